Background: an optimization exercise with open tools, aiming at small area, a short achievable clock period and few clock cycles. Do not read the settings as production practice. Function was checked by simulation only, so behaviour that the tests miss may differ from the original. Runs are listed by start time; runs that overlapped did not see each other's results, and the first one shown may already differ from the original design. Some runs may be left out. An edit can pass the tests and still lose a function that they never use.

==> design.v <==
module srsynth_fp_round #(
    parameter W = 48
) (
    input  wire                 sign,
    input  wire signed [13:0]   lsb_exp,
    input  wire [W-1:0]         m,
    input  wire                 sticky,
    output reg  [31:0]          f
);
    integer i;
    reg [7:0]          lz;
    reg [W-1:0]        mn;
    reg signed [13:0]  be;
    reg [13:0]         sh;
    reg [W-1:0]        shifted;
    reg [W-1:0]        mask;
    reg [23:0]         mant;
    reg                g, s;
    reg [30:0]         pk;
    reg                round_up;
    always @* begin
        lz = 8'd0;
        for (i = 0; i < W; i = i + 1)
            if (m[i]) lz = W - 1 - i;
        mn = m << lz;
        be = lsb_exp + (W - 1) + 127 - $signed({6'd0, lz});
        shifted = mn;
        mask    = {W{1'b0}};
        sh      = 14'd0;
        if (be < 1) begin
            sh = 14'd1 - be;
            if (sh > W) begin
                shifted = {W{1'b0}};
                mask    = {W{1'b1}};
            end else begin
                shifted = mn >> sh;
                mask    = ~({W{1'b1}} << sh);
            end
        end
        mant = shifted[W-1 -: 24];
        g    = shifted[W-25];
        s    = sticky | (|shifted[W-26:0]) | (|(mn & mask));
        if (be < 1)
            pk = {8'd0, mant[22:0]};
        else
            pk = {be[7:0], mant[22:0]};
        round_up = g & (s | mant[0]);
        if (m == {W{1'b0}} && !sticky)
            f = {sign, 31'd0};
        else if (be >= 255)
            f = {sign, 8'hFF, 23'd0};
        else
            f = {sign, pk + {30'd0, round_up}};
    end
endmodule
module srsynth_fmul (
    input  wire [31:0] a,
    input  wire [31:0] b,
    output reg  [31:0] y
);
    wire       sa = a[31], sb = b[31];
    wire [7:0] ea = a[30:23], eb = b[30:23];
    wire [22:0] fa = a[22:0], fb = b[22:0];
    wire a_nan  = (ea == 8'hFF) && (fa != 23'd0);
    wire b_nan  = (eb == 8'hFF) && (fb != 23'd0);
    wire a_inf  = (ea == 8'hFF) && (fa == 23'd0);
    wire b_inf  = (eb == 8'hFF) && (fb == 23'd0);
    wire a_zero = (ea == 8'h00) && (fa == 23'd0);
    wire b_zero = (eb == 8'h00) && (fb == 23'd0);
    wire sign   = sa ^ sb;
    wire [23:0] ma = {ea != 8'h00, fa};
    wire [23:0] mb = {eb != 8'h00, fb};
    wire signed [13:0] la = $signed({6'd0, (ea == 8'h00) ? 8'd1 : ea}) - 14'sd150;
    wire signed [13:0] lb = $signed({6'd0, (eb == 8'h00) ? 8'd1 : eb}) - 14'sd150;
    wire [47:0] p = ma * mb;
    wire [31:0] rounded;
    srsynth_fp_round #(.W(48)) u_round (
        .sign    (sign),
        .lsb_exp (la + lb),
        .m       (p),
        .sticky  (1'b0),
        .f       (rounded)
    );
    always @* begin
        if (a_nan || b_nan || (a_inf && b_zero) || (b_inf && a_zero))
            y = 32'h7FC00000;
        else if (a_inf || b_inf)
            y = {sign, 8'hFF, 23'd0};
        else if (a_zero || b_zero)
            y = {sign, 31'd0};
        else
            y = rounded;
    end
endmodule
module srsynth_fdiv (
    input  wire        clk,
    input  wire        rst,
    input  wire        start,
    input  wire [31:0] a,
    input  wire [31:0] b,
    output wire        busy,
    output reg         done,
    output reg  [31:0] q
);
    localparam S_IDLE = 2'd0, S_RUN = 2'd1, S_FIN = 2'd2;
    reg [1:0]          state;
    reg [4:0]          cnt;
    reg [25:0]         rem;
    reg [23:0]         den;
    reg [26:0]         quo;
    reg signed [13:0]  qexp;
    reg                qsign;
    assign busy = (state != S_IDLE);
    wire       sa = a[31], sb = b[31];
    wire [7:0] ea = a[30:23], eb = b[30:23];
    wire [22:0] fa = a[22:0], fb = b[22:0];
    wire a_nan  = (ea == 8'hFF) && (fa != 23'd0);
    wire b_nan  = (eb == 8'hFF) && (fb != 23'd0);
    wire a_inf  = (ea == 8'hFF) && (fa == 23'd0);
    wire b_inf  = (eb == 8'hFF) && (fb == 23'd0);
    wire a_zero = (ea == 8'h00) && (fa == 23'd0);
    wire b_zero = (eb == 8'h00) && (fb == 23'd0);
    wire sign   = sa ^ sb;
    function [28:0] norm24;   
        input [23:0] m;
        integer k;
        reg [4:0] n;
        begin
            n = 5'd0;
            for (k = 0; k < 24; k = k + 1)
                if (m[k]) n = 5'd23 - k[4:0];
            norm24 = {n, m << n};
        end
    endfunction
    wire [28:0] na = norm24({ea != 8'h00, fa});
    wire [28:0] nb = norm24({eb != 8'h00, fb});
    wire signed [13:0] la = $signed({6'd0, (ea == 8'h00) ? 8'd1 : ea}) - 14'sd150 - $signed({9'd0, na[28:24]});
    wire signed [13:0] lb = $signed({6'd0, (eb == 8'h00) ? 8'd1 : eb}) - 14'sd150 - $signed({9'd0, nb[28:24]});
    wire [25:0] rem_sub = rem - {2'b00, den};
    wire        ge      = (rem >= {2'b00, den});
    wire [31:0] rounded;
    srsynth_fp_round #(.W(27)) u_round (
        .sign    (qsign),
        .lsb_exp (qexp),
        .m       (quo),
        .sticky  (rem != 26'd0),
        .f       (rounded)
    );
    always @(posedge clk) begin
        if (rst) begin
            state <= S_IDLE;
            done  <= 1'b0;
        end else begin
            done <= 1'b0;
            case (state)
                S_IDLE: begin
                    if (start) begin
                        if (a_nan || b_nan || (a_inf && b_inf) || (a_zero && b_zero)) begin
                            q    <= 32'h7FC00000;
                            done <= 1'b1;
                        end else if (a_inf || b_zero) begin
                            q    <= {sign, 8'hFF, 23'd0};
                            done <= 1'b1;
                        end else if (a_zero || b_inf) begin
                            q    <= {sign, 31'd0};
                            done <= 1'b1;
                        end else begin
                            rem   <= {2'b00, na[23:0]};
                            den   <= nb[23:0];
                            quo   <= 27'd0;
                            qexp  <= la - lb - 14'sd26;
                            qsign <= sign;
                            cnt   <= 5'd0;
                            state <= S_RUN;
                        end
                    end
                end
                S_RUN: begin
                    quo <= {quo[25:0], ge};
                    rem <= (ge ? rem_sub : rem) << 1;
                    cnt <= cnt + 5'd1;
                    if (cnt == 5'd26)
                        state <= S_FIN;
                end
                S_FIN: begin
                    q     <= rounded;
                    done  <= 1'b1;
                    state <= S_IDLE;
                end
                default: state <= S_IDLE;
            endcase
        end
    end
endmodule
module srsynth_freq_rom (
    input  wire [7:0]  note,
    output reg  [31:0] freq
);
    always @* begin
        case (note)
            8'd0: freq = 32'h4102D012;
            8'd1: freq = 32'h410A9761;
            8'd2: freq = 32'h4112D516;
            8'd3: freq = 32'h411B9041;
            8'd4: freq = 32'h4124D055;
            8'd5: freq = 32'h412E9D36;
            8'd6: freq = 32'h4138FF49;
            8'd7: freq = 32'h4143FF6C;
            8'd8: freq = 32'h414FA6FE;
            8'd9: freq = 32'h415C0000;
            8'd10: freq = 32'h416914F9;
            8'd11: freq = 32'h4176F10E;
            8'd12: freq = 32'h4182D012;
            8'd13: freq = 32'h418A9761;
            8'd14: freq = 32'h4192D516;
            8'd15: freq = 32'h419B9041;
            8'd16: freq = 32'h41A4D055;
            8'd17: freq = 32'h41AE9D36;
            8'd18: freq = 32'h41B8FF49;
            8'd19: freq = 32'h41C3FF6C;
            8'd20: freq = 32'h41CFA6FE;
            8'd21: freq = 32'h41DC0000;
            8'd22: freq = 32'h41E914F5;
            8'd23: freq = 32'h41F6F112;
            8'd24: freq = 32'h4202D012;
            8'd25: freq = 32'h420A9760;
            8'd26: freq = 32'h4212D518;
            8'd27: freq = 32'h421B9041;
            8'd28: freq = 32'h4224D053;
            8'd29: freq = 32'h422E9D37;
            8'd30: freq = 32'h4238FF49;
            8'd31: freq = 32'h4243FF69;
            8'd32: freq = 32'h424FA701;
            8'd33: freq = 32'h425C0000;
            8'd34: freq = 32'h426914F5;
            8'd35: freq = 32'h4276F112;
            8'd36: freq = 32'h4282D012;
            8'd37: freq = 32'h428A9760;
            8'd38: freq = 32'h4292D518;
            8'd39: freq = 32'h429B9041;
            8'd40: freq = 32'h42A4D053;
            8'd41: freq = 32'h42AE9D37;
            8'd42: freq = 32'h42B8FF49;
            8'd43: freq = 32'h42C3FF69;
            8'd44: freq = 32'h42CFA701;
            8'd45: freq = 32'h42DC0000;
            8'd46: freq = 32'h42E914F7;
            8'd47: freq = 32'h42F6F110;
            8'd48: freq = 32'h4302D012;
            8'd49: freq = 32'h430A9761;
            8'd50: freq = 32'h4312D517;
            8'd51: freq = 32'h431B9041;
            8'd52: freq = 32'h4324D054;
            8'd53: freq = 32'h432E9D37;
            8'd54: freq = 32'h4338FF49;
            8'd55: freq = 32'h4343FF6B;
            8'd56: freq = 32'h434FA700;
            8'd57: freq = 32'h435C0000;
            8'd58: freq = 32'h436914F5;
            8'd59: freq = 32'h4376F110;
            8'd60: freq = 32'h4382D012;
            8'd61: freq = 32'h438A9761;
            8'd62: freq = 32'h4392D517;
            8'd63: freq = 32'h439B9041;
            8'd64: freq = 32'h43A4D054;
            8'd65: freq = 32'h43AE9D37;
            8'd66: freq = 32'h43B8FF49;
            8'd67: freq = 32'h43C3FF6A;
            8'd68: freq = 32'h43CFA700;
            8'd69: freq = 32'h43DC0000;
            8'd70: freq = 32'h43E914F7;
            8'd71: freq = 32'h43F6F110;
            8'd72: freq = 32'h4402D012;
            8'd73: freq = 32'h440A9761;
            8'd74: freq = 32'h4412D517;
            8'd75: freq = 32'h441B9041;
            8'd76: freq = 32'h4424D054;
            8'd77: freq = 32'h442E9D37;
            8'd78: freq = 32'h4438FF49;
            8'd79: freq = 32'h4443FF6A;
            8'd80: freq = 32'h444FA700;
            8'd81: freq = 32'h445C0000;
            8'd82: freq = 32'h446914F7;
            8'd83: freq = 32'h4476F110;
            8'd84: freq = 32'h4482D012;
            8'd85: freq = 32'h448A9761;
            8'd86: freq = 32'h4492D517;
            8'd87: freq = 32'h449B9041;
            8'd88: freq = 32'h44A4D054;
            8'd89: freq = 32'h44AE9D37;
            8'd90: freq = 32'h44B8FF49;
            8'd91: freq = 32'h44C3FF6B;
            8'd92: freq = 32'h44CFA700;
            8'd93: freq = 32'h44DC0000;
            8'd94: freq = 32'h44E914F5;
            8'd95: freq = 32'h44F6F112;
            8'd96: freq = 32'h4502D012;
            8'd97: freq = 32'h450A9760;
            8'd98: freq = 32'h4512D518;
            8'd99: freq = 32'h451B9041;
            8'd100: freq = 32'h4524D053;
            8'd101: freq = 32'h452E9D37;
            8'd102: freq = 32'h4538FF49;
            8'd103: freq = 32'h4543FF69;
            8'd104: freq = 32'h454FA701;
            8'd105: freq = 32'h455C0000;
            8'd106: freq = 32'h456914F5;
            8'd107: freq = 32'h4576F112;
            8'd108: freq = 32'h4582D012;
            8'd109: freq = 32'h458A9760;
            8'd110: freq = 32'h4592D518;
            8'd111: freq = 32'h459B9041;
            8'd112: freq = 32'h45A4D053;
            8'd113: freq = 32'h45AE9D37;
            8'd114: freq = 32'h45B8FF49;
            8'd115: freq = 32'h45C3FF69;
            8'd116: freq = 32'h45CFA701;
            8'd117: freq = 32'h45DC0000;
            8'd118: freq = 32'h45E914F9;
            8'd119: freq = 32'h45F6F10E;
            8'd120: freq = 32'h4602D012;
            8'd121: freq = 32'h460A9761;
            8'd122: freq = 32'h4612D516;
            8'd123: freq = 32'h461B9041;
            8'd124: freq = 32'h4624D055;
            8'd125: freq = 32'h462E9D36;
            8'd126: freq = 32'h4638FF49;
            8'd127: freq = 32'h4643FF6C;
            8'd128: freq = 32'h464FA6FE;
            8'd129: freq = 32'h465C0000;
            8'd130: freq = 32'h466914F9;
            8'd131: freq = 32'h4676F10E;
            8'd132: freq = 32'h4682D012;
            8'd133: freq = 32'h468A9761;
            8'd134: freq = 32'h4692D516;
            8'd135: freq = 32'h469B9041;
            8'd136: freq = 32'h46A4D055;
            8'd137: freq = 32'h46AE9D36;
            8'd138: freq = 32'h46B8FF49;
            8'd139: freq = 32'h46C3FF6C;
            8'd140: freq = 32'h46CFA6FE;
            8'd141: freq = 32'h46DC0000;
            8'd142: freq = 32'h46E914F9;
            8'd143: freq = 32'h46F6F10E;
            8'd144: freq = 32'h4702D012;
            8'd145: freq = 32'h470A9761;
            8'd146: freq = 32'h4712D516;
            8'd147: freq = 32'h471B9041;
            8'd148: freq = 32'h4724D055;
            8'd149: freq = 32'h472E9D36;
            8'd150: freq = 32'h4738FF49;
            8'd151: freq = 32'h4743FF6C;
            8'd152: freq = 32'h474FA6FE;
            8'd153: freq = 32'h475C0000;
            8'd154: freq = 32'h476914F9;
            8'd155: freq = 32'h4776F10E;
            8'd156: freq = 32'h4782D012;
            8'd157: freq = 32'h478A9761;
            8'd158: freq = 32'h4792D516;
            8'd159: freq = 32'h479B9041;
            8'd160: freq = 32'h47A4D055;
            8'd161: freq = 32'h47AE9D36;
            8'd162: freq = 32'h47B8FF49;
            8'd163: freq = 32'h47C3FF6C;
            8'd164: freq = 32'h47CFA6FE;
            8'd165: freq = 32'h47DC0000;
            8'd166: freq = 32'h47E914F3;
            8'd167: freq = 32'h47F6F113;
            8'd168: freq = 32'h4802D012;
            8'd169: freq = 32'h480A975E;
            8'd170: freq = 32'h4812D519;
            8'd171: freq = 32'h481B9041;
            8'd172: freq = 32'h4824D051;
            8'd173: freq = 32'h482E9D39;
            8'd174: freq = 32'h4838FF49;
            8'd175: freq = 32'h4843FF68;
            8'd176: freq = 32'h484FA704;
            8'd177: freq = 32'h485C0000;
            8'd178: freq = 32'h486914F3;
            8'd179: freq = 32'h4876F113;
            8'd180: freq = 32'h4882D012;
            8'd181: freq = 32'h488A975E;
            8'd182: freq = 32'h4892D519;
            8'd183: freq = 32'h489B9041;
            8'd184: freq = 32'h48A4D051;
            8'd185: freq = 32'h48AE9D39;
            8'd186: freq = 32'h48B8FF49;
            8'd187: freq = 32'h48C3FF68;
            8'd188: freq = 32'h48CFA704;
            8'd189: freq = 32'h48DC0000;
            8'd190: freq = 32'h48E914F3;
            8'd191: freq = 32'h48F6F113;
            8'd192: freq = 32'h4902D012;
            8'd193: freq = 32'h490A975E;
            8'd194: freq = 32'h4912D519;
            8'd195: freq = 32'h491B9041;
            8'd196: freq = 32'h4924D051;
            8'd197: freq = 32'h492E9D39;
            8'd198: freq = 32'h4938FF49;
            8'd199: freq = 32'h4943FF68;
            8'd200: freq = 32'h494FA704;
            8'd201: freq = 32'h495C0000;
            8'd202: freq = 32'h496914F3;
            8'd203: freq = 32'h4976F113;
            8'd204: freq = 32'h4982D012;
            8'd205: freq = 32'h498A975E;
            8'd206: freq = 32'h4992D519;
            8'd207: freq = 32'h499B9041;
            8'd208: freq = 32'h49A4D051;
            8'd209: freq = 32'h49AE9D39;
            8'd210: freq = 32'h49B8FF49;
            8'd211: freq = 32'h49C3FF68;
            8'd212: freq = 32'h49CFA704;
            8'd213: freq = 32'h49DC0000;
            8'd214: freq = 32'h49E914F3;
            8'd215: freq = 32'h49F6F113;
            8'd216: freq = 32'h4A02D012;
            8'd217: freq = 32'h4A0A975E;
            8'd218: freq = 32'h4A12D519;
            8'd219: freq = 32'h4A1B9041;
            8'd220: freq = 32'h4A24D051;
            8'd221: freq = 32'h4A2E9D39;
            8'd222: freq = 32'h4A38FF49;
            8'd223: freq = 32'h4A43FF68;
            8'd224: freq = 32'h4A4FA704;
            8'd225: freq = 32'h4A5C0000;
            8'd226: freq = 32'h4A6914F3;
            8'd227: freq = 32'h4A76F113;
            8'd228: freq = 32'h4A82D012;
            8'd229: freq = 32'h4A8A975E;
            8'd230: freq = 32'h4A92D519;
            8'd231: freq = 32'h4A9B9041;
            8'd232: freq = 32'h4AA4D051;
            8'd233: freq = 32'h4AAE9D39;
            8'd234: freq = 32'h4AB8FF49;
            8'd235: freq = 32'h4AC3FF68;
            8'd236: freq = 32'h4ACFA704;
            8'd237: freq = 32'h4ADC0000;
            8'd238: freq = 32'h4AE914F3;
            8'd239: freq = 32'h4AF6F113;
            8'd240: freq = 32'h4B02D012;
            8'd241: freq = 32'h4B0A975E;
            8'd242: freq = 32'h4B12D519;
            8'd243: freq = 32'h4B1B9041;
            8'd244: freq = 32'h4B24D051;
            8'd245: freq = 32'h4B2E9D39;
            8'd246: freq = 32'h4B38FF49;
            8'd247: freq = 32'h4B43FF68;
            8'd248: freq = 32'h4B4FA704;
            8'd249: freq = 32'h4B5C0000;
            8'd250: freq = 32'h4B6914F3;
            8'd251: freq = 32'h4B76F113;
            8'd252: freq = 32'h4B82D012;
            8'd253: freq = 32'h4B8A975E;
            8'd254: freq = 32'h4B92D519;
            8'd255: freq = 32'h4B9B9041;
            default: freq = 32'd0;
        endcase
    end
endmodule
module srsynth_voice (
    input  wire        clk,
    input  wire        rst,
    input  wire        cmd_valid,
    output wire        cmd_ready,
    input  wire [1:0]  cmd_op,
    input  wire [31:0] cmd_a,
    input  wire [31:0] cmd_b,
    input  wire        cmd_env,
    output reg         done,
    output reg  [31:0] sample_rate,
    output reg  [31:0] attack_s,
    output reg  [31:0] release_s,
    output reg         env_en,
    output reg  [7:0]  active,
    output reg  [31:0] freq,
    output reg  [31:0] peak,
    output reg  [31:0] inc,
    output reg  [31:0] slope
);
    localparam [31:0] F_ZERO    = 32'h00000000;
    localparam [31:0] F_ONE     = 32'h3F800000;
    localparam [31:0] F_M_ONE   = 32'hBF800000;
    localparam [31:0] F_HALF    = 32'h3F000000;
    localparam [31:0] F_127     = 32'h42FE0000;
    localparam [31:0] F_TWO_PI  = 32'h40C90FDB;
    localparam [31:0] F_10MS    = 32'h3C23D70A;
    localparam [3:0] S_IDLE     = 4'd0,
                     S_PK_DIV   = 4'd1,    
                     S_PK_WAIT  = 4'd2,    
                     S_INC_MUL  = 4'd3,    
                     S_INC_DIV  = 4'd4,    
                     S_INC_WAIT = 4'd5,    
                     S_ATK_MUL  = 4'd6,    
                     S_REL_MUL  = 4'd7,    
                     S_SL_DIV   = 4'd8,    
                     S_SL_WAIT  = 4'd9;    
    reg [3:0]  state;
    reg [7:0]  note_r;
    reg [7:0]  vel_r;
    reg [31:0] tmp;
    reg        slope_neg;
    assign cmd_ready = (state == S_IDLE);
    wire [3:0] nib = cmd_a[23:20];
    wire [7:0] d1  = cmd_a[15:8];
    wire [7:0] d2  = cmd_a[7:0];
    wire is_off = (nib == 4'h8) || (nib == 4'h9 && d2 == 8'd0);
    wire is_on  = (nib == 4'h9) && (d2 != 8'd0);
    function [31:0] i2f8;
        input [7:0] v;
        integer k;
        reg [3:0] msb;
        reg [7:0] m;
        begin
            msb = 4'd0;
            for (k = 0; k < 8; k = k + 1)
                if (v[k]) msb = k[3:0];
            m = v << (4'd7 - msb);
            i2f8 = (v == 8'd0) ? 32'd0 : {1'b0, 8'd127 + {4'd0, msb}, m[6:0], 16'd0};
        end
    endfunction
    reg  [31:0] mul_a, mul_b;
    wire [31:0] mul_y;
    srsynth_fmul u_mul (.a(mul_a), .b(mul_b), .y(mul_y));
    reg         div_start;
    reg  [31:0] div_a, div_b;
    wire        div_busy, div_done;
    wire [31:0] div_q;
    srsynth_fdiv u_div (
        .clk(clk), .rst(rst), .start(div_start), .a(div_a), .b(div_b),
        .busy(div_busy), .done(div_done), .q(div_q)
    );
    wire [31:0] rom_freq;
    srsynth_freq_rom u_rom (.note(note_r), .freq(rom_freq));
    always @* begin
        mul_a     = div_q;
        mul_b     = F_HALF;
        div_start = 1'b0;
        div_a     = tmp;
        div_b     = sample_rate;
        case (state)
            S_PK_DIV: begin
                div_start = 1'b1;
                div_a     = i2f8(vel_r);
                div_b     = F_127;
            end
            S_INC_MUL: begin
                mul_a = freq;
                mul_b = F_TWO_PI;
            end
            S_INC_DIV: begin
                div_start = 1'b1;
                div_a     = tmp;
                div_b     = sample_rate;
            end
            S_ATK_MUL: begin
                mul_a = sample_rate;
                mul_b = attack_s;
            end
            S_REL_MUL: begin
                mul_a = sample_rate;
                mul_b = release_s;
            end
            S_SL_DIV: begin
                div_start = 1'b1;
                div_a     = slope_neg ? F_M_ONE : F_ONE;
                div_b     = tmp;
            end
            default: ;
        endcase
    end
    always @(posedge clk) begin
        if (rst) begin
            state       <= S_IDLE;
            done        <= 1'b0;
            sample_rate <= F_ZERO;
            attack_s    <= F_10MS;
            release_s   <= F_10MS;
            env_en      <= 1'b1;
            active      <= 8'd0;
            freq        <= F_ZERO;
            peak        <= F_ZERO;
            inc         <= F_ZERO;
            slope       <= F_ZERO;
            note_r      <= 8'd0;
            vel_r       <= 8'd0;
            tmp         <= F_ZERO;
            slope_neg   <= 1'b0;
        end else begin
            done <= 1'b0;
            case (state)
                S_IDLE: begin
                    if (cmd_valid) begin
                        case (cmd_op)
                            2'd0: begin
                                sample_rate <= cmd_a;
                                active      <= 8'd0;
                                freq        <= F_ZERO;
                                peak        <= F_ZERO;
                                inc         <= F_ZERO;
                                slope       <= F_ZERO;
                                done        <= 1'b1;
                            end
                            2'd1: begin
                                env_en    <= cmd_env;
                                attack_s  <= cmd_a;
                                release_s <= cmd_b;
                                done      <= 1'b1;
                            end
                            2'd2: begin
                                if (is_on) begin
                                    active <= d1;
                                    note_r <= d1;
                                    vel_r  <= d2;
                                    state  <= S_PK_DIV;
                                end else if (is_off && d1 == active) begin
                                    active <= 8'd0;
                                    state  <= S_REL_MUL;
                                end else begin
                                    done <= 1'b1;
                                end
                            end
                            default: done <= 1'b1;
                        endcase
                    end
                end
                S_PK_DIV:  state <= S_PK_WAIT;
                S_PK_WAIT: begin
                    if (div_done) begin
                        peak  <= mul_y;
                        freq  <= rom_freq;
                        state <= S_INC_MUL;
                    end
                end
                S_INC_MUL: begin
                    tmp   <= mul_y;
                    state <= S_INC_DIV;
                end
                S_INC_DIV: state <= S_INC_WAIT;
                S_INC_WAIT: begin
                    if (div_done) begin
                        inc   <= div_q;
                        state <= S_ATK_MUL;
                    end
                end
                S_ATK_MUL: begin
                    tmp       <= mul_y;
                    slope_neg <= 1'b0;
                    state     <= S_SL_DIV;
                end
                S_REL_MUL: begin
                    tmp       <= mul_y;
                    slope_neg <= 1'b1;
                    state     <= S_SL_DIV;
                end
                S_SL_DIV: state <= S_SL_WAIT;
                S_SL_WAIT: begin
                    if (div_done) begin
                        slope <= div_q;
                        done  <= 1'b1;
                        state <= S_IDLE;
                    end
                end
                default: state <= S_IDLE;
            endcase
        end
    end
endmodule
==> run.sh <==
#!/bin/bash
# synth_recipe.tcl (not shown) runs the flow's synth.tcl, then flattens the netlist and writes it again
# the make line also repeats each setting of config.mk as NAME=value (left out here)
make -C /OpenROAD-flow-scripts/flow DESIGN_CONFIG=/design/flow/config.mk WORK_HOME=/design/flow/orfs CLKGATE_MAP_FILE= SYNTH_SCRIPT=/design/flow/synth_recipe.tcl finish
==> config.mk <==
export PLATFORM = sky130hd
export DESIGN_NAME = srsynth_voice
export DESIGN_NICKNAME = srsynth_voice
export VERILOG_FILES = /design/flow/design.v
export SDC_FILE = /design/flow/constraint.sdc
export NUM_CORES = 4
export LEC_CHECK = 0
export CAP_MARGIN = 40
export CORE_MARGIN = 2
export CORE_UTILIZATION = 35
export SLEW_MARGIN = 20
export SYNTH_MEMORY_MAX_BITS = 8192
==> constraint.sdc <==
create_clock -name core_clock -period 22.0 [get_ports {clk}]
set_input_delay 4.4000 -clock core_clock [delete_from_list [all_inputs] [get_ports {clk}]]
set_output_delay 4.4000 -clock core_clock [all_outputs]
set_load 0.01 [all_outputs]
==> results of run 1 <==
## sequential cells by signal (all words and copies together) (netlist names), 14 cells and up
signal / cells
attack_s: 32
freq: 29
inc: 32
peak: 32
release_s: 32
rom_freq: 28
sample_rate: 32
slope: 32
tmp: 32
u_div.den: 24
u_div.q: 32
u_div.qexp: 14
u_div.quo: 27
u_div.rem: 26
## worst max-delay path, delay by kind of cell, from the launching register on
kind / cells / cell delay, ns
simple gates: 22 / 7.70
fa+ha+maj: 13 / 5.62
compound gates: 13 / 3.71
buf+inv: 10 / 2.34
flops: 1 / 0.62
xor+xnor: 1 / 0.19
## area by class of cell
cell class / count / share of cell area, %
multi-input cells: 7006 / 68.4
flip-flops and latches: 444 / 14.0
repair buffers: 595 / 7.31
well taps: 2464 / 4.23
inverters: 692 / 3.57
clock buffers: 70 / 2.04
clock inverters: 33 / 0.476
diodes: 10 / 0.0344
## kinds of logic (layout without fill, tap and decap cells)
| kind of cell | after synthesis | after routing | synth area share (%) |
|---|---|---|---|
| AOI/OAI and AO/OA | 2482 | 2482 | 26.1 |
| xor gates and xnor gates | 152 | 152 | 2.06 |
| adders and majority gates | 788 | 788 | 21.1 |
| buffers and inverters | 1293 | 1390 | 7.74 |
| DFF | 444 | 444 | 15.8 |
| muxes | 212 | 212 | 3.79 |
| other | 1 | 13 | 0.00581 |
| and+or+nand+nor | 3369 | 3369 | 23.4 |
## cells in the final DEF (no fill, tap or decap), drive strengths merged, types with 58 or more instances in the layout
cell type	synthesis	layout
a21oi	674	674
dfxtp	315	315
a31oi	100	100
nand4	112	112
mux2i	144	144
nor2	1104	1104
and2	72	72
a22oi	140	140
clkbuf	478	72
ha	285	285
nand3	336	336
buf	123	293
o211ai	125	125
xnor2	94	94
or2	69	69
nor3	205	205
a22o	68	68
o22ai	117	117
a21o	89	89
o221ai	62	62
a211oi	124	124
o21ai	424	424
edfxtp	129	129
xor2	58	58
fa	503	503
nand2b	66	66
inv	686	693
clkdlybuf4s50	0	300
nand2	1103	1103
nor4	88	88
## per-layer routing
layer  track usage, %  vias up  routed length (um)
li1                 -    31200                   -
met1             45.9    35700              135000
met2             53.0     4270              147000
met3             7.10      830               32800
met4             22.4       18               25800
met5                0        -                 115
## worst min path at each step
| stage | depth (start not counted) | to | slack (ns) | start |
|---|---|---|---|---|
| 2_1_floorplan | 2 | freq[24] | 0.42 | rom_freq[24] |
| 3_3_place_gp | 2 | freq[23] | 0.42 | rom_freq[23] |
| 3_5_place_dp | 2 | freq[18] | 0.43 | rom_freq[18] |
| 4_1_cts | 2 | freq[18] | 0.43 | rom_freq[18] |
| 5_1_grt | 2 | freq[18] | 0.44 | rom_freq[18] |
| 6_report | 2 | freq[23] | 0.43 | rom_freq[23] |
## through the flow
step	util (%)	cell area, um2	hold WS, ns
5_1_grt	39.8	72800	0.444
4_1_cts	39.7	72700	0.434
3_5_place_dp	38.7	70800	0.425
3_3_place_gp	38.5	70500	0.421
6_report	39.8	72800	0.433
2_1_floorplan	-	64600	0.417
==> results.txt, run 1 <==
* Status: timing/DRC/antenna clean
* GRT Total Usage at 35.2%
* Share of cells above drive strength 1 at 7.82%
* CP Launch Point: state[1]
* Post-synth top cells: nor2_1, nand2_1, inv_1, a21oi_1, fa_1
* Worst hold path class: flop to flop
* Vias at 72000
* Clk slew on worst S/H paths at 0.06 ns
* Fin nets at 9652
* Initial DRT Pass Iterations at 8
* Initial DRC count at 9684
* Top cell by count, worst path: fa_1
* Syn Inst Count at 8741
* Total negative slack at 0 ns
* End of the critical path: peak[24]
* CTS H-Tree Depth at 2
* Hold-fix buffers, CTS at 0
* Initial Utilization at 35.3%
* RePlAce Congestion at 1.09
* Fill cells at 19200
* Num CTS Buffers at 55
* Max FO, Critical Path at 38
* CP max stage cell: a21oi_2
* Residual DRC at 0
* Synth unique cells at 135
* Async S/R FF share, synth at 0%
* Final Hold Viols at 0
* Maximum buffer depth of the clock tree at 3
* Die Y at 433 um
* Share of the synthesized area in the top cell type at 15.6%
* Post-synthesis sequential area ratio at 15.8%
* Slew Limit Fails at 0
* I/O Pins at 305
* First-pass GRT wire length at 489 mm
* Setup CP Type: flop to flop
* Gr ovfl total at 0
* Die width at 433 um
* Most common cell in the netlist: nor2_1
* Dpl ws at 2.21 ns
* CP peak stage delay at 0.73 ns
* Clock root buffer: clkbuf_16
* Rows at 157
* Syn_area_per_cell at 7.39 um2
* FF+latch count, synth at 444
* Worst skew pair latency at 0.75 ns
* Initial antenna violation count at 21
* Final clock skew at 0.0690 ns
* Die area at 188000 um2
* Fin worst setup slack at 1.59 ns
* Worst R2R End: peak[24]
* Headroom to the max-slew limit at 31.4%
* Post-synth EDFFs at 129
* Layout Cells excl Fill at 11300
* Finish-stage setup viols at 0
* Top FF cell, synth: dfxtp_1
* Maxcap violations at 0
* Hpwl dp at 266 mm
* Vias in the first global route at 68300
* Required @ worst endpoint at 22.59 ns
* Area leader, netlist: fa_1
* I/O Buffers at 301
* Area delta synth->final at 12.8%
* Minimum clock period at 20.41 ns
* Crit share post-route at 92.8%
* FF-to-FF setup slack at 1.59 ns
* Detailed Route WL at 341 mm
* Post-Syn Area at 64600 um2
* Tightest Pin Transition at 1.03 ns
* Crit path DAT at 21.00 ns
* Vias per std cell at 6.36
* CP Launch Type: flop
* Reg2reg start: state[1]
* Clock sinks at 444
* Wirelength per Cell at 30.2 um
* Max Clock Freq at 0.0490 GHz
* Synth area leaders: fa_1, dfxtp_1, nor2_1
* Core Box Area at 183000 um2
* Storage cell area at 10200 um2
* CTS tree: built
* Worst reg2reg path depth at 59
* Yosys warns at 6
* Final ANT Viol Nets at 0
* Area of the multi-input gates at 49800 um2
* Setup Buffers After CTS at 0
* PostCTS Resize Cnt at 0
* CP endpoint kind: flop
* Unrepaired setup endpoints after global routing: false
* Pin count of the biggest net entering global routing at 95
* Dpl cells at 11200
Testbench counts, summed over its fixed seeds: cycles 165,482.
Power of run 1 is not shown: the default activity estimate is doubtful for this run.
==> run 2, diff against run 1 <==
==> design.v (replaced) <==
module srsynth_fmul (
    input  wire [7:0]  v,
    output reg  [31:0] y
);
    reg [6:0] r, rot;
    reg [2:0] p;
    integer k;
    always @* begin
        if (v < 8'd127)      r = v[6:0];
        else if (v < 8'd254) r = v[6:0] - 7'd127;    
        else                 r = {6'd0, v[0]};
        p = 3'd0;
        for (k = 0; k < 7; k = k + 1)
            if (r[k]) p = k[2:0];
        case (p)
            3'd6: rot = r;
            3'd5: rot = {r[5:0], r[6]};
            3'd4: rot = {r[4:0], r[6:5]};
            3'd3: rot = {r[3:0], r[6:4]};
            3'd2: rot = {r[2:0], r[6:3]};
            3'd1: rot = {r[1:0], r[6:2]};
            default: rot = {r[0], r[6:1]};
        endcase
        if (v < 8'd127)
            y = {1'b0, 8'd119 + {5'd0, p}, rot[5:0], rot, rot, rot[6:4]} + {31'd0, rot[3]};
        else if (v < 8'd254)
            y = {1'b0, 8'd126, r, r, r, r[6:5]} + {31'd0, r[4]};
        else if (v[0])
            y = 32'h3F808102;
        else
            y = 32'h3F800000;
    end
endmodule
module srsynth_fdiv #(
    parameter K = 4
) (
    input  wire        clk,
    input  wire        rst,
    input  wire        start,
    input  wire        op_div,    
    input  wire [31:0] a,
    input  wire [31:0] b,
    output wire        ready,
    output reg         yv,
    output reg  [31:0] y
);
    localparam integer NQ = ((26 + K - 1) / K) * K;    
    localparam integer CD = NQ / K;                    
    localparam integer CM = 24 / K;                    
    localparam [1:0] S_IDLE = 2'd0, S_NORM = 2'd1, S_ITER = 2'd2, S_RND = 2'd3;
    localparam [1:0] P_NONE = 2'd0, P_NAN = 2'd1, P_INF = 2'd2, P_ZERO = 2'd3;
    reg [1:0]         st;
    reg               dv;
    reg [23:0]        ma;
    reg [24:0]        rr;
    reg [NQ-1:0]      qq;
    reg signed [9:0]  ex;
    reg               sg;
    reg               stk;
    reg               fixed;
    reg [1:0]         spc;
    reg [4:0]         cnt;
    assign ready = (st == S_IDLE) || yv;
    wire [7:0]  ea = a[30:23], eb = b[30:23];
    wire [22:0] fa = a[22:0],  fb = b[22:0];
    wire a_ez = (ea == 8'h00), b_ez = (eb == 8'h00);
    wire a_em = (ea == 8'hFF), b_em = (eb == 8'hFF);
    wire a_fz = (fa == 23'd0), b_fz = (fb == 23'd0);
    wire a_nan = a_em & ~a_fz, b_nan = b_em & ~b_fz;
    wire a_inf = a_em &  a_fz, b_inf = b_em &  b_fz;
    wire a_zero = a_ez & a_fz, b_zero = b_ez & b_fz;
    wire signed [9:0] xa = {2'b00, ea[7:1], ea[0] | a_ez};
    wire signed [9:0] xb = {2'b00, eb[7:1], eb[0] | b_ez};
    reg [1:0] spc_in;
    always @* begin
        if (op_div) begin
            if (a_nan | b_nan | (a_inf & b_inf) | (a_zero & b_zero)) spc_in = P_NAN;
            else if (a_inf | b_zero)                                  spc_in = P_INF;
            else if (a_zero | b_inf)                                  spc_in = P_ZERO;
            else                                                      spc_in = P_NONE;
        end else begin
            if (a_nan | b_nan | (a_inf & b_zero) | (b_inf & a_zero))  spc_in = P_NAN;
            else if (a_inf | b_inf)                                   spc_in = P_INF;
            else if (a_zero | b_zero)                                 spc_in = P_ZERO;
            else                                                      spc_in = P_NONE;
        end
    end
    reg [24:0]   r_t;
    reg [NQ-1:0] q_t;
    reg [25:0]   opx, opy, sum;
    integer i;
    always @* begin
        r_t = rr;
        q_t = qq;
        for (i = 0; i < K; i = i + 1) begin
            if (dv) begin
                opx = {1'b0, r_t};
                opy = ~{2'b00, ma};
            end else begin
                opx = {2'b00, r_t[23:0]};
                opy = q_t[0] ? {2'b00, ma} : 26'd0;
            end
            sum = opx + opy + {25'd0, dv};
            if (dv) begin
                r_t = (sum[25] ? r_t : sum[24:0]) << 1;
                q_t = {q_t[NQ-2:0], ~sum[25]};
            end else begin
                r_t = {1'b0, sum[24:1]};
                q_t = {sum[0], q_t[NQ-1:1]};
            end
        end
    end
    wire lead = dv ? qq[NQ-1] : rr[23];
    wire ld   = fixed | lead;
    reg [23:0] mant;
    reg        g, s;
    reg signed [9:0] ee;
    reg        ru;
    always @* begin
        if (dv) begin
            if (ld) begin
                mant = qq[NQ-1 -: 24];
                g    = qq[NQ-25];
                s    = |qq[NQ-26:0];
            end else begin
                mant = qq[NQ-2 -: 24];
                g    = qq[NQ-26];
                s    = |qq[NQ-27:0];
            end
            s = s | (rr != 25'd0) | stk;
        end else begin
            if (ld) begin
                mant = rr[23:0];
                g    = qq[NQ-1];
                s    = |qq[NQ-2:0];
            end else begin
                mant = {rr[22:0], qq[NQ-1]};
                g    = qq[NQ-2];
                s    = |qq[NQ-3:0];
            end
            s = s | stk;
        end
        if (fixed)
            ee = ex;
        else if (dv)
            ee = lead ? ex : ex - 10'sd1;
        else
            ee = lead ? ex + 10'sd1 : ex;
        ru = g & (s | mant[0]);
        yv = 1'b0;
        y  = {sg, 8'd0, mant[22:0]} + {31'd0, ru};
        if (st == S_RND) begin
            case (spc)
                P_NAN:  begin yv = 1'b1; y = 32'h7FC00000; end
                P_INF:  begin yv = 1'b1; y = {sg, 8'hFF, 23'd0}; end
                P_ZERO: begin yv = 1'b1; y = {sg, 31'd0}; end
                default: begin
                    if (ee >= 10'sd255) begin
                        yv = 1'b1;
                        y  = {sg, 8'hFF, 23'd0};
                    end else if (ee >= 10'sd1) begin
                        yv = 1'b1;
                        y  = {sg, mant[23] ? ee[7:0] : 8'd0, mant[22:0]} + {31'd0, ru};
                    end else if (fixed && mant == 24'd0 && !g) begin
                        yv = 1'b1;
                        y  = {sg, 31'd0};
                    end
                end
            endcase
        end
    end
    always @(posedge clk) begin
        if (rst) begin
            st <= S_IDLE;
        end else if (start && ready) begin
            dv    <= op_div;
            sg    <= a[31] ^ b[31];
            spc   <= spc_in;
            stk   <= 1'b0;
            fixed <= 1'b0;
            cnt   <= 5'd0;
            if (op_div) begin
                ma <= {~b_ez, fb};
                rr <= {1'b0, ~a_ez, fa};
                qq <= {NQ{1'b0}};
                ex <= xa - xb + 10'sd127;
            end else begin
                ma <= {~a_ez, fa};
                rr <= 25'd0;
                qq <= {{(NQ-24){1'b0}}, ~b_ez, fb};
                ex <= xa + xb - 10'sd127;
            end
            if (spc_in != P_NONE)
                st <= S_RND;
            else if (a_ez | b_ez)
                st <= S_NORM;
            else
                st <= S_ITER;
        end else begin
            case (st)
                S_NORM: begin
                    if (!ma[23]) ma <= ma << 1;
                    if (dv) begin
                        if (!rr[23]) rr <= rr << 1;
                        ex <= ex + {9'd0, ~ma[23]} - {9'd0, ~rr[23]};
                        if (ma[23] && rr[23]) st <= S_ITER;
                    end else begin
                        if (!qq[23]) qq[23:0] <= qq[23:0] << 1;
                        ex <= ex - {9'd0, ~ma[23]} - {9'd0, ~qq[23]};
                        if (ma[23] && qq[23]) st <= S_ITER;
                    end
                end
                S_ITER: begin
                    rr  <= r_t;
                    qq  <= q_t;
                    cnt <= cnt + 5'd1;
                    if (cnt == (dv ? CD - 1 : CM - 1)) st <= S_RND;
                end
                S_RND: begin
                    if (yv) begin
                        st <= S_IDLE;
                    end else if (!fixed) begin
                        fixed <= 1'b1;
                        ex    <= ee;
                        if (!lead) begin
                            if (dv) qq <= qq << 1;
                            else    {rr[23:0], qq} <= {rr[23:0], qq} << 1;
                        end
                    end else begin
                        ex  <= ex + 10'sd1;
                        stk <= stk | qq[0];
                        if (dv) qq <= qq >> 1;
                        else    {rr[23:0], qq} <= {rr[23:0], qq} >> 1;
                    end
                end
                default: ;
            endcase
        end
    end
endmodule
module srsynth_freq_rom (
    input  wire [7:0]  note,
    output wire [31:0] freq,
    output wire [31:0] t2
);
    reg [4:0]  q;
    reg [3:0]  r;
    reg [2:0]  fd, td;
    reg [22:0] fb, tb;
    reg        te;
    always @* begin
        case (note)
            8'd0: begin q = 5'd0; r = 4'd0; fd = 3'd0; td = 3'd0; end
            8'd1: begin q = 5'd0; r = 4'd1; fd = 3'd3; td = 3'd5; end
            8'd2: begin q = 5'd0; r = 4'd2; fd = 3'd0; td = 3'd0; end
            8'd3: begin q = 5'd0; r = 4'd3; fd = 3'd0; td = 3'd0; end
            8'd4: begin q = 5'd0; r = 4'd4; fd = 3'd4; td = 3'd3; end
            8'd5: begin q = 5'd0; r = 4'd5; fd = 3'd0; td = 3'd0; end
            8'd6: begin q = 5'd0; r = 4'd6; fd = 3'd0; td = 3'd0; end
            8'd7: begin q = 5'd0; r = 4'd7; fd = 3'd4; td = 3'd3; end
            8'd8: begin q = 5'd0; r = 4'd8; fd = 3'd0; td = 3'd0; end
            8'd9: begin q = 5'd0; r = 4'd9; fd = 3'd0; td = 3'd0; end
            8'd10: begin q = 5'd0; r = 4'd10; fd = 3'd6; td = 3'd5; end
            8'd11: begin q = 5'd0; r = 4'd11; fd = 3'd0; td = 3'd0; end
            8'd12: begin q = 5'd1; r = 4'd0; fd = 3'd0; td = 3'd0; end
            8'd13: begin q = 5'd1; r = 4'd1; fd = 3'd3; td = 3'd5; end
            8'd14: begin q = 5'd1; r = 4'd2; fd = 3'd0; td = 3'd0; end
            8'd15: begin q = 5'd1; r = 4'd3; fd = 3'd0; td = 3'd0; end
            8'd16: begin q = 5'd1; r = 4'd4; fd = 3'd4; td = 3'd3; end
            8'd17: begin q = 5'd1; r = 4'd5; fd = 3'd0; td = 3'd0; end
            8'd18: begin q = 5'd1; r = 4'd6; fd = 3'd0; td = 3'd0; end
            8'd19: begin q = 5'd1; r = 4'd7; fd = 3'd4; td = 3'd3; end
            8'd20: begin q = 5'd1; r = 4'd8; fd = 3'd0; td = 3'd0; end
            8'd21: begin q = 5'd1; r = 4'd9; fd = 3'd0; td = 3'd0; end
            8'd22: begin q = 5'd1; r = 4'd10; fd = 3'd2; td = 3'd2; end
            8'd23: begin q = 5'd1; r = 4'd11; fd = 3'd4; td = 3'd4; end
            8'd24: begin q = 5'd2; r = 4'd0; fd = 3'd0; td = 3'd0; end
            8'd25: begin q = 5'd2; r = 4'd1; fd = 3'd2; td = 3'd4; end
            8'd26: begin q = 5'd2; r = 4'd2; fd = 3'd2; td = 3'd3; end
            8'd27: begin q = 5'd2; r = 4'd3; fd = 3'd0; td = 3'd0; end
            8'd28: begin q = 5'd2; r = 4'd4; fd = 3'd2; td = 3'd1; end
            8'd29: begin q = 5'd2; r = 4'd5; fd = 3'd1; td = 3'd1; end
            8'd30: begin q = 5'd2; r = 4'd6; fd = 3'd0; td = 3'd0; end
            8'd31: begin q = 5'd2; r = 4'd7; fd = 3'd1; td = 3'd1; end
            8'd32: begin q = 5'd2; r = 4'd8; fd = 3'd3; td = 3'd2; end
            8'd33: begin q = 5'd2; r = 4'd9; fd = 3'd0; td = 3'd0; end
            8'd34: begin q = 5'd2; r = 4'd10; fd = 3'd2; td = 3'd2; end
            8'd35: begin q = 5'd2; r = 4'd11; fd = 3'd4; td = 3'd4; end
            8'd36: begin q = 5'd3; r = 4'd0; fd = 3'd0; td = 3'd0; end
            8'd37: begin q = 5'd3; r = 4'd1; fd = 3'd2; td = 3'd4; end
            8'd38: begin q = 5'd3; r = 4'd2; fd = 3'd2; td = 3'd3; end
            8'd39: begin q = 5'd3; r = 4'd3; fd = 3'd0; td = 3'd0; end
            8'd40: begin q = 5'd3; r = 4'd4; fd = 3'd2; td = 3'd1; end
            8'd41: begin q = 5'd3; r = 4'd5; fd = 3'd1; td = 3'd1; end
            8'd42: begin q = 5'd3; r = 4'd6; fd = 3'd0; td = 3'd0; end
            8'd43: begin q = 5'd3; r = 4'd7; fd = 3'd1; td = 3'd1; end
            8'd44: begin q = 5'd3; r = 4'd8; fd = 3'd3; td = 3'd2; end
            8'd45: begin q = 5'd3; r = 4'd9; fd = 3'd0; td = 3'd0; end
            8'd46: begin q = 5'd3; r = 4'd10; fd = 3'd4; td = 3'd4; end
            8'd47: begin q = 5'd3; r = 4'd11; fd = 3'd2; td = 3'd2; end
            8'd48: begin q = 5'd4; r = 4'd0; fd = 3'd0; td = 3'd0; end
            8'd49: begin q = 5'd4; r = 4'd1; fd = 3'd3; td = 3'd5; end
            8'd50: begin q = 5'd4; r = 4'd2; fd = 3'd1; td = 3'd1; end
            8'd51: begin q = 5'd4; r = 4'd3; fd = 3'd0; td = 3'd0; end
            8'd52: begin q = 5'd4; r = 4'd4; fd = 3'd3; td = 3'd2; end
            8'd53: begin q = 5'd4; r = 4'd5; fd = 3'd1; td = 3'd1; end
            8'd54: begin q = 5'd4; r = 4'd6; fd = 3'd0; td = 3'd0; end
            8'd55: begin q = 5'd4; r = 4'd7; fd = 3'd3; td = 3'd3; end
            8'd56: begin q = 5'd4; r = 4'd8; fd = 3'd2; td = 3'd1; end
            8'd57: begin q = 5'd4; r = 4'd9; fd = 3'd0; td = 3'd0; end
            8'd58: begin q = 5'd4; r = 4'd10; fd = 3'd2; td = 3'd2; end
            8'd59: begin q = 5'd4; r = 4'd11; fd = 3'd2; td = 3'd2; end
            8'd60: begin q = 5'd5; r = 4'd0; fd = 3'd0; td = 3'd0; end
            8'd61: begin q = 5'd5; r = 4'd1; fd = 3'd3; td = 3'd5; end
            8'd62: begin q = 5'd5; r = 4'd2; fd = 3'd1; td = 3'd1; end
            8'd63: begin q = 5'd5; r = 4'd3; fd = 3'd0; td = 3'd0; end
            8'd64: begin q = 5'd5; r = 4'd4; fd = 3'd3; td = 3'd2; end
            8'd65: begin q = 5'd5; r = 4'd5; fd = 3'd1; td = 3'd1; end
            8'd66: begin q = 5'd5; r = 4'd6; fd = 3'd0; td = 3'd0; end
            8'd67: begin q = 5'd5; r = 4'd7; fd = 3'd2; td = 3'd2; end
            8'd68: begin q = 5'd5; r = 4'd8; fd = 3'd2; td = 3'd1; end
            8'd69: begin q = 5'd5; r = 4'd9; fd = 3'd0; td = 3'd0; end
            8'd70: begin q = 5'd5; r = 4'd10; fd = 3'd4; td = 3'd4; end
            8'd71: begin q = 5'd5; r = 4'd11; fd = 3'd2; td = 3'd2; end
            8'd72: begin q = 5'd6; r = 4'd0; fd = 3'd0; td = 3'd0; end
            8'd73: begin q = 5'd6; r = 4'd1; fd = 3'd3; td = 3'd5; end
            8'd74: begin q = 5'd6; r = 4'd2; fd = 3'd1; td = 3'd1; end
            8'd75: begin q = 5'd6; r = 4'd3; fd = 3'd0; td = 3'd0; end
            8'd76: begin q = 5'd6; r = 4'd4; fd = 3'd3; td = 3'd2; end
            8'd77: begin q = 5'd6; r = 4'd5; fd = 3'd1; td = 3'd1; end
            8'd78: begin q = 5'd6; r = 4'd6; fd = 3'd0; td = 3'd0; end
            8'd79: begin q = 5'd6; r = 4'd7; fd = 3'd2; td = 3'd2; end
            8'd80: begin q = 5'd6; r = 4'd8; fd = 3'd2; td = 3'd1; end
            8'd81: begin q = 5'd6; r = 4'd9; fd = 3'd0; td = 3'd0; end
            8'd82: begin q = 5'd6; r = 4'd10; fd = 3'd4; td = 3'd4; end
            8'd83: begin q = 5'd6; r = 4'd11; fd = 3'd2; td = 3'd2; end
            8'd84: begin q = 5'd7; r = 4'd0; fd = 3'd0; td = 3'd0; end
            8'd85: begin q = 5'd7; r = 4'd1; fd = 3'd3; td = 3'd5; end
            8'd86: begin q = 5'd7; r = 4'd2; fd = 3'd1; td = 3'd1; end
            8'd87: begin q = 5'd7; r = 4'd3; fd = 3'd0; td = 3'd0; end
            8'd88: begin q = 5'd7; r = 4'd4; fd = 3'd3; td = 3'd2; end
            8'd89: begin q = 5'd7; r = 4'd5; fd = 3'd1; td = 3'd1; end
            8'd90: begin q = 5'd7; r = 4'd6; fd = 3'd0; td = 3'd0; end
            8'd91: begin q = 5'd7; r = 4'd7; fd = 3'd3; td = 3'd3; end
            8'd92: begin q = 5'd7; r = 4'd8; fd = 3'd2; td = 3'd1; end
            8'd93: begin q = 5'd7; r = 4'd9; fd = 3'd0; td = 3'd0; end
            8'd94: begin q = 5'd7; r = 4'd10; fd = 3'd2; td = 3'd2; end
            8'd95: begin q = 5'd7; r = 4'd11; fd = 3'd4; td = 3'd4; end
            8'd96: begin q = 5'd8; r = 4'd0; fd = 3'd0; td = 3'd0; end
            8'd97: begin q = 5'd8; r = 4'd1; fd = 3'd2; td = 3'd4; end
            8'd98: begin q = 5'd8; r = 4'd2; fd = 3'd2; td = 3'd3; end
            8'd99: begin q = 5'd8; r = 4'd3; fd = 3'd0; td = 3'd0; end
            8'd100: begin q = 5'd8; r = 4'd4; fd = 3'd2; td = 3'd1; end
            8'd101: begin q = 5'd8; r = 4'd5; fd = 3'd1; td = 3'd1; end
            8'd102: begin q = 5'd8; r = 4'd6; fd = 3'd0; td = 3'd0; end
            8'd103: begin q = 5'd8; r = 4'd7; fd = 3'd1; td = 3'd1; end
            8'd104: begin q = 5'd8; r = 4'd8; fd = 3'd3; td = 3'd2; end
            8'd105: begin q = 5'd8; r = 4'd9; fd = 3'd0; td = 3'd0; end
            8'd106: begin q = 5'd8; r = 4'd10; fd = 3'd2; td = 3'd2; end
            8'd107: begin q = 5'd8; r = 4'd11; fd = 3'd4; td = 3'd4; end
            8'd108: begin q = 5'd9; r = 4'd0; fd = 3'd0; td = 3'd0; end
            8'd109: begin q = 5'd9; r = 4'd1; fd = 3'd2; td = 3'd4; end
            8'd110: begin q = 5'd9; r = 4'd2; fd = 3'd2; td = 3'd3; end
            8'd111: begin q = 5'd9; r = 4'd3; fd = 3'd0; td = 3'd0; end
            8'd112: begin q = 5'd9; r = 4'd4; fd = 3'd2; td = 3'd1; end
            8'd113: begin q = 5'd9; r = 4'd5; fd = 3'd1; td = 3'd1; end
            8'd114: begin q = 5'd9; r = 4'd6; fd = 3'd0; td = 3'd0; end
            8'd115: begin q = 5'd9; r = 4'd7; fd = 3'd1; td = 3'd1; end
            8'd116: begin q = 5'd9; r = 4'd8; fd = 3'd3; td = 3'd2; end
            8'd117: begin q = 5'd9; r = 4'd9; fd = 3'd0; td = 3'd0; end
            8'd118: begin q = 5'd9; r = 4'd10; fd = 3'd6; td = 3'd5; end
            8'd119: begin q = 5'd9; r = 4'd11; fd = 3'd0; td = 3'd0; end
            8'd120: begin q = 5'd10; r = 4'd0; fd = 3'd0; td = 3'd0; end
            8'd121: begin q = 5'd10; r = 4'd1; fd = 3'd3; td = 3'd5; end
            8'd122: begin q = 5'd10; r = 4'd2; fd = 3'd0; td = 3'd0; end
            8'd123: begin q = 5'd10; r = 4'd3; fd = 3'd0; td = 3'd0; end
            8'd124: begin q = 5'd10; r = 4'd4; fd = 3'd4; td = 3'd3; end
            8'd125: begin q = 5'd10; r = 4'd5; fd = 3'd0; td = 3'd0; end
            8'd126: begin q = 5'd10; r = 4'd6; fd = 3'd0; td = 3'd0; end
            8'd127: begin q = 5'd10; r = 4'd7; fd = 3'd4; td = 3'd3; end
            8'd128: begin q = 5'd10; r = 4'd8; fd = 3'd0; td = 3'd0; end
            8'd129: begin q = 5'd10; r = 4'd9; fd = 3'd0; td = 3'd0; end
            8'd130: begin q = 5'd10; r = 4'd10; fd = 3'd6; td = 3'd5; end
            8'd131: begin q = 5'd10; r = 4'd11; fd = 3'd0; td = 3'd0; end
            8'd132: begin q = 5'd11; r = 4'd0; fd = 3'd0; td = 3'd0; end
            8'd133: begin q = 5'd11; r = 4'd1; fd = 3'd3; td = 3'd5; end
            8'd134: begin q = 5'd11; r = 4'd2; fd = 3'd0; td = 3'd0; end
            8'd135: begin q = 5'd11; r = 4'd3; fd = 3'd0; td = 3'd0; end
            8'd136: begin q = 5'd11; r = 4'd4; fd = 3'd4; td = 3'd3; end
            8'd137: begin q = 5'd11; r = 4'd5; fd = 3'd0; td = 3'd0; end
            8'd138: begin q = 5'd11; r = 4'd6; fd = 3'd0; td = 3'd0; end
            8'd139: begin q = 5'd11; r = 4'd7; fd = 3'd4; td = 3'd3; end
            8'd140: begin q = 5'd11; r = 4'd8; fd = 3'd0; td = 3'd0; end
            8'd141: begin q = 5'd11; r = 4'd9; fd = 3'd0; td = 3'd0; end
            8'd142: begin q = 5'd11; r = 4'd10; fd = 3'd6; td = 3'd5; end
            8'd143: begin q = 5'd11; r = 4'd11; fd = 3'd0; td = 3'd0; end
            8'd144: begin q = 5'd12; r = 4'd0; fd = 3'd0; td = 3'd0; end
            8'd145: begin q = 5'd12; r = 4'd1; fd = 3'd3; td = 3'd5; end
            8'd146: begin q = 5'd12; r = 4'd2; fd = 3'd0; td = 3'd0; end
            8'd147: begin q = 5'd12; r = 4'd3; fd = 3'd0; td = 3'd0; end
            8'd148: begin q = 5'd12; r = 4'd4; fd = 3'd4; td = 3'd3; end
            8'd149: begin q = 5'd12; r = 4'd5; fd = 3'd0; td = 3'd0; end
            8'd150: begin q = 5'd12; r = 4'd6; fd = 3'd0; td = 3'd0; end
            8'd151: begin q = 5'd12; r = 4'd7; fd = 3'd4; td = 3'd3; end
            8'd152: begin q = 5'd12; r = 4'd8; fd = 3'd0; td = 3'd0; end
            8'd153: begin q = 5'd12; r = 4'd9; fd = 3'd0; td = 3'd0; end
            8'd154: begin q = 5'd12; r = 4'd10; fd = 3'd6; td = 3'd5; end
            8'd155: begin q = 5'd12; r = 4'd11; fd = 3'd0; td = 3'd0; end
            8'd156: begin q = 5'd13; r = 4'd0; fd = 3'd0; td = 3'd0; end
            8'd157: begin q = 5'd13; r = 4'd1; fd = 3'd3; td = 3'd5; end
            8'd158: begin q = 5'd13; r = 4'd2; fd = 3'd0; td = 3'd0; end
            8'd159: begin q = 5'd13; r = 4'd3; fd = 3'd0; td = 3'd0; end
            8'd160: begin q = 5'd13; r = 4'd4; fd = 3'd4; td = 3'd3; end
            8'd161: begin q = 5'd13; r = 4'd5; fd = 3'd0; td = 3'd0; end
            8'd162: begin q = 5'd13; r = 4'd6; fd = 3'd0; td = 3'd0; end
            8'd163: begin q = 5'd13; r = 4'd7; fd = 3'd4; td = 3'd3; end
            8'd164: begin q = 5'd13; r = 4'd8; fd = 3'd0; td = 3'd0; end
            8'd165: begin q = 5'd13; r = 4'd9; fd = 3'd0; td = 3'd0; end
            8'd166: begin q = 5'd13; r = 4'd10; fd = 3'd0; td = 3'd0; end
            8'd167: begin q = 5'd13; r = 4'd11; fd = 3'd5; td = 3'd4; end
            8'd168: begin q = 5'd14; r = 4'd0; fd = 3'd0; td = 3'd0; end
            8'd169: begin q = 5'd14; r = 4'd1; fd = 3'd0; td = 3'd0; end
            8'd170: begin q = 5'd14; r = 4'd2; fd = 3'd3; td = 3'd4; end
            8'd171: begin q = 5'd14; r = 4'd3; fd = 3'd0; td = 3'd0; end
            8'd172: begin q = 5'd14; r = 4'd4; fd = 3'd0; td = 3'd0; end
            8'd173: begin q = 5'd14; r = 4'd5; fd = 3'd3; td = 3'd2; end
            8'd174: begin q = 5'd14; r = 4'd6; fd = 3'd0; td = 3'd0; end
            8'd175: begin q = 5'd14; r = 4'd7; fd = 3'd0; td = 3'd0; end
            8'd176: begin q = 5'd14; r = 4'd8; fd = 3'd6; td = 3'd5; end
            8'd177: begin q = 5'd14; r = 4'd9; fd = 3'd0; td = 3'd0; end
            8'd178: begin q = 5'd14; r = 4'd10; fd = 3'd0; td = 3'd0; end
            8'd179: begin q = 5'd14; r = 4'd11; fd = 3'd5; td = 3'd4; end
            8'd180: begin q = 5'd15; r = 4'd0; fd = 3'd0; td = 3'd0; end
            8'd181: begin q = 5'd15; r = 4'd1; fd = 3'd0; td = 3'd0; end
            8'd182: begin q = 5'd15; r = 4'd2; fd = 3'd3; td = 3'd4; end
            8'd183: begin q = 5'd15; r = 4'd3; fd = 3'd0; td = 3'd0; end
            8'd184: begin q = 5'd15; r = 4'd4; fd = 3'd0; td = 3'd0; end
            8'd185: begin q = 5'd15; r = 4'd5; fd = 3'd3; td = 3'd2; end
            8'd186: begin q = 5'd15; r = 4'd6; fd = 3'd0; td = 3'd0; end
            8'd187: begin q = 5'd15; r = 4'd7; fd = 3'd0; td = 3'd0; end
            8'd188: begin q = 5'd15; r = 4'd8; fd = 3'd6; td = 3'd5; end
            8'd189: begin q = 5'd15; r = 4'd9; fd = 3'd0; td = 3'd0; end
            8'd190: begin q = 5'd15; r = 4'd10; fd = 3'd0; td = 3'd0; end
            8'd191: begin q = 5'd15; r = 4'd11; fd = 3'd5; td = 3'd4; end
            8'd192: begin q = 5'd16; r = 4'd0; fd = 3'd0; td = 3'd0; end
            8'd193: begin q = 5'd16; r = 4'd1; fd = 3'd0; td = 3'd0; end
            8'd194: begin q = 5'd16; r = 4'd2; fd = 3'd3; td = 3'd4; end
            8'd195: begin q = 5'd16; r = 4'd3; fd = 3'd0; td = 3'd0; end
            8'd196: begin q = 5'd16; r = 4'd4; fd = 3'd0; td = 3'd0; end
            8'd197: begin q = 5'd16; r = 4'd5; fd = 3'd3; td = 3'd2; end
            8'd198: begin q = 5'd16; r = 4'd6; fd = 3'd0; td = 3'd0; end
            8'd199: begin q = 5'd16; r = 4'd7; fd = 3'd0; td = 3'd0; end
            8'd200: begin q = 5'd16; r = 4'd8; fd = 3'd6; td = 3'd5; end
            8'd201: begin q = 5'd16; r = 4'd9; fd = 3'd0; td = 3'd0; end
            8'd202: begin q = 5'd16; r = 4'd10; fd = 3'd0; td = 3'd0; end
            8'd203: begin q = 5'd16; r = 4'd11; fd = 3'd5; td = 3'd4; end
            8'd204: begin q = 5'd17; r = 4'd0; fd = 3'd0; td = 3'd0; end
            8'd205: begin q = 5'd17; r = 4'd1; fd = 3'd0; td = 3'd0; end
            8'd206: begin q = 5'd17; r = 4'd2; fd = 3'd3; td = 3'd4; end
            8'd207: begin q = 5'd17; r = 4'd3; fd = 3'd0; td = 3'd0; end
            8'd208: begin q = 5'd17; r = 4'd4; fd = 3'd0; td = 3'd0; end
            8'd209: begin q = 5'd17; r = 4'd5; fd = 3'd3; td = 3'd2; end
            8'd210: begin q = 5'd17; r = 4'd6; fd = 3'd0; td = 3'd0; end
            8'd211: begin q = 5'd17; r = 4'd7; fd = 3'd0; td = 3'd0; end
            8'd212: begin q = 5'd17; r = 4'd8; fd = 3'd6; td = 3'd5; end
            8'd213: begin q = 5'd17; r = 4'd9; fd = 3'd0; td = 3'd0; end
            8'd214: begin q = 5'd17; r = 4'd10; fd = 3'd0; td = 3'd0; end
            8'd215: begin q = 5'd17; r = 4'd11; fd = 3'd5; td = 3'd4; end
            8'd216: begin q = 5'd18; r = 4'd0; fd = 3'd0; td = 3'd0; end
            8'd217: begin q = 5'd18; r = 4'd1; fd = 3'd0; td = 3'd0; end
            8'd218: begin q = 5'd18; r = 4'd2; fd = 3'd3; td = 3'd4; end
            8'd219: begin q = 5'd18; r = 4'd3; fd = 3'd0; td = 3'd0; end
            8'd220: begin q = 5'd18; r = 4'd4; fd = 3'd0; td = 3'd0; end
            8'd221: begin q = 5'd18; r = 4'd5; fd = 3'd3; td = 3'd2; end
            8'd222: begin q = 5'd18; r = 4'd6; fd = 3'd0; td = 3'd0; end
            8'd223: begin q = 5'd18; r = 4'd7; fd = 3'd0; td = 3'd0; end
            8'd224: begin q = 5'd18; r = 4'd8; fd = 3'd6; td = 3'd5; end
            8'd225: begin q = 5'd18; r = 4'd9; fd = 3'd0; td = 3'd0; end
            8'd226: begin q = 5'd18; r = 4'd10; fd = 3'd0; td = 3'd0; end
            8'd227: begin q = 5'd18; r = 4'd11; fd = 3'd5; td = 3'd4; end
            8'd228: begin q = 5'd19; r = 4'd0; fd = 3'd0; td = 3'd0; end
            8'd229: begin q = 5'd19; r = 4'd1; fd = 3'd0; td = 3'd0; end
            8'd230: begin q = 5'd19; r = 4'd2; fd = 3'd3; td = 3'd4; end
            8'd231: begin q = 5'd19; r = 4'd3; fd = 3'd0; td = 3'd0; end
            8'd232: begin q = 5'd19; r = 4'd4; fd = 3'd0; td = 3'd0; end
            8'd233: begin q = 5'd19; r = 4'd5; fd = 3'd3; td = 3'd2; end
            8'd234: begin q = 5'd19; r = 4'd6; fd = 3'd0; td = 3'd0; end
            8'd235: begin q = 5'd19; r = 4'd7; fd = 3'd0; td = 3'd0; end
            8'd236: begin q = 5'd19; r = 4'd8; fd = 3'd6; td = 3'd5; end
            8'd237: begin q = 5'd19; r = 4'd9; fd = 3'd0; td = 3'd0; end
            8'd238: begin q = 5'd19; r = 4'd10; fd = 3'd0; td = 3'd0; end
            8'd239: begin q = 5'd19; r = 4'd11; fd = 3'd5; td = 3'd4; end
            8'd240: begin q = 5'd20; r = 4'd0; fd = 3'd0; td = 3'd0; end
            8'd241: begin q = 5'd20; r = 4'd1; fd = 3'd0; td = 3'd0; end
            8'd242: begin q = 5'd20; r = 4'd2; fd = 3'd3; td = 3'd4; end
            8'd243: begin q = 5'd20; r = 4'd3; fd = 3'd0; td = 3'd0; end
            8'd244: begin q = 5'd20; r = 4'd4; fd = 3'd0; td = 3'd0; end
            8'd245: begin q = 5'd20; r = 4'd5; fd = 3'd3; td = 3'd2; end
            8'd246: begin q = 5'd20; r = 4'd6; fd = 3'd0; td = 3'd0; end
            8'd247: begin q = 5'd20; r = 4'd7; fd = 3'd0; td = 3'd0; end
            8'd248: begin q = 5'd20; r = 4'd8; fd = 3'd6; td = 3'd5; end
            8'd249: begin q = 5'd20; r = 4'd9; fd = 3'd0; td = 3'd0; end
            8'd250: begin q = 5'd20; r = 4'd10; fd = 3'd0; td = 3'd0; end
            8'd251: begin q = 5'd20; r = 4'd11; fd = 3'd5; td = 3'd4; end
            8'd252: begin q = 5'd21; r = 4'd0; fd = 3'd0; td = 3'd0; end
            8'd253: begin q = 5'd21; r = 4'd1; fd = 3'd0; td = 3'd0; end
            8'd254: begin q = 5'd21; r = 4'd2; fd = 3'd3; td = 3'd4; end
            8'd255: begin q = 5'd21; r = 4'd3; fd = 3'd0; td = 3'd0; end
            default: begin q = 5'd0; r = 4'd0; fd = 3'd0; td = 3'd0; end
        endcase
        case (r)
            4'd0: begin fb = 23'h02D012; tb = 23'h4D7AF0; te = 1'b0; end
            4'd1: begin fb = 23'h0A975E; tb = 23'h59B2DC; te = 1'b0; end
            4'd2: begin fb = 23'h12D516; tb = 23'h66A4CD; te = 1'b0; end
            4'd3: begin fb = 23'h1B9041; tb = 23'h745BCB; te = 1'b0; end
            4'd4: begin fb = 23'h24D051; tb = 23'h0171C5; te = 1'b1; end
            4'd5: begin fb = 23'h2E9D36; tb = 23'h092440; te = 1'b1; end
            4'd6: begin fb = 23'h38FF49; tb = 23'h114BE6; te = 1'b1; end
            4'd7: begin fb = 23'h43FF68; tb = 23'h19EFAC; te = 1'b1; end
            4'd8: begin fb = 23'h4FA6FE; tb = 23'h2316FA; te = 1'b1; end
            4'd9: begin fb = 23'h5C0000; tb = 23'h2CC9A0; te = 1'b1; end
            4'd10: begin fb = 23'h6914F3; tb = 23'h370FE2; te = 1'b1; end
            4'd11: begin fb = 23'h76F10E; tb = 23'h41F28F; te = 1'b1; end
            default: begin fb = 23'h000000; tb = 23'h000000; te = 1'b0; end
        endcase
    end
    assign freq = {1'b0, 8'd130 + {3'd0, q}, fb + {20'd0, fd}};
    assign t2   = {1'b0, 8'd132 + {3'd0, q} + {7'd0, te}, tb + {20'd0, td}};
endmodule
module srsynth_voice (
    input  wire        clk,
    input  wire        rst,
    input  wire        cmd_valid,
    output wire        cmd_ready,
    input  wire [1:0]  cmd_op,
    input  wire [31:0] cmd_a,
    input  wire [31:0] cmd_b,
    input  wire        cmd_env,
    output reg         done,
    output reg  [31:0] sample_rate,
    output reg  [31:0] attack_s,
    output reg  [31:0] release_s,
    output reg         env_en,
    output reg  [7:0]  active,
    output reg  [31:0] freq,
    output reg  [31:0] peak,
    output reg  [31:0] inc,
    output reg  [31:0] slope
);
    localparam [31:0] F_ZERO    = 32'h00000000;
    localparam [31:0] F_ONE     = 32'h3F800000;
    localparam [31:0] F_M_ONE   = 32'hBF800000;
    localparam [31:0] F_10MS    = 32'h3C23D70A;
    localparam [2:0] S_IDLE = 3'd0,
                     S_ON   = 3'd1,    
                     S_INC  = 3'd2,    
                     S_MUL  = 3'd3,    
                     S_SDIV = 3'd4;    
    reg [2:0]  state;
    reg [7:0]  vel_r;
    reg        neg;         
    reg [31:0] slp_o;       
    reg        sk;          
    reg        sv;          
    reg        ov;          
    assign cmd_ready = (state == S_IDLE);
    wire [3:0] nib = cmd_a[23:20];
    wire [7:0] d1  = cmd_a[15:8];
    wire [7:0] d2  = cmd_a[7:0];
    wire is_off = (nib == 4'h8) || (nib == 4'h9 && d2 == 8'd0);
    wire is_on  = (nib == 4'h9) && (d2 != 8'd0);
    wire [31:0] rom_freq, rom_t2, pk;
    srsynth_freq_rom u_rom (.note(active), .freq(rom_freq), .t2(rom_t2));
    srsynth_fmul u_pk (.v(vel_r), .y(pk));
    reg         u_start, u_div;
    reg  [31:0] u_a, u_b;
    wire        u_ready, u_yv;
    wire [31:0] u_y;
    srsynth_fdiv u_fpu (
        .clk(clk), .rst(rst), .start(u_start), .op_div(u_div), .a(u_a), .b(u_b),
        .ready(u_ready), .yv(u_yv), .y(u_y)
    );
    wire acc = cmd_valid && cmd_ready;
    wire off_go  = acc && cmd_op == 2'd2 && !is_on && is_off && d1 == active;
    wire rel_hit = (sv && sk) || (ov && !sk);
    wire atk_hit = (sv && !sk) || (ov && sk);
    always @* begin
        u_start = 1'b0;
        u_div   = 1'b1;
        u_a     = rom_t2;
        u_b     = sample_rate;
        case (state)
            S_IDLE: begin
                if (off_go && !rel_hit) begin
                    u_start = 1'b1;
                    u_div   = 1'b0;
                    u_a     = sample_rate;
                    u_b     = release_s;
                end
            end
            S_ON: u_start = 1'b1;
            S_INC: begin
                if (u_yv && !atk_hit) begin
                    u_start = 1'b1;
                    u_div   = 1'b0;
                    u_a     = sample_rate;
                    u_b     = attack_s;
                end
            end
            S_MUL: begin
                u_start = u_yv;
                u_a     = neg ? F_M_ONE : F_ONE;
                u_b     = u_y;
            end
            default: ;
        endcase
    end
    always @(posedge clk) begin
        if (rst) begin
            state       <= S_IDLE;
            done        <= 1'b0;
            sample_rate <= F_ZERO;
            attack_s    <= F_10MS;
            release_s   <= F_10MS;
            env_en      <= 1'b1;
            active      <= 8'd0;
            freq        <= F_ZERO;
            peak        <= F_ZERO;
            inc         <= F_ZERO;
            slope       <= F_ZERO;
            vel_r       <= 8'd0;
            neg         <= 1'b0;
            sk          <= 1'b0;
            sv          <= 1'b0;
            ov          <= 1'b0;
        end else begin
            done <= 1'b0;
            case (state)
                S_IDLE: begin
                    if (cmd_valid) begin
                        case (cmd_op)
                            2'd0: begin
                                sample_rate <= cmd_a;
                                active      <= 8'd0;
                                freq        <= F_ZERO;
                                peak        <= F_ZERO;
                                inc         <= F_ZERO;
                                slope       <= F_ZERO;
                                sv          <= 1'b0;
                                ov          <= 1'b0;
                                done        <= 1'b1;
                            end
                            2'd1: begin
                                env_en    <= cmd_env;
                                attack_s  <= cmd_a;
                                release_s <= cmd_b;
                                sv        <= 1'b0;
                                ov        <= 1'b0;
                                done      <= 1'b1;
                            end
                            2'd2: begin
                                if (is_on) begin
                                    active <= d1;
                                    vel_r  <= d2;
                                    state  <= S_ON;
                                end else if (is_off && d1 == active) begin
                                    active <= 8'd0;
                                    if (rel_hit) begin
                                        if (!(sv && sk)) begin
                                            slope <= slp_o;
                                            slp_o <= slope;
                                            sk    <= 1'b1;
                                            sv    <= 1'b1;
                                            ov    <= sv;
                                        end
                                        done <= 1'b1;
                                    end else begin
                                        neg   <= 1'b1;
                                        state <= S_MUL;
                                    end
                                end else begin
                                    done <= 1'b1;
                                end
                            end
                            default: done <= 1'b1;
                        endcase
                    end
                end
                S_ON: state <= S_INC;
                S_INC: begin
                    if (u_yv) begin
                        inc  <= u_y;
                        freq <= rom_freq;
                        peak <= pk;
                        if (atk_hit) begin
                            if (!(sv && !sk)) begin
                                slope <= slp_o;
                                slp_o <= slope;
                                sk    <= 1'b0;
                                sv    <= 1'b1;
                                ov    <= sv;
                            end
                            done  <= 1'b1;
                            state <= S_IDLE;
                        end else begin
                            neg   <= 1'b0;
                            state <= S_MUL;
                        end
                    end
                end
                S_MUL: if (u_yv) state <= S_SDIV;
                S_SDIV: begin
                    if (u_yv) begin
                        slope <= u_y;
                        if (sk != neg) begin
                            slp_o <= slope;
                            ov    <= sv;
                        end
                        sk    <= neg;
                        sv    <= 1'b1;
                        done  <= 1'b1;
                        state <= S_IDLE;
                    end
                end
                default: state <= S_IDLE;
            endcase
        end
    end
endmodule
==> run 2 against run 1 <==
Compared with the run above:
- fmax grew 29%
- still clean
- critical path type unchanged
- register-to-register slack gained 4.5 ns
- first-iteration DRC count shrank 51%
- count of clock-buffer cells in the layout shrank 16
- flip-flop and latch count shrank 51
- worst hold slack gained 0.021 ns
- critical path depth shrank 2
- global-route usage shrank 6.5 points
- sequential share of layout area grew 8.6 points
==> results.txt, run 2 <==
* Headroom to the max-slew limit at 32.2%
* Worst skew pair latency at 0.62 ns
* Required @ worst endpoint at 22.44 ns
* Unrepaired setup endpoints after global routing: false
* Worst hold path class: flop to flop
* Residual DRC at 0
* Detailed Route WL at 154 mm
* Async S/R FF share, synth at 0%
* Post-synthesis sequential area ratio at 26.3%
* CP peak stage delay at 0.65 ns
* Setup CP Type: flop to flop
* Vias in the first global route at 34500
* Top FF cell, synth: dfxtp_1
* Share of the synthesized area in the top cell type at 15.1%
* Pin count of the biggest net entering global routing at 89
* RePlAce Congestion at 1.03
* Clk slew on worst S/H paths at 0.06 ns
* Fin worst setup slack at 6.13 ns
* Max FO, Critical Path at 39
* Total negative slack at 0 ns
* Yosys warns at 4
* Final Hold Viols at 0
* Die area at 102000 um2
* Area leader, netlist: dfxtp_1
* Area delta synth->final at 16.4%
* Post-Syn Area at 34900 um2
* Vias at 37400
* Num CTS Buffers at 43
* Initial Utilization at 35.4%
* Top cell by count, worst path: a21oi_1
* Synth unique cells at 114
* Initial DRC count at 4788
* Max Clock Freq at 0.0630 GHz
* CP Launch Type: flop
* Hold path depth at 2
* Tightest Pin Transition at 1.02 ns
* Wirelength per Cell at 25.4 um
* CTS tree: built
* Setup Buffers After CTS at 0
* WHS Endpoint: peak[25]
* PostCTS Resize Cnt at 0
* Rows at 115
* Final clock skew at 0.0332 ns
* CTS H-Tree Depth at 2
* First-pass GRT wire length at 227 mm
* Post-synth top cells: nor2_1, nand2_1, a21oi_1, o21ai_0, clkbuf_1
* Fill cells at 10100
* Reg2reg start: u_fpu.dv
* Syn_area_per_cell at 7.59 um2
* Synth area leaders: dfxtp_1, edfxtp_1, ha_1
* Dpl ws at 6.32 ns
* CP endpoint kind: flop
* Area of the multi-input gates at 24000 um2
* Crit path DAT at 16.31 ns
* Initial antenna violation count at 0
* Clock sinks at 393
* DP Area at 39100 um2
* Status: timing/DRC/antenna clean
* Crit share post-route at 72.1%
* Clock root buffer: clkbuf_16
* Share of cells above drive strength 1 at 6.69%
* Die Y at 320 um
* Hold-fix buffers, CTS at 0
* Final instance area at 40600 um2
* FF+latch count, synth at 393
* Fin nets at 5010
* Vias per std cell at 6.18
* Storage cell area at 9170 um2
* Worst R2R End: u_fpu.rr[24]
* Post-layout util at 41.2%
* Hpwl dp at 117 mm
* Final ANT Viol Nets at 0
* Post-synth EDFFs at 130
* Finish-stage setup viols at 0
* Syn Inst Count at 4596
* Maximum buffer depth of the clock tree at 3
* I/O Pins at 305
* FF-to-FF setup slack at 6.13 ns
* Die width at 320 um
* Maxcap violations at 0
* CP max stage cell: a221oi_1
* Core Box Area at 98600 um2
* Initial DRT Pass Iterations at 9
* Worst reg2reg path depth at 57
* Slew Limit Fails at 0
* Minimum clock period at 15.87 ns
* Most common cell in the netlist: nor2_1
* HP Start: peak[25]
* Gr ovfl total at 0
* Commonest non-fill, non-tap cell in the layout: nand2_1
* I/O Buffers at 301
* Most frequent cells in the layout: nand2_1, nor2_1, a21oi_1
* GRT Total Usage at 28.7%
-- run 2: cell types whose count changed after synthesis, moves of 88 or more --
cell      before  now
nand2_1     1101  525
nor2_1      1102  526
inv_1        681  133
fa_1         503   11
a21oi_1      665  442
nand3_1      335  119
clkbuf_1     475  267
nor3_1       199   73
o21ai_0      389  278
o211ai_1     119   29
ha_1         285  197
-- run 2: worst max-delay path by stage --
stage / from / to / slack (ns) / depth (start not counted)
final: u_fpu.dv / u_fpu.rr[24] / 6.13 / 57
after global routing: u_fpu.dv / u_fpu.rr[24] / 5.02 / 57
after CTS: u_fpu.dv / u_fpu.rr[23] / 6.29 / 59
after detailed placement: u_fpu.dv / u_fpu.rr[23] / 6.32 / 59
after global placement: u_fpu.dv / u_fpu.rr[24] / 6.61 / 57
after floorplan: u_fpu.dv / u_fpu.rr[23] / 7.30 / 67
-- run 2: per-stage QoR --
stage	hold slack, ns	instances
final	0.454	6053
after global routing	0.469	6052
after CTS	0.456	6046
after detailed placement	0.446	5968
after global placement	0.440	5952
after floorplan	0.476	4598
-- run 2: area by class of cell --
type / instances / share of cell area [%]
multi-input combinational: 3745 / 59.2
sequential: 393 / 22.6
timing repair buffer: 410 / 9.55
tap: 1287 / 3.97
clock buffer: 54 / 2.98
inverter: 139 / 1.29
clock inverter: 24 / 0.475
antenna: 1 / 0.00616
-- run 2: cells by family (layout without fill, tap and decap cells) --
kind of cell | after synthesis | after routing | share of synthesized area [%]
other | 1 | 4 | 0.0108
adder cells (fa/ha/maj) | 208 | 208 | 7.70
multiplexers | 137 | 137 | 4.15
AO/OA/AOI/OAI | 1605 | 1605 | 30.6
buffers and inverters | 460 | 627 | 5.24
XOR/XNOR | 198 | 198 | 4.97
flip-flops | 393 | 393 | 26.3
AND/OR/NAND/NOR | 1594 | 1594 | 21.0
-- run 2: critical path: cells and delay by family, from the launching register on --
kind | cells | cell delay, ns
buf+inv | 6 | 1.99
simple gates | 11 | 2.41
flops | 1 | 0.32
compound gates | 35 | 9.11
mux | 1 | 0.39
fa+ha+maj | 4 | 1.37
-- run 2: per-layer routing --
metal / share of wire, % / GRT usage [%] / vias to the layer above
li1: - / - / 17300
met1: 42 / 39.0 / 17900
met2: 44 / 44.6 / 1963
met3: 8.7 / 4.19 / 309
met4: 5.4 / 13.5 / 0
met5: 0 / 0 / -
Testbench counts for the RTL of run 2, summed over its fixed seeds: cycles 24,541.
Power of run 2 is not shown: the default activity estimate is doubtful for this run.
==> run 3, diff against run 2 <==
==> design.v (replaced) <==
module srsynth_fmul (
    input  wire [7:0]  v,
    output reg  [31:0] y
);
    reg [6:0] r, rot;
    reg [2:0] p;
    integer k;
    always @* begin
        if (v < 8'd127)      r = v[6:0];
        else if (v < 8'd254) r = v[6:0] - 7'd127;    
        else                 r = {6'd0, v[0]};
        p = 3'd0;
        for (k = 0; k < 7; k = k + 1)
            if (r[k]) p = k[2:0];
        case (p)
            3'd6: rot = r;
            3'd5: rot = {r[5:0], r[6]};
            3'd4: rot = {r[4:0], r[6:5]};
            3'd3: rot = {r[3:0], r[6:4]};
            3'd2: rot = {r[2:0], r[6:3]};
            3'd1: rot = {r[1:0], r[6:2]};
            default: rot = {r[0], r[6:1]};
        endcase
        if (v < 8'd127)
            y = {1'b0, 8'd119 + {5'd0, p}, rot[5:0], rot, rot, rot[6:4]} + {31'd0, rot[3]};
        else if (v < 8'd254)
            y = {1'b0, 8'd126, r, r, r, r[6:5]} + {31'd0, r[4]};
        else if (v[0])
            y = 32'h3F808102;
        else
            y = 32'h3F800000;
    end
endmodule
module srsynth_fdiv (
    input  wire        clk,
    input  wire        rst,
    input  wire        start,
    input  wire        op_div,    
    input  wire [31:0] a,
    input  wire        a_ez,
    input  wire        a_em,
    input  wire        a_fz,
    input  wire [31:0] b,
    output wire        ready,
    output reg         yv,
    output reg  [31:0] y
);
    localparam integer NQ = 26;    
    localparam [1:0] S_IDLE = 2'd0, S_NORM = 2'd1, S_ITER = 2'd2, S_RND = 2'd3;
    localparam [1:0] P_NONE = 2'd0, P_NAN = 2'd1, P_INF = 2'd2, P_ZERO = 2'd3;
    reg [1:0]         st;
    reg               dv;
    reg [23:0]        ma;        
    reg [25:0]        d3;        
    reg [25:0]        rr;        
    reg [NQ-1:0]      qq;
    reg signed [9:0]  ex;
    reg               sg;
    reg               stk;
    reg               fixed;
    reg [1:0]         spc;
    reg [4:0]         cnt;
    assign ready = (st == S_IDLE) || yv;
    wire [7:0]  ea = a[30:23], eb = b[30:23];
    wire [22:0] fa = a[22:0],  fb = b[22:0];
    wire b_ez = (eb == 8'h00);
    wire b_em = (eb == 8'hFF);
    wire b_fz = (fb == 23'd0);
    wire a_nan = a_em & ~a_fz, b_nan = b_em & ~b_fz;
    wire a_inf = a_em &  a_fz, b_inf = b_em &  b_fz;
    wire a_zero = a_ez & a_fz, b_zero = b_ez & b_fz;
    wire signed [9:0] xa = {2'b00, ea[7:1], ea[0] | a_ez};
    wire signed [9:0] xb = {2'b00, eb[7:1], eb[0] | b_ez};
    wire signed [9:0] kb = op_div ? 10'sd127 - xb : xb - 10'sd127;
    wire [23:0] mb = {~b_ez, fb};
    reg [1:0] spc_in;
    always @* begin
        if (op_div) begin
            if (a_nan | b_nan | (a_inf & b_inf) | (a_zero & b_zero)) spc_in = P_NAN;
            else if (a_inf | b_zero)                                  spc_in = P_INF;
            else if (a_zero | b_inf)                                  spc_in = P_ZERO;
            else                                                      spc_in = P_NONE;
        end else begin
            if (a_nan | b_nan | (a_inf & b_zero) | (b_inf & a_zero))  spc_in = P_NAN;
            else if (a_inf | b_inf)                                   spc_in = P_INF;
            else if (a_zero | b_zero)                                 spc_in = P_ZERO;
            else                                                      spc_in = P_NONE;
        end
    end
    reg [25:0]   r_t, r_1;
    reg [NQ-1:0] q_t, q_1;
    reg [26:0]   sx, t1, t2, t3, o3;
    reg [23:0]   rem;
    reg          g1, g2, g3;
    reg [1:0]    qd;
    integer i;
    always @* begin
        r_t = rr;
        q_t = qq;
        for (i = 0; i < 2; i = i + 1) begin
            sx = {1'b0, r_t};
            t1 = sx + ~{3'b000, ma} + 27'd1;
            t2 = sx + ~{2'b00, ma, 1'b0} + 27'd1;
            if (dv)
                o3 = ~{1'b0, d3};
            else
                case (qq[2*i+1 -: 2])
                    2'd0:    o3 = 27'd0;
                    2'd1:    o3 = {3'b000, ma};
                    2'd2:    o3 = {2'b00, ma, 1'b0};
                    default: o3 = {1'b0, d3};
                endcase
            t3 = sx + o3 + {26'd0, dv};
            g1 = ~t1[26];
            g2 = ~t2[26];
            g3 = ~t3[26];
            qd = {g2, g3 | (g1 & ~g2)};
            case (qd)
                2'd0:    rem = sx[23:0];
                2'd1:    rem = t1[23:0];
                2'd2:    rem = t2[23:0];
                default: rem = t3[23:0];
            endcase
            if (dv) begin
                r_t = {rem, 2'b00};
                q_t = {q_t[NQ-3:0], qd};
            end else begin
                r_t = {2'b00, t3[25:2]};
                q_t = {t3[1:0], q_t[NQ-1:2]};
            end
            if (i == 0) begin
                r_1 = r_t;
                q_1 = q_t;
            end
        end
    end
    wire          last = (st == S_ITER) && dv && (cnt == 5'd6);
    wire [25:0]   rs   = last ? r_1 : rr;
    wire [NQ-1:0] qs   = last ? q_1 : qq;
    wire lead = dv ? qs[NQ-1] : rr[23];
    wire ld   = fixed | lead;
    reg [23:0] mant;
    reg        g, s;
    reg signed [9:0] ee;
    reg        ru;
    wire zgone = dv ? (qq[NQ-1:1] == 25'd0) : ({rr[23:0], qq[NQ-1]} == 25'd0);
    always @* begin
        if (dv) begin
            if (ld) begin
                mant = qs[25:2];
                g    = qs[1];
                s    = qs[0];
            end else begin
                mant = qs[24:1];
                g    = qs[0];
                s    = 1'b0;
            end
            s = s | (rs != 26'd0) | stk;
        end else begin
            if (ld) begin
                mant = rr[23:0];
                g    = qq[NQ-1];
                s    = |qq[NQ-2:0];
            end else begin
                mant = {rr[22:0], qq[NQ-1]};
                g    = qq[NQ-2];
                s    = |qq[NQ-3:0];
            end
            s = s | stk;
        end
        if (fixed)
            ee = ex;
        else if (dv)
            ee = lead ? ex : ex - 10'sd1;
        else
            ee = lead ? ex + 10'sd1 : ex;
        ru = g & (s | mant[0]);
        yv = 1'b0;
        if (st == S_RND || last)
            yv = (spc != P_NONE) || (ee >= 10'sd1) || (fixed && zgone);
        case (spc)
            P_NAN:   y = 32'h7FC00000;
            P_INF:   y = {sg, 8'hFF, 23'd0};
            P_ZERO:  y = {sg, 31'd0};
            default: begin
                if (ee >= 10'sd255)
                    y = {sg, 8'hFF, 23'd0};
                else
                    y = {sg, mant[23] ? ee[7:0] : 8'd0, mant[22:0]} + {31'd0, ru};
            end
        endcase
    end
    always @(posedge clk) begin
        if (rst) begin
            st <= S_IDLE;
        end else if (start && ready) begin
            dv    <= op_div;
            sg    <= a[31] ^ b[31];
            spc   <= spc_in;
            stk   <= 1'b0;
            fixed <= 1'b0;
            cnt   <= 5'd0;
            ma    <= mb;
            d3    <= {2'b00, mb} + {1'b0, mb, 1'b0};
            ex    <= xa + kb;
            if (op_div) begin
                rr <= {1'b0, ~a_ez, fa, 1'b0};
                qq <= {NQ{1'b0}};
            end else begin
                rr <= 26'd0;
                qq <= {{(NQ-24){1'b0}}, ~a_ez, fa};
            end
            if (spc_in != P_NONE)
                st <= S_RND;
            else if (a_ez | b_ez)
                st <= S_NORM;
            else
                st <= S_ITER;
        end else begin
            case (st)
                S_NORM: begin
                    if (!ma[23]) begin
                        ma <= ma << 1;
                        d3 <= d3 << 1;
                    end
                    if (dv) begin
                        if (!rr[24]) rr <= rr << 1;
                        ex <= ex + {9'd0, ~ma[23]} - {9'd0, ~rr[24]};
                        if (ma[23] && rr[24]) st <= S_ITER;
                    end else begin
                        if (!qq[23]) qq[23:0] <= qq[23:0] << 1;
                        ex <= ex - {9'd0, ~ma[23]} - {9'd0, ~qq[23]};
                        if (ma[23] && qq[23]) st <= S_ITER;
                    end
                end
                S_ITER: begin
                    rr  <= last ? r_1 : r_t;
                    qq  <= last ? q_1 : q_t;
                    cnt <= cnt + 5'd1;
                    if (last)
                        st <= yv ? S_IDLE : S_RND;
                    else if (!dv && cnt == 5'd5)
                        st <= S_RND;
                end
                S_RND: begin
                    if (yv) begin
                        st <= S_IDLE;
                    end else if (!fixed) begin
                        fixed <= 1'b1;
                        ex    <= ee;
                        if (!lead) begin
                            if (dv) qq <= qq << 1;
                            else    {rr[23:0], qq} <= {rr[23:0], qq} << 1;
                        end
                    end else begin
                        ex  <= ex + 10'sd1;
                        stk <= stk | qq[0];
                        if (dv) qq <= qq >> 1;
                        else    {rr[23:0], qq} <= {rr[23:0], qq} >> 1;
                    end
                end
                default: ;
            endcase
        end
    end
endmodule
module srsynth_freq_rom (
    input  wire [7:0]  note,
    output wire [31:0] freq,
    output wire [31:0] t2
);
    reg [7:0]  fe, te;
    reg [3:0]  r;
    reg [2:0]  fd, td;
    reg [22:0] fb, tb;
    always @* begin
        case (note)
            8'd0: begin fe = 8'd130; te = 8'd132; r = 4'd0; fd = 3'd0; td = 3'd0; end
            8'd1: begin fe = 8'd130; te = 8'd132; r = 4'd1; fd = 3'd3; td = 3'd5; end
            8'd2: begin fe = 8'd130; te = 8'd132; r = 4'd2; fd = 3'd0; td = 3'd0; end
            8'd3: begin fe = 8'd130; te = 8'd132; r = 4'd3; fd = 3'd0; td = 3'd0; end
            8'd4: begin fe = 8'd130; te = 8'd133; r = 4'd4; fd = 3'd4; td = 3'd3; end
            8'd5: begin fe = 8'd130; te = 8'd133; r = 4'd5; fd = 3'd0; td = 3'd0; end
            8'd6: begin fe = 8'd130; te = 8'd133; r = 4'd6; fd = 3'd0; td = 3'd0; end
            8'd7: begin fe = 8'd130; te = 8'd133; r = 4'd7; fd = 3'd4; td = 3'd3; end
            8'd8: begin fe = 8'd130; te = 8'd133; r = 4'd8; fd = 3'd0; td = 3'd0; end
            8'd9: begin fe = 8'd130; te = 8'd133; r = 4'd9; fd = 3'd0; td = 3'd0; end
            8'd10: begin fe = 8'd130; te = 8'd133; r = 4'd10; fd = 3'd6; td = 3'd5; end
            8'd11: begin fe = 8'd130; te = 8'd133; r = 4'd11; fd = 3'd0; td = 3'd0; end
            8'd12: begin fe = 8'd131; te = 8'd133; r = 4'd0; fd = 3'd0; td = 3'd0; end
            8'd13: begin fe = 8'd131; te = 8'd133; r = 4'd1; fd = 3'd3; td = 3'd5; end
            8'd14: begin fe = 8'd131; te = 8'd133; r = 4'd2; fd = 3'd0; td = 3'd0; end
            8'd15: begin fe = 8'd131; te = 8'd133; r = 4'd3; fd = 3'd0; td = 3'd0; end
            8'd16: begin fe = 8'd131; te = 8'd134; r = 4'd4; fd = 3'd4; td = 3'd3; end
            8'd17: begin fe = 8'd131; te = 8'd134; r = 4'd5; fd = 3'd0; td = 3'd0; end
            8'd18: begin fe = 8'd131; te = 8'd134; r = 4'd6; fd = 3'd0; td = 3'd0; end
            8'd19: begin fe = 8'd131; te = 8'd134; r = 4'd7; fd = 3'd4; td = 3'd3; end
            8'd20: begin fe = 8'd131; te = 8'd134; r = 4'd8; fd = 3'd0; td = 3'd0; end
            8'd21: begin fe = 8'd131; te = 8'd134; r = 4'd9; fd = 3'd0; td = 3'd0; end
            8'd22: begin fe = 8'd131; te = 8'd134; r = 4'd10; fd = 3'd2; td = 3'd2; end
            8'd23: begin fe = 8'd131; te = 8'd134; r = 4'd11; fd = 3'd4; td = 3'd4; end
            8'd24: begin fe = 8'd132; te = 8'd134; r = 4'd0; fd = 3'd0; td = 3'd0; end
            8'd25: begin fe = 8'd132; te = 8'd134; r = 4'd1; fd = 3'd2; td = 3'd4; end
            8'd26: begin fe = 8'd132; te = 8'd134; r = 4'd2; fd = 3'd2; td = 3'd3; end
            8'd27: begin fe = 8'd132; te = 8'd134; r = 4'd3; fd = 3'd0; td = 3'd0; end
            8'd28: begin fe = 8'd132; te = 8'd135; r = 4'd4; fd = 3'd2; td = 3'd1; end
            8'd29: begin fe = 8'd132; te = 8'd135; r = 4'd5; fd = 3'd1; td = 3'd1; end
            8'd30: begin fe = 8'd132; te = 8'd135; r = 4'd6; fd = 3'd0; td = 3'd0; end
            8'd31: begin fe = 8'd132; te = 8'd135; r = 4'd7; fd = 3'd1; td = 3'd1; end
            8'd32: begin fe = 8'd132; te = 8'd135; r = 4'd8; fd = 3'd3; td = 3'd2; end
            8'd33: begin fe = 8'd132; te = 8'd135; r = 4'd9; fd = 3'd0; td = 3'd0; end
            8'd34: begin fe = 8'd132; te = 8'd135; r = 4'd10; fd = 3'd2; td = 3'd2; end
            8'd35: begin fe = 8'd132; te = 8'd135; r = 4'd11; fd = 3'd4; td = 3'd4; end
            8'd36: begin fe = 8'd133; te = 8'd135; r = 4'd0; fd = 3'd0; td = 3'd0; end
            8'd37: begin fe = 8'd133; te = 8'd135; r = 4'd1; fd = 3'd2; td = 3'd4; end
            8'd38: begin fe = 8'd133; te = 8'd135; r = 4'd2; fd = 3'd2; td = 3'd3; end
            8'd39: begin fe = 8'd133; te = 8'd135; r = 4'd3; fd = 3'd0; td = 3'd0; end
            8'd40: begin fe = 8'd133; te = 8'd136; r = 4'd4; fd = 3'd2; td = 3'd1; end
            8'd41: begin fe = 8'd133; te = 8'd136; r = 4'd5; fd = 3'd1; td = 3'd1; end
            8'd42: begin fe = 8'd133; te = 8'd136; r = 4'd6; fd = 3'd0; td = 3'd0; end
            8'd43: begin fe = 8'd133; te = 8'd136; r = 4'd7; fd = 3'd1; td = 3'd1; end
            8'd44: begin fe = 8'd133; te = 8'd136; r = 4'd8; fd = 3'd3; td = 3'd2; end
            8'd45: begin fe = 8'd133; te = 8'd136; r = 4'd9; fd = 3'd0; td = 3'd0; end
            8'd46: begin fe = 8'd133; te = 8'd136; r = 4'd10; fd = 3'd4; td = 3'd4; end
            8'd47: begin fe = 8'd133; te = 8'd136; r = 4'd11; fd = 3'd2; td = 3'd2; end
            8'd48: begin fe = 8'd134; te = 8'd136; r = 4'd0; fd = 3'd0; td = 3'd0; end
            8'd49: begin fe = 8'd134; te = 8'd136; r = 4'd1; fd = 3'd3; td = 3'd5; end
            8'd50: begin fe = 8'd134; te = 8'd136; r = 4'd2; fd = 3'd1; td = 3'd1; end
            8'd51: begin fe = 8'd134; te = 8'd136; r = 4'd3; fd = 3'd0; td = 3'd0; end
            8'd52: begin fe = 8'd134; te = 8'd137; r = 4'd4; fd = 3'd3; td = 3'd2; end
            8'd53: begin fe = 8'd134; te = 8'd137; r = 4'd5; fd = 3'd1; td = 3'd1; end
            8'd54: begin fe = 8'd134; te = 8'd137; r = 4'd6; fd = 3'd0; td = 3'd0; end
            8'd55: begin fe = 8'd134; te = 8'd137; r = 4'd7; fd = 3'd3; td = 3'd3; end
            8'd56: begin fe = 8'd134; te = 8'd137; r = 4'd8; fd = 3'd2; td = 3'd1; end
            8'd57: begin fe = 8'd134; te = 8'd137; r = 4'd9; fd = 3'd0; td = 3'd0; end
            8'd58: begin fe = 8'd134; te = 8'd137; r = 4'd10; fd = 3'd2; td = 3'd2; end
            8'd59: begin fe = 8'd134; te = 8'd137; r = 4'd11; fd = 3'd2; td = 3'd2; end
            8'd60: begin fe = 8'd135; te = 8'd137; r = 4'd0; fd = 3'd0; td = 3'd0; end
            8'd61: begin fe = 8'd135; te = 8'd137; r = 4'd1; fd = 3'd3; td = 3'd5; end
            8'd62: begin fe = 8'd135; te = 8'd137; r = 4'd2; fd = 3'd1; td = 3'd1; end
            8'd63: begin fe = 8'd135; te = 8'd137; r = 4'd3; fd = 3'd0; td = 3'd0; end
            8'd64: begin fe = 8'd135; te = 8'd138; r = 4'd4; fd = 3'd3; td = 3'd2; end
            8'd65: begin fe = 8'd135; te = 8'd138; r = 4'd5; fd = 3'd1; td = 3'd1; end
            8'd66: begin fe = 8'd135; te = 8'd138; r = 4'd6; fd = 3'd0; td = 3'd0; end
            8'd67: begin fe = 8'd135; te = 8'd138; r = 4'd7; fd = 3'd2; td = 3'd2; end
            8'd68: begin fe = 8'd135; te = 8'd138; r = 4'd8; fd = 3'd2; td = 3'd1; end
            8'd69: begin fe = 8'd135; te = 8'd138; r = 4'd9; fd = 3'd0; td = 3'd0; end
            8'd70: begin fe = 8'd135; te = 8'd138; r = 4'd10; fd = 3'd4; td = 3'd4; end
            8'd71: begin fe = 8'd135; te = 8'd138; r = 4'd11; fd = 3'd2; td = 3'd2; end
            8'd72: begin fe = 8'd136; te = 8'd138; r = 4'd0; fd = 3'd0; td = 3'd0; end
            8'd73: begin fe = 8'd136; te = 8'd138; r = 4'd1; fd = 3'd3; td = 3'd5; end
            8'd74: begin fe = 8'd136; te = 8'd138; r = 4'd2; fd = 3'd1; td = 3'd1; end
            8'd75: begin fe = 8'd136; te = 8'd138; r = 4'd3; fd = 3'd0; td = 3'd0; end
            8'd76: begin fe = 8'd136; te = 8'd139; r = 4'd4; fd = 3'd3; td = 3'd2; end
            8'd77: begin fe = 8'd136; te = 8'd139; r = 4'd5; fd = 3'd1; td = 3'd1; end
            8'd78: begin fe = 8'd136; te = 8'd139; r = 4'd6; fd = 3'd0; td = 3'd0; end
            8'd79: begin fe = 8'd136; te = 8'd139; r = 4'd7; fd = 3'd2; td = 3'd2; end
            8'd80: begin fe = 8'd136; te = 8'd139; r = 4'd8; fd = 3'd2; td = 3'd1; end
            8'd81: begin fe = 8'd136; te = 8'd139; r = 4'd9; fd = 3'd0; td = 3'd0; end
            8'd82: begin fe = 8'd136; te = 8'd139; r = 4'd10; fd = 3'd4; td = 3'd4; end
            8'd83: begin fe = 8'd136; te = 8'd139; r = 4'd11; fd = 3'd2; td = 3'd2; end
            8'd84: begin fe = 8'd137; te = 8'd139; r = 4'd0; fd = 3'd0; td = 3'd0; end
            8'd85: begin fe = 8'd137; te = 8'd139; r = 4'd1; fd = 3'd3; td = 3'd5; end
            8'd86: begin fe = 8'd137; te = 8'd139; r = 4'd2; fd = 3'd1; td = 3'd1; end
            8'd87: begin fe = 8'd137; te = 8'd139; r = 4'd3; fd = 3'd0; td = 3'd0; end
            8'd88: begin fe = 8'd137; te = 8'd140; r = 4'd4; fd = 3'd3; td = 3'd2; end
            8'd89: begin fe = 8'd137; te = 8'd140; r = 4'd5; fd = 3'd1; td = 3'd1; end
            8'd90: begin fe = 8'd137; te = 8'd140; r = 4'd6; fd = 3'd0; td = 3'd0; end
            8'd91: begin fe = 8'd137; te = 8'd140; r = 4'd7; fd = 3'd3; td = 3'd3; end
            8'd92: begin fe = 8'd137; te = 8'd140; r = 4'd8; fd = 3'd2; td = 3'd1; end
            8'd93: begin fe = 8'd137; te = 8'd140; r = 4'd9; fd = 3'd0; td = 3'd0; end
            8'd94: begin fe = 8'd137; te = 8'd140; r = 4'd10; fd = 3'd2; td = 3'd2; end
            8'd95: begin fe = 8'd137; te = 8'd140; r = 4'd11; fd = 3'd4; td = 3'd4; end
            8'd96: begin fe = 8'd138; te = 8'd140; r = 4'd0; fd = 3'd0; td = 3'd0; end
            8'd97: begin fe = 8'd138; te = 8'd140; r = 4'd1; fd = 3'd2; td = 3'd4; end
            8'd98: begin fe = 8'd138; te = 8'd140; r = 4'd2; fd = 3'd2; td = 3'd3; end
            8'd99: begin fe = 8'd138; te = 8'd140; r = 4'd3; fd = 3'd0; td = 3'd0; end
            8'd100: begin fe = 8'd138; te = 8'd141; r = 4'd4; fd = 3'd2; td = 3'd1; end
            8'd101: begin fe = 8'd138; te = 8'd141; r = 4'd5; fd = 3'd1; td = 3'd1; end
            8'd102: begin fe = 8'd138; te = 8'd141; r = 4'd6; fd = 3'd0; td = 3'd0; end
            8'd103: begin fe = 8'd138; te = 8'd141; r = 4'd7; fd = 3'd1; td = 3'd1; end
            8'd104: begin fe = 8'd138; te = 8'd141; r = 4'd8; fd = 3'd3; td = 3'd2; end
            8'd105: begin fe = 8'd138; te = 8'd141; r = 4'd9; fd = 3'd0; td = 3'd0; end
            8'd106: begin fe = 8'd138; te = 8'd141; r = 4'd10; fd = 3'd2; td = 3'd2; end
            8'd107: begin fe = 8'd138; te = 8'd141; r = 4'd11; fd = 3'd4; td = 3'd4; end
            8'd108: begin fe = 8'd139; te = 8'd141; r = 4'd0; fd = 3'd0; td = 3'd0; end
            8'd109: begin fe = 8'd139; te = 8'd141; r = 4'd1; fd = 3'd2; td = 3'd4; end
            8'd110: begin fe = 8'd139; te = 8'd141; r = 4'd2; fd = 3'd2; td = 3'd3; end
            8'd111: begin fe = 8'd139; te = 8'd141; r = 4'd3; fd = 3'd0; td = 3'd0; end
            8'd112: begin fe = 8'd139; te = 8'd142; r = 4'd4; fd = 3'd2; td = 3'd1; end
            8'd113: begin fe = 8'd139; te = 8'd142; r = 4'd5; fd = 3'd1; td = 3'd1; end
            8'd114: begin fe = 8'd139; te = 8'd142; r = 4'd6; fd = 3'd0; td = 3'd0; end
            8'd115: begin fe = 8'd139; te = 8'd142; r = 4'd7; fd = 3'd1; td = 3'd1; end
            8'd116: begin fe = 8'd139; te = 8'd142; r = 4'd8; fd = 3'd3; td = 3'd2; end
            8'd117: begin fe = 8'd139; te = 8'd142; r = 4'd9; fd = 3'd0; td = 3'd0; end
            8'd118: begin fe = 8'd139; te = 8'd142; r = 4'd10; fd = 3'd6; td = 3'd5; end
            8'd119: begin fe = 8'd139; te = 8'd142; r = 4'd11; fd = 3'd0; td = 3'd0; end
            8'd120: begin fe = 8'd140; te = 8'd142; r = 4'd0; fd = 3'd0; td = 3'd0; end
            8'd121: begin fe = 8'd140; te = 8'd142; r = 4'd1; fd = 3'd3; td = 3'd5; end
            8'd122: begin fe = 8'd140; te = 8'd142; r = 4'd2; fd = 3'd0; td = 3'd0; end
            8'd123: begin fe = 8'd140; te = 8'd142; r = 4'd3; fd = 3'd0; td = 3'd0; end
            8'd124: begin fe = 8'd140; te = 8'd143; r = 4'd4; fd = 3'd4; td = 3'd3; end
            8'd125: begin fe = 8'd140; te = 8'd143; r = 4'd5; fd = 3'd0; td = 3'd0; end
            8'd126: begin fe = 8'd140; te = 8'd143; r = 4'd6; fd = 3'd0; td = 3'd0; end
            8'd127: begin fe = 8'd140; te = 8'd143; r = 4'd7; fd = 3'd4; td = 3'd3; end
            8'd128: begin fe = 8'd140; te = 8'd143; r = 4'd8; fd = 3'd0; td = 3'd0; end
            8'd129: begin fe = 8'd140; te = 8'd143; r = 4'd9; fd = 3'd0; td = 3'd0; end
            8'd130: begin fe = 8'd140; te = 8'd143; r = 4'd10; fd = 3'd6; td = 3'd5; end
            8'd131: begin fe = 8'd140; te = 8'd143; r = 4'd11; fd = 3'd0; td = 3'd0; end
            8'd132: begin fe = 8'd141; te = 8'd143; r = 4'd0; fd = 3'd0; td = 3'd0; end
            8'd133: begin fe = 8'd141; te = 8'd143; r = 4'd1; fd = 3'd3; td = 3'd5; end
            8'd134: begin fe = 8'd141; te = 8'd143; r = 4'd2; fd = 3'd0; td = 3'd0; end
            8'd135: begin fe = 8'd141; te = 8'd143; r = 4'd3; fd = 3'd0; td = 3'd0; end
            8'd136: begin fe = 8'd141; te = 8'd144; r = 4'd4; fd = 3'd4; td = 3'd3; end
            8'd137: begin fe = 8'd141; te = 8'd144; r = 4'd5; fd = 3'd0; td = 3'd0; end
            8'd138: begin fe = 8'd141; te = 8'd144; r = 4'd6; fd = 3'd0; td = 3'd0; end
            8'd139: begin fe = 8'd141; te = 8'd144; r = 4'd7; fd = 3'd4; td = 3'd3; end
            8'd140: begin fe = 8'd141; te = 8'd144; r = 4'd8; fd = 3'd0; td = 3'd0; end
            8'd141: begin fe = 8'd141; te = 8'd144; r = 4'd9; fd = 3'd0; td = 3'd0; end
            8'd142: begin fe = 8'd141; te = 8'd144; r = 4'd10; fd = 3'd6; td = 3'd5; end
            8'd143: begin fe = 8'd141; te = 8'd144; r = 4'd11; fd = 3'd0; td = 3'd0; end
            8'd144: begin fe = 8'd142; te = 8'd144; r = 4'd0; fd = 3'd0; td = 3'd0; end
            8'd145: begin fe = 8'd142; te = 8'd144; r = 4'd1; fd = 3'd3; td = 3'd5; end
            8'd146: begin fe = 8'd142; te = 8'd144; r = 4'd2; fd = 3'd0; td = 3'd0; end
            8'd147: begin fe = 8'd142; te = 8'd144; r = 4'd3; fd = 3'd0; td = 3'd0; end
            8'd148: begin fe = 8'd142; te = 8'd145; r = 4'd4; fd = 3'd4; td = 3'd3; end
            8'd149: begin fe = 8'd142; te = 8'd145; r = 4'd5; fd = 3'd0; td = 3'd0; end
            8'd150: begin fe = 8'd142; te = 8'd145; r = 4'd6; fd = 3'd0; td = 3'd0; end
            8'd151: begin fe = 8'd142; te = 8'd145; r = 4'd7; fd = 3'd4; td = 3'd3; end
            8'd152: begin fe = 8'd142; te = 8'd145; r = 4'd8; fd = 3'd0; td = 3'd0; end
            8'd153: begin fe = 8'd142; te = 8'd145; r = 4'd9; fd = 3'd0; td = 3'd0; end
            8'd154: begin fe = 8'd142; te = 8'd145; r = 4'd10; fd = 3'd6; td = 3'd5; end
            8'd155: begin fe = 8'd142; te = 8'd145; r = 4'd11; fd = 3'd0; td = 3'd0; end
            8'd156: begin fe = 8'd143; te = 8'd145; r = 4'd0; fd = 3'd0; td = 3'd0; end
            8'd157: begin fe = 8'd143; te = 8'd145; r = 4'd1; fd = 3'd3; td = 3'd5; end
            8'd158: begin fe = 8'd143; te = 8'd145; r = 4'd2; fd = 3'd0; td = 3'd0; end
            8'd159: begin fe = 8'd143; te = 8'd145; r = 4'd3; fd = 3'd0; td = 3'd0; end
            8'd160: begin fe = 8'd143; te = 8'd146; r = 4'd4; fd = 3'd4; td = 3'd3; end
            8'd161: begin fe = 8'd143; te = 8'd146; r = 4'd5; fd = 3'd0; td = 3'd0; end
            8'd162: begin fe = 8'd143; te = 8'd146; r = 4'd6; fd = 3'd0; td = 3'd0; end
            8'd163: begin fe = 8'd143; te = 8'd146; r = 4'd7; fd = 3'd4; td = 3'd3; end
            8'd164: begin fe = 8'd143; te = 8'd146; r = 4'd8; fd = 3'd0; td = 3'd0; end
            8'd165: begin fe = 8'd143; te = 8'd146; r = 4'd9; fd = 3'd0; td = 3'd0; end
            8'd166: begin fe = 8'd143; te = 8'd146; r = 4'd10; fd = 3'd0; td = 3'd0; end
            8'd167: begin fe = 8'd143; te = 8'd146; r = 4'd11; fd = 3'd5; td = 3'd4; end
            8'd168: begin fe = 8'd144; te = 8'd146; r = 4'd0; fd = 3'd0; td = 3'd0; end
            8'd169: begin fe = 8'd144; te = 8'd146; r = 4'd1; fd = 3'd0; td = 3'd0; end
            8'd170: begin fe = 8'd144; te = 8'd146; r = 4'd2; fd = 3'd3; td = 3'd4; end
            8'd171: begin fe = 8'd144; te = 8'd146; r = 4'd3; fd = 3'd0; td = 3'd0; end
            8'd172: begin fe = 8'd144; te = 8'd147; r = 4'd4; fd = 3'd0; td = 3'd0; end
            8'd173: begin fe = 8'd144; te = 8'd147; r = 4'd5; fd = 3'd3; td = 3'd2; end
            8'd174: begin fe = 8'd144; te = 8'd147; r = 4'd6; fd = 3'd0; td = 3'd0; end
            8'd175: begin fe = 8'd144; te = 8'd147; r = 4'd7; fd = 3'd0; td = 3'd0; end
            8'd176: begin fe = 8'd144; te = 8'd147; r = 4'd8; fd = 3'd6; td = 3'd5; end
            8'd177: begin fe = 8'd144; te = 8'd147; r = 4'd9; fd = 3'd0; td = 3'd0; end
            8'd178: begin fe = 8'd144; te = 8'd147; r = 4'd10; fd = 3'd0; td = 3'd0; end
            8'd179: begin fe = 8'd144; te = 8'd147; r = 4'd11; fd = 3'd5; td = 3'd4; end
            8'd180: begin fe = 8'd145; te = 8'd147; r = 4'd0; fd = 3'd0; td = 3'd0; end
            8'd181: begin fe = 8'd145; te = 8'd147; r = 4'd1; fd = 3'd0; td = 3'd0; end
            8'd182: begin fe = 8'd145; te = 8'd147; r = 4'd2; fd = 3'd3; td = 3'd4; end
            8'd183: begin fe = 8'd145; te = 8'd147; r = 4'd3; fd = 3'd0; td = 3'd0; end
            8'd184: begin fe = 8'd145; te = 8'd148; r = 4'd4; fd = 3'd0; td = 3'd0; end
            8'd185: begin fe = 8'd145; te = 8'd148; r = 4'd5; fd = 3'd3; td = 3'd2; end
            8'd186: begin fe = 8'd145; te = 8'd148; r = 4'd6; fd = 3'd0; td = 3'd0; end
            8'd187: begin fe = 8'd145; te = 8'd148; r = 4'd7; fd = 3'd0; td = 3'd0; end
            8'd188: begin fe = 8'd145; te = 8'd148; r = 4'd8; fd = 3'd6; td = 3'd5; end
            8'd189: begin fe = 8'd145; te = 8'd148; r = 4'd9; fd = 3'd0; td = 3'd0; end
            8'd190: begin fe = 8'd145; te = 8'd148; r = 4'd10; fd = 3'd0; td = 3'd0; end
            8'd191: begin fe = 8'd145; te = 8'd148; r = 4'd11; fd = 3'd5; td = 3'd4; end
            8'd192: begin fe = 8'd146; te = 8'd148; r = 4'd0; fd = 3'd0; td = 3'd0; end
            8'd193: begin fe = 8'd146; te = 8'd148; r = 4'd1; fd = 3'd0; td = 3'd0; end
            8'd194: begin fe = 8'd146; te = 8'd148; r = 4'd2; fd = 3'd3; td = 3'd4; end
            8'd195: begin fe = 8'd146; te = 8'd148; r = 4'd3; fd = 3'd0; td = 3'd0; end
            8'd196: begin fe = 8'd146; te = 8'd149; r = 4'd4; fd = 3'd0; td = 3'd0; end
            8'd197: begin fe = 8'd146; te = 8'd149; r = 4'd5; fd = 3'd3; td = 3'd2; end
            8'd198: begin fe = 8'd146; te = 8'd149; r = 4'd6; fd = 3'd0; td = 3'd0; end
            8'd199: begin fe = 8'd146; te = 8'd149; r = 4'd7; fd = 3'd0; td = 3'd0; end
            8'd200: begin fe = 8'd146; te = 8'd149; r = 4'd8; fd = 3'd6; td = 3'd5; end
            8'd201: begin fe = 8'd146; te = 8'd149; r = 4'd9; fd = 3'd0; td = 3'd0; end
            8'd202: begin fe = 8'd146; te = 8'd149; r = 4'd10; fd = 3'd0; td = 3'd0; end
            8'd203: begin fe = 8'd146; te = 8'd149; r = 4'd11; fd = 3'd5; td = 3'd4; end
            8'd204: begin fe = 8'd147; te = 8'd149; r = 4'd0; fd = 3'd0; td = 3'd0; end
            8'd205: begin fe = 8'd147; te = 8'd149; r = 4'd1; fd = 3'd0; td = 3'd0; end
            8'd206: begin fe = 8'd147; te = 8'd149; r = 4'd2; fd = 3'd3; td = 3'd4; end
            8'd207: begin fe = 8'd147; te = 8'd149; r = 4'd3; fd = 3'd0; td = 3'd0; end
            8'd208: begin fe = 8'd147; te = 8'd150; r = 4'd4; fd = 3'd0; td = 3'd0; end
            8'd209: begin fe = 8'd147; te = 8'd150; r = 4'd5; fd = 3'd3; td = 3'd2; end
            8'd210: begin fe = 8'd147; te = 8'd150; r = 4'd6; fd = 3'd0; td = 3'd0; end
            8'd211: begin fe = 8'd147; te = 8'd150; r = 4'd7; fd = 3'd0; td = 3'd0; end
            8'd212: begin fe = 8'd147; te = 8'd150; r = 4'd8; fd = 3'd6; td = 3'd5; end
            8'd213: begin fe = 8'd147; te = 8'd150; r = 4'd9; fd = 3'd0; td = 3'd0; end
            8'd214: begin fe = 8'd147; te = 8'd150; r = 4'd10; fd = 3'd0; td = 3'd0; end
            8'd215: begin fe = 8'd147; te = 8'd150; r = 4'd11; fd = 3'd5; td = 3'd4; end
            8'd216: begin fe = 8'd148; te = 8'd150; r = 4'd0; fd = 3'd0; td = 3'd0; end
            8'd217: begin fe = 8'd148; te = 8'd150; r = 4'd1; fd = 3'd0; td = 3'd0; end
            8'd218: begin fe = 8'd148; te = 8'd150; r = 4'd2; fd = 3'd3; td = 3'd4; end
            8'd219: begin fe = 8'd148; te = 8'd150; r = 4'd3; fd = 3'd0; td = 3'd0; end
            8'd220: begin fe = 8'd148; te = 8'd151; r = 4'd4; fd = 3'd0; td = 3'd0; end
            8'd221: begin fe = 8'd148; te = 8'd151; r = 4'd5; fd = 3'd3; td = 3'd2; end
            8'd222: begin fe = 8'd148; te = 8'd151; r = 4'd6; fd = 3'd0; td = 3'd0; end
            8'd223: begin fe = 8'd148; te = 8'd151; r = 4'd7; fd = 3'd0; td = 3'd0; end
            8'd224: begin fe = 8'd148; te = 8'd151; r = 4'd8; fd = 3'd6; td = 3'd5; end
            8'd225: begin fe = 8'd148; te = 8'd151; r = 4'd9; fd = 3'd0; td = 3'd0; end
            8'd226: begin fe = 8'd148; te = 8'd151; r = 4'd10; fd = 3'd0; td = 3'd0; end
            8'd227: begin fe = 8'd148; te = 8'd151; r = 4'd11; fd = 3'd5; td = 3'd4; end
            8'd228: begin fe = 8'd149; te = 8'd151; r = 4'd0; fd = 3'd0; td = 3'd0; end
            8'd229: begin fe = 8'd149; te = 8'd151; r = 4'd1; fd = 3'd0; td = 3'd0; end
            8'd230: begin fe = 8'd149; te = 8'd151; r = 4'd2; fd = 3'd3; td = 3'd4; end
            8'd231: begin fe = 8'd149; te = 8'd151; r = 4'd3; fd = 3'd0; td = 3'd0; end
            8'd232: begin fe = 8'd149; te = 8'd152; r = 4'd4; fd = 3'd0; td = 3'd0; end
            8'd233: begin fe = 8'd149; te = 8'd152; r = 4'd5; fd = 3'd3; td = 3'd2; end
            8'd234: begin fe = 8'd149; te = 8'd152; r = 4'd6; fd = 3'd0; td = 3'd0; end
            8'd235: begin fe = 8'd149; te = 8'd152; r = 4'd7; fd = 3'd0; td = 3'd0; end
            8'd236: begin fe = 8'd149; te = 8'd152; r = 4'd8; fd = 3'd6; td = 3'd5; end
            8'd237: begin fe = 8'd149; te = 8'd152; r = 4'd9; fd = 3'd0; td = 3'd0; end
            8'd238: begin fe = 8'd149; te = 8'd152; r = 4'd10; fd = 3'd0; td = 3'd0; end
            8'd239: begin fe = 8'd149; te = 8'd152; r = 4'd11; fd = 3'd5; td = 3'd4; end
            8'd240: begin fe = 8'd150; te = 8'd152; r = 4'd0; fd = 3'd0; td = 3'd0; end
            8'd241: begin fe = 8'd150; te = 8'd152; r = 4'd1; fd = 3'd0; td = 3'd0; end
            8'd242: begin fe = 8'd150; te = 8'd152; r = 4'd2; fd = 3'd3; td = 3'd4; end
            8'd243: begin fe = 8'd150; te = 8'd152; r = 4'd3; fd = 3'd0; td = 3'd0; end
            8'd244: begin fe = 8'd150; te = 8'd153; r = 4'd4; fd = 3'd0; td = 3'd0; end
            8'd245: begin fe = 8'd150; te = 8'd153; r = 4'd5; fd = 3'd3; td = 3'd2; end
            8'd246: begin fe = 8'd150; te = 8'd153; r = 4'd6; fd = 3'd0; td = 3'd0; end
            8'd247: begin fe = 8'd150; te = 8'd153; r = 4'd7; fd = 3'd0; td = 3'd0; end
            8'd248: begin fe = 8'd150; te = 8'd153; r = 4'd8; fd = 3'd6; td = 3'd5; end
            8'd249: begin fe = 8'd150; te = 8'd153; r = 4'd9; fd = 3'd0; td = 3'd0; end
            8'd250: begin fe = 8'd150; te = 8'd153; r = 4'd10; fd = 3'd0; td = 3'd0; end
            8'd251: begin fe = 8'd150; te = 8'd153; r = 4'd11; fd = 3'd5; td = 3'd4; end
            8'd252: begin fe = 8'd151; te = 8'd153; r = 4'd0; fd = 3'd0; td = 3'd0; end
            8'd253: begin fe = 8'd151; te = 8'd153; r = 4'd1; fd = 3'd0; td = 3'd0; end
            8'd254: begin fe = 8'd151; te = 8'd153; r = 4'd2; fd = 3'd3; td = 3'd4; end
            8'd255: begin fe = 8'd151; te = 8'd153; r = 4'd3; fd = 3'd0; td = 3'd0; end
            default: begin fe = 8'd0; te = 8'd0; r = 4'd0; fd = 3'd0; td = 3'd0; end
        endcase
        case (r)
            4'd0: begin fb = 23'h02D012; tb = 23'h4D7AF0; end
            4'd1: begin fb = 23'h0A975E; tb = 23'h59B2DC; end
            4'd2: begin fb = 23'h12D516; tb = 23'h66A4CD; end
            4'd3: begin fb = 23'h1B9041; tb = 23'h745BCB; end
            4'd4: begin fb = 23'h24D051; tb = 23'h0171C5; end
            4'd5: begin fb = 23'h2E9D36; tb = 23'h092440; end
            4'd6: begin fb = 23'h38FF49; tb = 23'h114BE6; end
            4'd7: begin fb = 23'h43FF68; tb = 23'h19EFAC; end
            4'd8: begin fb = 23'h4FA6FE; tb = 23'h2316FA; end
            4'd9: begin fb = 23'h5C0000; tb = 23'h2CC9A0; end
            4'd10: begin fb = 23'h6914F3; tb = 23'h370FE2; end
            4'd11: begin fb = 23'h76F10E; tb = 23'h41F28F; end
            default: begin fb = 23'h000000; tb = 23'h000000; end
        endcase
    end
    assign freq = {1'b0, fe, fb + {20'd0, fd}};
    assign t2   = {1'b0, te, tb + {20'd0, td}};
endmodule
module srsynth_voice (
    input  wire        clk,
    input  wire        rst,
    input  wire        cmd_valid,
    output wire        cmd_ready,
    input  wire [1:0]  cmd_op,
    input  wire [31:0] cmd_a,
    input  wire [31:0] cmd_b,
    input  wire        cmd_env,
    output reg         done,
    output reg  [31:0] sample_rate,
    output reg  [31:0] attack_s,
    output reg  [31:0] release_s,
    output reg         env_en,
    output reg  [7:0]  active,
    output reg  [31:0] freq,
    output reg  [31:0] peak,
    output reg  [31:0] inc,
    output reg  [31:0] slope
);
    localparam [31:0] F_ZERO    = 32'h00000000;
    localparam [31:0] F_ONE     = 32'h3F800000;
    localparam [31:0] F_M_ONE   = 32'hBF800000;
    localparam [31:0] F_10MS    = 32'h3C23D70A;
    localparam [2:0] S_IDLE = 3'd0,
                     S_INC  = 3'd2,    
                     S_MUL  = 3'd3,    
                     S_SDIV = 3'd4;    
    reg [2:0]  state;
    reg [7:0]  vel_r;
    reg        neg;         
    reg [31:0] slp_o;       
    reg        sk;          
    reg        sv;          
    reg        ov;          
    assign cmd_ready = (state == S_IDLE);
    wire [3:0] nib = cmd_a[23:20];
    wire [7:0] d1  = cmd_a[15:8];
    wire [7:0] d2  = cmd_a[7:0];
    wire is_off = (nib == 4'h8) || (nib == 4'h9 && d2 == 8'd0);
    wire is_on  = (nib == 4'h9) && (d2 != 8'd0);
    wire [31:0] rom_freq, rom_t2, pk;
    srsynth_freq_rom u_rom (.note(d1), .freq(rom_freq), .t2(rom_t2));
    srsynth_fmul u_pk (.v(vel_r), .y(pk));
    reg         u_start, u_div;
    reg  [31:0] u_a, u_b;
    reg         u_aez, u_aem, u_afz;
    wire        u_ready, u_yv;
    wire [31:0] u_y;
    srsynth_fdiv u_fpu (
        .clk(clk), .rst(rst), .start(u_start), .op_div(u_div),
        .a(u_a), .a_ez(u_aez), .a_em(u_aem), .a_fz(u_afz), .b(u_b),
        .ready(u_ready), .yv(u_yv), .y(u_y)
    );
    wire acc = cmd_valid && cmd_ready;
    wire on_go   = acc && cmd_op == 2'd2 && is_on;
    wire off_go  = acc && cmd_op == 2'd2 && !is_on && is_off && d1 == active;
    wire rel_hit = (sv && sk) || (ov && !sk);
    wire atk_hit = (sv && !sk) || (ov && sk);
    wire atk_ez = (attack_s[30:23] == 8'h00),  atk_em = (attack_s[30:23] == 8'hFF);
    wire rel_ez = (release_s[30:23] == 8'h00), rel_em = (release_s[30:23] == 8'hFF);
    wire atk_fz = (attack_s[22:0] == 23'd0),   rel_fz = (release_s[22:0] == 23'd0);
    always @* begin
        u_start = 1'b0;
        u_div   = 1'b1;
        u_a     = rom_t2;
        u_b     = sample_rate;
        u_aez   = 1'b0;    
        u_aem   = 1'b0;
        u_afz   = 1'b0;
        case (state)
            S_IDLE: begin
                if (on_go) begin
                    u_start = 1'b1;
                end else if (off_go && !rel_hit) begin
                    u_start = 1'b1;
                    u_div   = 1'b0;
                    u_a     = release_s;
                    u_aez   = rel_ez;
                    u_aem   = rel_em;
                    u_afz   = rel_fz;
                end
            end
            S_INC: begin
                if (u_yv && !atk_hit) begin
                    u_start = 1'b1;
                    u_div   = 1'b0;
                    u_a     = attack_s;
                    u_aez   = atk_ez;
                    u_aem   = atk_em;
                    u_afz   = atk_fz;
                end
            end
            S_MUL: begin
                u_start = u_yv;
                u_a     = neg ? F_M_ONE : F_ONE;
                u_afz   = 1'b1;
                u_b     = u_y;
            end
            default: ;
        endcase
    end
    always @(posedge clk) begin
        if (rst) begin
            state       <= S_IDLE;
            done        <= 1'b0;
            sample_rate <= F_ZERO;
            attack_s    <= F_10MS;
            release_s   <= F_10MS;
            env_en      <= 1'b1;
            active      <= 8'd0;
            freq        <= F_ZERO;
            peak        <= F_ZERO;
            inc         <= F_ZERO;
            slope       <= F_ZERO;
            vel_r       <= 8'd0;
            neg         <= 1'b0;
            sk          <= 1'b0;
            sv          <= 1'b0;
            ov          <= 1'b0;
        end else begin
            done <= 1'b0;
            case (state)
                S_IDLE: begin
                    if (cmd_valid) begin
                        case (cmd_op)
                            2'd0: begin
                                sample_rate <= cmd_a;
                                active      <= 8'd0;
                                freq        <= F_ZERO;
                                peak        <= F_ZERO;
                                inc         <= F_ZERO;
                                slope       <= F_ZERO;
                                sv          <= 1'b0;
                                ov          <= 1'b0;
                                done        <= 1'b1;
                            end
                            2'd1: begin
                                env_en    <= cmd_env;
                                attack_s  <= cmd_a;
                                release_s <= cmd_b;
                                sv        <= 1'b0;
                                ov        <= 1'b0;
                                done      <= 1'b1;
                            end
                            2'd2: begin
                                if (is_on) begin
                                    active <= d1;
                                    vel_r  <= d2;
                                    freq   <= rom_freq;
                                    state  <= S_INC;
                                end else if (is_off && d1 == active) begin
                                    active <= 8'd0;
                                    if (rel_hit) begin
                                        if (!(sv && sk)) begin
                                            slope <= slp_o;
                                            slp_o <= slope;
                                            sk    <= 1'b1;
                                            sv    <= 1'b1;
                                            ov    <= sv;
                                        end
                                        done <= 1'b1;
                                    end else begin
                                        neg   <= 1'b1;
                                        state <= S_MUL;
                                    end
                                end else begin
                                    done <= 1'b1;
                                end
                            end
                            default: done <= 1'b1;
                        endcase
                    end
                end
                S_INC: begin
                    if (u_yv) begin
                        inc  <= u_y;
                        peak <= pk;
                        if (atk_hit) begin
                            if (!(sv && !sk)) begin
                                slope <= slp_o;
                                slp_o <= slope;
                                sk    <= 1'b0;
                                sv    <= 1'b1;
                                ov    <= sv;
                            end
                            done  <= 1'b1;
                            state <= S_IDLE;
                        end else begin
                            neg   <= 1'b0;
                            state <= S_MUL;
                        end
                    end
                end
                S_MUL: if (u_yv) state <= S_SDIV;
                S_SDIV: begin
                    if (u_yv) begin
                        slope <= u_y;
                        if (sk != neg) begin
                            slp_o <= slope;
                            ov    <= sv;
                        end
                        sk    <= neg;
                        sv    <= 1'b1;
                        done  <= 1'b1;
                        state <= S_IDLE;
                    end
                end
                default: state <= S_IDLE;
            endcase
        end
    end
endmodule
==> run 3 against run 2 <==
Compared with the run above:
- register-to-register slack improved by 4.7 ns
- cell count rose by 15%
- sequential share of layout area fell by 1.3 points
- final area rose by 11%
- highest routed layer is now met5
- synthesized cell count rose by 15%
- fmax rose by 42%
- global-route usage rose by 1.7 points
- flip-flop and latch count rose by 9
- still clean
- utilization fell by 0.26 points
- non-clock buffer count rose by 35
- area after synthesis rose by 11%
==> results.txt, run 3 <==
* Finish-stage setup viols at 0
* Fin nets at 5759
* Share of cells above drive strength 1 at 6.29%
* Crit path DAT at 11.49 ns
* CP max stage cell: or4b_2
* Gr ovfl total at 0
* Num CTS Buffers at 48
* CTS H-Tree Depth at 2
* Vias at 43200
* Residual DRC at 0
* Fill cells at 11300
* Final ANT Viol Nets at 0
* Headroom to the max-slew limit at 30.9%
* Async S/R FF share, synth at 0%
* Die Y at 337 um
* Most common cell in the netlist: nand2_1
* Syn_area_per_cell at 7.36 um2
* CP Launch Type: flop
* Total negative slack at 0 ns
* Minimum clock period at 11.17 ns
* Final clock skew at 0.0317 ns
* Rows at 122
* Core Box Area at 110000 um2
* Detailed Route WL at 180 mm
* Initial DRT Pass Iterations at 7
* Max FO, Critical Path at 48
* Post-synth top cells: nand2_1, nor2_1, a21oi_1, o21ai_0, clkbuf_1
* FF+latch count, synth at 402
* Setup CP Type: flop to flop
* Initial DRC count at 5763
* Commonest non-fill, non-tap cell in the layout: nand2_1
* Vias per std cell at 6.22
* Hold-fix buffers, CTS at 0
* GRT Total Usage at 30.4%
* RePlAce Congestion at 1.02
* Synth area leaders: dfxtp_1, edfxtp_1, ha_1
* Share of the synthesized area in the top cell type at 12.7%
* Clock root buffer: clkbuf_16
* Synth unique cells at 107
* Die width at 337 um
* Wirelength per Cell at 26.0 um
* Max Clock Freq at 0.0895 GHz
* Top cell by count, worst path: o21ai_0
* Maximum buffer depth of the clock tree at 3
* I/O Pins at 305
* Die area at 114000 um2
* Vias in the first global route at 39500
* FF-to-FF setup slack at 10.83 ns
* Post-Syn Area at 38900 um2
* Most frequent cells in the layout: nand2_1, nor2_1, a21oi_1
* First-pass GRT wire length at 263 mm
* Tightest Pin Transition at 1.03 ns
* Initial antenna violation count at 10
* Worst hold path class: flop to flop
* Status: timing/DRC/antenna clean
* Required @ worst endpoint at 22.32 ns
* PostCTS Resize Cnt at 0
* Final Hold Viols at 0
* Maxcap violations at 0
* Clk slew on worst S/H paths at 0.07 ns
* Worst skew pair latency at 0.63 ns
* Post-synthesis sequential area ratio at 24.7%
* Initial Utilization at 35.2%
* Clock sinks at 402
* Yosys warns at 4
* CP peak stage delay at 0.68 ns
* Post-synth EDFFs at 155
* Syn Inst Count at 5285
* Hpwl dp at 135 mm
* CTS tree: built
* Area leader, netlist: dfxtp_1
* CP endpoint kind: flop
* Area delta synth->final at 16.2%
* I/O Buffers at 300
* Slew Limit Fails at 0
* Pin count of the biggest net entering global routing at 186
* Setup Buffers After CTS at 0
* Crit share post-route at 50.8%
* Top FF cell, synth: dfxtp_1
* Unrepaired setup endpoints after global routing: false
## run 3: cell families after synthesis
kind of cell | Yosys count | share of synthesized area [%]
other | 1 | 0.00964
buffers and inverters | 555 | 5.49
AO/OA/AOI/OAI | 1801 | 30.0
XOR/XNOR | 243 | 5.47
flip-flops | 402 | 24.7
adder cells (fa/ha/maj) | 278 | 9.20
AND/OR/NAND/NOR | 1911 | 22.5
multiplexers | 94 | 2.68
## run 3: metal layers
metal	vias to the layer above	wire [um]	GRT usage (%)
met5	-	57	0
met4	8	9190	13.6
met3	420	15500	4.88
met2	2367	80900	48.3
met1	20700	74800	40.3
li1	19700	-	-
## run 3: worst paths after layout
check         startpoint           end  cells past startpoint
max reg2reg  u_fpu.qq[0]  u_fpu.d3[24]                     38
max          u_fpu.qq[0]  u_fpu.d3[24]                     38
min            slope[13]     slp_o[13]                      0
min reg2reg    slope[13]     slp_o[13]                      0
## run 3: critical path: cells and delay by family (launching register included)
kind / cells / cell delay (ns)
fa+ha+maj: 2 / 0.53
buf+inv: 4 / 1.01
mux: 1 / 0.28
compound gates: 23 / 5.38
simple gates: 7 / 3.14
flops: 1 / 0.32
xor+xnor: 1 / 0.13
## run 3: final cells by class
type                            instances  area [um2]  area share (%)
Tap cell                             1488        1860            4.12
Antenna cell                            5        12.5          0.0277
Timing Repair Buffer                  445        4140            9.16
Clock buffer                           69        1390            3.08
Inverter                              183         689            1.53
Sequential cell                       402        9600            21.2
Clock inverter                         20         183           0.404
Multi-Input combinational cell       4331       27300            60.4
## run 3: per-stage QoR
step                area (um2)  hold slack, ns  setup WS, ns  std cells  util [%]
CTS                      45100           0.455         10.96       6928      40.8
finish                   45200           0.458         10.83       6943      40.9
global route             45200           0.471         10.06       6938      40.9
detailed placement       43500           0.435         10.99       6839      39.4
global placement         43200           0.433         11.13       6812      39.2
floorplan                38900           0.466         10.59       5288         -
Testbench counts for the RTL of run 3, summed over its fixed seeds: cycles 20,890.
Power of run 3 is not shown: the default activity estimate is doubtful for this run.
==> run 4, diff against run 3 <==
==> design.v (replaced) <==
module srsynth_fmul (
    input  wire [7:0]  v,
    output reg  [31:0] y
);
    reg [6:0] r, rot;
    reg [2:0] p;
    integer k;
    always @* begin
        if (v < 8'd127)      r = v[6:0];
        else if (v < 8'd254) r = v[6:0] - 7'd127;    
        else                 r = {6'd0, v[0]};
        p = 3'd0;
        for (k = 0; k < 7; k = k + 1)
            if (r[k]) p = k[2:0];
        case (p)
            3'd6: rot = r;
            3'd5: rot = {r[5:0], r[6]};
            3'd4: rot = {r[4:0], r[6:5]};
            3'd3: rot = {r[3:0], r[6:4]};
            3'd2: rot = {r[2:0], r[6:3]};
            3'd1: rot = {r[1:0], r[6:2]};
            default: rot = {r[0], r[6:1]};
        endcase
        if (v < 8'd127)
            y = {1'b0, 8'd119 + {5'd0, p}, rot[5:0], rot, rot, rot[6:4]} + {31'd0, rot[3]};
        else if (v < 8'd254)
            y = {1'b0, 8'd126, r, r, r, r[6:5]} + {31'd0, r[4]};
        else if (v[0])
            y = 32'h3F808102;
        else
            y = 32'h3F800000;
    end
endmodule
module srsynth_fdiv (
    input  wire        clk,
    input  wire        rst,
    input  wire        start,
    input  wire        op_div,    
    input  wire [31:0] a,
    input  wire        a_ez,
    input  wire        a_em,
    input  wire        a_fz,
    input  wire [31:0] b,
    output wire        ready,
    output reg         yv,
    output reg  [31:0] y
);
    localparam integer NQ = 26;    
    localparam [1:0] S_IDLE = 2'd0, S_NORM = 2'd1, S_ITER = 2'd2, S_RND = 2'd3;
    localparam [1:0] P_NONE = 2'd0, P_NAN = 2'd1, P_INF = 2'd2, P_ZERO = 2'd3;
    reg [1:0]         st;
    reg               dv;
    reg [23:0]        ma;        
    reg [25:0]        d3;        
    reg [25:0]        rr;        
    reg [NQ-1:0]      qq;
    reg signed [9:0]  ex;
    reg               sg;
    reg               stk;
    reg               fixed;
    reg [1:0]         spc;
    reg [4:0]         cnt;
    assign ready = (st == S_IDLE) || yv;
    wire [7:0]  ea = a[30:23], eb = b[30:23];
    wire [22:0] fa = a[22:0],  fb = b[22:0];
    wire b_ez = (eb == 8'h00);
    wire b_em = (eb == 8'hFF);
    wire b_fz = (fb == 23'd0);
    wire a_nan = a_em & ~a_fz, b_nan = b_em & ~b_fz;
    wire a_inf = a_em &  a_fz, b_inf = b_em &  b_fz;
    wire a_zero = a_ez & a_fz, b_zero = b_ez & b_fz;
    wire signed [9:0] xa = {2'b00, ea[7:1], ea[0] | a_ez};
    wire signed [9:0] xb = {2'b00, eb[7:1], eb[0] | b_ez};
    wire signed [9:0] kb = op_div ? 10'sd127 - xb : xb - 10'sd127;
    wire [23:0] mb = {~b_ez, fb};
    reg [1:0] spc_in;
    always @* begin
        if (op_div) begin
            if (a_nan | b_nan | (a_inf & b_inf) | (a_zero & b_zero)) spc_in = P_NAN;
            else if (a_inf | b_zero)                                  spc_in = P_INF;
            else if (a_zero | b_inf)                                  spc_in = P_ZERO;
            else                                                      spc_in = P_NONE;
        end else begin
            if (a_nan | b_nan | (a_inf & b_zero) | (b_inf & a_zero))  spc_in = P_NAN;
            else if (a_inf | b_inf)                                   spc_in = P_INF;
            else if (a_zero | b_zero)                                 spc_in = P_ZERO;
            else                                                      spc_in = P_NONE;
        end
    end
    reg [25:0]   r_t, r_1;
    reg [NQ-1:0] q_t, q_1;
    reg [26:0]   sx, t1, t2, t3, o3;
    reg [23:0]   rem;
    reg          g1, g2, g3;
    reg [1:0]    qd;
    integer i;
    always @* begin
        r_t = rr;
        q_t = qq;
        for (i = 0; i < 2; i = i + 1) begin
            sx = {1'b0, r_t};
            t1 = sx + ~{3'b000, ma} + 27'd1;
            t2 = sx + ~{2'b00, ma, 1'b0} + 27'd1;
            if (dv)
                o3 = ~{1'b0, d3};
            else
                case (qq[2*i+1 -: 2])
                    2'd0:    o3 = 27'd0;
                    2'd1:    o3 = {3'b000, ma};
                    2'd2:    o3 = {2'b00, ma, 1'b0};
                    default: o3 = {1'b0, d3};
                endcase
            t3 = sx + o3 + {26'd0, dv};
            g1 = ~t1[26];
            g2 = ~t2[26];
            g3 = ~t3[26];
            qd = {g2, g3 | (g1 & ~g2)};
            rem = ({24{dv & ~g1}}      & sx[23:0]) |
                  ({24{dv & g1 & ~g2}} & t1[23:0]) |
                  ({24{dv & g2 & ~g3}} & t2[23:0]) |
                  ({24{dv & g3}}       & t3[23:0]);
            r_t = {rem, 2'b00} | ({26{~dv}} & {2'b00, t3[25:2]});
            if (dv)
                q_t = {q_t[NQ-3:0], qd};
            else
                q_t = {t3[1:0], q_t[NQ-1:2]};
            if (i == 0) begin
                r_1 = r_t;
                q_1 = q_t;
            end
        end
    end
    wire          last = (st == S_ITER) && dv && (cnt == 5'd6);
    wire [25:0]   rs   = last ? r_1 : rr;
    wire [NQ-1:0] qs   = last ? q_1 : qq;
    wire lead = dv ? qs[NQ-1] : rr[23];
    wire ld   = fixed | lead;
    reg [23:0] mant;
    reg        g, s;
    reg signed [9:0] ee;
    reg        ru;
    wire zgone = dv ? (qq[NQ-1:1] == 25'd0) : ({rr[23:0], qq[NQ-1]} == 25'd0);
    always @* begin
        if (dv) begin
            if (ld) begin
                mant = qs[25:2];
                g    = qs[1];
                s    = qs[0];
            end else begin
                mant = qs[24:1];
                g    = qs[0];
                s    = 1'b0;
            end
            s = s | (rs != 26'd0) | stk;
        end else begin
            if (ld) begin
                mant = rr[23:0];
                g    = qq[NQ-1];
                s    = |qq[NQ-2:0];
            end else begin
                mant = {rr[22:0], qq[NQ-1]};
                g    = qq[NQ-2];
                s    = |qq[NQ-3:0];
            end
            s = s | stk;
        end
        if (fixed)
            ee = ex;
        else if (dv)
            ee = lead ? ex : ex - 10'sd1;
        else
            ee = lead ? ex + 10'sd1 : ex;
        ru = g & (s | mant[0]);
        yv = 1'b0;
        if (st == S_RND || last)
            yv = (spc != P_NONE) || (ee >= 10'sd1) || (fixed && zgone);
        case (spc)
            P_NAN:   y = 32'h7FC00000;
            P_INF:   y = {sg, 8'hFF, 23'd0};
            P_ZERO:  y = {sg, 31'd0};
            default: begin
                if (ee >= 10'sd255)
                    y = {sg, 8'hFF, 23'd0};
                else
                    y = {sg, mant[23] ? ee[7:0] : 8'd0, mant[22:0]} + {31'd0, ru};
            end
        endcase
    end
    always @(posedge clk) begin
        if (rst) begin
            st <= S_IDLE;
        end else if (st == S_ITER && !last) begin
            rr  <= r_t;
            qq  <= q_t;
            cnt <= cnt + 5'd1;
            if (!dv && cnt == 5'd5) st <= S_RND;
        end else if (start && ready) begin
            dv    <= op_div;
            sg    <= a[31] ^ b[31];
            spc   <= spc_in;
            stk   <= 1'b0;
            fixed <= 1'b0;
            cnt   <= 5'd0;
            ma    <= mb;
            d3    <= {2'b00, mb} + {1'b0, mb, 1'b0};
            ex    <= xa + kb;
            if (op_div) begin
                rr <= {1'b0, ~a_ez, fa, 1'b0};
                qq <= {NQ{1'b0}};
            end else begin
                rr <= 26'd0;
                qq <= {{(NQ-24){1'b0}}, ~a_ez, fa};
            end
            if (spc_in != P_NONE)
                st <= S_RND;
            else if (a_ez | b_ez)
                st <= S_NORM;
            else
                st <= S_ITER;
        end else begin
            case (st)
                S_NORM: begin
                    if (!ma[23]) begin
                        ma <= ma << 1;
                        d3 <= d3 << 1;
                    end
                    if (dv) begin
                        if (!rr[24]) rr <= rr << 1;
                        ex <= ex + {9'd0, ~ma[23]} - {9'd0, ~rr[24]};
                        if (ma[23] && rr[24]) st <= S_ITER;
                    end else begin
                        if (!qq[23]) qq[23:0] <= qq[23:0] << 1;
                        ex <= ex - {9'd0, ~ma[23]} - {9'd0, ~qq[23]};
                        if (ma[23] && qq[23]) st <= S_ITER;
                    end
                end
                S_ITER: begin
                    rr <= r_1;
                    qq <= q_1;
                    st <= yv ? S_IDLE : S_RND;
                end
                S_RND: begin
                    if (yv) begin
                        st <= S_IDLE;
                    end else if (!fixed) begin
                        fixed <= 1'b1;
                        ex    <= ee;
                        if (!lead) begin
                            if (dv) qq <= qq << 1;
                            else    {rr[23:0], qq} <= {rr[23:0], qq} << 1;
                        end
                    end else begin
                        ex  <= ex + 10'sd1;
                        stk <= stk | qq[0];
                        if (dv) qq <= qq >> 1;
                        else    {rr[23:0], qq} <= {rr[23:0], qq} >> 1;
                    end
                end
                default: ;
            endcase
        end
    end
endmodule
module srsynth_freq_rom (
    input  wire [7:0]  note,
    output wire [31:0] freq,
    output wire [31:0] t2
);
    reg [7:0]  fe, te;
    reg [3:0]  r;
    reg [2:0]  fd;
    reg        tc;
    reg [3:0]  tl;
    reg [22:0] fb;
    reg [18:0] tu, tu1;
    always @* begin
        case (note)
            8'd0: begin fe = 8'd130; te = 8'd132; r = 4'd0; fd = 3'd0; tc = 1'b0; tl = 4'h0; end
            8'd1: begin fe = 8'd130; te = 8'd132; r = 4'd1; fd = 3'd3; tc = 1'b1; tl = 4'h1; end
            8'd2: begin fe = 8'd130; te = 8'd132; r = 4'd2; fd = 3'd0; tc = 1'b0; tl = 4'hD; end
            8'd3: begin fe = 8'd130; te = 8'd132; r = 4'd3; fd = 3'd0; tc = 1'b0; tl = 4'hB; end
            8'd4: begin fe = 8'd130; te = 8'd133; r = 4'd4; fd = 3'd4; tc = 1'b0; tl = 4'h8; end
            8'd5: begin fe = 8'd130; te = 8'd133; r = 4'd5; fd = 3'd0; tc = 1'b0; tl = 4'h0; end
            8'd6: begin fe = 8'd130; te = 8'd133; r = 4'd6; fd = 3'd0; tc = 1'b0; tl = 4'h6; end
            8'd7: begin fe = 8'd130; te = 8'd133; r = 4'd7; fd = 3'd4; tc = 1'b0; tl = 4'hF; end
            8'd8: begin fe = 8'd130; te = 8'd133; r = 4'd8; fd = 3'd0; tc = 1'b0; tl = 4'hA; end
            8'd9: begin fe = 8'd130; te = 8'd133; r = 4'd9; fd = 3'd0; tc = 1'b0; tl = 4'h0; end
            8'd10: begin fe = 8'd130; te = 8'd133; r = 4'd10; fd = 3'd6; tc = 1'b0; tl = 4'h7; end
            8'd11: begin fe = 8'd130; te = 8'd133; r = 4'd11; fd = 3'd0; tc = 1'b0; tl = 4'hF; end
            8'd12: begin fe = 8'd131; te = 8'd133; r = 4'd0; fd = 3'd0; tc = 1'b0; tl = 4'h0; end
            8'd13: begin fe = 8'd131; te = 8'd133; r = 4'd1; fd = 3'd3; tc = 1'b1; tl = 4'h1; end
            8'd14: begin fe = 8'd131; te = 8'd133; r = 4'd2; fd = 3'd0; tc = 1'b0; tl = 4'hD; end
            8'd15: begin fe = 8'd131; te = 8'd133; r = 4'd3; fd = 3'd0; tc = 1'b0; tl = 4'hB; end
            8'd16: begin fe = 8'd131; te = 8'd134; r = 4'd4; fd = 3'd4; tc = 1'b0; tl = 4'h8; end
            8'd17: begin fe = 8'd131; te = 8'd134; r = 4'd5; fd = 3'd0; tc = 1'b0; tl = 4'h0; end
            8'd18: begin fe = 8'd131; te = 8'd134; r = 4'd6; fd = 3'd0; tc = 1'b0; tl = 4'h6; end
            8'd19: begin fe = 8'd131; te = 8'd134; r = 4'd7; fd = 3'd4; tc = 1'b0; tl = 4'hF; end
            8'd20: begin fe = 8'd131; te = 8'd134; r = 4'd8; fd = 3'd0; tc = 1'b0; tl = 4'hA; end
            8'd21: begin fe = 8'd131; te = 8'd134; r = 4'd9; fd = 3'd0; tc = 1'b0; tl = 4'h0; end
            8'd22: begin fe = 8'd131; te = 8'd134; r = 4'd10; fd = 3'd2; tc = 1'b0; tl = 4'h4; end
            8'd23: begin fe = 8'd131; te = 8'd134; r = 4'd11; fd = 3'd4; tc = 1'b1; tl = 4'h3; end
            8'd24: begin fe = 8'd132; te = 8'd134; r = 4'd0; fd = 3'd0; tc = 1'b0; tl = 4'h0; end
            8'd25: begin fe = 8'd132; te = 8'd134; r = 4'd1; fd = 3'd2; tc = 1'b1; tl = 4'h0; end
            8'd26: begin fe = 8'd132; te = 8'd134; r = 4'd2; fd = 3'd2; tc = 1'b1; tl = 4'h0; end
            8'd27: begin fe = 8'd132; te = 8'd134; r = 4'd3; fd = 3'd0; tc = 1'b0; tl = 4'hB; end
            8'd28: begin fe = 8'd132; te = 8'd135; r = 4'd4; fd = 3'd2; tc = 1'b0; tl = 4'h6; end
            8'd29: begin fe = 8'd132; te = 8'd135; r = 4'd5; fd = 3'd1; tc = 1'b0; tl = 4'h1; end
            8'd30: begin fe = 8'd132; te = 8'd135; r = 4'd6; fd = 3'd0; tc = 1'b0; tl = 4'h6; end
            8'd31: begin fe = 8'd132; te = 8'd135; r = 4'd7; fd = 3'd1; tc = 1'b0; tl = 4'hD; end
            8'd32: begin fe = 8'd132; te = 8'd135; r = 4'd8; fd = 3'd3; tc = 1'b0; tl = 4'hC; end
            8'd33: begin fe = 8'd132; te = 8'd135; r = 4'd9; fd = 3'd0; tc = 1'b0; tl = 4'h0; end
            8'd34: begin fe = 8'd132; te = 8'd135; r = 4'd10; fd = 3'd2; tc = 1'b0; tl = 4'h4; end
            8'd35: begin fe = 8'd132; te = 8'd135; r = 4'd11; fd = 3'd4; tc = 1'b1; tl = 4'h3; end
            8'd36: begin fe = 8'd133; te = 8'd135; r = 4'd0; fd = 3'd0; tc = 1'b0; tl = 4'h0; end
            8'd37: begin fe = 8'd133; te = 8'd135; r = 4'd1; fd = 3'd2; tc = 1'b1; tl = 4'h0; end
            8'd38: begin fe = 8'd133; te = 8'd135; r = 4'd2; fd = 3'd2; tc = 1'b1; tl = 4'h0; end
            8'd39: begin fe = 8'd133; te = 8'd135; r = 4'd3; fd = 3'd0; tc = 1'b0; tl = 4'hB; end
            8'd40: begin fe = 8'd133; te = 8'd136; r = 4'd4; fd = 3'd2; tc = 1'b0; tl = 4'h6; end
            8'd41: begin fe = 8'd133; te = 8'd136; r = 4'd5; fd = 3'd1; tc = 1'b0; tl = 4'h1; end
            8'd42: begin fe = 8'd133; te = 8'd136; r = 4'd6; fd = 3'd0; tc = 1'b0; tl = 4'h6; end
            8'd43: begin fe = 8'd133; te = 8'd136; r = 4'd7; fd = 3'd1; tc = 1'b0; tl = 4'hD; end
            8'd44: begin fe = 8'd133; te = 8'd136; r = 4'd8; fd = 3'd3; tc = 1'b0; tl = 4'hC; end
            8'd45: begin fe = 8'd133; te = 8'd136; r = 4'd9; fd = 3'd0; tc = 1'b0; tl = 4'h0; end
            8'd46: begin fe = 8'd133; te = 8'd136; r = 4'd10; fd = 3'd4; tc = 1'b0; tl = 4'h6; end
            8'd47: begin fe = 8'd133; te = 8'd136; r = 4'd11; fd = 3'd2; tc = 1'b1; tl = 4'h1; end
            8'd48: begin fe = 8'd134; te = 8'd136; r = 4'd0; fd = 3'd0; tc = 1'b0; tl = 4'h0; end
            8'd49: begin fe = 8'd134; te = 8'd136; r = 4'd1; fd = 3'd3; tc = 1'b1; tl = 4'h1; end
            8'd50: begin fe = 8'd134; te = 8'd136; r = 4'd2; fd = 3'd1; tc = 1'b0; tl = 4'hE; end
            8'd51: begin fe = 8'd134; te = 8'd136; r = 4'd3; fd = 3'd0; tc = 1'b0; tl = 4'hB; end
            8'd52: begin fe = 8'd134; te = 8'd137; r = 4'd4; fd = 3'd3; tc = 1'b0; tl = 4'h7; end
            8'd53: begin fe = 8'd134; te = 8'd137; r = 4'd5; fd = 3'd1; tc = 1'b0; tl = 4'h1; end
            8'd54: begin fe = 8'd134; te = 8'd137; r = 4'd6; fd = 3'd0; tc = 1'b0; tl = 4'h6; end
            8'd55: begin fe = 8'd134; te = 8'd137; r = 4'd7; fd = 3'd3; tc = 1'b0; tl = 4'hF; end
            8'd56: begin fe = 8'd134; te = 8'd137; r = 4'd8; fd = 3'd2; tc = 1'b0; tl = 4'hB; end
            8'd57: begin fe = 8'd134; te = 8'd137; r = 4'd9; fd = 3'd0; tc = 1'b0; tl = 4'h0; end
            8'd58: begin fe = 8'd134; te = 8'd137; r = 4'd10; fd = 3'd2; tc = 1'b0; tl = 4'h4; end
            8'd59: begin fe = 8'd134; te = 8'd137; r = 4'd11; fd = 3'd2; tc = 1'b1; tl = 4'h1; end
            8'd60: begin fe = 8'd135; te = 8'd137; r = 4'd0; fd = 3'd0; tc = 1'b0; tl = 4'h0; end
            8'd61: begin fe = 8'd135; te = 8'd137; r = 4'd1; fd = 3'd3; tc = 1'b1; tl = 4'h1; end
            8'd62: begin fe = 8'd135; te = 8'd137; r = 4'd2; fd = 3'd1; tc = 1'b0; tl = 4'hE; end
            8'd63: begin fe = 8'd135; te = 8'd137; r = 4'd3; fd = 3'd0; tc = 1'b0; tl = 4'hB; end
            8'd64: begin fe = 8'd135; te = 8'd138; r = 4'd4; fd = 3'd3; tc = 1'b0; tl = 4'h7; end
            8'd65: begin fe = 8'd135; te = 8'd138; r = 4'd5; fd = 3'd1; tc = 1'b0; tl = 4'h1; end
            8'd66: begin fe = 8'd135; te = 8'd138; r = 4'd6; fd = 3'd0; tc = 1'b0; tl = 4'h6; end
            8'd67: begin fe = 8'd135; te = 8'd138; r = 4'd7; fd = 3'd2; tc = 1'b0; tl = 4'hE; end
            8'd68: begin fe = 8'd135; te = 8'd138; r = 4'd8; fd = 3'd2; tc = 1'b0; tl = 4'hB; end
            8'd69: begin fe = 8'd135; te = 8'd138; r = 4'd9; fd = 3'd0; tc = 1'b0; tl = 4'h0; end
            8'd70: begin fe = 8'd135; te = 8'd138; r = 4'd10; fd = 3'd4; tc = 1'b0; tl = 4'h6; end
            8'd71: begin fe = 8'd135; te = 8'd138; r = 4'd11; fd = 3'd2; tc = 1'b1; tl = 4'h1; end
            8'd72: begin fe = 8'd136; te = 8'd138; r = 4'd0; fd = 3'd0; tc = 1'b0; tl = 4'h0; end
            8'd73: begin fe = 8'd136; te = 8'd138; r = 4'd1; fd = 3'd3; tc = 1'b1; tl = 4'h1; end
            8'd74: begin fe = 8'd136; te = 8'd138; r = 4'd2; fd = 3'd1; tc = 1'b0; tl = 4'hE; end
            8'd75: begin fe = 8'd136; te = 8'd138; r = 4'd3; fd = 3'd0; tc = 1'b0; tl = 4'hB; end
            8'd76: begin fe = 8'd136; te = 8'd139; r = 4'd4; fd = 3'd3; tc = 1'b0; tl = 4'h7; end
            8'd77: begin fe = 8'd136; te = 8'd139; r = 4'd5; fd = 3'd1; tc = 1'b0; tl = 4'h1; end
            8'd78: begin fe = 8'd136; te = 8'd139; r = 4'd6; fd = 3'd0; tc = 1'b0; tl = 4'h6; end
            8'd79: begin fe = 8'd136; te = 8'd139; r = 4'd7; fd = 3'd2; tc = 1'b0; tl = 4'hE; end
            8'd80: begin fe = 8'd136; te = 8'd139; r = 4'd8; fd = 3'd2; tc = 1'b0; tl = 4'hB; end
            8'd81: begin fe = 8'd136; te = 8'd139; r = 4'd9; fd = 3'd0; tc = 1'b0; tl = 4'h0; end
            8'd82: begin fe = 8'd136; te = 8'd139; r = 4'd10; fd = 3'd4; tc = 1'b0; tl = 4'h6; end
            8'd83: begin fe = 8'd136; te = 8'd139; r = 4'd11; fd = 3'd2; tc = 1'b1; tl = 4'h1; end
            8'd84: begin fe = 8'd137; te = 8'd139; r = 4'd0; fd = 3'd0; tc = 1'b0; tl = 4'h0; end
            8'd85: begin fe = 8'd137; te = 8'd139; r = 4'd1; fd = 3'd3; tc = 1'b1; tl = 4'h1; end
            8'd86: begin fe = 8'd137; te = 8'd139; r = 4'd2; fd = 3'd1; tc = 1'b0; tl = 4'hE; end
            8'd87: begin fe = 8'd137; te = 8'd139; r = 4'd3; fd = 3'd0; tc = 1'b0; tl = 4'hB; end
            8'd88: begin fe = 8'd137; te = 8'd140; r = 4'd4; fd = 3'd3; tc = 1'b0; tl = 4'h7; end
            8'd89: begin fe = 8'd137; te = 8'd140; r = 4'd5; fd = 3'd1; tc = 1'b0; tl = 4'h1; end
            8'd90: begin fe = 8'd137; te = 8'd140; r = 4'd6; fd = 3'd0; tc = 1'b0; tl = 4'h6; end
            8'd91: begin fe = 8'd137; te = 8'd140; r = 4'd7; fd = 3'd3; tc = 1'b0; tl = 4'hF; end
            8'd92: begin fe = 8'd137; te = 8'd140; r = 4'd8; fd = 3'd2; tc = 1'b0; tl = 4'hB; end
            8'd93: begin fe = 8'd137; te = 8'd140; r = 4'd9; fd = 3'd0; tc = 1'b0; tl = 4'h0; end
            8'd94: begin fe = 8'd137; te = 8'd140; r = 4'd10; fd = 3'd2; tc = 1'b0; tl = 4'h4; end
            8'd95: begin fe = 8'd137; te = 8'd140; r = 4'd11; fd = 3'd4; tc = 1'b1; tl = 4'h3; end
            8'd96: begin fe = 8'd138; te = 8'd140; r = 4'd0; fd = 3'd0; tc = 1'b0; tl = 4'h0; end
            8'd97: begin fe = 8'd138; te = 8'd140; r = 4'd1; fd = 3'd2; tc = 1'b1; tl = 4'h0; end
            8'd98: begin fe = 8'd138; te = 8'd140; r = 4'd2; fd = 3'd2; tc = 1'b1; tl = 4'h0; end
            8'd99: begin fe = 8'd138; te = 8'd140; r = 4'd3; fd = 3'd0; tc = 1'b0; tl = 4'hB; end
            8'd100: begin fe = 8'd138; te = 8'd141; r = 4'd4; fd = 3'd2; tc = 1'b0; tl = 4'h6; end
            8'd101: begin fe = 8'd138; te = 8'd141; r = 4'd5; fd = 3'd1; tc = 1'b0; tl = 4'h1; end
            8'd102: begin fe = 8'd138; te = 8'd141; r = 4'd6; fd = 3'd0; tc = 1'b0; tl = 4'h6; end
            8'd103: begin fe = 8'd138; te = 8'd141; r = 4'd7; fd = 3'd1; tc = 1'b0; tl = 4'hD; end
            8'd104: begin fe = 8'd138; te = 8'd141; r = 4'd8; fd = 3'd3; tc = 1'b0; tl = 4'hC; end
            8'd105: begin fe = 8'd138; te = 8'd141; r = 4'd9; fd = 3'd0; tc = 1'b0; tl = 4'h0; end
            8'd106: begin fe = 8'd138; te = 8'd141; r = 4'd10; fd = 3'd2; tc = 1'b0; tl = 4'h4; end
            8'd107: begin fe = 8'd138; te = 8'd141; r = 4'd11; fd = 3'd4; tc = 1'b1; tl = 4'h3; end
            8'd108: begin fe = 8'd139; te = 8'd141; r = 4'd0; fd = 3'd0; tc = 1'b0; tl = 4'h0; end
            8'd109: begin fe = 8'd139; te = 8'd141; r = 4'd1; fd = 3'd2; tc = 1'b1; tl = 4'h0; end
            8'd110: begin fe = 8'd139; te = 8'd141; r = 4'd2; fd = 3'd2; tc = 1'b1; tl = 4'h0; end
            8'd111: begin fe = 8'd139; te = 8'd141; r = 4'd3; fd = 3'd0; tc = 1'b0; tl = 4'hB; end
            8'd112: begin fe = 8'd139; te = 8'd142; r = 4'd4; fd = 3'd2; tc = 1'b0; tl = 4'h6; end
            8'd113: begin fe = 8'd139; te = 8'd142; r = 4'd5; fd = 3'd1; tc = 1'b0; tl = 4'h1; end
            8'd114: begin fe = 8'd139; te = 8'd142; r = 4'd6; fd = 3'd0; tc = 1'b0; tl = 4'h6; end
            8'd115: begin fe = 8'd139; te = 8'd142; r = 4'd7; fd = 3'd1; tc = 1'b0; tl = 4'hD; end
            8'd116: begin fe = 8'd139; te = 8'd142; r = 4'd8; fd = 3'd3; tc = 1'b0; tl = 4'hC; end
            8'd117: begin fe = 8'd139; te = 8'd142; r = 4'd9; fd = 3'd0; tc = 1'b0; tl = 4'h0; end
            8'd118: begin fe = 8'd139; te = 8'd142; r = 4'd10; fd = 3'd6; tc = 1'b0; tl = 4'h7; end
            8'd119: begin fe = 8'd139; te = 8'd142; r = 4'd11; fd = 3'd0; tc = 1'b0; tl = 4'hF; end
            8'd120: begin fe = 8'd140; te = 8'd142; r = 4'd0; fd = 3'd0; tc = 1'b0; tl = 4'h0; end
            8'd121: begin fe = 8'd140; te = 8'd142; r = 4'd1; fd = 3'd3; tc = 1'b1; tl = 4'h1; end
            8'd122: begin fe = 8'd140; te = 8'd142; r = 4'd2; fd = 3'd0; tc = 1'b0; tl = 4'hD; end
            8'd123: begin fe = 8'd140; te = 8'd142; r = 4'd3; fd = 3'd0; tc = 1'b0; tl = 4'hB; end
            8'd124: begin fe = 8'd140; te = 8'd143; r = 4'd4; fd = 3'd4; tc = 1'b0; tl = 4'h8; end
            8'd125: begin fe = 8'd140; te = 8'd143; r = 4'd5; fd = 3'd0; tc = 1'b0; tl = 4'h0; end
            8'd126: begin fe = 8'd140; te = 8'd143; r = 4'd6; fd = 3'd0; tc = 1'b0; tl = 4'h6; end
            8'd127: begin fe = 8'd140; te = 8'd143; r = 4'd7; fd = 3'd4; tc = 1'b0; tl = 4'hF; end
            8'd128: begin fe = 8'd140; te = 8'd143; r = 4'd8; fd = 3'd0; tc = 1'b0; tl = 4'hA; end
            8'd129: begin fe = 8'd140; te = 8'd143; r = 4'd9; fd = 3'd0; tc = 1'b0; tl = 4'h0; end
            8'd130: begin fe = 8'd140; te = 8'd143; r = 4'd10; fd = 3'd6; tc = 1'b0; tl = 4'h7; end
            8'd131: begin fe = 8'd140; te = 8'd143; r = 4'd11; fd = 3'd0; tc = 1'b0; tl = 4'hF; end
            8'd132: begin fe = 8'd141; te = 8'd143; r = 4'd0; fd = 3'd0; tc = 1'b0; tl = 4'h0; end
            8'd133: begin fe = 8'd141; te = 8'd143; r = 4'd1; fd = 3'd3; tc = 1'b1; tl = 4'h1; end
            8'd134: begin fe = 8'd141; te = 8'd143; r = 4'd2; fd = 3'd0; tc = 1'b0; tl = 4'hD; end
            8'd135: begin fe = 8'd141; te = 8'd143; r = 4'd3; fd = 3'd0; tc = 1'b0; tl = 4'hB; end
            8'd136: begin fe = 8'd141; te = 8'd144; r = 4'd4; fd = 3'd4; tc = 1'b0; tl = 4'h8; end
            8'd137: begin fe = 8'd141; te = 8'd144; r = 4'd5; fd = 3'd0; tc = 1'b0; tl = 4'h0; end
            8'd138: begin fe = 8'd141; te = 8'd144; r = 4'd6; fd = 3'd0; tc = 1'b0; tl = 4'h6; end
            8'd139: begin fe = 8'd141; te = 8'd144; r = 4'd7; fd = 3'd4; tc = 1'b0; tl = 4'hF; end
            8'd140: begin fe = 8'd141; te = 8'd144; r = 4'd8; fd = 3'd0; tc = 1'b0; tl = 4'hA; end
            8'd141: begin fe = 8'd141; te = 8'd144; r = 4'd9; fd = 3'd0; tc = 1'b0; tl = 4'h0; end
            8'd142: begin fe = 8'd141; te = 8'd144; r = 4'd10; fd = 3'd6; tc = 1'b0; tl = 4'h7; end
            8'd143: begin fe = 8'd141; te = 8'd144; r = 4'd11; fd = 3'd0; tc = 1'b0; tl = 4'hF; end
            8'd144: begin fe = 8'd142; te = 8'd144; r = 4'd0; fd = 3'd0; tc = 1'b0; tl = 4'h0; end
            8'd145: begin fe = 8'd142; te = 8'd144; r = 4'd1; fd = 3'd3; tc = 1'b1; tl = 4'h1; end
            8'd146: begin fe = 8'd142; te = 8'd144; r = 4'd2; fd = 3'd0; tc = 1'b0; tl = 4'hD; end
            8'd147: begin fe = 8'd142; te = 8'd144; r = 4'd3; fd = 3'd0; tc = 1'b0; tl = 4'hB; end
            8'd148: begin fe = 8'd142; te = 8'd145; r = 4'd4; fd = 3'd4; tc = 1'b0; tl = 4'h8; end
            8'd149: begin fe = 8'd142; te = 8'd145; r = 4'd5; fd = 3'd0; tc = 1'b0; tl = 4'h0; end
            8'd150: begin fe = 8'd142; te = 8'd145; r = 4'd6; fd = 3'd0; tc = 1'b0; tl = 4'h6; end
            8'd151: begin fe = 8'd142; te = 8'd145; r = 4'd7; fd = 3'd4; tc = 1'b0; tl = 4'hF; end
            8'd152: begin fe = 8'd142; te = 8'd145; r = 4'd8; fd = 3'd0; tc = 1'b0; tl = 4'hA; end
            8'd153: begin fe = 8'd142; te = 8'd145; r = 4'd9; fd = 3'd0; tc = 1'b0; tl = 4'h0; end
            8'd154: begin fe = 8'd142; te = 8'd145; r = 4'd10; fd = 3'd6; tc = 1'b0; tl = 4'h7; end
            8'd155: begin fe = 8'd142; te = 8'd145; r = 4'd11; fd = 3'd0; tc = 1'b0; tl = 4'hF; end
            8'd156: begin fe = 8'd143; te = 8'd145; r = 4'd0; fd = 3'd0; tc = 1'b0; tl = 4'h0; end
            8'd157: begin fe = 8'd143; te = 8'd145; r = 4'd1; fd = 3'd3; tc = 1'b1; tl = 4'h1; end
            8'd158: begin fe = 8'd143; te = 8'd145; r = 4'd2; fd = 3'd0; tc = 1'b0; tl = 4'hD; end
            8'd159: begin fe = 8'd143; te = 8'd145; r = 4'd3; fd = 3'd0; tc = 1'b0; tl = 4'hB; end
            8'd160: begin fe = 8'd143; te = 8'd146; r = 4'd4; fd = 3'd4; tc = 1'b0; tl = 4'h8; end
            8'd161: begin fe = 8'd143; te = 8'd146; r = 4'd5; fd = 3'd0; tc = 1'b0; tl = 4'h0; end
            8'd162: begin fe = 8'd143; te = 8'd146; r = 4'd6; fd = 3'd0; tc = 1'b0; tl = 4'h6; end
            8'd163: begin fe = 8'd143; te = 8'd146; r = 4'd7; fd = 3'd4; tc = 1'b0; tl = 4'hF; end
            8'd164: begin fe = 8'd143; te = 8'd146; r = 4'd8; fd = 3'd0; tc = 1'b0; tl = 4'hA; end
            8'd165: begin fe = 8'd143; te = 8'd146; r = 4'd9; fd = 3'd0; tc = 1'b0; tl = 4'h0; end
            8'd166: begin fe = 8'd143; te = 8'd146; r = 4'd10; fd = 3'd0; tc = 1'b0; tl = 4'h2; end
            8'd167: begin fe = 8'd143; te = 8'd146; r = 4'd11; fd = 3'd5; tc = 1'b1; tl = 4'h3; end
            8'd168: begin fe = 8'd144; te = 8'd146; r = 4'd0; fd = 3'd0; tc = 1'b0; tl = 4'h0; end
            8'd169: begin fe = 8'd144; te = 8'd146; r = 4'd1; fd = 3'd0; tc = 1'b0; tl = 4'hC; end
            8'd170: begin fe = 8'd144; te = 8'd146; r = 4'd2; fd = 3'd3; tc = 1'b1; tl = 4'h1; end
            8'd171: begin fe = 8'd144; te = 8'd146; r = 4'd3; fd = 3'd0; tc = 1'b0; tl = 4'hB; end
            8'd172: begin fe = 8'd144; te = 8'd147; r = 4'd4; fd = 3'd0; tc = 1'b0; tl = 4'h5; end
            8'd173: begin fe = 8'd144; te = 8'd147; r = 4'd5; fd = 3'd3; tc = 1'b0; tl = 4'h2; end
            8'd174: begin fe = 8'd144; te = 8'd147; r = 4'd6; fd = 3'd0; tc = 1'b0; tl = 4'h6; end
            8'd175: begin fe = 8'd144; te = 8'd147; r = 4'd7; fd = 3'd0; tc = 1'b0; tl = 4'hC; end
            8'd176: begin fe = 8'd144; te = 8'd147; r = 4'd8; fd = 3'd6; tc = 1'b0; tl = 4'hF; end
            8'd177: begin fe = 8'd144; te = 8'd147; r = 4'd9; fd = 3'd0; tc = 1'b0; tl = 4'h0; end
            8'd178: begin fe = 8'd144; te = 8'd147; r = 4'd10; fd = 3'd0; tc = 1'b0; tl = 4'h2; end
            8'd179: begin fe = 8'd144; te = 8'd147; r = 4'd11; fd = 3'd5; tc = 1'b1; tl = 4'h3; end
            8'd180: begin fe = 8'd145; te = 8'd147; r = 4'd0; fd = 3'd0; tc = 1'b0; tl = 4'h0; end
            8'd181: begin fe = 8'd145; te = 8'd147; r = 4'd1; fd = 3'd0; tc = 1'b0; tl = 4'hC; end
            8'd182: begin fe = 8'd145; te = 8'd147; r = 4'd2; fd = 3'd3; tc = 1'b1; tl = 4'h1; end
            8'd183: begin fe = 8'd145; te = 8'd147; r = 4'd3; fd = 3'd0; tc = 1'b0; tl = 4'hB; end
            8'd184: begin fe = 8'd145; te = 8'd148; r = 4'd4; fd = 3'd0; tc = 1'b0; tl = 4'h5; end
            8'd185: begin fe = 8'd145; te = 8'd148; r = 4'd5; fd = 3'd3; tc = 1'b0; tl = 4'h2; end
            8'd186: begin fe = 8'd145; te = 8'd148; r = 4'd6; fd = 3'd0; tc = 1'b0; tl = 4'h6; end
            8'd187: begin fe = 8'd145; te = 8'd148; r = 4'd7; fd = 3'd0; tc = 1'b0; tl = 4'hC; end
            8'd188: begin fe = 8'd145; te = 8'd148; r = 4'd8; fd = 3'd6; tc = 1'b0; tl = 4'hF; end
            8'd189: begin fe = 8'd145; te = 8'd148; r = 4'd9; fd = 3'd0; tc = 1'b0; tl = 4'h0; end
            8'd190: begin fe = 8'd145; te = 8'd148; r = 4'd10; fd = 3'd0; tc = 1'b0; tl = 4'h2; end
            8'd191: begin fe = 8'd145; te = 8'd148; r = 4'd11; fd = 3'd5; tc = 1'b1; tl = 4'h3; end
            8'd192: begin fe = 8'd146; te = 8'd148; r = 4'd0; fd = 3'd0; tc = 1'b0; tl = 4'h0; end
            8'd193: begin fe = 8'd146; te = 8'd148; r = 4'd1; fd = 3'd0; tc = 1'b0; tl = 4'hC; end
            8'd194: begin fe = 8'd146; te = 8'd148; r = 4'd2; fd = 3'd3; tc = 1'b1; tl = 4'h1; end
            8'd195: begin fe = 8'd146; te = 8'd148; r = 4'd3; fd = 3'd0; tc = 1'b0; tl = 4'hB; end
            8'd196: begin fe = 8'd146; te = 8'd149; r = 4'd4; fd = 3'd0; tc = 1'b0; tl = 4'h5; end
            8'd197: begin fe = 8'd146; te = 8'd149; r = 4'd5; fd = 3'd3; tc = 1'b0; tl = 4'h2; end
            8'd198: begin fe = 8'd146; te = 8'd149; r = 4'd6; fd = 3'd0; tc = 1'b0; tl = 4'h6; end
            8'd199: begin fe = 8'd146; te = 8'd149; r = 4'd7; fd = 3'd0; tc = 1'b0; tl = 4'hC; end
            8'd200: begin fe = 8'd146; te = 8'd149; r = 4'd8; fd = 3'd6; tc = 1'b0; tl = 4'hF; end
            8'd201: begin fe = 8'd146; te = 8'd149; r = 4'd9; fd = 3'd0; tc = 1'b0; tl = 4'h0; end
            8'd202: begin fe = 8'd146; te = 8'd149; r = 4'd10; fd = 3'd0; tc = 1'b0; tl = 4'h2; end
            8'd203: begin fe = 8'd146; te = 8'd149; r = 4'd11; fd = 3'd5; tc = 1'b1; tl = 4'h3; end
            8'd204: begin fe = 8'd147; te = 8'd149; r = 4'd0; fd = 3'd0; tc = 1'b0; tl = 4'h0; end
            8'd205: begin fe = 8'd147; te = 8'd149; r = 4'd1; fd = 3'd0; tc = 1'b0; tl = 4'hC; end
            8'd206: begin fe = 8'd147; te = 8'd149; r = 4'd2; fd = 3'd3; tc = 1'b1; tl = 4'h1; end
            8'd207: begin fe = 8'd147; te = 8'd149; r = 4'd3; fd = 3'd0; tc = 1'b0; tl = 4'hB; end
            8'd208: begin fe = 8'd147; te = 8'd150; r = 4'd4; fd = 3'd0; tc = 1'b0; tl = 4'h5; end
            8'd209: begin fe = 8'd147; te = 8'd150; r = 4'd5; fd = 3'd3; tc = 1'b0; tl = 4'h2; end
            8'd210: begin fe = 8'd147; te = 8'd150; r = 4'd6; fd = 3'd0; tc = 1'b0; tl = 4'h6; end
            8'd211: begin fe = 8'd147; te = 8'd150; r = 4'd7; fd = 3'd0; tc = 1'b0; tl = 4'hC; end
            8'd212: begin fe = 8'd147; te = 8'd150; r = 4'd8; fd = 3'd6; tc = 1'b0; tl = 4'hF; end
            8'd213: begin fe = 8'd147; te = 8'd150; r = 4'd9; fd = 3'd0; tc = 1'b0; tl = 4'h0; end
            8'd214: begin fe = 8'd147; te = 8'd150; r = 4'd10; fd = 3'd0; tc = 1'b0; tl = 4'h2; end
            8'd215: begin fe = 8'd147; te = 8'd150; r = 4'd11; fd = 3'd5; tc = 1'b1; tl = 4'h3; end
            8'd216: begin fe = 8'd148; te = 8'd150; r = 4'd0; fd = 3'd0; tc = 1'b0; tl = 4'h0; end
            8'd217: begin fe = 8'd148; te = 8'd150; r = 4'd1; fd = 3'd0; tc = 1'b0; tl = 4'hC; end
            8'd218: begin fe = 8'd148; te = 8'd150; r = 4'd2; fd = 3'd3; tc = 1'b1; tl = 4'h1; end
            8'd219: begin fe = 8'd148; te = 8'd150; r = 4'd3; fd = 3'd0; tc = 1'b0; tl = 4'hB; end
            8'd220: begin fe = 8'd148; te = 8'd151; r = 4'd4; fd = 3'd0; tc = 1'b0; tl = 4'h5; end
            8'd221: begin fe = 8'd148; te = 8'd151; r = 4'd5; fd = 3'd3; tc = 1'b0; tl = 4'h2; end
            8'd222: begin fe = 8'd148; te = 8'd151; r = 4'd6; fd = 3'd0; tc = 1'b0; tl = 4'h6; end
            8'd223: begin fe = 8'd148; te = 8'd151; r = 4'd7; fd = 3'd0; tc = 1'b0; tl = 4'hC; end
            8'd224: begin fe = 8'd148; te = 8'd151; r = 4'd8; fd = 3'd6; tc = 1'b0; tl = 4'hF; end
            8'd225: begin fe = 8'd148; te = 8'd151; r = 4'd9; fd = 3'd0; tc = 1'b0; tl = 4'h0; end
            8'd226: begin fe = 8'd148; te = 8'd151; r = 4'd10; fd = 3'd0; tc = 1'b0; tl = 4'h2; end
            8'd227: begin fe = 8'd148; te = 8'd151; r = 4'd11; fd = 3'd5; tc = 1'b1; tl = 4'h3; end
            8'd228: begin fe = 8'd149; te = 8'd151; r = 4'd0; fd = 3'd0; tc = 1'b0; tl = 4'h0; end
            8'd229: begin fe = 8'd149; te = 8'd151; r = 4'd1; fd = 3'd0; tc = 1'b0; tl = 4'hC; end
            8'd230: begin fe = 8'd149; te = 8'd151; r = 4'd2; fd = 3'd3; tc = 1'b1; tl = 4'h1; end
            8'd231: begin fe = 8'd149; te = 8'd151; r = 4'd3; fd = 3'd0; tc = 1'b0; tl = 4'hB; end
            8'd232: begin fe = 8'd149; te = 8'd152; r = 4'd4; fd = 3'd0; tc = 1'b0; tl = 4'h5; end
            8'd233: begin fe = 8'd149; te = 8'd152; r = 4'd5; fd = 3'd3; tc = 1'b0; tl = 4'h2; end
            8'd234: begin fe = 8'd149; te = 8'd152; r = 4'd6; fd = 3'd0; tc = 1'b0; tl = 4'h6; end
            8'd235: begin fe = 8'd149; te = 8'd152; r = 4'd7; fd = 3'd0; tc = 1'b0; tl = 4'hC; end
            8'd236: begin fe = 8'd149; te = 8'd152; r = 4'd8; fd = 3'd6; tc = 1'b0; tl = 4'hF; end
            8'd237: begin fe = 8'd149; te = 8'd152; r = 4'd9; fd = 3'd0; tc = 1'b0; tl = 4'h0; end
            8'd238: begin fe = 8'd149; te = 8'd152; r = 4'd10; fd = 3'd0; tc = 1'b0; tl = 4'h2; end
            8'd239: begin fe = 8'd149; te = 8'd152; r = 4'd11; fd = 3'd5; tc = 1'b1; tl = 4'h3; end
            8'd240: begin fe = 8'd150; te = 8'd152; r = 4'd0; fd = 3'd0; tc = 1'b0; tl = 4'h0; end
            8'd241: begin fe = 8'd150; te = 8'd152; r = 4'd1; fd = 3'd0; tc = 1'b0; tl = 4'hC; end
            8'd242: begin fe = 8'd150; te = 8'd152; r = 4'd2; fd = 3'd3; tc = 1'b1; tl = 4'h1; end
            8'd243: begin fe = 8'd150; te = 8'd152; r = 4'd3; fd = 3'd0; tc = 1'b0; tl = 4'hB; end
            8'd244: begin fe = 8'd150; te = 8'd153; r = 4'd4; fd = 3'd0; tc = 1'b0; tl = 4'h5; end
            8'd245: begin fe = 8'd150; te = 8'd153; r = 4'd5; fd = 3'd3; tc = 1'b0; tl = 4'h2; end
            8'd246: begin fe = 8'd150; te = 8'd153; r = 4'd6; fd = 3'd0; tc = 1'b0; tl = 4'h6; end
            8'd247: begin fe = 8'd150; te = 8'd153; r = 4'd7; fd = 3'd0; tc = 1'b0; tl = 4'hC; end
            8'd248: begin fe = 8'd150; te = 8'd153; r = 4'd8; fd = 3'd6; tc = 1'b0; tl = 4'hF; end
            8'd249: begin fe = 8'd150; te = 8'd153; r = 4'd9; fd = 3'd0; tc = 1'b0; tl = 4'h0; end
            8'd250: begin fe = 8'd150; te = 8'd153; r = 4'd10; fd = 3'd0; tc = 1'b0; tl = 4'h2; end
            8'd251: begin fe = 8'd150; te = 8'd153; r = 4'd11; fd = 3'd5; tc = 1'b1; tl = 4'h3; end
            8'd252: begin fe = 8'd151; te = 8'd153; r = 4'd0; fd = 3'd0; tc = 1'b0; tl = 4'h0; end
            8'd253: begin fe = 8'd151; te = 8'd153; r = 4'd1; fd = 3'd0; tc = 1'b0; tl = 4'hC; end
            8'd254: begin fe = 8'd151; te = 8'd153; r = 4'd2; fd = 3'd3; tc = 1'b1; tl = 4'h1; end
            8'd255: begin fe = 8'd151; te = 8'd153; r = 4'd3; fd = 3'd0; tc = 1'b0; tl = 4'hB; end
            default: begin fe = 8'd0; te = 8'd0; r = 4'd0; fd = 3'd0; tc = 1'b0; tl = 4'h0; end
        endcase
        case (r)
            4'd0: begin fb = 23'h02D012; tu = 19'h4D7AF; tu1 = 19'h4D7B0; end
            4'd1: begin fb = 23'h0A975E; tu = 19'h59B2D; tu1 = 19'h59B2E; end
            4'd2: begin fb = 23'h12D516; tu = 19'h66A4C; tu1 = 19'h66A4D; end
            4'd3: begin fb = 23'h1B9041; tu = 19'h745BC; tu1 = 19'h745BD; end
            4'd4: begin fb = 23'h24D051; tu = 19'h0171C; tu1 = 19'h0171D; end
            4'd5: begin fb = 23'h2E9D36; tu = 19'h09244; tu1 = 19'h09245; end
            4'd6: begin fb = 23'h38FF49; tu = 19'h114BE; tu1 = 19'h114BF; end
            4'd7: begin fb = 23'h43FF68; tu = 19'h19EFA; tu1 = 19'h19EFB; end
            4'd8: begin fb = 23'h4FA6FE; tu = 19'h2316F; tu1 = 19'h23170; end
            4'd9: begin fb = 23'h5C0000; tu = 19'h2CC9A; tu1 = 19'h2CC9B; end
            4'd10: begin fb = 23'h6914F3; tu = 19'h370FE; tu1 = 19'h370FF; end
            4'd11: begin fb = 23'h76F10E; tu = 19'h41F28; tu1 = 19'h41F29; end
            default: begin fb = 23'h000000; tu = 19'h0; tu1 = 19'h0; end
        endcase
    end
    assign freq = {1'b0, fe, fb + {20'd0, fd}};
    assign t2   = {1'b0, te, tc ? tu1 : tu, tl};
endmodule
module srsynth_voice (
    input  wire        clk,
    input  wire        rst,
    input  wire        cmd_valid,
    output wire        cmd_ready,
    input  wire [1:0]  cmd_op,
    input  wire [31:0] cmd_a,
    input  wire [31:0] cmd_b,
    input  wire        cmd_env,
    output reg         done,
    output reg  [31:0] sample_rate,
    output reg  [31:0] attack_s,
    output reg  [31:0] release_s,
    output reg         env_en,
    output reg  [7:0]  active,
    output reg  [31:0] freq,
    output reg  [31:0] peak,
    output reg  [31:0] inc,
    output reg  [31:0] slope
);
    localparam [31:0] F_ZERO    = 32'h00000000;
    localparam [31:0] F_ONE     = 32'h3F800000;
    localparam [31:0] F_M_ONE   = 32'hBF800000;
    localparam [31:0] F_10MS    = 32'h3C23D70A;
    localparam [2:0] S_IDLE = 3'd0,
                     S_INC  = 3'd2,    
                     S_MUL  = 3'd3,    
                     S_XR   = 3'd1,    
                     S_SDIV = 3'd4;    
    reg [2:0]  state;
    reg [7:0]  vel_r;
    reg        neg;         
    reg [31:0] slp_o;       
    reg        sk;          
    reg        sv;          
    reg        ov;          
    assign cmd_ready = (state == S_IDLE);
    wire [3:0] nib = cmd_a[23:20];
    wire [7:0] d1  = cmd_a[15:8];
    wire [7:0] d2  = cmd_a[7:0];
    wire is_off = (nib == 4'h8) || (nib == 4'h9 && d2 == 8'd0);
    wire is_on  = (nib == 4'h9) && (d2 != 8'd0);
    wire [31:0] rom_freq, rom_t2, pk;
    srsynth_freq_rom u_rom (.note(d1), .freq(rom_freq), .t2(rom_t2));
    srsynth_fmul u_pk (.v(vel_r), .y(pk));
    reg         u_start, u_div;
    reg  [31:0] u_a, u_b;
    reg         u_aez, u_aem, u_afz;
    wire        u_ready, u_yv;
    wire [31:0] u_y;
    srsynth_fdiv u_fpu (
        .clk(clk), .rst(rst), .start(u_start), .op_div(u_div),
        .a(u_a), .a_ez(u_aez), .a_em(u_aem), .a_fz(u_afz), .b(u_b),
        .ready(u_ready), .yv(u_yv), .y(u_y)
    );
    reg [31:0] xr;
    always @(posedge clk) xr <= u_y;
    wire acc = cmd_valid && cmd_ready;
    wire on_go   = acc && cmd_op == 2'd2 && is_on;
    wire off_go  = acc && cmd_op == 2'd2 && !is_on && is_off && d1 == active;
    wire rel_hit = (sv && sk) || (ov && !sk);
    wire atk_hit = (sv && !sk) || (ov && sk);
    wire atk_ez = (attack_s[30:23] == 8'h00),  atk_em = (attack_s[30:23] == 8'hFF);
    wire rel_ez = (release_s[30:23] == 8'h00), rel_em = (release_s[30:23] == 8'hFF);
    wire atk_fz = (attack_s[22:0] == 23'd0),   rel_fz = (release_s[22:0] == 23'd0);
    always @* begin
        u_start = 1'b0;
        u_div   = 1'b1;
        u_a     = rom_t2;
        u_b     = sample_rate;
        u_aez   = 1'b0;    
        u_aem   = 1'b0;
        u_afz   = 1'b0;
        case (state)
            S_IDLE: begin
                if (on_go) begin
                    u_start = 1'b1;
                end else if (off_go && !rel_hit) begin
                    u_start = 1'b1;
                    u_div   = 1'b0;
                    u_a     = release_s;
                    u_aez   = rel_ez;
                    u_aem   = rel_em;
                    u_afz   = rel_fz;
                end
            end
            S_INC: begin
                if (u_yv && !atk_hit) begin
                    u_start = 1'b1;
                    u_div   = 1'b0;
                    u_a     = attack_s;
                    u_aez   = atk_ez;
                    u_aem   = atk_em;
                    u_afz   = atk_fz;
                end
            end
            S_XR: begin
                u_start = 1'b1;
                u_a     = neg ? F_M_ONE : F_ONE;
                u_afz   = 1'b1;
                u_b     = xr;
            end
            default: ;
        endcase
    end
    always @(posedge clk) begin
        if (rst) begin
            state       <= S_IDLE;
            done        <= 1'b0;
            sample_rate <= F_ZERO;
            attack_s    <= F_10MS;
            release_s   <= F_10MS;
            env_en      <= 1'b1;
            active      <= 8'd0;
            freq        <= F_ZERO;
            peak        <= F_ZERO;
            inc         <= F_ZERO;
            slope       <= F_ZERO;
            neg         <= 1'b0;
            sk          <= 1'b0;
            sv          <= 1'b0;
            ov          <= 1'b0;
        end else begin
            done <= 1'b0;
            case (state)
                S_IDLE: begin
                    if (cmd_valid) begin
                        case (cmd_op)
                            2'd0: begin
                                sample_rate <= cmd_a;
                                active      <= 8'd0;
                                freq        <= F_ZERO;
                                peak        <= F_ZERO;
                                inc         <= F_ZERO;
                                slope       <= F_ZERO;
                                sv          <= 1'b0;
                                ov          <= 1'b0;
                                done        <= 1'b1;
                            end
                            2'd1: begin
                                env_en    <= cmd_env;
                                attack_s  <= cmd_a;
                                release_s <= cmd_b;
                                sv        <= 1'b0;
                                ov        <= 1'b0;
                                done      <= 1'b1;
                            end
                            2'd2: begin
                                if (is_on) begin
                                    active <= d1;
                                    vel_r  <= d2;
                                    freq   <= rom_freq;
                                    state  <= S_INC;
                                end else if (is_off && d1 == active) begin
                                    active <= 8'd0;
                                    if (rel_hit) begin
                                        if (!(sv && sk)) begin
                                            slope <= slp_o;
                                            slp_o <= slope;
                                            sk    <= 1'b1;
                                            sv    <= 1'b1;
                                            ov    <= sv;
                                        end
                                        done <= 1'b1;
                                    end else begin
                                        neg   <= 1'b1;
                                        state <= S_MUL;
                                    end
                                end else begin
                                    done <= 1'b1;
                                end
                            end
                            default: done <= 1'b1;
                        endcase
                    end
                end
                S_INC: begin
                    if (u_yv) begin
                        inc  <= u_y;
                        peak <= pk;
                        if (atk_hit) begin
                            if (!(sv && !sk)) begin
                                slope <= slp_o;
                                slp_o <= slope;
                                sk    <= 1'b0;
                                sv    <= 1'b1;
                                ov    <= sv;
                            end
                            done  <= 1'b1;
                            state <= S_IDLE;
                        end else begin
                            neg   <= 1'b0;
                            state <= S_MUL;
                        end
                    end
                end
                S_MUL: if (u_yv) state <= S_XR;
                S_XR:  state <= S_SDIV;
                S_SDIV: begin
                    if (u_yv) begin
                        slope <= u_y;
                        if (sk != neg) begin
                            slp_o <= slope;
                            ov    <= sv;
                        end
                        sk    <= neg;
                        sv    <= 1'b1;
                        done  <= 1'b1;
                        state <= S_IDLE;
                    end
                end
                default: state <= S_IDLE;
            endcase
        end
    end
endmodule
==> run 4 against run 3 <==
Compared with the run above:
- worst setup slack better by 1.3 ns
- clock skew is 0.0017 ns lower
- global-route usage is 0.82 points higher
- critical endpoint is now u_fpu.rr[23]
==> results.txt, run 4 <==
* CP max stage cell: nor2_1
* Commonest non-fill, non-tap cell in the layout: nand2_1
* Area of the multi-input gates at 28600 um2
* Die width at 346 um
* PostCTS Resize Cnt at 0
* Core Box Area at 116000 um2
* Die Y at 346 um
* Post-synth EDFFs at 163
* Detailed Route WL at 196 mm
* Storage cell area at 10300 um2
* Layout Cells excl Fill at 7096
* Area delta synth->final at 16.0%
* Clk slew on worst S/H paths at 0.07 ns
* Final Hold Viols at 0
* Wirelength per Cell at 27.6 um
* First-pass GRT wire length at 285 mm
* Most common cell in the netlist: nand2_1
* Share of the synthesized area in the top cell type at 13.2%
* Status: timing/DRC/antenna clean
* Pin count of the biggest net entering global routing at 145
* Initial DRT Pass Iterations at 10
* Crit path DAT at 10.26 ns
* Initial Utilization at 35.3%
* Most frequent cells in the layout: nand2_1, o21ai_0, a21oi_1
* CP endpoint kind: flop
* Area leader, netlist: dfxtp_1
* Unrepaired setup endpoints after global routing: false
* RePlAce Congestion at 1.04
* Syn Inst Count at 5388
* Vias in the first global route at 41700
* Post-layout util at 40.9%
* Top cell by count, worst path: buf_4
* Final ANT Viol Nets at 0
* I/O Buffers at 300
* Worst hold path class: flop to flop
* Hold-fix buffers, CTS at 0
* Worst skew pair latency at 0.64 ns
* Dpl cells at 6986
* Minimum clock period at 9.89 ns
* Initial antenna violation count at 11
* CTS H-Tree Depth at 2
* Vias per std cell at 6.38
* FF+latch count, synth at 434
* Hpwl dp at 148 mm
* Post-Syn Area at 41000 um2
* Synth area leaders: dfxtp_1, edfxtp_1, ha_1
* Post-synthesis sequential area ratio at 25.2%
* Vias at 45300
* Slew Limit Fails at 0
* CP Launch Type: flop
* Max Clock Freq at 0.101 GHz
* Maximum buffer depth of the clock tree at 3
* Fill cells at 12000
* Residual DRC at 0
* GRT Total Usage at 31.2%
* Rows at 125
* Setup Buffers After CTS at 0
* Maxcap violations at 0
* Async S/R FF share, synth at 0%
* Final clock skew at 0.0300 ns
* I/O Pins at 305
* Finish-stage setup viols at 0
* Initial DRC count at 6779
* Yosys warns at 4
* Synth unique cells at 129
* Clock root buffer: clkbuf_16
* Top FF cell, synth: dfxtp_1
* Total negative slack at 0 ns
* Fin nets at 5875
* Syn_area_per_cell at 7.61 um2
* Max FO, Critical Path at 38
* Post-synth top cells: nand2_1, o21ai_0, a21oi_1, nor2_1, clkbuf_1
* Clock sinks at 434
* Gr ovfl total at 0
* Required @ worst endpoint at 22.38 ns
* CTS tree: built
* Die area at 120000 um2
* Num CTS Buffers at 52
* Headroom to the max-slew limit at 33.0%
* Tightest Pin Transition at 0.998 ns
* Setup CP Type: flop to flop
* Share of cells above drive strength 1 at 7.11%
* CP peak stage delay at 0.53 ns
* Crit share post-route at 44.9%
==> run 4: changes by cell type in the layout (fill, tap and decap cells not counted), moves of 28 or more <==
| cell | before | now |
|---|---|---|
| nor3_1 | 110 | 150 |
| xor2_1 | 98 | 70 |
| a31oi_1 | 108 | 57 |
| o21ai_0 | 402 | 445 |
| nor2_1 | 512 | 429 |
| a21oi_1 | 488 | 441 |
==> run 4: final timing paths <==
| path | from | to | slack [ns] | cells past startpoint |
|---|---|---|---|---|
| min reg2reg | freq[17] | freq[17] | 0.45 | 2 |
| min | freq[17] | freq[17] | 0.45 | 2 |
| max | u_fpu.qq[1] | u_fpu.rr[23] | 12.12 | 41 |
| max reg2reg | u_fpu.qq[1] | u_fpu.rr[23] | 12.12 | 41 |
==> run 4: stage by stage <==
| stage | area (um2) | hold WS, ns | worst slack, ns |
|---|---|---|---|
| after global placement | 45400 | 0.439 | 11.98 |
| after global routing | 47600 | 0.477 | 11.61 |
| after floorplan | 41000 | 0.470 | 12.10 |
| after CTS | 47500 | 0.453 | 12.35 |
| after detailed placement | 45700 | 0.441 | 11.93 |
| final | 47600 | 0.450 | 12.12 |
==> run 4: critical path, delay by kind of cell (launching register included) <==
family / cells / cell delay [ns]
AOI/OAI and AO/OA: 20 / 4.44
and+or+nand+nor: 12 / 2.11
buffers and inverters: 5 / 1.43
DFF: 1 / 0.36
adders and majority gates: 4 / 1.25
==> run 4: kinds of logic (layout without fill, tap and decap cells) <==
group | Yosys count | count (layout) | share of synthesized area [%]
simple gates | 1884 | 1884 | 21.9
flops | 434 | 434 | 25.2
compound gates | 1903 | 1903 | 31.0
fa+ha+maj | 279 | 279 | 8.75
buf+inv | 556 | 735 | 5.45
other cells | 1 | 6 | 0.00915
mux | 103 | 103 | 2.80
xor+xnor | 228 | 228 | 4.87
==> run 4: layer usage <==
| layer | wire length [um] | vias up | GRT usage (%) |
|---|---|---|---|
| li1 | - | 20400 | - |
| met1 | 79200 | 21600 | 41.5 |
| met2 | 84400 | 2772 | 47.5 |
| met3 | 21300 | 516 | 6.80 |
| met4 | 11200 | 10 | 15.4 |
| met5 | 53 | - | 0 |
==> run 4: area by class of cell <==
| type | instances | area share [%] |
|---|---|---|
| tap | 1524 | 4.01 |
| timing repair buffer | 456 | 8.95 |
| antenna | 2 | 0.0105 |
| sequential | 434 | 21.7 |
| clock buffer | 78 | 3.35 |
| clock inverter | 20 | 0.458 |
| inverter | 181 | 1.43 |
| multi-input combinational | 4401 | 60.1 |
Testbench counts for the RTL of run 4, summed over its fixed seeds: cycles 21,357.
Power of run 4 is not shown: the default activity estimate is doubtful for this run.
==> run 5, diff against run 4 <==
--- a/design.v
+++ b/design.v
@@ -52,6 +52,7 @@
     reg               dv;
     reg [23:0]        ma;        
     reg [25:0]        d3;        
+    wire              mlead = ma[23] ^ dv;    
     reg [25:0]        rr;        
     reg [NQ-1:0]      qq;
     reg signed [9:0]  ex;
@@ -59,7 +60,7 @@
     reg               stk;
     reg               fixed;
     reg [1:0]         spc;
-    reg [4:0]         cnt;
+    reg [2:0]         cnt;
     assign ready = (st == S_IDLE) || yv;
     wire [7:0]  ea = a[30:23], eb = b[30:23];
     wire [22:0] fa = a[22:0],  fb = b[22:0];
@@ -89,48 +90,44 @@
     end
     reg [25:0]   r_t, r_1;
     reg [NQ-1:0] q_t, q_1;
-    reg [26:0]   sx, t1, t2, t3, o3;
-    reg [23:0]   rem;
+    reg [26:0]   sx, t1, t2, t3, v;
     reg          g1, g2, g3;
+    reg          e0, e1, e2, e3;
     reg [1:0]    qd;
-    integer i;
+    integer i, k;
     always @* begin
         r_t = rr;
         q_t = qq;
         for (i = 0; i < 2; i = i + 1) begin
             sx = {1'b0, r_t};
-            t1 = sx + ~{3'b000, ma} + 27'd1;
-            t2 = sx + ~{2'b00, ma, 1'b0} + 27'd1;
-            if (dv)
-                o3 = ~{1'b0, d3};
-            else
-                case (qq[2*i+1 -: 2])
-                    2'd0:    o3 = 27'd0;
-                    2'd1:    o3 = {3'b000, ma};
-                    2'd2:    o3 = {2'b00, ma, 1'b0};
-                    default: o3 = {1'b0, d3};
-                endcase
-            t3 = sx + o3 + {26'd0, dv};
+            t1 = sx + {{3{dv}}, ma} + {26'd0, dv};
+            t2 = sx + {{2{dv}}, ma, dv} + {26'd0, dv};
+            t3 = sx + {dv, d3} + {26'd0, dv};
             g1 = ~t1[26];
             g2 = ~t2[26];
             g3 = ~t3[26];
             qd = {g2, g3 | (g1 & ~g2)};
-            rem = ({24{dv & ~g1}}      & sx[23:0]) |
-                  ({24{dv & g1 & ~g2}} & t1[23:0]) |
-                  ({24{dv & g2 & ~g3}} & t2[23:0]) |
-                  ({24{dv & g3}}       & t3[23:0]);
-            r_t = {rem, 2'b00} | ({26{~dv}} & {2'b00, t3[25:2]});
-            if (dv)
-                q_t = {q_t[NQ-3:0], qd};
-            else
-                q_t = {t3[1:0], q_t[NQ-1:2]};
+            if (dv) begin
+                e0 = ~g1;
+                e1 = g1 & ~g2;
+                e2 = g2 & ~g3;
+                e3 = g3;
+            end else begin
+                e0 = ~qq[24-2*i] & ~qq[25-2*i];
+                e1 = ~qq[24-2*i] &  qq[25-2*i];
+                e2 =  qq[24-2*i] & ~qq[25-2*i];
+                e3 =  qq[24-2*i] &  qq[25-2*i];
+            end
+            v = ({27{e0}} & sx) | ({27{e1}} & t1) | ({27{e2}} & t2) | ({27{e3}} & t3);
+            r_t = dv ? {v[23:0], 2'b00} : {2'b00, v[25:2]};
+            q_t = {q_t[NQ-3:0], dv ? qd : v[1:0]};
             if (i == 0) begin
                 r_1 = r_t;
                 q_1 = q_t;
             end
         end
     end
-    wire          last = (st == S_ITER) && dv && (cnt == 5'd6);
+    wire          last = (st == S_ITER) && dv && (cnt == 3'd6);
     wire [25:0]   rs   = last ? r_1 : rr;
     wire [NQ-1:0] qs   = last ? q_1 : qq;
     wire lead = dv ? qs[NQ-1] : rr[23];
@@ -139,7 +136,7 @@
     reg        g, s;
     reg signed [9:0] ee;
     reg        ru;
-    wire zgone = dv ? (qq[NQ-1:1] == 25'd0) : ({rr[23:0], qq[NQ-1]} == 25'd0);
+    wire zgone = (qq[NQ-1:1] == 25'd0);
     always @* begin
         if (dv) begin
             if (ld) begin
@@ -153,14 +150,14 @@
             end
             s = s | (rs != 26'd0) | stk;
         end else begin
-            if (ld) begin
+            if (lead) begin
                 mant = rr[23:0];
-                g    = qq[NQ-1];
-                s    = |qq[NQ-2:0];
+                g    = qq[1];
+                s    = (|qq[23:2]) | qq[0];
             end else begin
-                mant = {rr[22:0], qq[NQ-1]};
-                g    = qq[NQ-2];
-                s    = |qq[NQ-3:0];
+                mant = {rr[22:0], qq[1]};
+                g    = qq[0];
+                s    = |qq[23:2];
             end
             s = s | stk;
         end
@@ -186,74 +183,85 @@
             end
         endcase
     end
+    wire iter_run = (st == S_ITER) && !last;
     always @(posedge clk) begin
         if (rst) begin
             st <= S_IDLE;
-        end else if (st == S_ITER && !last) begin
+        end else if (iter_run) begin
+            if (!dv && cnt == 3'd5) st <= S_RND;
+        end else if (start && ready) begin
+            if (spc_in != P_NONE)
+                st <= S_RND;
+            else if (a_ez | b_ez)
+                st <= S_NORM;
+            else
+                st <= S_ITER;
+        end else if (ready) begin
+            st <= S_IDLE;
+        end else begin
+            case (st)
+                S_NORM: if (mlead && (dv ? rr[24] : qq[2])) st <= S_ITER;
+                S_ITER: st <= S_RND;    
+                default: ;
+            endcase
+        end
+    end
+    always @(posedge clk) begin
+        if (iter_run) begin
             rr  <= r_t;
             qq  <= q_t;
-            cnt <= cnt + 5'd1;
-            if (!dv && cnt == 5'd5) st <= S_RND;
-        end else if (start && ready) begin
+            cnt <= cnt + 3'd1;
+            if (dv && cnt == 3'd0) ex <= ex + $signed(qq[NQ-1:NQ-10]);
+        end else if (ready) begin
             dv    <= op_div;
             sg    <= a[31] ^ b[31];
             spc   <= spc_in;
             stk   <= 1'b0;
             fixed <= 1'b0;
-            cnt   <= 5'd0;
-            ma    <= mb;
-            d3    <= {2'b00, mb} + {1'b0, mb, 1'b0};
-            ex    <= xa + kb;
+            cnt   <= 3'd0;
+            ma    <= mb ^ {24{op_div}};
+            d3    <= ({2'b00, mb} + {1'b0, mb, 1'b0}) ^ {26{op_div}};
             if (op_div) begin
+                ex <= kb;
                 rr <= {1'b0, ~a_ez, fa, 1'b0};
-                qq <= {NQ{1'b0}};
+                qq <= {xa, {(NQ-10){1'b0}}};
             end else begin
+                ex <= xa + kb;
                 rr <= 26'd0;
-                qq <= {{(NQ-24){1'b0}}, ~a_ez, fa};
+                for (k = 0; k < 23; k = k + 1) qq[25-k] <= fa[k];
+                qq[2]   <= ~a_ez;
+                qq[1:0] <= 2'b00;
             end
-            if (spc_in != P_NONE)
-                st <= S_RND;
-            else if (a_ez | b_ez)
-                st <= S_NORM;
-            else
-                st <= S_ITER;
         end else begin
             case (st)
                 S_NORM: begin
-                    if (!ma[23]) begin
-                        ma <= ma << 1;
-                        d3 <= d3 << 1;
+                    if (!mlead) begin
+                        ma <= {ma[22:0], dv};
+                        d3 <= {d3[24:0], dv};
                     end
                     if (dv) begin
                         if (!rr[24]) rr <= rr << 1;
-                        ex <= ex + {9'd0, ~ma[23]} - {9'd0, ~rr[24]};
-                        if (ma[23] && rr[24]) st <= S_ITER;
+                        ex <= ex + {9'd0, ~mlead} - {9'd0, ~rr[24]};
                     end else begin
-                        if (!qq[23]) qq[23:0] <= qq[23:0] << 1;
-                        ex <= ex - {9'd0, ~ma[23]} - {9'd0, ~qq[23]};
-                        if (ma[23] && qq[23]) st <= S_ITER;
+                        if (!qq[2]) qq[25:2] <= {1'b0, qq[25:3]};
+                        ex <= ex - {9'd0, ~mlead} - {9'd0, ~qq[2]};
                     end
                 end
                 S_ITER: begin
                     rr <= r_1;
                     qq <= q_1;
-                    st <= yv ? S_IDLE : S_RND;
                 end
                 S_RND: begin
-                    if (yv) begin
-                        st <= S_IDLE;
-                    end else if (!fixed) begin
+                    if (!fixed) begin
                         fixed <= 1'b1;
+                        dv    <= 1'b1;
                         ex    <= ee;
-                        if (!lead) begin
-                            if (dv) qq <= qq << 1;
-                            else    {rr[23:0], qq} <= {rr[23:0], qq} << 1;
-                        end
+                        qq    <= {mant, g, s};
+                        rr    <= 26'd0;
                     end else begin
                         ex  <= ex + 10'sd1;
                         stk <= stk | qq[0];
-                        if (dv) qq <= qq >> 1;
-                        else    {rr[23:0], qq} <= {rr[23:0], qq} >> 1;
+                        qq  <= qq >> 1;
                     end
                 end
                 default: ;
@@ -580,7 +588,8 @@
                      S_INC  = 3'd2,    
                      S_MUL  = 3'd3,    
                      S_XR   = 3'd1,    
-                     S_SDIV = 3'd4;    
+                     S_SDIV = 3'd4,    
+                     S_OFF  = 3'd5;    
     reg [2:0]  state;
     reg [7:0]  vel_r;
     reg        neg;         
@@ -611,7 +620,6 @@
     always @(posedge clk) xr <= u_y;
     wire acc = cmd_valid && cmd_ready;
     wire on_go   = acc && cmd_op == 2'd2 && is_on;
-    wire off_go  = acc && cmd_op == 2'd2 && !is_on && is_off && d1 == active;
     wire rel_hit = (sv && sk) || (ov && !sk);
     wire atk_hit = (sv && !sk) || (ov && sk);
     wire atk_ez = (attack_s[30:23] == 8'h00),  atk_em = (attack_s[30:23] == 8'hFF);
@@ -627,16 +635,15 @@
         u_afz   = 1'b0;
         case (state)
             S_IDLE: begin
-                if (on_go) begin
-                    u_start = 1'b1;
-                end else if (off_go && !rel_hit) begin
-                    u_start = 1'b1;
-                    u_div   = 1'b0;
-                    u_a     = release_s;
-                    u_aez   = rel_ez;
-                    u_aem   = rel_em;
-                    u_afz   = rel_fz;
-                end
+                u_start = on_go;
+            end
+            S_OFF: begin
+                u_start = 1'b1;
+                u_div   = 1'b0;
+                u_a     = release_s;
+                u_aez   = rel_ez;
+                u_aem   = rel_em;
+                u_afz   = rel_fz;
             end
             S_INC: begin
                 if (u_yv && !atk_hit) begin
@@ -718,7 +725,7 @@
                                         done <= 1'b1;
                                     end else begin
                                         neg   <= 1'b1;
-                                        state <= S_MUL;
+                                        state <= S_OFF;
                                     end
                                 end else begin
                                     done <= 1'b1;
@@ -748,6 +755,7 @@
                         end
                     end
                 end
+                S_OFF: state <= S_MUL;
                 S_MUL: if (u_yv) state <= S_XR;
                 S_XR:  state <= S_SDIV;
                 S_SDIV: begin
==> run 5 against run 4 <==
Compared with the run above:
- still clean
- register-to-register slack better by 0.99 ns
- critical path depth is 24 lower
- die area down 4.3%
- area after synthesis decreased by 4.3%
- flip-flop and latch count is 3 lower
- utilization grew 0.065 points
- sequential share of layout area is 0.79 points higher
- worst hold slack gained 0.0070 ns
- count of clock-buffer cells in the layout fell by 15
- synthesized cell count fell by 3.6%
- largest cell class unchanged
==> results.txt, run 5 <==
* Initial DRC count at 5672
* Initial antenna violation count at 3
* FF+latch count, synth at 431
* Vias in the first global route at 39700
* Maximum buffer depth of the clock tree at 3
* Worst skew pair latency at 0.62 ns
* Post-synth EDFFs at 160
* Slew Limit Fails at 0
* First-pass GRT wire length at 265 mm
* Post-synth top cells: nand2_1, a21oi_1, nor2_1, o21ai_0, ha_1
* Post-Syn Area at 39200 um2
* Top FF cell, synth: dfxtp_1
* Clk slew on worst S/H paths at 0.06 ns
* Clock sinks at 431
* CP max stage cell: a221oi_1
* RePlAce Congestion at 1.01
* Final ANT Viol Nets at 0
* # diodes at 0
* Total negative slack at 0 ns
* Synth area leaders: dfxtp_1, edfxtp_1, ha_1
* Dpl cells at 6778
* Hpwl dp at 137 mm
* Initial DRT Pass Iterations at 9
* Initial Utilization at 35.3%
* Gr ovfl total at 0
* Finish-stage setup viols at 0
* Yosys warns at 4
* Final Hold Viols at 0
* Syn_area_per_cell at 7.55 um2
* Status: timing/DRC/antenna clean
* Crit path DAT at 9.52 ns
* Num CTS Buffers at 49
* Crit-path cells: clkdlybuf4s50_1, buf_4, clkinv_1, ha_1, inv_1, ha_1, mux2_2, a221oi_1, o211ai_1, o21ai_0, nor2_1, a31oi_1, nor3_1, a221oi_1, nor2_1, a221oi_1, o221ai_1
* Commonest non-fill, non-tap cell in the layout: nand2_1
* Die Y at 339 um
* Detailed Route WL at 180 mm
* Max FO, Critical Path at 30
* Residual DRC at 0
* Vias per std cell at 6.23
* Layout Cells excl Fill at 6876
* Core Box Area at 111000 um2
* CP peak stage delay at 0.81 ns
* Area delta synth->final at 16.0%
* I/O Buffers at 300
* Synth unique cells at 116
* Post-synthesis sequential area ratio at 26.1%
* I/O Pins at 305
* Required @ worst endpoint at 22.32 ns
* Pin count of the biggest net entering global routing at 129
* Share of cells above drive strength 1 at 6.07%
* CP Buf/Inv Count at 4
* Maxcap violations at 0
* Share of the synthesized area in the top cell type at 13.8%
* Rows at 122
* Minimum clock period at 9.21 ns
* Final clock skew at 0.0326 ns
* Unrepaired setup endpoints after global routing: false
* Worst hold path class: flop to flop
* Die area at 115000 um2
* Max Clock Freq at 0.109 GHz
* Top cell by count, worst path: a221oi_1
* Most frequent cells in the layout: nand2_1, a21oi_1, nor2_1
* Die width at 339 um
* Hold-fix buffers, CTS at 0
* Headroom to the max-slew limit at 32.8%
* CTS H-Tree Depth at 2
* Tightest Pin Transition at 1.01 ns
* CTS tree: built
* GRT Total Usage at 29.8%
* CP endpoint kind: flop
* Setup CP Type: input port to flop
* Setup Buffers After CTS at 0
* Fin nets at 5705
* Crit share post-route at 41.8%
* Syn Inst Count at 5195
* Wirelength per Cell at 26.2 um
* Most common cell in the netlist: nand2_1
* CP Launch Type: input port
* PostCTS Resize Cnt at 0
* Async S/R FF share, synth at 0%
* Area leader, netlist: dfxtp_1
* Vias at 42800
* CP delay by family, top: compound AO/OA/AOI/OAI gates
* Clock root buffer: clkbuf_16
[run 5: worst paths after layout]
path | end | start | depth (start not counted) | slack, ns
max | u_fpu.rr[3] | cmd_a[9] | 17 | 12.79
max reg2reg | u_fpu.rr[7] | u_fpu.rr[0] | 27 | 13.11
min | inc[23] | inc[23] | 2 | 0.46
min reg2reg | inc[23] | inc[23] | 2 | 0.46
[run 5: kinds of logic after synthesis]
| kind of cell | synth area share [%] |
|---|---|
| and+or+nand+nor | 21.4 |
| AOI/OAI and AO/OA | 29.6 |
| buffers and inverters | 4.84 |
| DFF | 26.1 |
| xor gates and xnor gates | 6.74 |
| adders and majority gates | 9.38 |
| muxes | 1.95 |
| other | 0.00956 |
[run 5: area by class of cell]
class	count	area, um2
Timing Repair Buffer	431	3990
Inverter	152	572
Clock buffer	63	1360
Clock inverter	28	279
Tap cell	1488	1860
Fill cell	11400	65500
Multi-Input combinational cell	4283	27200
Sequential cell	431	10200
[run 5: routing by layer]
layer  share of wire [%]  GRT usage (%)  up-vias
li1                    -              -    19500
met1                  41           40.0    20500
met2                  43           46.2     2418
met4                 5.3           13.5        6
met3                  10           5.88      376
met5               0.019              0        -
[run 5: worst register-to-register path: stages, from the launching register on]
cell	delay (ns)
edfxtp_1	0.58
fa_1	0.57
inv_1	0.16
fa_1	0.24
nor2b_1	0.07
o31a_1	0.28
o21bai_2	0.28
a21oi_2	0.16
a32oi_4	0.34
o21ai_1	0.17
a31oi_1	0.49
o211ai_1	0.29
o21ai_0	0.57
inv_1	0.24
ha_1	0.29
or3_1	0.37
a21oi_1	0.26
o21ai_0	0.28
a21oi_1	0.46
o21ai_0	0.23
a21oi_1	0.26
a21oi_1	0.19
o211ai_1	0.40
nand2_1	0.45
a222oi_1	0.36
o21ai_0	0.18
a222oi_1	0.31
o21ai_0	0.13
[run 5: through the flow]
| step | cell area, um2 | setup WS [ns] | hold WS [ns] | utilization (%) |
|---|---|---|---|---|
| global route | 45500 | 12.48 | 0.466 | 41.0 |
| CTS | 45400 | 13.01 | 0.455 | 40.9 |
| finish | 45500 | 12.79 | 0.457 | 41.0 |
| global placement | 43700 | 12.50 | 0.430 | 39.4 |
| floorplan | 39200 | 13.05 | 0.467 | - |
| detailed placement | 43800 | 12.41 | 0.439 | 39.5 |
Testbench counts for the RTL of run 5, summed over its fixed seeds: cycles 21,558.
Power of run 5 is left out: the tool's default activity adds up to more than one toggle a clock period on the data nets, which glitch-free logic cannot reach.
==> run 6, diff against run 5 <==
==> flow/run.sh (new file) <==
#!/bin/bash
set -e
export SETUP_SLACK_MARGIN=15
bash standard.sh > standard.log 2>&1
==> standard.sh (new file) <==
#!/bin/bash
# synth_recipe.tcl (not shown) runs the flow's synth.tcl, then flattens the netlist and writes it again
# the make line also repeats each setting of config.mk as NAME=value (left out here)
make -C /OpenROAD-flow-scripts/flow DESIGN_CONFIG=/design/flow/config.mk WORK_HOME=/design/flow/orfs CLKGATE_MAP_FILE= SYNTH_SCRIPT=/design/flow/synth_recipe.tcl "${@:-finish}"
--- a/config.mk
+++ b/config.mk
@@ -5,8 +5,9 @@
 export SDC_FILE = /design/flow/constraint.sdc
 export NUM_CORES = 4
 export LEC_CHECK = 0
-export CAP_MARGIN = 40
+export CAP_MARGIN = 10
 export CORE_MARGIN = 2
 export CORE_UTILIZATION = 35
-export SLEW_MARGIN = 20
+export CTS_BUF_LIST = sky130_fd_sc_hd__clkbuf_4 sky130_fd_sc_hd__clkbuf_8
+export SLEW_MARGIN = 10
 export SYNTH_MEMORY_MAX_BITS = 8192
removed: run.sh
==> run 6 against run 5 <==
Compared with the run above:
- still clean
- non-clock buffer count grew 237
- register-to-register slack improved by 1.8 ns
- first-iteration DRC count is 6.9% higher
- count of clock-buffer cells in the layout up 52
- die area unchanged
- cell count up 4.4%
- critical path type unchanged
==> results.txt, run 6 <==
* Reg2reg start: u_fpu.dv
* Vias at 45400
* Finish-stage setup viols at 0
* CP Buf/Inv Count at 8
* Vias in the first global route at 41600
* CP Depth at 27
* Core Box Area at 111000 um2
* Rows at 122
* Syn_area_per_cell at 7.55 um2
* Post-Syn Area at 39200 um2
* GRT Total Usage at 31.6%
* Clock sinks at 431
* I/O Buffers at 300
* I/O Pins at 305
* CP peak stage delay at 0.35 ns
* WHS Endpoint: freq[10]
* Commonest non-fill, non-tap cell in the layout: nand2_1
* Worst R2R End: u_fpu.ex[6]
* Setup CP Type: input port to flop
* Initial DRT Pass Iterations at 7
* Required @ worst endpoint at 22.41 ns
* Area delta synth->final at 28.5%
* Num CTS Buffers at 80
* Post-synthesis sequential area ratio at 26.1%
* DP Area at 43900 um2
* First-pass GRT wire length at 278 mm
* FF+latch count, synth at 431
* Crit path DAT at 7.65 ns
* Top FF cell, synth: dfxtp_1
* Yosys warns at 4
* Pin count of the biggest net entering global routing at 90
* Slew Limit Fails at 0
* Detailed Route WL at 194 mm
* Post-synth top cells: nand2_1, a21oi_1, nor2_1, o21ai_0, ha_1
* Max FO, Critical Path at 7
* Clk slew on worst S/H paths at 0.06 ns
* Area leader, netlist: dfxtp_1
* Die Y at 339 um
* Wirelength per Cell at 27.0 um
* WHS at 0.458 ns
* Initial antenna violation count at 5
* Share of the synthesized area in the top cell type at 13.8%
* Unrepaired setup endpoints after global routing: true
* Fill cells at 11000
* Hold path depth at 2
* Residual DRC at 0
* Synth area leaders: dfxtp_1, edfxtp_1, ha_1
* Final instance area at 50400 um2
* Syn Inst Count at 5195
* HP Start: freq[10]
* CTS H-Tree Depth at 3
* Die width at 339 um
* Most frequent cells in the layout: nand2_1, a21oi_1, nor2_1
* Top cell by count, worst path: buf_4
* Worst reg2reg path depth at 32
* Most common cell in the netlist: nand2_1
* Maxcap violations at 0
* Post-synth EDFFs at 160
* Clock root buffer: clkbuf_8
* CP Launch Type: input port
* Worst hold path class: flop to flop
* Minimum clock period at 7.24 ns
* Crit share post-route at 32.9%
* CP endpoint kind: flop
* CP delay by family, top: compound AO/OA/AOI/OAI gates
* Final ANT Viol Nets at 0
* Worst skew pair latency at 0.74 ns
* Maximum buffer depth of the clock tree at 3
* FF-to-FF setup slack at 14.91 ns
* CP max stage cell: a2111oi_4
* Initial Utilization at 35.3%
* Max Clock Freq at 0.138 GHz
* Share of cells above drive strength 1 at 16.0%
* RePlAce Congestion at 1.01
* Vias per std cell at 6.32
* Hpwl dp at 139 mm
* Gr ovfl total at 0
* Headroom to the max-slew limit at 20.2%
* Status: timing/DRC/antenna clean
* CTS tree: built
* Fin nets at 5977
* Final clock skew at 0.0762 ns
* Initial DRC count at 6065
* Total negative slack at 0 ns
* Async S/R FF share, synth at 0%
* Tightest Pin Transition at 1.19 ns
* Synth unique cells at 116
* Final Hold Viols at 0
* Die area at 115000 um2
[run 6: cell types whose count changed in the layout (fill, tap and decap cells not counted), sizes merged, moves of 2 or more]
cell and change:
clkinv +2, clkinvlp +3, buf +223, clkbuf +49
diode +6, bufbuf +18, inv -3, clkdlybuf4s50 -3
dlymetal6s2s +2
[run 6: final cells by class]
class | count | area (um2) | share of cell area, %
Antenna cell | 6 | 15.0 | 0.0298
Clock buffer | 115 | 1380 | 2.74
Clock inverter | 29 | 305 | 0.606
Inverter | 152 | 646 | 1.28
Multi-Input combinational cell | 4285 | 29200 | 58.0
Sequential cell | 431 | 10200 | 20.3
Tap cell | 1488 | 1860 | 3.69
Timing Repair Buffer | 668 | 6720 | 13.3
Timing Repair inverter | 2 | 17.5 | 0.0347
[run 6: layer usage]
| layer | vias to the layer above | track usage (%) | share of wire, % |
|---|---|---|---|
| met5 | - | 0 | 0.013 |
| met1 | 21700 | 42.0 | 40 |
| met3 | 637 | 7.09 | 11 |
| li1 | 20100 | - | - |
| met4 | 4 | 16.1 | 6.4 |
| met2 | 2939 | 47.7 | 42 |
[run 6: timing repair]
item                                    CTS  global route
gates resized for setup                 271           232
hold buffers                              0             0
endpoints found under the setup margin  121           111
setup buffers                           106           121
pin swaps                                60           131
gates cloned                             21             3
[run 6: how the worst max path moves through the flow]
stage,startpoint,end,slack [ns]
5_1_grt,cmd_a[13],u_fpu.ex[8],14.59
3_5_place_dp,cmd_a[12],u_fpu.rr[13],12.81
4_1_cts,cmd_a[15],u_fpu.ex[8],14.89
3_3_place_gp,cmd_a[9],u_fpu.rr[3],12.69
2_1_floorplan,cmd_a[10],u_fpu.ex[8],14.21
6_report,cmd_a[13],u_fpu.ex[6],14.76
[run 6: worst register-to-register path, delay by kind of cell, from the launching register on]
family                     cells  cell delay, ns
adders and majority gates      2            0.48
buffers and inverters         11            2.21
xor gates and xnor gates       2            0.35
and+or+nand+nor                5            0.65
DFF                            1            0.42
AOI/OAI and AO/OA             12            2.73
[run 6: logic make-up after synthesis]
kind of cell | after synthesis | share of synthesized area [%]
compound gates | 1788 | 29.6
xor+xnor | 302 | 6.74
fa+ha+maj | 287 | 9.38
buf+inv | 484 | 4.84
flops | 431 | 26.1
mux | 71 | 1.95
other cells | 1 | 0.00956
simple gates | 1831 | 21.4
[run 6: stage by stage]
stage                     std cells  util, %  setup slack [ns]
after floorplan                5198        -             14.21
after global placement         6775     39.6             12.69
after detailed placement       6775     39.6             12.81
after CTS                      7046     43.4             14.89
after global routing           7171     45.4             14.59
final                          7176     45.4             14.76
Power of run 6 is left out for the same reason.
==> run 7, diff against run 6 <==
==> flow/run.sh (replaced) <==
#!/bin/bash
set -e
export SETUP_SLACK_MARGIN=14
bash standard.sh > standard.log 2>&1
==> config.mk (replaced) <==
export PLATFORM = sky130hd
export DESIGN_NAME = srsynth_voice
export DESIGN_NICKNAME = srsynth_voice
export VERILOG_FILES = /design/flow/design.v
export SDC_FILE = /design/flow/constraint.sdc
export NUM_CORES = 4
export LEC_CHECK = 0
export CAP_MARGIN = 40
export CORE_MARGIN = 2
export CORE_UTILIZATION = 35
export SLEW_MARGIN = 20
export SYNTH_MEMORY_MAX_BITS = 8192
==> run 7 against run 6 <==
Compared with the run above:
- still clean
- fmax is 7.5% lower
- flip-flop and latch count unchanged
- area after synthesis is the same
- die area is the same
- clock skew fell by 0.035 ns
- register-to-register slack worse by 0.70 ns
- sequential share of layout area up 1.7 points
- cell count fell by 3.5%
==> results.txt, run 7 <==
* Status: timing/DRC/antenna clean
* RePlAce Congestion at 1.04
* Vias at 43200
* Worst reg2reg path depth at 29
* Worst skew pair latency at 0.63 ns
* Initial antenna violation count at 6
* GRT Total Usage at 29.7%
* Maximum buffer depth of the clock tree at 3
* Hold path depth at 0
* Fin nets at 5757
* Residual DRC at 0
* CTS tree: built
* Syn Inst Count at 5195
* Max Clock Freq at 0.128 GHz
* CP endpoint kind: flop
* FF-to-FF setup slack at 14.21 ns
* CP delay by family, top: compound AO/OA/AOI/OAI gates
* Synth unique cells at 116
* Initial DRT Pass Iterations at 10
* Async S/R FF share, synth at 0%
* I/O Buffers at 300
* Minimum clock period at 7.82 ns
* Clk slew on worst S/H paths at 0.06 ns
* Slew Limit Fails at 0
* Final Hold Viols at 0
* Post-Syn Area at 39200 um2
* First-pass GRT wire length at 263 mm
* CTS H-Tree Depth at 2
* Tightest Pin Transition at 0.905 ns
* Share of the synthesized area in the top cell type at 13.8%
* Maxcap violations at 0
* Vias in the first global route at 39600
* Layout Cells excl Fill at 6928
* Final ANT Viol Nets at 0
* Yosys warns at 4
* Gr ovfl total at 0
* Most common cell in the netlist: nand2_1
* CP Launch Type: input port
* Unrepaired setup endpoints after global routing: true
* Commonest non-fill, non-tap cell in the layout: nand2_1
* Most frequent cells in the layout: nand2_1, a21oi_1, nor2_1
* Detailed Route WL at 181 mm
* Dpl ws at 12.35 ns
* Area leader, netlist: dfxtp_1
* Clock sinks at 431
* Die Y at 339 um
* Final clock skew at 0.0412 ns
* Synth area leaders: dfxtp_1, edfxtp_1, ha_1
* Wirelength per Cell at 26.1 um
* Worst R2R End: u_fpu.rr[13]
* Crit share post-route at 35.5%
* Die width at 339 um
* Syn_area_per_cell at 7.55 um2
* Post-synthesis sequential area ratio at 26.1%
* Headroom to the max-slew limit at 39.7%
* Post-synth top cells: nand2_1, a21oi_1, nor2_1, o21ai_0, ha_1
* HP Start: slope[2]
* Crit path DAT at 8.37 ns
* CP Buf/Inv Count at 5
* Dpl cells at 6783
* Fin worst setup slack at 14.18 ns
* I/O Pins at 305
* Core Box Area at 111000 um2
* Worst hold path class: flop to flop
* Rows at 122
* CP max stage cell: a221o_1
* Die area at 115000 um2
* Vias per std cell at 6.23
* Hold-fix buffers, CTS at 0
* Clock root buffer: clkbuf_16
* Max FO, Critical Path at 15
* CP peak stage delay at 0.42 ns
* Finish-stage setup viols at 0
* Total negative slack at 0 ns
* Top FF cell, synth: dfxtp_1
* Share of cells above drive strength 1 at 7.85%
* Initial Utilization at 35.3%
* Num CTS Buffers at 49
* Setup CP Type: input port to flop
* Post-synth EDFFs at 160
* WHS Endpoint: slp_o[2]
* Area delta synth->final at 18.5%
* FF+latch count, synth at 431
* Hpwl dp at 136 mm
* Required @ worst endpoint at 22.55 ns
* WHS at 0.439 ns
* Reg2reg start: u_fpu.dv
* Pin count of the biggest net entering global routing at 80
* Initial DRC count at 6041
* Top cell by count, worst path: nor2_1
* Crit-path cells: clkdlybuf4s15_2, buf_12, inv_4, ha_4, buf_4, ha_2, inv_2, nor2_1, a31oi_1, o21ai_0, nor2_1, a21oi_1, o21ai_0, a21oi_1, a221o_1, ha_1, fa_1, a21oi_1, nor2_1, nand3_2, xor2_1, a22oi_1, nor2_1
run 7: cell counts after synthesis:
Identical to the previous run, type by type.
run 7: what timing repair did:
item,CTS,global route
setup buffers,6,36
pin swaps,0,14
gates cloned,2,4
resized for setup,52,69
setup endpoints to repair,47,40
run 7: worst max path at each step:
stage               from            to  slack, ns  depth (start not counted)
2_1_floorplan  cmd_a[11]   u_fpu.ex[8]      14.00                         27
4_1_cts         cmd_a[9]       freq[8]      14.00                         23
5_1_grt         u_fpu.dv  u_fpu.rr[13]      13.95                         29
3_5_place_dp    cmd_a[9]      freq[11]      12.35                         20
3_3_place_gp    cmd_a[9]   u_fpu.rr[7]      12.39                         16
6_report        cmd_a[9]       freq[8]      14.18                         23
run 7: kinds of logic (layout without fill, tap and decap cells):
logic type,after synthesis,count (layout),synth area share [%]
compound gates,1788,1788,29.6
xor+xnor,302,302,6.74
fa+ha+maj,287,287,9.38
buf+inv,484,723,4.84
flops,431,431,26.1
mux,71,71,1.95
other cells,1,7,0.00956
simple gates,1831,1831,21.4
run 7: per-layer routing:
metal	vias to the layer above	part of all wire, %	track usage [%]
met2	2612	43	45.3
met5	-	0.040	0
met3	429	11	5.34
met1	20500	41	40.5
met4	10	5.5	14.0
li1	19600	-	-
run 7: final cells by class:
class	count	area, um2
multi-input combinational	4283	27600
tap	1488	1860
antenna	3	7.51
clock inverter	17	208
fill	11400	64500
sequential	431	10200
clock buffer	71	1360
timing repair buffer	482	4680
inverter	152	586
timing repair inverter	1	5.00
run 7: worst reg2reg max path, delay by kind of cell (launching register included):
kind	cells	cell delay, ns
adder cells (fa/ha/maj)	4	1.29
buffers and inverters	2	0.34
flip-flops	1	0.46
AND/OR/NAND/NOR	3	0.36
AO/OA/AOI/OAI	20	5.07
run 7: metrics by stage:
step           util [%]  area, um2
6_report           41.9      46500
3_3_place_gp       39.4      43700
5_1_grt            41.9      46500
2_1_floorplan         -      39300
4_1_cts            41.2      45700
3_5_place_dp       39.6      43900
Power of run 7 is left out for the same reason.
==> run 8, diff against run 7 <==
==> design.v (replaced) <==
module srsynth_fmul (
    input  wire [7:0]  v,
    output reg  [31:0] y
);
    reg [6:0] r, rot;
    reg [2:0] p;
    integer k;
    always @* begin
        if (v < 8'd127)      r = v[6:0];
        else if (v < 8'd254) r = v[6:0] - 7'd127;    
        else                 r = {6'd0, v[0]};
        p = 3'd0;
        for (k = 0; k < 7; k = k + 1)
            if (r[k]) p = k[2:0];
        case (p)
            3'd6: rot = r;
            3'd5: rot = {r[5:0], r[6]};
            3'd4: rot = {r[4:0], r[6:5]};
            3'd3: rot = {r[3:0], r[6:4]};
            3'd2: rot = {r[2:0], r[6:3]};
            3'd1: rot = {r[1:0], r[6:2]};
            default: rot = {r[0], r[6:1]};
        endcase
        if (v < 8'd127)
            y = {1'b0, 8'd119 + {5'd0, p}, rot[5:0], rot, rot, rot[6:4]} + {31'd0, rot[3]};
        else if (v < 8'd254)
            y = {1'b0, 8'd126, r, r, r, r[6:5]} + {31'd0, r[4]};
        else if (v[0])
            y = 32'h3F808102;
        else
            y = 32'h3F800000;
    end
endmodule
module srsynth_fdiv (
    input  wire        clk,
    input  wire        rst,
    input  wire        start,
    input  wire        op_div,    
    input  wire [31:0] a,
    input  wire        a_ez,
    input  wire        a_em,
    input  wire        a_fz,
    input  wire [31:0] b,
    output wire        ready,
    output reg         yv,
    output reg  [31:0] y
);
    localparam integer NQ = 26;    
    localparam [1:0] S_IDLE = 2'd0, S_NORM = 2'd1, S_ITER = 2'd2, S_RND = 2'd3;
    localparam [1:0] P_NONE = 2'd0, P_NAN = 2'd1, P_INF = 2'd2, P_ZERO = 2'd3;
    reg [1:0]         st;
    reg               dv;
    reg [23:0]        ma;        
    reg [25:0]        d3;        
    wire              mlead = ma[23] ^ dv;    
    reg [25:0]        rr;        
    reg [NQ-1:0]      qq;
    reg signed [9:0]  ex;
    reg               sg;
    reg               stk;
    reg               fixed;
    reg [1:0]         spc;
    reg [2:0]         cnt;
    assign ready = (st == S_IDLE) || yv;
    wire [7:0]  ea = a[30:23], eb = b[30:23];
    wire [22:0] fa = a[22:0],  fb = b[22:0];
    wire b_ez = (eb == 8'h00);
    wire b_em = (eb == 8'hFF);
    wire b_fz = (fb == 23'd0);
    wire a_nan = a_em & ~a_fz, b_nan = b_em & ~b_fz;
    wire a_inf = a_em &  a_fz, b_inf = b_em &  b_fz;
    wire a_zero = a_ez & a_fz, b_zero = b_ez & b_fz;
    wire signed [9:0] xa = {2'b00, ea[7:1], ea[0] | a_ez};
    wire signed [9:0] xb = {2'b00, eb[7:1], eb[0] | b_ez};
    wire signed [9:0] kb = op_div ? 10'sd127 - xb : xb - 10'sd127;
    wire [23:0] mb = {~b_ez, fb};
    reg [1:0] spc_in;
    always @* begin
        if (op_div) begin
            if (a_nan | b_nan | (a_inf & b_inf) | (a_zero & b_zero)) spc_in = P_NAN;
            else if (a_inf | b_zero)                                  spc_in = P_INF;
            else if (a_zero | b_inf)                                  spc_in = P_ZERO;
            else                                                      spc_in = P_NONE;
        end else begin
            if (a_nan | b_nan | (a_inf & b_zero) | (b_inf & a_zero))  spc_in = P_NAN;
            else if (a_inf | b_inf)                                   spc_in = P_INF;
            else if (a_zero | b_zero)                                 spc_in = P_ZERO;
            else                                                      spc_in = P_NONE;
        end
    end
    reg [25:0]   r_t, r_1;
    reg [NQ-1:0] q_t, q_1;
    reg [26:0]   sx, t1, t2, t3, v;
    reg          g1, g2, g3;
    reg          e0, e1, e2, e3;
    reg [1:0]    qd;
    integer i, k;
    always @* begin
        r_t = rr;
        q_t = qq;
        for (i = 0; i < 2; i = i + 1) begin
            sx = {1'b0, r_t};
            t1 = sx + {{3{dv}}, ma} + {26'd0, dv};
            t2 = sx + {{2{dv}}, ma, dv} + {26'd0, dv};
            t3 = sx + {dv, d3} + {26'd0, dv};
            g1 = ~t1[26];
            g2 = ~t2[26];
            g3 = ~t3[26];
            qd = {g2, g3 | (g1 & ~g2)};
            if (dv) begin
                e0 = ~g1;
                e1 = g1 & ~g2;
                e2 = g2 & ~g3;
                e3 = g3;
            end else begin
                e0 = ~qq[24-2*i] & ~qq[25-2*i];
                e1 = ~qq[24-2*i] &  qq[25-2*i];
                e2 =  qq[24-2*i] & ~qq[25-2*i];
                e3 =  qq[24-2*i] &  qq[25-2*i];
            end
            v = ({27{e0}} & sx) | ({27{e1}} & t1) | ({27{e2}} & t2) | ({27{e3}} & t3);
            r_t = dv ? {v[23:0], 2'b00} : {2'b00, v[25:2]};
            q_t = {q_t[NQ-3:0], dv ? qd : v[1:0]};
            if (i == 0) begin
                r_1 = r_t;
                q_1 = q_t;
            end
        end
    end
    wire          last = (st == S_ITER) && dv && (cnt == 3'd6);
    wire [25:0]   rs   = last ? r_1 : rr;
    wire [NQ-1:0] qs   = last ? q_1 : qq;
    wire lead = dv ? qs[NQ-1] : rr[23];
    wire ld   = fixed | lead;
    reg [23:0] mant;
    reg        g, s;
    reg signed [9:0] ee;
    reg        ru;
    wire zgone = (qq[NQ-1:1] == 25'd0);
    always @* begin
        if (dv) begin
            if (ld) begin
                mant = qs[25:2];
                g    = qs[1];
                s    = qs[0];
            end else begin
                mant = qs[24:1];
                g    = qs[0];
                s    = 1'b0;
            end
            s = s | (rs != 26'd0) | stk;
        end else begin
            if (lead) begin
                mant = rr[23:0];
                g    = qq[1];
                s    = (|qq[23:2]) | qq[0];
            end else begin
                mant = {rr[22:0], qq[1]};
                g    = qq[0];
                s    = |qq[23:2];
            end
            s = s | stk;
        end
        if (fixed)
            ee = ex;
        else if (dv)
            ee = lead ? ex : ex - 10'sd1;
        else
            ee = lead ? ex + 10'sd1 : ex;
        ru = g & (s | mant[0]);
        yv = 1'b0;
        if (st == S_RND || last)
            yv = (spc != P_NONE) || (ee >= 10'sd1) || (fixed && zgone);
        case (spc)
            P_NAN:   y = 32'h7FC00000;
            P_INF:   y = {sg, 8'hFF, 23'd0};
            P_ZERO:  y = {sg, 31'd0};
            default: begin
                if (ee >= 10'sd255)
                    y = {sg, 8'hFF, 23'd0};
                else
                    y = {sg, mant[23] ? ee[7:0] : 8'd0, mant[22:0]} + {31'd0, ru};
            end
        endcase
    end
    wire iter_run = (st == S_ITER) && !last;
    always @(posedge clk) begin
        if (rst) begin
            st <= S_IDLE;
        end else if (iter_run) begin
            if (!dv && cnt == 3'd5) st <= S_RND;
        end else if (start && ready) begin
            if (spc_in != P_NONE)
                st <= S_RND;
            else if (a_ez | b_ez)
                st <= S_NORM;
            else
                st <= S_ITER;
        end else if (ready) begin
            st <= S_IDLE;
        end else begin
            case (st)
                S_NORM: if (mlead && (dv ? rr[24] : qq[2])) st <= S_ITER;
                S_ITER: st <= S_RND;    
                default: ;
            endcase
        end
    end
    always @(posedge clk) begin
        if (iter_run) begin
            rr  <= r_t;
            qq  <= q_t;
            cnt <= cnt + 3'd1;
            if (dv && cnt == 3'd0) ex <= ex + $signed(qq[NQ-1:NQ-10]);
        end else if (ready) begin
            dv    <= op_div;
            sg    <= a[31] ^ b[31];
            spc   <= spc_in;
            stk   <= 1'b0;
            fixed <= 1'b0;
            cnt   <= 3'd0;
            ma    <= mb ^ {24{op_div}};
            d3    <= ({2'b00, mb} + {1'b0, mb, 1'b0}) ^ {26{op_div}};
            if (op_div) begin
                ex <= kb;
                rr <= {1'b0, ~a_ez, fa, 1'b0};
                qq <= {xa, {(NQ-10){1'b0}}};
            end else begin
                ex <= xa + kb;
                rr <= 26'd0;
                for (k = 0; k < 23; k = k + 1) qq[25-k] <= fa[k];
                qq[2]   <= ~a_ez;
                qq[1:0] <= 2'b00;
            end
        end else begin
            case (st)
                S_NORM: begin
                    if (!mlead) begin
                        ma <= {ma[22:0], dv};
                        d3 <= {d3[24:0], dv};
                    end
                    if (dv) begin
                        if (!rr[24]) rr <= rr << 1;
                        ex <= ex + {9'd0, ~mlead} - {9'd0, ~rr[24]};
                    end else begin
                        if (!qq[2]) qq[25:2] <= {1'b0, qq[25:3]};
                        ex <= ex - {9'd0, ~mlead} - {9'd0, ~qq[2]};
                    end
                end
                S_ITER: begin
                    rr <= r_1;
                    qq <= q_1;
                end
                S_RND: begin
                    if (!fixed) begin
                        fixed <= 1'b1;
                        dv    <= 1'b1;
                        ex    <= ee;
                        qq    <= {mant, g, s};
                        rr    <= 26'd0;
                    end else begin
                        ex  <= ex + 10'sd1;
                        stk <= stk | qq[0];
                        qq  <= qq >> 1;
                    end
                end
                default: ;
            endcase
        end
    end
endmodule
module srsynth_freq_rom (
    input  wire [7:0]  note,
    output wire [31:0] freq,
    output wire [31:0] t2
);
    reg [7:0]  fe, te;
    reg [3:0]  r;
    reg [2:0]  fd, td;
    reg [22:0] fb, tb;
    always @* begin
        case (note)
            8'd0: begin fe = 8'd130; te = 8'd132; r = 4'd0; fd = 3'd0; td = 3'd0; end
            8'd1: begin fe = 8'd130; te = 8'd132; r = 4'd1; fd = 3'd3; td = 3'd5; end
            8'd2: begin fe = 8'd130; te = 8'd132; r = 4'd2; fd = 3'd0; td = 3'd0; end
            8'd3: begin fe = 8'd130; te = 8'd132; r = 4'd3; fd = 3'd0; td = 3'd0; end
            8'd4: begin fe = 8'd130; te = 8'd133; r = 4'd4; fd = 3'd4; td = 3'd3; end
            8'd5: begin fe = 8'd130; te = 8'd133; r = 4'd5; fd = 3'd0; td = 3'd0; end
            8'd6: begin fe = 8'd130; te = 8'd133; r = 4'd6; fd = 3'd0; td = 3'd0; end
            8'd7: begin fe = 8'd130; te = 8'd133; r = 4'd7; fd = 3'd4; td = 3'd3; end
            8'd8: begin fe = 8'd130; te = 8'd133; r = 4'd8; fd = 3'd0; td = 3'd0; end
            8'd9: begin fe = 8'd130; te = 8'd133; r = 4'd9; fd = 3'd0; td = 3'd0; end
            8'd10: begin fe = 8'd130; te = 8'd133; r = 4'd10; fd = 3'd6; td = 3'd5; end
            8'd11: begin fe = 8'd130; te = 8'd133; r = 4'd11; fd = 3'd0; td = 3'd0; end
            8'd12: begin fe = 8'd131; te = 8'd133; r = 4'd0; fd = 3'd0; td = 3'd0; end
            8'd13: begin fe = 8'd131; te = 8'd133; r = 4'd1; fd = 3'd3; td = 3'd5; end
            8'd14: begin fe = 8'd131; te = 8'd133; r = 4'd2; fd = 3'd0; td = 3'd0; end
            8'd15: begin fe = 8'd131; te = 8'd133; r = 4'd3; fd = 3'd0; td = 3'd0; end
            8'd16: begin fe = 8'd131; te = 8'd134; r = 4'd4; fd = 3'd4; td = 3'd3; end
            8'd17: begin fe = 8'd131; te = 8'd134; r = 4'd5; fd = 3'd0; td = 3'd0; end
            8'd18: begin fe = 8'd131; te = 8'd134; r = 4'd6; fd = 3'd0; td = 3'd0; end
            8'd19: begin fe = 8'd131; te = 8'd134; r = 4'd7; fd = 3'd4; td = 3'd3; end
            8'd20: begin fe = 8'd131; te = 8'd134; r = 4'd8; fd = 3'd0; td = 3'd0; end
            8'd21: begin fe = 8'd131; te = 8'd134; r = 4'd9; fd = 3'd0; td = 3'd0; end
            8'd22: begin fe = 8'd131; te = 8'd134; r = 4'd10; fd = 3'd2; td = 3'd2; end
            8'd23: begin fe = 8'd131; te = 8'd134; r = 4'd11; fd = 3'd4; td = 3'd4; end
            8'd24: begin fe = 8'd132; te = 8'd134; r = 4'd0; fd = 3'd0; td = 3'd0; end
            8'd25: begin fe = 8'd132; te = 8'd134; r = 4'd1; fd = 3'd2; td = 3'd4; end
            8'd26: begin fe = 8'd132; te = 8'd134; r = 4'd2; fd = 3'd2; td = 3'd3; end
            8'd27: begin fe = 8'd132; te = 8'd134; r = 4'd3; fd = 3'd0; td = 3'd0; end
            8'd28: begin fe = 8'd132; te = 8'd135; r = 4'd4; fd = 3'd2; td = 3'd1; end
            8'd29: begin fe = 8'd132; te = 8'd135; r = 4'd5; fd = 3'd1; td = 3'd1; end
            8'd30: begin fe = 8'd132; te = 8'd135; r = 4'd6; fd = 3'd0; td = 3'd0; end
            8'd31: begin fe = 8'd132; te = 8'd135; r = 4'd7; fd = 3'd1; td = 3'd1; end
            8'd32: begin fe = 8'd132; te = 8'd135; r = 4'd8; fd = 3'd3; td = 3'd2; end
            8'd33: begin fe = 8'd132; te = 8'd135; r = 4'd9; fd = 3'd0; td = 3'd0; end
            8'd34: begin fe = 8'd132; te = 8'd135; r = 4'd10; fd = 3'd2; td = 3'd2; end
            8'd35: begin fe = 8'd132; te = 8'd135; r = 4'd11; fd = 3'd4; td = 3'd4; end
            8'd36: begin fe = 8'd133; te = 8'd135; r = 4'd0; fd = 3'd0; td = 3'd0; end
            8'd37: begin fe = 8'd133; te = 8'd135; r = 4'd1; fd = 3'd2; td = 3'd4; end
            8'd38: begin fe = 8'd133; te = 8'd135; r = 4'd2; fd = 3'd2; td = 3'd3; end
            8'd39: begin fe = 8'd133; te = 8'd135; r = 4'd3; fd = 3'd0; td = 3'd0; end
            8'd40: begin fe = 8'd133; te = 8'd136; r = 4'd4; fd = 3'd2; td = 3'd1; end
            8'd41: begin fe = 8'd133; te = 8'd136; r = 4'd5; fd = 3'd1; td = 3'd1; end
            8'd42: begin fe = 8'd133; te = 8'd136; r = 4'd6; fd = 3'd0; td = 3'd0; end
            8'd43: begin fe = 8'd133; te = 8'd136; r = 4'd7; fd = 3'd1; td = 3'd1; end
            8'd44: begin fe = 8'd133; te = 8'd136; r = 4'd8; fd = 3'd3; td = 3'd2; end
            8'd45: begin fe = 8'd133; te = 8'd136; r = 4'd9; fd = 3'd0; td = 3'd0; end
            8'd46: begin fe = 8'd133; te = 8'd136; r = 4'd10; fd = 3'd4; td = 3'd4; end
            8'd47: begin fe = 8'd133; te = 8'd136; r = 4'd11; fd = 3'd2; td = 3'd2; end
            8'd48: begin fe = 8'd134; te = 8'd136; r = 4'd0; fd = 3'd0; td = 3'd0; end
            8'd49: begin fe = 8'd134; te = 8'd136; r = 4'd1; fd = 3'd3; td = 3'd5; end
            8'd50: begin fe = 8'd134; te = 8'd136; r = 4'd2; fd = 3'd1; td = 3'd1; end
            8'd51: begin fe = 8'd134; te = 8'd136; r = 4'd3; fd = 3'd0; td = 3'd0; end
            8'd52: begin fe = 8'd134; te = 8'd137; r = 4'd4; fd = 3'd3; td = 3'd2; end
            8'd53: begin fe = 8'd134; te = 8'd137; r = 4'd5; fd = 3'd1; td = 3'd1; end
            8'd54: begin fe = 8'd134; te = 8'd137; r = 4'd6; fd = 3'd0; td = 3'd0; end
            8'd55: begin fe = 8'd134; te = 8'd137; r = 4'd7; fd = 3'd3; td = 3'd3; end
            8'd56: begin fe = 8'd134; te = 8'd137; r = 4'd8; fd = 3'd2; td = 3'd1; end
            8'd57: begin fe = 8'd134; te = 8'd137; r = 4'd9; fd = 3'd0; td = 3'd0; end
            8'd58: begin fe = 8'd134; te = 8'd137; r = 4'd10; fd = 3'd2; td = 3'd2; end
            8'd59: begin fe = 8'd134; te = 8'd137; r = 4'd11; fd = 3'd2; td = 3'd2; end
            8'd60: begin fe = 8'd135; te = 8'd137; r = 4'd0; fd = 3'd0; td = 3'd0; end
            8'd61: begin fe = 8'd135; te = 8'd137; r = 4'd1; fd = 3'd3; td = 3'd5; end
            8'd62: begin fe = 8'd135; te = 8'd137; r = 4'd2; fd = 3'd1; td = 3'd1; end
            8'd63: begin fe = 8'd135; te = 8'd137; r = 4'd3; fd = 3'd0; td = 3'd0; end
            8'd64: begin fe = 8'd135; te = 8'd138; r = 4'd4; fd = 3'd3; td = 3'd2; end
            8'd65: begin fe = 8'd135; te = 8'd138; r = 4'd5; fd = 3'd1; td = 3'd1; end
            8'd66: begin fe = 8'd135; te = 8'd138; r = 4'd6; fd = 3'd0; td = 3'd0; end
            8'd67: begin fe = 8'd135; te = 8'd138; r = 4'd7; fd = 3'd2; td = 3'd2; end
            8'd68: begin fe = 8'd135; te = 8'd138; r = 4'd8; fd = 3'd2; td = 3'd1; end
            8'd69: begin fe = 8'd135; te = 8'd138; r = 4'd9; fd = 3'd0; td = 3'd0; end
            8'd70: begin fe = 8'd135; te = 8'd138; r = 4'd10; fd = 3'd4; td = 3'd4; end
            8'd71: begin fe = 8'd135; te = 8'd138; r = 4'd11; fd = 3'd2; td = 3'd2; end
            8'd72: begin fe = 8'd136; te = 8'd138; r = 4'd0; fd = 3'd0; td = 3'd0; end
            8'd73: begin fe = 8'd136; te = 8'd138; r = 4'd1; fd = 3'd3; td = 3'd5; end
            8'd74: begin fe = 8'd136; te = 8'd138; r = 4'd2; fd = 3'd1; td = 3'd1; end
            8'd75: begin fe = 8'd136; te = 8'd138; r = 4'd3; fd = 3'd0; td = 3'd0; end
            8'd76: begin fe = 8'd136; te = 8'd139; r = 4'd4; fd = 3'd3; td = 3'd2; end
            8'd77: begin fe = 8'd136; te = 8'd139; r = 4'd5; fd = 3'd1; td = 3'd1; end
            8'd78: begin fe = 8'd136; te = 8'd139; r = 4'd6; fd = 3'd0; td = 3'd0; end
            8'd79: begin fe = 8'd136; te = 8'd139; r = 4'd7; fd = 3'd2; td = 3'd2; end
            8'd80: begin fe = 8'd136; te = 8'd139; r = 4'd8; fd = 3'd2; td = 3'd1; end
            8'd81: begin fe = 8'd136; te = 8'd139; r = 4'd9; fd = 3'd0; td = 3'd0; end
            8'd82: begin fe = 8'd136; te = 8'd139; r = 4'd10; fd = 3'd4; td = 3'd4; end
            8'd83: begin fe = 8'd136; te = 8'd139; r = 4'd11; fd = 3'd2; td = 3'd2; end
            8'd84: begin fe = 8'd137; te = 8'd139; r = 4'd0; fd = 3'd0; td = 3'd0; end
            8'd85: begin fe = 8'd137; te = 8'd139; r = 4'd1; fd = 3'd3; td = 3'd5; end
            8'd86: begin fe = 8'd137; te = 8'd139; r = 4'd2; fd = 3'd1; td = 3'd1; end
            8'd87: begin fe = 8'd137; te = 8'd139; r = 4'd3; fd = 3'd0; td = 3'd0; end
            8'd88: begin fe = 8'd137; te = 8'd140; r = 4'd4; fd = 3'd3; td = 3'd2; end
            8'd89: begin fe = 8'd137; te = 8'd140; r = 4'd5; fd = 3'd1; td = 3'd1; end
            8'd90: begin fe = 8'd137; te = 8'd140; r = 4'd6; fd = 3'd0; td = 3'd0; end
            8'd91: begin fe = 8'd137; te = 8'd140; r = 4'd7; fd = 3'd3; td = 3'd3; end
            8'd92: begin fe = 8'd137; te = 8'd140; r = 4'd8; fd = 3'd2; td = 3'd1; end
            8'd93: begin fe = 8'd137; te = 8'd140; r = 4'd9; fd = 3'd0; td = 3'd0; end
            8'd94: begin fe = 8'd137; te = 8'd140; r = 4'd10; fd = 3'd2; td = 3'd2; end
            8'd95: begin fe = 8'd137; te = 8'd140; r = 4'd11; fd = 3'd4; td = 3'd4; end
            8'd96: begin fe = 8'd138; te = 8'd140; r = 4'd0; fd = 3'd0; td = 3'd0; end
            8'd97: begin fe = 8'd138; te = 8'd140; r = 4'd1; fd = 3'd2; td = 3'd4; end
            8'd98: begin fe = 8'd138; te = 8'd140; r = 4'd2; fd = 3'd2; td = 3'd3; end
            8'd99: begin fe = 8'd138; te = 8'd140; r = 4'd3; fd = 3'd0; td = 3'd0; end
            8'd100: begin fe = 8'd138; te = 8'd141; r = 4'd4; fd = 3'd2; td = 3'd1; end
            8'd101: begin fe = 8'd138; te = 8'd141; r = 4'd5; fd = 3'd1; td = 3'd1; end
            8'd102: begin fe = 8'd138; te = 8'd141; r = 4'd6; fd = 3'd0; td = 3'd0; end
            8'd103: begin fe = 8'd138; te = 8'd141; r = 4'd7; fd = 3'd1; td = 3'd1; end
            8'd104: begin fe = 8'd138; te = 8'd141; r = 4'd8; fd = 3'd3; td = 3'd2; end
            8'd105: begin fe = 8'd138; te = 8'd141; r = 4'd9; fd = 3'd0; td = 3'd0; end
            8'd106: begin fe = 8'd138; te = 8'd141; r = 4'd10; fd = 3'd2; td = 3'd2; end
            8'd107: begin fe = 8'd138; te = 8'd141; r = 4'd11; fd = 3'd4; td = 3'd4; end
            8'd108: begin fe = 8'd139; te = 8'd141; r = 4'd0; fd = 3'd0; td = 3'd0; end
            8'd109: begin fe = 8'd139; te = 8'd141; r = 4'd1; fd = 3'd2; td = 3'd4; end
            8'd110: begin fe = 8'd139; te = 8'd141; r = 4'd2; fd = 3'd2; td = 3'd3; end
            8'd111: begin fe = 8'd139; te = 8'd141; r = 4'd3; fd = 3'd0; td = 3'd0; end
            8'd112: begin fe = 8'd139; te = 8'd142; r = 4'd4; fd = 3'd2; td = 3'd1; end
            8'd113: begin fe = 8'd139; te = 8'd142; r = 4'd5; fd = 3'd1; td = 3'd1; end
            8'd114: begin fe = 8'd139; te = 8'd142; r = 4'd6; fd = 3'd0; td = 3'd0; end
            8'd115: begin fe = 8'd139; te = 8'd142; r = 4'd7; fd = 3'd1; td = 3'd1; end
            8'd116: begin fe = 8'd139; te = 8'd142; r = 4'd8; fd = 3'd3; td = 3'd2; end
            8'd117: begin fe = 8'd139; te = 8'd142; r = 4'd9; fd = 3'd0; td = 3'd0; end
            8'd118: begin fe = 8'd139; te = 8'd142; r = 4'd10; fd = 3'd6; td = 3'd5; end
            8'd119: begin fe = 8'd139; te = 8'd142; r = 4'd11; fd = 3'd0; td = 3'd0; end
            8'd120: begin fe = 8'd140; te = 8'd142; r = 4'd0; fd = 3'd0; td = 3'd0; end
            8'd121: begin fe = 8'd140; te = 8'd142; r = 4'd1; fd = 3'd3; td = 3'd5; end
            8'd122: begin fe = 8'd140; te = 8'd142; r = 4'd2; fd = 3'd0; td = 3'd0; end
            8'd123: begin fe = 8'd140; te = 8'd142; r = 4'd3; fd = 3'd0; td = 3'd0; end
            8'd124: begin fe = 8'd140; te = 8'd143; r = 4'd4; fd = 3'd4; td = 3'd3; end
            8'd125: begin fe = 8'd140; te = 8'd143; r = 4'd5; fd = 3'd0; td = 3'd0; end
            8'd126: begin fe = 8'd140; te = 8'd143; r = 4'd6; fd = 3'd0; td = 3'd0; end
            8'd127: begin fe = 8'd140; te = 8'd143; r = 4'd7; fd = 3'd4; td = 3'd3; end
            8'd128: begin fe = 8'd140; te = 8'd143; r = 4'd8; fd = 3'd0; td = 3'd0; end
            8'd129: begin fe = 8'd140; te = 8'd143; r = 4'd9; fd = 3'd0; td = 3'd0; end
            8'd130: begin fe = 8'd140; te = 8'd143; r = 4'd10; fd = 3'd6; td = 3'd5; end
            8'd131: begin fe = 8'd140; te = 8'd143; r = 4'd11; fd = 3'd0; td = 3'd0; end
            8'd132: begin fe = 8'd141; te = 8'd143; r = 4'd0; fd = 3'd0; td = 3'd0; end
            8'd133: begin fe = 8'd141; te = 8'd143; r = 4'd1; fd = 3'd3; td = 3'd5; end
            8'd134: begin fe = 8'd141; te = 8'd143; r = 4'd2; fd = 3'd0; td = 3'd0; end
            8'd135: begin fe = 8'd141; te = 8'd143; r = 4'd3; fd = 3'd0; td = 3'd0; end
            8'd136: begin fe = 8'd141; te = 8'd144; r = 4'd4; fd = 3'd4; td = 3'd3; end
            8'd137: begin fe = 8'd141; te = 8'd144; r = 4'd5; fd = 3'd0; td = 3'd0; end
            8'd138: begin fe = 8'd141; te = 8'd144; r = 4'd6; fd = 3'd0; td = 3'd0; end
            8'd139: begin fe = 8'd141; te = 8'd144; r = 4'd7; fd = 3'd4; td = 3'd3; end
            8'd140: begin fe = 8'd141; te = 8'd144; r = 4'd8; fd = 3'd0; td = 3'd0; end
            8'd141: begin fe = 8'd141; te = 8'd144; r = 4'd9; fd = 3'd0; td = 3'd0; end
            8'd142: begin fe = 8'd141; te = 8'd144; r = 4'd10; fd = 3'd6; td = 3'd5; end
            8'd143: begin fe = 8'd141; te = 8'd144; r = 4'd11; fd = 3'd0; td = 3'd0; end
            8'd144: begin fe = 8'd142; te = 8'd144; r = 4'd0; fd = 3'd0; td = 3'd0; end
            8'd145: begin fe = 8'd142; te = 8'd144; r = 4'd1; fd = 3'd3; td = 3'd5; end
            8'd146: begin fe = 8'd142; te = 8'd144; r = 4'd2; fd = 3'd0; td = 3'd0; end
            8'd147: begin fe = 8'd142; te = 8'd144; r = 4'd3; fd = 3'd0; td = 3'd0; end
            8'd148: begin fe = 8'd142; te = 8'd145; r = 4'd4; fd = 3'd4; td = 3'd3; end
            8'd149: begin fe = 8'd142; te = 8'd145; r = 4'd5; fd = 3'd0; td = 3'd0; end
            8'd150: begin fe = 8'd142; te = 8'd145; r = 4'd6; fd = 3'd0; td = 3'd0; end
            8'd151: begin fe = 8'd142; te = 8'd145; r = 4'd7; fd = 3'd4; td = 3'd3; end
            8'd152: begin fe = 8'd142; te = 8'd145; r = 4'd8; fd = 3'd0; td = 3'd0; end
            8'd153: begin fe = 8'd142; te = 8'd145; r = 4'd9; fd = 3'd0; td = 3'd0; end
            8'd154: begin fe = 8'd142; te = 8'd145; r = 4'd10; fd = 3'd6; td = 3'd5; end
            8'd155: begin fe = 8'd142; te = 8'd145; r = 4'd11; fd = 3'd0; td = 3'd0; end
            8'd156: begin fe = 8'd143; te = 8'd145; r = 4'd0; fd = 3'd0; td = 3'd0; end
            8'd157: begin fe = 8'd143; te = 8'd145; r = 4'd1; fd = 3'd3; td = 3'd5; end
            8'd158: begin fe = 8'd143; te = 8'd145; r = 4'd2; fd = 3'd0; td = 3'd0; end
            8'd159: begin fe = 8'd143; te = 8'd145; r = 4'd3; fd = 3'd0; td = 3'd0; end
            8'd160: begin fe = 8'd143; te = 8'd146; r = 4'd4; fd = 3'd4; td = 3'd3; end
            8'd161: begin fe = 8'd143; te = 8'd146; r = 4'd5; fd = 3'd0; td = 3'd0; end
            8'd162: begin fe = 8'd143; te = 8'd146; r = 4'd6; fd = 3'd0; td = 3'd0; end
            8'd163: begin fe = 8'd143; te = 8'd146; r = 4'd7; fd = 3'd4; td = 3'd3; end
            8'd164: begin fe = 8'd143; te = 8'd146; r = 4'd8; fd = 3'd0; td = 3'd0; end
            8'd165: begin fe = 8'd143; te = 8'd146; r = 4'd9; fd = 3'd0; td = 3'd0; end
            8'd166: begin fe = 8'd143; te = 8'd146; r = 4'd10; fd = 3'd0; td = 3'd0; end
            8'd167: begin fe = 8'd143; te = 8'd146; r = 4'd11; fd = 3'd5; td = 3'd4; end
            8'd168: begin fe = 8'd144; te = 8'd146; r = 4'd0; fd = 3'd0; td = 3'd0; end
            8'd169: begin fe = 8'd144; te = 8'd146; r = 4'd1; fd = 3'd0; td = 3'd0; end
            8'd170: begin fe = 8'd144; te = 8'd146; r = 4'd2; fd = 3'd3; td = 3'd4; end
            8'd171: begin fe = 8'd144; te = 8'd146; r = 4'd3; fd = 3'd0; td = 3'd0; end
            8'd172: begin fe = 8'd144; te = 8'd147; r = 4'd4; fd = 3'd0; td = 3'd0; end
            8'd173: begin fe = 8'd144; te = 8'd147; r = 4'd5; fd = 3'd3; td = 3'd2; end
            8'd174: begin fe = 8'd144; te = 8'd147; r = 4'd6; fd = 3'd0; td = 3'd0; end
            8'd175: begin fe = 8'd144; te = 8'd147; r = 4'd7; fd = 3'd0; td = 3'd0; end
            8'd176: begin fe = 8'd144; te = 8'd147; r = 4'd8; fd = 3'd6; td = 3'd5; end
            8'd177: begin fe = 8'd144; te = 8'd147; r = 4'd9; fd = 3'd0; td = 3'd0; end
            8'd178: begin fe = 8'd144; te = 8'd147; r = 4'd10; fd = 3'd0; td = 3'd0; end
            8'd179: begin fe = 8'd144; te = 8'd147; r = 4'd11; fd = 3'd5; td = 3'd4; end
            8'd180: begin fe = 8'd145; te = 8'd147; r = 4'd0; fd = 3'd0; td = 3'd0; end
            8'd181: begin fe = 8'd145; te = 8'd147; r = 4'd1; fd = 3'd0; td = 3'd0; end
            8'd182: begin fe = 8'd145; te = 8'd147; r = 4'd2; fd = 3'd3; td = 3'd4; end
            8'd183: begin fe = 8'd145; te = 8'd147; r = 4'd3; fd = 3'd0; td = 3'd0; end
            8'd184: begin fe = 8'd145; te = 8'd148; r = 4'd4; fd = 3'd0; td = 3'd0; end
            8'd185: begin fe = 8'd145; te = 8'd148; r = 4'd5; fd = 3'd3; td = 3'd2; end
            8'd186: begin fe = 8'd145; te = 8'd148; r = 4'd6; fd = 3'd0; td = 3'd0; end
            8'd187: begin fe = 8'd145; te = 8'd148; r = 4'd7; fd = 3'd0; td = 3'd0; end
            8'd188: begin fe = 8'd145; te = 8'd148; r = 4'd8; fd = 3'd6; td = 3'd5; end
            8'd189: begin fe = 8'd145; te = 8'd148; r = 4'd9; fd = 3'd0; td = 3'd0; end
            8'd190: begin fe = 8'd145; te = 8'd148; r = 4'd10; fd = 3'd0; td = 3'd0; end
            8'd191: begin fe = 8'd145; te = 8'd148; r = 4'd11; fd = 3'd5; td = 3'd4; end
            8'd192: begin fe = 8'd146; te = 8'd148; r = 4'd0; fd = 3'd0; td = 3'd0; end
            8'd193: begin fe = 8'd146; te = 8'd148; r = 4'd1; fd = 3'd0; td = 3'd0; end
            8'd194: begin fe = 8'd146; te = 8'd148; r = 4'd2; fd = 3'd3; td = 3'd4; end
            8'd195: begin fe = 8'd146; te = 8'd148; r = 4'd3; fd = 3'd0; td = 3'd0; end
            8'd196: begin fe = 8'd146; te = 8'd149; r = 4'd4; fd = 3'd0; td = 3'd0; end
            8'd197: begin fe = 8'd146; te = 8'd149; r = 4'd5; fd = 3'd3; td = 3'd2; end
            8'd198: begin fe = 8'd146; te = 8'd149; r = 4'd6; fd = 3'd0; td = 3'd0; end
            8'd199: begin fe = 8'd146; te = 8'd149; r = 4'd7; fd = 3'd0; td = 3'd0; end
            8'd200: begin fe = 8'd146; te = 8'd149; r = 4'd8; fd = 3'd6; td = 3'd5; end
            8'd201: begin fe = 8'd146; te = 8'd149; r = 4'd9; fd = 3'd0; td = 3'd0; end
            8'd202: begin fe = 8'd146; te = 8'd149; r = 4'd10; fd = 3'd0; td = 3'd0; end
            8'd203: begin fe = 8'd146; te = 8'd149; r = 4'd11; fd = 3'd5; td = 3'd4; end
            8'd204: begin fe = 8'd147; te = 8'd149; r = 4'd0; fd = 3'd0; td = 3'd0; end
            8'd205: begin fe = 8'd147; te = 8'd149; r = 4'd1; fd = 3'd0; td = 3'd0; end
            8'd206: begin fe = 8'd147; te = 8'd149; r = 4'd2; fd = 3'd3; td = 3'd4; end
            8'd207: begin fe = 8'd147; te = 8'd149; r = 4'd3; fd = 3'd0; td = 3'd0; end
            8'd208: begin fe = 8'd147; te = 8'd150; r = 4'd4; fd = 3'd0; td = 3'd0; end
            8'd209: begin fe = 8'd147; te = 8'd150; r = 4'd5; fd = 3'd3; td = 3'd2; end
            8'd210: begin fe = 8'd147; te = 8'd150; r = 4'd6; fd = 3'd0; td = 3'd0; end
            8'd211: begin fe = 8'd147; te = 8'd150; r = 4'd7; fd = 3'd0; td = 3'd0; end
            8'd212: begin fe = 8'd147; te = 8'd150; r = 4'd8; fd = 3'd6; td = 3'd5; end
            8'd213: begin fe = 8'd147; te = 8'd150; r = 4'd9; fd = 3'd0; td = 3'd0; end
            8'd214: begin fe = 8'd147; te = 8'd150; r = 4'd10; fd = 3'd0; td = 3'd0; end
            8'd215: begin fe = 8'd147; te = 8'd150; r = 4'd11; fd = 3'd5; td = 3'd4; end
            8'd216: begin fe = 8'd148; te = 8'd150; r = 4'd0; fd = 3'd0; td = 3'd0; end
            8'd217: begin fe = 8'd148; te = 8'd150; r = 4'd1; fd = 3'd0; td = 3'd0; end
            8'd218: begin fe = 8'd148; te = 8'd150; r = 4'd2; fd = 3'd3; td = 3'd4; end
            8'd219: begin fe = 8'd148; te = 8'd150; r = 4'd3; fd = 3'd0; td = 3'd0; end
            8'd220: begin fe = 8'd148; te = 8'd151; r = 4'd4; fd = 3'd0; td = 3'd0; end
            8'd221: begin fe = 8'd148; te = 8'd151; r = 4'd5; fd = 3'd3; td = 3'd2; end
            8'd222: begin fe = 8'd148; te = 8'd151; r = 4'd6; fd = 3'd0; td = 3'd0; end
            8'd223: begin fe = 8'd148; te = 8'd151; r = 4'd7; fd = 3'd0; td = 3'd0; end
            8'd224: begin fe = 8'd148; te = 8'd151; r = 4'd8; fd = 3'd6; td = 3'd5; end
            8'd225: begin fe = 8'd148; te = 8'd151; r = 4'd9; fd = 3'd0; td = 3'd0; end
            8'd226: begin fe = 8'd148; te = 8'd151; r = 4'd10; fd = 3'd0; td = 3'd0; end
            8'd227: begin fe = 8'd148; te = 8'd151; r = 4'd11; fd = 3'd5; td = 3'd4; end
            8'd228: begin fe = 8'd149; te = 8'd151; r = 4'd0; fd = 3'd0; td = 3'd0; end
            8'd229: begin fe = 8'd149; te = 8'd151; r = 4'd1; fd = 3'd0; td = 3'd0; end
            8'd230: begin fe = 8'd149; te = 8'd151; r = 4'd2; fd = 3'd3; td = 3'd4; end
            8'd231: begin fe = 8'd149; te = 8'd151; r = 4'd3; fd = 3'd0; td = 3'd0; end
            8'd232: begin fe = 8'd149; te = 8'd152; r = 4'd4; fd = 3'd0; td = 3'd0; end
            8'd233: begin fe = 8'd149; te = 8'd152; r = 4'd5; fd = 3'd3; td = 3'd2; end
            8'd234: begin fe = 8'd149; te = 8'd152; r = 4'd6; fd = 3'd0; td = 3'd0; end
            8'd235: begin fe = 8'd149; te = 8'd152; r = 4'd7; fd = 3'd0; td = 3'd0; end
            8'd236: begin fe = 8'd149; te = 8'd152; r = 4'd8; fd = 3'd6; td = 3'd5; end
            8'd237: begin fe = 8'd149; te = 8'd152; r = 4'd9; fd = 3'd0; td = 3'd0; end
            8'd238: begin fe = 8'd149; te = 8'd152; r = 4'd10; fd = 3'd0; td = 3'd0; end
            8'd239: begin fe = 8'd149; te = 8'd152; r = 4'd11; fd = 3'd5; td = 3'd4; end
            8'd240: begin fe = 8'd150; te = 8'd152; r = 4'd0; fd = 3'd0; td = 3'd0; end
            8'd241: begin fe = 8'd150; te = 8'd152; r = 4'd1; fd = 3'd0; td = 3'd0; end
            8'd242: begin fe = 8'd150; te = 8'd152; r = 4'd2; fd = 3'd3; td = 3'd4; end
            8'd243: begin fe = 8'd150; te = 8'd152; r = 4'd3; fd = 3'd0; td = 3'd0; end
            8'd244: begin fe = 8'd150; te = 8'd153; r = 4'd4; fd = 3'd0; td = 3'd0; end
            8'd245: begin fe = 8'd150; te = 8'd153; r = 4'd5; fd = 3'd3; td = 3'd2; end
            8'd246: begin fe = 8'd150; te = 8'd153; r = 4'd6; fd = 3'd0; td = 3'd0; end
            8'd247: begin fe = 8'd150; te = 8'd153; r = 4'd7; fd = 3'd0; td = 3'd0; end
            8'd248: begin fe = 8'd150; te = 8'd153; r = 4'd8; fd = 3'd6; td = 3'd5; end
            8'd249: begin fe = 8'd150; te = 8'd153; r = 4'd9; fd = 3'd0; td = 3'd0; end
            8'd250: begin fe = 8'd150; te = 8'd153; r = 4'd10; fd = 3'd0; td = 3'd0; end
            8'd251: begin fe = 8'd150; te = 8'd153; r = 4'd11; fd = 3'd5; td = 3'd4; end
            8'd252: begin fe = 8'd151; te = 8'd153; r = 4'd0; fd = 3'd0; td = 3'd0; end
            8'd253: begin fe = 8'd151; te = 8'd153; r = 4'd1; fd = 3'd0; td = 3'd0; end
            8'd254: begin fe = 8'd151; te = 8'd153; r = 4'd2; fd = 3'd3; td = 3'd4; end
            8'd255: begin fe = 8'd151; te = 8'd153; r = 4'd3; fd = 3'd0; td = 3'd0; end
            default: begin fe = 8'd0; te = 8'd0; r = 4'd0; fd = 3'd0; td = 3'd0; end
        endcase
        case (r)
            4'd0: begin fb = 23'h02D012; tb = 23'h4D7AF0; end
            4'd1: begin fb = 23'h0A975E; tb = 23'h59B2DC; end
            4'd2: begin fb = 23'h12D516; tb = 23'h66A4CD; end
            4'd3: begin fb = 23'h1B9041; tb = 23'h745BCB; end
            4'd4: begin fb = 23'h24D051; tb = 23'h0171C5; end
            4'd5: begin fb = 23'h2E9D36; tb = 23'h092440; end
            4'd6: begin fb = 23'h38FF49; tb = 23'h114BE6; end
            4'd7: begin fb = 23'h43FF68; tb = 23'h19EFAC; end
            4'd8: begin fb = 23'h4FA6FE; tb = 23'h2316FA; end
            4'd9: begin fb = 23'h5C0000; tb = 23'h2CC9A0; end
            4'd10: begin fb = 23'h6914F3; tb = 23'h370FE2; end
            4'd11: begin fb = 23'h76F10E; tb = 23'h41F28F; end
            default: begin fb = 23'h000000; tb = 23'h000000; end
        endcase
    end
    assign freq = {1'b0, fe, fb + {20'd0, fd}};
    assign t2   = {1'b0, te, tb + {20'd0, td}};
endmodule
module srsynth_voice (
    input  wire        clk,
    input  wire        rst,
    input  wire        cmd_valid,
    output wire        cmd_ready,
    input  wire [1:0]  cmd_op,
    input  wire [31:0] cmd_a,
    input  wire [31:0] cmd_b,
    input  wire        cmd_env,
    output reg         done,
    output reg  [31:0] sample_rate,
    output reg  [31:0] attack_s,
    output reg  [31:0] release_s,
    output reg         env_en,
    output reg  [7:0]  active,
    output reg  [31:0] freq,
    output reg  [31:0] peak,
    output reg  [31:0] inc,
    output reg  [31:0] slope
);
    localparam [31:0] F_ZERO    = 32'h00000000;
    localparam [31:0] F_ONE     = 32'h3F800000;
    localparam [31:0] F_M_ONE   = 32'hBF800000;
    localparam [31:0] F_10MS    = 32'h3C23D70A;
    localparam [2:0] S_IDLE = 3'd0,
                     S_INC  = 3'd2,    
                     S_MUL  = 3'd3,    
                     S_XR   = 3'd1,    
                     S_SDIV = 3'd4,    
                     S_OFF  = 3'd5;    
    reg [2:0]  state;
    reg [7:0]  vel_r;
    reg        neg;         
    reg [31:0] slp_o;       
    reg        sk;          
    reg        sv;          
    reg        ov;          
    assign cmd_ready = (state == S_IDLE);
    wire [3:0] nib = cmd_a[23:20];
    wire [7:0] d1  = cmd_a[15:8];
    wire [7:0] d2  = cmd_a[7:0];
    wire is_off = (nib == 4'h8) || (nib == 4'h9 && d2 == 8'd0);
    wire is_on  = (nib == 4'h9) && (d2 != 8'd0);
    wire [31:0] rom_freq, rom_t2, pk;
    srsynth_freq_rom u_rom (.note(d1), .freq(rom_freq), .t2(rom_t2));
    srsynth_fmul u_pk (.v(vel_r), .y(pk));
    reg         u_start, u_div;
    reg  [31:0] u_a, u_b;
    reg         u_aez, u_aem, u_afz;
    wire        u_ready, u_yv;
    wire [31:0] u_y;
    srsynth_fdiv u_fpu (
        .clk(clk), .rst(rst), .start(u_start), .op_div(u_div),
        .a(u_a), .a_ez(u_aez), .a_em(u_aem), .a_fz(u_afz), .b(u_b),
        .ready(u_ready), .yv(u_yv), .y(u_y)
    );
    reg [31:0] xr;
    always @(posedge clk) xr <= u_y;
    wire acc = cmd_valid && cmd_ready;
    wire on_go   = acc && cmd_op == 2'd2 && is_on;
    wire rel_hit = (sv && sk) || (ov && !sk);
    wire atk_hit = (sv && !sk) || (ov && sk);
    wire atk_ez = (attack_s[30:23] == 8'h00),  atk_em = (attack_s[30:23] == 8'hFF);
    wire rel_ez = (release_s[30:23] == 8'h00), rel_em = (release_s[30:23] == 8'hFF);
    wire atk_fz = (attack_s[22:0] == 23'd0),   rel_fz = (release_s[22:0] == 23'd0);
    always @* begin
        u_start = 1'b0;
        u_div   = 1'b1;
        u_a     = rom_t2;
        u_b     = sample_rate;
        u_aez   = 1'b0;    
        u_aem   = 1'b0;
        u_afz   = 1'b0;
        case (state)
            S_IDLE: begin
                u_start = on_go;
            end
            S_OFF: begin
                u_start = 1'b1;
                u_div   = 1'b0;
                u_a     = release_s;
                u_aez   = rel_ez;
                u_aem   = rel_em;
                u_afz   = rel_fz;
            end
            S_INC: begin
                if (u_yv && !atk_hit) begin
                    u_start = 1'b1;
                    u_div   = 1'b0;
                    u_a     = attack_s;
                    u_aez   = atk_ez;
                    u_aem   = atk_em;
                    u_afz   = atk_fz;
                end
            end
            S_XR: begin
                u_start = 1'b1;
                u_a     = neg ? F_M_ONE : F_ONE;
                u_afz   = 1'b1;
                u_b     = xr;
            end
            default: ;
        endcase
    end
    always @(posedge clk) begin
        if (rst) begin
            state       <= S_IDLE;
            done        <= 1'b0;
            sample_rate <= F_ZERO;
            attack_s    <= F_10MS;
            release_s   <= F_10MS;
            env_en      <= 1'b1;
            active      <= 8'd0;
            freq        <= F_ZERO;
            peak        <= F_ZERO;
            inc         <= F_ZERO;
            slope       <= F_ZERO;
            neg         <= 1'b0;
            sk          <= 1'b0;
            sv          <= 1'b0;
            ov          <= 1'b0;
        end else begin
            done <= 1'b0;
            case (state)
                S_IDLE: begin
                    if (cmd_valid) begin
                        case (cmd_op)
                            2'd0: begin
                                sample_rate <= cmd_a;
                                active      <= 8'd0;
                                freq        <= F_ZERO;
                                peak        <= F_ZERO;
                                inc         <= F_ZERO;
                                slope       <= F_ZERO;
                                sv          <= 1'b0;
                                ov          <= 1'b0;
                                done        <= 1'b1;
                            end
                            2'd1: begin
                                env_en    <= cmd_env;
                                attack_s  <= cmd_a;
                                release_s <= cmd_b;
                                sv        <= 1'b0;
                                ov        <= 1'b0;
                                done      <= 1'b1;
                            end
                            2'd2: begin
                                if (is_on) begin
                                    active <= d1;
                                    vel_r  <= d2;
                                    freq   <= rom_freq;
                                    state  <= S_INC;
                                end else if (is_off && d1 == active) begin
                                    active <= 8'd0;
                                    if (rel_hit) begin
                                        if (!(sv && sk)) begin
                                            slope <= slp_o;
                                            slp_o <= slope;
                                            sk    <= 1'b1;
                                            sv    <= 1'b1;
                                            ov    <= sv;
                                        end
                                        done <= 1'b1;
                                    end else begin
                                        neg   <= 1'b1;
                                        state <= S_OFF;
                                    end
                                end else begin
                                    done <= 1'b1;
                                end
                            end
                            default: done <= 1'b1;
                        endcase
                    end
                end
                S_INC: begin
                    if (u_yv) begin
                        inc  <= u_y;
                        peak <= pk;
                        if (atk_hit) begin
                            if (!(sv && !sk)) begin
                                slope <= slp_o;
                                slp_o <= slope;
                                sk    <= 1'b0;
                                sv    <= 1'b1;
                                ov    <= sv;
                            end
                            done  <= 1'b1;
                            state <= S_IDLE;
                        end else begin
                            neg   <= 1'b0;
                            state <= S_MUL;
                        end
                    end
                end
                S_OFF: state <= S_MUL;
                S_MUL: if (u_yv) state <= S_XR;
                S_XR:  state <= S_SDIV;
                S_SDIV: begin
                    if (u_yv) begin
                        slope <= u_y;
                        if (sk != neg) begin
                            slp_o <= slope;
                            ov    <= sv;
                        end
                        sk    <= neg;
                        sv    <= 1'b1;
                        done  <= 1'b1;
                        state <= S_IDLE;
                    end
                end
                default: state <= S_IDLE;
            endcase
        end
    end
endmodule
==> flow/run.sh (replaced) <==
#!/bin/bash
set -e
export SETUP_SLACK_MARGIN=15
bash standard.sh > standard.log 2>&1
--- a/config.mk
+++ b/config.mk
@@ -5,8 +5,9 @@
 export SDC_FILE = /design/flow/constraint.sdc
 export NUM_CORES = 4
 export LEC_CHECK = 0
-export CAP_MARGIN = 40
+export CAP_MARGIN = 10
 export CORE_MARGIN = 2
 export CORE_UTILIZATION = 35
-export SLEW_MARGIN = 20
+export CTS_BUF_LIST = sky130_fd_sc_hd__clkbuf_4 sky130_fd_sc_hd__clkbuf_8
+export SLEW_MARGIN = 10
 export SYNTH_MEMORY_MAX_BITS = 8192
==> run 8 against run 7 <==
Compared with the run above:
- global-route usage up 2.3 points
- still clean
- register-to-register slack better by 0.50 ns
- die area down 1.9%
==> results.txt, run 8 <==
* Tightest Pin Transition at 1.25 ns
* Setup CP Type: input port to flop
* Pin count of the biggest net entering global routing at 61
* Status: timing/DRC/antenna clean
* CTS H-Tree Depth at 3
* Share of the synthesized area in the top cell type at 14.1%
* Area delta synth->final at 30.0%
* GRT Total Usage at 32.0%
* I/O Buffers at 300
* Initial antenna violation count at 8
* Worst skew pair latency at 0.76 ns
* Post-synth top cells: nand2_1, a21oi_1, nor2_1, o21ai_0, ha_1
* FF+latch count, synth at 431
* Wirelength per Cell at 27.5 um
* Maximum buffer depth of the clock tree at 3
* First-pass GRT wire length at 273 mm
* Hold-fix buffers, CTS at 0
* Final clock skew at 0.0525 ns
* Residual DRC at 0
* CP Launch Type: input port
* Gr ovfl total at 0
* Final Hold Viols at 0
* Vias at 44000
* Max Clock Freq at 0.133 GHz
* Top cell by count, worst path: buf_4
* CP Buf/Inv Count at 6
* Most common cell in the netlist: nand2_1
* Finish-stage setup viols at 0
* Initial DRT Pass Iterations at 9
* CP peak stage delay at 0.53 ns
* Clk slew on worst S/H paths at 0.07 ns
* Vias per std cell at 6.36
* Worst hold path class: flop to flop
* Die area at 113000 um2
* Required @ worst endpoint at 22.46 ns
* Crit-path cells: buf_8, buf_12, buf_4, clkinvlp_4, buf_4, mux2i_1, o21ai_4, buf_4, nor2_1, nand2_1, a21oi_1, a31oi_1, o211ai_1, nand2_1, o21ai_2, o41ai_2, a222oi_1, o211ai_1
* Final ANT Viol Nets at 0
* Num CTS Buffers at 77
* Vias in the first global route at 41100
* Clock root buffer: clkbuf_8
* Syn Inst Count at 4949
* Share of cells above drive strength 1 at 17.9%
* Die width at 336 um
* Fill cells at 10700
* DP Area at 43000 um2
* Final instance area at 50000 um2
* Syn_area_per_cell at 7.78 um2
* Synth unique cells at 119
* Initial DRC count at 6029
* Minimum clock period at 7.53 ns
* Post-Syn Area at 38500 um2
* Rows at 121
* Crit path DAT at 8.00 ns
* Post-synthesis sequential area ratio at 26.6%
* CTS tree: built
* Post-synth EDFFs at 160
* Slew Limit Fails at 0
* Max FO, Critical Path at 9
* Detailed Route WL at 190 mm
* CP delay by family, top: compound AO/OA/AOI/OAI gates
* Crit share post-route at 34.2%
* Async S/R FF share, synth at 0%
* Area leader, netlist: dfxtp_1
* Total negative slack at 0 ns
* FF-to-FF setup slack at 14.71 ns
* Fin nets at 5793
* Most frequent cells in the layout: nand2_1, a21oi_1, nor2_1
* Clock sinks at 431
* Initial Utilization at 35.3%
* Yosys warns at 4
* Storage cell area at 10200 um2
* Maxcap violations at 0
* Die Y at 336 um
* I/O Pins at 305
* Unrepaired setup endpoints after global routing: true
* Headroom to the max-slew limit at 15.8%
* RePlAce Congestion at 0.990
* CP max stage cell: mux2i_1
* Area of the multi-input gates at 28700 um2
* Synth area leaders: dfxtp_1, edfxtp_1, ha_1
* Top FF cell, synth: dfxtp_1
* Hpwl dp at 133 mm
* CP endpoint kind: flop
* Core Box Area at 109000 um2
* Commonest non-fill, non-tap cell in the layout: nand2_1
-- run 8: cell types whose count changed after synthesis, sizes merged, moves of 19 or more --
cell    change
nor2b      +19
nand2     -100
inv        +21
buf        -33
a22o       +22
nand3b     -30
nor2       -52
o21ai      -47
a211oi     +25
mux2i      +30
a21oi      -46
a22oi      -20
-- run 8: layout make-up --
class | instances | area share [%]
Clock buffer | 108 | 2.68
Multi-Input combinational cell | 4044 | 57.4
Tap cell | 1414 | 3.54
Clock inverter | 31 | 0.660
Timing Repair inverter | 2 | 0.0350
Antenna cell | 6 | 0.0300
Sequential cell | 431 | 20.4
Timing Repair Buffer | 706 | 13.8
Inverter | 172 | 1.45
-- run 8: what timing repair did --
action	4_1_cts	5_1_grt
cloned	25	4
pin swaps	127	95
setup buffers	214	78
endpoints found under the setup margin	156	127
resized for setup	425	152
-- run 8: cell families (layout without fill, tap and decap cells) --
group,count (synthesis),count (layout),synth area share [%]
AO/OA/AOI/OAI,1694,1697,29.2
AND/OR/NAND/NOR,1642,1645,19.9
buffers and inverters,483,1019,4.89
multiplexers,108,108,2.94
flip-flops,431,431,26.6
adder cells (fa/ha/maj),289,289,9.65
XOR/XNOR,301,301,6.85
other,1,10,0.00974
-- run 8: worst min-delay path, cell delays in order, from the launching register on --
cell	delay, ns
dfxtp_1	0.31
nand2_1	0.05
nand2_1	0.04
-- run 8: final timing paths --
| kind | startpoint | end | cells past startpoint |
|---|---|---|---|
| max | cmd_a[15] | u_fpu.rr[8] | 18 |
| min | peak[24] | peak[24] | 2 |
| max reg2reg | u_fpu.ma[18] | u_fpu.rr[9] | 29 |
| min reg2reg | peak[24] | peak[24] | 2 |
-- run 8: metrics by stage --
step	setup WS, ns	cells	utilization (%)	hold slack [ns]
after detailed placement	12.09	6448	39.4	0.433
after global placement	12.05	6448	39.4	0.432
after CTS	14.61	6826	44.6	0.445
final	14.47	6914	45.9	0.443
after global routing	14.23	6909	45.9	0.465
after floorplan	13.84	4952	-	0.463
-- run 8: metal layers --
layer / vias to the layer above / track usage, % / wire length, um
li1: 19400 / - / -
met1: 20900 / 40.7 / 72700
met2: 3020 / 49.4 / 82200
met3: 681 / 7.61 / 22000
met4: 10 / 18.3 / 12900
met5: - / 0 / 57
Testbench counts for the RTL of run 8, summed over its fixed seeds: cycles 21,558.
Power of run 8 is left out for the same reason.
==> run 9, diff against run 8 <==
==> flow/run.sh (replaced) <==
#!/bin/bash
set -e
export SETUP_SLACK_MARGIN=14
bash standard.sh > standard.log 2>&1
==> config.mk (replaced) <==
export PLATFORM = sky130hd
export DESIGN_NAME = srsynth_voice
export DESIGN_NICKNAME = srsynth_voice
export VERILOG_FILES = /design/flow/design.v
export SDC_FILE = /design/flow/constraint.sdc
export NUM_CORES = 4
export LEC_CHECK = 0
export CAP_MARGIN = 40
export CORE_MARGIN = 2
export CORE_UTILIZATION = 35
export SLEW_MARGIN = 20
export SYNTH_MEMORY_MAX_BITS = 8192
==> run 9 against run 8 <==
Compared with the run above:
- still clean
- first-iteration DRC count shrank 7.7%
- flip-flop and latch count is the same
- count of clock-buffer cells in the layout shrank 37
- final area shrank 7.0%
- global-route usage decreased by 1.7 points
- sequential share of layout area grew 1.5 points
- register-to-register slack got worse by 0.55 ns
- critical path type unchanged
==> results.txt, run 9 <==
* Rows at 121
* Final ANT Viol Nets at 0
* End of the critical path: u_fpu.st[1]
* Simple-gate share of the synthesized area at 19.9%
* Status: timing/DRC/antenna clean
* Vias in the first global route at 38700
* Maximum buffer depth of the clock tree at 3
* CTS H-Tree Depth at 2
* Setup CP Type: input port to flop
* Worst reg2reg path depth at 29
* Core Box Area at 109000 um2
* Fin worst setup slack at 14.00 ns
* I/O Pins at 305
* Headroom to the max-slew limit at 32.9%
* CP endpoint kind: flop
* Reg2reg start: u_fpu.rr[0]
* Gr ovfl total at 0
* Clock root buffer: clkbuf_16
* Vias at 41900
* Area leader, netlist: dfxtp_1
* Initial antenna violation count at 5
* Slew Limit Fails at 0
* Adder-Cell Fraction of Synth Area at 9.65%
* Async S/R FF share, synth at 0%
* Clock sinks at 431
* Most frequent cells in the layout: nand2_1, a21oi_1, nor2_1
* Minimum clock period at 8.00 ns
* Required @ worst endpoint at 22.49 ns
* Max FO, Critical Path at 9
* CTS tree: built
* Syn_area_per_cell at 7.78 um2
* Commonest non-fill, non-tap cell in the layout: nand2_1
* Worst hold path class: flop to flop
* Initial Utilization at 35.3%
* Post-synthesis sequential area ratio at 26.6%
* Initial DRC count at 5564
* Synth area leaders: dfxtp_1, edfxtp_1, ha_1
* Vias per std cell at 6.30
* I/O Buffers at 300
* Share of cells above drive strength 1 at 10.3%
* Tightest Pin Transition at 1.01 ns
* Crit share post-route at 36.4%
* Num CTS Buffers at 48
* Die Y at 336 um
* Mux share of post-synthesis cell area at 2.94%
* Share of the synthesized area in the top cell type at 14.1%
* Dpl ws at 12.02 ns
* CP Launch Point: cmd_a[7]
* Final instance area at 46500 um2
* WHS at 0.454 ns
* Initial DRT Pass Iterations at 8
* Syn Inst Count at 4949
* Post-synth EDFFs at 160
* Top FF cell, synth: dfxtp_1
* Maxcap violations at 0
* GRT Total Usage at 30.3%
* DP Area at 43100 um2
* First-pass GRT wire length at 259 mm
* FF+latch count, synth at 431
* Unrepaired setup endpoints after global routing: true
* Xor/xnor share of the synthesized area at 6.85%
* Post-Syn Area at 38500 um2
* Final clock skew at 0.0400 ns
* Area delta synth->final at 20.9%
* Wirelength per Cell at 27.3 um
* Detailed Route WL at 181 mm
* Largest family of logic cells by synthesized area: compound AO/OA/AOI/OAI gates
* Post-synth top cells: nand2_1, a21oi_1, nor2_1, o21ai_0, ha_1
* Synth unique cells at 119
* Post-synthesis compound-gate area fraction at 29.2%
* Fin nets at 5561
* Max Clock Freq at 0.125 GHz
* Residual DRC at 0
* Crit path DAT at 8.49 ns
* Die width at 336 um
* Finish-stage setup viols at 0
* Hpwl dp at 133 mm
* Most common cell in the netlist: nand2_1
* Clk slew on worst S/H paths at 0.06 ns
* FF-to-FF setup slack at 14.16 ns
* Worst R2R End: u_fpu.rr[4]
* Yosys warns at 4
* Worst skew pair latency at 0.65 ns
* Pin count of the biggest net entering global routing at 106
* Die area at 113000 um2
* # diodes at 0
* RePlAce Congestion at 0.978
* Final Hold Viols at 0
* CP Launch Type: input port
* Total negative slack at 0 ns
==> run 9: layout make-up <==
type / count / area [um2]
repair buffers: 507 / 4870
multi-input cells: 4042 / 27300
clock buffers: 71 / 1500
inverters: 172 / 697
well taps: 1414 / 1770
clock inverters: 17 / 165
flip-flops and latches: 431 / 10200
fillers: 11100 / 62500
==> run 9: timing repair <==
item,4_1_cts,5_1_grt
endpoints found under the setup margin,56,42
resized for setup,99,133
setup buffers,31,50
endpoints found under the hold margin,0,0
cloned,5,9
hold buffers,0,0
pin swaps,18,49
==> run 9: worst min path at each step <==
stage | to | slack, ns | start | cells past startpoint
3_5_place_dp | freq[30] | 0.44 | freq[30] | 1
3_3_place_gp | slp_o[22] | 0.43 | slope[22] | 0
2_1_floorplan | peak[24] | 0.46 | peak[24] | 2
4_1_cts | slp_o[12] | 0.46 | slope[12] | 0
5_1_grt | slp_o[12] | 0.47 | slope[12] | 0
6_report | peak[24] | 0.45 | peak[24] | 2
==> run 9: through the flow <==
| stage | utilization [%] | std cells |
|---|---|---|
| after floorplan | - | 4952 |
| after global placement | 39.4 | 6454 |
| final | 42.7 | 6654 |
| after global routing | 42.7 | 6654 |
| after detailed placement | 39.5 | 6469 |
| after CTS | 41.7 | 6593 |
==> run 9: layer usage <==
metal	up-vias	GRT usage (%)	part of all wire, %
met5	-	0	0.038
met4	8	14.0	5.6
met3	471	5.58	10
met2	2488	47.8	44
met1	20100	39.9	40
li1	18900	-	-
==> run 9: kinds of logic after synthesis <==
| group | count (synthesis) |
|---|---|
| AO/OA/AOI/OAI | 1694 |
| flip-flops | 431 |
| adder cells (fa/ha/maj) | 289 |
| AND/OR/NAND/NOR | 1642 |
| other | 1 |
| XOR/XNOR | 301 |
| multiplexers | 108 |
| buffers and inverters | 483 |
==> run 9: worst max-delay path: stages <==
cell             delay, ns
clkdlybuf4s50_1       0.90
nor4_1                0.09
a21boi_0              0.50
nand2_1               0.39
nor2_1                0.72
nand3_1               0.58
nand2_1               0.34
o31ai_1               0.12
a211oi_1              0.44
Power of run 9 is left out for the same reason.
==> run 10, diff against run 9 <==
==> design.v: back to that of run 5 <==
==> flow/run.sh (replaced) <==
#!/bin/bash
set -e
export SETUP_SLACK_MARGIN=14.5
bash standard.sh > standard.log 2>&1
==> run 10 against run 9 <==
Compared with the run above:
- flip-flop and latch count did not move
- critical endpoint is now freq[4]
- global-route usage up 0.58 points
- cell count is 5.2% higher
- still clean
- register-to-register slack gained 0.53 ns
- die area is 1.9% higher
==> results.txt, run 10 <==
* Worst hold path class: flop to flop
* Vias in the first global route at 40300
* Crit path DAT at 7.96 ns
* Top FF cell, synth: dfxtp_1
* Commonest non-fill, non-tap cell in the layout: nand2_1
* Initial DRT Pass Iterations at 12
* Most frequent cells in the layout: nand2_1, a21oi_1, nor2_1
* Maxcap violations at 0
* Async S/R FF share, synth at 0%
* HP Start: freq[27]
* Clock sinks at 431
* First-pass GRT wire length at 273 mm
* Unrepaired setup endpoints after global routing: true
* Share of the synthesized area in the top cell type at 13.8%
* Synth unique cells at 116
* CTS H-Tree Depth at 2
* Top cell by count, worst path: nor2_1
* Slew Limit Fails at 0
* Status: timing/DRC/antenna clean
* Finish-stage setup viols at 0
* Initial Utilization at 35.3%
* Minimum clock period at 7.45 ns
* Headroom to the max-slew limit at 37.8%
* Syn Inst Count at 5195
* CP peak stage delay at 0.42 ns
* Hold-fix buffers, CTS at 0
* Rows at 122
* Die width at 339 um
* Wirelength per Cell at 27.1 um
* Die Y at 339 um
* Yosys warns at 4
* Vias at 44200
* Clock root buffer: clkbuf_16
* Area delta synth->final at 22.6%
* CP Launch Point: cmd_a[10]
* FF+latch count, synth at 431
* Clk slew on worst S/H paths at 0.06 ns
* I/O Pins at 305
* Most common cell in the netlist: nand2_1
* Post-synth top cells: nand2_1, a21oi_1, nor2_1, o21ai_0, ha_1
* Vias per std cell at 6.31
* Reg2reg start: u_fpu.dv
* Final clock skew at 0.0788 ns
* Num CTS Buffers at 50
* Max FO, Critical Path at 70
* Tightest Pin Transition at 0.926 ns
* Post-Syn Area at 39200 um2
* Residual DRC at 0
* Die area at 115000 um2
* CTS tree: built
* Pin count of the biggest net entering global routing at 91
* Maximum buffer depth of the clock tree at 3
* Setup CP Type: input port to flop
* Worst skew pair latency at 0.66 ns
* Synth area leaders: dfxtp_1, edfxtp_1, ha_1
* CP endpoint kind: flop
* RePlAce Congestion at 1.00
* Detailed Route WL at 190 mm
* Final Hold Viols at 0
* Fin nets at 5826
* Core Box Area at 111000 um2
* Post-synth EDFFs at 160
* Initial DRC count at 5975
* GRT Total Usage at 30.9%
* Final ANT Viol Nets at 0
* Gr ovfl total at 0
* Syn_area_per_cell at 7.55 um2
* Area leader, netlist: dfxtp_1
* Initial antenna violation count at 5
* CP Launch Type: input port
* CP max stage cell: a221o_1
* Crit-path cells: buf_16, buf_12, nand2_1, nand2_1, nor2_1, nor3_1, a211oi_1, a311oi_1, a21oi_1, a221o_1, ha_2, fa_2, a21oi_1, nor2_1, xor2_1, a22oi_1, nor2_1
* Total negative slack at 0 ns
* I/O Buffers at 300
* Max Clock Freq at 0.134 GHz
* Post-synthesis sequential area ratio at 26.1%
* Hpwl dp at 140 mm
* Share of cells above drive strength 1 at 10.8%
* Required @ worst endpoint at 22.51 ns
* Crit share post-route at 33.9%
-- run 10: cell types whose count changed after synthesis, sizes merged, moves of 19 or more --
cell / change
nor2b: -19
nand3b: +30
o21ai: +47
a211oi: -25
a22o: -22
mux2i: -30
inv: -21
buf: +33
a21oi: +46
nand2: +100
a22oi: +20
nor2: +52
-- run 10: path summary, 6_finish.rpt --
check	to	slack, ns	cells after the start
min reg2reg	freq[27]	0.45	2
max reg2reg	u_fpu.rr[13]	14.69	31
min	freq[27]	0.45	2
max	freq[4]	14.55	17
-- run 10: repair_timing --
action	4_1_cts	5_1_grt
gates cloned	7	13
setup buffers	25	73
resized for setup	121	145
pin swaps	15	46
endpoints found under the setup margin	66	70
endpoints found under the hold margin	0	0
-- run 10: logic make-up after synthesis --
group / share of synthesized area (%)
AO/OA/AOI/OAI: 29.6
XOR/XNOR: 6.74
adder cells (fa/ha/maj): 9.38
buffers and inverters: 4.84
flip-flops: 26.1
multiplexers: 1.95
other: 0.00956
AND/OR/NAND/NOR: 21.4
-- run 10: per-stage QoR --
step           instances  hold WS [ns]  instance area (um2)  setup WS, ns  util [%]
6_report            7000         0.454                48100         14.55      43.3
5_1_grt             6999         0.462                48100         14.33      43.3
4_1_cts             6907         0.453                46600         14.42      42.0
3_5_place_dp        6781         0.442                43900         12.44      39.6
3_3_place_gp        6769         0.434                43800         12.36      39.5
2_1_floorplan       5198         0.467                39500         14.20         -
-- run 10: worst max-delay path, delay by kind of cell --
family	cells	cell delay, ns
AO/OA/AOI/OAI	6	1.19
XOR/XNOR	1	0.19
AND/OR/NAND/NOR	6	1.14
adder cells (fa/ha/maj)	2	0.57
buffers and inverters	2	0.42
-- run 10: layout make-up --
class                   instances  area [um2]
diodes                          1        2.50
inverters                     152         651
well taps                    1488        1860
repair buffers                549        5570
clock buffers                  65        1420
multi-input cells            4283       28000
flip-flops and latches        431       10200
clock inverters                29         327
repair inverters                2        22.5
fillers                     11300       62900
-- run 10: per-layer routing --
metal / routed length (um) / GRT usage (%) / part of all wire, % / vias to the layer above
met5: 28 / 0 / 0.015 / -
met4: 11400 / 14.7 / 6.0 / 4
met3: 20000 / 5.73 / 11 / 508
met2: 80800 / 46.9 / 43 / 2781
met1: 77400 / 42.0 / 41 / 21100
li1: - / - / - / 19800
Testbench counts for the RTL of run 10, summed over its fixed seeds: cycles 21,558.
Power of run 10 is left out for the same reason.
==> run 11, diff against run 10 <==
==> flow/run.sh (replaced) <==
#!/bin/bash
set -e
export SETUP_SLACK_MARGIN=15
bash standard.sh > standard.log 2>&1
==> run 11 against run 10 <==
Compared with the run above:
- area after synthesis did not move
- non-clock buffer count grew 132
- count of clock-buffer cells in the layout is 8 higher
- first-iteration DRC count fell by 2.0%
- worst setup slack gained 0.13 ns
- largest cell class unchanged
==> results.txt, run 11 <==
* Num CTS Buffers at 50
* HP Start: slope[16]
* Fin nets at 5961
* Maxcap violations at 0
* Simple-gate share of the synthesized area at 21.4%
* Top sig layer: met5
* Rows at 122
* Hpwl dp at 139 mm
* Initial Utilization at 35.3%
* Gr ovfl total at 0
* Largest family of logic cells by synthesized area: compound AO/OA/AOI/OAI gates
* Tightest Pin Transition at 0.912 ns
* Syn_area_per_cell at 7.55 um2
* RePlAce Congestion at 1.01
* Clock root buffer: clkbuf_16
* Max Clock Freq at 0.137 GHz
* FF-to-FF setup slack at 14.88 ns
* Unrepaired setup endpoints after global routing: true
* Die Y at 339 um
* Final ANT Viol Nets at 0
* Met1 WL at 77.9 mm
* Vias in the first global route at 41300
* Hold-fix buffers, CTS at 0
* Initial DRC count at 5858
* Die area at 115000 um2
* Commonest non-fill, non-tap cell in the layout: nand2_1
* Total negative slack at 0 ns
* CP Launch Type: input port
* Post-Syn Area at 39200 um2
* Slew Limit Fails at 0
* Initial DRT Pass Iterations at 7
* Syn Inst Count at 5195
* Clock sinks at 431
* GRT Total Usage at 31.3%
* DP Area at 44000 um2
* CTS tree: built
* Pin count of the biggest net entering global routing at 90
* Area leader, netlist: dfxtp_1
* Post-synthesis sequential area ratio at 26.1%
* Clk slew on worst S/H paths at 0.06 ns
* Status: timing/DRC/antenna clean
* Worst hold path class: flop to flop
* CTS H-Tree Depth at 2
* Initial antenna violation count at 5
* Vias per std cell at 6.28
* FF+latch count, synth at 431
* Synth unique cells at 116
* Setup CP Type: input port to flop
* Final instance area at 50500 um2
* Die width at 339 um
* Worst skew pair latency at 0.66 ns
* Vias at 44800
* Final clock skew at 0.0669 ns
* WHS Endpoint: slp_o[16]
* Max FO, Critical Path at 6
* Maximum buffer depth of the clock tree at 3
* Core Box Area at 111000 um2
* Wirelength per Cell at 26.9 um
* I/O Pins at 305
* Finish-stage setup viols at 0
* Reg2reg start: u_fpu.dv
* Headroom to the max-slew limit at 38.7%
* CP endpoint kind: flop
* Xor/xnor share of the synthesized area at 6.74%
* Share of cells above drive strength 1 at 15.5%
* Most frequent cells in the layout: nand2_1, a21oi_1, nor2_1
* Mux share of post-synthesis cell area at 1.95%
* Hold path depth at 0
* Final Hold Viols at 0
* Yosys warns at 4
* Async S/R FF share, synth at 0%
* Area delta synth->final at 28.8%
* Detailed Route WL at 192 mm
* Most common cell in the netlist: nand2_1
* Worst reg2reg path depth at 31
* First-pass GRT wire length at 276 mm
* Residual DRC at 0
* Top FF cell, synth: dfxtp_1
* DR WL met2 at 80.5 mm
* Synth area leaders: dfxtp_1, edfxtp_1, ha_1
* I/O Buffers at 300
* Post-synth EDFFs at 160
* Adder-Cell Fraction of Synth Area at 9.38%
* Share of the synthesized area in the top cell type at 13.8%
* Minimum clock period at 7.32 ns
* Worst R2R End: u_fpu.ex[8]
* Crit path DAT at 7.71 ns
* Fill cells at 11000
* Post-synthesis compound-gate area fraction at 29.6%
* Met3 wire length at 20.3 mm
* Post-synth top cells: nand2_1, a21oi_1, nor2_1, o21ai_0, ha_1
* Required @ worst endpoint at 22.40 ns
* Crit share post-route at 33.3%
## run 11: cell families (layout without fill, tap and decap cells)
logic type               count (synthesis)  after routing
AO/OA/AOI/OAI                         1788           1791
XOR/XNOR                               302            302
adder cells (fa/ha/maj)                287            287
buffers and inverters                  484            927
flip-flops                             431            431
multiplexers                            71             71
other                                    1              7
AND/OR/NAND/NOR                       1831           1831
## run 11: per-layer routing
layer	global-route usage, %	up-vias
li1	-	20000
met1	42.0	21300
met2	46.9	2776
met3	6.31	658
met4	17.4	4
met5	0	-
## run 11: worst max path at each step
stage	cells past startpoint	startpoint	end
after global placement	15	cmd_a[9]	u_fpu.rr[3]
final	24	cmd_a[11]	u_fpu.ex[8]
after detailed placement	19	cmd_a[9]	freq[8]
after global routing	24	cmd_a[11]	u_fpu.ex[8]
after floorplan	26	cmd_a[10]	u_fpu.ex[8]
after CTS	23	cmd_a[12]	u_fpu.ex[8]
## run 11: layout make-up
type	count	area (um2)	area share (%)
multi-input cells	4286	29200	57.8
well taps	1488	1860	3.68
clock buffers	73	1430	2.83
flip-flops and latches	431	10200	20.2
diodes	3	7.51	0.0149
clock inverters	19	234	0.463
inverters	152	647	1.28
repair inverters	2	17.5	0.0347
repair buffers	681	6880	13.6
## run 11: metrics by stage
| stage | worst slack [ns] | util, % | hold WS [ns] | instances |
|---|---|---|---|---|
| final | 14.68 | 45.5 | 0.425 | 7135 |
| after global routing | 14.51 | 45.5 | 0.452 | 7132 |
| after CTS | 14.83 | 43.5 | 0.423 | 7016 |
| after detailed placement | 12.80 | 39.7 | 0.439 | 6784 |
| after global placement | 12.69 | 39.6 | 0.436 | 6775 |
| after floorplan | 14.21 | - | 0.467 | 5198 |
## run 11: timing repair
action                     in CTS  in global routing
hold endpoints to repair        0                  0
setup endpoints to repair     122                111
gates cloned                   21                  5
pin swaps                      61                153
setup buffers                 119                108
gates resized for setup       267                252
## run 11: worst max-delay path, cell delays in order
cell and delay (ns):
buf_16 0.13, inv_16 0.05, ha_4 0.18, nand2_4 0.08
o21ai_4 0.06, o221a_4 0.30, a21oi_4 0.23, nand2b_1 0.13
o2bb2ai_4 0.14, nand2_2 0.10, ha_4 0.15, inv_2 0.04
fa_2 0.37, nor2b_4 0.14, o21ai_2 0.07, nand2b_1 0.10
a21oi_1 0.07, o21bai_1 0.21, a21o_1 0.16, a21oi_2 0.06
xnor2_1 0.14, nor2_1 0.06, o311ai_1 0.25, o21ai_1 0.10
Power of run 11 is left out for the same reason.

[re-timing with driven ports]
In the flow no input, the clock included, has a driving cell. The finished layouts below were timed again as built, in two steps.
Step 1, drivers: a clkbuf_16 drives clk and a buf_2 each remaining input, both assumed.
Step 2 also shifts input and output timing later by t, the mid clock arrival at the registers, as if the neighbouring blocks saw the same clock.
Three values: ideal, step 1, step 2; two values: the first two.
run	shift t [ns]	setup WS [ns]	worst setup path after step 2
run 1	0.794	1.587 / 1.587 / 1.587	register to register
run 2	0.676	6.133 / 6.133 / 6.133	register to register
run 3	0.688	10.831 / 10.831 / 10.831	register to register
run 4	0.704	12.115 / 12.115 / 11.823	input to register
run 5	0.683	12.793 / 12.843 / 12.159	input to register
run 6	0.777	14.764 / 14.680 / 13.903	input to register
run 7	0.690	14.181 / 14.215 / 13.544	input to register
run 8	0.801	14.467 / 14.493 / 13.692	input to register
run 9	0.700	13.996 / 14.045 / 13.345	input to register
run 10	0.696	14.552 / 14.415 / 13.720	input to register
run 11	0.698	14.683 / 14.614 / 13.916	input to register
After both steps every run listed still meets setup and hold. The setup slack of run 6, which loses most, moves by -0.084 ns with the drivers and by -0.861 ns with both steps.
